Context: an optimization exercise on an open-source flow, tuned for a short achievable clock period and few clock cycles. The choices shown serve that exercise and are no tape-out recipe.
Where RTL was checked, it was by simulation tests only, not by an equivalence proof against the original.
Runs are listed by start time; runs that overlapped did not see each other's results, and the first one shown may already differ from the original design.
Some runs may be left out. An edit can pass the tests and still lose a function that they never use.
The RTL of runs 2, 3, 6, 8, 10, 12 to 15, 21, 22 and 29 was laid out without a check of its function.
Power figures rest on the tool's default switching activity, not on a simulated workload.

`design/flow/config.mk`:
```
export PLATFORM = sky130hd
export DESIGN_NAME = wh8_core
export DESIGN_NICKNAME = wh8_core
export VERILOG_FILES = /design/flow/design.v
export SDC_FILE = /design/flow/constraint.sdc
export NUM_CORES = 4
export LEC_CHECK = 0
export CAP_MARGIN = 20
export CORE_MARGIN = 2
export CORE_UTILIZATION = 40
export SLEW_MARGIN = 20
```
`design/flow/constraint.sdc`:
```
create_clock -name core_clock -period 5.0 [get_ports {clk}]
set_input_delay 1.0000 -clock core_clock [delete_from_list [all_inputs] [get_ports {clk}]]
set_output_delay 1.0000 -clock core_clock [all_outputs]
set_load 0.01 [all_outputs]
```
`design/flow/design.v`:
```
module wh8_core (
    input  wire       clk,
    input  wire       rst,
    input  wire       disp_valid,
    output wire       disp_ready,
    input  wire [1:0] disp_seg,
    input  wire [7:0] disp_pc,
    input  wire [7:0] disp_acc,
    input  wire [7:0] disp_x,
    input  wire [7:0] disp_y,
    input  wire       disp_z,
    input  wire [7:0] disp_ir,
    input  wire [7:0] disp_quantum,
    output wire       mem_req,
    output wire       mem_we,
    output wire [9:0] mem_addr,
    output wire [7:0] mem_wdata,
    input  wire       mem_ack,
    input  wire [7:0] mem_rdata,
    output wire       ret_valid,
    output wire       done_valid,
    output wire [2:0] done_cause,
    output wire [7:0] r_pc,
    output wire [7:0] r_acc,
    output wire [7:0] r_x,
    output wire [7:0] r_y,
    output wire       r_z,
    output wire [7:0] r_ir,
    output reg        con_valid,
    output reg  [7:0] con_data
);
    localparam [7:0] OP_BRK   = 8'h00;
    localparam [7:0] OP_ADC   = 8'h6D;
    localparam [7:0] OP_STA   = 8'h8D;
    localparam [7:0] OP_LDY_I = 8'hA0;
    localparam [7:0] OP_LDX_I = 8'hA2;
    localparam [7:0] OP_LDA_I = 8'hA9;
    localparam [7:0] OP_LDY_A = 8'hAC;
    localparam [7:0] OP_LDA_A = 8'hAD;
    localparam [7:0] OP_LDX_A = 8'hAE;
    localparam [7:0] OP_BNE   = 8'hD0;
    localparam [7:0] OP_NOP   = 8'hEA;
    localparam [7:0] OP_CPX   = 8'hEC;
    localparam [7:0] OP_INC   = 8'hEE;
    localparam [7:0] OP_SYS   = 8'hFF;
    localparam [2:0] C_QUANTUM = 3'd0;
    localparam [2:0] C_BRK     = 3'd1;
    localparam [2:0] C_ILLEGAL = 3'd3;
    localparam [2:0] C_OPSEG   = 3'd5;
    localparam [2:0] C_SYSARG  = 3'd6;
    localparam [2:0] C_STRSEG  = 3'd7;
    localparam [3:0] S_IDLE   = 4'd0;
    localparam [3:0] S_FETCH  = 4'd1;
    localparam [3:0] S_DECODE = 4'd2;
    localparam [3:0] S_ARG1   = 4'd3;
    localparam [3:0] S_ARG2   = 4'd4;
    localparam [3:0] S_EXEC   = 4'd5;
    localparam [3:0] S_READ   = 4'd6;
    localparam [3:0] S_EXEC2  = 4'd7;
    localparam [3:0] S_WRITE  = 4'd8;
    localparam [3:0] S_SYSDEC = 4'd9;
    localparam [3:0] S_SYSSTR = 4'd10;
    localparam [3:0] S_RET    = 4'd11;
    localparam [3:0] S_DONE   = 4'd12;
    reg [3:0] state;
    reg [7:0] pc, acc, x, y, ir;
    reg       z;
    reg [1:0] seg;
    reg [7:0] quantum;
    reg [7:0] qcount;
    reg [7:0] op;
    reg [7:0] lo, hi;
    reg [7:0] data;
    reg [8:0] sptr;       
    reg [1:0] digit;      
    reg [2:0] cause;
    reg       legal;
    reg [1:0] nargs;
    always @(*) begin
        legal = 1'b1;
        nargs = 2'd0;
        case (op)
            OP_BRK, OP_NOP, OP_SYS:                     nargs = 2'd0;
            OP_LDY_I, OP_LDX_I, OP_LDA_I, OP_BNE:       nargs = 2'd1;
            OP_ADC, OP_STA, OP_LDY_A, OP_LDA_A,
            OP_LDX_A, OP_CPX, OP_INC:                   nargs = 2'd2;
            default:                                    legal = 1'b0;
        endcase
    end
    wire [7:0] y_hund = y / 8'd100;
    wire [7:0] y_tens = (y / 8'd10) % 8'd10;
    wire [7:0] y_ones = y % 8'd10;
    reg  [7:0] dec_digit;
    always @(*) begin
        case (digit)
            2'd2:    dec_digit = y_hund;
            2'd1:    dec_digit = y_tens;
            default: dec_digit = y_ones;
        endcase
    end
    assign mem_req = (state == S_FETCH) || (state == S_ARG1) || (state == S_ARG2) ||
                     (state == S_READ)  || (state == S_WRITE) ||
                     (state == S_SYSSTR && !sptr[8]);
    assign mem_we  = (state == S_WRITE);
    assign mem_addr = (state == S_READ || state == S_WRITE) ? {seg, lo} :
                      (state == S_SYSSTR)                   ? {seg, sptr[7:0]} :
                                                              {seg, pc};
    assign mem_wdata = (op == OP_STA) ? acc : data + 8'd1;
    assign disp_ready = (state == S_IDLE);
    assign ret_valid  = (state == S_RET);
    assign done_valid = (state == S_DONE);
    assign done_cause = cause;
    assign r_pc  = pc;
    assign r_acc = acc;
    assign r_x   = x;
    assign r_y   = y;
    assign r_z   = z;
    assign r_ir  = ir;
    wire xfer = mem_req && mem_ack;
    always @(posedge clk) begin
        if (rst) begin
            state     <= S_IDLE;
            pc        <= 8'd0;
            acc       <= 8'd0;
            x         <= 8'd0;
            y         <= 8'd0;
            z         <= 1'b0;
            ir        <= 8'd0;
            seg       <= 2'd0;
            quantum   <= 8'd0;
            qcount    <= 8'd0;
            op        <= 8'd0;
            lo        <= 8'd0;
            hi        <= 8'd0;
            data      <= 8'd0;
            sptr      <= 9'd0;
            digit     <= 2'd0;
            cause     <= 3'd0;
            con_valid <= 1'b0;
            con_data  <= 8'd0;
        end else begin
            con_valid <= 1'b0;
            case (state)
                S_IDLE: begin
                    if (disp_valid) begin
                        seg     <= disp_seg;
                        pc      <= disp_pc;
                        acc     <= disp_acc;
                        x       <= disp_x;
                        y       <= disp_y;
                        z       <= disp_z;
                        ir      <= disp_ir;
                        quantum <= disp_quantum;
                        qcount  <= 8'd0;
                        state   <= S_FETCH;
                    end
                end
                S_FETCH: begin
                    if (xfer) begin
                        op    <= mem_rdata;
                        state <= S_DECODE;
                    end
                end
                S_DECODE: begin
                    if (!legal) begin
                        cause <= C_ILLEGAL;
                        pc <= 8'd0; acc <= 8'd0; x <= 8'd0; y <= 8'd0; z <= 1'b0; ir <= 8'd0;
                        state <= S_DONE;
                    end else begin
                        ir <= op;
                        if (nargs != 2'd0) begin
                            pc    <= pc + 8'd1;
                            state <= S_ARG1;
                        end else begin
                            state <= S_EXEC;
                        end
                    end
                end
                S_ARG1: begin
                    if (xfer) begin
                        lo <= mem_rdata;
                        if (nargs == 2'd2) begin
                            pc    <= pc + 8'd1;
                            state <= S_ARG2;
                        end else begin
                            state <= S_EXEC;
                        end
                    end
                end
                S_ARG2: begin
                    if (xfer) begin
                        hi    <= mem_rdata;
                        state <= S_EXEC;
                    end
                end
                S_EXEC: begin
                    case (op)
                        OP_LDA_I: begin acc <= lo; pc <= pc + 8'd1; state <= S_RET; end
                        OP_LDX_I: begin x   <= lo; pc <= pc + 8'd1; state <= S_RET; end
                        OP_LDY_I: begin y   <= lo; pc <= pc + 8'd1; state <= S_RET; end
                        OP_NOP:   begin pc <= pc + 8'd1; state <= S_RET; end
                        OP_BNE: begin
                            if (!z) pc <= pc + lo + 8'd1;
                            else    pc <= pc + 8'd1;
                            state <= S_RET;
                        end
                        OP_BRK: begin
                            cause <= C_BRK;
                            pc <= 8'd0; acc <= 8'd0; x <= 8'd0; y <= 8'd0; z <= 1'b0; ir <= 8'd0;
                            state <= S_DONE;
                        end
                        OP_SYS: begin
                            if (x == 8'd1) begin
                                if (y >= 8'd100)     digit <= 2'd2;
                                else if (y >= 8'd10) digit <= 2'd1;
                                else                 digit <= 2'd0;
                                state <= S_SYSDEC;
                            end else if (x == 8'd2) begin
                                sptr  <= {1'b0, y};
                                state <= S_SYSSTR;
                            end else begin
                                cause <= C_SYSARG;
                                pc <= 8'd0; acc <= 8'd0; x <= 8'd0; y <= 8'd0; z <= 1'b0; ir <= 8'd0;
                                state <= S_DONE;
                            end
                        end
                        default: begin
                            if (hi != 8'd0) begin
                                cause <= C_OPSEG;
                                pc <= 8'd0; acc <= 8'd0; x <= 8'd0; y <= 8'd0; z <= 1'b0; ir <= 8'd0;
                                state <= S_DONE;
                            end else if (op == OP_STA) begin
                                state <= S_WRITE;
                            end else begin
                                state <= S_READ;
                            end
                        end
                    endcase
                end
                S_READ: begin
                    if (xfer) begin
                        data  <= mem_rdata;
                        state <= S_EXEC2;
                    end
                end
                S_EXEC2: begin
                    case (op)
                        OP_LDA_A: begin acc <= data;       pc <= pc + 8'd1; state <= S_RET; end
                        OP_LDX_A: begin x   <= data;       pc <= pc + 8'd1; state <= S_RET; end
                        OP_LDY_A: begin y   <= data;       pc <= pc + 8'd1; state <= S_RET; end
                        OP_ADC:   begin acc <= acc + data; pc <= pc + 8'd1; state <= S_RET; end
                        OP_CPX:   begin z   <= (data == x); pc <= pc + 8'd1; state <= S_RET; end
                        default:  state <= S_WRITE;    
                    endcase
                end
                S_WRITE: begin
                    if (xfer) begin
                        pc    <= pc + 8'd1;
                        state <= S_RET;
                    end
                end
                S_SYSDEC: begin
                    con_valid <= 1'b1;
                    con_data  <= 8'h30 + dec_digit;
                    if (digit == 2'd0) begin
                        pc    <= pc + 8'd1;
                        state <= S_RET;
                    end else begin
                        digit <= digit - 2'd1;
                    end
                end
                S_SYSSTR: begin
                    if (sptr[8]) begin
                        cause <= C_STRSEG;
                        pc <= 8'd0; acc <= 8'd0; x <= 8'd0; y <= 8'd0; z <= 1'b0; ir <= 8'd0;
                        state <= S_DONE;
                    end else if (xfer) begin
                        if (mem_rdata == 8'd0) begin
                            pc    <= pc + 8'd1;
                            state <= S_RET;
                        end else begin
                            con_valid <= 1'b1;
                            con_data  <= mem_rdata;
                            sptr      <= sptr + 9'd1;
                        end
                    end
                end
                S_RET: begin
                    qcount <= qcount + 8'd1;
                    if (quantum != 8'd0 && qcount + 8'd1 == quantum) begin
                        cause <= C_QUANTUM;
                        state <= S_DONE;
                    end else begin
                        state <= S_FETCH;
                    end
                end
                S_DONE: begin
                    state <= S_IDLE;
                end
                default: state <= S_IDLE;
            endcase
        end
    end
endmodule
```
`design/flow/run.sh`:
```
#!/bin/bash
# synth_recipe.tcl (not shown) runs the flow's synth.tcl, then flattens the netlist and writes it again
# the make line also repeats each setting of config.mk as NAME=value (left out here)
make -C /OpenROAD-flow-scripts/flow DESIGN_CONFIG=/design/flow/config.mk WORK_HOME=/design/flow/orfs CLKGATE_MAP_FILE= SYNTH_SCRIPT=/design/flow/synth_recipe.tcl finish
```
==> results of run 1 <==
==> state kept, by name, indices dropped and copies added, names as in the netlist <==
signal / cells
state: 4
quantum: 8
data: 8
z: 1
hi: 8
lo: 8
con_data: 8
qcount: 8
sptr: 9
ir: 8
op: 8
pc: 8
x: 8
seg: 2
con_valid: 1
y: 8
digit: 2
cause: 3
acc: 8
==> kinds of logic (layout without fill, tap and decap cells) <==
| kind of cell | after synthesis | in the layout | synth area share |
|---|---|---|---|
| adder cells (fa/ha/maj) | 29 | 29 | 0.0417 |
| XOR/XNOR | 56 | 56 | 0.0567 |
| buffers and inverters | 114 | 236 | 0.0559 |
| AO/OA/AOI/OAI | 326 | 326 | 0.246 |
| multiplexers | 64 | 64 | 0.0722 |
| AND/OR/NAND/NOR | 490 | 490 | 0.266 |
| flip-flops | 118 | 118 | 0.261 |
==> how the worst max path moves through the flow <==
stage | end | slack (ns) | cells after the start
3_5_place_dp | con_data[6]$_SDFFE_PP0P_ | 0.34 | 22
3_3_place_gp | con_data[6]$_SDFFE_PP0P_ | 0.40 | 22
5_1_grt | con_data[6]$_SDFFE_PP0P_ | 0.005 | 21
4_1_cts | con_data[6]$_SDFFE_PP0P_ | 0.28 | 22
2_1_floorplan | con_data[6]$_SDFFE_PP0P_ | 0.49 | 23
6_report | con_data[6]$_SDFFE_PP0P_ | 0.44 | 21
==> area by class of cell <==
type                       instances  area, µm²
timing repair buffer             170       1620
multi-input combinational        965       6220
clock buffer                      18        439
fill                            2227      11100
sequential                       118       2360
clock inverter                    14        176
inverter                          34        130
tap                              285        357
==> power groups by stage <==
stage | sequential (W) | clock (W) | combinational, W
final | 0.00149 | 0.00129 | 0.00414
after global routing | 0.00152 | 0.00134 | 0.00456
after CTS | 0.00148 | 0.00130 | 0.00405
after floorplan | 0.00142 | 0 | 0.00287
after detailed placement | 0.00150 | 0 | 0.00401
after global placement | 0.00150 | 0 | 0.00403
==> through the flow <==
| step | utilization | setup slack [ns] | total power [W] |
|---|---|---|---|
| final | 0.504 | 0.438 | 0.00691 |
| after global routing | 0.504 | 0.00481 | 0.00743 |
| after CTS | 0.501 | 0.283 | 0.00683 |
| after floorplan | - | 0.494 | 0.00429 |
| after global placement | 0.474 | 0.398 | 0.00552 |
| after detailed placement | 0.474 | 0.341 | 0.00551 |
==> cells in the mapped netlist (all sizes together) (10+ instances only) <==
cell    instances  area, µm²
o211ai         17        133
nand2b         19        119
xnor2          28        245
dfxtp         118       2360
nand3          41        205
inv            32        123
clkbuf         50        188
nor3           37        201
a311oi         12        105
a32oi          12        105
nor2          159        597
mux2i          57        571
xor2           27        244
o21ai          60        304
buf            30        188
a221oi         12        105
a31oi          10       62.6
a21boi         10       75.1
and3           14       87.6
or3            11       68.8
ha             26        325
a211oi         12        105
nand2         112        428
nor2b          25        156
a22oi          12       90.1
nor4           16        100
a21oi          90        450
==> layer usage <==
metal | vias up | global-route usage | share of wire
met5 | - | 0 | 0
li1 | 4599 | - | -
met3 | 60 | 0.0482 | 0.055
met4 | 0 | 0.0851 | 0.027
met1 | 4447 | 0.346 | 0.46
met2 | 317 | 0.404 | 0.46
==> critical path: cells and delay by family (launching register included) <==
kind | cells | cell delay, ns
buffers and inverters | 3 | 0.49
AND/OR/NAND/NOR | 7 | 1.34
flip-flops | 1 | 0.35
AO/OA/AOI/OAI | 4 | 0.72
XOR/XNOR | 2 | 0.36
adder cells (fa/ha/maj) | 5 | 1.22
==> timing repair <==
item | in CTS | in global routing
endpoints found under the setup margin | 0 | 2
endpoints found under the hold margin | 0 | 0
gates resized for setup | 0 | 8
setup buffers | 0 | 2
==> flow_summary.yaml, run 1 <==
sta:
  hold_viol_final: 0
  finalSetupViolCount: 0
  layout_min_cycle_time_ns: 4.56
  tns_ns: 0
  hold_ws_ns: 0.460
  finalMaxSlewViolations: 0
  post-route-period-util: 0.912
  slew_headroom: 0.236
  rsz0062_at_grt: "false"
  fmax_mhz: 219
  clock_skew_ns: 0.0116
  tightest_slew_ns: 1.14
clock_network:
  htreeDepth: 4
  cts_hold_buf: 0
  insertion_delay_ns: 0.42
  numCtsBuffers: 17
  cts.sinks: 118
  cts_root_buffer: "clkbuf_16"
  cts_tree: "done"
  clock_path_buffers: 2
  clkTransAtPathRegs_ns: 0.06
placed_design:
  placed_cells: 1570
  dp_hpwl_um: 22100
  post_dp_cell_area_um2: 10600
  io_buffer_count: 138
  gp_congestion: 0.917
finish:
  fin_nets: 1397
  final_cell_count_no_fill: 1604
  diodes: 0
  area_growth_syn_to_layout_pct: 25.0
  mostFrequentLayoutCells: "nor2_1 (157), clkdlybuf4s50_1 (137), dfxtp_1 (118), nand2_1 (111), a21oi_1 (89)"
  design_area_um2: 11300
  drive_gt1_frac: 0.0811
  layout_commonest_cell: "nor2_1"
setup_path:
  required_ns: 5.32
  reg2reg_to: "con_data[6]$_SDFFE_PP0P_"
  cp-start-kind: "flop"
  cp-end-kind: "flop"
  cpPeakStageDelay_ns: 0.35
  slowest_stage: "dfxtp_1"
  worstSetupStartpoint: "digit[1]$_SDFFE_PP0P_"
  rr_startpoint: "digit[1]$_SDFFE_PP0P_"
  worstPathArrival_ns: 4.88
  r2r_setup_slack_ns: 0.44
  crit_top_cell: "ha_1"
  cp_max_fo: 13
  crit_chain: "inv_1 -> ha_1 -> buf_4 -> nor2b_1 -> ha_1 -> and3_1 -> o21ai_1 -> nand4_1 -> buf_4 -> maj3_2 -> or2_4 -> a21oi_2 -> nor3_1 -> ha_1 -> nor4_2 -> o31ai_1 -> xor2_1 -> nand3_1 -> ha_1 -> xor2_1 -> a221oi_1"
  criticalPathCategory: "flop to flop"
  worstRegToRegCells: 21
route:
  antenna_left: 0
  drtPass1Iterations: 5
  drt_wl_total_um: 30800
  vias: 9423
  drc_errors: 0
  avgViaCountPerCell: 5.87
  drt_iter0_drc: 644
  wl_per_cell_um: 19.2
grt:
  grt_pass1_wl_um: 48400
  grt_usage: 0.254
  grt_pass1_vias: 8729
  grt_max_degree: 90
  antenna_found_initial: 0
  grt_overflow: 0
pwr:
  p_comb_frac: 0.599
  peakVddDrop_uv: 266
  p_int_w: 0.00375
  powerDensity_nw_per_um2: 611
  p_switching_w: 0.00316
  switching_share: 0.457
  clkPwrFrac: 0.186
  power.leakage_nw: 4.40
  power.share.sequential: 0.216
yosys:
  yosysSeqAreaShare: 0.261
  postSynth.asyncResetShare: 0
  syn_area_um2: 9040
  syn_nets: 1288
  postSynthAreaPerCell_um2: 7.55
  synth_edf_count: 0
  synth.ff_latch_count: 118
  synth_cells: 1197
  ys.warnings.count: 1
  synth_cell_type_count: 91
  synth_ff_type: "dfxtp_1"
worst_hold_path:
  hp-class: "flop to flop"
  min-delay-start: "seg[0]$_SDFFE_PP0P_"
  hold_depth: 2
  holdPathEnd: "seg[0]$_SDFFE_PP0P_"
die:
  fp.dieH_um: 154
  design.core.area_um2: 22400
  num_rows: 55
  initial_utilization: 0.403
  die-width_um: 154
  io_pins: 139
  dieArea_um2: 23800
outcome:
  status: "no timing/DRC/antenna violations"
flow_run:
  drv_cap: 0
Testbench counts, summed over its fixed seeds: cycles 836,153.
==> inputs of run 2 (changes only) <==
==> design/flow/design.v (replaced) <==
module wh8_core (
    input  wire       clk,
    input  wire       rst,
    input  wire       disp_valid,
    output wire       disp_ready,
    input  wire [1:0] disp_seg,
    input  wire [7:0] disp_pc,
    input  wire [7:0] disp_acc,
    input  wire [7:0] disp_x,
    input  wire [7:0] disp_y,
    input  wire       disp_z,
    input  wire [7:0] disp_ir,
    input  wire [7:0] disp_quantum,
    output wire       mem_req,
    output wire       mem_we,
    output wire [9:0] mem_addr,
    output wire [7:0] mem_wdata,
    input  wire       mem_ack,
    input  wire [7:0] mem_rdata,
    output wire       ret_valid,
    output wire       done_valid,
    output wire [2:0] done_cause,
    output wire [7:0] r_pc,
    output wire [7:0] r_acc,
    output wire [7:0] r_x,
    output wire [7:0] r_y,
    output wire       r_z,
    output wire [7:0] r_ir,
    output reg        con_valid,
    output reg  [7:0] con_data
);
    localparam [7:0] OP_BRK   = 8'h00;
    localparam [7:0] OP_ADC   = 8'h6D;
    localparam [7:0] OP_STA   = 8'h8D;
    localparam [7:0] OP_LDY_I = 8'hA0;
    localparam [7:0] OP_LDX_I = 8'hA2;
    localparam [7:0] OP_LDA_I = 8'hA9;
    localparam [7:0] OP_LDY_A = 8'hAC;
    localparam [7:0] OP_LDA_A = 8'hAD;
    localparam [7:0] OP_LDX_A = 8'hAE;
    localparam [7:0] OP_BNE   = 8'hD0;
    localparam [7:0] OP_NOP   = 8'hEA;
    localparam [7:0] OP_CPX   = 8'hEC;
    localparam [7:0] OP_INC   = 8'hEE;
    localparam [7:0] OP_SYS   = 8'hFF;
    localparam [2:0] C_QUANTUM = 3'd0;
    localparam [2:0] C_BRK     = 3'd1;
    localparam [2:0] C_ILLEGAL = 3'd3;
    localparam [2:0] C_OPSEG   = 3'd5;
    localparam [2:0] C_SYSARG  = 3'd6;
    localparam [2:0] C_STRSEG  = 3'd7;
    reg st_idle;    
    reg st_f;       
    reg st_a1;      
    reg st_a2;      
    reg st_d;       
    reg st_w;       
    reg st_s1;      
    reg st_s2;      
    reg [7:0] pc, acc, x, y, ir;
    reg       z;
    reg [1:0] seg;
    reg [7:0] qleft;      
    reg       qinf;       
    reg       qlast;      
    reg [7:0] addr;
    reg       req_r, we_r;
    reg [7:0] wdata_r;
    reg       i_two;      
    reg       i_bne, i_ldai, i_ldxi, i_ldyi;
    reg       i_lda, i_ldx, i_ldy, i_adc, i_cpx, i_sta, i_inc;
    reg [7:0] lo;
    reg       s1_two;     
    reg [7:0] ch_t, ch_o;
    reg       ret_r, done_r, rdy_r;
    reg [2:0] cause_r;
    assign mem_req    = req_r;
    assign mem_we     = we_r;
    assign mem_addr   = {seg, addr};
    assign mem_wdata  = wdata_r;
    assign disp_ready = rdy_r;
    assign ret_valid  = ret_r;
    assign done_valid = done_r;
    assign done_cause = cause_r;
    assign r_pc  = pc;
    assign r_acc = acc;
    assign r_x   = x;
    assign r_y   = y;
    assign r_z   = z;
    assign r_ir  = ir;
    wire [7:0] rd  = mem_rdata;
    wire       ack = mem_ack;
    wire d_brk  = (rd == OP_BRK);
    wire d_nop  = (rd == OP_NOP);
    wire d_sys  = (rd == OP_SYS);
    wire d_bne  = (rd == OP_BNE);
    wire d_ldai = (rd == OP_LDA_I);
    wire d_ldxi = (rd == OP_LDX_I);
    wire d_ldyi = (rd == OP_LDY_I);
    wire d_lda  = (rd == OP_LDA_A);
    wire d_ldx  = (rd == OP_LDX_A);
    wire d_ldy  = (rd == OP_LDY_A);
    wire d_adc  = (rd == OP_ADC);
    wire d_cpx  = (rd == OP_CPX);
    wire d_sta  = (rd == OP_STA);
    wire d_inc  = (rd == OP_INC);
    wire d_one  = d_bne | d_ldai | d_ldxi | d_ldyi;
    wire d_two  = d_lda | d_ldx | d_ldy | d_adc | d_cpx | d_sta | d_inc;
    wire d_args = d_one | d_two;
    wire d_ill  = ~(d_args | d_brk | d_nop | d_sys);
    wire x1 = (x == 8'd1);
    wire x2 = (x == 8'd2);
    function [11:0] dec3(input [7:0] v);
        case (v)
            8'd0: dec3 = 12'h000;
            8'd1: dec3 = 12'h001;
            8'd2: dec3 = 12'h002;
            8'd3: dec3 = 12'h003;
            8'd4: dec3 = 12'h004;
            8'd5: dec3 = 12'h005;
            8'd6: dec3 = 12'h006;
            8'd7: dec3 = 12'h007;
            8'd8: dec3 = 12'h008;
            8'd9: dec3 = 12'h009;
            8'd10: dec3 = 12'h010;
            8'd11: dec3 = 12'h011;
            8'd12: dec3 = 12'h012;
            8'd13: dec3 = 12'h013;
            8'd14: dec3 = 12'h014;
            8'd15: dec3 = 12'h015;
            8'd16: dec3 = 12'h016;
            8'd17: dec3 = 12'h017;
            8'd18: dec3 = 12'h018;
            8'd19: dec3 = 12'h019;
            8'd20: dec3 = 12'h020;
            8'd21: dec3 = 12'h021;
            8'd22: dec3 = 12'h022;
            8'd23: dec3 = 12'h023;
            8'd24: dec3 = 12'h024;
            8'd25: dec3 = 12'h025;
            8'd26: dec3 = 12'h026;
            8'd27: dec3 = 12'h027;
            8'd28: dec3 = 12'h028;
            8'd29: dec3 = 12'h029;
            8'd30: dec3 = 12'h030;
            8'd31: dec3 = 12'h031;
            8'd32: dec3 = 12'h032;
            8'd33: dec3 = 12'h033;
            8'd34: dec3 = 12'h034;
            8'd35: dec3 = 12'h035;
            8'd36: dec3 = 12'h036;
            8'd37: dec3 = 12'h037;
            8'd38: dec3 = 12'h038;
            8'd39: dec3 = 12'h039;
            8'd40: dec3 = 12'h040;
            8'd41: dec3 = 12'h041;
            8'd42: dec3 = 12'h042;
            8'd43: dec3 = 12'h043;
            8'd44: dec3 = 12'h044;
            8'd45: dec3 = 12'h045;
            8'd46: dec3 = 12'h046;
            8'd47: dec3 = 12'h047;
            8'd48: dec3 = 12'h048;
            8'd49: dec3 = 12'h049;
            8'd50: dec3 = 12'h050;
            8'd51: dec3 = 12'h051;
            8'd52: dec3 = 12'h052;
            8'd53: dec3 = 12'h053;
            8'd54: dec3 = 12'h054;
            8'd55: dec3 = 12'h055;
            8'd56: dec3 = 12'h056;
            8'd57: dec3 = 12'h057;
            8'd58: dec3 = 12'h058;
            8'd59: dec3 = 12'h059;
            8'd60: dec3 = 12'h060;
            8'd61: dec3 = 12'h061;
            8'd62: dec3 = 12'h062;
            8'd63: dec3 = 12'h063;
            8'd64: dec3 = 12'h064;
            8'd65: dec3 = 12'h065;
            8'd66: dec3 = 12'h066;
            8'd67: dec3 = 12'h067;
            8'd68: dec3 = 12'h068;
            8'd69: dec3 = 12'h069;
            8'd70: dec3 = 12'h070;
            8'd71: dec3 = 12'h071;
            8'd72: dec3 = 12'h072;
            8'd73: dec3 = 12'h073;
            8'd74: dec3 = 12'h074;
            8'd75: dec3 = 12'h075;
            8'd76: dec3 = 12'h076;
            8'd77: dec3 = 12'h077;
            8'd78: dec3 = 12'h078;
            8'd79: dec3 = 12'h079;
            8'd80: dec3 = 12'h080;
            8'd81: dec3 = 12'h081;
            8'd82: dec3 = 12'h082;
            8'd83: dec3 = 12'h083;
            8'd84: dec3 = 12'h084;
            8'd85: dec3 = 12'h085;
            8'd86: dec3 = 12'h086;
            8'd87: dec3 = 12'h087;
            8'd88: dec3 = 12'h088;
            8'd89: dec3 = 12'h089;
            8'd90: dec3 = 12'h090;
            8'd91: dec3 = 12'h091;
            8'd92: dec3 = 12'h092;
            8'd93: dec3 = 12'h093;
            8'd94: dec3 = 12'h094;
            8'd95: dec3 = 12'h095;
            8'd96: dec3 = 12'h096;
            8'd97: dec3 = 12'h097;
            8'd98: dec3 = 12'h098;
            8'd99: dec3 = 12'h099;
            8'd100: dec3 = 12'h100;
            8'd101: dec3 = 12'h101;
            8'd102: dec3 = 12'h102;
            8'd103: dec3 = 12'h103;
            8'd104: dec3 = 12'h104;
            8'd105: dec3 = 12'h105;
            8'd106: dec3 = 12'h106;
            8'd107: dec3 = 12'h107;
            8'd108: dec3 = 12'h108;
            8'd109: dec3 = 12'h109;
            8'd110: dec3 = 12'h110;
            8'd111: dec3 = 12'h111;
            8'd112: dec3 = 12'h112;
            8'd113: dec3 = 12'h113;
            8'd114: dec3 = 12'h114;
            8'd115: dec3 = 12'h115;
            8'd116: dec3 = 12'h116;
            8'd117: dec3 = 12'h117;
            8'd118: dec3 = 12'h118;
            8'd119: dec3 = 12'h119;
            8'd120: dec3 = 12'h120;
            8'd121: dec3 = 12'h121;
            8'd122: dec3 = 12'h122;
            8'd123: dec3 = 12'h123;
            8'd124: dec3 = 12'h124;
            8'd125: dec3 = 12'h125;
            8'd126: dec3 = 12'h126;
            8'd127: dec3 = 12'h127;
            8'd128: dec3 = 12'h128;
            8'd129: dec3 = 12'h129;
            8'd130: dec3 = 12'h130;
            8'd131: dec3 = 12'h131;
            8'd132: dec3 = 12'h132;
            8'd133: dec3 = 12'h133;
            8'd134: dec3 = 12'h134;
            8'd135: dec3 = 12'h135;
            8'd136: dec3 = 12'h136;
            8'd137: dec3 = 12'h137;
            8'd138: dec3 = 12'h138;
            8'd139: dec3 = 12'h139;
            8'd140: dec3 = 12'h140;
            8'd141: dec3 = 12'h141;
            8'd142: dec3 = 12'h142;
            8'd143: dec3 = 12'h143;
            8'd144: dec3 = 12'h144;
            8'd145: dec3 = 12'h145;
            8'd146: dec3 = 12'h146;
            8'd147: dec3 = 12'h147;
            8'd148: dec3 = 12'h148;
            8'd149: dec3 = 12'h149;
            8'd150: dec3 = 12'h150;
            8'd151: dec3 = 12'h151;
            8'd152: dec3 = 12'h152;
            8'd153: dec3 = 12'h153;
            8'd154: dec3 = 12'h154;
            8'd155: dec3 = 12'h155;
            8'd156: dec3 = 12'h156;
            8'd157: dec3 = 12'h157;
            8'd158: dec3 = 12'h158;
            8'd159: dec3 = 12'h159;
            8'd160: dec3 = 12'h160;
            8'd161: dec3 = 12'h161;
            8'd162: dec3 = 12'h162;
            8'd163: dec3 = 12'h163;
            8'd164: dec3 = 12'h164;
            8'd165: dec3 = 12'h165;
            8'd166: dec3 = 12'h166;
            8'd167: dec3 = 12'h167;
            8'd168: dec3 = 12'h168;
            8'd169: dec3 = 12'h169;
            8'd170: dec3 = 12'h170;
            8'd171: dec3 = 12'h171;
            8'd172: dec3 = 12'h172;
            8'd173: dec3 = 12'h173;
            8'd174: dec3 = 12'h174;
            8'd175: dec3 = 12'h175;
            8'd176: dec3 = 12'h176;
            8'd177: dec3 = 12'h177;
            8'd178: dec3 = 12'h178;
            8'd179: dec3 = 12'h179;
            8'd180: dec3 = 12'h180;
            8'd181: dec3 = 12'h181;
            8'd182: dec3 = 12'h182;
            8'd183: dec3 = 12'h183;
            8'd184: dec3 = 12'h184;
            8'd185: dec3 = 12'h185;
            8'd186: dec3 = 12'h186;
            8'd187: dec3 = 12'h187;
            8'd188: dec3 = 12'h188;
            8'd189: dec3 = 12'h189;
            8'd190: dec3 = 12'h190;
            8'd191: dec3 = 12'h191;
            8'd192: dec3 = 12'h192;
            8'd193: dec3 = 12'h193;
            8'd194: dec3 = 12'h194;
            8'd195: dec3 = 12'h195;
            8'd196: dec3 = 12'h196;
            8'd197: dec3 = 12'h197;
            8'd198: dec3 = 12'h198;
            8'd199: dec3 = 12'h199;
            8'd200: dec3 = 12'h200;
            8'd201: dec3 = 12'h201;
            8'd202: dec3 = 12'h202;
            8'd203: dec3 = 12'h203;
            8'd204: dec3 = 12'h204;
            8'd205: dec3 = 12'h205;
            8'd206: dec3 = 12'h206;
            8'd207: dec3 = 12'h207;
            8'd208: dec3 = 12'h208;
            8'd209: dec3 = 12'h209;
            8'd210: dec3 = 12'h210;
            8'd211: dec3 = 12'h211;
            8'd212: dec3 = 12'h212;
            8'd213: dec3 = 12'h213;
            8'd214: dec3 = 12'h214;
            8'd215: dec3 = 12'h215;
            8'd216: dec3 = 12'h216;
            8'd217: dec3 = 12'h217;
            8'd218: dec3 = 12'h218;
            8'd219: dec3 = 12'h219;
            8'd220: dec3 = 12'h220;
            8'd221: dec3 = 12'h221;
            8'd222: dec3 = 12'h222;
            8'd223: dec3 = 12'h223;
            8'd224: dec3 = 12'h224;
            8'd225: dec3 = 12'h225;
            8'd226: dec3 = 12'h226;
            8'd227: dec3 = 12'h227;
            8'd228: dec3 = 12'h228;
            8'd229: dec3 = 12'h229;
            8'd230: dec3 = 12'h230;
            8'd231: dec3 = 12'h231;
            8'd232: dec3 = 12'h232;
            8'd233: dec3 = 12'h233;
            8'd234: dec3 = 12'h234;
            8'd235: dec3 = 12'h235;
            8'd236: dec3 = 12'h236;
            8'd237: dec3 = 12'h237;
            8'd238: dec3 = 12'h238;
            8'd239: dec3 = 12'h239;
            8'd240: dec3 = 12'h240;
            8'd241: dec3 = 12'h241;
            8'd242: dec3 = 12'h242;
            8'd243: dec3 = 12'h243;
            8'd244: dec3 = 12'h244;
            8'd245: dec3 = 12'h245;
            8'd246: dec3 = 12'h246;
            8'd247: dec3 = 12'h247;
            8'd248: dec3 = 12'h248;
            8'd249: dec3 = 12'h249;
            8'd250: dec3 = 12'h250;
            8'd251: dec3 = 12'h251;
            8'd252: dec3 = 12'h252;
            8'd253: dec3 = 12'h253;
            8'd254: dec3 = 12'h254;
            8'd255: dec3 = 12'h255;
            default: dec3 = 12'h000;
        endcase
    endfunction
    wire [11:0] y_dec   = dec3(y);
    wire [3:0]  y_h     = y_dec[11:8];
    wire [3:0]  y_t     = y_dec[7:4];
    wire [3:0]  y_o     = y_dec[3:0];
    wire        y_ge100 = (y >= 8'd100);
    wire        y_ge10  = (y >= 8'd10);
    wire [7:0]  y_first = {4'b0011, y_ge100 ? y_h : y_ge10 ? y_t : y_o};
    wire [7:0] addr1 = addr + 8'd1;
    wire f_go     = st_f & ack;
    wire ret_f    = f_go & (d_nop | (d_sys & x1 & ~y_ge10));
    wire ret_a1   = st_a1 & ack & ~i_two;
    wire ret_d    = st_d & ack & ~i_inc;
    wire ret_w    = st_w & ack;
    wire ret_s1   = st_s1 & ~s1_two;
    wire s2_zero  = (rd == 8'd0);
    wire ret_s2   = st_s2 & ack & s2_zero;
    wire retire   = ret_f | ret_a1 | ret_d | ret_w | ret_s1 | ret_s2;
    wire flt_f    = f_go & (d_brk | d_ill | (d_sys & ~x1 & ~x2));
    wire flt_a2   = st_a2 & ack & ~s2_zero;
    wire flt_s2   = st_s2 & ack & ~s2_zero & (addr == 8'hFF);
    wire fault    = flt_f | flt_a2 | flt_s2;
    wire [2:0] fcause = st_a2 ? C_OPSEG : st_s2 ? C_STRSEG :
                        d_brk ? C_BRK : d_sys ? C_SYSARG : C_ILLEGAL;
    wire stop_q   = retire & qlast;
    wire stop     = stop_q | fault;
    wire start    = st_idle & disp_valid;
    always @(posedge clk) begin
        if (rst) begin
            st_idle <= 1'b1;
            st_f    <= 1'b0;
            st_a1   <= 1'b0;
            st_a2   <= 1'b0;
            st_d    <= 1'b0;
            st_w    <= 1'b0;
            st_s1   <= 1'b0;
            st_s2   <= 1'b0;
            req_r   <= 1'b0;
            we_r    <= 1'b0;
            ret_r   <= 1'b0;
            done_r  <= 1'b0;
            rdy_r   <= 1'b1;
            con_valid <= 1'b0;
        end else begin
            ret_r     <= retire;
            done_r    <= stop;
            con_valid <= (f_go & d_sys & x1) | st_s1 | (st_s2 & ack & ~s2_zero & (addr != 8'hFF));
            if (start) begin
                st_idle <= 1'b0;
                st_f    <= 1'b1;
                rdy_r   <= 1'b0;
                req_r   <= 1'b1;
            end else if (stop) begin
                st_idle <= 1'b1;
                st_f <= 1'b0; st_a1 <= 1'b0; st_a2 <= 1'b0; st_d <= 1'b0;
                st_w <= 1'b0; st_s1 <= 1'b0; st_s2 <= 1'b0;
                rdy_r   <= 1'b1;
                req_r   <= 1'b0;
                we_r    <= 1'b0;
            end else begin
                if (f_go) begin
                    st_f  <= d_nop | (d_sys & x1 & ~y_ge10);
                    st_a1 <= d_args;
                    st_s1 <= d_sys & x1 & y_ge10;
                    st_s2 <= d_sys & x2;
                end
                if (st_a1 & ack) begin
                    st_a1 <= 1'b0;
                    st_a2 <= i_two;
                    st_f  <= ~i_two;
                end
                if (st_a2 & ack) begin
                    st_a2 <= 1'b0;
                    st_d  <= 1'b1;
                    we_r  <= i_sta;
                end
                if (st_d & ack) begin
                    st_d  <= 1'b0;
                    st_w  <= i_inc;
                    st_f  <= ~i_inc;
                    we_r  <= i_inc;
                end
                if (st_w & ack) begin
                    st_w  <= 1'b0;
                    st_f  <= 1'b1;
                    we_r  <= 1'b0;
                end
                if (st_s1 & ~s1_two) begin
                    st_s1 <= 1'b0;
                    st_f  <= 1'b1;
                end
                if (st_s2 & ack & s2_zero) begin
                    st_s2 <= 1'b0;
                    st_f  <= 1'b1;
                end
            end
        end
    end
    always @(posedge clk) begin
        cause_r <= fault ? fcause : C_QUANTUM;
        if (start) begin
            seg   <= disp_seg;
            addr  <= disp_pc;
            pc    <= disp_pc;
            acc   <= disp_acc;
            x     <= disp_x;
            y     <= disp_y;
            z     <= disp_z;
            ir    <= disp_ir;
            qleft <= disp_quantum;
            qinf  <= (disp_quantum == 8'd0);
            qlast <= (disp_quantum == 8'd1);
        end else if (fault) begin
            pc  <= 8'd0;
            acc <= 8'd0;
            x   <= 8'd0;
            y   <= 8'd0;
            z   <= 1'b0;
            ir  <= 8'd0;
        end else begin
            if (retire) begin
                qleft <= qleft - 8'd1;
                qlast <= ~qinf & (qleft == 8'd2);
            end
            if (f_go) begin
                ir     <= rd;
                i_two  <= d_two;
                i_bne  <= d_bne;
                i_ldai <= d_ldai;
                i_ldxi <= d_ldxi;
                i_ldyi <= d_ldyi;
                i_lda  <= d_lda;
                i_ldx  <= d_ldx;
                i_ldy  <= d_ldy;
                i_adc  <= d_adc;
                i_cpx  <= d_cpx;
                i_sta  <= d_sta;
                i_inc  <= d_inc;
                if (d_sys & x2) begin
                    addr <= y;
                    pc   <= addr1;
                end else begin
                    addr <= addr1;
                    pc   <= addr1;
                end
                s1_two  <= y_ge100;
                ch_t    <= {4'b0011, y_t};
                ch_o    <= {4'b0011, y_o};
                con_data <= y_first;
            end
            if (st_a1 & ack) begin
                lo <= rd;
                if (i_bne & ~z) begin
                    addr <= addr1 + rd;
                    pc   <= addr1 + rd;
                end else begin
                    addr <= addr1;
                    pc   <= addr1;
                end
                if (i_ldai) acc <= rd;
                if (i_ldxi) x   <= rd;
                if (i_ldyi) y   <= rd;
            end
            if (st_a2 & ack) begin
                addr    <= lo;
                pc      <= addr1;
                wdata_r <= acc;
            end
            if (st_d & ack) begin
                if (i_lda) acc <= rd;
                if (i_adc) acc <= acc + rd;
                if (i_ldx) x   <= rd;
                if (i_ldy) y   <= rd;
                if (i_cpx) z   <= (rd == x);
                wdata_r <= rd + 8'd1;
                if (~i_inc) addr <= pc;
            end
            if (st_w & ack) addr <= pc;
            if (st_s1) begin
                s1_two   <= 1'b0;
                con_data <= s1_two ? ch_t : ch_o;
            end
            if (st_s2 & ack) begin
                con_data <= rd;
                addr     <= s2_zero ? pc : addr1;
            end
        end
    end
endmodule
==> flow_summary.yaml, run 2 <==
setup_path:
  crit_family: "simple AND/OR/NAND/NOR gates"
  cpPeakStageDelay_ns: 0.78
  cp-end-kind: "flop"
  r2r_setup_slack_ns: 1.39
  reg2reg_to: "pc[5]$_DFFE_PP_"
  path_buf_inv: 3
  worstRegToRegCells: 8
  crit_chain: "clkdlybuf4s50_1 -> inv_1 -> ha_1 -> nor4b_4 -> and3_4 -> a41o_2 -> or3b_1 -> nand2b_4 -> buf_4 -> nor2_1 -> nand3_1"
  rr_startpoint: "addr[0]$_DFFE_PP_"
  required_ns: 5.03
  criticalPathCategory: "input port to flop"
  cp_max_fo: 15
  cp-start-kind: "input port"
  worstPathArrival_ns: 4.41
  slowest_stage: "nor2_1"
route:
  antenna_left: 0
  drt_wl_total_um: 29600
  drt_iter0_drc: 843
  vias: 8340
  avgViaCountPerCell: 5.83
  drtPass1Iterations: 5
  drc_errors: 0
  wl_per_cell_um: 20.7
clock_network:
  cts.sinks: 131
  cts_root_buffer: "clkbuf_16"
  htreeDepth: 4
  cts.repair.resized: 0
  numCtsBuffers: 17
  clkTransAtPathRegs_ns: 0.06
  cts_hold_buf: 0
  cts_tree: "done"
  insertion_delay_ns: 0.44
  post_cts_buffers: 0
  clock_path_buffers: 2
grt:
  grt_usage: 0.255
  grt_pass1_wl_um: 46300
  grt_overflow: 0
  antenna_found_initial: 0
  grt_max_degree: 63
  grt_pass1_vias: 8046
yosys:
  synth-simple-area-share: 0.189
  yosysMostFrequentCell: "nand2_1"
  synthAdderAreaFrac: 0.0417
  synth-xor-area-share: 0.0400
  syn_area_um2: 8760
  synth_cells: 1003
  synth_comb_area_leader: "compound AO/OA/AOI/OAI gates"
  synthMuxAreaShare: 0.0470
  yosysSeqAreaShare: 0.393
  synth_ff_type: "edfxtp_1"
  synth_edf_count: 82
  synth_cell_type_count: 89
  postSynthAreaPerCell_um2: 8.74
  ys.warnings.count: 1
  synth_common_cells: "nand2_1 (121), nor2_1 (95), o21ai_0 (84)"
  synth_area_leaders: "edfxtp_1 (28%), dfxtp_1 (11%), nand2_1 (5.2%)"
  synth.ff_latch_count: 131
  synth_area_leader_cell: "edfxtp_1"
  synth_compound_area_frac: 0.233
  syn_nets: 1094
  postSynth.asyncResetShare: 0
  yosysTopAreaCellShare: 0.281
pwr:
  powerDensity_nw_per_um2: 356
  peakVddDrop_uv: 180
  power.leakage_nw: 4.23
sta:
  finalSetupViolCount: 0
  rsz0062_at_grt: "false"
  slew_headroom: 0.327
  post-route-period-util: 0.876
  tightest_slew_ns: 1.01
  clock_skew_ns: 0.0111
  tns_ns: 0
  layout_min_cycle_time_ns: 4.38
  fmax_mhz: 228
  finalMaxSlewViolations: 0
  hold_viol_final: 0
finish:
  final_util: 0.517
  largest_reg_flops: 9
  layout_commonest_cell: "clkdlybuf4s50_1"
  area_growth_syn_to_layout_pct: 27.9
  fin_nets: 1229
  mostFrequentLayoutCells: "clkdlybuf4s50_1 (138), nand2_1 (121), nor2_1 (95), o21ai_0 (84), edfxtp_1 (82)"
  num-fill-cells: 2023
  drive_gt1_frac: 0.101
  diodes: 0
  design_area_um2: 11200
die:
  fp.dieH_um: 152
  dieArea_um2: 23100
  die-width_um: 152
  initial_utilization: 0.404
  num_rows: 54
  design.core.area_um2: 21700
  io_pins: 139
worst_hold_path:
  hp-class: "flop to flop"
  hold_depth: 0
  min-delay-start: "dec3$func$/design/flow/design.v:374$5470.$result[7]$_DFF_P_"
  holdPathEnd: "ch_t[3]$_DFFE_PP_"
placed_design:
  dp_hpwl_um: 22200
  post_dp_cell_area_um2: 10500
  io_buffer_count: 138
  gp_congestion: 0.925
flow_run:
  drv_cap: 0
outcome:
  status: "no timing/DRC/antenna violations"
==> run 2: power by group <==
| group | leakage [nW] | internal [W] | total, W | switching [W] |
|---|---|---|---|---|
| registers | 1.17 | 0.00128 | 0.00141 | 0.000124 |
| logic | 2.74 | 0.000512 | 0.00113 | 0.000623 |
| clock network | 0.323 | 0.000937 | 0.00145 | 0.000512 |
==> run 2: routing by layer <==
layer  wire (µm)  GRT usage  vias to the layer above
li1            -          -                     3985
met1       13000      0.341                     3990
met2       13900      0.411                      304
met3        1860     0.0491                       61
met4         860     0.0957                        0
met5           0          0                        -
==> run 2: worst max path at each step <==
stage	startpoint	slack (ns)	to	depth (start not counted)
final	mem_rdata[1]	0.62	pc[5]$_DFFE_PP_	11
after global routing	mem_rdata[1]	0.42	dec3$func$/design/flow/design.v:374$5470.$result[1]$_DFF_P_	17
after CTS	mem_rdata[1]	0.62	pc[5]$_DFFE_PP_	11
after detailed placement	mem_rdata[1]	0.17	pc[5]$_DFFE_PP_	11
after global placement	mem_rdata[1]	0.26	pc[5]$_DFFE_PP_	11
after floorplan	mem_rdata[1]	0.36	ch_o[0]$_DFFE_PP_	11
==> run 2: cell type report <==
cell class | count | area [µm²] | area share
clock buffers | 19 | 433 | 0.0386
clock inverters | 13 | 233 | 0.0208
inverters | 31 | 120 | 0.0107
multi-input cells | 764 | 4840 | 0.431
flip-flops and latches | 131 | 3440 | 0.307
well taps | 280 | 350 | 0.0313
repair buffers | 193 | 1790 | 0.160
==> run 2: logic make-up after synthesis <==
family	after synthesis
buf+inv	108
flops	131
compound gates	309
mux	40
xor+xnor	40
fa+ha+maj	28
simple gates	347
==> run 2: per-stage QoR <==
step	hold slack, ns	setup WS, ns	instances	total power (W)
detailed placement	0.417	0.173	1399	0.00255
global route	0.462	0.421	1431	0.00417
global placement	0.419	0.263	1399	0.00255
CTS	0.432	0.622	1431	0.00399
finish	0.429	0.618	1431	0.00399
floorplan	0.408	0.358	1003	0.00210
==> inputs of run 3 (changes only) <==
==> design/flow/design.v (replaced) <==
module wh8_core (
    input  wire       clk,
    input  wire       rst,
    input  wire       disp_valid,
    output wire       disp_ready,
    input  wire [1:0] disp_seg,
    input  wire [7:0] disp_pc,
    input  wire [7:0] disp_acc,
    input  wire [7:0] disp_x,
    input  wire [7:0] disp_y,
    input  wire       disp_z,
    input  wire [7:0] disp_ir,
    input  wire [7:0] disp_quantum,
    output wire       mem_req,
    output wire       mem_we,
    output wire [9:0] mem_addr,
    output wire [7:0] mem_wdata,
    input  wire       mem_ack,
    input  wire [7:0] mem_rdata,
    output wire       ret_valid,
    output wire       done_valid,
    output wire [2:0] done_cause,
    output wire [7:0] r_pc,
    output wire [7:0] r_acc,
    output wire [7:0] r_x,
    output wire [7:0] r_y,
    output wire       r_z,
    output wire [7:0] r_ir,
    output reg        con_valid,
    output reg  [7:0] con_data
);
    localparam [7:0] OP_BRK   = 8'h00;
    localparam [7:0] OP_ADC   = 8'h6D;
    localparam [7:0] OP_STA   = 8'h8D;
    localparam [7:0] OP_LDY_I = 8'hA0;
    localparam [7:0] OP_LDX_I = 8'hA2;
    localparam [7:0] OP_LDA_I = 8'hA9;
    localparam [7:0] OP_LDY_A = 8'hAC;
    localparam [7:0] OP_LDA_A = 8'hAD;
    localparam [7:0] OP_LDX_A = 8'hAE;
    localparam [7:0] OP_BNE   = 8'hD0;
    localparam [7:0] OP_NOP   = 8'hEA;
    localparam [7:0] OP_CPX   = 8'hEC;
    localparam [7:0] OP_INC   = 8'hEE;
    localparam [7:0] OP_SYS   = 8'hFF;
    localparam [2:0] C_QUANTUM = 3'd0;
    localparam [2:0] C_BRK     = 3'd1;
    localparam [2:0] C_ILLEGAL = 3'd3;
    localparam [2:0] C_OPSEG   = 3'd5;
    localparam [2:0] C_SYSARG  = 3'd6;
    localparam [2:0] C_STRSEG  = 3'd7;
    function [3:0] dec_first(input [7:0] v);
        begin
            dec_first[0] = (v == 8'd1) | (v == 8'd3) | (v == 8'd5) | (v == 8'd7) | (v == 8'd9) | (v == 8'd10) | (v == 8'd11) | (v == 8'd12) | (v == 8'd13) | (v == 8'd14) | (v == 8'd15) | (v == 8'd16) | (v == 8'd17) | (v == 8'd18) | (v == 8'd19) | (v == 8'd30) | (v == 8'd31) | (v == 8'd32) | (v == 8'd33) | (v == 8'd34) | (v == 8'd35) | (v == 8'd36) | (v == 8'd37) | (v == 8'd38) | (v == 8'd39) | (v == 8'd50) | (v == 8'd51) | (v == 8'd52) | (v == 8'd53) | (v == 8'd54) | (v == 8'd55) | (v == 8'd56) | (v == 8'd57) | (v == 8'd58) | (v == 8'd59) | (v == 8'd70) | (v == 8'd71) | (v == 8'd72) | (v == 8'd73) | (v == 8'd74) | (v == 8'd75) | (v == 8'd76) | (v == 8'd77) | (v == 8'd78) | (v == 8'd79) | (v == 8'd90) | (v == 8'd91) | (v == 8'd92) | (v == 8'd93) | (v == 8'd94) | (v == 8'd95) | (v == 8'd96) | (v == 8'd97) | (v == 8'd98) | (v == 8'd99) | (v == 8'd100) | (v == 8'd101) | (v == 8'd102) | (v == 8'd103) | (v == 8'd104) | (v == 8'd105) | (v == 8'd106) | (v == 8'd107) | (v == 8'd108) | (v == 8'd109) | (v == 8'd110) | (v == 8'd111) | (v == 8'd112) | (v == 8'd113) | (v == 8'd114) | (v == 8'd115) | (v == 8'd116) | (v == 8'd117) | (v == 8'd118) | (v == 8'd119) | (v == 8'd120) | (v == 8'd121) | (v == 8'd122) | (v == 8'd123) | (v == 8'd124) | (v == 8'd125) | (v == 8'd126) | (v == 8'd127) | (v == 8'd128) | (v == 8'd129) | (v == 8'd130) | (v == 8'd131) | (v == 8'd132) | (v == 8'd133) | (v == 8'd134) | (v == 8'd135) | (v == 8'd136) | (v == 8'd137) | (v == 8'd138) | (v == 8'd139) | (v == 8'd140) | (v == 8'd141) | (v == 8'd142) | (v == 8'd143) | (v == 8'd144) | (v == 8'd145) | (v == 8'd146) | (v == 8'd147) | (v == 8'd148) | (v == 8'd149) | (v == 8'd150) | (v == 8'd151) | (v == 8'd152) | (v == 8'd153) | (v == 8'd154) | (v == 8'd155) | (v == 8'd156) | (v == 8'd157) | (v == 8'd158) | (v == 8'd159) | (v == 8'd160) | (v == 8'd161) | (v == 8'd162) | (v == 8'd163) | (v == 8'd164) | (v == 8'd165) | (v == 8'd166) | (v == 8'd167) | (v == 8'd168) | (v == 8'd169) | (v == 8'd170) | (v == 8'd171) | (v == 8'd172) | (v == 8'd173) | (v == 8'd174) | (v == 8'd175) | (v == 8'd176) | (v == 8'd177) | (v == 8'd178) | (v == 8'd179) | (v == 8'd180) | (v == 8'd181) | (v == 8'd182) | (v == 8'd183) | (v == 8'd184) | (v == 8'd185) | (v == 8'd186) | (v == 8'd187) | (v == 8'd188) | (v == 8'd189) | (v == 8'd190) | (v == 8'd191) | (v == 8'd192) | (v == 8'd193) | (v == 8'd194) | (v == 8'd195) | (v == 8'd196) | (v == 8'd197) | (v == 8'd198) | (v == 8'd199);
            dec_first[1] = (v == 8'd2) | (v == 8'd3) | (v == 8'd6) | (v == 8'd7) | (v == 8'd20) | (v == 8'd21) | (v == 8'd22) | (v == 8'd23) | (v == 8'd24) | (v == 8'd25) | (v == 8'd26) | (v == 8'd27) | (v == 8'd28) | (v == 8'd29) | (v == 8'd30) | (v == 8'd31) | (v == 8'd32) | (v == 8'd33) | (v == 8'd34) | (v == 8'd35) | (v == 8'd36) | (v == 8'd37) | (v == 8'd38) | (v == 8'd39) | (v == 8'd60) | (v == 8'd61) | (v == 8'd62) | (v == 8'd63) | (v == 8'd64) | (v == 8'd65) | (v == 8'd66) | (v == 8'd67) | (v == 8'd68) | (v == 8'd69) | (v == 8'd70) | (v == 8'd71) | (v == 8'd72) | (v == 8'd73) | (v == 8'd74) | (v == 8'd75) | (v == 8'd76) | (v == 8'd77) | (v == 8'd78) | (v == 8'd79) | (v == 8'd200) | (v == 8'd201) | (v == 8'd202) | (v == 8'd203) | (v == 8'd204) | (v == 8'd205) | (v == 8'd206) | (v == 8'd207) | (v == 8'd208) | (v == 8'd209) | (v == 8'd210) | (v == 8'd211) | (v == 8'd212) | (v == 8'd213) | (v == 8'd214) | (v == 8'd215) | (v == 8'd216) | (v == 8'd217) | (v == 8'd218) | (v == 8'd219) | (v == 8'd220) | (v == 8'd221) | (v == 8'd222) | (v == 8'd223) | (v == 8'd224) | (v == 8'd225) | (v == 8'd226) | (v == 8'd227) | (v == 8'd228) | (v == 8'd229) | (v == 8'd230) | (v == 8'd231) | (v == 8'd232) | (v == 8'd233) | (v == 8'd234) | (v == 8'd235) | (v == 8'd236) | (v == 8'd237) | (v == 8'd238) | (v == 8'd239) | (v == 8'd240) | (v == 8'd241) | (v == 8'd242) | (v == 8'd243) | (v == 8'd244) | (v == 8'd245) | (v == 8'd246) | (v == 8'd247) | (v == 8'd248) | (v == 8'd249) | (v == 8'd250) | (v == 8'd251) | (v == 8'd252) | (v == 8'd253) | (v == 8'd254) | (v == 8'd255);
            dec_first[2] = (v == 8'd4) | (v == 8'd5) | (v == 8'd6) | (v == 8'd7) | (v == 8'd40) | (v == 8'd41) | (v == 8'd42) | (v == 8'd43) | (v == 8'd44) | (v == 8'd45) | (v == 8'd46) | (v == 8'd47) | (v == 8'd48) | (v == 8'd49) | (v == 8'd50) | (v == 8'd51) | (v == 8'd52) | (v == 8'd53) | (v == 8'd54) | (v == 8'd55) | (v == 8'd56) | (v == 8'd57) | (v == 8'd58) | (v == 8'd59) | (v == 8'd60) | (v == 8'd61) | (v == 8'd62) | (v == 8'd63) | (v == 8'd64) | (v == 8'd65) | (v == 8'd66) | (v == 8'd67) | (v == 8'd68) | (v == 8'd69) | (v == 8'd70) | (v == 8'd71) | (v == 8'd72) | (v == 8'd73) | (v == 8'd74) | (v == 8'd75) | (v == 8'd76) | (v == 8'd77) | (v == 8'd78) | (v == 8'd79);
            dec_first[3] = (v == 8'd8) | (v == 8'd9) | (v == 8'd80) | (v == 8'd81) | (v == 8'd82) | (v == 8'd83) | (v == 8'd84) | (v == 8'd85) | (v == 8'd86) | (v == 8'd87) | (v == 8'd88) | (v == 8'd89) | (v == 8'd90) | (v == 8'd91) | (v == 8'd92) | (v == 8'd93) | (v == 8'd94) | (v == 8'd95) | (v == 8'd96) | (v == 8'd97) | (v == 8'd98) | (v == 8'd99);
        end
    endfunction
    function [3:0] dec_second(input [7:0] v);
        begin
            dec_second[0] = (v == 8'd11) | (v == 8'd13) | (v == 8'd15) | (v == 8'd17) | (v == 8'd19) | (v == 8'd21) | (v == 8'd23) | (v == 8'd25) | (v == 8'd27) | (v == 8'd29) | (v == 8'd31) | (v == 8'd33) | (v == 8'd35) | (v == 8'd37) | (v == 8'd39) | (v == 8'd41) | (v == 8'd43) | (v == 8'd45) | (v == 8'd47) | (v == 8'd49) | (v == 8'd51) | (v == 8'd53) | (v == 8'd55) | (v == 8'd57) | (v == 8'd59) | (v == 8'd61) | (v == 8'd63) | (v == 8'd65) | (v == 8'd67) | (v == 8'd69) | (v == 8'd71) | (v == 8'd73) | (v == 8'd75) | (v == 8'd77) | (v == 8'd79) | (v == 8'd81) | (v == 8'd83) | (v == 8'd85) | (v == 8'd87) | (v == 8'd89) | (v == 8'd91) | (v == 8'd93) | (v == 8'd95) | (v == 8'd97) | (v == 8'd99) | (v == 8'd110) | (v == 8'd111) | (v == 8'd112) | (v == 8'd113) | (v == 8'd114) | (v == 8'd115) | (v == 8'd116) | (v == 8'd117) | (v == 8'd118) | (v == 8'd119) | (v == 8'd130) | (v == 8'd131) | (v == 8'd132) | (v == 8'd133) | (v == 8'd134) | (v == 8'd135) | (v == 8'd136) | (v == 8'd137) | (v == 8'd138) | (v == 8'd139) | (v == 8'd150) | (v == 8'd151) | (v == 8'd152) | (v == 8'd153) | (v == 8'd154) | (v == 8'd155) | (v == 8'd156) | (v == 8'd157) | (v == 8'd158) | (v == 8'd159) | (v == 8'd170) | (v == 8'd171) | (v == 8'd172) | (v == 8'd173) | (v == 8'd174) | (v == 8'd175) | (v == 8'd176) | (v == 8'd177) | (v == 8'd178) | (v == 8'd179) | (v == 8'd190) | (v == 8'd191) | (v == 8'd192) | (v == 8'd193) | (v == 8'd194) | (v == 8'd195) | (v == 8'd196) | (v == 8'd197) | (v == 8'd198) | (v == 8'd199) | (v == 8'd210) | (v == 8'd211) | (v == 8'd212) | (v == 8'd213) | (v == 8'd214) | (v == 8'd215) | (v == 8'd216) | (v == 8'd217) | (v == 8'd218) | (v == 8'd219) | (v == 8'd230) | (v == 8'd231) | (v == 8'd232) | (v == 8'd233) | (v == 8'd234) | (v == 8'd235) | (v == 8'd236) | (v == 8'd237) | (v == 8'd238) | (v == 8'd239) | (v == 8'd250) | (v == 8'd251) | (v == 8'd252) | (v == 8'd253) | (v == 8'd254) | (v == 8'd255);
            dec_second[1] = (v == 8'd12) | (v == 8'd13) | (v == 8'd16) | (v == 8'd17) | (v == 8'd22) | (v == 8'd23) | (v == 8'd26) | (v == 8'd27) | (v == 8'd32) | (v == 8'd33) | (v == 8'd36) | (v == 8'd37) | (v == 8'd42) | (v == 8'd43) | (v == 8'd46) | (v == 8'd47) | (v == 8'd52) | (v == 8'd53) | (v == 8'd56) | (v == 8'd57) | (v == 8'd62) | (v == 8'd63) | (v == 8'd66) | (v == 8'd67) | (v == 8'd72) | (v == 8'd73) | (v == 8'd76) | (v == 8'd77) | (v == 8'd82) | (v == 8'd83) | (v == 8'd86) | (v == 8'd87) | (v == 8'd92) | (v == 8'd93) | (v == 8'd96) | (v == 8'd97) | (v == 8'd120) | (v == 8'd121) | (v == 8'd122) | (v == 8'd123) | (v == 8'd124) | (v == 8'd125) | (v == 8'd126) | (v == 8'd127) | (v == 8'd128) | (v == 8'd129) | (v == 8'd130) | (v == 8'd131) | (v == 8'd132) | (v == 8'd133) | (v == 8'd134) | (v == 8'd135) | (v == 8'd136) | (v == 8'd137) | (v == 8'd138) | (v == 8'd139) | (v == 8'd160) | (v == 8'd161) | (v == 8'd162) | (v == 8'd163) | (v == 8'd164) | (v == 8'd165) | (v == 8'd166) | (v == 8'd167) | (v == 8'd168) | (v == 8'd169) | (v == 8'd170) | (v == 8'd171) | (v == 8'd172) | (v == 8'd173) | (v == 8'd174) | (v == 8'd175) | (v == 8'd176) | (v == 8'd177) | (v == 8'd178) | (v == 8'd179) | (v == 8'd220) | (v == 8'd221) | (v == 8'd222) | (v == 8'd223) | (v == 8'd224) | (v == 8'd225) | (v == 8'd226) | (v == 8'd227) | (v == 8'd228) | (v == 8'd229) | (v == 8'd230) | (v == 8'd231) | (v == 8'd232) | (v == 8'd233) | (v == 8'd234) | (v == 8'd235) | (v == 8'd236) | (v == 8'd237) | (v == 8'd238) | (v == 8'd239);
            dec_second[2] = (v == 8'd14) | (v == 8'd15) | (v == 8'd16) | (v == 8'd17) | (v == 8'd24) | (v == 8'd25) | (v == 8'd26) | (v == 8'd27) | (v == 8'd34) | (v == 8'd35) | (v == 8'd36) | (v == 8'd37) | (v == 8'd44) | (v == 8'd45) | (v == 8'd46) | (v == 8'd47) | (v == 8'd54) | (v == 8'd55) | (v == 8'd56) | (v == 8'd57) | (v == 8'd64) | (v == 8'd65) | (v == 8'd66) | (v == 8'd67) | (v == 8'd74) | (v == 8'd75) | (v == 8'd76) | (v == 8'd77) | (v == 8'd84) | (v == 8'd85) | (v == 8'd86) | (v == 8'd87) | (v == 8'd94) | (v == 8'd95) | (v == 8'd96) | (v == 8'd97) | (v == 8'd140) | (v == 8'd141) | (v == 8'd142) | (v == 8'd143) | (v == 8'd144) | (v == 8'd145) | (v == 8'd146) | (v == 8'd147) | (v == 8'd148) | (v == 8'd149) | (v == 8'd150) | (v == 8'd151) | (v == 8'd152) | (v == 8'd153) | (v == 8'd154) | (v == 8'd155) | (v == 8'd156) | (v == 8'd157) | (v == 8'd158) | (v == 8'd159) | (v == 8'd160) | (v == 8'd161) | (v == 8'd162) | (v == 8'd163) | (v == 8'd164) | (v == 8'd165) | (v == 8'd166) | (v == 8'd167) | (v == 8'd168) | (v == 8'd169) | (v == 8'd170) | (v == 8'd171) | (v == 8'd172) | (v == 8'd173) | (v == 8'd174) | (v == 8'd175) | (v == 8'd176) | (v == 8'd177) | (v == 8'd178) | (v == 8'd179) | (v == 8'd240) | (v == 8'd241) | (v == 8'd242) | (v == 8'd243) | (v == 8'd244) | (v == 8'd245) | (v == 8'd246) | (v == 8'd247) | (v == 8'd248) | (v == 8'd249) | (v == 8'd250) | (v == 8'd251) | (v == 8'd252) | (v == 8'd253) | (v == 8'd254) | (v == 8'd255);
            dec_second[3] = (v == 8'd18) | (v == 8'd19) | (v == 8'd28) | (v == 8'd29) | (v == 8'd38) | (v == 8'd39) | (v == 8'd48) | (v == 8'd49) | (v == 8'd58) | (v == 8'd59) | (v == 8'd68) | (v == 8'd69) | (v == 8'd78) | (v == 8'd79) | (v == 8'd88) | (v == 8'd89) | (v == 8'd98) | (v == 8'd99) | (v == 8'd180) | (v == 8'd181) | (v == 8'd182) | (v == 8'd183) | (v == 8'd184) | (v == 8'd185) | (v == 8'd186) | (v == 8'd187) | (v == 8'd188) | (v == 8'd189) | (v == 8'd190) | (v == 8'd191) | (v == 8'd192) | (v == 8'd193) | (v == 8'd194) | (v == 8'd195) | (v == 8'd196) | (v == 8'd197) | (v == 8'd198) | (v == 8'd199);
        end
    endfunction
    function [3:0] dec_third(input [7:0] v);
        begin
            dec_third[0] = (v == 8'd101) | (v == 8'd103) | (v == 8'd105) | (v == 8'd107) | (v == 8'd109) | (v == 8'd111) | (v == 8'd113) | (v == 8'd115) | (v == 8'd117) | (v == 8'd119) | (v == 8'd121) | (v == 8'd123) | (v == 8'd125) | (v == 8'd127) | (v == 8'd129) | (v == 8'd131) | (v == 8'd133) | (v == 8'd135) | (v == 8'd137) | (v == 8'd139) | (v == 8'd141) | (v == 8'd143) | (v == 8'd145) | (v == 8'd147) | (v == 8'd149) | (v == 8'd151) | (v == 8'd153) | (v == 8'd155) | (v == 8'd157) | (v == 8'd159) | (v == 8'd161) | (v == 8'd163) | (v == 8'd165) | (v == 8'd167) | (v == 8'd169) | (v == 8'd171) | (v == 8'd173) | (v == 8'd175) | (v == 8'd177) | (v == 8'd179) | (v == 8'd181) | (v == 8'd183) | (v == 8'd185) | (v == 8'd187) | (v == 8'd189) | (v == 8'd191) | (v == 8'd193) | (v == 8'd195) | (v == 8'd197) | (v == 8'd199) | (v == 8'd201) | (v == 8'd203) | (v == 8'd205) | (v == 8'd207) | (v == 8'd209) | (v == 8'd211) | (v == 8'd213) | (v == 8'd215) | (v == 8'd217) | (v == 8'd219) | (v == 8'd221) | (v == 8'd223) | (v == 8'd225) | (v == 8'd227) | (v == 8'd229) | (v == 8'd231) | (v == 8'd233) | (v == 8'd235) | (v == 8'd237) | (v == 8'd239) | (v == 8'd241) | (v == 8'd243) | (v == 8'd245) | (v == 8'd247) | (v == 8'd249) | (v == 8'd251) | (v == 8'd253) | (v == 8'd255);
            dec_third[1] = (v == 8'd102) | (v == 8'd103) | (v == 8'd106) | (v == 8'd107) | (v == 8'd112) | (v == 8'd113) | (v == 8'd116) | (v == 8'd117) | (v == 8'd122) | (v == 8'd123) | (v == 8'd126) | (v == 8'd127) | (v == 8'd132) | (v == 8'd133) | (v == 8'd136) | (v == 8'd137) | (v == 8'd142) | (v == 8'd143) | (v == 8'd146) | (v == 8'd147) | (v == 8'd152) | (v == 8'd153) | (v == 8'd156) | (v == 8'd157) | (v == 8'd162) | (v == 8'd163) | (v == 8'd166) | (v == 8'd167) | (v == 8'd172) | (v == 8'd173) | (v == 8'd176) | (v == 8'd177) | (v == 8'd182) | (v == 8'd183) | (v == 8'd186) | (v == 8'd187) | (v == 8'd192) | (v == 8'd193) | (v == 8'd196) | (v == 8'd197) | (v == 8'd202) | (v == 8'd203) | (v == 8'd206) | (v == 8'd207) | (v == 8'd212) | (v == 8'd213) | (v == 8'd216) | (v == 8'd217) | (v == 8'd222) | (v == 8'd223) | (v == 8'd226) | (v == 8'd227) | (v == 8'd232) | (v == 8'd233) | (v == 8'd236) | (v == 8'd237) | (v == 8'd242) | (v == 8'd243) | (v == 8'd246) | (v == 8'd247) | (v == 8'd252) | (v == 8'd253);
            dec_third[2] = (v == 8'd104) | (v == 8'd105) | (v == 8'd106) | (v == 8'd107) | (v == 8'd114) | (v == 8'd115) | (v == 8'd116) | (v == 8'd117) | (v == 8'd124) | (v == 8'd125) | (v == 8'd126) | (v == 8'd127) | (v == 8'd134) | (v == 8'd135) | (v == 8'd136) | (v == 8'd137) | (v == 8'd144) | (v == 8'd145) | (v == 8'd146) | (v == 8'd147) | (v == 8'd154) | (v == 8'd155) | (v == 8'd156) | (v == 8'd157) | (v == 8'd164) | (v == 8'd165) | (v == 8'd166) | (v == 8'd167) | (v == 8'd174) | (v == 8'd175) | (v == 8'd176) | (v == 8'd177) | (v == 8'd184) | (v == 8'd185) | (v == 8'd186) | (v == 8'd187) | (v == 8'd194) | (v == 8'd195) | (v == 8'd196) | (v == 8'd197) | (v == 8'd204) | (v == 8'd205) | (v == 8'd206) | (v == 8'd207) | (v == 8'd214) | (v == 8'd215) | (v == 8'd216) | (v == 8'd217) | (v == 8'd224) | (v == 8'd225) | (v == 8'd226) | (v == 8'd227) | (v == 8'd234) | (v == 8'd235) | (v == 8'd236) | (v == 8'd237) | (v == 8'd244) | (v == 8'd245) | (v == 8'd246) | (v == 8'd247) | (v == 8'd254) | (v == 8'd255);
            dec_third[3] = (v == 8'd108) | (v == 8'd109) | (v == 8'd118) | (v == 8'd119) | (v == 8'd128) | (v == 8'd129) | (v == 8'd138) | (v == 8'd139) | (v == 8'd148) | (v == 8'd149) | (v == 8'd158) | (v == 8'd159) | (v == 8'd168) | (v == 8'd169) | (v == 8'd178) | (v == 8'd179) | (v == 8'd188) | (v == 8'd189) | (v == 8'd198) | (v == 8'd199) | (v == 8'd208) | (v == 8'd209) | (v == 8'd218) | (v == 8'd219) | (v == 8'd228) | (v == 8'd229) | (v == 8'd238) | (v == 8'd239) | (v == 8'd248) | (v == 8'd249);
        end
    endfunction
    reg st_idle;    
    reg st_f;       
    reg st_a1;      
    reg st_a2;      
    reg st_d;       
    reg st_w;       
    reg st_s1;      
    reg st_s2;      
    reg st_fz;      
    reg [7:0] pc, acc, x, y, ir;
    reg       z;
    reg [1:0] seg;
    reg [7:0] qleft;      
    reg       qinf;       
    reg [7:0] addr;
    reg [7:0] addr1;      
    reg       req_r, we_r;
    reg [7:0] wdata_r;
    reg       i_two;      
    reg       i_bne, i_ldai, i_ldxi, i_ldyi;
    reg       i_lda, i_ldx, i_ldy, i_adc, i_cpx, i_sta, i_inc;
    reg [7:0] lo;
    reg       s1_two;     
    reg [7:0] ch2, ch3;
    reg       ret_r, done_r, rdy_r;
    reg [2:0] cause_r;
    assign mem_req    = req_r;
    assign mem_we     = we_r;
    assign mem_addr   = {seg, addr};
    assign mem_wdata  = wdata_r;
    assign disp_ready = rdy_r;
    assign ret_valid  = ret_r;
    assign done_valid = done_r;
    assign done_cause = cause_r;
    assign r_pc  = pc;
    assign r_acc = acc;
    assign r_x   = x;
    assign r_y   = y;
    assign r_z   = z;
    assign r_ir  = ir;
    wire [7:0] rd  = mem_rdata;
    wire       ack = mem_ack;
    wire d_brk  = (rd == OP_BRK);
    wire d_nop  = (rd == OP_NOP);
    wire d_sys  = (rd == OP_SYS);
    wire d_bne  = (rd == OP_BNE);
    wire d_ldai = (rd == OP_LDA_I);
    wire d_ldxi = (rd == OP_LDX_I);
    wire d_ldyi = (rd == OP_LDY_I);
    wire d_lda  = (rd == OP_LDA_A);
    wire d_ldx  = (rd == OP_LDX_A);
    wire d_ldy  = (rd == OP_LDY_A);
    wire d_adc  = (rd == OP_ADC);
    wire d_cpx  = (rd == OP_CPX);
    wire d_sta  = (rd == OP_STA);
    wire d_inc  = (rd == OP_INC);
    wire d_one  = d_bne | d_ldai | d_ldxi | d_ldyi;
    wire d_two  = d_lda | d_ldx | d_ldy | d_adc | d_cpx | d_sta | d_inc;
    wire d_args = d_one | d_two;
    wire rd_nz  = |rd;
    wire x1      = (x == 8'd1);
    wire x2      = (x == 8'd2);
    wire y_ge10  = (y >= 8'd10);
    wire y_ge100 = (y >= 8'd100);
    wire sys_now = x1 & ~y_ge10;           
    wire sys_s1  = x1 & y_ge10;
    wire sys_ok  = x1 | x2;
    wire a_ff    = (addr == 8'hFF);
    wire [7:0] addr2 = addr1 + 8'd1;
    wire       taken = i_bne & ~z;
    wire qlast   = ~qinf & (ret_r ? (qleft == 8'd2) : (qleft == 8'd1));
    wire f_go    = st_f & ack;
    wire ret_f   = f_go & (d_nop | (d_sys & sys_now));
    wire ret_oth = (st_a1 & ack & ~i_two) | (st_d & ack & ~i_inc) | (st_w & ack) |
                   (st_s1 & ~s1_two) | (st_s2 & ack & ~rd_nz);
    wire retire  = ret_f | ret_oth;
    wire flt_f   = f_go & ~(d_args | d_nop | (d_sys & sys_ok));
    wire flt_a2  = st_a2 & ack & rd_nz;
    wire flt_s2  = st_s2 & ack & rd_nz & a_ff;
    wire fault   = flt_f | flt_a2 | flt_s2;
    wire [2:0] fcause = st_a2 ? C_OPSEG : st_s2 ? C_STRSEG :
                        d_brk ? C_BRK : d_sys ? C_SYSARG : C_ILLEGAL;
    wire stop_q  = retire & qlast;
    wire stop    = fault | stop_q;
    wire start   = st_idle & disp_valid;
    wire n_f  = (st_f & ~ack) | ret_f | ret_oth;
    wire n_a1 = (st_a1 & ~ack) | (f_go & d_args);
    wire n_a2 = (st_a2 & ~ack) | (st_a1 & ack & i_two);
    wire n_d  = (st_d & ~ack) | (st_a2 & ack);
    wire n_w  = (st_w & ~ack) | (st_d & ack & i_inc);
    wire n_s1 = (st_s1 & s1_two) | (f_go & d_sys & sys_s1);
    wire n_s2 = (st_s2 & ~(ack & (~rd_nz | a_ff))) | (f_go & d_sys & x2);
    always @(posedge clk) begin
        if (rst) begin
            st_idle <= 1'b1;
            st_f    <= 1'b0;
            st_a1   <= 1'b0;
            st_a2   <= 1'b0;
            st_d    <= 1'b0;
            st_w    <= 1'b0;
            st_s1   <= 1'b0;
            st_s2   <= 1'b0;
            st_fz   <= 1'b0;
            req_r   <= 1'b0;
            we_r    <= 1'b0;
            ret_r   <= 1'b0;
            done_r  <= 1'b0;
            rdy_r   <= 1'b1;
            con_valid <= 1'b0;
        end else begin
            ret_r     <= retire;
            done_r    <= stop_q | st_fz;
            con_valid <= (f_go & d_sys & x1) | st_s1 | (st_s2 & ack & rd_nz & ~a_ff);
            st_idle   <= (st_idle & ~disp_valid) | stop_q | st_fz;
            rdy_r     <= (st_idle & ~disp_valid) | stop_q | st_fz;
            req_r     <= start | (req_r & ~stop_q & ~st_fz);
            st_fz     <= fault;
            st_f      <= start | (n_f & ~stop);
            st_a1     <= n_a1 & ~stop;
            st_a2     <= n_a2 & ~stop;
            st_d      <= n_d & ~stop;
            st_w      <= n_w & ~stop;
            st_s1     <= n_s1 & ~stop;
            st_s2     <= n_s2 & ~stop;
            we_r      <= (st_a2 & ack & i_sta & ~rd_nz) | (st_d & ~ack & we_r) |
                         (st_d & ack & i_inc) | (st_w & ~ack);
        end
    end
    always @(posedge clk) begin
        if (~st_fz) cause_r <= fault ? fcause : C_QUANTUM;
        if (start) begin
            qleft <= disp_quantum;
            qinf  <= (disp_quantum == 8'd0);
        end else if (ret_r) begin
            qleft <= qleft - 8'd1;
        end
        if (start) seg <= disp_seg;
        if (start | st_fz | st_f | st_a1 | st_a2)
            pc <= start ? disp_pc : st_fz ? 8'd0 : (st_a1 & taken) ? addr1 + rd : addr1;
        if (start | st_fz | st_f)
            ir <= start ? disp_ir : st_fz ? 8'd0 : rd;
        if (start | st_fz | (st_a1 & i_ldai) | (st_d & i_lda) | (st_d & i_adc & ack))
            acc <= start ? disp_acc : st_fz ? 8'd0 : (st_d & i_adc) ? acc + rd : rd;
        if (start | st_fz | (st_a1 & i_ldxi) | (st_d & i_ldx))
            x <= start ? disp_x : st_fz ? 8'd0 : rd;
        if (start | st_fz | (st_a1 & i_ldyi) | (st_d & i_ldy))
            y <= start ? disp_y : st_fz ? 8'd0 : rd;
        if (start | st_fz | (st_d & i_cpx))
            z <= start ? disp_z : st_fz ? 1'b0 : (rd == x);
        if (start) begin
            addr  <= disp_pc;
            addr1 <= disp_pc + 8'd1;
        end else if (ack & (st_f | st_a1 | st_a2 | st_w | st_s2 | (st_d & ~i_inc))) begin
            addr  <= st_f  ? ((d_sys & x2) ? y : addr1) :
                     st_a1 ? (taken ? addr1 + rd : addr1) :
                     st_a2 ? lo :
                     st_s2 ? (rd_nz ? addr1 : pc) : pc;
            addr1 <= st_f  ? ((d_sys & x2) ? y + 8'd1 : addr2) :
                     st_a1 ? (taken ? addr2 + rd : addr2) :
                     st_a2 ? lo + 8'd1 :
                     st_s2 ? (rd_nz ? addr2 : pc + 8'd1) : pc + 8'd1;
        end
        if (st_f) begin
            i_two  <= d_two;
            i_bne  <= d_bne;
            i_ldai <= d_ldai;
            i_ldxi <= d_ldxi;
            i_ldyi <= d_ldyi;
            i_lda  <= d_lda;
            i_ldx  <= d_ldx;
            i_ldy  <= d_ldy;
            i_adc  <= d_adc;
            i_cpx  <= d_cpx;
            i_sta  <= d_sta;
            i_inc  <= d_inc;
        end
        if (st_a1) lo <= rd;
        if (st_a2 | (st_d & i_inc))
            wdata_r <= st_a2 ? acc : rd + 8'd1;
        if (st_f | st_s1 | st_s2)
            con_data <= st_f ? {4'h3, dec_first(y)} : st_s1 ? ch2 : rd;
        if (st_f | st_s1)
            ch2 <= st_f ? {4'h3, dec_second(y)} : ch3;
        if (st_f)
            ch3 <= {4'h3, dec_third(y)};
        if (st_f | st_s1)
            s1_two <= st_f & y_ge100;
    end
endmodule
--- a/design/flow/config.mk
+++ b/design/flow/config.mk
@@ -5,7 +5,9 @@
 export SDC_FILE = /design/flow/constraint.sdc
 export NUM_CORES = 4
 export LEC_CHECK = 0
+export ABC_CLOCK_PERIOD_IN_PS = 1500
 export CAP_MARGIN = 20
 export CORE_MARGIN = 2
 export CORE_UTILIZATION = 40
+export SETUP_SLACK_MARGIN = 3.0
 export SLEW_MARGIN = 20
==> flow_summary.yaml, run 3 <==
outcome:
  status: "no timing/DRC/antenna violations"
grt:
  grt_usage: 0.331
  grt_pass1_vias: 11069
  grt_max_degree: 50
  antenna_found_initial: 1
  grt_overflow: 0
  grt_pass1_wl_um: 67200
yosys:
  postSynth.asyncResetShare: 0
  synth_common_cells: "nand2_1 (138), edfxtp_1 (116), nor2_1 (93)"
  yosysTopAreaCellShare: 0.340
  synthAdderAreaFrac: 0.0508
  synth.ff_latch_count: 130
  ys.warnings.count: 1
  postSynthAreaPerCell_um2: 8.68
  synth-simple-area-share: 0.211
  synth_ff_type: "edfxtp_1"
  syn_area_um2: 10200
  yosysMostFrequentCell: "nand2_1"
  synth_comb_area_leader: "compound AO/OA/AOI/OAI gates"
  syn_nets: 1283
  synth_cell_type_count: 91
  synth-xor-area-share: 0.0526
  yosysSeqAreaShare: 0.367
  synthMuxAreaShare: 0.0181
  synth_compound_area_frac: 0.251
  synth_area_leader_cell: "edfxtp_1"
  synth_cells: 1181
  synth_edf_count: 116
  synth_area_leaders: "edfxtp_1 (34%), nand2_1 (5.1%), o21ai_0 (4.5%)"
sta:
  slew_headroom: 0.365
  clock_skew_ns: 0.0119
  tightest_slew_ns: 0.951
  layout_min_cycle_time_ns: 2.75
  post-route-period-util: 0.551
  hold_ws_ns: 0.484
  tns_ns: 0
  rsz0062_at_grt: "true"
  finalSetupViolCount: 0
  hold_viol_final: 0
  fmax_mhz: 363
  finalMaxSlewViolations: 0
setup_path:
  slowest_stage: "or4_4"
  worstPathArrival_ns: 2.91
  worstSetupStartpoint: "y[0]$_DFFE_PP_"
  required_ns: 5.15
  r2r_setup_slack_ns: 2.25
  reg2reg_to: "ch3[2]$_DFFE_PP_"
  worstRegToRegCells: 9
  cp-end-kind: "flop"
  cp-endpoint: "ch3[2]$_DFFE_PP_"
  cp-start-kind: "flop"
  crit_chain: "buf_6 -> inv_6 -> ha_4 -> or4_4 -> a32oi_2 -> buf_4 -> o31ai_4 -> nor4_4 -> nand4_1"
  criticalPathCategory: "flop to flop"
  rr_startpoint: "y[0]$_DFFE_PP_"
  cp_max_fo: 4
  cpPeakStageDelay_ns: 0.59
route:
  drtPass1Iterations: 8
  drt_wl_total_um: 45200
  drt_iter0_drc: 1273
  antenna_left: 0
  avgViaCountPerCell: 6.38
  wl_per_cell_um: 24.7
  vias: 11677
  drc_errors: 0
pwr:
  clkPwrFrac: 0.304
  p_comb_frac: 0.382
  finalPower_w: 0.00430
  switching_share: 0.342
  powerDensity_nw_per_um2: 273
  p_switching_w: 0.00147
  peakVddDrop_uv: 205
  power.share.sequential: 0.314
  power.leakage_nw: 5.95
  p_int_w: 0.00283
finish:
  area_growth_syn_to_layout_pct: 53.9
  final_cell_count_no_fill: 1831
  drive_gt1_frac: 0.388
  fin_nets: 1591
  mostFrequentLayoutCells: "buf_4 (152), nand2_1 (125), edfxtp_1 (116), buf_6 (83), nor2_1 (77)"
  layout_commonest_cell: "buf_4"
  diodes: 0
  design_area_um2: 15800
die:
  dieArea_um2: 26900
  io_pins: 139
  fp.dieH_um: 164
  design.core.area_um2: 25200
  initial_utilization: 0.407
  die-width_um: 164
  num_rows: 58
clock_network:
  cts_hold_buf: 0
  clock_path_buffers: 2
  cts_tree: "done"
  htreeDepth: 4
  cts_root_buffer: "clkbuf_16"
  numCtsBuffers: 17
  clkTransAtPathRegs_ns: 0.07
  insertion_delay_ns: 0.43
  cts.sinks: 130
placed_design:
  post_dp_cell_area_um2: 12400
  gp_congestion: 1.02
  io_buffer_count: 138
  dp_hpwl_um: 29300
  placed_cells: 1594
flow_run:
  drv_cap: 0
worst_hold_path:
  hp-class: "flop to flop"
[run 3: changes by cell type after synthesis, sizes merged, moves of 9 or more]
cell / delta
nand2b: +9
ha: +10
mux2i: -20
clkbuf: +19
a221o: +14
nand2: +17
xnor2: +12
nand3: +23
o31ai: -10
edfxtp: +34
dfxtp: -35
o221ai: -11
[run 3: per-layer routing]
layer / GRT usage / wire length (µm) / vias up
met4: 0.116 / 1690 / 2
met2: 0.494 / 19400 / 771
met1: 0.466 / 18700 / 5673
met5: 0 / 15 / -
met3: 0.0826 / 5280 / 132
li1: - / - / 5099
[run 3: how the worst min path moves through the flow]
stage,startpoint,endpoint,slack (ns),cells after the start
3_5_place_dp,req_r$_SDFF_PP0_,req_r$_SDFF_PP0_,0.48,2
3_3_place_gp,req_r$_SDFF_PP0_,req_r$_SDFF_PP0_,0.47,2
2_1_floorplan,st_w$_SDFF_PP0_,st_w$_SDFF_PP0_,0.48,2
5_1_grt,req_r$_SDFF_PP0_,req_r$_SDFF_PP0_,0.51,2
6_report,req_r$_SDFF_PP0_,req_r$_SDFF_PP0_,0.48,2
4_1_cts,req_r$_SDFF_PP0_,req_r$_SDFF_PP0_,0.49,2
[run 3: timing repair]
| item | 4_1_cts | 5_1_grt |
|---|---|---|
| gates resized for setup | 551 | 107 |
| cloned | 3 | 0 |
| pin swaps | 105 | 77 |
| setup buffers | 170 | 33 |
| endpoints found under the setup margin | 258 | 147 |
| hold endpoints to repair | 0 | 0 |
[run 3: cell type report]
type / count / area, µm²
inverters: 38 / 191
repair buffers: 379 / 3450
multi-input cells: 923 / 7360
flip-flops and latches: 130 / 3770
well taps: 330 / 413
fillers: 2079 / 9410
clock buffers: 18 / 429
clock inverters: 13 / 160
[run 3: power by group through the flow]
stage / logic, W / registers [W] / clock network [W]
final: 0.00164 / 0.00135 / 0.00131
after global placement: 0.00108 / 0.00142 / 0
after floorplan: 0.000685 / 0.00140 / 0
after detailed placement: 0.00108 / 0.00142 / 0
after global routing: 0.00173 / 0.00136 / 0.00135
after CTS: 0.00147 / 0.00135 / 0.00131
[run 3: cell families after synthesis]
kind of cell	after synthesis
XOR/XNOR	60
AO/OA/AOI/OAI	369
adder cells (fa/ha/maj)	40
flip-flops	130
AND/OR/NAND/NOR	435
buffers and inverters	129
multiplexers	18
[run 3: worst max-delay path: cells and delay by family (launching register included)]
| kind | cells | cell delay [ns] |
|---|---|---|
| adders and majority gates | 1 | 0.17 |
| DFF | 1 | 0.54 |
| and+or+nand+nor | 3 | 1.07 |
| buffers and inverters | 3 | 0.36 |
| AOI/OAI and AO/OA | 2 | 0.33 |
[run 3: per-stage QoR]
stage	worst slack, ns	util
final	2.25	0.626
after global routing	2.22	0.626
after CTS	2.26	0.597
after detailed placement	0.856	0.492
after global placement	0.869	0.492
after floorplan	2.09	-
==> inputs of run 4 (changes only) <==
==> design/flow/design.v (replaced) <==
module wh8_core (
    input  wire       clk,
    input  wire       rst,
    input  wire       disp_valid,
    output wire       disp_ready,
    input  wire [1:0] disp_seg,
    input  wire [7:0] disp_pc,
    input  wire [7:0] disp_acc,
    input  wire [7:0] disp_x,
    input  wire [7:0] disp_y,
    input  wire       disp_z,
    input  wire [7:0] disp_ir,
    input  wire [7:0] disp_quantum,
    output wire       mem_req,
    output wire       mem_we,
    output wire [9:0] mem_addr,
    output wire [7:0] mem_wdata,
    input  wire       mem_ack,
    input  wire [7:0] mem_rdata,
    output wire       ret_valid,
    output wire       done_valid,
    output wire [2:0] done_cause,
    output wire [7:0] r_pc,
    output wire [7:0] r_acc,
    output wire [7:0] r_x,
    output wire [7:0] r_y,
    output wire       r_z,
    output wire [7:0] r_ir,
    output reg        con_valid,
    output wire [7:0] con_data
);
    localparam [7:0] OP_BRK   = 8'h00;
    localparam [7:0] OP_ADC   = 8'h6D;
    localparam [7:0] OP_STA   = 8'h8D;
    localparam [7:0] OP_LDY_I = 8'hA0;
    localparam [7:0] OP_LDX_I = 8'hA2;
    localparam [7:0] OP_LDA_I = 8'hA9;
    localparam [7:0] OP_LDY_A = 8'hAC;
    localparam [7:0] OP_LDA_A = 8'hAD;
    localparam [7:0] OP_LDX_A = 8'hAE;
    localparam [7:0] OP_BNE   = 8'hD0;
    localparam [7:0] OP_NOP   = 8'hEA;
    localparam [7:0] OP_CPX   = 8'hEC;
    localparam [7:0] OP_INC   = 8'hEE;
    localparam [7:0] OP_SYS   = 8'hFF;
    localparam [2:0] C_QUANTUM = 3'd0;
    localparam [2:0] C_BRK     = 3'd1;
    localparam [2:0] C_ILLEGAL = 3'd3;
    localparam [2:0] C_OPSEG   = 3'd5;
    localparam [2:0] C_SYSARG  = 3'd6;
    localparam [2:0] C_STRSEG  = 3'd7;
    function [3:0] dec_tens(input [6:0] v);
        begin
            dec_tens[0] = (v == 7'd10) | (v == 7'd11) | (v == 7'd12) | (v == 7'd13) | (v == 7'd14) | (v == 7'd15) | (v == 7'd16) | (v == 7'd17) | (v == 7'd18) | (v == 7'd19) | (v == 7'd30) | (v == 7'd31) | (v == 7'd32) | (v == 7'd33) | (v == 7'd34) | (v == 7'd35) | (v == 7'd36) | (v == 7'd37) | (v == 7'd38) | (v == 7'd39) | (v == 7'd50) | (v == 7'd51) | (v == 7'd52) | (v == 7'd53) | (v == 7'd54) | (v == 7'd55) | (v == 7'd56) | (v == 7'd57) | (v == 7'd58) | (v == 7'd59) | (v == 7'd70) | (v == 7'd71) | (v == 7'd72) | (v == 7'd73) | (v == 7'd74) | (v == 7'd75) | (v == 7'd76) | (v == 7'd77) | (v == 7'd78) | (v == 7'd79) | (v == 7'd90) | (v == 7'd91) | (v == 7'd92) | (v == 7'd93) | (v == 7'd94) | (v == 7'd95) | (v == 7'd96) | (v == 7'd97) | (v == 7'd98) | (v == 7'd99);
            dec_tens[1] = (v == 7'd20) | (v == 7'd21) | (v == 7'd22) | (v == 7'd23) | (v == 7'd24) | (v == 7'd25) | (v == 7'd26) | (v == 7'd27) | (v == 7'd28) | (v == 7'd29) | (v == 7'd30) | (v == 7'd31) | (v == 7'd32) | (v == 7'd33) | (v == 7'd34) | (v == 7'd35) | (v == 7'd36) | (v == 7'd37) | (v == 7'd38) | (v == 7'd39) | (v == 7'd60) | (v == 7'd61) | (v == 7'd62) | (v == 7'd63) | (v == 7'd64) | (v == 7'd65) | (v == 7'd66) | (v == 7'd67) | (v == 7'd68) | (v == 7'd69) | (v == 7'd70) | (v == 7'd71) | (v == 7'd72) | (v == 7'd73) | (v == 7'd74) | (v == 7'd75) | (v == 7'd76) | (v == 7'd77) | (v == 7'd78) | (v == 7'd79);
            dec_tens[2] = (v == 7'd40) | (v == 7'd41) | (v == 7'd42) | (v == 7'd43) | (v == 7'd44) | (v == 7'd45) | (v == 7'd46) | (v == 7'd47) | (v == 7'd48) | (v == 7'd49) | (v == 7'd50) | (v == 7'd51) | (v == 7'd52) | (v == 7'd53) | (v == 7'd54) | (v == 7'd55) | (v == 7'd56) | (v == 7'd57) | (v == 7'd58) | (v == 7'd59) | (v == 7'd60) | (v == 7'd61) | (v == 7'd62) | (v == 7'd63) | (v == 7'd64) | (v == 7'd65) | (v == 7'd66) | (v == 7'd67) | (v == 7'd68) | (v == 7'd69) | (v == 7'd70) | (v == 7'd71) | (v == 7'd72) | (v == 7'd73) | (v == 7'd74) | (v == 7'd75) | (v == 7'd76) | (v == 7'd77) | (v == 7'd78) | (v == 7'd79);
            dec_tens[3] = (v == 7'd80) | (v == 7'd81) | (v == 7'd82) | (v == 7'd83) | (v == 7'd84) | (v == 7'd85) | (v == 7'd86) | (v == 7'd87) | (v == 7'd88) | (v == 7'd89) | (v == 7'd90) | (v == 7'd91) | (v == 7'd92) | (v == 7'd93) | (v == 7'd94) | (v == 7'd95) | (v == 7'd96) | (v == 7'd97) | (v == 7'd98) | (v == 7'd99);
        end
    endfunction
    function [3:0] dec_ones(input [6:0] v);
        begin
            dec_ones[0] = (v == 7'd1) | (v == 7'd3) | (v == 7'd5) | (v == 7'd7) | (v == 7'd9) | (v == 7'd11) | (v == 7'd13) | (v == 7'd15) | (v == 7'd17) | (v == 7'd19) | (v == 7'd21) | (v == 7'd23) | (v == 7'd25) | (v == 7'd27) | (v == 7'd29) | (v == 7'd31) | (v == 7'd33) | (v == 7'd35) | (v == 7'd37) | (v == 7'd39) | (v == 7'd41) | (v == 7'd43) | (v == 7'd45) | (v == 7'd47) | (v == 7'd49) | (v == 7'd51) | (v == 7'd53) | (v == 7'd55) | (v == 7'd57) | (v == 7'd59) | (v == 7'd61) | (v == 7'd63) | (v == 7'd65) | (v == 7'd67) | (v == 7'd69) | (v == 7'd71) | (v == 7'd73) | (v == 7'd75) | (v == 7'd77) | (v == 7'd79) | (v == 7'd81) | (v == 7'd83) | (v == 7'd85) | (v == 7'd87) | (v == 7'd89) | (v == 7'd91) | (v == 7'd93) | (v == 7'd95) | (v == 7'd97) | (v == 7'd99);
            dec_ones[1] = (v == 7'd2) | (v == 7'd3) | (v == 7'd6) | (v == 7'd7) | (v == 7'd12) | (v == 7'd13) | (v == 7'd16) | (v == 7'd17) | (v == 7'd22) | (v == 7'd23) | (v == 7'd26) | (v == 7'd27) | (v == 7'd32) | (v == 7'd33) | (v == 7'd36) | (v == 7'd37) | (v == 7'd42) | (v == 7'd43) | (v == 7'd46) | (v == 7'd47) | (v == 7'd52) | (v == 7'd53) | (v == 7'd56) | (v == 7'd57) | (v == 7'd62) | (v == 7'd63) | (v == 7'd66) | (v == 7'd67) | (v == 7'd72) | (v == 7'd73) | (v == 7'd76) | (v == 7'd77) | (v == 7'd82) | (v == 7'd83) | (v == 7'd86) | (v == 7'd87) | (v == 7'd92) | (v == 7'd93) | (v == 7'd96) | (v == 7'd97);
            dec_ones[2] = (v == 7'd4) | (v == 7'd5) | (v == 7'd6) | (v == 7'd7) | (v == 7'd14) | (v == 7'd15) | (v == 7'd16) | (v == 7'd17) | (v == 7'd24) | (v == 7'd25) | (v == 7'd26) | (v == 7'd27) | (v == 7'd34) | (v == 7'd35) | (v == 7'd36) | (v == 7'd37) | (v == 7'd44) | (v == 7'd45) | (v == 7'd46) | (v == 7'd47) | (v == 7'd54) | (v == 7'd55) | (v == 7'd56) | (v == 7'd57) | (v == 7'd64) | (v == 7'd65) | (v == 7'd66) | (v == 7'd67) | (v == 7'd74) | (v == 7'd75) | (v == 7'd76) | (v == 7'd77) | (v == 7'd84) | (v == 7'd85) | (v == 7'd86) | (v == 7'd87) | (v == 7'd94) | (v == 7'd95) | (v == 7'd96) | (v == 7'd97);
            dec_ones[3] = (v == 7'd8) | (v == 7'd9) | (v == 7'd18) | (v == 7'd19) | (v == 7'd28) | (v == 7'd29) | (v == 7'd38) | (v == 7'd39) | (v == 7'd48) | (v == 7'd49) | (v == 7'd58) | (v == 7'd59) | (v == 7'd68) | (v == 7'd69) | (v == 7'd78) | (v == 7'd79) | (v == 7'd88) | (v == 7'd89) | (v == 7'd98) | (v == 7'd99);
        end
    endfunction
    reg st_idle;    
    reg st_f;       
    reg st_a1;      
    reg st_a2;      
    reg st_d;       
    reg st_w;       
    reg st_s0;      
    reg st_s1;      
    reg st_s2;      
    reg st_fz;      
    reg [7:0] pc, acc, x, y, ir;
    reg       z;
    reg       x_is1, x_is2;    
    reg [1:0] seg;
    reg [7:0] qleft;      
    reg       q_is1, q_is2;    
    reg       qinf;       
    reg [7:0] addr;
    reg [7:0] addr1;      
    reg       a_ff;       
    reg [7:0] incv;       
    reg       i_two;      
    reg       i_bne, i_ldai, i_ldxi, i_ldyi;
    reg       i_lda, i_ldx, i_ldy, i_adc, i_cpx, i_sta, i_inc;
    reg [7:0] lo;
    reg [2:0] fcause_r;
    reg [1:0] d_h;
    reg [6:0] d_r;
    reg       d_n3, d_n1;      
    reg       s1_two;          
    reg [7:0] ch2, ch3;
    reg       ret_r, done_r, rdy_r, req_r, we_r;
    reg [2:0] o_cause;
    reg [9:0] o_addr;
    reg [7:0] o_wdata, o_pc, o_acc, o_x, o_y, o_ir, o_con;
    reg       o_z;
    assign mem_req    = req_r;
    assign mem_we     = we_r;
    assign mem_addr   = o_addr;
    assign mem_wdata  = o_wdata;
    assign disp_ready = rdy_r;
    assign ret_valid  = ret_r;
    assign done_valid = done_r;
    assign done_cause = o_cause;
    assign r_pc  = o_pc;
    assign r_acc = o_acc;
    assign r_x   = o_x;
    assign r_y   = o_y;
    assign r_z   = o_z;
    assign r_ir  = o_ir;
    assign con_data = o_con;
    wire [7:0] rd  = mem_rdata;
    wire       ack = mem_ack;
    wire d_brk  = (rd == OP_BRK);
    wire d_nop  = (rd == OP_NOP);
    wire d_sys  = (rd == OP_SYS);
    wire d_bne  = (rd == OP_BNE);
    wire d_ldai = (rd == OP_LDA_I);
    wire d_ldxi = (rd == OP_LDX_I);
    wire d_ldyi = (rd == OP_LDY_I);
    wire d_lda  = (rd == OP_LDA_A);
    wire d_ldx  = (rd == OP_LDX_A);
    wire d_ldy  = (rd == OP_LDY_A);
    wire d_adc  = (rd == OP_ADC);
    wire d_cpx  = (rd == OP_CPX);
    wire d_sta  = (rd == OP_STA);
    wire d_inc  = (rd == OP_INC);
    wire d_one  = d_bne | d_ldai | d_ldxi | d_ldyi;
    wire d_two  = d_lda | d_ldx | d_ldy | d_adc | d_cpx | d_sta | d_inc;
    wire d_args = d_one | d_two;
    wire rd_nz  = |rd;
    wire [7:0] addr2 = addr1 + 8'd1;
    wire       taken = i_bne & ~z;
    wire qlast   = ~qinf & (ret_r ? q_is2 : q_is1);
    wire f_go    = st_f & ack;
    wire retire  = (f_go & d_nop) | (st_a1 & ack & ~i_two) | (st_d & ack & ~i_inc) |
                   (st_w & ack) | (st_s0 & d_n1) | (st_s1 & ~s1_two) |
                   (st_s2 & ack & ~rd_nz);
    wire fault   = (f_go & ~(d_args | d_nop | (d_sys & (x_is1 | x_is2)))) |
                   (st_a2 & ack & rd_nz) | (st_s2 & ack & rd_nz & a_ff);
    wire [2:0] fcause = st_a2 ? C_OPSEG : st_s2 ? C_STRSEG :
                        d_brk ? C_BRK : d_sys ? C_SYSARG : C_ILLEGAL;
    wire stop_q  = retire & qlast;
    wire start   = st_idle & disp_valid;
    always @(posedge clk) begin
        if (rst) begin
            st_idle <= 1'b1;
            st_f    <= 1'b0;
            st_a1   <= 1'b0;
            st_a2   <= 1'b0;
            st_d    <= 1'b0;
            st_w    <= 1'b0;
            st_s0   <= 1'b0;
            st_s1   <= 1'b0;
            st_s2   <= 1'b0;
            st_fz   <= 1'b0;
            req_r   <= 1'b0;
            we_r    <= 1'b0;
            ret_r   <= 1'b0;
            done_r  <= 1'b0;
            rdy_r   <= 1'b1;
            con_valid <= 1'b0;
        end else begin
            st_idle <= (st_idle & ~disp_valid) | st_fz | stop_q;
            rdy_r   <= (st_idle & ~disp_valid) | st_fz | stop_q;
            req_r   <= start | (req_r & ~st_fz & ~stop_q);
            st_f    <= start | (st_f & ~ack) | (retire & ~qlast);
            st_a1   <= (st_a1 & ~ack) | (f_go & d_args);
            st_a2   <= (st_a2 & ~ack) | (st_a1 & ack & i_two);
            st_d    <= (st_d & ~ack) | (st_a2 & ack & ~rd_nz);
            st_w    <= (st_w & ~ack) | (st_d & ack & i_inc);
            st_s0   <= f_go & d_sys & x_is1;
            st_s1   <= (st_s0 & ~d_n1) | (st_s1 & s1_two);
            st_s2   <= (st_s2 & ~(ack & (~rd_nz | a_ff))) | (f_go & d_sys & x_is2);
            st_fz   <= fault;
            we_r    <= (st_a2 & ack & i_sta & ~rd_nz) | (st_d & ~ack & we_r) |
                       (st_d & ack & i_inc) | (st_w & ~ack);
            ret_r   <= retire;
            done_r  <= st_fz | stop_q;
            con_valid <= st_s0 | st_s1 | (st_s2 & ack & rd_nz & ~a_ff);
        end
    end
    wire       pc_en   = start | st_fz | st_f | st_a1 | st_a2;
    wire [7:0] pc_d    = start ? disp_pc : st_fz ? 8'd0 : (st_a1 & taken) ? addr1 + rd : addr1;
    wire       ir_en   = start | st_fz | st_f;
    wire [7:0] ir_d    = start ? disp_ir : st_fz ? 8'd0 : rd;
    wire       acc_en  = start | st_fz | (st_a1 & i_ldai) | (st_d & i_lda) | (st_d & i_adc & ack);
    wire [7:0] acc_d   = start ? disp_acc : st_fz ? 8'd0 : (st_d & i_adc) ? acc + rd : rd;
    wire       x_en    = start | st_fz | (st_a1 & i_ldxi) | (st_d & i_ldx);
    wire [7:0] x_d     = start ? disp_x : st_fz ? 8'd0 : rd;
    wire       y_en    = start | st_fz | (st_a1 & i_ldyi) | (st_d & i_ldy);
    wire [7:0] y_d     = start ? disp_y : st_fz ? 8'd0 : rd;
    wire       z_en    = start | st_fz | (st_d & i_cpx);
    wire       z_d     = start ? disp_z : st_fz ? 1'b0 : (rd == x);
    wire       addr_en = start | (ack & (st_f | st_a1 | st_a2 | st_w | st_s2 | (st_d & ~i_inc)));
    wire       s2_go   = d_sys & x_is2;
    wire [7:0] addr_d  = start ? disp_pc :
                         st_f  ? (s2_go ? y : addr1) :
                         st_a1 ? (taken ? addr1 + rd : addr1) :
                         st_a2 ? lo :
                         st_s2 ? (rd_nz ? addr1 : pc) : pc;
    wire [7:0] addr1_d = start ? disp_pc + 8'd1 :
                         st_f  ? (s2_go ? y + 8'd1 : addr2) :
                         st_a1 ? (taken ? addr2 + rd : addr2) :
                         st_a2 ? lo + 8'd1 :
                         st_s2 ? (rd_nz ? addr2 : pc + 8'd1) : pc + 8'd1;
    wire [1:0] seg_d   = start ? disp_seg : seg;
    wire [7:0] inc_d   = rd + 8'd1;
    wire       inc_now = st_d & ack & i_inc;
    wire [7:0] q_d     = start ? disp_quantum : qleft - 8'd1;
    always @(posedge clk) begin
        if (pc_en)  pc  <= pc_d;
        if (ir_en)  ir  <= ir_d;
        if (acc_en) acc <= acc_d;
        if (x_en) begin
            x     <= x_d;
            x_is1 <= (x_d == 8'd1);
            x_is2 <= (x_d == 8'd2);
        end
        if (y_en)   y   <= y_d;
        if (z_en)   z   <= z_d;
        if (start)  seg <= disp_seg;
        if (addr_en) begin
            addr  <= addr_d;
            addr1 <= addr1_d;
            a_ff  <= st_f ? (y == 8'hFF) : (addr1 == 8'hFF);
        end
        if (st_d & i_inc) incv <= inc_d;
        if (start | ret_r) begin
            qleft <= q_d;
            q_is1 <= start ? (disp_quantum == 8'd1) : (qleft == 8'd2);
            q_is2 <= start ? (disp_quantum == 8'd2) : (qleft == 8'd3);
        end
        if (start) qinf <= (disp_quantum == 8'd0);
        if (~st_fz) fcause_r <= fcause;
        if (st_f) begin
            i_two  <= d_two;
            i_bne  <= d_bne;
            i_ldai <= d_ldai;
            i_ldxi <= d_ldxi;
            i_ldyi <= d_ldyi;
            i_lda  <= d_lda;
            i_ldx  <= d_ldx;
            i_ldy  <= d_ldy;
            i_adc  <= d_adc;
            i_cpx  <= d_cpx;
            i_sta  <= d_sta;
            i_inc  <= d_inc;
        end
        if (st_a1) lo <= rd;
        if (st_f) begin
            d_h  <= (y >= 8'd200) ? 2'd2 : (y >= 8'd100) ? 2'd1 : 2'd0;
            d_r  <= (y >= 8'd200) ? y - 8'd200 : (y >= 8'd100) ? y - 8'd100 : y;
            d_n3 <= (y >= 8'd100);
            d_n1 <= (y < 8'd10);
        end
        if (st_s0 | st_s1) begin
            ch2    <= st_s0 ? {4'h3, d_n3 ? dec_tens(d_r) : dec_ones(d_r)} : ch3;
            s1_two <= st_s0 & d_n3;
        end
        if (st_s0) ch3 <= {4'h3, dec_ones(d_r)};
        o_pc    <= st_fz ? 8'd0 : pc_en  ? pc_d  : pc;
        o_ir    <= st_fz ? 8'd0 : ir_en  ? ir_d  : ir;
        o_acc   <= st_fz ? 8'd0 : acc_en ? acc_d : acc;
        o_x     <= st_fz ? 8'd0 : x_en   ? x_d   : x;
        o_y     <= st_fz ? 8'd0 : y_en   ? y_d   : y;
        o_z     <= st_fz ? 1'b0 : z_en   ? z_d   : z;
        o_addr  <= {seg_d, addr_en ? addr_d : (st_s0 | st_s1) ? pc : addr};
        o_wdata <= inc_now ? inc_d : st_w ? incv : acc;
        o_cause <= st_fz ? fcause_r : C_QUANTUM;
        o_con   <= st_s0 ? {4'h3, d_n3 ? {2'b00, d_h} : d_n1 ? d_r[3:0] : dec_tens(d_r)} :
                   st_s1 ? ch2 : rd;
    end
endmodule
--- a/design/flow/config.mk
+++ b/design/flow/config.mk
@@ -5,7 +5,6 @@
 export SDC_FILE = /design/flow/constraint.sdc
 export NUM_CORES = 4
 export LEC_CHECK = 0
-export ABC_CLOCK_PERIOD_IN_PS = 1500
 export CAP_MARGIN = 20
 export CORE_MARGIN = 2
 export CORE_UTILIZATION = 40
==> flow_summary.yaml, run 4 <==
outcome:
  status: "no timing/DRC/antenna violations"
placed_design:
  io_buffer_count: 138
  placed_cells: 1741
  gp_congestion: 0.928
  dp_hpwl_um: 26600
  place_worst_setup_slack_ns: 0.956
yosys:
  synth_cell_type_count: 83
  synth_area_leaders: "edfxtp_1 (21%), dfxtp_1 (21%), ha_1 (4.4%)"
  yosysMostFrequentCell: "dfxtp_1"
  synth_area_leader_cell: "edfxtp_1"
  synth_ff_type: "dfxtp_1"
  ys.warnings.count: 1
  synth_edf_count: 83
  yosysSeqAreaShare: 0.428
  postSynthAreaPerCell_um2: 9.10
  syn_nets: 1385
  syn_area_um2: 11600
  synth_cells: 1278
  synth.ff_latch_count: 207
  postSynth.asyncResetShare: 0
  yosysTopAreaCellShare: 0.214
  synth_common_cells: "dfxtp_1 (124), nor2_1 (116), nand2_1 (109)"
route:
  drt_wl_total_um: 42100
  drc_errors: 0
  wl_per_cell_um: 21.8
  drtPass1Iterations: 8
  vias: 11301
  antenna_left: 0
  avgViaCountPerCell: 5.86
  drt_iter0_drc: 1296
sta:
  fmax_mhz: 368
  rsz0062_at_grt: "true"
  finalMaxSlewViolations: 0
  tns_ns: 0
  layout_min_cycle_time_ns: 2.72
  worst_slack_ns: 2.28
  post-route-period-util: 0.543
  hold_viol_final: 0
  tightest_slew_ns: 0.837
  slew_headroom: 0.440
  clock_skew_ns: 0.0173
  finalSetupViolCount: 0
die:
  fp.dieH_um: 174
  initial_utilization: 0.406
  die-width_um: 174
  io_pins: 139
  design.core.area_um2: 28600
  dieArea_um2: 30400
  num_rows: 62
setup_path:
  cp_max_fo: 5
  criticalPathCategory: "input port to flop"
  cp-end-kind: "flop"
  slowest_stage: "or3b_4"
  crit_top_cell: "buf_6"
  worstPathArrival_ns: 3.13
  required_ns: 5.41
  r2r_setup_slack_ns: 2.43
  crit_chain: "buf_8 -> buf_6 -> inv_8 -> ha_4 -> or3b_4 -> o21ai_4 -> buf_6 -> buf_6 -> buf_16 -> buf_4 -> o22ai_2 -> a221oi_2 -> o21ai_2 -> mux2_4"
  cp-start-kind: "input port"
  cpPeakStageDelay_ns: 0.41
clock_network:
  cts.sinks: 207
  cts_tree: "done"
  htreeDepth: 1
  cts_hold_buf: 0
  numCtsBuffers: 24
  clkTransAtPathRegs_ns: 0.06
  cts_root_buffer: "clkbuf_16"
  insertion_delay_ns: 0.53
  clock_path_buffers: 3
finish:
  mostFrequentLayoutCells: "buf_4 (117), nand2_1 (103), nor2_1 (102), dfxtp_1 (95), edfxtp_1 (83)"
  seqCellArea_um2: 5030
  diodes: 0
  layout_commonest_cell: "buf_4"
  drive_gt1_frac: 0.342
  area_growth_syn_to_layout_pct: 43.7
  num-fill-cells: 2442
  multi_input_area_um2: 7460
  largest_reg_flops: 9
  fin_nets: 1633
  final_cell_count_no_fill: 1928
pwr:
  finalPower_w: 0.00584
  power.leakage_nw: 6.50
  powerDensity_nw_per_um2: 349
  peakVddDrop_uv: 219
grt:
  grt_max_degree: 44
  grt_usage: 0.265
  antenna_found_initial: 0
  grt_pass1_wl_um: 62900
  grt_pass1_vias: 10671
  grt_overflow: 0
flow_run:
  drv_cap: 0
worst_hold_path:
  hp-class: "flop to flop"
run 4: cell types whose count changed after synthesis, moves of 14 or more:
cell | before | now
dfxtp_1 | 14 | 124
edfxtp_1 | 116 | 83
o21ai_0 | 92 | 59
and2_1 | 11 | 43
mux2i_1 | 14 | 43
nand2_1 | 138 | 109
a21oi_1 | 60 | 85
nor2_1 | 93 | 116
a22oi_1 | 10 | 24
run 4: power breakdown:
part,internal [W],total (W),switching [W]
logic,0.000857,0.00179,0.000936
clock network,0.00114,0.00187,0.000728
registers,0.00199,0.00217,0.000185
run 4: final timing paths:
kind,from,to,cells after the start
max,mem_rdata[0],o_addr[1]$_DFF_P_,14
min,fcause_r[1]$_SDFFCE_PP0N_,o_cause[1]$_SDFF_PN0_,1
max reg2reg,addr1[1]$_DFFE_PP_,addr1[7]$_DFFE_PP_,10
min reg2reg,fcause_r[1]$_SDFFCE_PP0N_,o_cause[1]$_SDFF_PN0_,1
run 4: cells by family after synthesis:
kind of cell	Yosys count	share of synthesized area
mux	54	0.0477
buf+inv	128	0.0434
fa+ha+maj	45	0.0502
simple gates	449	0.193
xor+xnor	65	0.0490
compound gates	330	0.189
flops	207	0.428
run 4: routing by layer:
| metal | GRT usage | vias to the layer above | part of all wire |
|---|---|---|---|
| li1 | - | 5192 | - |
| met1 | 0.367 | 5393 | 0.43 |
| met2 | 0.413 | 604 | 0.44 |
| met3 | 0.0490 | 112 | 0.085 |
| met4 | 0.0963 | 0 | 0.040 |
| met5 | 0 | - | 0 |
run 4: repair_timing:
item	CTS	global route
setup buffers	100	37
setup endpoints to repair	274	132
pin swaps	99	81
cloned	2	4
resized for setup	527	133
endpoints found under the hold margin	0	0
run 4: area by class of cell:
class / instances / share of cell area
Clock buffer: 37 / 0.0450
Multi-Input combinational cell: 947 / 0.447
Inverter: 40 / 0.0105
Tap cell: 384 / 0.0288
Sequential cell: 207 / 0.301
Clock inverter: 7 / 0.00584
Timing Repair Buffer: 306 / 0.162
run 4: critical path: cells and delay by family:
| family | cells | cell delay (ns) |
|---|---|---|
| muxes | 1 | 0.26 |
| and+or+nand+nor | 1 | 0.41 |
| adders and majority gates | 1 | 0.12 |
| AOI/OAI and AO/OA | 4 | 0.63 |
| buffers and inverters | 7 | 0.71 |
run 4: stage by stage:
step / hold slack, ns / util / cell area [µm²]
after global routing: 0.499 / 0.584 / 16700
after global placement: 0.487 / 0.478 / 13700
final: 0.493 / 0.584 / 16700
after detailed placement: 0.475 / 0.478 / 13700
after floorplan: 0.426 / - / 12100
after CTS: 0.488 / 0.551 / 15800
Testbench counts for the RTL of run 4, summed over its fixed seeds: cycles 418,679.
==> inputs of run 5 (changes only) <==
==> design/flow/flow/run.sh (new file) <==
#!/bin/bash
# Layout flow: the standard flow (standard.sh), with slow many-input OR/NOR,
# AOI/OAI and AND4/NAND4 cells added to the platform's don't-use list so that
# synthesis maps the logic to faster cells. Flip-flop mapping is unchanged,
# so the registers are the standard synthesis's. Each tool's output is kept
# in orfs/logs/; make's own output goes to flow_make.log.
set -euo pipefail
here="$(pwd)"
cells="$(cat flow/dont_use.txt)"
printf '\nexport DONT_USE_CELLS = %s\n' "$cells" >> config.mk
bash standard.sh > "$here/flow_make.log" 2>&1
==> design/flow/flow/dont_use.txt (new file) <==
sky130_fd_sc_hd__a2111o_1 sky130_fd_sc_hd__a2111o_2 sky130_fd_sc_hd__a2111o_4 sky130_fd_sc_hd__a2111oi_0 sky130_fd_sc_hd__a2111oi_1 sky130_fd_sc_hd__a2111oi_2 sky130_fd_sc_hd__a2111oi_4 sky130_fd_sc_hd__a221o_1 sky130_fd_sc_hd__a221o_2 sky130_fd_sc_hd__a221o_4 sky130_fd_sc_hd__a221oi_1 sky130_fd_sc_hd__a221oi_2 sky130_fd_sc_hd__a221oi_4 sky130_fd_sc_hd__a222oi_1 sky130_fd_sc_hd__a311o_1 sky130_fd_sc_hd__a311o_2 sky130_fd_sc_hd__a311o_4 sky130_fd_sc_hd__a311oi_1 sky130_fd_sc_hd__a311oi_2 sky130_fd_sc_hd__a311oi_4 sky130_fd_sc_hd__a32o_1 sky130_fd_sc_hd__a32o_2 sky130_fd_sc_hd__a32o_4 sky130_fd_sc_hd__a32oi_1 sky130_fd_sc_hd__a32oi_2 sky130_fd_sc_hd__a32oi_4 sky130_fd_sc_hd__a41o_1 sky130_fd_sc_hd__a41o_2 sky130_fd_sc_hd__a41o_4 sky130_fd_sc_hd__a41oi_1 sky130_fd_sc_hd__a41oi_2 sky130_fd_sc_hd__a41oi_4 sky130_fd_sc_hd__and4_1 sky130_fd_sc_hd__and4_2 sky130_fd_sc_hd__and4_4 sky130_fd_sc_hd__and4b_1 sky130_fd_sc_hd__and4b_2 sky130_fd_sc_hd__and4b_4 sky130_fd_sc_hd__and4bb_1 sky130_fd_sc_hd__and4bb_2 sky130_fd_sc_hd__and4bb_4 sky130_fd_sc_hd__nand4_1 sky130_fd_sc_hd__nand4_2 sky130_fd_sc_hd__nand4_4 sky130_fd_sc_hd__nand4b_1 sky130_fd_sc_hd__nand4b_2 sky130_fd_sc_hd__nand4b_4 sky130_fd_sc_hd__nand4bb_1 sky130_fd_sc_hd__nand4bb_2 sky130_fd_sc_hd__nand4bb_4 sky130_fd_sc_hd__nor3_1 sky130_fd_sc_hd__nor3_2 sky130_fd_sc_hd__nor3_4 sky130_fd_sc_hd__nor3b_1 sky130_fd_sc_hd__nor3b_2 sky130_fd_sc_hd__nor3b_4 sky130_fd_sc_hd__nor4_1 sky130_fd_sc_hd__nor4_2 sky130_fd_sc_hd__nor4_4 sky130_fd_sc_hd__nor4b_1 sky130_fd_sc_hd__nor4b_2 sky130_fd_sc_hd__nor4b_4 sky130_fd_sc_hd__nor4bb_1 sky130_fd_sc_hd__nor4bb_2 sky130_fd_sc_hd__nor4bb_4 sky130_fd_sc_hd__o2111a_1 sky130_fd_sc_hd__o2111a_2 sky130_fd_sc_hd__o2111a_4 sky130_fd_sc_hd__o2111ai_1 sky130_fd_sc_hd__o2111ai_2 sky130_fd_sc_hd__o2111ai_4 sky130_fd_sc_hd__o221a_1 sky130_fd_sc_hd__o221a_2 sky130_fd_sc_hd__o221a_4 sky130_fd_sc_hd__o221ai_1 sky130_fd_sc_hd__o221ai_2 sky130_fd_sc_hd__o221ai_4 sky130_fd_sc_hd__o311a_1 sky130_fd_sc_hd__o311a_2 sky130_fd_sc_hd__o311a_4 sky130_fd_sc_hd__o311ai_0 sky130_fd_sc_hd__o311ai_1 sky130_fd_sc_hd__o311ai_2 sky130_fd_sc_hd__o311ai_4 sky130_fd_sc_hd__o32a_1 sky130_fd_sc_hd__o32a_2 sky130_fd_sc_hd__o32a_4 sky130_fd_sc_hd__o32ai_1 sky130_fd_sc_hd__o32ai_2 sky130_fd_sc_hd__o32ai_4 sky130_fd_sc_hd__o41a_1 sky130_fd_sc_hd__o41a_2 sky130_fd_sc_hd__o41a_4 sky130_fd_sc_hd__o41ai_1 sky130_fd_sc_hd__o41ai_2 sky130_fd_sc_hd__o41ai_4 sky130_fd_sc_hd__or3_1 sky130_fd_sc_hd__or3_2 sky130_fd_sc_hd__or3_4 sky130_fd_sc_hd__or3b_1 sky130_fd_sc_hd__or3b_2 sky130_fd_sc_hd__or3b_4 sky130_fd_sc_hd__or4_1 sky130_fd_sc_hd__or4_2 sky130_fd_sc_hd__or4_4 sky130_fd_sc_hd__or4b_1 sky130_fd_sc_hd__or4b_2 sky130_fd_sc_hd__or4b_4 sky130_fd_sc_hd__or4bb_1 sky130_fd_sc_hd__or4bb_2 sky130_fd_sc_hd__or4bb_4 
==> design/flow/standard.sh (new file) <==
#!/bin/bash
# synth_recipe.tcl (not shown) runs the flow's synth.tcl, then flattens the netlist and writes it again
# the make line also repeats each setting of config.mk as NAME=value (left out here)
make -C /OpenROAD-flow-scripts/flow DESIGN_CONFIG=/design/flow/config.mk WORK_HOME=/design/flow/orfs CLKGATE_MAP_FILE= SYNTH_SCRIPT=/design/flow/synth_recipe.tcl "${@:-finish}"
--- a/design/flow/config.mk
+++ b/design/flow/config.mk
@@ -10,3 +10,5 @@
 export CORE_UTILIZATION = 40
 export SETUP_SLACK_MARGIN = 3.0
 export SLEW_MARGIN = 20
+
+export DONT_USE_CELLS = sky130_fd_sc_hd__a2111o_1 sky130_fd_sc_hd__a2111o_2 sky130_fd_sc_hd__a2111o_4 sky130_fd_sc_hd__a2111oi_0 sky130_fd_sc_hd__a2111oi_1 sky130_fd_sc_hd__a2111oi_2 sky130_fd_sc_hd__a2111oi_4 sky130_fd_sc_hd__a221o_1 sky130_fd_sc_hd__a221o_2 sky130_fd_sc_hd__a221o_4 sky130_fd_sc_hd__a221oi_1 sky130_fd_sc_hd__a221oi_2 sky130_fd_sc_hd__a221oi_4 sky130_fd_sc_hd__a222oi_1 sky130_fd_sc_hd__a311o_1 sky130_fd_sc_hd__a311o_2 sky130_fd_sc_hd__a311o_4 sky130_fd_sc_hd__a311oi_1 sky130_fd_sc_hd__a311oi_2 sky130_fd_sc_hd__a311oi_4 sky130_fd_sc_hd__a32o_1 sky130_fd_sc_hd__a32o_2 sky130_fd_sc_hd__a32o_4 sky130_fd_sc_hd__a32oi_1 sky130_fd_sc_hd__a32oi_2 sky130_fd_sc_hd__a32oi_4 sky130_fd_sc_hd__a41o_1 sky130_fd_sc_hd__a41o_2 sky130_fd_sc_hd__a41o_4 sky130_fd_sc_hd__a41oi_1 sky130_fd_sc_hd__a41oi_2 sky130_fd_sc_hd__a41oi_4 sky130_fd_sc_hd__and4_1 sky130_fd_sc_hd__and4_2 sky130_fd_sc_hd__and4_4 sky130_fd_sc_hd__and4b_1 sky130_fd_sc_hd__and4b_2 sky130_fd_sc_hd__and4b_4 sky130_fd_sc_hd__and4bb_1 sky130_fd_sc_hd__and4bb_2 sky130_fd_sc_hd__and4bb_4 sky130_fd_sc_hd__nand4_1 sky130_fd_sc_hd__nand4_2 sky130_fd_sc_hd__nand4_4 sky130_fd_sc_hd__nand4b_1 sky130_fd_sc_hd__nand4b_2 sky130_fd_sc_hd__nand4b_4 sky130_fd_sc_hd__nand4bb_1 sky130_fd_sc_hd__nand4bb_2 sky130_fd_sc_hd__nand4bb_4 sky130_fd_sc_hd__nor3_1 sky130_fd_sc_hd__nor3_2 sky130_fd_sc_hd__nor3_4 sky130_fd_sc_hd__nor3b_1 sky130_fd_sc_hd__nor3b_2 sky130_fd_sc_hd__nor3b_4 sky130_fd_sc_hd__nor4_1 sky130_fd_sc_hd__nor4_2 sky130_fd_sc_hd__nor4_4 sky130_fd_sc_hd__nor4b_1 sky130_fd_sc_hd__nor4b_2 sky130_fd_sc_hd__nor4b_4 sky130_fd_sc_hd__nor4bb_1 sky130_fd_sc_hd__nor4bb_2 sky130_fd_sc_hd__nor4bb_4 sky130_fd_sc_hd__o2111a_1 sky130_fd_sc_hd__o2111a_2 sky130_fd_sc_hd__o2111a_4 sky130_fd_sc_hd__o2111ai_1 sky130_fd_sc_hd__o2111ai_2 sky130_fd_sc_hd__o2111ai_4 sky130_fd_sc_hd__o221a_1 sky130_fd_sc_hd__o221a_2 sky130_fd_sc_hd__o221a_4 sky130_fd_sc_hd__o221ai_1 sky130_fd_sc_hd__o221ai_2 sky130_fd_sc_hd__o221ai_4 sky130_fd_sc_hd__o311a_1 sky130_fd_sc_hd__o311a_2 sky130_fd_sc_hd__o311a_4 sky130_fd_sc_hd__o311ai_0 sky130_fd_sc_hd__o311ai_1 sky130_fd_sc_hd__o311ai_2 sky130_fd_sc_hd__o311ai_4 sky130_fd_sc_hd__o32a_1 sky130_fd_sc_hd__o32a_2 sky130_fd_sc_hd__o32a_4 sky130_fd_sc_hd__o32ai_1 sky130_fd_sc_hd__o32ai_2 sky130_fd_sc_hd__o32ai_4 sky130_fd_sc_hd__o41a_1 sky130_fd_sc_hd__o41a_2 sky130_fd_sc_hd__o41a_4 sky130_fd_sc_hd__o41ai_1 sky130_fd_sc_hd__o41ai_2 sky130_fd_sc_hd__o41ai_4 sky130_fd_sc_hd__or3_1 sky130_fd_sc_hd__or3_2 sky130_fd_sc_hd__or3_4 sky130_fd_sc_hd__or3b_1 sky130_fd_sc_hd__or3b_2 sky130_fd_sc_hd__or3b_4 sky130_fd_sc_hd__or4_1 sky130_fd_sc_hd__or4_2 sky130_fd_sc_hd__or4_4 sky130_fd_sc_hd__or4b_1 sky130_fd_sc_hd__or4b_2 sky130_fd_sc_hd__or4b_4 sky130_fd_sc_hd__or4bb_1 sky130_fd_sc_hd__or4bb_2 sky130_fd_sc_hd__or4bb_4 
removed: design/flow/run.sh
==> flow_summary.yaml, run 5 <==
sta:
  rsz0062_at_grt: "true"
  tightest_slew_ns: 0.776
  hold_viol_final: 0
  finalSetupViolCount: 0
  slew_headroom: 0.481
  finalMaxSlewViolations: 0
  fmax_mhz: 417
  layout_min_cycle_time_ns: 2.40
  tns_ns: 0
  clock_skew_ns: 0.00960
  post-route-period-util: 0.480
yosys:
  yosysSeqAreaShare: 0.432
  syn_area_um2: 11500
  postSynthAreaPerCell_um2: 8.88
  synth_ff_type: "dfxtp_1"
  yosysTopAreaCellShare: 0.217
  yosysMostFrequentCell: "nor2_1"
  synth_common_cells: "nor2_1 (135), a21oi_1 (126), dfxtp_1 (124)"
  synth_area_leader_cell: "edfxtp_1"
  synth_cells: 1296
  postSynth.asyncResetShare: 0
  synth_cell_type_count: 57
  syn_nets: 1403
  synth.ff_latch_count: 207
  synth_area_leaders: "edfxtp_1 (22%), dfxtp_1 (22%), a21oi_1 (5.5%)"
  synth_edf_count: 83
  ys.warnings.count: 1
route:
  avgViaCountPerCell: 5.57
  wl_per_cell_um: 20.6
  drt_iter0_drc: 1220
  vias: 10844
  top_layer: "met4"
  antenna_left: 0
  wl_met3_um: 3830
  drt_wl_total_um: 40200
  wirelength_met1_um: 16500
  routed-wl-met2_um: 18400
  drc_errors: 0
  drtPass1Iterations: 5
setup_path:
  required_ns: 5.43
  slowest_stage: "a21oi_4"
  cp_max_fo: 6
  crit_top_cell: "buf_12"
  cp-start-kind: "input port"
  worstPathArrival_ns: 2.83
  crit_chain: "buf_12 -> buf_12 -> buf_8 -> inv_8 -> ha_4 -> buf_6 -> and2_4 -> a21oi_4 -> a21oi_2 -> o211ai_1 -> a211oi_2 -> buf_4 -> o31ai_2"
  cp-end-kind: "flop"
  cpPeakStageDelay_ns: 0.25
  criticalPathCategory: "input port to flop"
pwr:
  p_switching_w: 0.00181
  power.leakage_nw: 6.47
  p_comb_frac: 0.305
  clkPwrFrac: 0.318
  powerDensity_nw_per_um2: 355
  switching_share: 0.314
  power.share.sequential: 0.377
  peakVddDrop_uv: 248
  p_int_w: 0.00395
finish:
  area_growth_syn_to_layout_pct: 40.9
  largest_reg_flops: 9
  drive_gt1_frac: 0.318
  diodes: 0
  fin_nets: 1651
  design_area_um2: 16200
  layout_commonest_cell: "nor2_1"
  mostFrequentLayoutCells: "nor2_1 (121), nand2_1 (110), dfxtp_1 (102), buf_4 (100), a21oi_1 (98)"
clock_network:
  clock_path_buffers: 3
  htreeDepth: 1
  cts_tree: "done"
  cts_hold_buf: 0
  cts.sinks: 207
  cts_root_buffer: "clkbuf_16"
  clkTransAtPathRegs_ns: 0.06
  insertion_delay_ns: 0.53
  numCtsBuffers: 24
grt:
  antenna_found_initial: 0
  grt_usage: 0.255
  grt_overflow: 0
  grt_pass1_vias: 10455
  grt_pass1_wl_um: 60100
  grt_max_degree: 52
flow_run:
  drv_cap: 0
worst_hold_path:
  hp-class: "flop to flop"
die:
  initial_utilization: 0.403
  num_rows: 62
  fp.dieH_um: 174
  dieArea_um2: 30200
  design.core.area_um2: 28500
  die-width_um: 174
  io_pins: 139
placed_design:
  gp_congestion: 0.942
  post_dp_cell_area_um2: 13500
  dp_hpwl_um: 25800
  io_buffer_count: 138
outcome:
  status: "no timing/DRC/antenna violations"
==> run 5: stage by stage <==
| step | utilization | hold WS [ns] | setup WS [ns] | instances | total power [W] |
|---|---|---|---|---|---|
| finish | 0.568 | 0.450 | 2.60 | 1946 | 0.00576 |
| global route | 0.568 | 0.503 | 2.52 | 1946 | 0.00602 |
| CTS | 0.545 | 0.454 | 2.60 | 1910 | 0.00562 |
| detailed placement | 0.474 | 0.439 | 1.13 | 1764 | 0.00359 |
| global placement | 0.474 | 0.438 | 1.17 | 1764 | 0.00357 |
| floorplan | - | 0.426 | 2.32 | 1296 | 0.00304 |
==> run 5: path summary, 6_finish.rpt <==
path | from | to | slack [ns] | cells past startpoint
hold reg to reg | fcause_r[1]$_SDFFCE_PP0N_ | o_cause[1]$_SDFF_PN0_ | 0.45 | 1
setup reg to reg | addr1[0]$_DFFE_PP_ | o_addr[6]$_DFF_P_ | 2.60 | 10
hold / removal | fcause_r[1]$_SDFFCE_PP0N_ | o_cause[1]$_SDFF_PN0_ | 0.45 | 1
setup / recovery | mem_rdata[0] | o_addr[7]$_DFF_P_ | 2.60 | 13
==> run 5: power by group through the flow <==
| stage | Combinational [W] | Sequential [W] | Clock, W |
|---|---|---|---|
| after CTS | 0.00160 | 0.00216 | 0.00186 |
| after global placement | 0.00133 | 0.00224 | 0 |
| after floorplan | 0.000873 | 0.00217 | 0 |
| after global routing | 0.00190 | 0.00219 | 0.00193 |
| after detailed placement | 0.00135 | 0.00224 | 0 |
| final | 0.00176 | 0.00217 | 0.00183 |
==> run 5: cell type report <==
| type | count | area (µm²) |
|---|---|---|
| Sequential cell | 207 | 5010 |
| Timing Repair Buffer | 293 | 2560 |
| Clock inverter | 11 | 110 |
| Timing Repair inverter | 1 | 8.76 |
| Clock buffer | 33 | 718 |
| Tap cell | 384 | 480 |
| Inverter | 42 | 190 |
| Fill cell | 2554 | 12300 |
| Multi-Input combinational cell | 975 | 7140 |
==> run 5: critical path: cells and delay by family <==
kind / cells / cell delay [ns]
buf+inv: 6 / 0.63
compound gates: 5 / 0.86
fa+ha+maj: 1 / 0.17
simple gates: 1 / 0.15
==> run 5: timing repair <==
action	4_1_cts	5_1_grt
endpoints found under the setup margin	258	107
gates resized for setup	528	99
pin swaps	84	77
setup buffers	96	34
cloned	6	2
endpoints found under the hold margin	0	0
==> run 5: routing by layer <==
layer,up-vias,track usage
li1,5072,-
met1,5110,0.334
met2,558,0.421
met3,104,0.0550
met4,0,0.0837
met5,-,0
==> run 5: logic make-up (layout without fill, tap and decap cells) <==
| logic type | after synthesis | in the layout | synth area share |
|---|---|---|---|
| AO/OA/AOI/OAI | 345 | 346 | 0.183 |
| XOR/XNOR | 71 | 71 | 0.0540 |
| adder cells (fa/ha/maj) | 45 | 45 | 0.0507 |
| flip-flops | 207 | 207 | 0.432 |
| AND/OR/NAND/NOR | 454 | 457 | 0.188 |
| multiplexers | 56 | 56 | 0.0500 |
| buffers and inverters | 118 | 380 | 0.0420 |
==> inputs of run 6 (changes only) <==
--- a/design/flow/design.v
+++ b/design/flow/design.v
@@ -84,6 +84,7 @@
     reg       qinf;       
     reg [7:0] addr;
     reg [7:0] addr1;      
+    reg       brf;        
     reg       a_ff;       
     reg [7:0] incv;       
     reg       i_two;      
@@ -136,7 +137,9 @@
     wire d_two  = d_lda | d_ldx | d_ldy | d_adc | d_cpx | d_sta | d_inc;
     wire d_args = d_one | d_two;
     wire rd_nz  = |rd;
-    wire [7:0] addr2 = addr1 + 8'd1;
+    wire [7:0] a1    = brf ? addr + 8'd1 : addr1;
+    wire [7:0] a2    = brf ? addr + 8'd2 : addr1 + 8'd1;
+    wire [7:0] tgt   = addr1 + rd;
     wire       taken = i_bne & ~z;
     wire qlast   = ~qinf & (ret_r ? q_is2 : q_is1);
     wire f_go    = st_f & ack;
@@ -187,12 +190,17 @@
             con_valid <= st_s0 | st_s1 | (st_s2 & ack & rd_nz & ~a_ff);
         end
     end
+    wire       tk      = st_a1 & taken;                     
+    wire       fs2     = st_f & d_sys & x_is2;              
+    wire       s2c     = st_s2 & rd_nz;                     
     wire       pc_en   = start | st_fz | st_f | st_a1 | st_a2;
-    wire [7:0] pc_d    = start ? disp_pc : st_fz ? 8'd0 : (st_a1 & taken) ? addr1 + rd : addr1;
+    wire [7:0] pc_e    = start ? disp_pc : st_fz ? 8'd0 : a1;
+    wire [7:0] pc_d    = tk ? tgt : pc_e;
     wire       ir_en   = start | st_fz | st_f;
     wire [7:0] ir_d    = start ? disp_ir : st_fz ? 8'd0 : rd;
     wire       acc_en  = start | st_fz | (st_a1 & i_ldai) | (st_d & i_lda) | (st_d & i_adc & ack);
-    wire [7:0] acc_d   = start ? disp_acc : st_fz ? 8'd0 : (st_d & i_adc) ? acc + rd : rd;
+    wire [7:0] acc_sum = acc + rd;
+    wire [7:0] acc_d   = (st_d & i_adc) ? acc_sum : start ? disp_acc : st_fz ? 8'd0 : rd;
     wire       x_en    = start | st_fz | (st_a1 & i_ldxi) | (st_d & i_ldx);
     wire [7:0] x_d     = start ? disp_x : st_fz ? 8'd0 : rd;
     wire       y_en    = start | st_fz | (st_a1 & i_ldyi) | (st_d & i_ldy);
@@ -200,17 +208,12 @@
     wire       z_en    = start | st_fz | (st_d & i_cpx);
     wire       z_d     = start ? disp_z : st_fz ? 1'b0 : (rd == x);
     wire       addr_en = start | (ack & (st_f | st_a1 | st_a2 | st_w | st_s2 | (st_d & ~i_inc)));
-    wire       s2_go   = d_sys & x_is2;
-    wire [7:0] addr_d  = start ? disp_pc :
-                         st_f  ? (s2_go ? y : addr1) :
-                         st_a1 ? (taken ? addr1 + rd : addr1) :
-                         st_a2 ? lo :
-                         st_s2 ? (rd_nz ? addr1 : pc) : pc;
-    wire [7:0] addr1_d = start ? disp_pc + 8'd1 :
-                         st_f  ? (s2_go ? y + 8'd1 : addr2) :
-                         st_a1 ? (taken ? addr2 + rd : addr2) :
-                         st_a2 ? lo + 8'd1 :
-                         st_s2 ? (rd_nz ? addr2 : pc + 8'd1) : pc + 8'd1;
+    wire [7:0] addr_e  = start ? disp_pc : st_a2 ? lo : (st_f | st_a1) ? a1 : pc;
+    wire [7:0] addr_d  = tk ? tgt : (fs2 | s2c) ? (st_f ? y : a1) : addr_e;
+    wire [7:0] addr1_d = start ? disp_pc + 8'd1 : st_a2 ? lo + 8'd1 :
+                         fs2 ? y + 8'd1 : (st_f | st_a1 | s2c) ? a2 : pc + 8'd1;
+    wire [7:0] oaddr_e = addr_en ? addr_e : (st_s0 | st_s1) ? pc : addr;
+    wire [7:0] oaddr_d = (ack & tk) ? tgt : (ack & (fs2 | s2c)) ? (st_f ? y : a1) : oaddr_e;
     wire [1:0] seg_d   = start ? disp_seg : seg;
     wire [7:0] inc_d   = rd + 8'd1;
     wire       inc_now = st_d & ack & i_inc;
@@ -229,8 +232,9 @@
         if (start)  seg <= disp_seg;
         if (addr_en) begin
             addr  <= addr_d;
-            addr1 <= addr1_d;
-            a_ff  <= st_f ? (y == 8'hFF) : (addr1 == 8'hFF);
+            if (~tk) addr1 <= addr1_d;
+            brf   <= tk;
+            a_ff  <= st_f ? (y == 8'hFF) : (a1 == 8'hFF);
         end
         if (st_d & i_inc) incv <= inc_d;
         if (start | ret_r) begin
@@ -266,13 +270,13 @@
             s1_two <= st_s0 & d_n3;
         end
         if (st_s0) ch3 <= {4'h3, dec_ones(d_r)};
-        o_pc    <= st_fz ? 8'd0 : pc_en  ? pc_d  : pc;
+        o_pc    <= tk ? tgt : st_fz ? 8'd0 : pc_en ? pc_e : pc;
         o_ir    <= st_fz ? 8'd0 : ir_en  ? ir_d  : ir;
-        o_acc   <= st_fz ? 8'd0 : acc_en ? acc_d : acc;
+        o_acc   <= (st_d & i_adc & ack) ? acc_sum : st_fz ? 8'd0 : acc_en ? acc_d : acc;
         o_x     <= st_fz ? 8'd0 : x_en   ? x_d   : x;
         o_y     <= st_fz ? 8'd0 : y_en   ? y_d   : y;
         o_z     <= st_fz ? 1'b0 : z_en   ? z_d   : z;
-        o_addr  <= {seg_d, addr_en ? addr_d : (st_s0 | st_s1) ? pc : addr};
+        o_addr  <= {seg_d, oaddr_d};
         o_wdata <= inc_now ? inc_d : st_w ? incv : acc;
         o_cause <= st_fz ? fcause_r : C_QUANTUM;
         o_con   <= st_s0 ? {4'h3, d_n3 ? {2'b00, d_h} : d_n1 ? d_r[3:0] : dec_tens(d_r)} :
==> flow_summary.yaml, run 6 <==
outcome:
  status: "no timing/DRC/antenna violations"
route:
  drt_wl_total_um: 43500
  wl_met3_um: 3940
  routed-wl-met2_um: 20500
  drtPass1Iterations: 8
  wl_per_cell_um: 22.1
  top_layer: "met4"
  wirelength_met1_um: 17800
  drt_iter0_drc: 1035
  avgViaCountPerCell: 5.70
  drc_errors: 0
  antenna_left: 0
  vias: 11213
grt:
  grt_pass1_wl_um: 63900
  antenna_found_initial: 0
  grt_pass1_vias: 10702
  grt_max_degree: 42
  grt_usage: 0.270
  grt_overflow: 0
finish:
  drive_gt1_frac: 0.296
  seqCellArea_um2: 5160
  diodes: 0
  num-fill-cells: 2602
  multi_input_area_um2: 7270
  fin_nets: 1659
  design_area_um2: 16300
  layout_commonest_cell: "nand2_1"
  mostFrequentLayoutCells: "nand2_1 (140), nor2_1 (108), a21oi_1 (108), edfxtp_1 (92), buf_4 (92)"
  area_growth_syn_to_layout_pct: 37.4
  largest_reg_flops: 9
die:
  dieArea_um2: 31100
  fp.dieH_um: 176
  num_rows: 63
  initial_utilization: 0.404
  design.core.area_um2: 29400
  die-width_um: 176
  io_pins: 139
pwr:
  p_int_w: 0.00382
  p_switching_w: 0.00176
  peakVddDrop_uv: 262
  switching_share: 0.316
  p_comb_frac: 0.279
  power.leakage_nw: 6.45
  power.share.sequential: 0.395
  clkPwrFrac: 0.326
  powerDensity_nw_per_um2: 342
yosys:
  syn_area_um2: 11900
  ys.warnings.count: 1
  synth_cells: 1341
  synth_cell_type_count: 64
  yosysTopAreaCellShare: 0.233
  synth_area_leaders: "edfxtp_1 (23%), dfxtp_1 (20%), a21oi_1 (5.4%)"
  synth_common_cells: "nand2_1 (149), a21oi_1 (127), nor2_1 (120)"
  syn_nets: 1442
  synth_edf_count: 92
  yosysSeqAreaShare: 0.428
  postSynth.asyncResetShare: 0
  synth.ff_latch_count: 208
  synth_area_leader_cell: "edfxtp_1"
  yosysMostFrequentCell: "nand2_1"
  postSynthAreaPerCell_um2: 8.85
  synth_ff_type: "dfxtp_1"
setup_path:
  worstPathArrival_ns: 2.54
  cp-end-kind: "flop"
  criticalPathCategory: "input port to flop"
  cp_max_fo: 4
  cp-start-kind: "input port"
  required_ns: 5.29
sta:
  tns_ns: 0
  tightest_slew_ns: 0.737
  layout_min_cycle_time_ns: 2.25
  finalSetupViolCount: 0
  clock_skew_ns: 0.0153
  post-route-period-util: 0.451
  rsz0062_at_grt: "true"
  finalMaxSlewViolations: 0
  slew_headroom: 0.507
  fmax_mhz: 444
  hold_viol_final: 0
placed_design:
  io_buffer_count: 138
  post_dp_cell_area_um2: 13900
  gp_congestion: 0.954
  dp_hpwl_um: 29300
clock_network:
  insertion_delay_ns: 0.55
  cts_root_buffer: "clkbuf_16"
  htreeDepth: 1
  cts.sinks: 208
  clkTransAtPathRegs_ns: 0.06
  clock_path_buffers: 3
  cts_tree: "done"
  numCtsBuffers: 24
  cts_hold_buf: 0
flow_run:
  drv_cap: 0
worst_hold_path:
  hp-class: "flop to flop"
[run 6: cell count changes after synthesis, sizes merged, moves of 9 or more]
cell	before	now
a22oi	25	16
o21ai	70	82
nand2	124	151
clkbuf	54	26
buf	22	50
edfxtp	83	92
o22ai	13	22
a31oi	18	28
and2	56	42
nor2	136	122
[run 6: cell families after synthesis]
family / count (synthesis) / synth area share
AOI/OAI and AO/OA: 386 / 0.200
buffers and inverters: 120 / 0.0462
adders and majority gates: 38 / 0.0413
xor gates and xnor gates: 70 / 0.0516
DFF: 208 / 0.428
and+or+nand+nor: 472 / 0.192
muxes: 47 / 0.0405
[run 6: what timing repair did]
action,CTS,global route
setup buffers,61,42
pin swaps,58,49
gates resized for setup,516,102
cloned,7,2
setup endpoints to repair,284,130
[run 6: power groups by stage]
stage / logic [W] / clock network [W] / registers, W
after detailed placement: 0.00127 / 0 / 0.00224
final: 0.00156 / 0.00182 / 0.00221
after global routing: 0.00168 / 0.00193 / 0.00222
after CTS: 0.00140 / 0.00185 / 0.00219
after floorplan: 0.000814 / 0 / 0.00217
after global placement: 0.00127 / 0 / 0.00224
[run 6: worst paths after layout]
check                                          startpoint                     to  slack, ns  cells past startpoint
worst max register to register         addr1[0]$_DFFE_PP_      addr[6]$_DFFE_PN_       2.89                      9
worst min-delay path            fcause_r[1]$_SDFFCE_PP0N_  o_cause[1]$_SDFF_PN0_       0.47                      1
worst min register to register  fcause_r[1]$_SDFFCE_PP0N_  o_cause[1]$_SDFF_PN0_       0.47                      1
worst max-delay path                         mem_rdata[0]      addr[6]$_DFFE_PN_       2.75                     12
[run 6: critical path, stage by stage]
cell and delay, ns:
buf_6 0.07, buf_12 0.11, buf_12 0.09, ha_4 0.13, inv_2 0.03, fa_2 0.34
nand2b_4 0.18, a21oi_4 0.14, o21ai_1 0.07, nand2b_1 0.10, xnor2_2 0.16, o22ai_1 0.11
[run 6: layout make-up]
cell class,count,area share
clock buffer,39,0.0460
clock inverter,5,0.00460
inverter,44,0.0134
multi-input combinational,1019,0.445
sequential,208,0.316
tap,390,0.0299
timing repair buffer,260,0.144
timing repair inverter,1,0.000537
[run 6: metal layers]
metal | up-vias | GRT usage
met5 | - | 0
met3 | 92 | 0.0607
met4 | 0 | 0.0782
met2 | 507 | 0.448
li1 | 5237 | -
met1 | 5377 | 0.353
[run 6: stage by stage]
stage           util  total power, W  setup slack (ns)  hold slack (ns)  std cells
6_report       0.555         0.00559              2.75            0.474       1966
5_1_grt        0.555         0.00582              2.70            0.492       1966
4_1_cts        0.529         0.00544              2.73            0.462       1922
3_5_place_dp   0.473         0.00351              1.34            0.444       1810
3_3_place_gp   0.473         0.00351              1.37            0.446       1810
2_1_floorplan      -         0.00299              2.52            0.426       1341
==> inputs of run 7 (changes only) <==
--- a/design/flow/design.v
+++ b/design/flow/design.v
@@ -84,7 +84,6 @@
     reg       qinf;       
     reg [7:0] addr;
     reg [7:0] addr1;      
-    reg       brf;        
     reg       a_ff;       
     reg [7:0] incv;       
     reg       i_two;      
@@ -137,9 +136,10 @@
     wire d_two  = d_lda | d_ldx | d_ldy | d_adc | d_cpx | d_sta | d_inc;
     wire d_args = d_one | d_two;
     wire rd_nz  = |rd;
-    wire [7:0] a1    = brf ? addr + 8'd1 : addr1;
-    wire [7:0] a2    = brf ? addr + 8'd2 : addr1 + 8'd1;
+    wire [7:0] addr2 = addr1 + 8'd1;
     wire [7:0] tgt   = addr1 + rd;
+    wire [8:0] tgt1w = {addr1, 1'b1} + {rd, 1'b1};
+    wire [7:0] tgt1  = tgt1w[8:1];
     wire       taken = i_bne & ~z;
     wire qlast   = ~qinf & (ret_r ? q_is2 : q_is1);
     wire f_go    = st_f & ack;
@@ -194,7 +194,7 @@
     wire       fs2     = st_f & d_sys & x_is2;              
     wire       s2c     = st_s2 & rd_nz;                     
     wire       pc_en   = start | st_fz | st_f | st_a1 | st_a2;
-    wire [7:0] pc_e    = start ? disp_pc : st_fz ? 8'd0 : a1;
+    wire [7:0] pc_e    = start ? disp_pc : st_fz ? 8'd0 : addr1;
     wire [7:0] pc_d    = tk ? tgt : pc_e;
     wire       ir_en   = start | st_fz | st_f;
     wire [7:0] ir_d    = start ? disp_ir : st_fz ? 8'd0 : rd;
@@ -208,12 +208,12 @@
     wire       z_en    = start | st_fz | (st_d & i_cpx);
     wire       z_d     = start ? disp_z : st_fz ? 1'b0 : (rd == x);
     wire       addr_en = start | (ack & (st_f | st_a1 | st_a2 | st_w | st_s2 | (st_d & ~i_inc)));
-    wire [7:0] addr_e  = start ? disp_pc : st_a2 ? lo : (st_f | st_a1) ? a1 : pc;
-    wire [7:0] addr_d  = tk ? tgt : (fs2 | s2c) ? (st_f ? y : a1) : addr_e;
-    wire [7:0] addr1_d = start ? disp_pc + 8'd1 : st_a2 ? lo + 8'd1 :
-                         fs2 ? y + 8'd1 : (st_f | st_a1 | s2c) ? a2 : pc + 8'd1;
+    wire [7:0] addr_e  = start ? disp_pc : st_a2 ? lo : (st_f | st_a1) ? addr1 : pc;
+    wire [7:0] addr_d  = tk ? tgt : (fs2 | s2c) ? (st_f ? y : addr1) : addr_e;
+    wire [7:0] addr1_e = start ? disp_pc + 8'd1 : st_a2 ? lo + 8'd1 : (st_f | st_a1) ? addr2 : pc + 8'd1;
+    wire [7:0] addr1_d = tk ? tgt1 : (fs2 | s2c) ? (st_f ? y + 8'd1 : addr2) : addr1_e;
     wire [7:0] oaddr_e = addr_en ? addr_e : (st_s0 | st_s1) ? pc : addr;
-    wire [7:0] oaddr_d = (ack & tk) ? tgt : (ack & (fs2 | s2c)) ? (st_f ? y : a1) : oaddr_e;
+    wire [7:0] oaddr_d = (ack & tk) ? tgt : (ack & (fs2 | s2c)) ? (st_f ? y : addr1) : oaddr_e;
     wire [1:0] seg_d   = start ? disp_seg : seg;
     wire [7:0] inc_d   = rd + 8'd1;
     wire       inc_now = st_d & ack & i_inc;
@@ -232,9 +232,8 @@
         if (start)  seg <= disp_seg;
         if (addr_en) begin
             addr  <= addr_d;
-            if (~tk) addr1 <= addr1_d;
-            brf   <= tk;
-            a_ff  <= st_f ? (y == 8'hFF) : (a1 == 8'hFF);
+            addr1 <= addr1_d;
+            a_ff  <= st_f ? (y == 8'hFF) : (addr1 == 8'hFF);
         end
         if (st_d & i_inc) incv <= inc_d;
         if (start | ret_r) begin
==> flow_summary.yaml, run 7 <==
sta:
  layout_min_cycle_time_ns: 2.15
  tightest_slew_ns: 0.733
  finalSetupViolCount: 0
  slew_headroom: 0.510
  rsz0062_at_grt: "true"
  fmax_mhz: 464
  tns_ns: 0
  clock_skew_ns: 0.0193
  hold_viol_final: 0
  finalMaxSlewViolations: 0
  post-route-period-util: 0.431
clock_network:
  cts_tree: "done"
  clock_path_buffers: 3
  insertion_delay_ns: 0.54
  numCtsBuffers: 25
  clkTransAtPathRegs_ns: 0.06
  htreeDepth: 1
  cts_root_buffer: "clkbuf_16"
  cts_hold_buf: 0
  cts.sinks: 207
yosys:
  synth_area_leader_cell: "edfxtp_1"
  synth_common_cells: "nand2_1 (150), dfxtp_1 (116), nor2_1 (113)"
  yosysMostFrequentCell: "nand2_1"
  ys.warnings.count: 1
  syn_area_um2: 12000
  yosysTopAreaCellShare: 0.228
  synth_cells: 1349
  yosysSeqAreaShare: 0.422
  synth_cell_type_count: 63
  postSynth.asyncResetShare: 0
  synth_edf_count: 91
  postSynthAreaPerCell_um2: 8.89
  syn_nets: 1450
  synth_area_leaders: "edfxtp_1 (23%), dfxtp_1 (19%), nand2_1 (4.7%)"
  synth.ff_latch_count: 207
  synth_ff_type: "dfxtp_1"
grt:
  grt_pass1_wl_um: 61800
  grt_pass1_vias: 10499
  grt_max_degree: 35
  grt_overflow: 0
  grt_usage: 0.255
  antenna_found_initial: 0
die:
  fp.dieH_um: 177
  initial_utilization: 0.406
  dieArea_um2: 31400
  die-width_um: 177
  num_rows: 63
  design.core.area_um2: 29600
  io_pins: 139
setup_path:
  rr_startpoint: "addr1[0]$_DFFE_PN_"
  cp-end-kind: "flop"
  criticalPathCategory: "input port to flop"
  cp_max_fo: 8
  r2r_setup_slack_ns: 2.85
  reg2reg_to: "o_addr[6]$_DFF_P_"
  crit_chain: "buf_16 -> clkinvlp_4 -> ha_4 -> inv_2 -> fa_2 -> a21oi_2 -> nor2_1 -> nor2_1 -> xor2_1 -> a22oi_1"
  cp-start-kind: "input port"
  required_ns: 5.26
  slowest_stage: "fa_2"
  crit_top_cell: "nor2_1"
  worstSetupStartpoint: "mem_rdata[0]"
  worstRegToRegCells: 9
  cpPeakStageDelay_ns: 0.36
  worstPathArrival_ns: 2.42
  cp-endpoint: "addr1[4]$_DFFE_PN_"
pwr:
  switching_share: 0.316
  powerDensity_nw_per_um2: 343
  p_comb_frac: 0.289
  p_int_w: 0.00381
  power.share.sequential: 0.385
  peakVddDrop_uv: 248
  clkPwrFrac: 0.326
  p_switching_w: 0.00176
  power.leakage_nw: 6.46
placed_design:
  dp_hpwl_um: 27200
  io_buffer_count: 138
  post_dp_cell_area_um2: 13900
  placed_cells: 1812
  gp_congestion: 0.899
finish:
  area_growth_syn_to_layout_pct: 35.2
  mostFrequentLayoutCells: "nand2_1 (139), nor2_1 (108), buf_4 (96), edfxtp_1 (91), dfxtp_1 (84)"
  largest_reg_flops: 9
  num-fill-cells: 2681
  drive_gt1_frac: 0.287
  fin_nets: 1662
  design_area_um2: 16200
  seqCellArea_um2: 5110
  multi_input_area_um2: 7230
  layout_commonest_cell: "nand2_1"
  diodes: 0
  final_cell_count_no_fill: 1970
route:
  top_layer: "met4"
  wl_met3_um: 3270
  drt_iter0_drc: 920
  routed-wl-met2_um: 18900
  avgViaCountPerCell: 5.62
  vias: 11062
  antenna_left: 0
  drtPass1Iterations: 5
  drc_errors: 0
  wirelength_met1_um: 18200
  drt_wl_total_um: 41600
  wl_per_cell_um: 21.1
flow_run:
  drv_cap: 0
outcome:
  status: "no timing/DRC/antenna violations"
worst_hold_path:
  hp-class: "flop to flop"
## run 7: timing repair
action                                  CTS  global route
gates cloned                              5             3
pin swaps                                52            58
endpoints found under the setup margin  279           104
setup buffers                            83            21
gates resized for setup                 490            97
## run 7: power groups by stage
stage	registers (W)	logic, W	clock network, W
after floorplan	0.00216	0.000862	0
after global placement	0.00222	0.00133	0
after detailed placement	0.00221	0.00133	0
after CTS	0.00214	0.00148	0.00184
after global routing	0.00216	0.00173	0.00190
final	0.00214	0.00161	0.00181
## run 7: layout make-up
type	instances	area share
well taps	390	0.0301
clock inverters	8	0.00340
repair buffers	262	0.146
inverters	46	0.0130
flip-flops and latches	207	0.315
multi-input cells	1019	0.446
clock buffers	38	0.0473
## run 7: metal layers
metal	vias up	track usage
met5	-	0
li1	5232	-
met4	0	0.0823
met3	80	0.0485
met2	483	0.409
met1	5267	0.347
## run 7: how the worst min path moves through the flow
stage,start,endpoint,slack [ns],depth (start not counted)
final,fcause_r[0]$_SDFFCE_PP1N_,o_cause[0]$_SDFF_PN0_,0.45,1
after detailed placement,fcause_r[0]$_SDFFCE_PP1N_,o_cause[0]$_SDFF_PN0_,0.44,1
after global routing,fcause_r[0]$_SDFFCE_PP1N_,o_cause[0]$_SDFF_PN0_,0.48,1
after floorplan,fcause_r[0]$_SDFFCE_PP1N_,o_cause[0]$_SDFF_PN0_,0.43,1
after global placement,fcause_r[0]$_SDFFCE_PP1N_,o_cause[0]$_SDFF_PN0_,0.44,1
after CTS,fcause_r[0]$_SDFFCE_PP1N_,o_cause[0]$_SDFF_PN0_,0.45,1
## run 7: kinds of logic after synthesis
family | after synthesis | synth area share
simple gates | 485 | 0.197
mux | 64 | 0.0548
buf+inv | 129 | 0.0495
fa+ha+maj | 39 | 0.0424
flops | 207 | 0.422
compound gates | 357 | 0.185
xor+xnor | 68 | 0.0497
## run 7: metrics by stage
stage               hold slack (ns)  total power [W]  setup slack, ns  utilization
floorplan                     0.426          0.00303             2.58            -
global placement              0.440          0.00354             1.13        0.472
detailed placement            0.442          0.00355             1.09        0.472
CTS                           0.454          0.00546             2.88        0.529
global route                  0.480          0.00580             2.78        0.549
finish                        0.450          0.00557             2.85        0.549
## run 7: worst max-delay path, delay by kind of cell
family,cells,cell delay (ns)
buffers and inverters,3,0.31
and+or+nand+nor,2,0.17
adders and majority gates,2,0.52
xor gates and xnor gates,1,0.16
AOI/OAI and AO/OA,2,0.25
Testbench counts for the RTL of run 7, summed over its fixed seeds: cycles 418,679.
==> inputs of run 8 (changes only) <==
--- a/design/flow/design.v
+++ b/design/flow/design.v
@@ -71,10 +71,8 @@
     reg st_a2;      
     reg st_d;       
     reg st_w;       
-    reg st_s0;      
     reg st_s1;      
     reg st_s2;      
-    reg st_fz;      
     reg [7:0] pc, acc, x, y, ir;
     reg       z;
     reg       x_is1, x_is2;    
@@ -90,12 +88,12 @@
     reg       i_bne, i_ldai, i_ldxi, i_ldyi;
     reg       i_lda, i_ldx, i_ldy, i_adc, i_cpx, i_sta, i_inc;
     reg [7:0] lo;
-    reg [2:0] fcause_r;
     reg [1:0] d_h;
     reg [6:0] d_r;
     reg       d_n3, d_n1;      
     reg       s1_two;          
-    reg [7:0] ch2, ch3;
+    reg       s1_first;        
+    reg [7:0] ch3;
     reg       ret_r, done_r, rdy_r, req_r, we_r;
     reg [2:0] o_cause;
     reg [9:0] o_addr;
@@ -143,8 +141,8 @@
     wire       taken = i_bne & ~z;
     wire qlast   = ~qinf & (ret_r ? q_is2 : q_is1);
     wire f_go    = st_f & ack;
-    wire retire  = (f_go & d_nop) | (st_a1 & ack & ~i_two) | (st_d & ack & ~i_inc) |
-                   (st_w & ack) | (st_s0 & d_n1) | (st_s1 & ~s1_two) |
+    wire retire  = (f_go & (d_nop | (d_sys & x_is1 & d_n1))) | (st_a1 & ack & ~i_two) |
+                   (st_d & ack & ~i_inc) | (st_w & ack) | (st_s1 & ~s1_two) |
                    (st_s2 & ack & ~rd_nz);
     wire fault   = (f_go & ~(d_args | d_nop | (d_sys & (x_is1 | x_is2)))) |
                    (st_a2 & ack & rd_nz) | (st_s2 & ack & rd_nz & a_ff);
@@ -160,10 +158,8 @@
             st_a2   <= 1'b0;
             st_d    <= 1'b0;
             st_w    <= 1'b0;
-            st_s0   <= 1'b0;
             st_s1   <= 1'b0;
             st_s2   <= 1'b0;
-            st_fz   <= 1'b0;
             req_r   <= 1'b0;
             we_r    <= 1'b0;
             ret_r   <= 1'b0;
@@ -171,48 +167,48 @@
             rdy_r   <= 1'b1;
             con_valid <= 1'b0;
         end else begin
-            st_idle <= (st_idle & ~disp_valid) | st_fz | stop_q;
-            rdy_r   <= (st_idle & ~disp_valid) | st_fz | stop_q;
-            req_r   <= start | (req_r & ~st_fz & ~stop_q);
+            st_idle <= (st_idle & ~disp_valid) | fault | stop_q;
+            rdy_r   <= (st_idle & ~disp_valid) | fault | stop_q;
+            req_r   <= start | (req_r & ~fault & ~stop_q);
             st_f    <= start | (st_f & ~ack) | (retire & ~qlast);
             st_a1   <= (st_a1 & ~ack) | (f_go & d_args);
             st_a2   <= (st_a2 & ~ack) | (st_a1 & ack & i_two);
             st_d    <= (st_d & ~ack) | (st_a2 & ack & ~rd_nz);
             st_w    <= (st_w & ~ack) | (st_d & ack & i_inc);
-            st_s0   <= f_go & d_sys & x_is1;
-            st_s1   <= (st_s0 & ~d_n1) | (st_s1 & s1_two);
+            st_s1   <= (f_go & d_sys & x_is1 & ~d_n1) | (st_s1 & s1_two);
+            s1_first <= st_f;
             st_s2   <= (st_s2 & ~(ack & (~rd_nz | a_ff))) | (f_go & d_sys & x_is2);
-            st_fz   <= fault;
             we_r    <= (st_a2 & ack & i_sta & ~rd_nz) | (st_d & ~ack & we_r) |
                        (st_d & ack & i_inc) | (st_w & ~ack);
             ret_r   <= retire;
-            done_r  <= st_fz | stop_q;
-            con_valid <= st_s0 | st_s1 | (st_s2 & ack & rd_nz & ~a_ff);
+            done_r  <= fault | stop_q;
+            con_valid <= (f_go & d_sys & x_is1) | st_s1 | (st_s2 & ack & rd_nz & ~a_ff);
         end
     end
     wire       tk      = st_a1 & taken;                     
     wire       fs2     = st_f & d_sys & x_is2;              
     wire       s2c     = st_s2 & rd_nz;                     
-    wire       pc_en   = start | st_fz | st_f | st_a1 | st_a2;
-    wire [7:0] pc_e    = start ? disp_pc : st_fz ? 8'd0 : addr1;
+    wire       pc_en   = start | st_f | st_a1 | st_a2;
+    wire [7:0] pc_e    = start ? disp_pc : addr1;
     wire [7:0] pc_d    = tk ? tgt : pc_e;
-    wire       ir_en   = start | st_fz | st_f;
-    wire [7:0] ir_d    = start ? disp_ir : st_fz ? 8'd0 : rd;
-    wire       acc_en  = start | st_fz | (st_a1 & i_ldai) | (st_d & i_lda) | (st_d & i_adc & ack);
+    wire       ir_en   = start | st_f;
+    wire [7:0] ir_d    = start ? disp_ir : rd;
+    wire       adc_go  = st_d & i_adc & ack;
+    wire       acc_en  = start | (st_a1 & i_ldai) | (st_d & i_lda) | adc_go;
     wire [7:0] acc_sum = acc + rd;
-    wire [7:0] acc_d   = (st_d & i_adc) ? acc_sum : start ? disp_acc : st_fz ? 8'd0 : rd;
-    wire       x_en    = start | st_fz | (st_a1 & i_ldxi) | (st_d & i_ldx);
-    wire [7:0] x_d     = start ? disp_x : st_fz ? 8'd0 : rd;
-    wire       y_en    = start | st_fz | (st_a1 & i_ldyi) | (st_d & i_ldy);
-    wire [7:0] y_d     = start ? disp_y : st_fz ? 8'd0 : rd;
-    wire       z_en    = start | st_fz | (st_d & i_cpx);
-    wire       z_d     = start ? disp_z : st_fz ? 1'b0 : (rd == x);
+    wire [7:0] acc_d   = (st_d & i_adc) ? acc_sum : start ? disp_acc : rd;
+    wire       x_en    = start | (st_a1 & i_ldxi) | (st_d & i_ldx);
+    wire [7:0] x_d     = start ? disp_x : rd;
+    wire       y_en    = start | (st_a1 & i_ldyi) | (st_d & i_ldy);
+    wire [7:0] y_d     = start ? disp_y : rd;
+    wire       z_en    = start | (st_d & i_cpx);
+    wire       z_d     = start ? disp_z : (rd == x);
     wire       addr_en = start | (ack & (st_f | st_a1 | st_a2 | st_w | st_s2 | (st_d & ~i_inc)));
     wire [7:0] addr_e  = start ? disp_pc : st_a2 ? lo : (st_f | st_a1) ? addr1 : pc;
     wire [7:0] addr_d  = tk ? tgt : (fs2 | s2c) ? (st_f ? y : addr1) : addr_e;
     wire [7:0] addr1_e = start ? disp_pc + 8'd1 : st_a2 ? lo + 8'd1 : (st_f | st_a1) ? addr2 : pc + 8'd1;
     wire [7:0] addr1_d = tk ? tgt1 : (fs2 | s2c) ? (st_f ? y + 8'd1 : addr2) : addr1_e;
-    wire [7:0] oaddr_e = addr_en ? addr_e : (st_s0 | st_s1) ? pc : addr;
+    wire [7:0] oaddr_e = addr_en ? addr_e : st_s1 ? pc : addr;
     wire [7:0] oaddr_d = (ack & tk) ? tgt : (ack & (fs2 | s2c)) ? (st_f ? y : addr1) : oaddr_e;
     wire [1:0] seg_d   = start ? disp_seg : seg;
     wire [7:0] inc_d   = rd + 8'd1;
@@ -227,7 +223,12 @@
             x_is1 <= (x_d == 8'd1);
             x_is2 <= (x_d == 8'd2);
         end
-        if (y_en)   y   <= y_d;
+        if (y_en) begin
+            y    <= y_d;
+            d_h  <= (y_d >= 8'd200) ? 2'd2 : (y_d >= 8'd100) ? 2'd1 : 2'd0;
+            d_n3 <= (y_d >= 8'd100);
+            d_n1 <= (y_d < 8'd10);
+        end
         if (z_en)   z   <= z_d;
         if (start)  seg <= disp_seg;
         if (addr_en) begin
@@ -242,7 +243,6 @@
             q_is2 <= start ? (disp_quantum == 8'd2) : (qleft == 8'd3);
         end
         if (start) qinf <= (disp_quantum == 8'd0);
-        if (~st_fz) fcause_r <= fcause;
         if (st_f) begin
             i_two  <= d_two;
             i_bne  <= d_bne;
@@ -258,27 +258,19 @@
             i_inc  <= d_inc;
         end
         if (st_a1) lo <= rd;
-        if (st_f) begin
-            d_h  <= (y >= 8'd200) ? 2'd2 : (y >= 8'd100) ? 2'd1 : 2'd0;
-            d_r  <= (y >= 8'd200) ? y - 8'd200 : (y >= 8'd100) ? y - 8'd100 : y;
-            d_n3 <= (y >= 8'd100);
-            d_n1 <= (y < 8'd10);
-        end
-        if (st_s0 | st_s1) begin
-            ch2    <= st_s0 ? {4'h3, d_n3 ? dec_tens(d_r) : dec_ones(d_r)} : ch3;
-            s1_two <= st_s0 & d_n3;
-        end
-        if (st_s0) ch3 <= {4'h3, dec_ones(d_r)};
-        o_pc    <= tk ? tgt : st_fz ? 8'd0 : pc_en ? pc_e : pc;
-        o_ir    <= st_fz ? 8'd0 : ir_en  ? ir_d  : ir;
-        o_acc   <= (st_d & i_adc & ack) ? acc_sum : st_fz ? 8'd0 : acc_en ? acc_d : acc;
-        o_x     <= st_fz ? 8'd0 : x_en   ? x_d   : x;
-        o_y     <= st_fz ? 8'd0 : y_en   ? y_d   : y;
-        o_z     <= st_fz ? 1'b0 : z_en   ? z_d   : z;
+        if (st_f) d_r <= y[6:0] - (d_h[1] ? 7'd72 : d_h[0] ? 7'd100 : 7'd0);
+        if (st_f | st_s1) s1_two <= st_f & d_n3;
+        if (st_s1) ch3 <= {4'h3, dec_ones(d_r)};
+        o_pc    <= tk ? tgt : fault ? 8'd0 : pc_en ? pc_e : pc;
+        o_ir    <= fault ? 8'd0 : ir_en  ? ir_d  : ir;
+        o_acc   <= adc_go ? acc_sum : fault ? 8'd0 : acc_en ? acc_d : acc;
+        o_x     <= fault ? 8'd0 : x_en   ? x_d   : x;
+        o_y     <= fault ? 8'd0 : y_en   ? y_d   : y;
+        o_z     <= fault ? 1'b0 : z_en   ? z_d   : z;
         o_addr  <= {seg_d, oaddr_d};
         o_wdata <= inc_now ? inc_d : st_w ? incv : acc;
-        o_cause <= st_fz ? fcause_r : C_QUANTUM;
-        o_con   <= st_s0 ? {4'h3, d_n3 ? {2'b00, d_h} : d_n1 ? d_r[3:0] : dec_tens(d_r)} :
-                   st_s1 ? ch2 : rd;
+        o_cause <= fault ? fcause : C_QUANTUM;
+        o_con   <= st_f  ? {4'h3, d_n3 ? {2'b00, d_h} : d_n1 ? y[3:0] : dec_tens(y[6:0])} :
+                   st_s1 ? (s1_first ? {4'h3, d_n3 ? dec_tens(d_r) : dec_ones(d_r)} : ch3) : rd;
     end
 endmodule
==> flow_summary.yaml, run 8 <==
outcome:
  status: "no timing/DRC/antenna violations"
clock_network:
  htreeDepth: 4
  numCtsBuffers: 17
  clock_path_buffers: 2
  cts_root_buffer: "clkbuf_16"
  insertion_delay_ns: 0.46
  cts.sinks: 199
  cts_tree: "done"
  clkTransAtPathRegs_ns: 0.08
yosys:
  synth_comb_area_leader: "compound AO/OA/AOI/OAI gates"
  synthMuxAreaShare: 0.0419
  synth_cell_type_count: 62
  yosysSeqAreaShare: 0.406
  postSynthAreaPerCell_um2: 8.65
  synth_cells: 1378
  synth_edf_count: 85
  yosysTopAreaCellShare: 0.214
  synth_ff_type: "dfxtp_1"
  synth-simple-area-share: 0.204
  postSynth.asyncResetShare: 0
  ys.warnings.count: 1
  synthAdderAreaFrac: 0.0414
  synth-xor-area-share: 0.0543
  synth_common_cells: "nand2_1 (153), a21oi_1 (131), nor2_1 (130)"
  syn_nets: 1478
  synth_area_leader_cell: "edfxtp_1"
  syn_area_um2: 11900
  synth_area_leaders: "edfxtp_1 (21%), dfxtp_1 (19%), a21oi_1 (5.5%)"
  synth_compound_area_frac: 0.204
  yosysMostFrequentCell: "nand2_1"
  synth.ff_latch_count: 199
worst_hold_path:
  hp-class: "flop to flop"
die:
  die-width_um: 177
  initial_utilization: 0.404
  dieArea_um2: 31200
  fp.dieH_um: 177
  design.core.area_um2: 29500
  io_pins: 139
  num_rows: 63
setup_path:
  criticalPathCategory: "input port to flop"
  cp-start-kind: "input port"
  required_ns: 5.21
  cp_max_fo: 5
  r2r_setup_slack_ns: 2.68
  worstPathArrival_ns: 2.69
  cp-end-kind: "flop"
sta:
  tightest_slew_ns: 0.687
  finalSetupViolCount: 0
  clock_skew_ns: 0.0163
  slew_headroom: 0.541
  finalMaxSlewViolations: 0
  hold_viol_final: 0
  tns_ns: 0
  layout_min_cycle_time_ns: 2.48
  worst_slack_ns: 2.52
  rsz0062_at_grt: "true"
  post-route-period-util: 0.496
  fmax_mhz: 403
pwr:
  powerDensity_nw_per_um2: 313
  finalPower_w: 0.00519
  peakVddDrop_uv: 216
  power.leakage_nw: 6.56
route:
  vias: 11636
  avgViaCountPerCell: 5.75
  antenna_left: 0
  drt_wl_total_um: 42900
  drc_errors: 0
  drtPass1Iterations: 5
  drt_iter0_drc: 1213
  wl_per_cell_um: 21.2
finish:
  area_growth_syn_to_layout_pct: 39.0
  diodes: 0
  largest_reg_flops: 9
  mostFrequentLayoutCells: "nand2_1 (142), nor2_1 (111), buf_4 (106), a21oi_1 (101), dfxtp_1 (87)"
  fin_nets: 1720
  layout_commonest_cell: "nand2_1"
  drive_gt1_frac: 0.328
placed_design:
  place_worst_setup_slack_ns: 0.954
  io_buffer_count: 138
  gp_congestion: 0.925
  dp_hpwl_um: 27100
grt:
  grt_max_degree: 59
  antenna_found_initial: 1
  grt_usage: 0.268
  grt_pass1_vias: 10992
  grt_overflow: 0
  grt_pass1_wl_um: 64200
flow_run:
  drv_cap: 0
## run 8: cell types whose count changed in the layout (fill, tap and decap cells not counted), moves of 11 or more
cell     delta
a22oi_1    -13
a21oi_2    +11
and2_1     -11
a21oi_1    +28
buf_2      +13
o22ai_1    -12
## run 8: cell families after synthesis
group | count (synthesis)
AO/OA/AOI/OAI | 398
XOR/XNOR | 73
adder cells (fa/ha/maj) | 37
buffers and inverters | 121
flip-flops | 199
multiplexers | 49
AND/OR/NAND/NOR | 501
## run 8: stage by stage
step                utilization  hold WS, ns  cells  cell area (µm²)
global route              0.562        0.506   2023            16600
detailed placement        0.472        0.488   1841            13900
CTS                       0.540        0.487   1990            15900
global placement          0.472        0.492   1841            13900
floorplan                     -        0.486   1378            12400
finish                    0.562        0.486   2023            16600
## run 8: path summary, 6_finish.rpt
path	from	end	depth (start not counted)
max reg2reg	st_f$_SDFF_PP0_	addr[5]$_DFFE_PN_	8
min	req_r$_SDFF_PP0_	req_r$_SDFF_PP0_	2
max	mem_rdata[0]	addr[7]$_DFFE_PN_	12
min reg2reg	req_r$_SDFF_PP0_	req_r$_SDFF_PP0_	2
## run 8: what timing repair did
item,CTS,global route
gates resized for setup,522,134
pin swaps,58,39
gates cloned,10,1
hold buffers,0,0
setup endpoints to repair,291,159
setup buffers,107,32
## run 8: worst max-delay path, stage by stage
cell	delay, ns
buf_12	0.11
buf_12	0.13
buf_12	0.12
ha_4	0.16
a21o_1	0.18
a21oi_4	0.18
o21ai_2	0.09
a21oi_2	0.14
xor2_1	0.18
buf_4	0.17
nand2b_4	0.14
o21ai_1	0.07
## run 8: layout make-up
type | instances | area (µm²)
fillers | 2611 | 12900
clock inverters | 15 | 178
clock buffers | 17 | 425
repair buffers | 302 | 2720
well taps | 390 | 488
flip-flops and latches | 199 | 4880
inverters | 36 | 171
multi-input cells | 1064 | 7710
## run 8: where the power goes
group / leakage (nW) / switching, W / internal, W
Clock: 0.294 / 0.000745 / 0.000684
Combinational: 4.50 / 0.000889 / 0.000779
Sequential: 1.76 / 0.000180 / 0.00191
Total: 6.56 / 0.00181 / 0.00337
## run 8: per-layer routing
layer / track usage / vias to the layer above / wire length (µm)
li1: - / 5377 / -
met1: 0.366 / 5577 / 18400
met5: 0 / - / 11
met3: 0.0560 / 105 / 3600
met2: 0.424 / 575 / 19600
met4: 0.0875 / 2 / 1430
==> inputs of run 9 (changes only) <==
==> design/flow/design.v: back to that of run 7 <==
--- a/design/flow/config.mk
+++ b/design/flow/config.mk
@@ -7,7 +7,7 @@
 export LEC_CHECK = 0
 export CAP_MARGIN = 20
 export CORE_MARGIN = 2
-export CORE_UTILIZATION = 40
+export CORE_UTILIZATION = 65
 export SETUP_SLACK_MARGIN = 3.0
 export SLEW_MARGIN = 20
 
==> flow_summary.yaml, run 9 <==
yosys:
  synth_area_leaders: "edfxtp_1 (23%), dfxtp_1 (19%), nand2_1 (4.7%)"
  synth_cells: 1349
  synth_common_cells: "nand2_1 (150), dfxtp_1 (116), nor2_1 (113)"
  synth_area_leader_cell: "edfxtp_1"
  synth_edf_count: 91
  yosysMostFrequentCell: "nand2_1"
  yosysSeqAreaShare: 0.422
  synth.ff_latch_count: 207
  postSynth.asyncResetShare: 0
  synth_ff_type: "dfxtp_1"
  yosysTopAreaCellShare: 0.228
  syn_area_um2: 12000
  syn_nets: 1450
  synth_cell_type_count: 63
  postSynthAreaPerCell_um2: 8.89
  ys.warnings.count: 1
sta:
  finalMaxSlewViolations: 0
  layout_min_cycle_time_ns: 2.81
  post-route-period-util: 0.562
  rsz0062_at_grt: "true"
  slew_headroom: 0.484
  hold_ws_ns: 0.479
  tns_ns: 0
  finalSetupViolCount: 0
  clock_skew_ns: 0.0158
  tightest_slew_ns: 0.773
  worst_slack_ns: 2.19
  fmax_mhz: 356
  hold_viol_final: 0
pwr:
  powerDensity_nw_per_um2: 352
  p_switching_w: 0.00195
  p_int_w: 0.00380
  switching_share: 0.339
  power.leakage_nw: 6.63
  p_comb_frac: 0.321
  power.share.sequential: 0.377
  peakVddDrop_uv: 384
  finalPower_w: 0.00574
  clkPwrFrac: 0.302
setup_path:
  crit_chain: "nor2_4 -> buf_12 -> mux2i_2 -> o21ai_1 -> mux2i_1 -> nand2_1 -> a22o_1"
  worstRegToRegCells: 7
  cp_max_fo: 19
  cp-end-kind: "flop"
  criticalPathCategory: "flop to flop"
  rr_startpoint: "st_a1$_SDFF_PP0_"
  r2r_setup_slack_ns: 2.19
  reg2reg_to: "addr1[1]$_DFFE_PN_"
  slowest_stage: "dfxtp_2"
  worstPathArrival_ns: 3.08
  required_ns: 5.28
  cp-start-kind: "flop"
  cpPeakStageDelay_ns: 0.68
die:
  num_rows: 49
  initial_utilization: 0.665
  die-width_um: 140
  io_pins: 139
  dieArea_um2: 19600
  fp.dieH_um: 140
  design.core.area_um2: 18000
grt:
  grt_usage: 0.424
  grt_max_degree: 58
  grt_overflow: 0
  antenna_found_initial: 0
  grt_pass1_vias: 11719
  grt_pass1_wl_um: 65400
finish:
  fin_nets: 1691
  largest_reg_flops: 9
  layout_commonest_cell: "nand2_1"
  drive_gt1_frac: 0.306
  final_cell_count_no_fill: 1836
  area_growth_syn_to_layout_pct: 36.3
  mostFrequentLayoutCells: "nand2_1 (139), buf_4 (113), dfxtp_1 (105), nor2_1 (99), edfxtp_1 (91)"
placed_design:
  dp_hpwl_um: 25100
  io_buffer_count: 138
  gp_congestion: 1.01
  place_worst_setup_slack_ns: 1.05
  placed_cells: 1654
route:
  drt_iter0_drc: 2747
  antenna_left: 0
  drc_errors: 0
  vias: 13439
  drtPass1Iterations: 9
  wl_per_cell_um: 28.5
  avgViaCountPerCell: 7.32
  drt_wl_total_um: 52400
clock_network:
  clock_path_buffers: 3
  cts_tree: "done"
  clkTransAtPathRegs_ns: 0.07
  insertion_delay_ns: 0.53
  numCtsBuffers: 22
  htreeDepth: 1
  cts_root_buffer: "clkbuf_16"
  cts.sinks: 207
worst_hold_path:
  hold_depth: 1
  holdPathEnd: "o_cause[2]$_SDFF_PN0_"
  min-delay-start: "fcause_r[2]$_SDFFCE_PP1N_"
  hp-class: "flop to flop"
flow_run:
  drv_cap: 0
outcome:
  status: "no timing/DRC/antenna violations"
-- run 9: cell count changes in the layout (fill, tap and decap cells not counted), sizes merged, moves of 8 or more --
cell    previous run  this run
xor2              37        28
and2              46        54
mux2i             42        51
clkbuf            21        37
o22ai             13        23
a21oi            133        91
nor2             133       118
a22oi             20        31
-- run 9: worst max path at each step --
stage	from	endpoint	slack (ns)	depth (start not counted)
after global routing	addr1[0]$_DFFE_PN_	addr1[1]$_DFFE_PN_	2.22	7
after detailed placement	mem_rdata[0]	addr[6]$_DFFE_PN_	1.05	9
after floorplan	mem_rdata[0]	addr[6]$_DFFE_PN_	2.58	8
final	st_a1$_SDFF_PP0_	addr1[1]$_DFFE_PN_	2.19	7
after CTS	mem_rdata[5]	addr[7]$_DFFE_PN_	2.84	9
after global placement	mem_rdata[0]	addr[6]$_DFFE_PN_	1.10	9
-- run 9: cell type report --
class	instances	area, µm²
multi-input cells	1017	7400
flip-flops and latches	207	5070
repair buffers	296	2590
fillers	714	1680
clock buffers	32	681
well taps	229	287
inverters	46	235
clock inverters	8	72.6
diodes	1	2.50
-- run 9: power groups by stage --
stage               Combinational, W  Clock, W  Sequential (W)
global placement             0.00128         0         0.00220
finish                       0.00184   0.00174         0.00217
CTS                          0.00146   0.00169         0.00214
floorplan                   0.000862         0         0.00216
global route                 0.00190   0.00176         0.00217
detailed placement           0.00131         0         0.00220
-- run 9: through the flow --
step,utilization,cell area (µm²)
after floorplan,-,12500
after global placement,0.763,13800
after detailed placement,0.763,13800
after CTS,0.854,15400
after global routing,0.907,16300
final,0.907,16300
-- run 9: worst max-delay path: cells and delay by family (launching register included) --
| kind | cells | cell delay [ns] |
|---|---|---|
| muxes | 2 | 0.99 |
| and+or+nand+nor | 2 | 0.27 |
| buffers and inverters | 1 | 0.18 |
| AOI/OAI and AO/OA | 2 | 0.42 |
| DFF | 1 | 0.68 |
-- run 9: layer usage --
layer  wire [µm]  track usage  vias up
met5           0            0        -
met4        5250        0.231        0
met3        8300       0.0988      562
met2       22200        0.663     1576
met1       16600        0.546     6042
li1            -            -     5259
-- run 9: repair_timing --
item                       in CTS  in global routing
setup buffers                  82                 50
gates resized for setup       499                110
setup endpoints to repair     285                105
cloned                          5                  4
hold buffers                    0                  0
pin swaps                      67                 63
-- run 9: kinds of logic after synthesis --
logic type | synth area share
AOI/OAI and AO/OA | 0.185
xor gates and xnor gates | 0.0497
muxes | 0.0548
buffers and inverters | 0.0495
adders and majority gates | 0.0424
and+or+nand+nor | 0.197
DFF | 0.422
Testbench counts for the RTL of run 9, summed over its fixed seeds: cycles 418,679.
==> inputs of run 10 (changes only) <==
--- a/design/flow/design.v
+++ b/design/flow/design.v
@@ -71,7 +71,6 @@
     reg st_a2;      
     reg st_d;       
     reg st_w;       
-    reg st_s0;      
     reg st_s1;      
     reg st_s2;      
     reg st_fz;      
@@ -90,12 +89,13 @@
     reg       i_bne, i_ldai, i_ldxi, i_ldyi;
     reg       i_lda, i_ldx, i_ldy, i_adc, i_cpx, i_sta, i_inc;
     reg [7:0] lo;
-    reg [2:0] fcause_r;
     reg [1:0] d_h;
     reg [6:0] d_r;
+    reg [2:0] fcause_r;
     reg       d_n3, d_n1;      
     reg       s1_two;          
-    reg [7:0] ch2, ch3;
+    reg       s1_first;        
+    reg [7:0] ch3;
     reg       ret_r, done_r, rdy_r, req_r, we_r;
     reg [2:0] o_cause;
     reg [9:0] o_addr;
@@ -143,8 +143,8 @@
     wire       taken = i_bne & ~z;
     wire qlast   = ~qinf & (ret_r ? q_is2 : q_is1);
     wire f_go    = st_f & ack;
-    wire retire  = (f_go & d_nop) | (st_a1 & ack & ~i_two) | (st_d & ack & ~i_inc) |
-                   (st_w & ack) | (st_s0 & d_n1) | (st_s1 & ~s1_two) |
+    wire retire  = (f_go & (d_nop | (d_sys & x_is1 & d_n1))) | (st_a1 & ack & ~i_two) |
+                   (st_d & ack & ~i_inc) | (st_w & ack) | (st_s1 & ~s1_two) |
                    (st_s2 & ack & ~rd_nz);
     wire fault   = (f_go & ~(d_args | d_nop | (d_sys & (x_is1 | x_is2)))) |
                    (st_a2 & ack & rd_nz) | (st_s2 & ack & rd_nz & a_ff);
@@ -160,7 +160,6 @@
             st_a2   <= 1'b0;
             st_d    <= 1'b0;
             st_w    <= 1'b0;
-            st_s0   <= 1'b0;
             st_s1   <= 1'b0;
             st_s2   <= 1'b0;
             st_fz   <= 1'b0;
@@ -174,45 +173,46 @@
             st_idle <= (st_idle & ~disp_valid) | st_fz | stop_q;
             rdy_r   <= (st_idle & ~disp_valid) | st_fz | stop_q;
             req_r   <= start | (req_r & ~st_fz & ~stop_q);
+            st_fz   <= fault;
             st_f    <= start | (st_f & ~ack) | (retire & ~qlast);
             st_a1   <= (st_a1 & ~ack) | (f_go & d_args);
             st_a2   <= (st_a2 & ~ack) | (st_a1 & ack & i_two);
             st_d    <= (st_d & ~ack) | (st_a2 & ack & ~rd_nz);
             st_w    <= (st_w & ~ack) | (st_d & ack & i_inc);
-            st_s0   <= f_go & d_sys & x_is1;
-            st_s1   <= (st_s0 & ~d_n1) | (st_s1 & s1_two);
+            st_s1   <= (f_go & d_sys & x_is1 & ~d_n1) | (st_s1 & s1_two);
+            s1_first <= st_f;
             st_s2   <= (st_s2 & ~(ack & (~rd_nz | a_ff))) | (f_go & d_sys & x_is2);
-            st_fz   <= fault;
             we_r    <= (st_a2 & ack & i_sta & ~rd_nz) | (st_d & ~ack & we_r) |
                        (st_d & ack & i_inc) | (st_w & ~ack);
             ret_r   <= retire;
             done_r  <= st_fz | stop_q;
-            con_valid <= st_s0 | st_s1 | (st_s2 & ack & rd_nz & ~a_ff);
+            con_valid <= (f_go & d_sys & x_is1) | st_s1 | (st_s2 & ack & rd_nz & ~a_ff);
         end
     end
     wire       tk      = st_a1 & taken;                     
     wire       fs2     = st_f & d_sys & x_is2;              
     wire       s2c     = st_s2 & rd_nz;                     
-    wire       pc_en   = start | st_fz | st_f | st_a1 | st_a2;
-    wire [7:0] pc_e    = start ? disp_pc : st_fz ? 8'd0 : addr1;
+    wire       pc_en   = start | st_f | st_a1 | st_a2;
+    wire [7:0] pc_e    = start ? disp_pc : addr1;
     wire [7:0] pc_d    = tk ? tgt : pc_e;
-    wire       ir_en   = start | st_fz | st_f;
-    wire [7:0] ir_d    = start ? disp_ir : st_fz ? 8'd0 : rd;
-    wire       acc_en  = start | st_fz | (st_a1 & i_ldai) | (st_d & i_lda) | (st_d & i_adc & ack);
+    wire       ir_en   = start | st_f;
+    wire [7:0] ir_d    = start ? disp_ir : rd;
+    wire       adc_go  = st_d & i_adc & ack;
+    wire       acc_en  = start | (st_a1 & i_ldai) | (st_d & i_lda) | adc_go;
     wire [7:0] acc_sum = acc + rd;
-    wire [7:0] acc_d   = (st_d & i_adc) ? acc_sum : start ? disp_acc : st_fz ? 8'd0 : rd;
-    wire       x_en    = start | st_fz | (st_a1 & i_ldxi) | (st_d & i_ldx);
-    wire [7:0] x_d     = start ? disp_x : st_fz ? 8'd0 : rd;
-    wire       y_en    = start | st_fz | (st_a1 & i_ldyi) | (st_d & i_ldy);
-    wire [7:0] y_d     = start ? disp_y : st_fz ? 8'd0 : rd;
-    wire       z_en    = start | st_fz | (st_d & i_cpx);
-    wire       z_d     = start ? disp_z : st_fz ? 1'b0 : (rd == x);
+    wire [7:0] acc_d   = (st_d & i_adc) ? acc_sum : start ? disp_acc : rd;
+    wire       x_en    = start | (st_a1 & i_ldxi) | (st_d & i_ldx);
+    wire [7:0] x_d     = start ? disp_x : rd;
+    wire       y_en    = start | (st_a1 & i_ldyi) | (st_d & i_ldy);
+    wire [7:0] y_d     = start ? disp_y : rd;
+    wire       z_en    = start | (st_d & i_cpx);
+    wire       z_d     = start ? disp_z : (rd == x);
     wire       addr_en = start | (ack & (st_f | st_a1 | st_a2 | st_w | st_s2 | (st_d & ~i_inc)));
     wire [7:0] addr_e  = start ? disp_pc : st_a2 ? lo : (st_f | st_a1) ? addr1 : pc;
     wire [7:0] addr_d  = tk ? tgt : (fs2 | s2c) ? (st_f ? y : addr1) : addr_e;
     wire [7:0] addr1_e = start ? disp_pc + 8'd1 : st_a2 ? lo + 8'd1 : (st_f | st_a1) ? addr2 : pc + 8'd1;
     wire [7:0] addr1_d = tk ? tgt1 : (fs2 | s2c) ? (st_f ? y + 8'd1 : addr2) : addr1_e;
-    wire [7:0] oaddr_e = addr_en ? addr_e : (st_s0 | st_s1) ? pc : addr;
+    wire [7:0] oaddr_e = addr_en ? addr_e : st_s1 ? pc : addr;
     wire [7:0] oaddr_d = (ack & tk) ? tgt : (ack & (fs2 | s2c)) ? (st_f ? y : addr1) : oaddr_e;
     wire [1:0] seg_d   = start ? disp_seg : seg;
     wire [7:0] inc_d   = rd + 8'd1;
@@ -227,7 +227,12 @@
             x_is1 <= (x_d == 8'd1);
             x_is2 <= (x_d == 8'd2);
         end
-        if (y_en)   y   <= y_d;
+        if (y_en) begin
+            y    <= y_d;
+            d_h  <= (y_d >= 8'd200) ? 2'd2 : (y_d >= 8'd100) ? 2'd1 : 2'd0;
+            d_n3 <= (y_d >= 8'd100);
+            d_n1 <= (y_d < 8'd10);
+        end
         if (z_en)   z   <= z_d;
         if (start)  seg <= disp_seg;
         if (addr_en) begin
@@ -242,7 +247,6 @@
             q_is2 <= start ? (disp_quantum == 8'd2) : (qleft == 8'd3);
         end
         if (start) qinf <= (disp_quantum == 8'd0);
-        if (~st_fz) fcause_r <= fcause;
         if (st_f) begin
             i_two  <= d_two;
             i_bne  <= d_bne;
@@ -258,27 +262,20 @@
             i_inc  <= d_inc;
         end
         if (st_a1) lo <= rd;
-        if (st_f) begin
-            d_h  <= (y >= 8'd200) ? 2'd2 : (y >= 8'd100) ? 2'd1 : 2'd0;
-            d_r  <= (y >= 8'd200) ? y - 8'd200 : (y >= 8'd100) ? y - 8'd100 : y;
-            d_n3 <= (y >= 8'd100);
-            d_n1 <= (y < 8'd10);
-        end
-        if (st_s0 | st_s1) begin
-            ch2    <= st_s0 ? {4'h3, d_n3 ? dec_tens(d_r) : dec_ones(d_r)} : ch3;
-            s1_two <= st_s0 & d_n3;
-        end
-        if (st_s0) ch3 <= {4'h3, dec_ones(d_r)};
+        if (st_f) d_r <= y[6:0] - (d_h[1] ? 7'd72 : d_h[0] ? 7'd100 : 7'd0);
+        if (st_f | st_s1) s1_two <= st_f & d_n3;
+        if (st_s1) ch3 <= {4'h3, dec_ones(d_r)};
+        if (~st_fz) fcause_r <= fcause;
         o_pc    <= tk ? tgt : st_fz ? 8'd0 : pc_en ? pc_e : pc;
         o_ir    <= st_fz ? 8'd0 : ir_en  ? ir_d  : ir;
-        o_acc   <= (st_d & i_adc & ack) ? acc_sum : st_fz ? 8'd0 : acc_en ? acc_d : acc;
+        o_acc   <= adc_go ? acc_sum : st_fz ? 8'd0 : acc_en ? acc_d : acc;
         o_x     <= st_fz ? 8'd0 : x_en   ? x_d   : x;
         o_y     <= st_fz ? 8'd0 : y_en   ? y_d   : y;
         o_z     <= st_fz ? 1'b0 : z_en   ? z_d   : z;
         o_addr  <= {seg_d, oaddr_d};
         o_wdata <= inc_now ? inc_d : st_w ? incv : acc;
         o_cause <= st_fz ? fcause_r : C_QUANTUM;
-        o_con   <= st_s0 ? {4'h3, d_n3 ? {2'b00, d_h} : d_n1 ? d_r[3:0] : dec_tens(d_r)} :
-                   st_s1 ? ch2 : rd;
+        o_con   <= st_f  ? {4'h3, d_n3 ? {2'b00, d_h} : d_n1 ? y[3:0] : dec_tens(y[6:0])} :
+                   st_s1 ? (s1_first ? {4'h3, d_n3 ? dec_tens(d_r) : dec_ones(d_r)} : ch3) : rd;
     end
 endmodule
--- a/design/flow/config.mk
+++ b/design/flow/config.mk
@@ -7,7 +7,7 @@
 export LEC_CHECK = 0
 export CAP_MARGIN = 20
 export CORE_MARGIN = 2
-export CORE_UTILIZATION = 65
+export CORE_UTILIZATION = 40
 export SETUP_SLACK_MARGIN = 3.0
 export SLEW_MARGIN = 20
 
==> flow_summary.yaml, run 10 <==
outcome:
  status: "no timing/DRC/antenna violations"
yosys:
  synth.ff_latch_count: 203
  yosysSeqAreaShare: 0.420
  yosysMostFrequentCell: "a21oi_1"
  ys.warnings.count: 1
  synth_ff_type: "dfxtp_1"
  yosysTopAreaCellShare: 0.225
  synth_common_cells: "a21oi_1 (130), nand2_1 (129), nor2_1 (129)"
  syn_nets: 1453
  postSynthAreaPerCell_um2: 8.69
  postSynth.asyncResetShare: 0
  synth_cells: 1353
  synth_area_leaders: "edfxtp_1 (22%), dfxtp_1 (20%), a21oi_1 (5.5%)"
  synth_area_leader_cell: "edfxtp_1"
  syn_area_um2: 11800
  synth_cell_type_count: 57
  synth_edf_count: 88
pwr:
  power.share.sequential: 0.398
  p_comb_frac: 0.280
  clkPwrFrac: 0.322
  p_switching_w: 0.00167
  switching_share: 0.317
  power.leakage_nw: 6.21
  p_int_w: 0.00361
  peakVddDrop_uv: 274
  powerDensity_nw_per_um2: 334
sta:
  tightest_slew_ns: 0.696
  tns_ns: 0
  post-route-period-util: 0.467
  layout_min_cycle_time_ns: 2.33
  slew_headroom: 0.531
  hold_viol_final: 0
  finalSetupViolCount: 0
  rsz0062_at_grt: "true"
  hold_ws_ns: 0.462
  worst_slack_ns: 2.67
  fmax_mhz: 428
  finalMaxSlewViolations: 0
  clock_skew_ns: 0.0214
die:
  design.core.area_um2: 28900
  initial_utilization: 0.408
  dieArea_um2: 30800
  io_pins: 139
  num_rows: 62
  fp.dieH_um: 175
  die-width_um: 175
grt:
  grt_overflow: 0
  grt_max_degree: 72
  grt_pass1_wl_um: 61300
  grt_usage: 0.255
  antenna_found_initial: 1
  grt_pass1_vias: 10568
worst_hold_path:
  holdPathEnd: "o_cause[1]$_SDFF_PN0_"
  hold_depth: 1
  min-delay-start: "fcause_r[1]$_SDFFCE_PP0N_"
  hp-class: "flop to flop"
clock_network:
  cts.sinks: 203
  clkTransAtPathRegs_ns: 0.06
  insertion_delay_ns: 0.54
  cts_root_buffer: "clkbuf_16"
  cts_tree: "done"
  clock_path_buffers: 3
  cts_hold_buf: 0
  htreeDepth: 1
  numCtsBuffers: 23
setup_path:
  cp_max_fo: 4
  r2r_setup_slack_ns: 2.73
  cp-end-kind: "flop"
  required_ns: 5.47
  worstRegToRegCells: 10
  criticalPathCategory: "input port to flop"
  reg2reg_to: "o_addr[6]$_DFF_P_"
  cp-start-kind: "input port"
  worstPathArrival_ns: 2.80
  rr_startpoint: "addr1[0]$_DFFE_PN_"
route:
  drt_iter0_drc: 1151
  antenna_left: 0
  drtPass1Iterations: 5
  drc_errors: 0
  avgViaCountPerCell: 5.63
  drt_wl_total_um: 40600
  vias: 10993
  wl_per_cell_um: 20.8
finish:
  final_util: 0.548
  fin_nets: 1654
  largest_reg_flops: 9
  area_growth_syn_to_layout_pct: 34.4
  drive_gt1_frac: 0.275
  num-fill-cells: 2648
  mostFrequentLayoutCells: "nand2_1 (121), nor2_1 (112), a21oi_1 (109), edfxtp_1 (88), buf_4 (87)"
  diodes: 0
  layout_commonest_cell: "nand2_1"
placed_design:
  io_buffer_count: 138
  gp_congestion: 0.950
  dp_hpwl_um: 26700
  place_worst_setup_slack_ns: 1.08
flow_run:
  drv_cap: 0
[run 10: what timing repair did]
action,CTS,global route
setup endpoints to repair,282,106
setup buffers,58,34
resized for setup,496,110
pin swaps,61,67
cloned,4,3
[run 10: power groups by stage]
stage                     logic, W  registers (W)  clock network (W)
after floorplan           0.000783        0.00211                  0
after global placement     0.00122        0.00215                  0
after detailed placement   0.00123        0.00215                  0
after CTS                  0.00135        0.00210            0.00171
after global routing       0.00160        0.00212            0.00177
final                      0.00148        0.00210            0.00170
[run 10: per-stage QoR]
| step | total power [W] | cell area, µm² | instances |
|---|---|---|---|
| after floorplan | 0.00289 | 12200 | 1353 |
| after global placement | 0.00338 | 13700 | 1814 |
| after detailed placement | 0.00338 | 13700 | 1814 |
| after CTS | 0.00516 | 15100 | 1917 |
| after global routing | 0.00550 | 15800 | 1954 |
| final | 0.00528 | 15800 | 1954 |
[run 10: area by class of cell]
cell class | count | area, µm² | area share
clock buffer | 33 | 656 | 0.0415
inverter | 43 | 211 | 0.0134
multi-input combinational | 1032 | 7170 | 0.454
timing repair buffer | 250 | 2190 | 0.139
timing repair inverter | 1 | 11.3 | 0.000712
clock inverter | 8 | 81.3 | 0.00515
sequential | 203 | 5000 | 0.316
tap | 384 | 480 | 0.0304
[run 10: metal layers]
metal | wire length (µm) | GRT usage | up-vias
met5 | 0 | 0 | -
met4 | 1510 | 0.0861 | 0
met3 | 3080 | 0.0390 | 98
met2 | 18600 | 0.416 | 474
met1 | 17400 | 0.345 | 5239
li1 | - | - | 5182
[run 10: cell families (layout without fill, tap and decap cells)]
logic type                 Yosys count  count (layout)  synth area share
and+or+nand+nor                    474             478             0.195
muxes                               46              46            0.0402
DFF                                203             203             0.420
AOI/OAI and AO/OA                  397             397             0.202
xor gates and xnor gates            74              74            0.0551
buffers and inverters              122             335            0.0452
adders and majority gates           37              37            0.0419
[run 10: how the worst max path moves through the flow]
stage | slack [ns] | startpoint | endpoint
finish | 2.67 | mem_rdata[0] | o_addr[6]$_DFF_P_
global route | 2.57 | mem_rdata[0] | o_acc[6]$_DFF_P_
CTS | 2.68 | mem_rdata[0] | addr1[4]$_DFFE_PN_
global placement | 1.15 | mem_rdata[0] | o_acc[6]$_DFF_P_
floorplan | 2.41 | mem_rdata[0] | addr1[4]$_DFFE_PN_
detailed placement | 1.08 | mem_rdata[0] | o_addr[5]$_DFF_P_
[run 10: critical path, cell delays in order]
cell and delay (ns):
buf_12 0.10, ha_4 0.14, inv_4 0.03, fa_2 0.35, nand2b_4 0.15, or2_4 0.23, a211o_1 0.26, o211ai_1 0.12
nand2_1 0.15, o21ai_1 0.12, a22o_1 0.15
==> inputs of run 11 (changes only) <==
==> design/flow/design.v: back to that of run 7 <==
==> design/flow/flow/dont_use.txt (replaced) <==
sky130_fd_sc_hd__a2111o_1 sky130_fd_sc_hd__a2111o_2 sky130_fd_sc_hd__a2111o_4 sky130_fd_sc_hd__a2111oi_0 sky130_fd_sc_hd__a2111oi_1 sky130_fd_sc_hd__a2111oi_2 sky130_fd_sc_hd__a2111oi_4 sky130_fd_sc_hd__a221o_1 sky130_fd_sc_hd__a221o_2 sky130_fd_sc_hd__a221o_4 sky130_fd_sc_hd__a221oi_1 sky130_fd_sc_hd__a221oi_2 sky130_fd_sc_hd__a221oi_4 sky130_fd_sc_hd__a222oi_1 sky130_fd_sc_hd__a311o_1 sky130_fd_sc_hd__a311o_2 sky130_fd_sc_hd__a311o_4 sky130_fd_sc_hd__a311oi_1 sky130_fd_sc_hd__a311oi_2 sky130_fd_sc_hd__a311oi_4 sky130_fd_sc_hd__a32o_1 sky130_fd_sc_hd__a32o_2 sky130_fd_sc_hd__a32o_4 sky130_fd_sc_hd__a32oi_1 sky130_fd_sc_hd__a32oi_2 sky130_fd_sc_hd__a32oi_4 sky130_fd_sc_hd__a41o_1 sky130_fd_sc_hd__a41o_2 sky130_fd_sc_hd__a41o_4 sky130_fd_sc_hd__a41oi_1 sky130_fd_sc_hd__a41oi_2 sky130_fd_sc_hd__a41oi_4 sky130_fd_sc_hd__and4_1 sky130_fd_sc_hd__and4_2 sky130_fd_sc_hd__and4_4 sky130_fd_sc_hd__and4b_1 sky130_fd_sc_hd__and4b_2 sky130_fd_sc_hd__and4b_4 sky130_fd_sc_hd__and4bb_1 sky130_fd_sc_hd__and4bb_2 sky130_fd_sc_hd__and4bb_4 sky130_fd_sc_hd__nand4_1 sky130_fd_sc_hd__nand4_2 sky130_fd_sc_hd__nand4_4 sky130_fd_sc_hd__nand4b_1 sky130_fd_sc_hd__nand4b_2 sky130_fd_sc_hd__nand4b_4 sky130_fd_sc_hd__nand4bb_1 sky130_fd_sc_hd__nand4bb_2 sky130_fd_sc_hd__nand4bb_4 sky130_fd_sc_hd__nor3_1 sky130_fd_sc_hd__nor3_2 sky130_fd_sc_hd__nor3_4 sky130_fd_sc_hd__nor3b_1 sky130_fd_sc_hd__nor3b_2 sky130_fd_sc_hd__nor3b_4 sky130_fd_sc_hd__nor4_1 sky130_fd_sc_hd__nor4_2 sky130_fd_sc_hd__nor4_4 sky130_fd_sc_hd__nor4b_1 sky130_fd_sc_hd__nor4b_2 sky130_fd_sc_hd__nor4b_4 sky130_fd_sc_hd__nor4bb_1 sky130_fd_sc_hd__nor4bb_2 sky130_fd_sc_hd__nor4bb_4 sky130_fd_sc_hd__o2111a_1 sky130_fd_sc_hd__o2111a_2 sky130_fd_sc_hd__o2111a_4 sky130_fd_sc_hd__o2111ai_1 sky130_fd_sc_hd__o2111ai_2 sky130_fd_sc_hd__o2111ai_4 sky130_fd_sc_hd__o221a_1 sky130_fd_sc_hd__o221a_2 sky130_fd_sc_hd__o221a_4 sky130_fd_sc_hd__o221ai_1 sky130_fd_sc_hd__o221ai_2 sky130_fd_sc_hd__o221ai_4 sky130_fd_sc_hd__o311a_1 sky130_fd_sc_hd__o311a_2 sky130_fd_sc_hd__o311a_4 sky130_fd_sc_hd__o311ai_0 sky130_fd_sc_hd__o311ai_1 sky130_fd_sc_hd__o311ai_2 sky130_fd_sc_hd__o311ai_4 sky130_fd_sc_hd__o32a_1 sky130_fd_sc_hd__o32a_2 sky130_fd_sc_hd__o32a_4 sky130_fd_sc_hd__o32ai_1 sky130_fd_sc_hd__o32ai_2 sky130_fd_sc_hd__o32ai_4 sky130_fd_sc_hd__o41a_1 sky130_fd_sc_hd__o41a_2 sky130_fd_sc_hd__o41a_4 sky130_fd_sc_hd__o41ai_1 sky130_fd_sc_hd__o41ai_2 sky130_fd_sc_hd__o41ai_4 sky130_fd_sc_hd__or3_1 sky130_fd_sc_hd__or3_2 sky130_fd_sc_hd__or3_4 sky130_fd_sc_hd__or3b_1 sky130_fd_sc_hd__or3b_2 sky130_fd_sc_hd__or3b_4 sky130_fd_sc_hd__or4_1 sky130_fd_sc_hd__or4_2 sky130_fd_sc_hd__or4_4 sky130_fd_sc_hd__or4b_1 sky130_fd_sc_hd__or4b_2 sky130_fd_sc_hd__or4b_4 sky130_fd_sc_hd__or4bb_1 sky130_fd_sc_hd__or4bb_2 sky130_fd_sc_hd__or4bb_4  sky130_fd_sc_hd__fa_1 sky130_fd_sc_hd__fa_2 sky130_fd_sc_hd__fa_4 
==> design/flow/config.mk (replaced) <==
export PLATFORM = sky130hd
export DESIGN_NAME = wh8_core
export DESIGN_NICKNAME = wh8_core
export VERILOG_FILES = /design/flow/design.v
export SDC_FILE = /design/flow/constraint.sdc
export NUM_CORES = 4
export LEC_CHECK = 0
export CAP_MARGIN = 20
export CORE_MARGIN = 2
export CORE_UTILIZATION = 40
export SETUP_SLACK_MARGIN = 3.0
export SLEW_MARGIN = 20

export DONT_USE_CELLS = sky130_fd_sc_hd__a2111o_1 sky130_fd_sc_hd__a2111o_2 sky130_fd_sc_hd__a2111o_4 sky130_fd_sc_hd__a2111oi_0 sky130_fd_sc_hd__a2111oi_1 sky130_fd_sc_hd__a2111oi_2 sky130_fd_sc_hd__a2111oi_4 sky130_fd_sc_hd__a221o_1 sky130_fd_sc_hd__a221o_2 sky130_fd_sc_hd__a221o_4 sky130_fd_sc_hd__a221oi_1 sky130_fd_sc_hd__a221oi_2 sky130_fd_sc_hd__a221oi_4 sky130_fd_sc_hd__a222oi_1 sky130_fd_sc_hd__a311o_1 sky130_fd_sc_hd__a311o_2 sky130_fd_sc_hd__a311o_4 sky130_fd_sc_hd__a311oi_1 sky130_fd_sc_hd__a311oi_2 sky130_fd_sc_hd__a311oi_4 sky130_fd_sc_hd__a32o_1 sky130_fd_sc_hd__a32o_2 sky130_fd_sc_hd__a32o_4 sky130_fd_sc_hd__a32oi_1 sky130_fd_sc_hd__a32oi_2 sky130_fd_sc_hd__a32oi_4 sky130_fd_sc_hd__a41o_1 sky130_fd_sc_hd__a41o_2 sky130_fd_sc_hd__a41o_4 sky130_fd_sc_hd__a41oi_1 sky130_fd_sc_hd__a41oi_2 sky130_fd_sc_hd__a41oi_4 sky130_fd_sc_hd__and4_1 sky130_fd_sc_hd__and4_2 sky130_fd_sc_hd__and4_4 sky130_fd_sc_hd__and4b_1 sky130_fd_sc_hd__and4b_2 sky130_fd_sc_hd__and4b_4 sky130_fd_sc_hd__and4bb_1 sky130_fd_sc_hd__and4bb_2 sky130_fd_sc_hd__and4bb_4 sky130_fd_sc_hd__nand4_1 sky130_fd_sc_hd__nand4_2 sky130_fd_sc_hd__nand4_4 sky130_fd_sc_hd__nand4b_1 sky130_fd_sc_hd__nand4b_2 sky130_fd_sc_hd__nand4b_4 sky130_fd_sc_hd__nand4bb_1 sky130_fd_sc_hd__nand4bb_2 sky130_fd_sc_hd__nand4bb_4 sky130_fd_sc_hd__nor3_1 sky130_fd_sc_hd__nor3_2 sky130_fd_sc_hd__nor3_4 sky130_fd_sc_hd__nor3b_1 sky130_fd_sc_hd__nor3b_2 sky130_fd_sc_hd__nor3b_4 sky130_fd_sc_hd__nor4_1 sky130_fd_sc_hd__nor4_2 sky130_fd_sc_hd__nor4_4 sky130_fd_sc_hd__nor4b_1 sky130_fd_sc_hd__nor4b_2 sky130_fd_sc_hd__nor4b_4 sky130_fd_sc_hd__nor4bb_1 sky130_fd_sc_hd__nor4bb_2 sky130_fd_sc_hd__nor4bb_4 sky130_fd_sc_hd__o2111a_1 sky130_fd_sc_hd__o2111a_2 sky130_fd_sc_hd__o2111a_4 sky130_fd_sc_hd__o2111ai_1 sky130_fd_sc_hd__o2111ai_2 sky130_fd_sc_hd__o2111ai_4 sky130_fd_sc_hd__o221a_1 sky130_fd_sc_hd__o221a_2 sky130_fd_sc_hd__o221a_4 sky130_fd_sc_hd__o221ai_1 sky130_fd_sc_hd__o221ai_2 sky130_fd_sc_hd__o221ai_4 sky130_fd_sc_hd__o311a_1 sky130_fd_sc_hd__o311a_2 sky130_fd_sc_hd__o311a_4 sky130_fd_sc_hd__o311ai_0 sky130_fd_sc_hd__o311ai_1 sky130_fd_sc_hd__o311ai_2 sky130_fd_sc_hd__o311ai_4 sky130_fd_sc_hd__o32a_1 sky130_fd_sc_hd__o32a_2 sky130_fd_sc_hd__o32a_4 sky130_fd_sc_hd__o32ai_1 sky130_fd_sc_hd__o32ai_2 sky130_fd_sc_hd__o32ai_4 sky130_fd_sc_hd__o41a_1 sky130_fd_sc_hd__o41a_2 sky130_fd_sc_hd__o41a_4 sky130_fd_sc_hd__o41ai_1 sky130_fd_sc_hd__o41ai_2 sky130_fd_sc_hd__o41ai_4 sky130_fd_sc_hd__or3_1 sky130_fd_sc_hd__or3_2 sky130_fd_sc_hd__or3_4 sky130_fd_sc_hd__or3b_1 sky130_fd_sc_hd__or3b_2 sky130_fd_sc_hd__or3b_4 sky130_fd_sc_hd__or4_1 sky130_fd_sc_hd__or4_2 sky130_fd_sc_hd__or4_4 sky130_fd_sc_hd__or4b_1 sky130_fd_sc_hd__or4b_2 sky130_fd_sc_hd__or4b_4 sky130_fd_sc_hd__or4bb_1 sky130_fd_sc_hd__or4bb_2 sky130_fd_sc_hd__or4bb_4  sky130_fd_sc_hd__fa_1 sky130_fd_sc_hd__fa_2 sky130_fd_sc_hd__fa_4 
==> flow_summary.yaml, run 11 <==
route:
  drt_wl_total_um: 41400
  vias: 10996
  avgViaCountPerCell: 5.60
  drc_errors: 0
  drt_iter0_drc: 1112
  drtPass1Iterations: 6
  wl_per_cell_um: 21.1
  antenna_left: 0
yosys:
  synth_common_cells: "nand2_1 (144), nor2_1 (124), dfxtp_1 (116)"
  synth_cell_type_count: 61
  ys.warnings.count: 1
  synth_edf_count: 91
  yosysMostFrequentCell: "nand2_1"
  synth_ff_type: "dfxtp_1"
  yosysSeqAreaShare: 0.424
  yosysTopAreaCellShare: 0.229
  syn_area_um2: 11900
  synth_cells: 1344
  syn_nets: 1445
  postSynth.asyncResetShare: 0
  synth_area_leaders: "edfxtp_1 (23%), dfxtp_1 (19%), nand2_1 (4.5%)"
  synth_area_leader_cell: "edfxtp_1"
  synth.ff_latch_count: 207
  postSynthAreaPerCell_um2: 8.88
die:
  dieArea_um2: 31200
  die-width_um: 177
  io_pins: 139
  num_rows: 63
  fp.dieH_um: 177
  design.core.area_um2: 29500
  initial_utilization: 0.405
setup_path:
  cp-start-kind: "input port"
  worstRegToRegCells: 8
  r2r_setup_slack_ns: 2.81
  cpPeakStageDelay_ns: 0.28
  worstPathArrival_ns: 2.62
  crit_family: "compound AO/OA/AOI/OAI gates"
  path_buf_inv: 2
  required_ns: 5.40
  reg2reg_to: "o_addr[4]$_DFF_P_"
  cp_max_fo: 4
  cp.depth: 10
  worstSetupStartpoint: "mem_rdata[1]"
  rr_startpoint: "addr1[1]$_DFFE_PN_"
  cp-end-kind: "flop"
  crit_chain: "buf_12 -> buf_12 -> ha_4 -> ha_4 -> o21a_1 -> o21ai_1 -> nand2b_1 -> a31oi_1 -> xor2_1 -> a21oi_2"
  slowest_stage: "xor2_1"
  cp-endpoint: "o_acc[6]$_DFF_P_"
  criticalPathCategory: "input port to flop"
sta:
  finalMaxSlewViolations: 0
  slew_headroom: 0.501
  hold_ws_ns: 0.443
  post-route-period-util: 0.446
  finalSetupViolCount: 0
  hold_viol_final: 0
  clock_skew_ns: 0.0127
  fmax_mhz: 449
  layout_min_cycle_time_ns: 2.23
  tns_ns: 0
  tightest_slew_ns: 0.743
  rsz0062_at_grt: "true"
flow_run:
  drv_cap: 0
clock_network:
  clkTransAtPathRegs_ns: 0.06
  cts_hold_buf: 0
  insertion_delay_ns: 0.53
  cts_root_buffer: "clkbuf_16"
  htreeDepth: 1
  numCtsBuffers: 24
  cts.sinks: 207
  cts_tree: "done"
  clock_path_buffers: 3
grt:
  grt_usage: 0.258
  grt_overflow: 0
  grt_pass1_wl_um: 62500
  grt_max_degree: 74
  grt_pass1_vias: 10761
  antenna_found_initial: 1
finish:
  mostFrequentLayoutCells: "nand2_1 (136), nor2_1 (108), buf_4 (97), a21oi_1 (91), edfxtp_1 (91)"
  layout_commonest_cell: "nand2_1"
  area_growth_syn_to_layout_pct: 35.1
  drive_gt1_frac: 0.290
  largest_reg_flops: 9
  fin_nets: 1657
  diodes: 0
pwr:
  powerDensity_nw_per_um2: 342
  power.leakage_nw: 6.50
  peakVddDrop_uv: 201
placed_design:
  gp_congestion: 0.952
  io_buffer_count: 138
  dp_hpwl_um: 27300
outcome:
  status: "no timing/DRC/antenna violations"
worst_hold_path:
  min-delay-start: "fcause_r[2]$_SDFFCE_PP1N_"
  hp-class: "flop to flop"
## run 11: repair_timing
action                                  in CTS  in global routing
gates cloned                                 2                  1
setup buffers                               82                 27
endpoints found under the setup margin     286                109
gates resized for setup                    497                111
pin swaps                                   54                 69
## run 11: cells by family (layout without fill, tap and decap cells)
| logic type | after synthesis | count (layout) | share of synthesized area |
|---|---|---|---|
| compound gates | 358 | 358 | 0.186 |
| xor+xnor | 70 | 70 | 0.0514 |
| fa+ha+maj | 39 | 39 | 0.0407 |
| buf+inv | 121 | 349 | 0.0469 |
| flops | 207 | 207 | 0.424 |
| mux | 62 | 62 | 0.0529 |
| simple gates | 487 | 489 | 0.198 |
## run 11: layer usage
layer,track usage,part of all wire,vias to the layer above,routed length (µm)
met5,0,0,-,0
met2,0.394,0.44,505,18200
met4,0.102,0.036,0,1480
met1,0.354,0.44,5184,18200
li1,-,-,5199,-
met3,0.0586,0.085,108,3500
## run 11: stage by stage
| stage | setup WS, ns | power [W] | cells | instance area, µm² | util |
|---|---|---|---|---|---|
| after floorplan | 2.54 | 0.00301 | 1344 | 12400 | - |
| after global placement | 1.37 | 0.00352 | 1808 | 13900 | 0.472 |
| after detailed placement | 1.33 | 0.00353 | 1808 | 13900 | 0.472 |
| after CTS | 2.80 | 0.00539 | 1936 | 15500 | 0.524 |
| after global routing | 2.74 | 0.00576 | 1964 | 16100 | 0.547 |
| final | 2.77 | 0.00551 | 1964 | 16100 | 0.547 |
## run 11: worst min-delay path by stage
stage | to | slack, ns | cells after the start
after CTS | o_cause[2]$_SDFF_PN0_ | 0.45 | 1
final | o_cause[2]$_SDFF_PN0_ | 0.44 | 1
after floorplan | o_cause[0]$_SDFF_PN0_ | 0.43 | 1
after global routing | o_cause[2]$_SDFF_PN0_ | 0.46 | 1
after detailed placement | o_cause[2]$_SDFF_PN0_ | 0.43 | 1
after global placement | o_cause[1]$_SDFF_PN0_ | 0.44 | 1
## run 11: report_power, final
group          total [W]  internal, W  switching (W)
combinational    0.00160     0.000738       0.000857
clock            0.00178      0.00104       0.000740
sequential       0.00214      0.00199       0.000151
## run 11: layout make-up
| class | instances | area [µm²] |
|---|---|---|
| fill | 2636 | 13400 |
| multi-input combinational | 1018 | 7290 |
| sequential | 207 | 5100 |
| timing repair buffer | 265 | 2240 |
| clock buffer | 35 | 747 |
| tap | 390 | 488 |
| inverter | 40 | 194 |
| clock inverter | 9 | 55.1 |
## run 11: worst register-to-register path: cells and delay by family, from the launching register on
family                     cells  cell delay (ns)
AOI/OAI and AO/OA              4             0.73
xor gates and xnor gates       1             0.20
adders and majority gates      2             0.46
DFF                            1             0.54
and+or+nand+nor                1             0.16
Testbench counts for the RTL of run 11, summed over its fixed seeds: cycles 418,679.
==> inputs of run 12 (changes only) <==
==> design/flow/design.v: back to that of run 10 <==
==> flow_summary.yaml, run 12 <==
route:
  vias: 11220
  drc_errors: 0
  avgViaCountPerCell: 5.71
  drt_wl_total_um: 41900
  top_layer: "met4"
  drt_iter0_drc: 1060
  routed-wl-met2_um: 18200
  wl_met3_um: 3980
  wl_per_cell_um: 21.3
  antenna_left: 0
  wirelength_met1_um: 18400
  drtPass1Iterations: 5
setup_path:
  cpPeakStageDelay_ns: 0.27
  r2r_setup_slack_ns: 2.91
  rr_startpoint: "addr1[4]$_DFFE_PN_"
  slowest_stage: "a211o_1"
  required_ns: 5.41
  cp_max_fo: 5
  criticalPathCategory: "input port to flop"
  cp-end-kind: "flop"
  crit_chain: "buf_6 -> buf_12 -> buf_12 -> ha_4 -> ha_4 -> o21ai_4 -> nand2_1 -> a211o_1 -> a31oi_1 -> o21ai_1 -> a21o_1"
  worstPathArrival_ns: 2.62
  cp-start-kind: "input port"
  worstRegToRegCells: 7
  reg2reg_to: "addr[6]$_DFFE_PN_"
die:
  die-width_um: 176
  io_pins: 139
  initial_utilization: 0.409
  dieArea_um2: 31000
  num_rows: 62
  fp.dieH_um: 176
  design.core.area_um2: 28900
sta:
  layout_min_cycle_time_ns: 2.21
  tns_ns: 0
  rsz0062_at_grt: "true"
  tightest_slew_ns: 0.775
  finalSetupViolCount: 0
  finalMaxSlewViolations: 0
  clock_skew_ns: 0.0155
  fmax_mhz: 453
  hold_viol_final: 0
  post-route-period-util: 0.442
  worst_slack_ns: 2.79
  slew_headroom: 0.478
worst_hold_path:
  hold_depth: 1
  hp-class: "flop to flop"
  holdPathEnd: "o_cause[2]$_SDFF_PN0_"
  min-delay-start: "fcause_r[2]$_SDFFCE_PP1N_"
clock_network:
  insertion_delay_ns: 0.53
  clkTransAtPathRegs_ns: 0.06
  cts_tree: "done"
  htreeDepth: 1
  numCtsBuffers: 24
  cts_root_buffer: "clkbuf_16"
  clock_path_buffers: 3
  cts_hold_buf: 0
  cts.sinks: 203
finish:
  layout_commonest_cell: "nor2_1"
  final_util: 0.560
  mostFrequentLayoutCells: "nor2_1 (113), nand2_1 (102), a21oi_1 (101), buf_4 (98), dfxtp_1 (92)"
  drive_gt1_frac: 0.295
  diodes: 0
  largest_reg_flops: 9
  fin_nets: 1664
  area_growth_syn_to_layout_pct: 37.0
yosys:
  synth_common_cells: "nor2_1 (130), a21oi_1 (127), nand2_1 (117)"
  synth_cells: 1355
  synth_cell_type_count: 55
  synth_area_leader_cell: "edfxtp_1"
  postSynthAreaPerCell_um2: 8.74
  yosysTopAreaCellShare: 0.223
  syn_area_um2: 11800
  postSynth.asyncResetShare: 0
  synth_ff_type: "dfxtp_1"
  synth_area_leaders: "edfxtp_1 (22%), dfxtp_1 (19%), a21oi_1 (5.4%)"
  ys.warnings.count: 1
  yosysMostFrequentCell: "nor2_1"
  synth_edf_count: 88
  synth.ff_latch_count: 203
  syn_nets: 1455
  yosysSeqAreaShare: 0.418
grt:
  grt_pass1_wl_um: 62100
  grt_max_degree: 47
  antenna_found_initial: 0
  grt_overflow: 0
  grt_pass1_vias: 10512
  grt_usage: 0.260
placed_design:
  place_worst_setup_slack_ns: 1.21
  io_buffer_count: 138
  gp_congestion: 0.918
  dp_hpwl_um: 27600
pwr:
  powerDensity_nw_per_um2: 345
  power.leakage_nw: 6.35
  peakVddDrop_uv: 249
outcome:
  status: "no timing/DRC/antenna violations"
flow_run:
  drv_cap: 0
[run 12: metal layers]
metal,track usage,up-vias
met5,0,-
met4,0.0764,0
met3,0.0590,94
met2,0.396,540
met1,0.368,5327
li1,-,5259
[run 12: logic make-up (layout without fill, tap and decap cells)]
group,after synthesis,count (layout),share of synthesized area
compound gates,401,401,0.204
xor+xnor,70,70,0.0518
fa+ha+maj,38,38,0.0399
buf+inv,122,344,0.0460
flops,203,203,0.418
mux,57,57,0.0495
simple gates,464,469,0.191
[run 12: critical path: cells and delay by family]
family	cells	cell delay [ns]
adders and majority gates	2	0.35
and+or+nand+nor	1	0.08
AOI/OAI and AO/OA	5	0.82
buffers and inverters	3	0.38
[run 12: where the power goes]
group	leakage [nW]	total (W)	switching [W]	internal [W]
clock	0.408	0.00184	0.000700	0.00114
sequential	1.82	0.00210	0.000159	0.00195
combinational	4.12	0.00165	0.000879	0.000770
[run 12: layout make-up]
type | count | area [µm²]
tap | 384 | 480
clock inverter | 4 | 73.8
timing repair buffer | 262 | 2260
sequential | 203 | 4990
multi-input combinational | 1035 | 7460
clock buffer | 40 | 764
inverter | 38 | 184
fill | 2558 | 12700
[run 12: worst max-delay path by stage]
| stage | slack [ns] | start | end |
|---|---|---|---|
| 6_report | 2.79 | mem_rdata[0] | o_acc[4]$_DFF_P_ |
| 4_1_cts | 2.79 | mem_rdata[0] | addr[4]$_DFFE_PN_ |
| 2_1_floorplan | 2.56 | mem_rdata[1] | addr[6]$_DFFE_PN_ |
| 3_3_place_gp | 1.26 | disp_valid | d_n1$_DFFE_PN_ |
| 3_5_place_dp | 1.21 | disp_valid | d_n1$_DFFE_PN_ |
| 5_1_grt | 2.72 | mem_rdata[0] | o_acc[4]$_DFF_P_ |
[run 12: through the flow]
stage,hold slack (ns),area (µm²),cells,total power [W]
2_1_floorplan,0.426,12500,1355,0.00299
3_3_place_gp,0.453,13900,1813,0.00350
3_5_place_dp,0.442,13900,1813,0.00351
4_1_cts,0.465,15500,1934,0.00545
5_1_grt,0.485,16200,1966,0.00584
6_report,0.464,16200,1966,0.00560
[run 12: repair_timing]
item	4_1_cts	5_1_grt
endpoints found under the hold margin	0	0
gates cloned	6	1
setup endpoints to repair	281	110
setup buffers	71	31
pin swaps	54	57
gates resized for setup	481	123
==> inputs of run 13 (changes only) <==
--- a/design/flow/design.v
+++ b/design/flow/design.v
@@ -74,8 +74,7 @@
     reg st_s1;      
     reg st_s2;      
     reg st_fz;      
-    reg [7:0] pc, acc, x, y, ir;
-    reg       z;
+    reg [7:0] pc, acc;      
     reg       x_is1, x_is2;    
     reg [1:0] seg;
     reg [7:0] qleft;      
@@ -140,7 +139,7 @@
     wire [7:0] tgt   = addr1 + rd;
     wire [8:0] tgt1w = {addr1, 1'b1} + {rd, 1'b1};
     wire [7:0] tgt1  = tgt1w[8:1];
-    wire       taken = i_bne & ~z;
+    wire       taken = i_bne & ~o_z;
     wire qlast   = ~qinf & (ret_r ? q_is2 : q_is1);
     wire f_go    = st_f & ack;
     wire retire  = (f_go & (d_nop | (d_sys & x_is1 & d_n1))) | (st_a1 & ack & ~i_two) |
@@ -206,39 +205,35 @@
     wire       y_en    = start | (st_a1 & i_ldyi) | (st_d & i_ldy);
     wire [7:0] y_d     = start ? disp_y : rd;
     wire       z_en    = start | (st_d & i_cpx);
-    wire       z_d     = start ? disp_z : (rd == x);
+    wire       z_d     = start ? disp_z : (rd == o_x);
     wire       addr_en = start | (ack & (st_f | st_a1 | st_a2 | st_w | st_s2 | (st_d & ~i_inc)));
     wire [7:0] addr_e  = start ? disp_pc : st_a2 ? lo : (st_f | st_a1) ? addr1 : pc;
-    wire [7:0] addr_d  = tk ? tgt : (fs2 | s2c) ? (st_f ? y : addr1) : addr_e;
+    wire [7:0] addr_d  = tk ? tgt : (fs2 | s2c) ? (st_f ? o_y : addr1) : addr_e;
     wire [7:0] addr1_e = start ? disp_pc + 8'd1 : st_a2 ? lo + 8'd1 : (st_f | st_a1) ? addr2 : pc + 8'd1;
-    wire [7:0] addr1_d = tk ? tgt1 : (fs2 | s2c) ? (st_f ? y + 8'd1 : addr2) : addr1_e;
+    wire [7:0] addr1_d = tk ? tgt1 : (fs2 | s2c) ? (st_f ? o_y + 8'd1 : addr2) : addr1_e;
     wire [7:0] oaddr_e = addr_en ? addr_e : st_s1 ? pc : addr;
-    wire [7:0] oaddr_d = (ack & tk) ? tgt : (ack & (fs2 | s2c)) ? (st_f ? y : addr1) : oaddr_e;
+    wire [7:0] oaddr_d = (ack & tk) ? tgt : (ack & (fs2 | s2c)) ? (st_f ? o_y : addr1) : oaddr_e;
     wire [1:0] seg_d   = start ? disp_seg : seg;
     wire [7:0] inc_d   = rd + 8'd1;
     wire       inc_now = st_d & ack & i_inc;
     wire [7:0] q_d     = start ? disp_quantum : qleft - 8'd1;
     always @(posedge clk) begin
         if (pc_en)  pc  <= pc_d;
-        if (ir_en)  ir  <= ir_d;
         if (acc_en) acc <= acc_d;
         if (x_en) begin
-            x     <= x_d;
             x_is1 <= (x_d == 8'd1);
             x_is2 <= (x_d == 8'd2);
         end
         if (y_en) begin
-            y    <= y_d;
             d_h  <= (y_d >= 8'd200) ? 2'd2 : (y_d >= 8'd100) ? 2'd1 : 2'd0;
             d_n3 <= (y_d >= 8'd100);
             d_n1 <= (y_d < 8'd10);
         end
-        if (z_en)   z   <= z_d;
         if (start)  seg <= disp_seg;
         if (addr_en) begin
             addr  <= addr_d;
             addr1 <= addr1_d;
-            a_ff  <= st_f ? (y == 8'hFF) : (addr1 == 8'hFF);
+            a_ff  <= st_f ? (o_y == 8'hFF) : (addr1 == 8'hFF);
         end
         if (st_d & i_inc) incv <= inc_d;
         if (start | ret_r) begin
@@ -262,20 +257,20 @@
             i_inc  <= d_inc;
         end
         if (st_a1) lo <= rd;
-        if (st_f) d_r <= y[6:0] - (d_h[1] ? 7'd72 : d_h[0] ? 7'd100 : 7'd0);
+        if (st_f) d_r <= o_y[6:0] - (d_h[1] ? 7'd72 : d_h[0] ? 7'd100 : 7'd0);
         if (st_f | st_s1) s1_two <= st_f & d_n3;
         if (st_s1) ch3 <= {4'h3, dec_ones(d_r)};
         if (~st_fz) fcause_r <= fcause;
         o_pc    <= tk ? tgt : st_fz ? 8'd0 : pc_en ? pc_e : pc;
-        o_ir    <= st_fz ? 8'd0 : ir_en  ? ir_d  : ir;
+        o_ir    <= st_fz ? 8'd0 : ir_en  ? ir_d  : o_ir;
         o_acc   <= adc_go ? acc_sum : st_fz ? 8'd0 : acc_en ? acc_d : acc;
-        o_x     <= st_fz ? 8'd0 : x_en   ? x_d   : x;
-        o_y     <= st_fz ? 8'd0 : y_en   ? y_d   : y;
-        o_z     <= st_fz ? 1'b0 : z_en   ? z_d   : z;
+        o_x     <= st_fz ? 8'd0 : x_en   ? x_d   : o_x;
+        o_y     <= st_fz ? 8'd0 : y_en   ? y_d   : o_y;
+        o_z     <= st_fz ? 1'b0 : z_en   ? z_d   : o_z;
         o_addr  <= {seg_d, oaddr_d};
         o_wdata <= inc_now ? inc_d : st_w ? incv : acc;
         o_cause <= st_fz ? fcause_r : C_QUANTUM;
-        o_con   <= st_f  ? {4'h3, d_n3 ? {2'b00, d_h} : d_n1 ? y[3:0] : dec_tens(y[6:0])} :
+        o_con   <= st_f  ? {4'h3, d_n3 ? {2'b00, d_h} : d_n1 ? o_y[3:0] : dec_tens(o_y[6:0])} :
                    st_s1 ? (s1_first ? {4'h3, d_n3 ? dec_tens(d_r) : dec_ones(d_r)} : ch3) : rd;
     end
 endmodule
==> flow_summary.yaml, run 13 <==
setup_path:
  worstPathArrival_ns: 2.63
  rr_startpoint: "addr1[0]$_DFFE_PN_"
  cp-end-kind: "flop"
  required_ns: 5.18
  crit_top_cell: "ha_4"
  worstRegToRegCells: 11
  reg2reg_to: "addr1[6]$_DFFE_PN_"
  cp_max_fo: 4
  cp-start-kind: "input port"
  slowest_stage: "ha_4"
  criticalPathCategory: "input port to flop"
  cpPeakStageDelay_ns: 0.17
  crit_chain: "buf_8 -> clkinvlp_4 -> buf_12 -> ha_4 -> inv_4 -> ha_4 -> o21a_1 -> o21ai_1 -> nand2b_1 -> a21o_1 -> a21oi_2 -> xor2_1 -> o211ai_1"
  r2r_setup_slack_ns: 2.62
yosys:
  synth.ff_latch_count: 178
  yosysMostFrequentCell: "nor2_1"
  ys.warnings.count: 1
  synth_ff_type: "dfxtp_1"
  synth_cells: 1388
  synth_common_cells: "nor2_1 (154), nand2_1 (135), a21oi_1 (114)"
  syn_area_um2: 11800
  yosysSeqAreaShare: 0.378
  postSynth.asyncResetShare: 0
  syn_nets: 1488
  synth_area_leader_cell: "edfxtp_1"
  yosysTopAreaCellShare: 0.225
  synth_cell_type_count: 61
  synth_edf_count: 88
  postSynthAreaPerCell_um2: 8.48
  synth_area_leaders: "edfxtp_1 (22%), dfxtp_1 (15%), nor2_1 (4.9%)"
placed_design:
  placed_cells: 1843
  post_dp_cell_area_um2: 13700
  io_buffer_count: 138
  dp_hpwl_um: 27500
  gp_congestion: 0.964
sta:
  clock_skew_ns: 0.0139
  finalSetupViolCount: 0
  rsz0062_at_grt: "true"
  fmax_mhz: 407
  layout_min_cycle_time_ns: 2.46
  hold_viol_final: 0
  post-route-period-util: 0.492
  hold_ws_ns: 0.473
  slew_headroom: 0.601
  tightest_slew_ns: 0.592
  tns_ns: 0
  finalMaxSlewViolations: 0
die:
  io_pins: 139
  fp.dieH_um: 176
  dieArea_um2: 30800
  design.core.area_um2: 28900
  initial_utilization: 0.408
  num_rows: 62
  die-width_um: 176
grt:
  grt_pass1_vias: 10790
  grt_usage: 0.274
  grt_max_degree: 41
  grt_overflow: 0
  grt_pass1_wl_um: 64900
  antenna_found_initial: 0
route:
  wl_per_cell_um: 21.6
  drc_errors: 0
  drt_iter0_drc: 992
  avgViaCountPerCell: 5.82
  drtPass1Iterations: 5
  drt_wl_total_um: 43500
  vias: 11761
  antenna_left: 0
pwr:
  powerDensity_nw_per_um2: 306
  clkPwrFrac: 0.266
  peakVddDrop_uv: 204
  switching_share: 0.344
  p_switching_w: 0.00173
  p_comb_frac: 0.364
  power.leakage_nw: 6.53
  power.share.sequential: 0.369
  p_int_w: 0.00329
finish:
  final_cell_count_no_fill: 2020
  area_growth_syn_to_layout_pct: 39.2
  design_area_um2: 16400
  drive_gt1_frac: 0.309
  layout_commonest_cell: "nor2_1"
  mostFrequentLayoutCells: "nor2_1 (132), nand2_1 (124), buf_4 (107), a21oi_1 (93), edfxtp_1 (88)"
  largest_reg_flops: 9
  fin_nets: 1723
  diodes: 0
clock_network:
  clkTransAtPathRegs_ns: 0.07
  numCtsBuffers: 17
  cts_tree: "done"
  cts_root_buffer: "clkbuf_16"
  cts_hold_buf: 0
  insertion_delay_ns: 0.44
  htreeDepth: 4
  clock_path_buffers: 2
  cts.sinks: 178
worst_hold_path:
  hp-class: "flop to flop"
  holdPathEnd: "o_cause[2]$_SDFF_PN0_"
  hold_depth: 1
  min-delay-start: "fcause_r[2]$_SDFFCE_PP1N_"
flow_run:
  drv_cap: 0
outcome:
  status: "no timing/DRC/antenna violations"
run 13: power by group through the flow:
| stage | Sequential (W) | Combinational [W] | Clock (W) |
|---|---|---|---|
| after detailed placement | 0.00193 | 0.00137 | 0 |
| after floorplan | 0.00187 | 0.000895 | 0 |
| after global routing | 0.00187 | 0.00196 | 0.00141 |
| final | 0.00185 | 0.00183 | 0.00134 |
| after CTS | 0.00184 | 0.00164 | 0.00135 |
| after global placement | 0.00193 | 0.00136 | 0 |
run 13: worst max-delay path, delay by kind of cell:
kind / cells / cell delay [ns]
simple gates: 1 / 0.09
buf+inv: 4 / 0.38
compound gates: 5 / 0.68
xor+xnor: 1 / 0.16
fa+ha+maj: 2 / 0.32
run 13: kinds of logic (layout without fill, tap and decap cells):
family,after synthesis,after routing,synth area share
simple gates,505,505,0.205
flops,178,178,0.378
mux,56,56,0.0484
xor+xnor,76,76,0.0566
fa+ha+maj,37,37,0.0393
buf+inv,124,372,0.0499
compound gates,412,412,0.223
run 13: per-layer routing:
metal	track usage	up-vias	part of all wire
met5	0	-	0
met4	0.0947	0	0.028
met3	0.0446	93	0.085
met2	0.424	620	0.46
met1	0.386	5593	0.43
li1	-	5455	-
run 13: worst max path at each step:
stage,startpoint,end,slack (ns)
global placement,mem_rdata[1],o_addr[5]$_DFF_P_,1.22
global route,mem_rdata[0],addr1[6]$_DFFE_PN_,2.48
detailed placement,mem_rdata[1],addr1[6]$_DFFE_PN_,1.18
finish,mem_rdata[0],addr1[6]$_DFFE_PN_,2.54
floorplan,mem_rdata[0],addr1[6]$_DFFE_PN_,2.42
CTS,mem_rdata[0],addr1[6]$_DFFE_PN_,2.52
run 13: area by class of cell:
type	instances	area, µm²
repair inverters	1	6.26
inverters	32	153
fillers	2552	12500
repair buffers	307	2870
flip-flops and latches	178	4510
clock buffers	20	447
clock inverters	12	121
well taps	384	480
multi-input cells	1086	7800
run 13: what timing repair did:
action | CTS | global route
gates cloned | 5 | 1
resized for setup | 475 | 153
endpoints found under the setup margin | 264 | 158
setup buffers | 99 | 40
pin swaps | 60 | 61
run 13: metrics by stage:
step / util / total power, W / worst slack [ns]
finish: 0.568 / 0.00502 / 2.54
global route: 0.568 / 0.00523 / 2.48
CTS: 0.545 / 0.00483 / 2.52
detailed placement: 0.473 / 0.00329 / 1.18
global placement: 0.473 / 0.00329 / 1.22
floorplan: - / 0.00277 / 2.42
==> inputs of run 14 (changes only) <==
==> design/flow/flow/dont_use.txt: back to that of run 5 <==
==> design/flow/config.mk: back to that of run 5 <==
==> flow_summary.yaml, run 14 <==
clock_network:
  cts_tree: "done"
  cts_hold_buf: 0
  numCtsBuffers: 17
  htreeDepth: 4
  insertion_delay_ns: 0.45
  cts.sinks: 178
  clkTransAtPathRegs_ns: 0.08
  clock_path_buffers: 2
  cts_root_buffer: "clkbuf_16"
yosys:
  synth_area_leaders: "edfxtp_1 (23%), dfxtp_1 (15%), a21oi_1 (5.6%)"
  yosysTopAreaCellShare: 0.226
  postSynthAreaPerCell_um2: 8.30
  yosysMostFrequentCell: "nand2_1"
  synth_ff_type: "dfxtp_1"
  syn_nets: 1507
  synth_common_cells: "nand2_1 (159), nor2_1 (156), a21oi_1 (131)"
  synth.ff_latch_count: 178
  synth_cell_type_count: 66
  yosysSeqAreaShare: 0.381
  postSynth.asyncResetShare: 0
  synth_area_leader_cell: "edfxtp_1"
  ys.warnings.count: 1
  syn_area_um2: 11700
  synth_cells: 1407
  synth_edf_count: 88
placed_design:
  gp_congestion: 0.988
  io_buffer_count: 138
  dp_hpwl_um: 29300
die:
  num_rows: 62
  io_pins: 139
  die-width_um: 175
  dieArea_um2: 30600
  initial_utilization: 0.407
  design.core.area_um2: 28700
  fp.dieH_um: 175
grt:
  grt_overflow: 0
  grt_pass1_wl_um: 66400
  antenna_found_initial: 1
  grt_usage: 0.283
  grt_use_met3: 0.0661
  grt_pass1_vias: 10936
  grtUsageMet2: 0.442
  grt_max_degree: 39
  top_usage_layer: "met2"
  use_met1: 0.392
sta:
  tightest_slew_ns: 0.661
  hold_ws_ns: 0.466
  hold_viol_final: 0
  tns_ns: 0
  rsz0062_at_grt: "true"
  slew_headroom: 0.555
  fmax_mhz: 395
  clock_skew_ns: 0.0180
  post-route-period-util: 0.507
  finalSetupViolCount: 0
  layout_min_cycle_time_ns: 2.53
  finalMaxSlewViolations: 0
setup_path:
  crit_chain: "buf_8 -> buf_12 -> buf_12 -> ha_4 -> inv_2 -> fa_2 -> nand2b_4 -> nand2_4 -> a21oi_4 -> xor2_2 -> nand2_1 -> a21boi_1"
  cp-start-kind: "input port"
  required_ns: 5.17
  reg2reg_to: "pc[4]$_DFFE_PN_"
  worstPathArrival_ns: 2.70
  path_buf_inv: 4
  crit_top_cell: "buf_12"
  cpPeakStageDelay_ns: 0.35
  cp_max_fo: 5
  crit_family: "adder cells"
  criticalPathCategory: "input port to flop"
  worstSetupStartpoint: "mem_rdata[0]"
  cp.depth: 12
  cp-endpoint: "pc[4]$_DFFE_PN_"
  rr_startpoint: "addr1[1]$_DFFE_PN_"
  r2r_setup_slack_ns: 2.61
  cp-end-kind: "flop"
  slowest_stage: "fa_2"
  worstRegToRegCells: 8
pwr:
  finalPower_w: 0.00509
  p_int_w: 0.00327
  p_switching_w: 0.00183
  peakVddDrop_uv: 249
  power.leakage_nw: 6.30
  p_comb_frac: 0.359
  power.share.sequential: 0.364
  switching_share: 0.358
  clkPwrFrac: 0.278
  powerDensity_nw_per_um2: 314
route:
  wl_per_cell_um: 22.3
  vias: 11890
  antenna_left: 0
  drc_errors: 0
  drt_wl_total_um: 45200
  avgViaCountPerCell: 5.86
  drt_iter0_drc: 1244
  drtPass1Iterations: 6
finish:
  area_growth_syn_to_layout_pct: 38.7
  largest_reg_flops: 9
  fin_nets: 1731
  drive_gt1_frac: 0.326
  num-fill-cells: 2622
  final_util: 0.564
  mostFrequentLayoutCells: "nand2_1 (142), nor2_1 (142), buf_4 (105), a21oi_1 (104), edfxtp_1 (88)"
worst_hold_path:
  hold_depth: 1
  hp-class: "flop to flop"
flow_run:
  drv_cap: 0
outcome:
  status: "no timing/DRC/antenna violations"
## run 14: cell families (layout without fill, tap and decap cells)
family / count (synthesis) / after routing / share of synthesized area
adders and majority gates: 38 / 38 / 0.0431
and+or+nand+nor: 519 / 521 / 0.209
muxes: 42 / 42 / 0.0369
buffers and inverters: 127 / 361 / 0.0499
DFF: 178 / 178 / 0.381
AOI/OAI and AO/OA: 428 / 429 / 0.223
other: 0 / 1 / 0
xor gates and xnor gates: 75 / 75 / 0.0569
## run 14: power groups by stage
stage	combinational (W)	clock [W]	sequential [W]
floorplan	0.000875	0	0.00188
global placement	0.00133	0	0.00195
detailed placement	0.00133	0	0.00195
CTS	0.00168	0.00142	0.00185
global route	0.00194	0.00148	0.00187
finish	0.00183	0.00141	0.00185
## run 14: how the worst min path moves through the flow
stage	slack, ns	from	to
2_1_floorplan	0.43	fcause_r[0]$_SDFFCE_PP1N_	o_cause[0]$_SDFF_PN0_
3_3_place_gp	0.45	fcause_r[2]$_SDFFCE_PP1N_	o_cause[2]$_SDFF_PN0_
3_5_place_dp	0.44	fcause_r[2]$_SDFFCE_PP1N_	o_cause[2]$_SDFF_PN0_
4_1_cts	0.47	fcause_r[2]$_SDFFCE_PP1N_	o_cause[2]$_SDFF_PN0_
5_1_grt	0.48	fcause_r[1]$_SDFFCE_PP0N_	o_cause[1]$_SDFF_PN0_
6_report	0.47	fcause_r[2]$_SDFFCE_PP1N_	o_cause[2]$_SDFF_PN0_
## run 14: layout make-up
type / instances / area (µm²) / share of cell area
clock buffer: 17 / 425 / 0.0263
clock inverter: 15 / 189 / 0.0117
inverter: 37 / 179 / 0.0110
antenna: 1 / 2.50 / 0.000155
sequential: 178 / 4520 / 0.279
tap: 384 / 480 / 0.0297
multi-input combinational: 1105 / 7860 / 0.485
timing repair inverter: 1 / 8.76 / 0.000541
timing repair buffer: 291 / 2540 / 0.157
## run 14: metal layers
metal,share of wire,vias to the layer above
met1,0.43,5683
met5,0,-
met2,0.45,661
li1,-,5463
met4,0.022,0
met3,0.098,83
## run 14: metrics by stage
stage	cell area, µm²	cells	setup WS, ns
2_1_floorplan	12200	1407	2.41
3_3_place_gp	13600	1860	1.21
3_5_place_dp	13600	1860	1.11
4_1_cts	15700	1997	2.53
5_1_grt	16200	2028	2.44
6_report	16200	2029	2.47
## run 14: repair_timing
item,CTS,global route
setup buffers,100,28
cloned,5,3
hold endpoints to repair,0,0
resized for setup,533,149
pin swaps,73,72
setup endpoints to repair,271,125
==> inputs of run 15 (changes only) <==
--- a/design/flow/design.v
+++ b/design/flow/design.v
@@ -71,10 +71,12 @@
     reg st_a2;      
     reg st_d;       
     reg st_w;       
+    reg st_s0;      
     reg st_s1;      
     reg st_s2;      
     reg st_fz;      
-    reg [7:0] pc, acc;      
+    reg [7:0] pc, acc, x, y, ir;
+    reg       z;
     reg       x_is1, x_is2;    
     reg [1:0] seg;
     reg [7:0] qleft;      
@@ -88,13 +90,12 @@
     reg       i_bne, i_ldai, i_ldxi, i_ldyi;
     reg       i_lda, i_ldx, i_ldy, i_adc, i_cpx, i_sta, i_inc;
     reg [7:0] lo;
+    reg [2:0] fcause_r;
     reg [1:0] d_h;
     reg [6:0] d_r;
-    reg [2:0] fcause_r;
     reg       d_n3, d_n1;      
     reg       s1_two;          
-    reg       s1_first;        
-    reg [7:0] ch3;
+    reg [7:0] ch2, ch3;
     reg       ret_r, done_r, rdy_r, req_r, we_r;
     reg [2:0] o_cause;
     reg [9:0] o_addr;
@@ -139,11 +140,11 @@
     wire [7:0] tgt   = addr1 + rd;
     wire [8:0] tgt1w = {addr1, 1'b1} + {rd, 1'b1};
     wire [7:0] tgt1  = tgt1w[8:1];
-    wire       taken = i_bne & ~o_z;
+    wire       taken = i_bne & ~z;
     wire qlast   = ~qinf & (ret_r ? q_is2 : q_is1);
     wire f_go    = st_f & ack;
-    wire retire  = (f_go & (d_nop | (d_sys & x_is1 & d_n1))) | (st_a1 & ack & ~i_two) |
-                   (st_d & ack & ~i_inc) | (st_w & ack) | (st_s1 & ~s1_two) |
+    wire retire  = (f_go & d_nop) | (st_a1 & ack & ~i_two) | (st_d & ack & ~i_inc) |
+                   (st_w & ack) | (st_s0 & d_n1) | (st_s1 & ~s1_two) |
                    (st_s2 & ack & ~rd_nz);
     wire fault   = (f_go & ~(d_args | d_nop | (d_sys & (x_is1 | x_is2)))) |
                    (st_a2 & ack & rd_nz) | (st_s2 & ack & rd_nz & a_ff);
@@ -159,6 +160,7 @@
             st_a2   <= 1'b0;
             st_d    <= 1'b0;
             st_w    <= 1'b0;
+            st_s0   <= 1'b0;
             st_s1   <= 1'b0;
             st_s2   <= 1'b0;
             st_fz   <= 1'b0;
@@ -172,68 +174,66 @@
             st_idle <= (st_idle & ~disp_valid) | st_fz | stop_q;
             rdy_r   <= (st_idle & ~disp_valid) | st_fz | stop_q;
             req_r   <= start | (req_r & ~st_fz & ~stop_q);
-            st_fz   <= fault;
             st_f    <= start | (st_f & ~ack) | (retire & ~qlast);
             st_a1   <= (st_a1 & ~ack) | (f_go & d_args);
             st_a2   <= (st_a2 & ~ack) | (st_a1 & ack & i_two);
             st_d    <= (st_d & ~ack) | (st_a2 & ack & ~rd_nz);
             st_w    <= (st_w & ~ack) | (st_d & ack & i_inc);
-            st_s1   <= (f_go & d_sys & x_is1 & ~d_n1) | (st_s1 & s1_two);
-            s1_first <= st_f;
+            st_s0   <= f_go & d_sys & x_is1;
+            st_s1   <= (st_s0 & ~d_n1) | (st_s1 & s1_two);
             st_s2   <= (st_s2 & ~(ack & (~rd_nz | a_ff))) | (f_go & d_sys & x_is2);
+            st_fz   <= fault;
             we_r    <= (st_a2 & ack & i_sta & ~rd_nz) | (st_d & ~ack & we_r) |
                        (st_d & ack & i_inc) | (st_w & ~ack);
             ret_r   <= retire;
             done_r  <= st_fz | stop_q;
-            con_valid <= (f_go & d_sys & x_is1) | st_s1 | (st_s2 & ack & rd_nz & ~a_ff);
+            con_valid <= st_s0 | st_s1 | (st_s2 & ack & rd_nz & ~a_ff);
         end
     end
     wire       tk      = st_a1 & taken;                     
     wire       fs2     = st_f & d_sys & x_is2;              
     wire       s2c     = st_s2 & rd_nz;                     
-    wire       pc_en   = start | st_f | st_a1 | st_a2;
-    wire [7:0] pc_e    = start ? disp_pc : addr1;
+    wire       pc_en   = start | st_fz | st_f | st_a1 | st_a2;
+    wire [7:0] pc_e    = start ? disp_pc : st_fz ? 8'd0 : addr1;
     wire [7:0] pc_d    = tk ? tgt : pc_e;
-    wire       ir_en   = start | st_f;
-    wire [7:0] ir_d    = start ? disp_ir : rd;
-    wire       adc_go  = st_d & i_adc & ack;
-    wire       acc_en  = start | (st_a1 & i_ldai) | (st_d & i_lda) | adc_go;
+    wire       ir_en   = start | st_fz | st_f;
+    wire [7:0] ir_d    = start ? disp_ir : st_fz ? 8'd0 : rd;
+    wire       acc_en  = start | st_fz | (st_a1 & i_ldai) | (st_d & i_lda) | (st_d & i_adc & ack);
     wire [7:0] acc_sum = acc + rd;
-    wire [7:0] acc_d   = (st_d & i_adc) ? acc_sum : start ? disp_acc : rd;
-    wire       x_en    = start | (st_a1 & i_ldxi) | (st_d & i_ldx);
-    wire [7:0] x_d     = start ? disp_x : rd;
-    wire       y_en    = start | (st_a1 & i_ldyi) | (st_d & i_ldy);
-    wire [7:0] y_d     = start ? disp_y : rd;
-    wire       z_en    = start | (st_d & i_cpx);
-    wire       z_d     = start ? disp_z : (rd == o_x);
+    wire [7:0] acc_d   = (st_d & i_adc) ? acc_sum : start ? disp_acc : st_fz ? 8'd0 : rd;
+    wire       x_en    = start | st_fz | (st_a1 & i_ldxi) | (st_d & i_ldx);
+    wire [7:0] x_d     = start ? disp_x : st_fz ? 8'd0 : rd;
+    wire       y_en    = start | st_fz | (st_a1 & i_ldyi) | (st_d & i_ldy);
+    wire [7:0] y_d     = start ? disp_y : st_fz ? 8'd0 : rd;
+    wire       z_en    = start | st_fz | (st_d & i_cpx);
+    wire       z_d     = start ? disp_z : st_fz ? 1'b0 : (rd == x);
     wire       addr_en = start | (ack & (st_f | st_a1 | st_a2 | st_w | st_s2 | (st_d & ~i_inc)));
     wire [7:0] addr_e  = start ? disp_pc : st_a2 ? lo : (st_f | st_a1) ? addr1 : pc;
-    wire [7:0] addr_d  = tk ? tgt : (fs2 | s2c) ? (st_f ? o_y : addr1) : addr_e;
+    wire [7:0] addr_d  = tk ? tgt : (fs2 | s2c) ? (st_f ? y : addr1) : addr_e;
     wire [7:0] addr1_e = start ? disp_pc + 8'd1 : st_a2 ? lo + 8'd1 : (st_f | st_a1) ? addr2 : pc + 8'd1;
-    wire [7:0] addr1_d = tk ? tgt1 : (fs2 | s2c) ? (st_f ? o_y + 8'd1 : addr2) : addr1_e;
-    wire [7:0] oaddr_e = addr_en ? addr_e : st_s1 ? pc : addr;
-    wire [7:0] oaddr_d = (ack & tk) ? tgt : (ack & (fs2 | s2c)) ? (st_f ? o_y : addr1) : oaddr_e;
+    wire [7:0] addr1_d = tk ? tgt1 : (fs2 | s2c) ? (st_f ? y + 8'd1 : addr2) : addr1_e;
+    wire [7:0] oaddr_e = addr_en ? addr_e : (st_s0 | st_s1) ? pc : addr;
+    wire [7:0] oaddr_d = (ack & tk) ? tgt : (ack & (fs2 | s2c)) ? (st_f ? y : addr1) : oaddr_e;
     wire [1:0] seg_d   = start ? disp_seg : seg;
     wire [7:0] inc_d   = rd + 8'd1;
     wire       inc_now = st_d & ack & i_inc;
     wire [7:0] q_d     = start ? disp_quantum : qleft - 8'd1;
     always @(posedge clk) begin
         if (pc_en)  pc  <= pc_d;
+        if (ir_en)  ir  <= ir_d;
         if (acc_en) acc <= acc_d;
         if (x_en) begin
+            x     <= x_d;
             x_is1 <= (x_d == 8'd1);
             x_is2 <= (x_d == 8'd2);
         end
-        if (y_en) begin
-            d_h  <= (y_d >= 8'd200) ? 2'd2 : (y_d >= 8'd100) ? 2'd1 : 2'd0;
-            d_n3 <= (y_d >= 8'd100);
-            d_n1 <= (y_d < 8'd10);
-        end
+        if (y_en)   y   <= y_d;
+        if (z_en)   z   <= z_d;
         if (start)  seg <= disp_seg;
+        addr1 <= addr_en ? addr1_d : addr + 8'd1;
         if (addr_en) begin
             addr  <= addr_d;
-            addr1 <= addr1_d;
-            a_ff  <= st_f ? (o_y == 8'hFF) : (addr1 == 8'hFF);
+            a_ff  <= st_f ? (y == 8'hFF) : (addr1 == 8'hFF);
         end
         if (st_d & i_inc) incv <= inc_d;
         if (start | ret_r) begin
@@ -242,6 +242,7 @@
             q_is2 <= start ? (disp_quantum == 8'd2) : (qleft == 8'd3);
         end
         if (start) qinf <= (disp_quantum == 8'd0);
+        if (~st_fz) fcause_r <= fcause;
         if (st_f) begin
             i_two  <= d_two;
             i_bne  <= d_bne;
@@ -257,20 +258,27 @@
             i_inc  <= d_inc;
         end
         if (st_a1) lo <= rd;
-        if (st_f) d_r <= o_y[6:0] - (d_h[1] ? 7'd72 : d_h[0] ? 7'd100 : 7'd0);
-        if (st_f | st_s1) s1_two <= st_f & d_n3;
-        if (st_s1) ch3 <= {4'h3, dec_ones(d_r)};
-        if (~st_fz) fcause_r <= fcause;
+        if (st_f) begin
+            d_h  <= (y >= 8'd200) ? 2'd2 : (y >= 8'd100) ? 2'd1 : 2'd0;
+            d_r  <= (y >= 8'd200) ? y - 8'd200 : (y >= 8'd100) ? y - 8'd100 : y;
+            d_n3 <= (y >= 8'd100);
+            d_n1 <= (y < 8'd10);
+        end
+        if (st_s0 | st_s1) begin
+            ch2    <= st_s0 ? {4'h3, d_n3 ? dec_tens(d_r) : dec_ones(d_r)} : ch3;
+            s1_two <= st_s0 & d_n3;
+        end
+        if (st_s0) ch3 <= {4'h3, dec_ones(d_r)};
         o_pc    <= tk ? tgt : st_fz ? 8'd0 : pc_en ? pc_e : pc;
-        o_ir    <= st_fz ? 8'd0 : ir_en  ? ir_d  : o_ir;
-        o_acc   <= adc_go ? acc_sum : st_fz ? 8'd0 : acc_en ? acc_d : acc;
-        o_x     <= st_fz ? 8'd0 : x_en   ? x_d   : o_x;
-        o_y     <= st_fz ? 8'd0 : y_en   ? y_d   : o_y;
-        o_z     <= st_fz ? 1'b0 : z_en   ? z_d   : o_z;
+        o_ir    <= st_fz ? 8'd0 : ir_en  ? ir_d  : ir;
+        o_acc   <= (st_d & i_adc & ack) ? acc_sum : st_fz ? 8'd0 : acc_en ? acc_d : acc;
+        o_x     <= st_fz ? 8'd0 : x_en   ? x_d   : x;
+        o_y     <= st_fz ? 8'd0 : y_en   ? y_d   : y;
+        o_z     <= st_fz ? 1'b0 : z_en   ? z_d   : z;
         o_addr  <= {seg_d, oaddr_d};
         o_wdata <= inc_now ? inc_d : st_w ? incv : acc;
         o_cause <= st_fz ? fcause_r : C_QUANTUM;
-        o_con   <= st_f  ? {4'h3, d_n3 ? {2'b00, d_h} : d_n1 ? o_y[3:0] : dec_tens(o_y[6:0])} :
-                   st_s1 ? (s1_first ? {4'h3, d_n3 ? dec_tens(d_r) : dec_ones(d_r)} : ch3) : rd;
+        o_con   <= st_s0 ? {4'h3, d_n3 ? {2'b00, d_h} : d_n1 ? d_r[3:0] : dec_tens(d_r)} :
+                   st_s1 ? ch2 : rd;
     end
 endmodule
==> flow_summary.yaml, run 15 <==
worst_hold_path:
  hold_depth: 1
  hp-class: "flop to flop"
  min-delay-start: "fcause_r[2]$_SDFFCE_PP1N_"
  holdPathEnd: "o_cause[2]$_SDFF_PN0_"
finish:
  num-fill-cells: 2617
  final_cell_count_no_fill: 1931
  multi_input_area_um2: 6870
  mostFrequentLayoutCells: "nand2_1 (139), nor2_1 (103), a21oi_1 (101), dfxtp_1 (91), buf_4 (87)"
  fin_nets: 1632
  layout_commonest_cell: "nand2_1"
  diodes: 0
  seqCellArea_um2: 5020
  area_growth_syn_to_layout_pct: 36.3
  largest_reg_flops: 9
  drive_gt1_frac: 0.292
  final_util: 0.550
die:
  die-width_um: 174
  design.core.area_um2: 28500
  io_pins: 139
  num_rows: 62
  dieArea_um2: 30200
  initial_utilization: 0.404
  fp.dieH_um: 174
clock_network:
  cts.sinks: 207
  clkTransAtPathRegs_ns: 0.06
  numCtsBuffers: 24
  cts_tree: "done"
  insertion_delay_ns: 0.53
  cts_hold_buf: 0
  cts_root_buffer: "clkbuf_16"
  htreeDepth: 1
  clock_path_buffers: 3
setup_path:
  slowest_stage: "fa_2"
  worstPathArrival_ns: 2.78
  cp_max_fo: 4
  cp-end-kind: "flop"
  required_ns: 5.45
  cp-start-kind: "input port"
  criticalPathCategory: "input port to flop"
  rr_startpoint: "st_f$_SDFF_PP0_"
  path_buf_inv: 5
  cpPeakStageDelay_ns: 0.43
  crit_family: "buffers and inverters"
  reg2reg_to: "o_addr[2]$_DFF_P_"
  r2r_setup_slack_ns: 2.83
  crit_chain: "buf_6 -> buf_8 -> clkinvlp_4 -> buf_12 -> fa_2 -> inv_2 -> a21o_1 -> a21oi_2 -> xor2_2 -> or2_4 -> o21ai_1 -> o2bb2ai_1"
  worstSetupStartpoint: "mem_rdata[1]"
  worstRegToRegCells: 7
grt:
  grt_pass1_wl_um: 58400
  grt_max_degree: 67
  grt_overflow: 0
  grt_pass1_vias: 10277
  antenna_found_initial: 0
  grt_usage: 0.246
route:
  drtPass1Iterations: 6
  drt_wl_total_um: 38700
  drt_iter0_drc: 1133
  vias: 10632
  wl_per_cell_um: 20.0
  avgViaCountPerCell: 5.51
  drc_errors: 0
  antenna_left: 0
yosys:
  synth_common_cells: "nand2_1 (152), dfxtp_1 (124), a21oi_1 (122)"
  synth_area_leaders: "edfxtp_1 (22%), dfxtp_1 (22%), a21oi_1 (5.3%)"
  postSynth.asyncResetShare: 0
  synth_cell_type_count: 62
  yosysTopAreaCellShare: 0.216
  yosysMostFrequentCell: "nand2_1"
  synth.ff_latch_count: 207
  postSynthAreaPerCell_um2: 8.76
  synth_edf_count: 83
  synth_area_leader_cell: "edfxtp_1"
  ys.warnings.count: 1
  yosysSeqAreaShare: 0.432
  syn_area_um2: 11500
  synth_cells: 1316
  synth_ff_type: "dfxtp_1"
  syn_nets: 1418
sta:
  hold_viol_final: 0
  post-route-period-util: 0.465
  clock_skew_ns: 0.0194
  tightest_slew_ns: 0.772
  rsz0062_at_grt: "true"
  slew_headroom: 0.485
  layout_min_cycle_time_ns: 2.32
  fmax_mhz: 430
  finalSetupViolCount: 0
  tns_ns: 0
  hold_ws_ns: 0.450
  finalMaxSlewViolations: 0
placed_design:
  dp_hpwl_um: 25600
  placed_cells: 1779
  gp_congestion: 0.938
  io_buffer_count: 138
pwr:
  power.leakage_nw: 6.22
  finalPower_w: 0.00575
  peakVddDrop_uv: 238
  powerDensity_nw_per_um2: 366
outcome:
  status: "no timing/DRC/antenna violations"
flow_run:
  drv_cap: 0
run 15: changes by cell type after synthesis, sizes merged, moves of 10 or more:
cell / before / now
nor2: 159 / 116
dfxtp: 90 / 124
and2: 25 / 41
xor2: 35 / 24
a211oi: 45 / 7
a22oi: 20 / 32
nand2b: 29 / 18
xnor2: 40 / 56
a21boi: 11 / 1
run 15: repair_timing:
action | 4_1_cts | 5_1_grt
endpoints found under the setup margin | 275 | 119
pin swaps | 76 | 61
gates resized for setup | 501 | 127
setup buffers | 75 | 30
endpoints found under the hold margin | 0 | 0
cloned | 3 | 1
run 15: kinds of logic (layout without fill, tap and decap cells):
family,count (synthesis),count (layout),synth area share
compound gates,372,373,0.191
buf+inv,120,349,0.0469
mux,42,42,0.0372
simple gates,455,456,0.187
fa+ha+maj,40,40,0.0452
flops,207,207,0.432
xor+xnor,80,80,0.0608
run 15: worst max path at each step:
stage,endpoint,slack [ns],depth (start not counted)
after detailed placement,addr[0]$_DFFE_PN_,1.05,10
final,o_addr[4]$_DFF_P_,2.68,12
after CTS,o_addr[4]$_DFF_P_,2.70,12
after floorplan,o_acc[6]$_DFF_P_,2.53,10
after global routing,o_addr[4]$_DFF_P_,2.64,12
after global placement,addr[0]$_DFFE_PN_,1.14,10
run 15: layer usage:
metal	vias up	global-route usage	share of wire
li1	5054	-	-
met3	90	0.0368	0.071
met5	-	0	0
met4	0	0.0956	0.036
met1	5066	0.327	0.43
met2	422	0.402	0.46
run 15: per-stage QoR:
| step | worst slack, ns | cell area (µm²) |
|---|---|---|
| after floorplan | 2.53 | 11800 |
| after global placement | 1.14 | 13400 |
| after detailed placement | 1.05 | 13400 |
| after CTS | 2.70 | 15000 |
| after global routing | 2.64 | 15700 |
| final | 2.68 | 15700 |
run 15: report_power, final:
group	internal (W)	switching, W
logic	0.000800	0.000887
clock network	0.00115	0.000723
registers	0.00199	0.000205
total	0.00393	0.00182
run 15: area by class of cell:
type	count	share of cell area
clock buffer	33	0.0451
clock inverter	10	0.00852
inverter	40	0.0128
multi-input combinational	991	0.437
sequential	207	0.320
tap	384	0.0306
timing repair buffer	266	0.146
==> inputs of run 16 (changes only) <==
--- a/design/flow/design.v
+++ b/design/flow/design.v
@@ -71,7 +71,6 @@
     reg st_a2;      
     reg st_d;       
     reg st_w;       
-    reg st_s0;      
     reg st_s1;      
     reg st_s2;      
     reg st_fz;      
@@ -90,12 +89,13 @@
     reg       i_bne, i_ldai, i_ldxi, i_ldyi;
     reg       i_lda, i_ldx, i_ldy, i_adc, i_cpx, i_sta, i_inc;
     reg [7:0] lo;
-    reg [2:0] fcause_r;
     reg [1:0] d_h;
     reg [6:0] d_r;
+    reg [2:0] fcause_r;
     reg       d_n3, d_n1;      
     reg       s1_two;          
-    reg [7:0] ch2, ch3;
+    reg       s1_first;        
+    reg [7:0] ch3;
     reg       ret_r, done_r, rdy_r, req_r, we_r;
     reg [2:0] o_cause;
     reg [9:0] o_addr;
@@ -143,8 +143,8 @@
     wire       taken = i_bne & ~z;
     wire qlast   = ~qinf & (ret_r ? q_is2 : q_is1);
     wire f_go    = st_f & ack;
-    wire retire  = (f_go & d_nop) | (st_a1 & ack & ~i_two) | (st_d & ack & ~i_inc) |
-                   (st_w & ack) | (st_s0 & d_n1) | (st_s1 & ~s1_two) |
+    wire retire  = (f_go & (d_nop | (d_sys & x_is1 & d_n1))) | (st_a1 & ack & ~i_two) |
+                   (st_d & ack & ~i_inc) | (st_w & ack) | (st_s1 & ~s1_two) |
                    (st_s2 & ack & ~rd_nz);
     wire fault   = (f_go & ~(d_args | d_nop | (d_sys & (x_is1 | x_is2)))) |
                    (st_a2 & ack & rd_nz) | (st_s2 & ack & rd_nz & a_ff);
@@ -160,7 +160,6 @@
             st_a2   <= 1'b0;
             st_d    <= 1'b0;
             st_w    <= 1'b0;
-            st_s0   <= 1'b0;
             st_s1   <= 1'b0;
             st_s2   <= 1'b0;
             st_fz   <= 1'b0;
@@ -174,45 +173,46 @@
             st_idle <= (st_idle & ~disp_valid) | st_fz | stop_q;
             rdy_r   <= (st_idle & ~disp_valid) | st_fz | stop_q;
             req_r   <= start | (req_r & ~st_fz & ~stop_q);
+            st_fz   <= fault;
             st_f    <= start | (st_f & ~ack) | (retire & ~qlast);
             st_a1   <= (st_a1 & ~ack) | (f_go & d_args);
             st_a2   <= (st_a2 & ~ack) | (st_a1 & ack & i_two);
             st_d    <= (st_d & ~ack) | (st_a2 & ack & ~rd_nz);
             st_w    <= (st_w & ~ack) | (st_d & ack & i_inc);
-            st_s0   <= f_go & d_sys & x_is1;
-            st_s1   <= (st_s0 & ~d_n1) | (st_s1 & s1_two);
+            st_s1   <= (f_go & d_sys & x_is1 & ~d_n1) | (st_s1 & s1_two);
+            s1_first <= st_f;
             st_s2   <= (st_s2 & ~(ack & (~rd_nz | a_ff))) | (f_go & d_sys & x_is2);
-            st_fz   <= fault;
             we_r    <= (st_a2 & ack & i_sta & ~rd_nz) | (st_d & ~ack & we_r) |
                        (st_d & ack & i_inc) | (st_w & ~ack);
             ret_r   <= retire;
             done_r  <= st_fz | stop_q;
-            con_valid <= st_s0 | st_s1 | (st_s2 & ack & rd_nz & ~a_ff);
+            con_valid <= (f_go & d_sys & x_is1) | st_s1 | (st_s2 & ack & rd_nz & ~a_ff);
         end
     end
     wire       tk      = st_a1 & taken;                     
     wire       fs2     = st_f & d_sys & x_is2;              
     wire       s2c     = st_s2 & rd_nz;                     
-    wire       pc_en   = start | st_fz | st_f | st_a1 | st_a2;
-    wire [7:0] pc_e    = start ? disp_pc : st_fz ? 8'd0 : addr1;
+    wire       pc_en   = start | st_f | st_a1 | st_a2;
+    wire [7:0] pc_e    = start ? disp_pc : addr1;
     wire [7:0] pc_d    = tk ? tgt : pc_e;
-    wire       ir_en   = start | st_fz | st_f;
-    wire [7:0] ir_d    = start ? disp_ir : st_fz ? 8'd0 : rd;
-    wire       acc_en  = start | st_fz | (st_a1 & i_ldai) | (st_d & i_lda) | (st_d & i_adc & ack);
+    wire       ir_en   = start | st_f;
+    wire [7:0] ir_d    = start ? disp_ir : rd;
+    wire       adc_go  = st_d & i_adc & ack;
+    wire       acc_en  = start | (st_a1 & i_ldai) | (st_d & i_lda) | adc_go;
     wire [7:0] acc_sum = acc + rd;
-    wire [7:0] acc_d   = (st_d & i_adc) ? acc_sum : start ? disp_acc : st_fz ? 8'd0 : rd;
-    wire       x_en    = start | st_fz | (st_a1 & i_ldxi) | (st_d & i_ldx);
-    wire [7:0] x_d     = start ? disp_x : st_fz ? 8'd0 : rd;
-    wire       y_en    = start | st_fz | (st_a1 & i_ldyi) | (st_d & i_ldy);
-    wire [7:0] y_d     = start ? disp_y : st_fz ? 8'd0 : rd;
-    wire       z_en    = start | st_fz | (st_d & i_cpx);
-    wire       z_d     = start ? disp_z : st_fz ? 1'b0 : (rd == x);
+    wire [7:0] acc_d   = (st_d & i_adc) ? acc_sum : start ? disp_acc : rd;
+    wire       x_en    = start | (st_a1 & i_ldxi) | (st_d & i_ldx);
+    wire [7:0] x_d     = start ? disp_x : rd;
+    wire       y_en    = start | (st_a1 & i_ldyi) | (st_d & i_ldy);
+    wire [7:0] y_d     = start ? disp_y : rd;
+    wire       z_en    = start | (st_d & i_cpx);
+    wire       z_d     = start ? disp_z : (rd == x);
     wire       addr_en = start | (ack & (st_f | st_a1 | st_a2 | st_w | st_s2 | (st_d & ~i_inc)));
     wire [7:0] addr_e  = start ? disp_pc : st_a2 ? lo : (st_f | st_a1) ? addr1 : pc;
     wire [7:0] addr_d  = tk ? tgt : (fs2 | s2c) ? (st_f ? y : addr1) : addr_e;
     wire [7:0] addr1_e = start ? disp_pc + 8'd1 : st_a2 ? lo + 8'd1 : (st_f | st_a1) ? addr2 : pc + 8'd1;
     wire [7:0] addr1_d = tk ? tgt1 : (fs2 | s2c) ? (st_f ? y + 8'd1 : addr2) : addr1_e;
-    wire [7:0] oaddr_e = addr_en ? addr_e : (st_s0 | st_s1) ? pc : addr;
+    wire [7:0] oaddr_e = addr_en ? addr_e : st_s1 ? pc : addr;
     wire [7:0] oaddr_d = (ack & tk) ? tgt : (ack & (fs2 | s2c)) ? (st_f ? y : addr1) : oaddr_e;
     wire [1:0] seg_d   = start ? disp_seg : seg;
     wire [7:0] inc_d   = rd + 8'd1;
@@ -227,7 +227,12 @@
             x_is1 <= (x_d == 8'd1);
             x_is2 <= (x_d == 8'd2);
         end
-        if (y_en)   y   <= y_d;
+        if (y_en) begin
+            y    <= y_d;
+            d_h  <= (y_d >= 8'd200) ? 2'd2 : (y_d >= 8'd100) ? 2'd1 : 2'd0;
+            d_n3 <= (y_d >= 8'd100);
+            d_n1 <= (y_d < 8'd10);
+        end
         if (z_en)   z   <= z_d;
         if (start)  seg <= disp_seg;
         addr1 <= addr_en ? addr1_d : addr + 8'd1;
@@ -242,7 +247,6 @@
             q_is2 <= start ? (disp_quantum == 8'd2) : (qleft == 8'd3);
         end
         if (start) qinf <= (disp_quantum == 8'd0);
-        if (~st_fz) fcause_r <= fcause;
         if (st_f) begin
             i_two  <= d_two;
             i_bne  <= d_bne;
@@ -258,27 +262,20 @@
             i_inc  <= d_inc;
         end
         if (st_a1) lo <= rd;
-        if (st_f) begin
-            d_h  <= (y >= 8'd200) ? 2'd2 : (y >= 8'd100) ? 2'd1 : 2'd0;
-            d_r  <= (y >= 8'd200) ? y - 8'd200 : (y >= 8'd100) ? y - 8'd100 : y;
-            d_n3 <= (y >= 8'd100);
-            d_n1 <= (y < 8'd10);
-        end
-        if (st_s0 | st_s1) begin
-            ch2    <= st_s0 ? {4'h3, d_n3 ? dec_tens(d_r) : dec_ones(d_r)} : ch3;
-            s1_two <= st_s0 & d_n3;
-        end
-        if (st_s0) ch3 <= {4'h3, dec_ones(d_r)};
+        if (st_f) d_r <= y[6:0] - (d_h[1] ? 7'd72 : d_h[0] ? 7'd100 : 7'd0);
+        if (st_f | st_s1) s1_two <= st_f & d_n3;
+        if (st_s1) ch3 <= {4'h3, dec_ones(d_r)};
+        if (~st_fz) fcause_r <= fcause;
         o_pc    <= tk ? tgt : st_fz ? 8'd0 : pc_en ? pc_e : pc;
         o_ir    <= st_fz ? 8'd0 : ir_en  ? ir_d  : ir;
-        o_acc   <= (st_d & i_adc & ack) ? acc_sum : st_fz ? 8'd0 : acc_en ? acc_d : acc;
+        o_acc   <= adc_go ? acc_sum : st_fz ? 8'd0 : acc_en ? acc_d : acc;
         o_x     <= st_fz ? 8'd0 : x_en   ? x_d   : x;
         o_y     <= st_fz ? 8'd0 : y_en   ? y_d   : y;
         o_z     <= st_fz ? 1'b0 : z_en   ? z_d   : z;
         o_addr  <= {seg_d, oaddr_d};
         o_wdata <= inc_now ? inc_d : st_w ? incv : acc;
         o_cause <= st_fz ? fcause_r : C_QUANTUM;
-        o_con   <= st_s0 ? {4'h3, d_n3 ? {2'b00, d_h} : d_n1 ? d_r[3:0] : dec_tens(d_r)} :
-                   st_s1 ? ch2 : rd;
+        o_con   <= st_f  ? {4'h3, d_n3 ? {2'b00, d_h} : d_n1 ? y[3:0] : dec_tens(y[6:0])} :
+                   st_s1 ? (s1_first ? {4'h3, d_n3 ? dec_tens(d_r) : dec_ones(d_r)} : ch3) : rd;
     end
 endmodule
==> flow_summary.yaml, run 16 <==
yosys:
  synth.ff_latch_count: 203
  synth_ff_type: "dfxtp_1"
  yosysTopAreaCellShare: 0.202
  syn_nets: 1549
  yosysSeqAreaShare: 0.400
  synth_edf_count: 80
  postSynthAreaPerCell_um2: 8.40
  synth_area_leader_cell: "dfxtp_1"
  syn_area_um2: 12200
  yosysMostFrequentCell: "nand2_1"
  synth_cell_type_count: 56
  synth_common_cells: "nand2_1 (157), nor2_1 (136), a21oi_1 (134)"
  ys.warnings.count: 1
  synth_cells: 1448
  synth_area_leaders: "dfxtp_1 (20%), edfxtp_1 (20%), a21oi_1 (5.5%)"
  postSynth.asyncResetShare: 0
placed_design:
  io_buffer_count: 138
  gp_congestion: 0.914
  dp_hpwl_um: 29700
  place_worst_setup_slack_ns: 1.12
  placed_cells: 1901
  post_dp_cell_area_um2: 14100
finish:
  diodes: 0
  area_growth_syn_to_layout_pct: 33.6
  drive_gt1_frac: 0.272
  mostFrequentLayoutCells: "nand2_1 (146), nor2_1 (125), a21oi_1 (118), dfxtp_1 (97), buf_4 (92)"
  layout_commonest_cell: "nand2_1"
  largest_reg_flops: 9
  design_area_um2: 16200
  final_cell_count_no_fill: 2047
  fin_nets: 1742
clock_network:
  numCtsBuffers: 23
  clock_path_buffers: 3
  cts_root_buffer: "clkbuf_16"
  clkTransAtPathRegs_ns: 0.06
  cts_tree: "done"
  insertion_delay_ns: 0.53
  cts.sinks: 203
  htreeDepth: 1
setup_path:
  cp_max_fo: 7
  required_ns: 5.41
  cp-endpoint: "addr1[4]$_DFF_P_"
  cp-start-kind: "input port"
  cp-end-kind: "flop"
  slowest_stage: "fa_2"
  crit_chain: "buf_8 -> buf_12 -> clkinv_16 -> ha_4 -> inv_2 -> fa_2 -> a21o_1 -> a21oi_2 -> xor2_2 -> nand3_1 -> o21ai_1 -> a21oi_1"
  r2r_setup_slack_ns: 2.77
  worstRegToRegCells: 7
  reg2reg_to: "addr[7]$_DFFE_PN_"
  worstPathArrival_ns: 2.71
  cpPeakStageDelay_ns: 0.38
  rr_startpoint: "addr1[4]$_DFF_P_"
  criticalPathCategory: "input port to flop"
  worstSetupStartpoint: "mem_rdata[0]"
die:
  design.core.area_um2: 29800
  die-width_um: 178
  dieArea_um2: 31800
  io_pins: 139
  num_rows: 63
  initial_utilization: 0.408
  fp.dieH_um: 178
route:
  vias: 11772
  antenna_left: 0
  avgViaCountPerCell: 5.75
  drtPass1Iterations: 7
  drc_errors: 0
  drt_iter0_drc: 1234
  wl_per_cell_um: 21.5
  drt_wl_total_um: 44000
sta:
  tightest_slew_ns: 0.933
  fmax_mhz: 434
  hold_viol_final: 0
  finalSetupViolCount: 0
  finalMaxSlewViolations: 0
  worst_slack_ns: 2.69
  slew_headroom: 0.378
  rsz0062_at_grt: "true"
  clock_skew_ns: 0.0170
  post-route-period-util: 0.461
  layout_min_cycle_time_ns: 2.31
  tns_ns: 0
  hold_ws_ns: 0.469
outcome:
  status: "no timing/DRC/antenna violations"
flow_run:
  drv_cap: 0
pwr:
  peakVddDrop_uv: 305
  power.leakage_nw: 6.43
  powerDensity_nw_per_um2: 351
worst_hold_path:
  hp-class: "flop to flop"
grt:
  antenna_found_initial: 2
  grt_pass1_vias: 11003
  grt_max_degree: 45
  grt_pass1_wl_um: 65400
  grt_overflow: 0
  grt_usage: 0.268
[run 16: changes by cell type after synthesis, sizes merged, moves of 10 or more]
cell | previous run | this run
o21ai | 126 | 114
nor2b | 17 | 28
clkbuf | 31 | 54
a211oi | 7 | 17
xnor2 | 56 | 45
a21oi | 123 | 135
buf | 49 | 39
nand2b | 18 | 33
a22oi | 32 | 11
xor2 | 24 | 36
nor2 | 116 | 138
and3 | 23 | 43
[run 16: what timing repair did]
action / 4_1_cts / 5_1_grt
setup endpoints to repair: 282 / 91
hold buffers: 0 / 0
cloned: 5 / 1
setup buffers: 57 / 42
pin swaps: 49 / 70
gates resized for setup: 485 / 116
[run 16: how the worst min path moves through the flow]
stage,startpoint,end,slack [ns],cells past startpoint
6_report,fcause_r[2]$_SDFFCE_PP1N_,o_cause[2]$_SDFF_PN0_,0.47,1
5_1_grt,fcause_r[0]$_SDFFCE_PP1N_,o_cause[0]$_SDFF_PN0_,0.50,1
4_1_cts,fcause_r[2]$_SDFFCE_PP1N_,o_cause[2]$_SDFF_PN0_,0.46,1
3_5_place_dp,fcause_r[2]$_SDFFCE_PP1N_,o_cause[2]$_SDFF_PN0_,0.45,1
3_3_place_gp,fcause_r[0]$_SDFFCE_PP1N_,o_cause[0]$_SDFF_PN0_,0.46,1
2_1_floorplan,fcause_r[0]$_SDFFCE_PP1N_,o_cause[0]$_SDFF_PN0_,0.43,1
[run 16: routing by layer]
metal / track usage / vias up / part of all wire
li1: - / 5476 / -
met1: 0.381 / 5584 / 0.44
met2: 0.410 / 602 / 0.44
met3: 0.0524 / 106 / 0.089
met4: 0.0830 / 4 / 0.033
met5: 0 / - / 0.00075
[run 16: critical path: cells and delay by family]
family,cells,cell delay [ns]
AO/OA/AOI/OAI,4,0.50
XOR/XNOR,1,0.21
adder cells (fa/ha/maj),2,0.53
buffers and inverters,4,0.36
AND/OR/NAND/NOR,1,0.10
[run 16: where the power goes]
group	internal, W	switching [W]	leakage (nW)	total (W)
logic	0.000814	0.000935	4.25	0.00175
clock network	0.00110	0.000704	0.399	0.00180
registers	0.00194	0.000211	1.79	0.00215
[run 16: stage by stage]
step                utilization  total power, W
global placement          0.472         0.00363
finish                    0.545         0.00570
floorplan                     -         0.00305
CTS                       0.519         0.00555
global route              0.545         0.00592
detailed placement        0.472         0.00362
[run 16: kinds of logic after synthesis]
family / synth area share
simple gates: 0.216
compound gates: 0.195
flops: 0.400
buf+inv: 0.0463
xor+xnor: 0.0583
mux: 0.0418
fa+ha+maj: 0.0416
[run 16: final cells by class]
type,instances,area (µm²)
fill,2765,13500
multi-input combinational,1113,7620
sequential,203,4910
timing repair buffer,258,2210
clock buffer,34,719
tap,390,488
inverter,42,209
clock inverter,7,87.6
Testbench counts for the RTL of run 16, summed over its fixed seeds: cycles 416,322.
==> inputs of run 17 (changes only) <==
--- a/design/flow/config.mk
+++ b/design/flow/config.mk
@@ -7,7 +7,7 @@
 export LEC_CHECK = 0
 export CAP_MARGIN = 20
 export CORE_MARGIN = 2
-export CORE_UTILIZATION = 40
+export CORE_UTILIZATION = 30
 export SETUP_SLACK_MARGIN = 3.0
 export SLEW_MARGIN = 20
 
==> flow_summary.yaml, run 17 <==
sta:
  layout_min_cycle_time_ns: 2.20
  hold_ws_ns: 0.473
  slew_headroom: 0.545
  rsz0062_at_grt: "true"
  finalSetupViolCount: 0
  hold_viol_final: 0
  clock_skew_ns: 0.0282
  fmax_mhz: 454
  post-route-period-util: 0.440
  tightest_slew_ns: 0.681
  tns_ns: 0
  finalMaxSlewViolations: 0
yosys:
  synth_area_leaders: "dfxtp_1 (20%), edfxtp_1 (20%), a21oi_1 (5.5%)"
  yosysTopAreaCellShare: 0.202
  synth_ff_type: "dfxtp_1"
  synth_cells: 1448
  synth.ff_latch_count: 203
  syn_area_um2: 12200
  postSynth.asyncResetShare: 0
  yosysSeqAreaShare: 0.400
  ys.warnings.count: 1
  syn_nets: 1549
  synth_edf_count: 80
  synth_area_leader_cell: "dfxtp_1"
  synth_common_cells: "nand2_1 (157), nor2_1 (136), a21oi_1 (134)"
  synth_cell_type_count: 56
  postSynthAreaPerCell_um2: 8.40
  yosysMostFrequentCell: "nand2_1"
setup_path:
  r2r_setup_slack_ns: 2.87
  reg2reg_to: "pc[7]$_DFFE_PN_"
  cp_max_fo: 8
  cp-start-kind: "input port"
  slowest_stage: "ha_1"
  worstRegToRegCells: 7
  criticalPathCategory: "input port to flop"
  crit_chain: "buf_4 -> ha_1 -> nand2_2 -> o211ai_1 -> xor2_2 -> o22ai_1 -> a31oi_1"
  worstPathArrival_ns: 2.67
  cpPeakStageDelay_ns: 0.51
  cp-end-kind: "flop"
  rr_startpoint: "addr1[4]$_DFF_P_"
  required_ns: 5.47
route:
  drtPass1Iterations: 5
  drt_iter0_drc: 1085
  drc_errors: 0
  top_layer: "met4"
  routed-wl-met2_um: 20000
  antenna_left: 0
  wirelength_met1_um: 19600
  wl_per_cell_um: 20.4
  wl_met3_um: 3400
  vias: 11731
  drt_wl_total_um: 44500
  avgViaCountPerCell: 5.39
clock_network:
  clkTransAtPathRegs_ns: 0.06
  cts_hold_buf: 0
  htreeDepth: 1
  numCtsBuffers: 25
  cts.sinks: 203
  cts_tree: "done"
  cts_root_buffer: "clkbuf_16"
  insertion_delay_ns: 0.57
  clock_path_buffers: 3
worst_hold_path:
  hold_depth: 1
  hp-class: "flop to flop"
  holdPathEnd: "o_cause[1]$_SDFF_PN0_"
  min-delay-start: "fcause_r[1]$_SDFFCE_PP0N_"
pwr:
  power.leakage_nw: 6.53
  powerDensity_nw_per_um2: 352
  peakVddDrop_uv: 244
grt:
  grt_pass1_vias: 11050
  grt_usage: 0.205
  grt_overflow: 0
  antenna_found_initial: 0
  grt_pass1_wl_um: 66500
  grt_max_degree: 42
finish:
  multi_input_area_um2: 7650
  layout_commonest_cell: "nand2_1"
  drive_gt1_frac: 0.296
  num-fill-cells: 3881
  largest_reg_flops: 9
  fin_nets: 1736
  mostFrequentLayoutCells: "nand2_1 (144), nor2_1 (126), a21oi_1 (117), buf_4 (83), edfxtp_1 (80)"
  seqCellArea_um2: 4970
  area_growth_syn_to_layout_pct: 38.4
  diodes: 0
placed_design:
  gp_congestion: 0.944
  io_buffer_count: 138
  dp_hpwl_um: 30900
die:
  io_pins: 139
  die-width_um: 205
  initial_utilization: 0.305
  dieArea_um2: 42200
  fp.dieH_um: 205
  design.core.area_um2: 39900
  num_rows: 73
outcome:
  status: "no timing/DRC/antenna violations"
flow_run:
  drv_cap: 0
==> run 17: per-stage QoR <==
| step | utilization | power (W) | std cells | setup slack (ns) | area (µm²) |
|---|---|---|---|---|---|
| 4_1_cts | 0.405 | 0.00576 | 2150 | 2.80 | 16200 |
| 3_5_place_dp | 0.358 | 0.00364 | 2042 | 1.15 | 14300 |
| 5_1_grt | 0.422 | 0.00617 | 2178 | 2.74 | 16800 |
| 6_report | 0.422 | 0.00592 | 2178 | 2.80 | 16800 |
| 3_3_place_gp | 0.358 | 0.00364 | 2042 | 1.15 | 14300 |
| 2_1_floorplan | - | 0.00305 | 1448 | 2.34 | 12600 |
==> run 17: cell type report <==
type                    count  share of cell area
clock buffers              36              0.0458
clock inverters             9             0.00669
inverters                  42              0.0118
multi-input cells        1111               0.455
flip-flops and latches    203               0.295
well taps                 525              0.0390
repair buffers            252               0.147
==> run 17: worst max-delay path by stage <==
stage,start,endpoint,slack (ns),cells after the start
2_1_floorplan,mem_rdata[3],addr[6]$_DFFE_PN_,2.34,10
3_3_place_gp,mem_rdata[0],addr[6]$_DFFE_PN_,1.15,9
3_5_place_dp,mem_rdata[0],addr[6]$_DFFE_PN_,1.15,9
4_1_cts,mem_rdata[0],o_addr[4]$_DFF_P_,2.80,12
5_1_grt,mem_rdata[0],o_addr[6]$_DFF_P_,2.74,11
6_report,mem_rdata[6],o_addr[7]$_DFF_P_,2.80,7
==> run 17: cell families after synthesis <==
group	share of synthesized area
fa+ha+maj	0.0416
mux	0.0418
compound gates	0.195
simple gates	0.216
flops	0.400
xor+xnor	0.0583
buf+inv	0.0463
==> run 17: critical path, delay by kind of cell <==
family,cells,cell delay [ns]
adder cells (fa/ha/maj),1,0.51
buffers and inverters,1,0.16
AND/OR/NAND/NOR,1,0.08
AO/OA/AOI/OAI,3,0.62
XOR/XNOR,1,0.29
==> run 17: timing repair <==
action	in CTS	in global routing
hold endpoints to repair	0	0
cloned	4	0
setup endpoints to repair	272	121
setup buffers	59	28
gates resized for setup	591	110
pin swaps	56	55
==> run 17: where the power goes <==
part           internal, W  switching [W]
combinational     0.000857       0.000944
sequential         0.00195       0.000227
clock              0.00118       0.000764
==> run 17: layer usage <==
| metal | vias up | global-route usage |
|---|---|---|
| met5 | - | 0 |
| met4 | 0 | 0.0745 |
| met3 | 94 | 0.0307 |
| met2 | 516 | 0.322 |
| met1 | 5652 | 0.286 |
| li1 | 5469 | - |
==> inputs of run 18 (changes only) <==
--- a/design/flow/config.mk
+++ b/design/flow/config.mk
@@ -7,7 +7,8 @@
 export LEC_CHECK = 0
 export CAP_MARGIN = 20
 export CORE_MARGIN = 2
-export CORE_UTILIZATION = 30
+export CORE_UTILIZATION = 40
+export PLACE_DENSITY = 0.7
 export SETUP_SLACK_MARGIN = 3.0
 export SLEW_MARGIN = 20
 
==> flow_summary.yaml, run 18 <==
outcome:
  status: "no timing/DRC/antenna violations"
placed_design:
  place_worst_setup_slack_ns: 1.15
  dp_hpwl_um: 29300
  placed_cells: 1904
  gp_congestion: 0.983
  io_buffer_count: 138
yosys:
  synth_edf_count: 80
  synthMuxAreaShare: 0.0418
  yosysTopAreaCellShare: 0.202
  synth_comb_area_leader: "simple AND/OR/NAND/NOR gates"
  syn_area_um2: 12200
  synth-xor-area-share: 0.0583
  yosysSeqAreaShare: 0.400
  synth_area_leader_cell: "dfxtp_1"
  synth-simple-area-share: 0.216
  synth_cell_type_count: 56
  postSynthAreaPerCell_um2: 8.40
  synth_cells: 1448
  postSynth.asyncResetShare: 0
  ys.warnings.count: 1
  synth_area_leaders: "dfxtp_1 (20%), edfxtp_1 (20%), a21oi_1 (5.5%)"
  synth.ff_latch_count: 203
  synthAdderAreaFrac: 0.0416
  synth_ff_type: "dfxtp_1"
  synth_compound_area_frac: 0.195
  yosysMostFrequentCell: "nand2_1"
  synth_common_cells: "nand2_1 (157), nor2_1 (136), a21oi_1 (134)"
  syn_nets: 1549
sta:
  clock_skew_ns: 0.0125
  finalSetupViolCount: 0
  worst_slack_ns: 2.72
  tightest_slew_ns: 0.693
  fmax_mhz: 438
  finalMaxSlewViolations: 0
  hold_ws_ns: 0.475
  tns_ns: 0
  post-route-period-util: 0.456
  rsz0062_at_grt: "true"
  hold_viol_final: 0
  layout_min_cycle_time_ns: 2.28
  slew_headroom: 0.533
setup_path:
  required_ns: 5.42
  cp-end-kind: "flop"
  cpPeakStageDelay_ns: 0.32
  cp-start-kind: "input port"
  cp_max_fo: 7
  slowest_stage: "or2_4"
  crit_chain: "buf_12 -> buf_12 -> ha_4 -> and2_4 -> and3_4 -> and3_4 -> or2_4 -> nor2_4 -> o211ai_1 -> and3_1"
  worstPathArrival_ns: 2.70
  criticalPathCategory: "input port to flop"
die:
  num_rows: 63
  dieArea_um2: 31800
  design.core.area_um2: 29800
  io_pins: 139
  initial_utilization: 0.408
  die-width_um: 178
  fp.dieH_um: 178
route:
  antenna_left: 0
  drc_errors: 0
  vias: 11923
  avgViaCountPerCell: 5.82
  wl_per_cell_um: 21.1
  drt_iter0_drc: 1280
  drtPass1Iterations: 6
  drt_wl_total_um: 43200
pwr:
  powerDensity_nw_per_um2: 340
  power.leakage_nw: 6.46
  peakVddDrop_uv: 259
clock_network:
  clkTransAtPathRegs_ns: 0.06
  cts.sinks: 203
  insertion_delay_ns: 0.53
  clock_path_buffers: 3
  htreeDepth: 1
  numCtsBuffers: 23
  cts_hold_buf: 0
  cts_tree: "done"
  cts_root_buffer: "clkbuf_16"
finish:
  largest_reg_flops: 9
  area_growth_syn_to_layout_pct: 35.0
  final_util: 0.551
  diodes: 0
  final_cell_count_no_fill: 2047
  layout_commonest_cell: "nand2_1"
  num-fill-cells: 2636
  fin_nets: 1741
  mostFrequentLayoutCells: "nand2_1 (145), nor2_1 (122), a21oi_1 (116), buf_4 (94), edfxtp_1 (80)"
  drive_gt1_frac: 0.295
worst_hold_path:
  hp-class: "flop to flop"
flow_run:
  drv_cap: 0
grt:
  grt_pass1_wl_um: 65000
  grt_pass1_vias: 11188
  grt_max_degree: 46
  grt_overflow: 0
  grt_usage: 0.264
  antenna_found_initial: 0
run 18: cell type report:
class / count / area [µm²] / share of cell area
timing repair buffer: 259 / 2350 / 0.143
clock inverter: 13 / 88.8 / 0.00541
multi-input combinational: 1111 / 7720 / 0.470
clock buffer: 29 / 648 / 0.0395
inverter: 42 / 194 / 0.0118
sequential: 203 / 4930 / 0.300
tap: 390 / 488 / 0.0297
run 18: power by group:
group | switching, W | total, W | internal [W]
clock | 0.000722 | 0.00165 | 0.000928
combinational | 0.000956 | 0.00178 | 0.000820
sequential | 0.000211 | 0.00215 | 0.00194
total | 0.00189 | 0.00558 | 0.00369
run 18: final timing paths:
kind,start,to,slack (ns),cells after the start
min,fcause_r[0]$_SDFFCE_PP1N_,o_cause[0]$_SDFF_PN0_,0.47,1
min reg2reg,fcause_r[0]$_SDFFCE_PP1N_,o_cause[0]$_SDFF_PN0_,0.47,1
max reg2reg,addr1[4]$_DFF_P_,addr[7]$_DFFE_PN_,2.86,8
max,mem_rdata[0],addr1[5]$_DFF_P_,2.72,10
run 18: kinds of logic after synthesis:
family / count (synthesis)
fa+ha+maj: 38
xor+xnor: 81
simple gates: 543
flops: 203
mux: 50
buf+inv: 135
compound gates: 398
run 18: worst max-delay path: cells and delay by family:
family	cells	cell delay, ns
AOI/OAI and AO/OA	1	0.12
adders and majority gates	1	0.15
buffers and inverters	2	0.23
and+or+nand+nor	6	1.20
run 18: repair_timing:
item,4_1_cts,5_1_grt
pin swaps,60,56
gates cloned,4,0
endpoints found under the setup margin,269,102
endpoints found under the hold margin,0,0
setup buffers,75,22
resized for setup,538,133
run 18: stage by stage:
stage          area, µm²  total power (W)
6_report           16400          0.00558
3_3_place_gp       14100          0.00362
3_5_place_dp       14100          0.00362
5_1_grt            16400          0.00583
4_1_cts            15700          0.00541
2_1_floorplan      12600          0.00305
run 18: routing by layer:
layer	vias up	routed length [µm]	part of all wire	global-route usage
met5	-	0	0	0
met4	0	1090	0.025	0.0627
met3	85	4230	0.098	0.0522
met2	655	19700	0.46	0.420
met1	5714	18200	0.42	0.368
li1	5469	-	-	-
==> inputs of run 19 (changes only) <==
--- a/design/flow/config.mk
+++ b/design/flow/config.mk
@@ -7,8 +7,8 @@
 export LEC_CHECK = 0
 export CAP_MARGIN = 20
 export CORE_MARGIN = 2
-export CORE_UTILIZATION = 40
-export PLACE_DENSITY = 0.7
+export CORE_UTILIZATION = 50
+export PLACE_DENSITY = 0.5
 export SETUP_SLACK_MARGIN = 3.0
 export SLEW_MARGIN = 20
 
==> flow_summary.yaml, run 19 <==
die:
  num_rows: 57
  die-width_um: 160
  dieArea_um2: 25600
  io_pins: 139
  design.core.area_um2: 24100
  initial_utilization: 0.504
  fp.dieH_um: 160
sta:
  post-route-period-util: 0.442
  finalMaxSlewViolations: 0
  fmax_mhz: 452
  hold_viol_final: 0
  tns_ns: 0
  clock_skew_ns: 0.0179
  tightest_slew_ns: 0.745
  layout_min_cycle_time_ns: 2.21
  rsz0062_at_grt: "true"
  slew_headroom: 0.503
  finalSetupViolCount: 0
grt:
  grt_max_degree: 46
  grt_pass1_wl_um: 64100
  grt_pass1_vias: 10861
  antenna_found_initial: 0
  grt_overflow: 0
  grt_usage: 0.320
finish:
  final_cell_count_no_fill: 1964
  diodes: 0
  area_growth_syn_to_layout_pct: 32.2
  mostFrequentLayoutCells: "nand2_1 (148), nor2_1 (126), a21oi_1 (119), dfxtp_1 (101), edfxtp_1 (80)"
  seqCellArea_um2: 4910
  multi_input_area_um2: 7580
  num-fill-cells: 2054
  fin_nets: 1723
  design_area_um2: 16100
  drive_gt1_frac: 0.255
  layout_commonest_cell: "nand2_1"
  largest_reg_flops: 9
pwr:
  p_comb_frac: 0.289
  p_int_w: 0.00395
  p_switching_w: 0.00186
  peakVddDrop_uv: 310
  switching_share: 0.320
  powerDensity_nw_per_um2: 362
  clkPwrFrac: 0.341
  finalPower_w: 0.00581
  power.leakage_nw: 6.39
  power.share.sequential: 0.370
yosys:
  postSynthAreaPerCell_um2: 8.40
  synth_common_cells: "nand2_1 (157), nor2_1 (136), a21oi_1 (134)"
  synth-simple-area-share: 0.216
  synthMuxAreaShare: 0.0418
  synth-xor-area-share: 0.0583
  yosysTopAreaCellShare: 0.202
  postSynth.asyncResetShare: 0
  synth_area_leader_cell: "dfxtp_1"
  yosysMostFrequentCell: "nand2_1"
  synth_comb_area_leader: "simple AND/OR/NAND/NOR gates"
  syn_area_um2: 12200
  synth.ff_latch_count: 203
  synth_ff_type: "dfxtp_1"
  syn_nets: 1549
  synthAdderAreaFrac: 0.0416
  synth_cell_type_count: 56
  synth_area_leaders: "dfxtp_1 (20%), edfxtp_1 (20%), a21oi_1 (5.5%)"
  synth_cells: 1448
  synth_edf_count: 80
  yosysSeqAreaShare: 0.400
  ys.warnings.count: 1
  synth_compound_area_frac: 0.195
route:
  avgViaCountPerCell: 5.97
  drtPass1Iterations: 6
  antenna_left: 0
  drt_iter0_drc: 1506
  vias: 11734
  wl_per_cell_um: 21.7
  drc_errors: 0
  drt_wl_total_um: 42700
placed_design:
  placed_cells: 1835
  gp_congestion: 0.947
  post_dp_cell_area_um2: 14000
  io_buffer_count: 138
  dp_hpwl_um: 29000
clock_network:
  insertion_delay_ns: 0.53
  numCtsBuffers: 24
  htreeDepth: 1
  cts_tree: "done"
  cts_hold_buf: 0
  cts_root_buffer: "clkbuf_16"
  cts.sinks: 203
  clkTransAtPathRegs_ns: 0.06
  clock_path_buffers: 3
setup_path:
  worstPathArrival_ns: 2.63
  cp-end-kind: "flop"
  required_ns: 5.42
  cp_max_fo: 6
  cp-start-kind: "input port"
  criticalPathCategory: "input port to flop"
outcome:
  status: "no timing/DRC/antenna violations"
flow_run:
  drv_cap: 0
worst_hold_path:
  hp-class: "flop to flop"
==> run 19: cell types whose count changed in the layout (fill, tap and decap cells not counted), sizes merged <==
cell    delta
clkinv     -7
buf       -19
clkbuf     +7
bufbuf     -1
bufinv     +3
==> run 19: logic make-up (layout without fill, tap and decap cells) <==
kind of cell | count (synthesis) | after routing
compound gates | 398 | 398
xor+xnor | 81 | 81
fa+ha+maj | 38 | 38
buf+inv | 135 | 326
flops | 203 | 203
mux | 50 | 50
simple gates | 543 | 544
==> run 19: layer usage <==
layer / up-vias / global-route usage / part of all wire
li1: 5438 / - / -
met1: 5538 / 0.461 / 0.43
met2: 673 / 0.489 / 0.44
met3: 85 / 0.0675 / 0.11
met4: 0 / 0.0889 / 0.023
met5: - / 0 / 0
==> run 19: power groups by stage <==
stage               registers, W  clock network [W]  logic (W)
global route             0.00216            0.00207    0.00181
global placement         0.00219                  0    0.00143
floorplan                0.00212                  0   0.000935
finish                   0.00215            0.00198    0.00168
detailed placement       0.00219                  0    0.00143
CTS                      0.00214            0.00200    0.00153
==> run 19: worst paths after layout <==
| check | from | end | depth (start not counted) | slack [ns] |
|---|---|---|---|---|
| worst min-delay path | fcause_r[0]$_SDFFCE_PP1N_ | o_cause[0]$_SDFF_PN0_ | 1 | 0.45 |
| worst max register to register | addr1[3]$_DFF_P_ | addr1[6]$_DFF_P_ | 7 | 2.84 |
| worst max-delay path | mem_rdata[0] | addr1[5]$_DFF_P_ | 9 | 2.79 |
| worst min register to register | fcause_r[0]$_SDFFCE_PP1N_ | o_cause[0]$_SDFF_PN0_ | 1 | 0.45 |
==> run 19: repair_timing <==
item	CTS	global route
cloned	3	1
gates resized for setup	489	106
endpoints found under the setup margin	270	74
pin swaps	47	45
setup buffers	59	22
==> run 19: metrics by stage <==
step | hold slack (ns) | setup slack, ns | util
2_1_floorplan | 0.426 | 2.34 | -
3_3_place_gp | 0.443 | 1.20 | 0.581
3_5_place_dp | 0.447 | 1.20 | 0.581
4_1_cts | 0.461 | 2.79 | 0.643
5_1_grt | 0.472 | 2.72 | 0.667
6_report | 0.454 | 2.79 | 0.667
==> run 19: cell type report <==
cell class              instances  area share
inverters                      42      0.0119
flip-flops and latches        203       0.305
well taps                     324      0.0252
repair buffers                240       0.129
clock inverters                 9     0.00856
multi-input cells            1111       0.472
clock buffers                  35      0.0484
==> run 19: critical path: stages <==
cell,delay [ns]
buf_12,0.12
ha_4,0.16
and2_4,0.13
and3_4,0.19
and3_4,0.21
or2_4,0.32
nor2_4,0.18
o211ai_1,0.12
and3_1,0.19
==> inputs of run 20 (changes only) <==
--- a/design/flow/config.mk
+++ b/design/flow/config.mk
@@ -7,9 +7,8 @@
 export LEC_CHECK = 0
 export CAP_MARGIN = 20
 export CORE_MARGIN = 2
-export CORE_UTILIZATION = 50
-export PLACE_DENSITY = 0.5
-export SETUP_SLACK_MARGIN = 3.0
+export CORE_UTILIZATION = 40
+export SETUP_SLACK_MARGIN = 3.4
 export SLEW_MARGIN = 20
 
 export DONT_USE_CELLS = sky130_fd_sc_hd__a2111o_1 sky130_fd_sc_hd__a2111o_2 sky130_fd_sc_hd__a2111o_4 sky130_fd_sc_hd__a2111oi_0 sky130_fd_sc_hd__a2111oi_1 sky130_fd_sc_hd__a2111oi_2 sky130_fd_sc_hd__a2111oi_4 sky130_fd_sc_hd__a221o_1 sky130_fd_sc_hd__a221o_2 sky130_fd_sc_hd__a221o_4 sky130_fd_sc_hd__a221oi_1 sky130_fd_sc_hd__a221oi_2 sky130_fd_sc_hd__a221oi_4 sky130_fd_sc_hd__a222oi_1 sky130_fd_sc_hd__a311o_1 sky130_fd_sc_hd__a311o_2 sky130_fd_sc_hd__a311o_4 sky130_fd_sc_hd__a311oi_1 sky130_fd_sc_hd__a311oi_2 sky130_fd_sc_hd__a311oi_4 sky130_fd_sc_hd__a32o_1 sky130_fd_sc_hd__a32o_2 sky130_fd_sc_hd__a32o_4 sky130_fd_sc_hd__a32oi_1 sky130_fd_sc_hd__a32oi_2 sky130_fd_sc_hd__a32oi_4 sky130_fd_sc_hd__a41o_1 sky130_fd_sc_hd__a41o_2 sky130_fd_sc_hd__a41o_4 sky130_fd_sc_hd__a41oi_1 sky130_fd_sc_hd__a41oi_2 sky130_fd_sc_hd__a41oi_4 sky130_fd_sc_hd__and4_1 sky130_fd_sc_hd__and4_2 sky130_fd_sc_hd__and4_4 sky130_fd_sc_hd__and4b_1 sky130_fd_sc_hd__and4b_2 sky130_fd_sc_hd__and4b_4 sky130_fd_sc_hd__and4bb_1 sky130_fd_sc_hd__and4bb_2 sky130_fd_sc_hd__and4bb_4 sky130_fd_sc_hd__nand4_1 sky130_fd_sc_hd__nand4_2 sky130_fd_sc_hd__nand4_4 sky130_fd_sc_hd__nand4b_1 sky130_fd_sc_hd__nand4b_2 sky130_fd_sc_hd__nand4b_4 sky130_fd_sc_hd__nand4bb_1 sky130_fd_sc_hd__nand4bb_2 sky130_fd_sc_hd__nand4bb_4 sky130_fd_sc_hd__nor3_1 sky130_fd_sc_hd__nor3_2 sky130_fd_sc_hd__nor3_4 sky130_fd_sc_hd__nor3b_1 sky130_fd_sc_hd__nor3b_2 sky130_fd_sc_hd__nor3b_4 sky130_fd_sc_hd__nor4_1 sky130_fd_sc_hd__nor4_2 sky130_fd_sc_hd__nor4_4 sky130_fd_sc_hd__nor4b_1 sky130_fd_sc_hd__nor4b_2 sky130_fd_sc_hd__nor4b_4 sky130_fd_sc_hd__nor4bb_1 sky130_fd_sc_hd__nor4bb_2 sky130_fd_sc_hd__nor4bb_4 sky130_fd_sc_hd__o2111a_1 sky130_fd_sc_hd__o2111a_2 sky130_fd_sc_hd__o2111a_4 sky130_fd_sc_hd__o2111ai_1 sky130_fd_sc_hd__o2111ai_2 sky130_fd_sc_hd__o2111ai_4 sky130_fd_sc_hd__o221a_1 sky130_fd_sc_hd__o221a_2 sky130_fd_sc_hd__o221a_4 sky130_fd_sc_hd__o221ai_1 sky130_fd_sc_hd__o221ai_2 sky130_fd_sc_hd__o221ai_4 sky130_fd_sc_hd__o311a_1 sky130_fd_sc_hd__o311a_2 sky130_fd_sc_hd__o311a_4 sky130_fd_sc_hd__o311ai_0 sky130_fd_sc_hd__o311ai_1 sky130_fd_sc_hd__o311ai_2 sky130_fd_sc_hd__o311ai_4 sky130_fd_sc_hd__o32a_1 sky130_fd_sc_hd__o32a_2 sky130_fd_sc_hd__o32a_4 sky130_fd_sc_hd__o32ai_1 sky130_fd_sc_hd__o32ai_2 sky130_fd_sc_hd__o32ai_4 sky130_fd_sc_hd__o41a_1 sky130_fd_sc_hd__o41a_2 sky130_fd_sc_hd__o41a_4 sky130_fd_sc_hd__o41ai_1 sky130_fd_sc_hd__o41ai_2 sky130_fd_sc_hd__o41ai_4 sky130_fd_sc_hd__or3_1 sky130_fd_sc_hd__or3_2 sky130_fd_sc_hd__or3_4 sky130_fd_sc_hd__or3b_1 sky130_fd_sc_hd__or3b_2 sky130_fd_sc_hd__or3b_4 sky130_fd_sc_hd__or4_1 sky130_fd_sc_hd__or4_2 sky130_fd_sc_hd__or4_4 sky130_fd_sc_hd__or4b_1 sky130_fd_sc_hd__or4b_2 sky130_fd_sc_hd__or4b_4 sky130_fd_sc_hd__or4bb_1 sky130_fd_sc_hd__or4bb_2 sky130_fd_sc_hd__or4bb_4 
==> flow_summary.yaml, run 20 <==
outcome:
  status: "no timing/DRC/antenna violations"
yosys:
  synth_cells: 1448
  synth_common_cells: "nand2_1 (157), nor2_1 (136), a21oi_1 (134)"
  synth_edf_count: 80
  yosysTopAreaCellShare: 0.202
  synth_area_leader_cell: "dfxtp_1"
  synth_ff_type: "dfxtp_1"
  postSynthAreaPerCell_um2: 8.40
  postSynth.asyncResetShare: 0
  ys.warnings.count: 1
  syn_nets: 1549
  synth_cell_type_count: 56
  yosysSeqAreaShare: 0.400
  synth.ff_latch_count: 203
  syn_area_um2: 12200
  yosysMostFrequentCell: "nand2_1"
  synth_area_leaders: "dfxtp_1 (20%), edfxtp_1 (20%), a21oi_1 (5.5%)"
setup_path:
  reg2reg_to: "addr[6]$_DFFE_PN_"
  worstPathArrival_ns: 2.55
  cp_max_fo: 5
  path_buf_inv: 3
  rr_startpoint: "addr1[3]$_DFF_P_"
  r2r_setup_slack_ns: 2.82
  cpPeakStageDelay_ns: 0.25
  worstRegToRegCells: 7
  cp-end-kind: "flop"
  crit_chain: "buf_8 -> buf_12 -> buf_12 -> ha_4 -> a21o_1 -> a31oi_4 -> o211ai_1 -> xor2_2 -> nand2_1 -> o21ai_1"
  crit_family: "compound AO/OA/AOI/OAI gates"
  required_ns: 5.28
  cp-start-kind: "input port"
  crit_top_cell: "buf_12"
  criticalPathCategory: "input port to flop"
  slowest_stage: "ha_4"
route:
  drc_errors: 0
  wl_per_cell_um: 23.0
  drtPass1Iterations: 5
  vias: 12765
  avgViaCountPerCell: 5.89
  drt_wl_total_um: 49700
  drt_iter0_drc: 1405
  antenna_left: 0
grt:
  grt_usage: 0.295
  grt_pass1_wl_um: 71300
  grt_pass1_vias: 11858
  top_usage_layer: "met2"
  antenna_found_initial: 0
  grt_overflow: 0
  grt_use_met3: 0.0524
  use_met1: 0.402
  grtUsageMet2: 0.475
  grt_max_degree: 33
sta:
  slew_headroom: 0.570
  hold_viol_final: 0
  tns_ns: 0
  finalMaxSlewViolations: 0
  post-route-period-util: 0.454
  fmax_mhz: 440
  clock_skew_ns: 0.00964
  rsz0062_at_grt: "true"
  layout_min_cycle_time_ns: 2.27
  tightest_slew_ns: 0.646
  finalSetupViolCount: 0
finish:
  largest_reg_flops: 9
  area_growth_syn_to_layout_pct: 56.3
  drive_gt1_frac: 0.427
  mostFrequentLayoutCells: "nand2_1 (129), buf_4 (122), buf_6 (114), nor2_1 (109), a21oi_1 (81)"
  layout_commonest_cell: "nand2_1"
  diodes: 0
  final_cell_count_no_fill: 2166
  fin_nets: 1859
clock_network:
  insertion_delay_ns: 0.53
  cts_root_buffer: "clkbuf_16"
  numCtsBuffers: 25
  htreeDepth: 1
  cts_tree: "done"
  clock_path_buffers: 3
  cts.sinks: 203
  clkTransAtPathRegs_ns: 0.06
  cts_hold_buf: 0
die:
  dieArea_um2: 31800
  num_rows: 63
  die-width_um: 178
  design.core.area_um2: 29800
  io_pins: 139
  initial_utilization: 0.408
  fp.dieH_um: 178
worst_hold_path:
  hold_depth: 1
  min-delay-start: "fcause_r[0]$_SDFFCE_PP1N_"
  holdPathEnd: "o_cause[0]$_SDFF_PN0_"
  hp-class: "flop to flop"
pwr:
  power.leakage_nw: 7.61
  powerDensity_nw_per_um2: 323
  peakVddDrop_uv: 291
placed_design:
  dp_hpwl_um: 30100
  io_buffer_count: 138
  placed_cells: 1902
  gp_congestion: 0.993
flow_run:
  drv_cap: 0
run 20: cell counts after synthesis:
Identical to the previous run, type by type.
run 20: logic make-up after synthesis:
| logic type | synth area share |
|---|---|
| buf+inv | 0.0463 |
| simple gates | 0.216 |
| xor+xnor | 0.0583 |
| mux | 0.0418 |
| flops | 0.400 |
| fa+ha+maj | 0.0416 |
| compound gates | 0.195 |
run 20: what timing repair did:
action | CTS | global route
setup endpoints to repair | 301 | 239
setup buffers | 138 | 60
pin swaps | 121 | 87
gates resized for setup | 750 | 203
gates cloned | 17 | 4
run 20: how the worst max path moves through the flow:
stage,startpoint,to,slack (ns),depth (start not counted)
after floorplan,mem_rdata[3],addr[6]$_DFFE_PN_,2.34,10
after global placement,disp_valid,addr1[6]$_DFF_P_,1.17,8
after detailed placement,mem_rdata[1],o_addr[2]$_DFF_P_,1.18,9
after CTS,mem_rdata[4],addr1[6]$_DFF_P_,2.73,10
after global routing,mem_rdata[4],pc[7]$_DFFE_PN_,2.64,10
final,mem_rdata[4],addr[7]$_DFFE_PN_,2.73,10
run 20: where the power goes:
part	leakage, nW	switching (W)	internal, W
clock	0.390	0.000727	0.00105
sequential	1.79	0.000232	0.00195
combinational	5.43	0.00111	0.00107
total	7.61	0.00207	0.00407
run 20: final cells by class:
| cell class | count | area [µm²] |
|---|---|---|
| Fill cell | 2422 | 10800 |
| Multi-Input combinational cell | 1117 | 8690 |
| Sequential cell | 203 | 4970 |
| Timing Repair Buffer | 363 | 3760 |
| Clock buffer | 38 | 727 |
| Tap cell | 390 | 488 |
| Inverter | 42 | 213 |
| Timing Repair inverter | 6 | 90.1 |
| Clock inverter | 7 | 61.3 |
run 20: per-layer routing:
metal	vias to the layer above	wire [µm]
li1	5731	-
met2	705	23200
met3	148	4380
met4	0	1950
met5	-	0
met1	6181	20200
run 20: metrics by stage:
step | hold WS (ns) | setup WS, ns | instance area (µm²) | power [W] | utilization
3_5_place_dp | 0.441 | 1.18 | 14300 | 0.00368 | 0.481
2_1_floorplan | 0.426 | 2.34 | 13200 | 0.00314 | -
3_3_place_gp | 0.440 | 1.17 | 14300 | 0.00368 | 0.481
6_report | 0.451 | 2.73 | 19000 | 0.00614 | 0.638
4_1_cts | 0.455 | 2.73 | 17600 | 0.00585 | 0.591
5_1_grt | 0.475 | 2.64 | 19000 | 0.00637 | 0.638
==> inputs of run 21 (changes only) <==
--- a/design/flow/design.v
+++ b/design/flow/design.v
@@ -74,15 +74,14 @@
     reg st_s1;      
     reg st_s2;      
     reg st_fz;      
-    reg [7:0] pc, acc, x, y, ir;
+    reg [7:0] pc, x, y, ir;    
     reg       z;
     reg       x_is1, x_is2;    
     reg [1:0] seg;
     reg [7:0] qleft;      
     reg       q_is1, q_is2;    
     reg       qinf;       
-    reg [7:0] addr;
-    reg [7:0] addr1;      
+    reg [7:0] a1_a, a1_b;      
     reg       a_ff;       
     reg [7:0] incv;       
     reg       i_two;      
@@ -98,19 +97,25 @@
     reg [7:0] ch3;
     reg       ret_r, done_r, rdy_r, req_r, we_r;
     reg [2:0] o_cause;
-    reg [9:0] o_addr;
-    reg [7:0] o_wdata, o_pc, o_acc, o_x, o_y, o_ir, o_con;
+    reg [1:0] o_seg;
+    reg [7:0] oa_a, oa_b;      
+    reg [7:0] op_a, op_b;      
+    reg [7:0] oc_a, oc_b;      
+    reg [7:0] o_wdata, o_x, o_y, o_ir, o_con;
     reg       o_z;
     assign mem_req    = req_r;
     assign mem_we     = we_r;
-    assign mem_addr   = o_addr;
+    wire [7:0] addr  = oa_a | oa_b;
+    wire [7:0] addr1 = a1_a | a1_b;
+    wire [7:0] acc   = oc_a | oc_b;
+    assign mem_addr   = {o_seg, addr};
     assign mem_wdata  = o_wdata;
     assign disp_ready = rdy_r;
     assign ret_valid  = ret_r;
     assign done_valid = done_r;
     assign done_cause = o_cause;
-    assign r_pc  = o_pc;
-    assign r_acc = o_acc;
+    assign r_pc  = op_a | op_b;
+    assign r_acc = acc;
     assign r_x   = o_x;
     assign r_y   = o_y;
     assign r_z   = o_z;
@@ -194,13 +199,12 @@
     wire       s2c     = st_s2 & rd_nz;                     
     wire       pc_en   = start | st_f | st_a1 | st_a2;
     wire [7:0] pc_e    = start ? disp_pc : addr1;
-    wire [7:0] pc_d    = tk ? tgt : pc_e;
     wire       ir_en   = start | st_f;
     wire [7:0] ir_d    = start ? disp_ir : rd;
     wire       adc_go  = st_d & i_adc & ack;
     wire       acc_en  = start | (st_a1 & i_ldai) | (st_d & i_lda) | adc_go;
     wire [7:0] acc_sum = acc + rd;
-    wire [7:0] acc_d   = (st_d & i_adc) ? acc_sum : start ? disp_acc : rd;
+    wire [7:0] acc_d   = start ? disp_acc : rd;
     wire       x_en    = start | (st_a1 & i_ldxi) | (st_d & i_ldx);
     wire [7:0] x_d     = start ? disp_x : rd;
     wire       y_en    = start | (st_a1 & i_ldyi) | (st_d & i_ldy);
@@ -209,19 +213,17 @@
     wire       z_d     = start ? disp_z : (rd == x);
     wire       addr_en = start | (ack & (st_f | st_a1 | st_a2 | st_w | st_s2 | (st_d & ~i_inc)));
     wire [7:0] addr_e  = start ? disp_pc : st_a2 ? lo : (st_f | st_a1) ? addr1 : pc;
-    wire [7:0] addr_d  = tk ? tgt : (fs2 | s2c) ? (st_f ? y : addr1) : addr_e;
     wire [7:0] addr1_e = start ? disp_pc + 8'd1 : st_a2 ? lo + 8'd1 : (st_f | st_a1) ? addr2 : pc + 8'd1;
-    wire [7:0] addr1_d = tk ? tgt1 : (fs2 | s2c) ? (st_f ? y + 8'd1 : addr2) : addr1_e;
+    wire [7:0] addr1_d = (fs2 | s2c) ? (st_f ? y + 8'd1 : addr2) : addr1_e;   
     wire [7:0] oaddr_e = addr_en ? addr_e : st_s1 ? pc : addr;
-    wire [7:0] oaddr_d = (ack & tk) ? tgt : (ack & (fs2 | s2c)) ? (st_f ? y : addr1) : oaddr_e;
+    wire [7:0] oaddr_d = (ack & (fs2 | s2c)) ? (st_f ? y : addr1) : oaddr_e;   
     wire [1:0] seg_d   = start ? disp_seg : seg;
     wire [7:0] inc_d   = rd + 8'd1;
     wire       inc_now = st_d & ack & i_inc;
     wire [7:0] q_d     = start ? disp_quantum : qleft - 8'd1;
     always @(posedge clk) begin
-        if (pc_en)  pc  <= pc_d;
+        if (pc_en)  pc  <= pc_e;
         if (ir_en)  ir  <= ir_d;
-        if (acc_en) acc <= acc_d;
         if (x_en) begin
             x     <= x_d;
             x_is1 <= (x_d == 8'd1);
@@ -235,11 +237,9 @@
         end
         if (z_en)   z   <= z_d;
         if (start)  seg <= disp_seg;
-        addr1 <= addr_en ? addr1_d : addr + 8'd1;
-        if (addr_en) begin
-            addr  <= addr_d;
-            a_ff  <= st_f ? (y == 8'hFF) : (addr1 == 8'hFF);
-        end
+        a1_b  <= (addr_en & tk) ? tgt1 : 8'd0;
+        a1_a  <= (addr_en & tk) ? 8'd0 : addr_en ? addr1_d : addr + 8'd1;
+        if (addr_en) a_ff <= st_f ? (y == 8'hFF) : (addr1 == 8'hFF);
         if (st_d & i_inc) incv <= inc_d;
         if (start | ret_r) begin
             qleft <= q_d;
@@ -266,13 +266,17 @@
         if (st_f | st_s1) s1_two <= st_f & d_n3;
         if (st_s1) ch3 <= {4'h3, dec_ones(d_r)};
         if (~st_fz) fcause_r <= fcause;
-        o_pc    <= tk ? tgt : st_fz ? 8'd0 : pc_en ? pc_e : pc;
+        op_b    <= tk ? tgt : 8'd0;
+        op_a    <= tk ? 8'd0 : st_fz ? 8'd0 : pc_en ? pc_e : pc;
         o_ir    <= st_fz ? 8'd0 : ir_en  ? ir_d  : ir;
-        o_acc   <= adc_go ? acc_sum : st_fz ? 8'd0 : acc_en ? acc_d : acc;
+        oc_b    <= adc_go ? acc_sum : 8'd0;
+        oc_a    <= adc_go ? 8'd0 : st_fz ? 8'd0 : acc_en ? acc_d : acc;
         o_x     <= st_fz ? 8'd0 : x_en   ? x_d   : x;
         o_y     <= st_fz ? 8'd0 : y_en   ? y_d   : y;
         o_z     <= st_fz ? 1'b0 : z_en   ? z_d   : z;
-        o_addr  <= {seg_d, oaddr_d};
+        o_seg   <= seg_d;
+        oa_b    <= (ack & tk) ? tgt : 8'd0;
+        oa_a    <= (ack & tk) ? 8'd0 : oaddr_d;
         o_wdata <= inc_now ? inc_d : st_w ? incv : acc;
         o_cause <= st_fz ? fcause_r : C_QUANTUM;
         o_con   <= st_f  ? {4'h3, d_n3 ? {2'b00, d_h} : d_n1 ? y[3:0] : dec_tens(y[6:0])} :
==> design/flow/config.mk: back to that of run 17 <==
==> flow_summary.yaml, run 21 <==
placed_design:
  io_buffer_count: 138
  gp_congestion: 0.941
  place_worst_setup_slack_ns: 1.31
  dp_hpwl_um: 29400
route:
  wirelength_met1_um: 18900
  drt_wl_total_um: 43400
  avgViaCountPerCell: 5.25
  routed-wl-met2_um: 20700
  drt_iter0_drc: 867
  vias: 11198
  wl_per_cell_um: 20.4
  drtPass1Iterations: 6
  antenna_left: 0
  top_layer: "met4"
  wl_met3_um: 2610
  drc_errors: 0
yosys:
  synth_ff_type: "dfxtp_1"
  synth_comb_area_leader: "simple AND/OR/NAND/NOR gates"
  synth-simple-area-share: 0.224
  ys.warnings.count: 1
  syn_nets: 1502
  synth_area_leaders: "dfxtp_1 (26%), edfxtp_1 (16%), a21oi_1 (4.6%)"
  yosysTopAreaCellShare: 0.257
  synth_edf_count: 64
  synth_cells: 1401
  yosysSeqAreaShare: 0.416
  synth-xor-area-share: 0.0544
  synth_common_cells: "dfxtp_1 (155), nor2_1 (146), nand2_1 (113)"
  synth_compound_area_frac: 0.181
  postSynth.asyncResetShare: 0
  postSynthAreaPerCell_um2: 8.62
  synthAdderAreaFrac: 0.0427
  syn_area_um2: 12100
  synthMuxAreaShare: 0.0360
  synth_area_leader_cell: "dfxtp_1"
  synth_cell_type_count: 53
  synth.ff_latch_count: 219
  yosysMostFrequentCell: "dfxtp_1"
finish:
  fin_nets: 1691
  drive_gt1_frac: 0.281
  num-fill-cells: 3900
  final_util: 0.412
  diodes: 0
  area_growth_syn_to_layout_pct: 35.5
  layout_commonest_cell: "nor2_1"
  mostFrequentLayoutCells: "nor2_1 (131), nand2_1 (108), dfxtp_1 (101), a21oi_1 (97), buf_4 (89)"
clock_network:
  cts_tree: "done"
  insertion_delay_ns: 0.55
  clkTransAtPathRegs_ns: 0.06
  clock_path_buffers: 3
  cts_root_buffer: "clkbuf_16"
  cts.sinks: 219
  numCtsBuffers: 26
  htreeDepth: 1
pwr:
  peakVddDrop_uv: 279
  p_switching_w: 0.00199
  clkPwrFrac: 0.300
  power.share.sequential: 0.362
  powerDensity_nw_per_um2: 371
  p_int_w: 0.00408
  p_comb_frac: 0.338
  power.leakage_nw: 6.55
  switching_share: 0.328
grt:
  antenna_found_initial: 0
  grt_usage: 0.199
  grt_max_degree: 58
  grt_pass1_wl_um: 64900
  grt_pass1_vias: 10815
  grt_overflow: 0
sta:
  finalSetupViolCount: 0
  worst_slack_ns: 2.74
  layout_min_cycle_time_ns: 2.26
  clock_skew_ns: 0.0129
  tightest_slew_ns: 0.651
  post-route-period-util: 0.451
  slew_headroom: 0.566
  rsz0062_at_grt: "true"
  tns_ns: 0
  hold_viol_final: 0
  finalMaxSlewViolations: 0
  fmax_mhz: 443
worst_hold_path:
  hp-class: "flop to flop"
  hold_depth: 1
flow_run:
  drv_cap: 0
setup_path:
  worstRegToRegCells: 10
  cp-end-kind: "output pin"
  worstPathArrival_ns: 1.26
  criticalPathCategory: "flop to output pin"
  cp_max_fo: 2
  cp-start-kind: "flop"
  required_ns: 4.00
outcome:
  status: "no timing/DRC/antenna violations"
die:
  design.core.area_um2: 39700
  num_rows: 73
  fp.dieH_um: 205
  die-width_um: 205
  dieArea_um2: 41900
  initial_utilization: 0.304
  io_pins: 139
==> run 21: cell types whose count changed in the layout (fill, tap and decap cells not counted), sizes merged, moves of 9 or more <==
cell / previous run / this run
or2: 14 / 40
edfxtp: 80 / 64
and2: 50 / 62
a21oi: 135 / 111
nor2: 138 / 148
dfxtp: 123 / 155
o21ai: 114 / 72
nand2: 163 / 114
buf: 307 / 187
clkdlybuf4s50: 33 / 45
o2bb2ai: 9 / 0
o211ai: 17 / 28
==> run 21: worst paths after layout <==
| kind | from | endpoint | slack, ns |
|---|---|---|---|
| setup reg to reg | oc_a[0]$_SDFF_PP0_ | oc_b[6]$_SDFF_PN0_ | 2.86 |
| setup / recovery | oa_b[6]$_SDFF_PN0_ | mem_addr[6] | 2.74 |
| hold reg to reg | fcause_r[1]$_SDFFCE_PP0N_ | o_cause[1]$_SDFF_PN0_ | 0.45 |
| hold / removal | fcause_r[1]$_SDFFCE_PP0N_ | o_cause[1]$_SDFF_PN0_ | 0.45 |
==> run 21: timing repair <==
| item | in CTS | in global routing |
|---|---|---|
| endpoints found under the setup margin | 287 | 132 |
| resized for setup | 555 | 111 |
| gates cloned | 3 | 2 |
| hold buffers | 0 | 0 |
| pin swaps | 44 | 44 |
| setup buffers | 45 | 42 |
==> run 21: layout make-up <==
class,instances,area [µm²],share of cell area
Clock buffer,34,712,0.0435
Timing Repair Buffer,243,2340,0.143
Inverter,48,220,0.0135
Multi-Input combinational cell,1052,7230,0.442
Tap cell,525,657,0.0401
Sequential cell,219,5100,0.312
Clock inverter,11,90.1,0.00551
==> run 21: power by group through the flow <==
stage,Clock [W],Sequential (W),Combinational [W]
2_1_floorplan,0,0.00217,0.00108
3_3_place_gp,0,0.00224,0.00163
3_5_place_dp,0,0.00223,0.00163
4_1_cts,0.00185,0.00219,0.00186
5_1_grt,0.00193,0.00222,0.00221
6_report,0.00182,0.00220,0.00205
==> run 21: stage by stage <==
step / cells / total power, W / hold slack, ns / instance area (µm²)
after global placement: 1995 / 0.00387 / 0.456 / 14100
after global routing: 2132 / 0.00635 / 0.497 / 16400
after detailed placement: 1995 / 0.00386 / 0.456 / 14100
final: 2132 / 0.00608 / 0.452 / 16400
after floorplan: 1401 / 0.00324 / 0.426 / 12400
after CTS: 2088 / 0.00590 / 0.458 / 15600
==> run 21: cell families (layout without fill, tap and decap cells) <==
| kind of cell | after synthesis | in the layout |
|---|---|---|
| AO/OA/AOI/OAI | 352 | 353 |
| adder cells (fa/ha/maj) | 39 | 39 |
| flip-flops | 219 | 219 |
| XOR/XNOR | 75 | 75 |
| multiplexers | 43 | 43 |
| buffers and inverters | 132 | 336 |
| AND/OR/NAND/NOR | 541 | 542 |
==> run 21: worst max-delay path: stages, from the launching register on <==
cell and delay [ns]:
dfxtp_2 0.33, or2_4 0.25, buf_6 0.13
==> run 21: layer usage <==
layer | track usage | up-vias
li1 | - | 5275
met1 | 0.261 | 5379
met2 | 0.338 | 464
met3 | 0.0272 | 80
met4 | 0.0621 | 0
met5 | 0 | -
==> inputs of run 22 (changes only) <==
--- a/design/flow/config.mk
+++ b/design/flow/config.mk
@@ -7,7 +7,7 @@
 export LEC_CHECK = 0
 export CAP_MARGIN = 20
 export CORE_MARGIN = 2
-export CORE_UTILIZATION = 30
+export CORE_UTILIZATION = 40
 export SETUP_SLACK_MARGIN = 3.0
 export SLEW_MARGIN = 20
 
==> flow_summary.yaml, run 22 <==
outcome:
  status: "no timing/DRC/antenna violations"
yosys:
  synth_cell_type_count: 53
  synth_common_cells: "dfxtp_1 (155), nor2_1 (146), nand2_1 (113)"
  synth_edf_count: 64
  synth_cells: 1401
  syn_nets: 1502
  yosysMostFrequentCell: "dfxtp_1"
  yosysTopAreaCellShare: 0.257
  synth_ff_type: "dfxtp_1"
  synth.ff_latch_count: 219
  postSynthAreaPerCell_um2: 8.62
  syn_area_um2: 12100
  synth_area_leaders: "dfxtp_1 (26%), edfxtp_1 (16%), a21oi_1 (4.6%)"
  ys.warnings.count: 1
  postSynth.asyncResetShare: 0
  synth_area_leader_cell: "dfxtp_1"
  yosysSeqAreaShare: 0.416
die:
  design.core.area_um2: 29700
  dieArea_um2: 31600
  num_rows: 63
  initial_utilization: 0.406
  io_pins: 139
  die-width_um: 178
  fp.dieH_um: 178
pwr:
  powerDensity_nw_per_um2: 370
  power.leakage_nw: 6.70
  finalPower_w: 0.00604
  peakVddDrop_uv: 287
placed_design:
  dp_hpwl_um: 28700
  place_worst_setup_slack_ns: 1.27
  io_buffer_count: 138
  gp_congestion: 0.932
  post_dp_cell_area_um2: 13900
setup_path:
  criticalPathCategory: "flop to output pin"
  worstRegToRegCells: 8
  worstPathArrival_ns: 1.25
  cp-end-kind: "output pin"
  required_ns: 4.00
  cp-start-kind: "flop"
  cp_max_fo: 2
sta:
  slew_headroom: 0.526
  finalMaxSlewViolations: 0
  tightest_slew_ns: 0.708
  hold_viol_final: 0
  post-route-period-util: 0.450
  rsz0062_at_grt: "true"
  finalSetupViolCount: 0
  clock_skew_ns: 0.0127
  worst_slack_ns: 2.75
  layout_min_cycle_time_ns: 2.25
  tns_ns: 0
  fmax_mhz: 444
grt:
  grt_usage: 0.260
  antenna_found_initial: 0
  grt_overflow: 0
  grt_pass1_wl_um: 63600
  grt_max_degree: 58
  grt_pass1_vias: 11003
clock_network:
  clock_path_buffers: 3
  cts_tree: "done"
  cts.sinks: 219
  htreeDepth: 1
  insertion_delay_ns: 0.53
  cts_hold_buf: 0
  clkTransAtPathRegs_ns: 0.06
  cts_root_buffer: "clkbuf_16"
  numCtsBuffers: 25
route:
  drc_errors: 0
  avgViaCountPerCell: 5.57
  drt_wl_total_um: 42000
  antenna_left: 0
  wl_per_cell_um: 20.8
  vias: 11255
  drtPass1Iterations: 6
  drt_iter0_drc: 1127
flow_run:
  drv_cap: 0
finish:
  drive_gt1_frac: 0.294
  diodes: 0
  final_util: 0.549
  fin_nets: 1714
  num-fill-cells: 2714
  layout_commonest_cell: "nor2_1"
  mostFrequentLayoutCells: "nor2_1 (135), dfxtp_1 (120), nand2_1 (108), buf_4 (107), a21oi_1 (100)"
  design_area_um2: 16300
  area_growth_syn_to_layout_pct: 35.2
worst_hold_path:
  hold_depth: 1
  hp-class: "flop to flop"
==> run 22: kinds of logic after synthesis <==
logic type      count (synthesis)  share of synthesized area
compound gates                352                      0.181
xor+xnor                       75                     0.0544
fa+ha+maj                      39                     0.0427
buf+inv                       132                     0.0456
flops                         219                      0.416
mux                            43                     0.0360
simple gates                  541                      0.224
==> run 22: power breakdown <==
| part | switching (W) | internal, W | leakage [nW] | total (W) |
|---|---|---|---|---|
| sequential | 0.000159 | 0.00203 | 1.91 | 0.00219 |
| clock | 0.000783 | 0.00111 | 0.428 | 0.00190 |
| combinational | 0.00103 | 0.000931 | 4.36 | 0.00196 |
==> run 22: final timing paths <==
kind | slack (ns) | startpoint | endpoint
worst max-delay path | 2.75 | oa_b[7]$_SDFF_PN0_ | mem_addr[7]
worst min-delay path | 0.47 | fcause_r[0]$_SDFFCE_PP1N_ | o_cause[0]$_SDFF_PN0_
worst max register to register | 2.87 | a1_b[2]$_SDFF_PN0_ | a1_b[6]$_SDFF_PN0_
worst min register to register | 0.47 | fcause_r[0]$_SDFFCE_PP1N_ | o_cause[0]$_SDFF_PN0_
==> run 22: per-stage QoR <==
step | instances | hold slack [ns]
after floorplan | 1401 | 0.426
after global placement | 1863 | 0.461
after detailed placement | 1863 | 0.459
after CTS | 1987 | 0.478
after global routing | 2021 | 0.497
final | 2021 | 0.473
==> run 22: final cells by class <==
type	count	area (µm²)	area share
clock buffers	32	746	0.0457
clock inverters	13	108	0.00659
inverters	48	216	0.0133
multi-input cells	1052	7340	0.450
flip-flops and latches	219	5080	0.311
well taps	390	488	0.0299
repair buffers	267	2340	0.143
==> run 22: timing repair <==
| item | 4_1_cts | 5_1_grt |
|---|---|---|
| setup endpoints to repair | 276 | 111 |
| pin swaps | 59 | 64 |
| setup buffers | 77 | 34 |
| gates cloned | 2 | 0 |
| gates resized for setup | 534 | 114 |
==> run 22: worst max-delay path, cell delays in order (launching register included) <==
cell	delay, ns
dfxtp_2	0.34
or2_4	0.26
buf_6	0.12
==> run 22: per-layer routing <==
layer / vias up / track usage / share of wire
met3: 83 / 0.0375 / 0.068
met1: 5408 / 0.356 / 0.44
met4: 0 / 0.0710 / 0.025
met5: - / 0 / 0
li1: 5312 / - / -
met2: 452 / 0.429 / 0.47
==> inputs of run 23 (changes only) <==
==> design/flow/design.v: back to that of run 7 <==
--- a/design/flow/config.mk
+++ b/design/flow/config.mk
@@ -7,7 +7,8 @@
 export LEC_CHECK = 0
 export CAP_MARGIN = 20
 export CORE_MARGIN = 2
-export CORE_UTILIZATION = 40
+export CORE_UTILIZATION = 50
+export PLACE_DENSITY = 0.5
 export SETUP_SLACK_MARGIN = 3.0
 export SLEW_MARGIN = 20
 
==> flow_summary.yaml, run 23 <==
finish:
  fin_nets: 1659
  drive_gt1_frac: 0.275
  largest_reg_flops: 9
  mostFrequentLayoutCells: "nand2_1 (138), nor2_1 (104), dfxtp_1 (99), buf_4 (99), edfxtp_1 (91)"
  num-fill-cells: 1962
  seqCellArea_um2: 5080
  design_area_um2: 15900
  diodes: 0
  layout_commonest_cell: "nand2_1"
  area_growth_syn_to_layout_pct: 32.3
  multi_input_area_um2: 7210
die:
  die-width_um: 159
  dieArea_um2: 25200
  io_pins: 139
  design.core.area_um2: 23500
  num_rows: 56
  initial_utilization: 0.509
  fp.dieH_um: 159
setup_path:
  cp-start-kind: "flop"
  cpPeakStageDelay_ns: 0.53
  worstRegToRegCells: 7
  rr_startpoint: "addr1[0]$_DFFE_PN_"
  path_buf_inv: 0
  r2r_setup_slack_ns: 2.76
  crit_family: "flip-flops"
  cp-end-kind: "flop"
  required_ns: 5.24
  reg2reg_to: "addr1[2]$_DFFE_PN_"
  criticalPathCategory: "flop to flop"
  slowest_stage: "edfxtp_1"
  crit_chain: "ha_1 -> xnor2_1 -> mux2i_1 -> o211ai_1 -> o21ai_0 -> nand3_2 -> o211ai_1"
  worstPathArrival_ns: 2.48
  crit_top_cell: "o211ai_1"
  cp_max_fo: 4
clock_network:
  htreeDepth: 1
  cts_root_buffer: "clkbuf_16"
  numCtsBuffers: 24
  cts_tree: "done"
  clock_path_buffers: 3
  clkTransAtPathRegs_ns: 0.06
  cts.sinks: 207
  insertion_delay_ns: 0.52
yosys:
  ys.warnings.count: 1
  postSynthAreaPerCell_um2: 8.89
  synth.ff_latch_count: 207
  synth_area_leader_cell: "edfxtp_1"
  synth_edf_count: 91
  synth_cell_type_count: 63
  yosysMostFrequentCell: "nand2_1"
  synth_ff_type: "dfxtp_1"
  yosysSeqAreaShare: 0.422
  syn_nets: 1450
  synth_common_cells: "nand2_1 (150), dfxtp_1 (116), nor2_1 (113)"
  postSynth.asyncResetShare: 0
  synth_cells: 1349
  synth_area_leaders: "edfxtp_1 (23%), dfxtp_1 (19%), nand2_1 (4.7%)"
  yosysTopAreaCellShare: 0.228
  syn_area_um2: 12000
worst_hold_path:
  hold_depth: 1
  min-delay-start: "fcause_r[0]$_SDFFCE_PP1N_"
  holdPathEnd: "o_cause[0]$_SDFF_PN0_"
  hp-class: "flop to flop"
placed_design:
  io_buffer_count: 138
  gp_congestion: 0.953
  post_dp_cell_area_um2: 13900
  dp_hpwl_um: 26100
route:
  antenna_left: 0
  drt_iter0_drc: 1060
  wl_per_cell_um: 21.0
  drtPass1Iterations: 5
  drt_wl_total_um: 39800
  avgViaCountPerCell: 5.90
  vias: 11178
  drc_errors: 0
flow_run:
  drv_cap: 0
pwr:
  powerDensity_nw_per_um2: 344
  peakVddDrop_uv: 238
  power.leakage_nw: 6.35
sta:
  tns_ns: 0
  rsz0062_at_grt: "true"
  finalSetupViolCount: 0
  layout_min_cycle_time_ns: 2.24
  clock_skew_ns: 0.0118
  finalMaxSlewViolations: 0
  slew_headroom: 0.471
  fmax_mhz: 447
  post-route-period-util: 0.447
  tightest_slew_ns: 0.793
  hold_viol_final: 0
grt:
  grt_usage: 0.304
  grt_max_degree: 58
  grt_overflow: 0
  antenna_found_initial: 0
  grt_pass1_vias: 10626
  grt_pass1_wl_um: 61000
outcome:
  status: "no timing/DRC/antenna violations"
==> run 23: cell types whose count changed in the layout (fill, tap and decap cells not counted), sizes merged, moves of 10 or more <==
cell    delta
nand2     +40
a22oi     +22
a21oi     -20
o21ai     +33
mux2i     +11
a211o     -10
nand2b    -15
or2       -32
nor2      -30
a31oi     -18
dfxtp     -39
mux2      +10
edfxtp    +27
==> run 23: how the worst max path moves through the flow <==
stage                    endpoint               start  slack, ns  cells after the start
2_1_floorplan   addr[6]$_DFFE_PN_        mem_rdata[0]       2.58                      8
3_3_place_gp    o_addr[4]$_DFF_P_        mem_rdata[0]       1.25                     10
3_5_place_dp    o_addr[4]$_DFF_P_        mem_rdata[0]       1.22                     10
4_1_cts           pc[7]$_DFFE_PN_        mem_rdata[2]       2.86                      9
5_1_grt         addr[6]$_DFFE_PN_  addr1[0]$_DFFE_PN_       2.78                      9
6_report       addr1[2]$_DFFE_PN_  addr1[0]$_DFFE_PN_       2.76                      7
==> run 23: cell families (layout without fill, tap and decap cells) <==
family                     after synthesis  count (layout)  synth area share
buffers and inverters                  129             352            0.0495
xor gates and xnor gates                68              68            0.0497
DFF                                    207             207             0.422
muxes                                   64              64            0.0548
and+or+nand+nor                        485             489             0.197
adders and majority gates               39              39            0.0424
AOI/OAI and AO/OA                      357             357             0.185
==> run 23: cell type report <==
type | count | share of cell area
clock inverter | 7 | 0.00260
multi-input combinational | 1017 | 0.454
tap | 319 | 0.0252
inverter | 46 | 0.0140
sequential | 207 | 0.320
timing repair buffer | 261 | 0.137
timing repair inverter | 1 | 0.000315
clock buffer | 37 | 0.0460
==> run 23: what timing repair did <==
item / CTS / global route
gates resized for setup: 479 / 84
hold buffers: 0 / 0
pin swaps: 47 / 54
setup buffers: 83 / 18
endpoints found under the setup margin: 279 / 89
cloned: 4 / 1
==> run 23: layer usage <==
metal,track usage,up-vias,wire length [µm]
met4,0.109,0,1460
met2,0.478,551,17800
met5,0,-,0
met1,0.420,5314,17000
li1,-,5216,-
met3,0.0580,97,3540
==> run 23: stage by stage <==
| step | setup slack, ns | std cells | total power (W) | utilization | hold WS (ns) |
|---|---|---|---|---|---|
| finish | 2.76 | 1895 | 0.00546 | 0.674 | 0.473 |
| global route | 2.78 | 1895 | 0.00569 | 0.674 | 0.500 |
| CTS | 2.86 | 1876 | 0.00533 | 0.655 | 0.489 |
| detailed placement | 1.22 | 1745 | 0.00353 | 0.589 | 0.472 |
| global placement | 1.25 | 1745 | 0.00352 | 0.589 | 0.472 |
| floorplan | 2.58 | 1349 | 0.00303 | - | 0.426 |
==> run 23: power by group <==
group | switching, W | total [W] | internal, W
registers | 0.000153 | 0.00214 | 0.00199
clock network | 0.000711 | 0.00172 | 0.00101
logic | 0.000850 | 0.00160 | 0.000754
Testbench counts for the RTL of run 23, summed over its fixed seeds: cycles 418,679.
==> inputs of run 24 (changes only) <==
--- a/design/flow/config.mk
+++ b/design/flow/config.mk
@@ -7,8 +7,7 @@
 export LEC_CHECK = 0
 export CAP_MARGIN = 20
 export CORE_MARGIN = 2
-export CORE_UTILIZATION = 50
-export PLACE_DENSITY = 0.5
+export CORE_UTILIZATION = 30
 export SETUP_SLACK_MARGIN = 3.0
 export SLEW_MARGIN = 20
 
==> flow_summary.yaml, run 24 <==
yosys:
  synth.ff_latch_count: 207
  synth_common_cells: "nand2_1 (150), dfxtp_1 (116), nor2_1 (113)"
  synth_cell_type_count: 63
  postSynthAreaPerCell_um2: 8.89
  synth_edf_count: 91
  syn_nets: 1450
  yosysMostFrequentCell: "nand2_1"
  yosysSeqAreaShare: 0.422
  synth_area_leader_cell: "edfxtp_1"
  ys.warnings.count: 1
  yosysTopAreaCellShare: 0.228
  syn_area_um2: 12000
  synth_area_leaders: "edfxtp_1 (23%), dfxtp_1 (19%), nand2_1 (4.7%)"
  postSynth.asyncResetShare: 0
  synth_cells: 1349
  synth_ff_type: "dfxtp_1"
clock_network:
  cts_root_buffer: "clkbuf_16"
  insertion_delay_ns: 0.55
  clkTransAtPathRegs_ns: 0.06
  htreeDepth: 1
  clock_path_buffers: 3
  cts_tree: "done"
  cts.sinks: 207
  numCtsBuffers: 25
grt:
  grt_pass1_wl_um: 64100
  grt_overflow: 0
  antenna_found_initial: 0
  grt_usage: 0.198
  grt_max_degree: 58
  grt_pass1_vias: 10769
placed_design:
  gp_congestion: 0.913
  io_buffer_count: 138
  dp_hpwl_um: 28800
  post_dp_cell_area_um2: 14100
  place_worst_setup_slack_ns: 1.04
die:
  initial_utilization: 0.303
  num_rows: 73
  fp.dieH_um: 204
  die-width_um: 204
  io_pins: 139
  design.core.area_um2: 39500
  dieArea_um2: 41600
route:
  drtPass1Iterations: 5
  avgViaCountPerCell: 5.29
  drt_iter0_drc: 981
  wl_per_cell_um: 20.5
  vias: 11128
  drt_wl_total_um: 43000
  antenna_left: 0
  drc_errors: 0
setup_path:
  required_ns: 5.43
  worstRegToRegCells: 7
  cp-end-kind: "flop"
  rr_startpoint: "addr1[2]$_DFFE_PN_"
  reg2reg_to: "addr1[7]$_DFFE_PN_"
  cp_max_fo: 7
  criticalPathCategory: "input port to flop"
  r2r_setup_slack_ns: 2.88
  worstPathArrival_ns: 2.64
  cp-start-kind: "input port"
sta:
  clock_skew_ns: 0.0195
  tightest_slew_ns: 0.776
  finalSetupViolCount: 0
  rsz0062_at_grt: "true"
  tns_ns: 0
  fmax_mhz: 452
  post-route-period-util: 0.443
  worst_slack_ns: 2.79
  slew_headroom: 0.482
  hold_viol_final: 0
  finalMaxSlewViolations: 0
  layout_min_cycle_time_ns: 2.21
finish:
  fin_nets: 1660
  final_util: 0.421
  drive_gt1_frac: 0.309
  largest_reg_flops: 9
  num-fill-cells: 3795
  area_growth_syn_to_layout_pct: 38.8
  layout_commonest_cell: "nand2_1"
  design_area_um2: 16600
  diodes: 0
  mostFrequentLayoutCells: "nand2_1 (138), nor2_1 (104), edfxtp_1 (91), buf_4 (90), a21oi_1 (71)"
pwr:
  power.leakage_nw: 6.51
  peakVddDrop_uv: 252
  finalPower_w: 0.00567
  powerDensity_nw_per_um2: 341
worst_hold_path:
  min-delay-start: "fcause_r[0]$_SDFFCE_PP1N_"
  hold_depth: 1
  hp-class: "flop to flop"
  holdPathEnd: "o_cause[0]$_SDFF_PN0_"
outcome:
  status: "no timing/DRC/antenna violations"
flow_run:
  drv_cap: 0
-- run 24: worst max-delay path by stage --
stage	from	endpoint	cells past startpoint
global route	mem_rdata[0]	addr1[7]$_DFFE_PN_	10
floorplan	mem_rdata[0]	addr[6]$_DFFE_PN_	8
finish	mem_rdata[0]	o_addr[7]$_DFF_P_	11
global placement	mem_rdata[1]	o_addr[5]$_DFF_P_	8
CTS	mem_rdata[0]	o_addr[7]$_DFF_P_	11
detailed placement	mem_rdata[0]	o_addr[5]$_DFF_P_	8
-- run 24: cell families (layout without fill, tap and decap cells) --
| group | Yosys count | after routing | share of synthesized area |
|---|---|---|---|
| AOI/OAI and AO/OA | 357 | 357 | 0.185 |
| xor gates and xnor gates | 68 | 68 | 0.0497 |
| adders and majority gates | 39 | 39 | 0.0424 |
| buffers and inverters | 129 | 355 | 0.0495 |
| DFF | 207 | 207 | 0.422 |
| muxes | 64 | 64 | 0.0548 |
| and+or+nand+nor | 485 | 488 | 0.197 |
-- run 24: critical path, cell delays in order --
cell	delay (ns)
buf_12	0.13
clkinvlp_4	0.15
buf_6	0.12
ha_4	0.16
and2_4	0.16
a21oi_4	0.06
buf_12	0.13
buf_12	0.12
o31ai_4	0.30
o211ai_1	0.15
o211ai_1	0.16
-- run 24: per-layer routing --
layer	global-route usage	vias to the layer above	wire length (µm)	share of wire
li1	-	5194	-	-
met1	0.263	5373	18600	0.43
met2	0.319	439	19500	0.45
met3	0.0351	122	3030	0.070
met4	0.0810	0	1910	0.044
met5	0	-	0	0
-- run 24: cell type report --
class | count | area (µm²) | area share
clock buffer | 37 | 753 | 0.0453
sequential | 207 | 5120 | 0.308
tap | 525 | 657 | 0.0395
multi-input combinational | 1016 | 7330 | 0.440
timing repair buffer | 263 | 2490 | 0.150
clock inverter | 9 | 76.3 | 0.00459
inverter | 46 | 215 | 0.0129
-- run 24: power breakdown --
part | switching, W | internal [W]
Combinational | 0.000875 | 0.000796
Sequential | 0.000168 | 0.00200
Clock | 0.000742 | 0.00109
Total | 0.00178 | 0.00389
-- run 24: per-stage QoR --
step	hold WS (ns)	cells
finish	0.466	2103
detailed placement	0.458	1950
floorplan	0.426	1349
CTS	0.471	2079
global route	0.489	2103
global placement	0.479	1950
-- run 24: repair_timing --
item	in CTS	in global routing
endpoints found under the hold margin	0	0
setup buffers	80	21
hold buffers	0	0
gates cloned	3	3
pin swaps	67	55
endpoints found under the setup margin	279	117
resized for setup	537	117
==> inputs of run 25 (changes only) <==
==> design/flow/design.v: back to that of run 16 <==
==> design/flow/flow/dont_use.txt: back to that of run 11 <==
==> design/flow/config.mk (replaced) <==
export PLATFORM = sky130hd
export DESIGN_NAME = wh8_core
export DESIGN_NICKNAME = wh8_core
export VERILOG_FILES = /design/flow/design.v
export SDC_FILE = /design/flow/constraint.sdc
export NUM_CORES = 4
export LEC_CHECK = 0
export CAP_MARGIN = 20
export CORE_MARGIN = 2
export CORE_UTILIZATION = 50
export PLACE_DENSITY = 0.5
export SETUP_SLACK_MARGIN = 3.0
export SLEW_MARGIN = 20

export DONT_USE_CELLS = sky130_fd_sc_hd__a2111o_1 sky130_fd_sc_hd__a2111o_2 sky130_fd_sc_hd__a2111o_4 sky130_fd_sc_hd__a2111oi_0 sky130_fd_sc_hd__a2111oi_1 sky130_fd_sc_hd__a2111oi_2 sky130_fd_sc_hd__a2111oi_4 sky130_fd_sc_hd__a221o_1 sky130_fd_sc_hd__a221o_2 sky130_fd_sc_hd__a221o_4 sky130_fd_sc_hd__a221oi_1 sky130_fd_sc_hd__a221oi_2 sky130_fd_sc_hd__a221oi_4 sky130_fd_sc_hd__a222oi_1 sky130_fd_sc_hd__a311o_1 sky130_fd_sc_hd__a311o_2 sky130_fd_sc_hd__a311o_4 sky130_fd_sc_hd__a311oi_1 sky130_fd_sc_hd__a311oi_2 sky130_fd_sc_hd__a311oi_4 sky130_fd_sc_hd__a32o_1 sky130_fd_sc_hd__a32o_2 sky130_fd_sc_hd__a32o_4 sky130_fd_sc_hd__a32oi_1 sky130_fd_sc_hd__a32oi_2 sky130_fd_sc_hd__a32oi_4 sky130_fd_sc_hd__a41o_1 sky130_fd_sc_hd__a41o_2 sky130_fd_sc_hd__a41o_4 sky130_fd_sc_hd__a41oi_1 sky130_fd_sc_hd__a41oi_2 sky130_fd_sc_hd__a41oi_4 sky130_fd_sc_hd__and4_1 sky130_fd_sc_hd__and4_2 sky130_fd_sc_hd__and4_4 sky130_fd_sc_hd__and4b_1 sky130_fd_sc_hd__and4b_2 sky130_fd_sc_hd__and4b_4 sky130_fd_sc_hd__and4bb_1 sky130_fd_sc_hd__and4bb_2 sky130_fd_sc_hd__and4bb_4 sky130_fd_sc_hd__nand4_1 sky130_fd_sc_hd__nand4_2 sky130_fd_sc_hd__nand4_4 sky130_fd_sc_hd__nand4b_1 sky130_fd_sc_hd__nand4b_2 sky130_fd_sc_hd__nand4b_4 sky130_fd_sc_hd__nand4bb_1 sky130_fd_sc_hd__nand4bb_2 sky130_fd_sc_hd__nand4bb_4 sky130_fd_sc_hd__nor3_1 sky130_fd_sc_hd__nor3_2 sky130_fd_sc_hd__nor3_4 sky130_fd_sc_hd__nor3b_1 sky130_fd_sc_hd__nor3b_2 sky130_fd_sc_hd__nor3b_4 sky130_fd_sc_hd__nor4_1 sky130_fd_sc_hd__nor4_2 sky130_fd_sc_hd__nor4_4 sky130_fd_sc_hd__nor4b_1 sky130_fd_sc_hd__nor4b_2 sky130_fd_sc_hd__nor4b_4 sky130_fd_sc_hd__nor4bb_1 sky130_fd_sc_hd__nor4bb_2 sky130_fd_sc_hd__nor4bb_4 sky130_fd_sc_hd__o2111a_1 sky130_fd_sc_hd__o2111a_2 sky130_fd_sc_hd__o2111a_4 sky130_fd_sc_hd__o2111ai_1 sky130_fd_sc_hd__o2111ai_2 sky130_fd_sc_hd__o2111ai_4 sky130_fd_sc_hd__o221a_1 sky130_fd_sc_hd__o221a_2 sky130_fd_sc_hd__o221a_4 sky130_fd_sc_hd__o221ai_1 sky130_fd_sc_hd__o221ai_2 sky130_fd_sc_hd__o221ai_4 sky130_fd_sc_hd__o311a_1 sky130_fd_sc_hd__o311a_2 sky130_fd_sc_hd__o311a_4 sky130_fd_sc_hd__o311ai_0 sky130_fd_sc_hd__o311ai_1 sky130_fd_sc_hd__o311ai_2 sky130_fd_sc_hd__o311ai_4 sky130_fd_sc_hd__o32a_1 sky130_fd_sc_hd__o32a_2 sky130_fd_sc_hd__o32a_4 sky130_fd_sc_hd__o32ai_1 sky130_fd_sc_hd__o32ai_2 sky130_fd_sc_hd__o32ai_4 sky130_fd_sc_hd__o41a_1 sky130_fd_sc_hd__o41a_2 sky130_fd_sc_hd__o41a_4 sky130_fd_sc_hd__o41ai_1 sky130_fd_sc_hd__o41ai_2 sky130_fd_sc_hd__o41ai_4 sky130_fd_sc_hd__or3_1 sky130_fd_sc_hd__or3_2 sky130_fd_sc_hd__or3_4 sky130_fd_sc_hd__or3b_1 sky130_fd_sc_hd__or3b_2 sky130_fd_sc_hd__or3b_4 sky130_fd_sc_hd__or4_1 sky130_fd_sc_hd__or4_2 sky130_fd_sc_hd__or4_4 sky130_fd_sc_hd__or4b_1 sky130_fd_sc_hd__or4b_2 sky130_fd_sc_hd__or4b_4 sky130_fd_sc_hd__or4bb_1 sky130_fd_sc_hd__or4bb_2 sky130_fd_sc_hd__or4bb_4  sky130_fd_sc_hd__fa_1 sky130_fd_sc_hd__fa_2 sky130_fd_sc_hd__fa_4 
==> flow_summary.yaml, run 25 <==
die:
  dieArea_um2: 25900
  num_rows: 57
  initial_utilization: 0.508
  fp.dieH_um: 161
  design.core.area_um2: 24200
  io_pins: 139
  die-width_um: 161
placed_design:
  place_worst_setup_slack_ns: 1.22
  dp_hpwl_um: 28300
  gp_congestion: 0.949
  io_buffer_count: 138
  placed_cells: 1806
setup_path:
  crit_top_cell: "ha_4"
  crit_family: "adder cells"
  required_ns: 5.25
  worstPathArrival_ns: 2.43
  slowest_stage: "xor2_2"
  criticalPathCategory: "input port to flop"
  cp-end-kind: "flop"
  cp-start-kind: "input port"
  cp_max_fo: 7
  path_buf_inv: 2
  cpPeakStageDelay_ns: 0.26
  crit_chain: "buf_16 -> ha_4 -> ha_4 -> or2_4 -> buf_4 -> a21oi_4 -> xor2_2 -> mux2i_1"
sta:
  hold_ws_ns: 0.455
  slew_headroom: 0.530
  layout_min_cycle_time_ns: 2.18
  fmax_mhz: 459
  rsz0062_at_grt: "true"
  hold_viol_final: 0
  clock_skew_ns: 0.0276
  finalMaxSlewViolations: 0
  finalSetupViolCount: 0
  worst_slack_ns: 2.82
  tns_ns: 0
  post-route-period-util: 0.435
  tightest_slew_ns: 0.698
yosys:
  synth_area_leaders: "dfxtp_1 (20%), edfxtp_1 (20%), a21oi_1 (4.5%)"
  synth_area_leader_cell: "dfxtp_1"
  synth_common_cells: "dfxtp_1 (123), nand2_1 (123), nor2_1 (122)"
  yosysSeqAreaShare: 0.395
  synth.ff_latch_count: 203
  syn_area_um2: 12300
  synth_edf_count: 80
  postSynth.asyncResetShare: 0
  postSynthAreaPerCell_um2: 8.68
  synthMuxAreaShare: 0.0525
  synth-simple-area-share: 0.205
  yosysTopAreaCellShare: 0.200
  synth_comb_area_leader: "compound AO/OA/AOI/OAI gates"
  syn_nets: 1520
  synth-xor-area-share: 0.0548
  synth_cell_type_count: 59
  synth_cells: 1419
  ys.warnings.count: 1
  synth_compound_area_frac: 0.206
  synth_ff_type: "dfxtp_1"
  synthAdderAreaFrac: 0.0386
grt:
  grt_pass1_vias: 11051
  grt_pass1_wl_um: 63700
  antenna_found_initial: 0
  grt_usage: 0.315
  grt_overflow: 0
  grt_max_degree: 83
finish:
  diodes: 0
  fin_nets: 1708
  seqCellArea_um2: 4920
  largest_reg_flops: 9
  num-fill-cells: 2020
  mostFrequentLayoutCells: "nand2_1 (114), nor2_1 (109), a21oi_1 (94), buf_4 (94), dfxtp_1 (88)"
  final_cell_count_no_fill: 1949
  multi_input_area_um2: 7820
  area_growth_syn_to_layout_pct: 32.8
  drive_gt1_frac: 0.275
  layout_commonest_cell: "nand2_1"
clock_network:
  clock_path_buffers: 3
  cts_tree: "done"
  cts.sinks: 203
  clkTransAtPathRegs_ns: 0.06
  htreeDepth: 1
  cts_root_buffer: "clkbuf_16"
  insertion_delay_ns: 0.54
  numCtsBuffers: 24
  cts_hold_buf: 0
flow_run:
  drv_cap: 0
outcome:
  status: "no timing/DRC/antenna violations"
route:
  drt_iter0_drc: 1274
  avgViaCountPerCell: 6.05
  drtPass1Iterations: 8
  vias: 11796
  drc_errors: 0
  antenna_left: 0
  drt_wl_total_um: 42700
  wl_per_cell_um: 21.9
worst_hold_path:
  hp-class: "flop to flop"
pwr:
  peakVddDrop_uv: 268
  power.leakage_nw: 6.49
  finalPower_w: 0.00569
  powerDensity_nw_per_um2: 348
## run 25: cell types whose count changed after synthesis, sizes merged, moves of 10 or more
cell	change
nand2b	+11
a211o	+10
nand2	-27
and3	+14
edfxtp	-11
a21boi	+13
a22oi	-12
a21oi	+21
clkbuf	+10
## run 25: final cells by class
| cell class | instances | share of cell area |
|---|---|---|
| Timing Repair inverter | 1 | 0.000689 |
| Inverter | 40 | 0.0122 |
| Tap cell | 324 | 0.0248 |
| Multi-Input combinational cell | 1086 | 0.478 |
| Clock buffer | 35 | 0.0436 |
| Clock inverter | 9 | 0.00390 |
| Timing Repair Buffer | 251 | 0.135 |
| Sequential cell | 203 | 0.301 |
## run 25: cell families (layout without fill, tap and decap cells)
kind of cell	Yosys count	after routing
buffers and inverters	131	336
flip-flops	203	203
multiplexers	63	63
AO/OA/AOI/OAI	402	402
AND/OR/NAND/NOR	505	506
XOR/XNOR	77	77
adder cells (fa/ha/maj)	38	38
## run 25: worst paths after layout
check | startpoint | to | slack, ns | cells after the start
hold / removal | fcause_r[0]$_SDFFCE_PP1N_ | o_cause[0]$_SDFF_PN0_ | 0.46 | 1
setup / recovery | mem_rdata[1] | pc[6]$_DFFE_PN_ | 2.82 | 8
setup reg to reg | addr1[1]$_DFF_P_ | pc[6]$_DFFE_PN_ | 2.93 | 7
hold reg to reg | fcause_r[0]$_SDFFCE_PP1N_ | o_cause[0]$_SDFF_PN0_ | 0.46 | 1
## run 25: where the power goes
group	switching [W]	total (W)	leakage [nW]	internal, W
combinational	0.000976	0.00182	4.32	0.000847
sequential	0.000216	0.00216	1.80	0.00194
clock	0.000718	0.00171	0.375	0.000993
## run 25: timing repair
item,in CTS,in global routing
setup buffers,49,45
gates cloned,2,3
pin swaps,38,46
setup endpoints to repair,285,101
resized for setup,506,111
## run 25: layer usage
metal	up-vias	global-route usage	wire length, µm
met3	148	0.0612	4670
met2	706	0.475	18300
met4	0	0.106	1680
met5	-	0	0
met1	5495	0.454	18000
li1	5447	-	-
## run 25: stage by stage
stage | utilization | cell area [µm²]
2_1_floorplan | - | 12800
3_3_place_gp | 0.583 | 14100
3_5_place_dp | 0.583 | 14100
4_1_cts | 0.641 | 15500
5_1_grt | 0.674 | 16300
6_report | 0.674 | 16300
Testbench counts for the RTL of run 25, summed over its fixed seeds: cycles 416,322.
==> inputs of run 26 (changes only) <==
==> design/flow/flow/dont_use.txt (replaced) <==
sky130_fd_sc_hd__a2111o_1 sky130_fd_sc_hd__a2111o_2 sky130_fd_sc_hd__a2111o_4 sky130_fd_sc_hd__a2111oi_0 sky130_fd_sc_hd__a2111oi_1 sky130_fd_sc_hd__a2111oi_2 sky130_fd_sc_hd__a2111oi_4 sky130_fd_sc_hd__a221o_1 sky130_fd_sc_hd__a221o_2 sky130_fd_sc_hd__a221o_4 sky130_fd_sc_hd__a221oi_1 sky130_fd_sc_hd__a221oi_2 sky130_fd_sc_hd__a221oi_4 sky130_fd_sc_hd__a222oi_1 sky130_fd_sc_hd__a311o_1 sky130_fd_sc_hd__a311o_2 sky130_fd_sc_hd__a311o_4 sky130_fd_sc_hd__a311oi_1 sky130_fd_sc_hd__a311oi_2 sky130_fd_sc_hd__a311oi_4 sky130_fd_sc_hd__a32o_1 sky130_fd_sc_hd__a32o_2 sky130_fd_sc_hd__a32o_4 sky130_fd_sc_hd__a32oi_1 sky130_fd_sc_hd__a32oi_2 sky130_fd_sc_hd__a32oi_4 sky130_fd_sc_hd__a41o_1 sky130_fd_sc_hd__a41o_2 sky130_fd_sc_hd__a41o_4 sky130_fd_sc_hd__a41oi_1 sky130_fd_sc_hd__a41oi_2 sky130_fd_sc_hd__a41oi_4 sky130_fd_sc_hd__and4_1 sky130_fd_sc_hd__and4_2 sky130_fd_sc_hd__and4_4 sky130_fd_sc_hd__and4b_1 sky130_fd_sc_hd__and4b_2 sky130_fd_sc_hd__and4b_4 sky130_fd_sc_hd__and4bb_1 sky130_fd_sc_hd__and4bb_2 sky130_fd_sc_hd__and4bb_4 sky130_fd_sc_hd__nand4_1 sky130_fd_sc_hd__nand4_2 sky130_fd_sc_hd__nand4_4 sky130_fd_sc_hd__nand4b_1 sky130_fd_sc_hd__nand4b_2 sky130_fd_sc_hd__nand4b_4 sky130_fd_sc_hd__nand4bb_1 sky130_fd_sc_hd__nand4bb_2 sky130_fd_sc_hd__nand4bb_4 sky130_fd_sc_hd__nor3_1 sky130_fd_sc_hd__nor3_2 sky130_fd_sc_hd__nor3_4 sky130_fd_sc_hd__nor3b_1 sky130_fd_sc_hd__nor3b_2 sky130_fd_sc_hd__nor3b_4 sky130_fd_sc_hd__nor4_1 sky130_fd_sc_hd__nor4_2 sky130_fd_sc_hd__nor4_4 sky130_fd_sc_hd__nor4b_1 sky130_fd_sc_hd__nor4b_2 sky130_fd_sc_hd__nor4b_4 sky130_fd_sc_hd__nor4bb_1 sky130_fd_sc_hd__nor4bb_2 sky130_fd_sc_hd__nor4bb_4 sky130_fd_sc_hd__o2111a_1 sky130_fd_sc_hd__o2111a_2 sky130_fd_sc_hd__o2111a_4 sky130_fd_sc_hd__o2111ai_1 sky130_fd_sc_hd__o2111ai_2 sky130_fd_sc_hd__o2111ai_4 sky130_fd_sc_hd__o221a_1 sky130_fd_sc_hd__o221a_2 sky130_fd_sc_hd__o221a_4 sky130_fd_sc_hd__o221ai_1 sky130_fd_sc_hd__o221ai_2 sky130_fd_sc_hd__o221ai_4 sky130_fd_sc_hd__o311a_1 sky130_fd_sc_hd__o311a_2 sky130_fd_sc_hd__o311a_4 sky130_fd_sc_hd__o311ai_0 sky130_fd_sc_hd__o311ai_1 sky130_fd_sc_hd__o311ai_2 sky130_fd_sc_hd__o311ai_4 sky130_fd_sc_hd__o32a_1 sky130_fd_sc_hd__o32a_2 sky130_fd_sc_hd__o32a_4 sky130_fd_sc_hd__o32ai_1 sky130_fd_sc_hd__o32ai_2 sky130_fd_sc_hd__o32ai_4 sky130_fd_sc_hd__o41a_1 sky130_fd_sc_hd__o41a_2 sky130_fd_sc_hd__o41a_4 sky130_fd_sc_hd__o41ai_1 sky130_fd_sc_hd__o41ai_2 sky130_fd_sc_hd__o41ai_4 sky130_fd_sc_hd__or3_1 sky130_fd_sc_hd__or3_2 sky130_fd_sc_hd__or3_4 sky130_fd_sc_hd__or3b_1 sky130_fd_sc_hd__or3b_2 sky130_fd_sc_hd__or3b_4 sky130_fd_sc_hd__or4_1 sky130_fd_sc_hd__or4_2 sky130_fd_sc_hd__or4_4 sky130_fd_sc_hd__or4b_1 sky130_fd_sc_hd__or4b_2 sky130_fd_sc_hd__or4b_4 sky130_fd_sc_hd__or4bb_1 sky130_fd_sc_hd__or4bb_2 sky130_fd_sc_hd__or4bb_4  sky130_fd_sc_hd__clkinvlp_2 sky130_fd_sc_hd__clkinvlp_4
==> design/flow/config.mk (replaced) <==
export PLATFORM = sky130hd
export DESIGN_NAME = wh8_core
export DESIGN_NICKNAME = wh8_core
export VERILOG_FILES = /design/flow/design.v
export SDC_FILE = /design/flow/constraint.sdc
export NUM_CORES = 4
export LEC_CHECK = 0
export CAP_MARGIN = 20
export CORE_MARGIN = 2
export CORE_UTILIZATION = 40
export SETUP_SLACK_MARGIN = 3.0
export SLEW_MARGIN = 20

export DONT_USE_CELLS = sky130_fd_sc_hd__a2111o_1 sky130_fd_sc_hd__a2111o_2 sky130_fd_sc_hd__a2111o_4 sky130_fd_sc_hd__a2111oi_0 sky130_fd_sc_hd__a2111oi_1 sky130_fd_sc_hd__a2111oi_2 sky130_fd_sc_hd__a2111oi_4 sky130_fd_sc_hd__a221o_1 sky130_fd_sc_hd__a221o_2 sky130_fd_sc_hd__a221o_4 sky130_fd_sc_hd__a221oi_1 sky130_fd_sc_hd__a221oi_2 sky130_fd_sc_hd__a221oi_4 sky130_fd_sc_hd__a222oi_1 sky130_fd_sc_hd__a311o_1 sky130_fd_sc_hd__a311o_2 sky130_fd_sc_hd__a311o_4 sky130_fd_sc_hd__a311oi_1 sky130_fd_sc_hd__a311oi_2 sky130_fd_sc_hd__a311oi_4 sky130_fd_sc_hd__a32o_1 sky130_fd_sc_hd__a32o_2 sky130_fd_sc_hd__a32o_4 sky130_fd_sc_hd__a32oi_1 sky130_fd_sc_hd__a32oi_2 sky130_fd_sc_hd__a32oi_4 sky130_fd_sc_hd__a41o_1 sky130_fd_sc_hd__a41o_2 sky130_fd_sc_hd__a41o_4 sky130_fd_sc_hd__a41oi_1 sky130_fd_sc_hd__a41oi_2 sky130_fd_sc_hd__a41oi_4 sky130_fd_sc_hd__and4_1 sky130_fd_sc_hd__and4_2 sky130_fd_sc_hd__and4_4 sky130_fd_sc_hd__and4b_1 sky130_fd_sc_hd__and4b_2 sky130_fd_sc_hd__and4b_4 sky130_fd_sc_hd__and4bb_1 sky130_fd_sc_hd__and4bb_2 sky130_fd_sc_hd__and4bb_4 sky130_fd_sc_hd__nand4_1 sky130_fd_sc_hd__nand4_2 sky130_fd_sc_hd__nand4_4 sky130_fd_sc_hd__nand4b_1 sky130_fd_sc_hd__nand4b_2 sky130_fd_sc_hd__nand4b_4 sky130_fd_sc_hd__nand4bb_1 sky130_fd_sc_hd__nand4bb_2 sky130_fd_sc_hd__nand4bb_4 sky130_fd_sc_hd__nor3_1 sky130_fd_sc_hd__nor3_2 sky130_fd_sc_hd__nor3_4 sky130_fd_sc_hd__nor3b_1 sky130_fd_sc_hd__nor3b_2 sky130_fd_sc_hd__nor3b_4 sky130_fd_sc_hd__nor4_1 sky130_fd_sc_hd__nor4_2 sky130_fd_sc_hd__nor4_4 sky130_fd_sc_hd__nor4b_1 sky130_fd_sc_hd__nor4b_2 sky130_fd_sc_hd__nor4b_4 sky130_fd_sc_hd__nor4bb_1 sky130_fd_sc_hd__nor4bb_2 sky130_fd_sc_hd__nor4bb_4 sky130_fd_sc_hd__o2111a_1 sky130_fd_sc_hd__o2111a_2 sky130_fd_sc_hd__o2111a_4 sky130_fd_sc_hd__o2111ai_1 sky130_fd_sc_hd__o2111ai_2 sky130_fd_sc_hd__o2111ai_4 sky130_fd_sc_hd__o221a_1 sky130_fd_sc_hd__o221a_2 sky130_fd_sc_hd__o221a_4 sky130_fd_sc_hd__o221ai_1 sky130_fd_sc_hd__o221ai_2 sky130_fd_sc_hd__o221ai_4 sky130_fd_sc_hd__o311a_1 sky130_fd_sc_hd__o311a_2 sky130_fd_sc_hd__o311a_4 sky130_fd_sc_hd__o311ai_0 sky130_fd_sc_hd__o311ai_1 sky130_fd_sc_hd__o311ai_2 sky130_fd_sc_hd__o311ai_4 sky130_fd_sc_hd__o32a_1 sky130_fd_sc_hd__o32a_2 sky130_fd_sc_hd__o32a_4 sky130_fd_sc_hd__o32ai_1 sky130_fd_sc_hd__o32ai_2 sky130_fd_sc_hd__o32ai_4 sky130_fd_sc_hd__o41a_1 sky130_fd_sc_hd__o41a_2 sky130_fd_sc_hd__o41a_4 sky130_fd_sc_hd__o41ai_1 sky130_fd_sc_hd__o41ai_2 sky130_fd_sc_hd__o41ai_4 sky130_fd_sc_hd__or3_1 sky130_fd_sc_hd__or3_2 sky130_fd_sc_hd__or3_4 sky130_fd_sc_hd__or3b_1 sky130_fd_sc_hd__or3b_2 sky130_fd_sc_hd__or3b_4 sky130_fd_sc_hd__or4_1 sky130_fd_sc_hd__or4_2 sky130_fd_sc_hd__or4_4 sky130_fd_sc_hd__or4b_1 sky130_fd_sc_hd__or4b_2 sky130_fd_sc_hd__or4b_4 sky130_fd_sc_hd__or4bb_1 sky130_fd_sc_hd__or4bb_2 sky130_fd_sc_hd__or4bb_4  sky130_fd_sc_hd__clkinvlp_2 sky130_fd_sc_hd__clkinvlp_4
==> flow_summary.yaml, run 26 <==
clock_network:
  cts_tree: "done"
  clkTransAtPathRegs_ns: 0.06
  htreeDepth: 1
  numCtsBuffers: 23
  clock_path_buffers: 3
  cts_root_buffer: "clkbuf_16"
  cts.sinks: 203
  insertion_delay_ns: 0.53
sta:
  layout_min_cycle_time_ns: 2.31
  fmax_mhz: 433
  tns_ns: 0
  finalMaxSlewViolations: 0
  rsz0062_at_grt: "true"
  finalSetupViolCount: 0
  slew_headroom: 0.377
  clock_skew_ns: 0.0169
  hold_viol_final: 0
  tightest_slew_ns: 0.934
  post-route-period-util: 0.461
worst_hold_path:
  hold_depth: 1
  holdPathEnd: "o_cause[2]$_SDFF_PN0_"
  min-delay-start: "fcause_r[2]$_SDFFCE_PP1N_"
  hp-class: "flop to flop"
yosys:
  syn_area_um2: 12200
  synth_common_cells: "nand2_1 (157), nor2_1 (136), a21oi_1 (134)"
  synth_cell_type_count: 56
  syn_nets: 1549
  postSynth.asyncResetShare: 0
  synth_cells: 1448
  postSynthAreaPerCell_um2: 8.40
  yosysSeqAreaShare: 0.400
  yosysMostFrequentCell: "nand2_1"
  synth_area_leaders: "dfxtp_1 (20%), edfxtp_1 (20%), a21oi_1 (5.5%)"
  synth_area_leader_cell: "dfxtp_1"
  ys.warnings.count: 1
  synth_ff_type: "dfxtp_1"
  synth_edf_count: 80
  yosysTopAreaCellShare: 0.202
  synth.ff_latch_count: 203
setup_path:
  worstRegToRegCells: 7
  cpPeakStageDelay_ns: 0.38
  path_buf_inv: 4
  cp_max_fo: 7
  criticalPathCategory: "input port to flop"
  slowest_stage: "fa_2"
  required_ns: 5.41
  reg2reg_to: "addr[7]$_DFFE_PN_"
  crit_chain: "buf_8 -> buf_12 -> clkinv_16 -> ha_4 -> inv_2 -> fa_2 -> a21o_1 -> a21oi_2 -> xor2_2 -> nand3_1 -> o21ai_1 -> a21oi_1"
  cp-end-kind: "flop"
  cp.depth: 12
  worstPathArrival_ns: 2.71
  rr_startpoint: "addr1[4]$_DFF_P_"
  cp-start-kind: "input port"
  crit_family: "adder cells"
  r2r_setup_slack_ns: 2.77
grt:
  grt_usage: 0.268
  antenna_found_initial: 2
  grt_max_degree: 45
  grt_pass1_vias: 11003
  grt_use_met3: 0.0524
  grt_overflow: 0
  grt_pass1_wl_um: 65400
  use_met1: 0.381
  top_usage_layer: "met2"
  grtUsageMet2: 0.410
die:
  initial_utilization: 0.408
  design.core.area_um2: 29800
  die-width_um: 178
  dieArea_um2: 31800
  fp.dieH_um: 178
  io_pins: 139
  num_rows: 63
placed_design:
  post_dp_cell_area_um2: 14100
  gp_congestion: 0.914
  io_buffer_count: 138
  dp_hpwl_um: 29700
pwr:
  p_switching_w: 0.00185
  power.share.sequential: 0.377
  powerDensity_nw_per_um2: 351
  clkPwrFrac: 0.316
  finalPower_w: 0.00570
  switching_share: 0.325
  p_int_w: 0.00385
  peakVddDrop_uv: 305
  power.leakage_nw: 6.44
  p_comb_frac: 0.307
route:
  wl_per_cell_um: 21.5
  drc_errors: 0
  drtPass1Iterations: 7
  vias: 11745
  avgViaCountPerCell: 5.74
  drt_iter0_drc: 1234
  drt_wl_total_um: 44000
  antenna_left: 0
finish:
  largest_reg_flops: 9
  area_growth_syn_to_layout_pct: 33.6
  final_util: 0.545
  diodes: 0
  mostFrequentLayoutCells: "nand2_1 (146), nor2_1 (125), a21oi_1 (118), dfxtp_1 (97), buf_4 (92)"
  fin_nets: 1742
  drive_gt1_frac: 0.272
  design_area_um2: 16200
  layout_commonest_cell: "nand2_1"
flow_run:
  drv_cap: 0
outcome:
  status: "no timing/DRC/antenna violations"
run 26: how the worst max path moves through the flow:
stage / startpoint / end / slack, ns
2_1_floorplan: mem_rdata[3] / addr[6]$_DFFE_PN_ / 2.34
3_3_place_gp: mem_rdata[1] / addr[6]$_DFFE_PN_ / 1.14
3_5_place_dp: mem_rdata[1] / o_addr[2]$_DFF_P_ / 1.12
4_1_cts: mem_rdata[0] / o_addr[4]$_DFF_P_ / 2.69
5_1_grt: mem_rdata[0] / req_r$_SDFF_PP0_ / 2.62
6_report: mem_rdata[0] / addr1[4]$_DFF_P_ / 2.69
run 26: power groups by stage:
stage	Combinational, W	Sequential, W	Clock (W)
after floorplan	0.000935	0.00212	0
after global placement	0.00143	0.00220	0
after detailed placement	0.00143	0.00219	0
after CTS	0.00159	0.00214	0.00182
after global routing	0.00188	0.00216	0.00188
final	0.00175	0.00215	0.00180
run 26: layout make-up:
| type | instances | area, µm² |
|---|---|---|
| tap | 390 | 488 |
| fill | 2765 | 13600 |
| inverter | 42 | 209 |
| clock buffer | 34 | 719 |
| clock inverter | 7 | 86.3 |
| timing repair buffer | 258 | 2210 |
| sequential | 203 | 4910 |
| multi-input combinational | 1113 | 7620 |
run 26: metal layers:
metal / vias to the layer above / part of all wire
met1: 5556 / 0.43
met5: - / 0.00075
met2: 605 / 0.44
met4: 4 / 0.032
li1: 5478 / -
met3: 102 / 0.094
run 26: cells by family after synthesis:
kind of cell | count (synthesis) | synth area share
buf+inv | 135 | 0.0463
mux | 50 | 0.0418
simple gates | 543 | 0.216
fa+ha+maj | 38 | 0.0416
xor+xnor | 81 | 0.0583
flops | 203 | 0.400
compound gates | 398 | 0.195
run 26: what timing repair did:
action,in CTS,in global routing
hold buffers,0,0
cloned,5,1
endpoints found under the setup margin,282,91
gates resized for setup,485,116
setup buffers,57,42
pin swaps,49,70
run 26: worst reg2reg max path, delay by kind of cell, from the launching register on:
family / cells / cell delay [ns]
simple gates: 1 / 0.12
xor+xnor: 1 / 0.22
fa+ha+maj: 1 / 0.32
flops: 1 / 0.68
compound gates: 4 / 0.66
run 26: stage by stage:
stage          setup WS (ns)  hold WS (ns)  instances
3_5_place_dp            1.12         0.447       1901
3_3_place_gp            1.14         0.458       1901
6_report                2.69         0.467       2047
5_1_grt                 2.62         0.505       2047
4_1_cts                 2.69         0.460       2004
2_1_floorplan           2.34         0.426       1448
==> inputs of run 27 (changes only) <==
==> design/flow/flow/dont_use.txt: back to that of run 11 <==
==> design/flow/config.mk (replaced) <==
export PLATFORM = sky130hd
export DESIGN_NAME = wh8_core
export DESIGN_NICKNAME = wh8_core
export VERILOG_FILES = /design/flow/design.v
export SDC_FILE = /design/flow/constraint.sdc
export NUM_CORES = 4
export LEC_CHECK = 0
export CAP_MARGIN = 20
export CORE_MARGIN = 2
export CORE_UTILIZATION = 30
export SETUP_SLACK_MARGIN = 3.0
export SLEW_MARGIN = 20

export DONT_USE_CELLS = sky130_fd_sc_hd__a2111o_1 sky130_fd_sc_hd__a2111o_2 sky130_fd_sc_hd__a2111o_4 sky130_fd_sc_hd__a2111oi_0 sky130_fd_sc_hd__a2111oi_1 sky130_fd_sc_hd__a2111oi_2 sky130_fd_sc_hd__a2111oi_4 sky130_fd_sc_hd__a221o_1 sky130_fd_sc_hd__a221o_2 sky130_fd_sc_hd__a221o_4 sky130_fd_sc_hd__a221oi_1 sky130_fd_sc_hd__a221oi_2 sky130_fd_sc_hd__a221oi_4 sky130_fd_sc_hd__a222oi_1 sky130_fd_sc_hd__a311o_1 sky130_fd_sc_hd__a311o_2 sky130_fd_sc_hd__a311o_4 sky130_fd_sc_hd__a311oi_1 sky130_fd_sc_hd__a311oi_2 sky130_fd_sc_hd__a311oi_4 sky130_fd_sc_hd__a32o_1 sky130_fd_sc_hd__a32o_2 sky130_fd_sc_hd__a32o_4 sky130_fd_sc_hd__a32oi_1 sky130_fd_sc_hd__a32oi_2 sky130_fd_sc_hd__a32oi_4 sky130_fd_sc_hd__a41o_1 sky130_fd_sc_hd__a41o_2 sky130_fd_sc_hd__a41o_4 sky130_fd_sc_hd__a41oi_1 sky130_fd_sc_hd__a41oi_2 sky130_fd_sc_hd__a41oi_4 sky130_fd_sc_hd__and4_1 sky130_fd_sc_hd__and4_2 sky130_fd_sc_hd__and4_4 sky130_fd_sc_hd__and4b_1 sky130_fd_sc_hd__and4b_2 sky130_fd_sc_hd__and4b_4 sky130_fd_sc_hd__and4bb_1 sky130_fd_sc_hd__and4bb_2 sky130_fd_sc_hd__and4bb_4 sky130_fd_sc_hd__nand4_1 sky130_fd_sc_hd__nand4_2 sky130_fd_sc_hd__nand4_4 sky130_fd_sc_hd__nand4b_1 sky130_fd_sc_hd__nand4b_2 sky130_fd_sc_hd__nand4b_4 sky130_fd_sc_hd__nand4bb_1 sky130_fd_sc_hd__nand4bb_2 sky130_fd_sc_hd__nand4bb_4 sky130_fd_sc_hd__nor3_1 sky130_fd_sc_hd__nor3_2 sky130_fd_sc_hd__nor3_4 sky130_fd_sc_hd__nor3b_1 sky130_fd_sc_hd__nor3b_2 sky130_fd_sc_hd__nor3b_4 sky130_fd_sc_hd__nor4_1 sky130_fd_sc_hd__nor4_2 sky130_fd_sc_hd__nor4_4 sky130_fd_sc_hd__nor4b_1 sky130_fd_sc_hd__nor4b_2 sky130_fd_sc_hd__nor4b_4 sky130_fd_sc_hd__nor4bb_1 sky130_fd_sc_hd__nor4bb_2 sky130_fd_sc_hd__nor4bb_4 sky130_fd_sc_hd__o2111a_1 sky130_fd_sc_hd__o2111a_2 sky130_fd_sc_hd__o2111a_4 sky130_fd_sc_hd__o2111ai_1 sky130_fd_sc_hd__o2111ai_2 sky130_fd_sc_hd__o2111ai_4 sky130_fd_sc_hd__o221a_1 sky130_fd_sc_hd__o221a_2 sky130_fd_sc_hd__o221a_4 sky130_fd_sc_hd__o221ai_1 sky130_fd_sc_hd__o221ai_2 sky130_fd_sc_hd__o221ai_4 sky130_fd_sc_hd__o311a_1 sky130_fd_sc_hd__o311a_2 sky130_fd_sc_hd__o311a_4 sky130_fd_sc_hd__o311ai_0 sky130_fd_sc_hd__o311ai_1 sky130_fd_sc_hd__o311ai_2 sky130_fd_sc_hd__o311ai_4 sky130_fd_sc_hd__o32a_1 sky130_fd_sc_hd__o32a_2 sky130_fd_sc_hd__o32a_4 sky130_fd_sc_hd__o32ai_1 sky130_fd_sc_hd__o32ai_2 sky130_fd_sc_hd__o32ai_4 sky130_fd_sc_hd__o41a_1 sky130_fd_sc_hd__o41a_2 sky130_fd_sc_hd__o41a_4 sky130_fd_sc_hd__o41ai_1 sky130_fd_sc_hd__o41ai_2 sky130_fd_sc_hd__o41ai_4 sky130_fd_sc_hd__or3_1 sky130_fd_sc_hd__or3_2 sky130_fd_sc_hd__or3_4 sky130_fd_sc_hd__or3b_1 sky130_fd_sc_hd__or3b_2 sky130_fd_sc_hd__or3b_4 sky130_fd_sc_hd__or4_1 sky130_fd_sc_hd__or4_2 sky130_fd_sc_hd__or4_4 sky130_fd_sc_hd__or4b_1 sky130_fd_sc_hd__or4b_2 sky130_fd_sc_hd__or4b_4 sky130_fd_sc_hd__or4bb_1 sky130_fd_sc_hd__or4bb_2 sky130_fd_sc_hd__or4bb_4  sky130_fd_sc_hd__fa_1 sky130_fd_sc_hd__fa_2 sky130_fd_sc_hd__fa_4 
==> flow_summary.yaml, run 27 <==
yosys:
  synth_area_leaders: "dfxtp_1 (20%), edfxtp_1 (20%), a21oi_1 (4.5%)"
  syn_area_um2: 12300
  synth.ff_latch_count: 203
  synth_ff_type: "dfxtp_1"
  ys.warnings.count: 1
  postSynth.asyncResetShare: 0
  postSynthAreaPerCell_um2: 8.68
  synth_edf_count: 80
  synth_cell_type_count: 59
  synth_common_cells: "dfxtp_1 (123), nand2_1 (123), nor2_1 (122)"
  yosysSeqAreaShare: 0.395
  yosysTopAreaCellShare: 0.200
  synth_cells: 1419
  syn_nets: 1520
  synth_area_leader_cell: "dfxtp_1"
clock_network:
  htreeDepth: 1
  numCtsBuffers: 25
  insertion_delay_ns: 0.56
  cts_root_buffer: "clkbuf_16"
  cts_tree: "done"
  cts.sinks: 203
  cts_hold_buf: 0
  clkTransAtPathRegs_ns: 0.06
  clock_path_buffers: 3
sta:
  hold_viol_final: 0
  layout_min_cycle_time_ns: 2.15
  finalSetupViolCount: 0
  rsz0062_at_grt: "true"
  tns_ns: 0
  tightest_slew_ns: 0.624
  clock_skew_ns: 0.0101
  fmax_mhz: 466
  hold_ws_ns: 0.470
  slew_headroom: 0.584
  post-route-period-util: 0.430
  finalMaxSlewViolations: 0
route:
  drtPass1Iterations: 5
  drt_wl_total_um: 47400
  vias: 11837
  drc_errors: 0
  wl_per_cell_um: 21.9
  avgViaCountPerCell: 5.46
  antenna_left: 0
  drt_iter0_drc: 1423
die:
  die-width_um: 207
  num_rows: 74
  io_pins: 139
  fp.dieH_um: 207
  initial_utilization: 0.303
  design.core.area_um2: 40600
  dieArea_um2: 42700
setup_path:
  cp-end-kind: "flop"
  worstRegToRegCells: 7
  crit_chain: "buf_12 -> buf_8 -> ha_4 -> and3_4 -> nand2_4 -> a31o_4 -> xor2_4 -> nor2_2 -> a21oi_2"
  criticalPathCategory: "input port to flop"
  worstSetupStartpoint: "mem_rdata[2]"
  reg2reg_to: "addr[4]$_DFFE_PN_"
  r2r_setup_slack_ns: 2.93
  cp_max_fo: 4
  cp.depth: 9
  crit_family: "simple AND/OR/NAND/NOR gates"
  rr_startpoint: "addr1[1]$_DFF_P_"
  worstPathArrival_ns: 2.44
  required_ns: 5.29
  cpPeakStageDelay_ns: 0.27
  path_buf_inv: 2
  slowest_stage: "ha_4"
  cp-start-kind: "input port"
flow_run:
  drv_cap: 0
worst_hold_path:
  hold_depth: 1
  holdPathEnd: "o_cause[0]$_SDFF_PN0_"
  min-delay-start: "fcause_r[0]$_SDFFCE_PP1N_"
  hp-class: "flop to flop"
finish:
  mostFrequentLayoutCells: "nand2_1 (114), nor2_1 (111), buf_4 (97), a21oi_1 (93), edfxtp_1 (80)"
  fin_nets: 1715
  seqCellArea_um2: 4970
  num-fill-cells: 3863
  layout_commonest_cell: "nand2_1"
  largest_reg_flops: 9
  drive_gt1_frac: 0.305
  multi_input_area_um2: 7870
  area_growth_syn_to_layout_pct: 38.4
placed_design:
  gp_congestion: 0.923
  io_buffer_count: 138
  dp_hpwl_um: 32600
grt:
  grt_pass1_wl_um: 69900
  grt_max_degree: 70
  antenna_found_initial: 1
  grt_overflow: 0
  grt_usage: 0.215
  grt_pass1_vias: 11245
pwr:
  powerDensity_nw_per_um2: 358
  peakVddDrop_uv: 249
  power.leakage_nw: 6.68
outcome:
  status: "no timing/DRC/antenna violations"
run 27: cell types whose count changed in the layout (fill, tap and decap cells not counted), moves of 14 or more:
cell / before / now
a21oi_1: 118 / 93
o21ai_0: 77 / 63
dfxtp_1: 97 / 58
buf_6: 31 / 64
nor2_1: 125 / 111
dfxtp_2: 21 / 57
buf_2: 67 / 26
nand2_1: 146 / 114
run 27: how the worst max path moves through the flow:
stage                              endpoint  slack, ns
after CTS                       mem_addr[9]       2.88
final                       pc[7]$_DFFE_PN_       2.85
after floorplan           addr[4]$_DFFE_PN_       2.53
after global placement    o_addr[0]$_DFF_P_       1.18
after detailed placement  o_addr[0]$_DFF_P_       1.17
after global routing        pc[6]$_DFFE_PN_       2.85
run 27: area by class of cell:
class,count,area share
diodes,1,0.000147
clock buffers,30,0.0396
clock inverters,16,0.0130
inverters,40,0.0119
multi-input cells,1089,0.462
flip-flops and latches,203,0.291
well taps,532,0.0391
repair buffers,255,0.143
run 27: logic make-up (layout without fill, tap and decap cells):
kind of cell | Yosys count | count (layout) | share of synthesized area
adders and majority gates | 38 | 38 | 0.0386
other | 0 | 1 | 0
buffers and inverters | 131 | 341 | 0.0472
xor gates and xnor gates | 77 | 77 | 0.0548
and+or+nand+nor | 505 | 509 | 0.205
DFF | 203 | 203 | 0.395
muxes | 63 | 63 | 0.0525
AOI/OAI and AO/OA | 402 | 402 | 0.206
run 27: report_power, final:
group / switching (W) / internal, W
clock: 0.000759 / 0.00123
combinational: 0.00102 / 0.000924
sequential: 0.000228 / 0.00195
run 27: routing by layer:
layer	routed length, µm	GRT usage	vias to the layer above
li1	-	-	5460
met1	20600	0.296	5706
met2	21500	0.338	581
met3	3790	0.0386	90
met4	1410	0.0753	0
met5	0	0	-
run 27: timing repair:
action,CTS,global route
setup endpoints to repair,287,134
gates cloned,4,2
gates resized for setup,567,128
setup buffers,65,30
pin swaps,35,57
run 27: metrics by stage:
| stage | std cells | total power (W) | setup WS (ns) | cell area, µm² | util |
|---|---|---|---|---|---|
| finish | 2166 | 0.00611 | 2.85 | 17000 | 0.419 |
| detailed placement | 2018 | 0.00377 | 1.17 | 14400 | 0.355 |
| floorplan | 1419 | 0.00314 | 2.53 | 12800 | - |
| CTS | 2133 | 0.00596 | 2.88 | 16300 | 0.401 |
| global route | 2165 | 0.00636 | 2.85 | 17000 | 0.419 |
| global placement | 2018 | 0.00377 | 1.18 | 14400 | 0.355 |
==> inputs of run 28 (changes only) <==
--- a/design/flow/config.mk
+++ b/design/flow/config.mk
@@ -7,7 +7,7 @@
 export LEC_CHECK = 0
 export CAP_MARGIN = 20
 export CORE_MARGIN = 2
-export CORE_UTILIZATION = 30
+export CORE_UTILIZATION = 25
 export SETUP_SLACK_MARGIN = 3.0
 export SLEW_MARGIN = 20
 
==> flow_summary.yaml, run 28 <==
outcome:
  status: "no timing/DRC/antenna violations"
route:
  vias: 11903
  drtPass1Iterations: 6
  top_layer: "met5"
  routed-wl-met2_um: 22300
  drc_errors: 0
  wirelength_met1_um: 20700
  antenna_left: 0
  wl_met3_um: 4130
  wl_per_cell_um: 21.3
  avgViaCountPerCell: 5.18
  drt_wl_total_um: 48900
  drt_iter0_drc: 1164
sta:
  clock_skew_ns: 0.0184
  slew_headroom: 0.564
  hold_viol_final: 0
  post-route-period-util: 0.439
  rsz0062_at_grt: "true"
  tns_ns: 0
  finalSetupViolCount: 0
  layout_min_cycle_time_ns: 2.20
  finalMaxSlewViolations: 0
  fmax_mhz: 455
  hold_ws_ns: 0.481
  tightest_slew_ns: 0.653
grt:
  grt_pass1_wl_um: 71800
  grt_max_degree: 70
  grt_usage: 0.185
  grt_pass1_vias: 11233
  antenna_found_initial: 2
  grt_overflow: 0
yosys:
  synthMuxAreaShare: 0.0525
  ys.warnings.count: 1
  yosysTopAreaCellShare: 0.200
  synth_area_leaders: "dfxtp_1 (20%), edfxtp_1 (20%), a21oi_1 (4.5%)"
  synth_ff_type: "dfxtp_1"
  yosysSeqAreaShare: 0.395
  synth_cells: 1419
  synth_area_leader_cell: "dfxtp_1"
  syn_area_um2: 12300
  synth_common_cells: "dfxtp_1 (123), nand2_1 (123), nor2_1 (122)"
  synth_cell_type_count: 59
  synth_edf_count: 80
  synth-xor-area-share: 0.0548
  synth_compound_area_frac: 0.206
  syn_nets: 1520
  synth-simple-area-share: 0.205
  postSynth.asyncResetShare: 0
  synthAdderAreaFrac: 0.0386
  synth.ff_latch_count: 203
  synth_comb_area_leader: "compound AO/OA/AOI/OAI gates"
  postSynthAreaPerCell_um2: 8.68
setup_path:
  worstPathArrival_ns: 2.47
  cp_max_fo: 4
  rr_startpoint: "addr1[1]$_DFF_P_"
  cp-end-kind: "flop"
  criticalPathCategory: "input port to flop"
  required_ns: 5.27
  worstSetupStartpoint: "mem_rdata[0]"
  cp-start-kind: "input port"
placed_design:
  dp_hpwl_um: 33900
  io_buffer_count: 138
  gp_congestion: 0.889
clock_network:
  insertion_delay_ns: 0.55
  cts_tree: "done"
  cts_root_buffer: "clkbuf_16"
  cts_hold_buf: 0
  numCtsBuffers: 23
  htreeDepth: 1
  clock_path_buffers: 3
  clkTransAtPathRegs_ns: 0.07
  cts.sinks: 203
die:
  io_pins: 139
  design.core.area_um2: 48700
  die-width_um: 226
  dieArea_um2: 51000
  fp.dieH_um: 226
  num_rows: 81
  initial_utilization: 0.253
finish:
  area_growth_syn_to_layout_pct: 40.7
  seqCellArea_um2: 4960
  largest_reg_flops: 9
  multi_input_area_um2: 7900
  diodes: 0
  num-fill-cells: 4846
  mostFrequentLayoutCells: "nor2_1 (113), nand2_1 (113), buf_4 (97), a21oi_1 (96), edfxtp_1 (80)"
  drive_gt1_frac: 0.306
  fin_nets: 1720
pwr:
  powerDensity_nw_per_um2: 345
  peakVddDrop_uv: 285
  power.leakage_nw: 6.72
flow_run:
  drv_cap: 0
worst_hold_path:
  min-delay-start: "fcause_r[1]$_SDFFCE_PP0N_"
  hp-class: "flop to flop"
## run 28: cell count changes in the layout (fill, tap and decap cells not counted), moves of 4 or more
cell	previous run	this run
o21ai_0	63	70
buf_12	9	14
buf_6	64	69
ha_2	8	3
buf_2	26	22
clkinv_1	4	0
dfxtp_2	57	61
ha_4	17	21
o21ai_1	32	28
o21ai_2	10	6
## run 28: path summary, 6_finish.rpt
path / to / slack [ns] / depth (start not counted)
setup reg to reg: addr[4]$_DFFE_PN_ / 2.90 / 7
hold reg to reg: o_cause[1]$_SDFF_PN0_ / 0.48 / 1
hold / removal: o_cause[1]$_SDFF_PN0_ / 0.48 / 1
setup / recovery: addr[4]$_DFFE_PN_ / 2.80 / 9
## run 28: timing repair
action | 4_1_cts | 5_1_grt
endpoints found under the hold margin | 0 | 0
cloned | 3 | 3
gates resized for setup | 598 | 112
endpoints found under the setup margin | 287 | 126
pin swaps | 44 | 63
setup buffers | 69 | 31
## run 28: layer usage
metal / global-route usage / vias up
met5: 0 / -
met4: 0.0637 / 2
met3: 0.0332 / 102
met2: 0.293 / 590
met1: 0.251 / 5758
li1: - / 5451
## run 28: metrics by stage
step / setup WS, ns / utilization / cells / power (W) / area (µm²)
6_report: 2.80 / 0.355 / 2300 / 0.00598 / 17300
5_1_grt: 2.77 / 0.355 / 2300 / 0.00620 / 17300
4_1_cts: 2.81 / 0.339 / 2266 / 0.00583 / 16500
3_5_place_dp: 1.01 / 0.300 / 2152 / 0.00380 / 14600
3_3_place_gp: 1.09 / 0.300 / 2152 / 0.00379 / 14600
2_1_floorplan: 2.53 / - / 1419 / 0.00314 / 12800
## run 28: power by group
part	switching [W]	internal [W]	total (W)
clock	0.000763	0.00107	0.00183
sequential	0.000235	0.00195	0.00219
combinational	0.00103	0.000933	0.00196
## run 28: cells by family after synthesis
| family | after synthesis |
|---|---|
| adder cells (fa/ha/maj) | 38 |
| XOR/XNOR | 77 |
| AO/OA/AOI/OAI | 402 |
| multiplexers | 63 |
| AND/OR/NAND/NOR | 505 |
| buffers and inverters | 131 |
| flip-flops | 203 |
## run 28: worst max-delay path, stage by stage
cell	delay, ns
buf_12	0.12
buf_8	0.13
ha_4	0.17
ha_4	0.15
or2_4	0.24
a21o_1	0.16
a21oi_2	0.17
xnor2_2	0.19
o22ai_1	0.14
## run 28: layout make-up
cell class | instances | area share
Timing Repair Buffer | 263 | 0.151
Inverter | 40 | 0.0122
Multi-Input combinational cell | 1088 | 0.456
Tap cell | 664 | 0.0480
Clock inverter | 11 | 0.00744
Sequential cell | 203 | 0.287
Clock buffer | 31 | 0.0392
==> inputs of run 29 (changes only) <==
--- a/design/flow/design.v
+++ b/design/flow/design.v
@@ -194,7 +194,6 @@
     wire       s2c     = st_s2 & rd_nz;                     
     wire       pc_en   = start | st_f | st_a1 | st_a2;
     wire [7:0] pc_e    = start ? disp_pc : addr1;
-    wire [7:0] pc_d    = tk ? tgt : pc_e;
     wire       ir_en   = start | st_f;
     wire [7:0] ir_d    = start ? disp_ir : rd;
     wire       adc_go  = st_d & i_adc & ack;
@@ -219,7 +218,7 @@
     wire       inc_now = st_d & ack & i_inc;
     wire [7:0] q_d     = start ? disp_quantum : qleft - 8'd1;
     always @(posedge clk) begin
-        if (pc_en)  pc  <= pc_d;
+        if (pc_en)  pc  <= pc_e;
         if (ir_en)  ir  <= ir_d;
         if (acc_en) acc <= acc_d;
         if (x_en) begin
--- a/design/flow/config.mk
+++ b/design/flow/config.mk
@@ -7,7 +7,7 @@
 export LEC_CHECK = 0
 export CAP_MARGIN = 20
 export CORE_MARGIN = 2
-export CORE_UTILIZATION = 25
+export CORE_UTILIZATION = 30
 export SETUP_SLACK_MARGIN = 3.0
 export SLEW_MARGIN = 20
 
==> flow_summary.yaml, run 29 <==
grt:
  grt_max_degree: 37
  grt_usage: 0.201
  antenna_found_initial: 1
  grt_pass1_wl_um: 65000
  grt_pass1_vias: 11141
  grt_overflow: 0
worst_hold_path:
  hp-class: "flop to flop"
sta:
  slew_headroom: 0.494
  post-route-period-util: 0.438
  layout_min_cycle_time_ns: 2.19
  hold_viol_final: 0
  finalSetupViolCount: 0
  finalMaxSlewViolations: 0
  tightest_slew_ns: 0.757
  fmax_mhz: 457
  clock_skew_ns: 0.00989
  tns_ns: 0
  rsz0062_at_grt: "true"
  hold_ws_ns: 0.478
die:
  io_pins: 139
  die-width_um: 203
  initial_utilization: 0.306
  num_rows: 72
  fp.dieH_um: 203
  dieArea_um2: 41300
  design.core.area_um2: 38900
yosys:
  yosysTopAreaCellShare: 0.220
  postSynth.asyncResetShare: 0
  synth_area_leader_cell: "dfxtp_1"
  ys.warnings.count: 1
  yosysSeqAreaShare: 0.402
  synth_common_cells: "nor2_1 (136), dfxtp_1 (131), nand2_1 (130)"
  synth_area_leaders: "dfxtp_1 (22%), edfxtp_1 (18%), a21oi_1 (4.8%)"
  synth.ff_latch_count: 203
  syn_nets: 1492
  synth_cell_type_count: 53
  syn_area_um2: 11900
  synth_ff_type: "dfxtp_1"
  yosysMostFrequentCell: "nor2_1"
  postSynthAreaPerCell_um2: 8.56
  synth_cells: 1391
  synth_edf_count: 72
flow_run:
  drv_cap: 0
pwr:
  p_int_w: 0.00378
  p_comb_frac: 0.323
  powerDensity_nw_per_um2: 348
  clkPwrFrac: 0.300
  power.share.sequential: 0.376
  switching_share: 0.340
  peakVddDrop_uv: 230
  p_switching_w: 0.00195
  power.leakage_nw: 6.29
clock_network:
  cts.sinks: 203
  cts_tree: "done"
  numCtsBuffers: 25
  clock_path_buffers: 3
  insertion_delay_ns: 0.55
  clkTransAtPathRegs_ns: 0.06
  cts_root_buffer: "clkbuf_16"
  htreeDepth: 1
  cts_hold_buf: 0
finish:
  seqCellArea_um2: 4860
  mostFrequentLayoutCells: "nor2_1 (123), nand2_1 (121), a21oi_1 (93), buf_4 (83), dfxtp_1 (76)"
  design_area_um2: 16500
  drive_gt1_frac: 0.295
  multi_input_area_um2: 7590
  num-fill-cells: 3805
  area_growth_syn_to_layout_pct: 38.2
  layout_commonest_cell: "nor2_1"
  largest_reg_flops: 9
  fin_nets: 1694
  diodes: 0
route:
  avgViaCountPerCell: 5.32
  drtPass1Iterations: 6
  drt_wl_total_um: 42900
  vias: 11321
  wl_per_cell_um: 20.2
  antenna_left: 0
  drt_iter0_drc: 1223
  drc_errors: 0
placed_design:
  dp_hpwl_um: 28400
  gp_congestion: 0.926
  post_dp_cell_area_um2: 14000
  io_buffer_count: 138
setup_path:
  worstPathArrival_ns: 2.62
  criticalPathCategory: "input port to flop"
  cp-start-kind: "input port"
  cp_max_fo: 5
  required_ns: 5.43
  cp-end-kind: "flop"
outcome:
  status: "no timing/DRC/antenna violations"
[run 29: changes by cell type after synthesis, sizes merged, moves of 9 or more]
| cell | change |
|---|---|
| a21boi | -10 |
| a211o | -10 |
| and3 | -23 |
| nor2 | +15 |
| a31oi | +10 |
| nand3 | +9 |
| nand2b | -11 |
| or2 | -10 |
[run 29: cells by family (layout without fill, tap and decap cells)]
kind of cell	Yosys count	count (layout)	share of synthesized area
AO/OA/AOI/OAI	385	385	0.196
XOR/XNOR	77	77	0.0566
adder cells (fa/ha/maj)	38	38	0.0399
buffers and inverters	126	339	0.0464
flip-flops	203	203	0.402
multiplexers	69	69	0.0595
AND/OR/NAND/NOR	493	500	0.200
[run 29: layout make-up]
cell class                 instances  share of cell area
clock buffer                      34              0.0413
clock inverter                    11             0.00448
inverter                          41              0.0119
multi-input combinational       1069               0.461
sequential                       203               0.295
tap                              518              0.0394
timing repair buffer             250               0.145
timing repair inverter             3             0.00137
[run 29: power groups by stage]
stage | Clock [W] | Combinational, W | Sequential (W)
2_1_floorplan | 0 | 0.00101 | 0.00211
3_3_place_gp | 0 | 0.00151 | 0.00219
3_5_place_dp | 0 | 0.00153 | 0.00218
4_1_cts | 0.00175 | 0.00171 | 0.00214
5_1_grt | 0.00181 | 0.00199 | 0.00217
6_report | 0.00172 | 0.00185 | 0.00215
[run 29: metal layers]
layer,global-route usage,wire length [µm],up-vias
li1,-,-,5366
met1,0.267,18300,5368
met2,0.331,19800,480
met3,0.0342,3180,105
met4,0.0709,1610,2
met5,0,11,-
[run 29: worst max-delay path, cell delays in order]
cell and delay [ns]:
buf_6 0.07, buf_8 0.12, clkinvlp_4 0.14, buf_12 0.15
ha_4 0.16, nand3b_1 0.21, nand2_2 0.16, a211oi_2 0.08
a211o_1 0.29, o22ai_2 0.17, a21oi_1 0.06
[run 29: metrics by stage]
stage | cells | power [W] | setup WS [ns] | utilization
floorplan | 1391 | 0.00312 | 2.68 | -
global placement | 1975 | 0.00370 | 1.39 | 0.361
detailed placement | 1975 | 0.00371 | 1.32 | 0.361
CTS | 2102 | 0.00560 | 2.86 | 0.407
global route | 2129 | 0.00597 | 2.77 | 0.423
finish | 2129 | 0.00572 | 2.81 | 0.423
[run 29: repair_timing]
| action | CTS | global route |
|---|---|---|
| pin swaps | 55 | 50 |
| endpoints found under the setup margin | 265 | 142 |
| gates resized for setup | 548 | 108 |
| setup buffers | 71 | 27 |
| gates cloned | 11 | 0 |
[run 29: path summary, 6_finish.rpt]
check                           slack (ns)  cells after the start                       from               endpoint
worst max-delay path                  2.81                     11               mem_rdata[0]       addr1[5]$_DFF_P_
worst min-delay path                  0.48                      1  fcause_r[0]$_SDFFCE_PP1N_  o_cause[0]$_SDFF_PN0_
worst max register to register        2.97                      6           st_a1$_SDFF_PP0_      addr[3]$_DFFE_PN_
worst min register to register        0.48                      1  fcause_r[0]$_SDFFCE_PP1N_  o_cause[0]$_SDFF_PN0_
==> inputs of run 30 (changes only) <==
--- a/design/flow/design.v
+++ b/design/flow/design.v
@@ -194,6 +194,7 @@
     wire       s2c     = st_s2 & rd_nz;                     
     wire       pc_en   = start | st_f | st_a1 | st_a2;
     wire [7:0] pc_e    = start ? disp_pc : addr1;
+    wire [7:0] pc_d    = tk ? tgt : pc_e;
     wire       ir_en   = start | st_f;
     wire [7:0] ir_d    = start ? disp_ir : rd;
     wire       adc_go  = st_d & i_adc & ack;
@@ -218,7 +219,7 @@
     wire       inc_now = st_d & ack & i_inc;
     wire [7:0] q_d     = start ? disp_quantum : qleft - 8'd1;
     always @(posedge clk) begin
-        if (pc_en)  pc  <= pc_e;
+        if (pc_en)  pc  <= pc_d;
         if (ir_en)  ir  <= ir_d;
         if (acc_en) acc <= acc_d;
         if (x_en) begin
--- a/design/flow/config.mk
+++ b/design/flow/config.mk
@@ -7,7 +7,7 @@
 export LEC_CHECK = 0
 export CAP_MARGIN = 20
 export CORE_MARGIN = 2
-export CORE_UTILIZATION = 30
+export CORE_UTILIZATION = 35
 export SETUP_SLACK_MARGIN = 3.0
 export SLEW_MARGIN = 20
 
==> flow_summary.yaml, run 30 <==
outcome:
  status: "no timing/DRC/antenna violations"
grt:
  grt_max_degree: 70
  antenna_found_initial: 0
  grt_pass1_vias: 11224
  grt_usage: 0.241
  grt_pass1_wl_um: 68200
  grt_overflow: 0
finish:
  seqCellArea_um2: 4950
  design_area_um2: 17000
  layout_commonest_cell: "nor2_1"
  fin_nets: 1717
  multi_input_area_um2: 7910
  largest_reg_flops: 9
  num-fill-cells: 3196
  area_growth_syn_to_layout_pct: 37.9
  final_util: 0.490
  mostFrequentLayoutCells: "nor2_1 (113), nand2_1 (111), buf_4 (94), a21oi_1 (93), edfxtp_1 (80)"
  drive_gt1_frac: 0.298
  diodes: 0
pwr:
  clkPwrFrac: 0.330
  power.leakage_nw: 6.69
  p_comb_frac: 0.318
  power.share.sequential: 0.353
  peakVddDrop_uv: 224
  powerDensity_nw_per_um2: 362
  switching_share: 0.329
  p_int_w: 0.00413
  p_switching_w: 0.00202
placed_design:
  io_buffer_count: 138
  post_dp_cell_area_um2: 14300
  place_worst_setup_slack_ns: 1.01
  dp_hpwl_um: 30600
  gp_congestion: 0.940
clock_network:
  cts_hold_buf: 0
  cts_root_buffer: "clkbuf_16"
  cts_tree: "done"
  clock_path_buffers: 3
  numCtsBuffers: 26
  cts.sinks: 203
  clkTransAtPathRegs_ns: 0.05
  htreeDepth: 1
  insertion_delay_ns: 0.55
sta:
  fmax_mhz: 463
  finalMaxSlewViolations: 0
  slew_headroom: 0.537
  worst_slack_ns: 2.84
  tightest_slew_ns: 0.687
  tns_ns: 0
  rsz0062_at_grt: "true"
  clock_skew_ns: 0.0158
  layout_min_cycle_time_ns: 2.16
  hold_viol_final: 0
  finalSetupViolCount: 0
  post-route-period-util: 0.432
yosys:
  synth_area_leader_cell: "dfxtp_1"
  synth_edf_count: 80
  syn_area_um2: 12300
  yosysTopAreaCellShare: 0.200
  synth_ff_type: "dfxtp_1"
  postSynth.asyncResetShare: 0
  synth_cell_type_count: 59
  ys.warnings.count: 1
  yosysSeqAreaShare: 0.395
  synth_cells: 1419
  postSynthAreaPerCell_um2: 8.68
  synth_area_leaders: "dfxtp_1 (20%), edfxtp_1 (20%), a21oi_1 (4.5%)"
  synth_common_cells: "dfxtp_1 (123), nand2_1 (123), nor2_1 (122)"
  syn_nets: 1520
  synth.ff_latch_count: 203
setup_path:
  required_ns: 5.27
  crit_chain: "buf_16 -> ha_4 -> ha_4 -> or2_4 -> a21o_1 -> a21oi_2 -> xnor2_2 -> mux2i_1"
  crit_top_cell: "ha_4"
  slowest_stage: "or2_4"
  cpPeakStageDelay_ns: 0.24
  worstPathArrival_ns: 2.43
  cp-end-kind: "flop"
  cp-start-kind: "input port"
  worstRegToRegCells: 7
  cp_max_fo: 6
  criticalPathCategory: "input port to flop"
route:
  vias: 11794
  wl_per_cell_um: 21.6
  drt_wl_total_um: 45100
  avgViaCountPerCell: 5.64
  drt_iter0_drc: 1458
  drtPass1Iterations: 8
  antenna_left: 0
  drc_errors: 0
flow_run:
  drv_cap: 0
die:
  dieArea_um2: 36700
  fp.dieH_um: 192
  die-width_um: 192
  design.core.area_um2: 34600
  io_pins: 139
  num_rows: 68
  initial_utilization: 0.356
worst_hold_path:
  hp-class: "flop to flop"
  hold_depth: 1
-- run 30: final timing paths --
| check | slack (ns) | startpoint | end |
|---|---|---|---|
| worst max-delay path | 2.84 | mem_rdata[1] | pc[4]$_DFFE_PN_ |
| worst min register to register | 0.47 | fcause_r[2]$_SDFFCE_PP1N_ | o_cause[2]$_SDFF_PN0_ |
| worst max register to register | 2.93 | addr1[1]$_DFF_P_ | pc[4]$_DFFE_PN_ |
| worst min-delay path | 0.47 | fcause_r[2]$_SDFFCE_PP1N_ | o_cause[2]$_SDFF_PN0_ |
-- run 30: stage by stage --
step	hold WS [ns]	instances	power (W)
global placement	0.452	1941	0.00376
floorplan	0.426	1419	0.00314
finish	0.467	2091	0.00615
detailed placement	0.440	1941	0.00376
global route	0.483	2091	0.00640
CTS	0.468	2059	0.00596
-- run 30: cell type report --
cell class | count | share of cell area
Tap cell | 455 | 0.0335
Clock buffer | 35 | 0.0439
Sequential cell | 203 | 0.292
Clock inverter | 13 | 0.0102
Timing Repair Buffer | 258 | 0.142
Multi-Input combinational cell | 1087 | 0.466
Inverter | 40 | 0.0122
-- run 30: power by group through the flow --
stage / registers, W / logic, W / clock network [W]
floorplan: 0.00212 / 0.00102 / 0
global placement: 0.00220 / 0.00156 / 0
detailed placement: 0.00220 / 0.00156 / 0
CTS: 0.00215 / 0.00176 / 0.00205
global route: 0.00219 / 0.00210 / 0.00211
finish: 0.00217 / 0.00195 / 0.00203
-- run 30: worst max-delay path: cells and delay by family --
kind | cells | cell delay, ns
fa+ha+maj | 2 | 0.38
compound gates | 2 | 0.33
simple gates | 1 | 0.24
buf+inv | 1 | 0.13
xor+xnor | 1 | 0.21
mux | 1 | 0.13
-- run 30: layer usage --
layer,GRT usage,part of all wire
met1,0.346,0.44
met2,0.373,0.45
met3,0.0369,0.088
met4,0.0669,0.028
met5,0,0
-- run 30: cell families after synthesis --
| logic type | synth area share |
|---|---|
| compound gates | 0.206 |
| xor+xnor | 0.0548 |
| fa+ha+maj | 0.0386 |
| buf+inv | 0.0472 |
| flops | 0.395 |
| mux | 0.0525 |
| simple gates | 0.205 |
-- run 30: repair_timing --
item | 4_1_cts | 5_1_grt
pin swaps | 43 | 61
gates resized for setup | 547 | 125
setup endpoints to repair | 286 | 116
setup buffers | 67 | 31
gates cloned | 3 | 1
Testbench counts for the RTL of run 30, summed over its fixed seeds: cycles 416,322.

[re-timing with driven ports]
Ports are ideal in the flow. The routed layouts listed here were re-timed in OpenROAD.
Step 1 sets driving cells, clkbuf_16 on the clock port and buf_2 on the other inputs (assumed; they add their load-dependent delay and slew).
Step 2 moves the port delays by t, midway between the first and last clock arrival at a register: inputs arrive t later, outputs are due t later. That takes back most of the time a late clock gives input paths.
Slacks: ideal ports / drivers / drivers and shift; pairs: ideal ports / drivers.
| run | shift t [ns] | slack for setup (ns) | worst hold slack (ns) | worst data-port slew with drivers (ns) | cell pins on the clock port's net |
|---|---|---|---|---|---|
| run 1 | 0.465 | 0.438 / 0.438 / 0.438 | 0.460 / 0.460 / 0.460 | 0.06 | 1 |
| run 2 | 0.479 | 0.618 / 0.625 / 0.145 | 0.429 / 0.429 / 0.429 | 0.06 | 1 |
| run 3 | 0.475 | 2.245 / 2.245 / 1.770 | 0.484 / 0.484 / 0.484 | 0.07 | 1 |
| run 4 | 0.573 | 2.283 / 2.288 / 1.715 | 0.493 / 0.493 / 0.493 | 0.12 | 1 |
| run 5 | 0.568 | 2.600 / 2.579 / 2.012 | 0.450 / 0.450 / 0.450 | 0.07 | 1 |
| run 6 | 0.590 | 2.746 / 2.759 / 2.169 | 0.474 / 0.474 / 0.474 | 0.06 | 1 |
| run 7 | 0.579 | 2.846 / 2.819 / 2.240 | 0.450 / 0.450 / 0.450 | 0.08 | 1 |
| run 8 | 0.499 | 2.520 / 2.494 / 1.994 | 0.486 / 0.486 / 0.486 | 0.11 | 1 |
| run 9 | 0.571 | 2.192 / 2.192 / 2.073 | 0.479 / 0.479 / 0.479 | 0.09 | 1 |
| run 10 | 0.581 | 2.666 / 2.654 / 2.073 | 0.462 / 0.462 / 0.462 | 0.06 | 1 |
| run 11 | 0.573 | 2.772 / 2.777 / 2.204 | 0.443 / 0.443 / 0.443 | 0.07 | 1 |
| run 12 | 0.570 | 2.792 / 2.807 / 2.237 | 0.464 / 0.464 / 0.464 | 0.06 | 1 |
| run 13 | 0.485 | 2.541 / 2.549 / 2.064 | 0.473 / 0.473 / 0.473 | 0.08 | 1 |
| run 14 | 0.487 | 2.467 / 2.461 / 1.973 | 0.466 / 0.466 / 0.466 | 0.06 | 1 |
| run 15 | 0.572 | 2.675 / 2.688 / 2.116 | 0.450 / 0.450 / 0.450 | 0.06 | 1 |
| run 16 | 0.566 | 2.694 / 2.697 / 2.132 | 0.469 / 0.469 / 0.469 | 0.08 | 1 |
| run 17 | 0.601 | 2.800 / 2.804 / 2.203 | 0.473 / 0.473 / 0.473 | 0.07 | 1 |
| run 18 | 0.577 | 2.718 / 2.721 / 2.144 | 0.475 / 0.475 / 0.475 | 0.07 | 1 |
| run 19 | 0.574 | 2.789 / 2.792 / 2.218 | 0.454 / 0.454 / 0.454 | 0.06 | 1 |
| run 20 | 0.578 | 2.728 / 2.739 / 2.161 | 0.451 / 0.451 / 0.451 | 0.06 | 1 |
| run 21 | 0.591 | 2.743 / 2.696 / 2.291 | 0.452 / 0.452 / 0.452 | 0.16 | 1 |
| run 22 | 0.573 | 2.749 / 2.696 / 2.199 | 0.473 / 0.473 / 0.473 | 0.08 | 1 |
| run 23 | 0.567 | 2.764 / 2.764 / 2.239 | 0.473 / 0.473 / 0.473 | 0.08 | 1 |
| run 24 | 0.585 | 2.786 / 2.788 / 2.203 | 0.466 / 0.466 / 0.466 | 0.12 | 1 |
| run 25 | 0.573 | 2.823 / 2.809 / 2.236 | 0.455 / 0.455 / 0.455 | 0.08 | 1 |
| run 26 | 0.566 | 2.693 / 2.701 / 2.135 | 0.467 / 0.467 / 0.467 | 0.08 | 1 |
| run 27 | 0.604 | 2.852 / 2.854 / 2.253 | 0.470 / 0.470 / 0.470 | 0.09 | 1 |
| run 28 | 0.599 | 2.804 / 2.800 / 2.201 | 0.481 / 0.481 / 0.481 | 0.09 | 1 |
| run 29 | 0.601 | 2.811 / 2.829 / 2.228 | 0.478 / 0.478 / 0.478 | 0.07 | 1 |
| run 30 | 0.595 | 2.842 / 2.830 / 2.235 | 0.467 / 0.467 / 0.467 | 0.09 | 1 |
After both steps setup and hold are still met in every run listed. For run 30, which loses most, drivers alone change the setup slack by -0.012 ns; drivers and shift together by -0.607 ns.
